What follows belongs to an exercise in optimizing a design on an open flow for small area, a short achievable clock period and few clock cycles per item; a production flow would make more cautious choices.
RTL that was checked went through simulation tests only; none was proved equivalent to the original.
Order is by start time. A run may have started before the one above it ended, and the first run may already hold edits.
Some runs may be left out. An edit can pass the tests and still lose a function that they never use.
No functional check of the RTL was part of runs 5, 6, 9, 10, 12 to 15, 19 to 21, 26 and 29.

File: flow/run.sh
#!/bin/bash
# synth_recipe.tcl (not shown) runs the flow's synth.tcl, then flattens the netlist and writes it again
# the make line also repeats each setting of config.mk as NAME=value (left out here)
make -C /OpenROAD-flow-scripts/flow DESIGN_CONFIG=/design/flow/config.mk WORK_HOME=/design/flow/orfs CLKGATE_MAP_FILE= SYNTH_SCRIPT=/design/flow/synth_recipe.tcl finish
File: flow/config.mk
export PLATFORM = sky130hd
export DESIGN_NAME = tcmp_codec
export DESIGN_NICKNAME = tcmp_codec
export VERILOG_FILES = /design/flow/design.v
export SDC_FILE = /design/flow/constraint.sdc
export NUM_CORES = 4
export LEC_CHECK = 0
export CAP_MARGIN = 20
export CORE_MARGIN = 2
export CORE_UTILIZATION = 40
export PLACE_DENSITY = 0.6
export SLEW_MARGIN = 20
File: flow/constraint.sdc
create_clock -name core_clock -period 4.5 [get_ports {clk}]
set_input_delay 0.9000 -clock core_clock [delete_from_list [all_inputs] [get_ports {clk}]]
set_output_delay 0.9000 -clock core_clock [all_outputs]
set_load 0.01 [all_outputs]
File: flow/design.v
module tcmp_crc16_byte (
    input  wire [15:0] crc_in,
    input  wire [7:0]  data,
    output reg  [15:0] crc_out
);
    integer i;
    reg [15:0] c;
    always @(*) begin
        c = crc_in ^ {8'h00, data};
        for (i = 0; i < 8; i = i + 1) begin
            if (c[0])
                c = (c >> 1) ^ 16'h8408;
            else
                c = c >> 1;
        end
        crc_out = c;
    end
endmodule
module tcmp_rx (
    input  wire        clk,
    input  wire        rst,
    input  wire        in_valid,
    input  wire [7:0]  in_byte,
    output wire        in_ready,
    output reg         ud_valid,
    output reg  [7:0]  ud_byte,
    output reg         ev_valid,
    output reg  [1:0]  ev_kind,
    output reg  [15:0] ev_family,
    output reg  [7:0]  ev_code,
    output reg  [15:0] ev_paylen
);
    localparam [7:0] FLAG = 8'h7E;
    localparam [7:0] ESC  = 8'h7D;
    localparam [1:0] EV_MSG  = 2'd1;
    localparam [1:0] EV_HDLC = 2'd2;
    localparam [1:0] EV_TCMP = 2'd3;
    localparam [16:0] CNT_MAX = 17'h1FFFF;
    reg        esc;        
    reg        bad;        
    reg [16:0] ucount;     
    reg [7:0]  len_hi, len_lo, lcs;
    reg [15:0] family;
    reg [7:0]  code;
    reg [7:0]  last1;      
    reg [7:0]  last2;      
    reg [15:0] crc;        
    wire accept = in_valid;    
    assign in_ready = 1'b1;
    wire is_flag = (in_byte == FLAG);
    wire is_esc  = (in_byte == ESC);
    wire esc_ok  = (in_byte == 8'h5D) || (in_byte == 8'h5E);
    wire [7:0] unesc_val = esc ? (in_byte ^ 8'h20) : in_byte;
    wire produce = accept && !is_flag && !bad &&
                   (esc ? esc_ok : !is_esc);
    wire [15:0] crc_next;
    tcmp_crc16_byte u_crc (.crc_in(crc), .data(last2), .crc_out(crc_next));
    wire [15:0] declared = {len_hi, len_lo};
    wire [7:0]  lcs_sum  = len_hi + len_lo + lcs;
    wire chk_len_floor   = (ucount >= 17'd8);
    wire chk_crc         = (crc == {last2, last1});
    wire chk_lcs         = (lcs_sum == 8'h00);
    wire chk_length      = ({1'b0, declared} + 17'd3 == ucount);
    wire decode_ok       = chk_len_floor && chk_crc && chk_lcs && chk_length;
    always @(posedge clk) begin
        if (rst) begin
            esc       <= 1'b0;
            bad       <= 1'b0;
            ucount    <= 17'd0;
            crc       <= 16'h6363;
            ud_valid  <= 1'b0;
            ev_valid  <= 1'b0;
            ev_kind   <= 2'd0;
        end else begin
            ud_valid <= 1'b0;
            ev_valid <= 1'b0;
            if (accept) begin
                if (is_flag) begin
                    if (bad || esc) begin
                        ev_valid <= 1'b1;
                        ev_kind  <= EV_HDLC;
                    end else if (ucount != 17'd0) begin
                        ev_valid <= 1'b1;
                        ev_kind  <= decode_ok ? EV_MSG : EV_TCMP;
                    end
                    ev_family <= family;
                    ev_code   <= code;
                    ev_paylen <= declared - 16'd5;
                    esc    <= 1'b0;
                    bad    <= 1'b0;
                    ucount <= 17'd0;
                    crc    <= 16'h6363;
                end else if (!bad) begin
                    if (esc) begin
                        esc <= 1'b0;
                        if (!esc_ok)
                            bad <= 1'b1;
                    end else if (is_esc) begin
                        esc <= 1'b1;
                    end
                end
            end
            if (produce) begin
                ud_valid <= 1'b1;
                ud_byte  <= unesc_val;
                if (ucount != CNT_MAX)
                    ucount <= ucount + 17'd1;
                case (ucount)
                    17'd0: len_hi    <= unesc_val;
                    17'd1: len_lo    <= unesc_val;
                    17'd2: lcs       <= unesc_val;
                    17'd3: family[15:8] <= unesc_val;
                    17'd4: family[7:0]  <= unesc_val;
                    17'd5: code      <= unesc_val;
                    default: ;
                endcase
                last1 <= unesc_val;
                last2 <= last1;
                if (ucount >= 17'd2)
                    crc <= crc_next;
            end
        end
    end
endmodule
module tcmp_tx (
    input  wire        clk,
    input  wire        rst,
    input  wire        msg_valid,
    output wire        msg_ready,
    input  wire [15:0] msg_family,
    input  wire [7:0]  msg_code,
    input  wire [15:0] msg_paylen,
    input  wire        pl_valid,
    output wire        pl_ready,
    input  wire [7:0]  pl_byte,
    output reg         out_valid,
    input  wire        out_ready,
    output reg  [7:0]  out_byte
);
    localparam [7:0] FLAG = 8'h7E;
    localparam [7:0] ESC  = 8'h7D;
    localparam [3:0] S_IDLE = 4'd0,
                     S_SOF  = 4'd1,
                     S_LENH = 4'd2,
                     S_LENL = 4'd3,
                     S_LCS  = 4'd4,
                     S_FAMH = 4'd5,
                     S_FAML = 4'd6,
                     S_CODE = 4'd7,
                     S_PAY  = 4'd8,
                     S_CRCH = 4'd9,
                     S_CRCL = 4'd10,
                     S_EOF  = 4'd11;
    reg [3:0]  state;
    reg [15:0] family;
    reg [7:0]  code;
    reg [15:0] len;        
    reg [15:0] remain;     
    reg        esc_pend;   
    reg [15:0] crc;
    wire [7:0] lcs = 8'h00 - (len[15:8] + len[7:0]);
    reg [7:0] cur;
    always @(*) begin
        case (state)
            S_LENH:  cur = len[15:8];
            S_LENL:  cur = len[7:0];
            S_LCS:   cur = lcs;
            S_FAMH:  cur = family[15:8];
            S_FAML:  cur = family[7:0];
            S_CODE:  cur = code;
            S_PAY:   cur = pl_byte;
            S_CRCH:  cur = crc[15:8];
            S_CRCL:  cur = crc[7:0];
            default: cur = FLAG;
        endcase
    end
    wire is_packet  = (state >= S_LENH) && (state <= S_CRCL);
    wire cur_needs_esc = (cur == FLAG) || (cur == ESC);
    wire slot_free  = !out_valid || out_ready;
    wire have_byte  = (state != S_IDLE) && ((state != S_PAY) || pl_valid);
    wire emit       = slot_free && have_byte;
    wire advance    = emit && (!is_packet || esc_pend || !cur_needs_esc);
    assign msg_ready = (state == S_IDLE);
    assign pl_ready  = (state == S_PAY) && advance;
    wire [15:0] crc_next;
    tcmp_crc16_byte u_crc (.crc_in(crc), .data(cur), .crc_out(crc_next));
    always @(posedge clk) begin
        if (rst) begin
            state     <= S_IDLE;
            esc_pend  <= 1'b0;
            out_valid <= 1'b0;
        end else begin
            if (out_valid && out_ready)
                out_valid <= 1'b0;
            if (state == S_IDLE) begin
                if (msg_valid) begin
                    family <= msg_family;
                    code   <= msg_code;
                    len    <= msg_paylen + 16'd5;
                    remain <= msg_paylen;
                    crc    <= 16'h6363;
                    state  <= S_SOF;
                end
            end else if (emit) begin
                out_valid <= 1'b1;
                if (is_packet && !esc_pend && cur_needs_esc) begin
                    out_byte <= ESC;
                    esc_pend <= 1'b1;
                end else begin
                    out_byte <= esc_pend ? (cur ^ 8'h20) : cur;
                    esc_pend <= 1'b0;
                end
                if (advance) begin
                    if (is_packet && state != S_CRCH && state != S_CRCL)
                        crc <= crc_next;
                    case (state)
                        S_SOF:  state <= S_LENH;
                        S_LENH: state <= S_LENL;
                        S_LENL: state <= S_LCS;
                        S_LCS:  state <= S_FAMH;
                        S_FAMH: state <= S_FAML;
                        S_FAML: state <= S_CODE;
                        S_CODE: state <= (remain == 16'd0) ? S_CRCH : S_PAY;
                        S_PAY: begin
                            remain <= remain - 16'd1;
                            if (remain == 16'd1)
                                state <= S_CRCH;
                        end
                        S_CRCH: state <= S_CRCL;
                        S_CRCL: state <= S_EOF;
                        S_EOF:  state <= S_IDLE;
                        default: state <= S_IDLE;
                    endcase
                end
            end
        end
    end
endmodule
module tcmp_codec (
    input  wire        clk,
    input  wire        rst,
    input  wire        rx_valid,
    input  wire [7:0]  rx_byte,
    output wire        rx_ready,
    output wire        ud_valid,
    output wire [7:0]  ud_byte,
    output wire        ev_valid,
    output wire [1:0]  ev_kind,
    output wire [15:0] ev_family,
    output wire [7:0]  ev_code,
    output wire [15:0] ev_paylen,
    input  wire        msg_valid,
    output wire        msg_ready,
    input  wire [15:0] msg_family,
    input  wire [7:0]  msg_code,
    input  wire [15:0] msg_paylen,
    input  wire        pl_valid,
    output wire        pl_ready,
    input  wire [7:0]  pl_byte,
    output wire        tx_valid,
    input  wire        tx_ready,
    output wire [7:0]  tx_byte
);
    tcmp_rx u_rx (
        .clk(clk), .rst(rst),
        .in_valid(rx_valid), .in_byte(rx_byte), .in_ready(rx_ready),
        .ud_valid(ud_valid), .ud_byte(ud_byte),
        .ev_valid(ev_valid), .ev_kind(ev_kind), .ev_family(ev_family),
        .ev_code(ev_code), .ev_paylen(ev_paylen)
    );
    tcmp_tx u_tx (
        .clk(clk), .rst(rst),
        .msg_valid(msg_valid), .msg_ready(msg_ready),
        .msg_family(msg_family), .msg_code(msg_code), .msg_paylen(msg_paylen),
        .pl_valid(pl_valid), .pl_ready(pl_ready), .pl_byte(pl_byte),
        .out_valid(tx_valid), .out_ready(tx_ready), .out_byte(tx_byte)
    );
endmodule
==> results of run 1 <==
## through the flow
stage / hold slack, ns / util (%)
after floorplan: 0.400 / -
after global placement: 0.402 / 47.0
after global routing: 0.421 / 50.0
after detailed placement: 0.405 / 47.0
after CTS: 0.416 / 50.0
final: 0.414 / 50.0
## cell usage after synthesis (all sizes together) (5+ instances only)
master	n	share of area (%)
xnor2	85	6.4
nand3b	12	0.80
a21oi	61	2.7
edfxtp	184	47
nand2b	14	0.75
or4	6	0.48
a31oi	7	0.37
nand3	33	1.4
xor2	53	4.0
nor3	25	1.1
o21ai	43	1.8
or2	10	0.55
mux2i	10	0.85
a21o	5	0.32
nor2	88	2.8
nand4	15	0.80
clkbuf	24	0.77
dfxtp	45	7.7
and3	18	0.96
nor2b	10	0.53
buf	18	1.3
nand2	75	2.4
mux2	7	0.67
ha	28	3.0
nor4	14	0.75
fa	9	1.5
a211oi	7	0.49
o31ai	5	0.32
and2	9	0.48
inv	37	1.2
o211ai	7	0.49
## repair_timing
action / CTS / global route
endpoints found under the setup margin: 1 / 1
hold endpoints to repair: 0 / 0
resized for setup: 4 / 2
## sequential cells by signal, indices dropped and copies added (netlist names), 2 cells and up
| signal | flops |
|---|---|
| u_rx.ev_code | 8 |
| u_rx.ud_byte | 8 |
| u_tx.len | 16 |
| u_rx.ucount | 17 |
| u_rx.len_lo | 8 |
| u_rx.ev_kind | 2 |
| u_rx.crc | 16 |
| u_tx.crc | 16 |
| u_rx.ev_paylen | 16 |
| u_tx.code | 8 |
| u_rx.len_hi | 8 |
| u_tx.family | 16 |
| u_tx.remain | 16 |
| u_rx.ev_family | 16 |
| u_rx.code | 8 |
| u_rx.lcs | 8 |
| u_rx.family | 16 |
| u_tx.out_byte | 8 |
| u_rx.last2 | 8 |
| u_tx.state | 4 |
## worst max path at each step
stage                     slack, ns  depth (start not counted)        start          end
final                          0.15                         13  u_tx.len[9]     pl_ready
after floorplan                0.23                         12  u_tx.len[1]  u_tx.crc[0]
after global routing           0.04                         13  u_tx.len[9]     pl_ready
after global placement         0.21                         10   pl_byte[0]     pl_ready
after detailed placement       0.21                         10   pl_byte[0]     pl_ready
after CTS                      0.02                         13  u_tx.len[9]     pl_ready
## cells by family after synthesis
kind of cell,after synthesis
simple gates,348
fa+ha+maj,37
mux,17
xor+xnor,139
compound gates,182
flops,229
other cells,1
buf+inv,80
## worst reg2reg max path, cell delays in order, from the launching register on
cell and delay (ns):
sky130_fd_sc_hd__edfxtp_1 0.40, sky130_fd_sc_hd__ha_1 0.29, sky130_fd_sc_hd__inv_1 0.04, sky130_fd_sc_hd__ha_1 0.22, sky130_fd_sc_hd__fa_1 0.44, sky130_fd_sc_hd__nand3b_1 0.13, sky130_fd_sc_hd__a21boi_1 0.08, sky130_fd_sc_hd__or4_4 0.52
sky130_fd_sc_hd__o221ai_2 0.20, sky130_fd_sc_hd__a211oi_2 0.10, sky130_fd_sc_hd__nand3b_4 0.14, sky130_fd_sc_hd__nand2_2 0.10, sky130_fd_sc_hd__a221oi_2 0.30, sky130_fd_sc_hd__buf_4 0.29
## area by class of cell
cell class	count	area, um^2
clock buffer	32	694
timing repair buffer	155	1500
tap	384	480
fill	2572	14400
sequential	229	6430
inverter	38	143
clock inverter	16	159
multi-input combinational	724	4980
## routing by layer
metal  vias to the layer above  part of all wire (%)  track usage [%]
met5                         -                     0                0
met4                         0                   2.3             5.54
met3                        50                   4.7             2.49
met2                       210                    45             30.1
met1                      4055                    47             28.8
li1                       4036                     -                -
## cell usage in the layout, fill, tap and decap left out, types with 6 or more instances in the layout
cell type and n:
sky130_fd_sc_hd__edfxtp_1 184, sky130_fd_sc_hd__clkdlybuf4s50_1 122, sky130_fd_sc_hd__nor2_1 85, sky130_fd_sc_hd__xnor2_1 84
sky130_fd_sc_hd__nand2_1 74, sky130_fd_sc_hd__a21oi_1 59, sky130_fd_sc_hd__xor2_1 52, sky130_fd_sc_hd__dfxtp_1 45
sky130_fd_sc_hd__o21ai_0 42, sky130_fd_sc_hd__inv_1 35, sky130_fd_sc_hd__nand3_1 33, sky130_fd_sc_hd__ha_1 28
sky130_fd_sc_hd__buf_4 28, sky130_fd_sc_hd__clkbuf_16 27, sky130_fd_sc_hd__nor3_1 23, sky130_fd_sc_hd__and3_1 18
sky130_fd_sc_hd__nand4_1 15, sky130_fd_sc_hd__nor4_1 14, sky130_fd_sc_hd__nand2b_1 14, sky130_fd_sc_hd__nand3b_1 11
sky130_fd_sc_hd__nor2b_1 10, sky130_fd_sc_hd__mux2i_1 10, sky130_fd_sc_hd__and2_1 9, sky130_fd_sc_hd__fa_1 9
sky130_fd_sc_hd__a31oi_1 7, sky130_fd_sc_hd__or2_2 7, sky130_fd_sc_hd__o211ai_1 6
==> metrics.yaml, run 1 <==
worst_setup_path:
  cp_num_buf_inv: 2
  cp_top_family: "simple AND/OR/NAND/NOR gates"
  crit_chain: "ha_1 -> inv_1 -> ha_1 -> fa_1 -> nand3b_1 -> a21boi_1 -> or4_4 -> o221ai_2 -> a211oi_2 -> nand3b_4 -> nand2_2 -> nor2_1 -> clkbuf_2"
  path_common_cell: "sky130_fd_sc_hd__ha_1"
  endpoint_kind: "output pin"
  timing_worst_setup_path_type: "reg -> out"
  worstReg2RegEnd: "u_tx.crc[1]"
  critPathRequiredTime_ns: 3.60
  ff2ff_path_depth: 13
  critical_path.max_fanout: 5
  worst_path_largest_cell_delay_ns: 0.52
  cpMaxStageDelayCell: "sky130_fd_sc_hd__or4_4"
  critical_path.startpoint_type: "flop"
  critical_path_arrival_ns: 3.45
  rrSetupSlack_ns: 0.94
  timing.rr.start: "u_tx.len[9]"
synth:
  synth_async_sr_flop_share_pct: 0
  synth_comb_area_leader: "simple AND/OR/NAND/NOR gates"
  synth_net_count: 1132
  netlist_instances: 1033
  syn_area_mm2: 0.0118
  synth_adder_area_share_pct: 4.51
  synth.lib_cells_used.distinct: 84
  synth-edff-count: 184
  synth_xor_xnor_area_share_pct: 10.6
  synthFlopType: "sky130_fd_sc_hd__edfxtp_1"
  synth.mux.area_fraction_pct: 1.52
  synth_compound_gate_area_share_pct: 10.1
  count_of_yosys_warnings_during_synthesis: 3
  seq_area_frac_synth_pct: 54.7
  avg_cell_area_syn_um2: 11.4
  postSynthRegisterBits: 229
  post_synth_and_or_nand_nor_area_fraction_pct: 15.2
placed_design:
  dp.cells: 1530
  gp_routability_congestion: 0.915
  dp_worst_setup_slack_ns: 0.208
  place_area_mm2: 0.0135
  port-buffer-count: 124
  detailed_place_hpwl_um: 22100
clock_tree:
  worst_setup_hold_path_clk_slew_ns: 0.06
  tritoncts_clock_tree: "done"
  number_of_sinks_on_the_clock_net: 229
  cts_hold_buffers: 0
  clkLatencyLatePin_ns: 0.53
  cts_root_buffer: "sky130_fd_sc_hd__clkbuf_16"
  cts.repair_timing.setup_buffer_count: 0
  htreeDepth: 1
  cts.path.max_buffers: 3
  number_of_clock_buffers_inserted_by_tritoncts: 26
drt:
  drc_errors: 0
  routed_via_density: 5.29
  drt_first_iter_violations: 764
  vias: 8351
  detail_route.first_pass.iterations: 6
  detail_route.wirelength_um: 30000
  route.detailed.wl_per_inst_um: 19.0
  ant_nets: 0
grt:
  track_usage_pct: 19.5
  grt_remaining_overflow: 0
  grt_first_pass_wirelength_um: 46800
  number_of_antenna_violations_at_the_first_check_in_global_routing: 0
  number_of_global_route_vias_before_repair: 8130
  maximum_number_of_pins_on_one_net_before_global_route_repair: 43
layout:
  diodes: 0
  nNetsFinal: 1273
  post_route_cell_area_mm2: 0.0144
  final_layout_size_suffix_gt1_share_pct: 9.05
  layout.cells.non_filler: 1578
  area_growth_syn_to_layout_pct: 22.4
timing:
  finalHoldViolations: 0
  clock-skew-final_ns: 0.0103
  finalSetupTns_ns: 0
  finalWorstSetupSlack_ns: 0.153
  clock.fmax_mhz: 230
  worst_slew_margin_rel_pct: 32.5
  unrepaired_setup_endpoints_after_global_routing: "no"
  finalSetupViolCount: 0
  post-route-period-util_pct: 96.6
  period_minus_slack_ns: 4.35
  worstMarginPinSlew_ns: 1.01
  number_of_max_slew_violations_in_the_final_report: 0
floorplan:
  die_w_um: 175
  num_rows: 62
  core-area_mm2: 0.0288
  start_util_pct: 40.8
  pin_count: 126
  die-height_um: 175
  die_area_mm2: 0.0308
run_status:
  run_status: "complete, no violations"
hold_path:
  timing.hold.worst_path_depth: 0
  hold_crit_endpoint: "u_rx.ev_family[6]"
  hold_path.startpoint: "u_rx.family[6]"
  hold_path.class: "reg -> reg"
job:
  maxCapViolCount: 0
Testbench counts, summed over its fixed seeds: cycles 51,433, items 50,921.
Power of run 1 is not shown: the default activity estimate is doubtful for this run.
==> run 2: changes to the inputs <==
==> flow/design.v (replaced) <==
module tcmp_crc16_byte (
    input  wire [15:0] crc_in,
    input  wire [7:0]  data,
    output reg  [15:0] crc_out
);
    integer i;
    reg [15:0] c;
    always @(*) begin
        c = crc_in ^ {8'h00, data};
        for (i = 0; i < 8; i = i + 1) begin
            if (c[0])
                c = (c >> 1) ^ 16'h8408;
            else
                c = c >> 1;
        end
        crc_out = c;
    end
endmodule
module tcmp_rx (
    input  wire        clk,
    input  wire        rst,
    input  wire        in_valid,
    input  wire [7:0]  in_byte,
    output wire        in_ready,
    output reg         ud_valid,
    output reg  [7:0]  ud_byte,
    output reg         ev_valid,
    output reg  [1:0]  ev_kind,
    output wire [15:0] ev_family,
    output wire [7:0]  ev_code,
    output wire [15:0] ev_paylen
);
    localparam [7:0] FLAG = 8'h7E;
    localparam [7:0] ESC  = 8'h7D;
    localparam [1:0] EV_MSG  = 2'd1;
    localparam [1:0] EV_HDLC = 2'd2;
    localparam [1:0] EV_TCMP = 2'd3;
    reg        esc;        
    reg        bad;        
    reg [3:0]  pos;        
    reg [7:0]  sum;        
    reg        lcs_ok;     
    reg [15:0] plen;       
    reg        short;      
    reg [15:0] pcnt;       
    reg [15:0] family;
    reg [7:0]  code;
    reg [7:0]  last2;      
    reg [15:0] crc;        
    assign in_ready  = 1'b1;
    assign ev_family = family;
    assign ev_code   = code;
    assign ev_paylen = plen;
    wire is_flag = (in_byte == FLAG);
    wire is_esc  = (in_byte == ESC);
    wire esc_ok  = (in_byte == 8'h5D) || (in_byte == 8'h5E);
    wire [7:0] unesc_val = esc ? (in_byte ^ 8'h20) : in_byte;
    wire produce = in_valid && !is_flag && !bad &&
                   (esc ? esc_ok : !is_esc);
    wire [15:0] crc_next;
    tcmp_crc16_byte u_crc (.crc_in(crc), .data(last2), .crc_out(crc_next));
    wire [7:0]  sum_next = sum + unesc_val;
    wire [16:0] plen_m5  = {1'b0, plen} - 17'd5;
    wire decode_ok = pos[3] && lcs_ok && !short && (pcnt == plen) &&
                     (crc == {last2, ud_byte});
    always @(posedge clk) begin
        if (rst) begin
            esc      <= 1'b0;
            bad      <= 1'b0;
            pos      <= 4'd0;
            pcnt     <= 16'd0;
            crc      <= 16'h6363;
            ud_valid <= 1'b0;
            ev_valid <= 1'b0;
        end else begin
            ud_valid <= produce;
            ev_valid <= 1'b0;
            if (in_valid) begin
                if (is_flag) begin
                    ev_valid <= bad || esc || (pos != 4'd0);
                    ev_kind  <= (bad || esc) ? EV_HDLC :
                                decode_ok    ? EV_MSG  : EV_TCMP;
                    esc  <= 1'b0;
                    bad  <= 1'b0;
                    pos  <= 4'd0;
                    pcnt <= 16'd0;
                    crc  <= 16'h6363;
                end else if (!bad) begin
                    if (esc) begin
                        esc <= 1'b0;
                        if (!esc_ok)
                            bad <= 1'b1;
                    end else if (is_esc) begin
                        esc <= 1'b1;
                    end
                end
            end
            if (produce) begin
                ud_byte <= unesc_val;
                last2   <= ud_byte;
                if (!pos[3])
                    pos <= pos + 4'd1;
                else if (pcnt != 16'hFFFF)
                    pcnt <= pcnt + 16'd1;
                case (pos)
                    4'd0: sum <= unesc_val;
                    4'd1: begin
                        sum  <= sum_next;
                        plen <= {sum, unesc_val};
                    end
                    4'd2: begin
                        lcs_ok <= (sum_next == 8'h00);
                        plen   <= plen_m5[15:0];
                        short  <= plen_m5[16];
                    end
                    4'd3: family[15:8] <= unesc_val;
                    4'd4: family[7:0]  <= unesc_val;
                    4'd5: code         <= unesc_val;
                    default: ;
                endcase
                if (pos >= 4'd2)
                    crc <= crc_next;
            end
        end
    end
endmodule
module tcmp_tx (
    input  wire        clk,
    input  wire        rst,
    input  wire        msg_valid,
    output wire        msg_ready,
    input  wire [15:0] msg_family,
    input  wire [7:0]  msg_code,
    input  wire [15:0] msg_paylen,
    input  wire        pl_valid,
    output wire        pl_ready,
    input  wire [7:0]  pl_byte,
    output reg         out_valid,
    input  wire        out_ready,
    output reg  [7:0]  out_byte
);
    localparam [7:0] FLAG = 8'h7E;
    localparam [7:0] ESC  = 8'h7D;
    localparam [3:0] S_IDLE = 4'd0,    
                     S_LENH = 4'd1,
                     S_LENL = 4'd2,
                     S_LCS  = 4'd3,
                     S_FAMH = 4'd4,
                     S_FAML = 4'd5,
                     S_CODE = 4'd6,
                     S_PAY  = 4'd7,
                     S_CRCH = 4'd8,
                     S_CRCL = 4'd9,
                     S_EOF  = 4'd10;
    reg [3:0]  state;
    reg [7:0]  hdr;        
    reg [15:0] remain;     
    reg        esc_pend;   
    reg        esc_bit;    
    reg        crc_pend;   
    reg [15:0] crc;
    wire [15:0] len = msg_paylen + 16'd5;
    wire [7:0]  lcs = 8'h00 - (len[15:8] + len[7:0]);
    wire [7:0] crc_data = {out_byte[7:2],
                           (esc_pend && !esc_bit) ? 2'b10 : out_byte[1:0]};
    wire [15:0] crc_fold;
    tcmp_crc16_byte u_crc (.crc_in(crc), .data(crc_data), .crc_out(crc_fold));
    wire [15:0] crc_cur = crc_pend ? crc_fold : crc;
    reg [7:0] cur;
    always @(*) begin
        case (state)
            S_PAY:   cur = pl_byte;
            S_CRCH:  cur = crc_cur[15:8];
            S_CRCL:  cur = crc[7:0];
            default: cur = hdr;
        endcase
    end
    wire is_packet = (state != S_IDLE) && (state != S_EOF);
    wire cur_esc   = (cur[7:2] == 6'b011111) && (cur[1] ^ cur[0]);    
    wire slot_free = !out_valid || out_ready;
    wire have_byte = (state == S_IDLE) ? msg_valid :
                     (state == S_PAY)  ? pl_valid  : 1'b1;
    wire load      = slot_free && (esc_pend || have_byte);
    wire advance   = slot_free && !esc_pend && have_byte;
    assign msg_ready = (state == S_CODE) && slot_free && !esc_pend;
    assign pl_ready  = (state == S_PAY)  && slot_free && !esc_pend;
    always @(posedge clk) begin
        if (rst) begin
            state     <= S_IDLE;
            esc_pend  <= 1'b0;
            crc_pend  <= 1'b0;
            out_valid <= 1'b0;
        end else begin
            if (crc_pend)
                crc <= crc_fold;
            crc_pend <= 1'b0;
            if (out_valid && out_ready)
                out_valid <= 1'b0;
            if (load) begin
                out_valid <= 1'b1;
                if (esc_pend) begin
                    out_byte <= {6'b010111, !esc_bit, esc_bit};   
                    esc_pend <= 1'b0;
                end else if (is_packet && cur_esc) begin
                    out_byte <= ESC;
                    esc_pend <= 1'b1;
                    esc_bit  <= cur[0];
                end else begin
                    out_byte <= is_packet ? cur : FLAG;
                end
            end
            if (advance) begin
                crc_pend <= is_packet && (state != S_CRCH) && (state != S_CRCL);
                case (state)
                    S_IDLE: begin
                        crc   <= 16'h6363;
                        hdr   <= len[15:8];
                        state <= S_LENH;
                    end
                    S_LENH: begin hdr <= len[7:0];          state <= S_LENL; end
                    S_LENL: begin hdr <= lcs;               state <= S_LCS;  end
                    S_LCS:  begin hdr <= msg_family[15:8];  state <= S_FAMH; end
                    S_FAMH: begin hdr <= msg_family[7:0];   state <= S_FAML; end
                    S_FAML: begin hdr <= msg_code;          state <= S_CODE; end
                    S_CODE: begin
                        remain <= msg_paylen;
                        state  <= (msg_paylen == 16'd0) ? S_CRCH : S_PAY;
                    end
                    S_PAY: begin
                        remain <= remain - 16'd1;
                        if (remain == 16'd1)
                            state <= S_CRCH;
                    end
                    S_CRCH: state <= S_CRCL;
                    S_CRCL: state <= S_EOF;
                    default: state <= S_IDLE;    
                endcase
            end
        end
    end
endmodule
module tcmp_codec (
    input  wire        clk,
    input  wire        rst,
    input  wire        rx_valid,
    input  wire [7:0]  rx_byte,
    output wire        rx_ready,
    output wire        ud_valid,
    output wire [7:0]  ud_byte,
    output wire        ev_valid,
    output wire [1:0]  ev_kind,
    output wire [15:0] ev_family,
    output wire [7:0]  ev_code,
    output wire [15:0] ev_paylen,
    input  wire        msg_valid,
    output wire        msg_ready,
    input  wire [15:0] msg_family,
    input  wire [7:0]  msg_code,
    input  wire [15:0] msg_paylen,
    input  wire        pl_valid,
    output wire        pl_ready,
    input  wire [7:0]  pl_byte,
    output wire        tx_valid,
    input  wire        tx_ready,
    output wire [7:0]  tx_byte
);
    tcmp_rx u_rx (
        .clk(clk), .rst(rst),
        .in_valid(rx_valid), .in_byte(rx_byte), .in_ready(rx_ready),
        .ud_valid(ud_valid), .ud_byte(ud_byte),
        .ev_valid(ev_valid), .ev_kind(ev_kind), .ev_family(ev_family),
        .ev_code(ev_code), .ev_paylen(ev_paylen)
    );
    tcmp_tx u_tx (
        .clk(clk), .rst(rst),
        .msg_valid(msg_valid), .msg_ready(msg_ready),
        .msg_family(msg_family), .msg_code(msg_code), .msg_paylen(msg_paylen),
        .pl_valid(pl_valid), .pl_ready(pl_ready), .pl_byte(pl_byte),
        .out_valid(tx_valid), .out_ready(tx_ready), .out_byte(tx_byte)
    );
endmodule
==> run 2 against run 1 <==
Against the previous run:
- cell area decreased by 17%
- highest routed layer unchanged
- core utilization fell by 0.30 points
- wire length down 11%
- register-to-register slack improved by 0.65 ns
- critical path type is now in -> reg
==> metrics.yaml, run 2 <==
layout:
  final_layout_size_suffix_gt1_share_pct: 7.48  # was 9.05%
  post_route_cell_area_mm2: 0.0119  # was 0.0144 mm^2
  mostFrequentLayoutCell: "sky130_fd_sc_hd__clkdlybuf4s50_1"  # was sky130_fd_sc_hd__edfxtp_1
  fin_util_pct: 49.7  # was 50.0%
  final_cell_mix: "sky130_fd_sc_hd__clkdlybuf4s50_1, sky130_fd_sc_hd__edfxtp_1, sky130_fd_sc_hd__nand2_1"  # was sky130_fd_sc_hd__edfxtp_1, sky130_fd_sc_hd__clkdlybuf4s50_1, sky130_fd_sc_hd__nor2_1
  area_growth_syn_to_layout_pct: 23.1  # was 22.4%
  n_fill_cell: 2254  # was 2572
  diodes: 0  # unchanged
  layout.cells.non_filler: 1461  # was 1578
  seqCellArea_mm2: 0.00445  # was 0.00643 mm^2
  nNetsFinal: 1218  # was 1273
  multiInputGateArea_mm2: 0.00495  # was 0.00498 mm^2
drt:
  routed_via_density: 5.44  # was 5.29
  vias: 7948  # was 8351
  drc_errors: 0  # unchanged
  ant_nets: 0  # unchanged
  drt_first_iter_violations: 534  # was 764
  detail_route.wirelength_um: 26600  # was 30000 um
  route.detailed.wl_per_inst_um: 18.2  # was 19.0 um
  detail_route.first_pass.iterations: 5  # was 6
timing:
  period_minus_slack_ns: 4.01  # was 4.35 ns
  unrepaired_setup_endpoints_after_global_routing: "no"  # unchanged
  post-route-period-util_pct: 89.2  # was 96.6%
  finalSetupViolCount: 0  # unchanged
  clock-skew-final_ns: 0.0149  # was 0.0103 ns
  worst_slew_margin_rel_pct: 37.3  # was 32.5%
  finalHoldViolations: 0  # unchanged
  number_of_max_slew_violations_in_the_final_report: 0  # unchanged
  clock.fmax_mhz: 249  # was 230 MHz
  worstMarginPinSlew_ns: 0.941  # was 1.01 ns
  finalSetupTns_ns: 0  # unchanged
synth:
  syn_area_mm2: 0.00970  # was 0.0118 mm^2
  synth_async_sr_flop_share_pct: 0  # unchanged
  netlist_instances: 994  # was 1033
  synth.lib_cells_used.distinct: 75  # was 84
  avg_cell_area_syn_um2: 9.76  # was 11.4 um^2
  synth_net_count: 1088  # was 1132
  seq_area_frac_synth_pct: 45.9  # was 54.7%
  synth_top_cell_area_share_pct: 36.2  # was 47.0%
  count_of_yosys_warnings_during_synthesis: 3  # unchanged
  yosys-top-cells-area: "sky130_fd_sc_hd__edfxtp_1, sky130_fd_sc_hd__dfxtp_1, sky130_fd_sc_hd__xnor2_1"  # unchanged
  synth.cells.most_frequent: "sky130_fd_sc_hd__edfxtp_1, sky130_fd_sc_hd__nand2_1, sky130_fd_sc_hd__nor2_1"  # was sky130_fd_sc_hd__edfxtp_1, sky130_fd_sc_hd__nor2_1, sky130_fd_sc_hd__xnor2_1
  synthMostInstantiatedCell: "sky130_fd_sc_hd__edfxtp_1"  # unchanged
  postSynthRegisterBits: 164  # was 229
  synth_area_leader_cell: "sky130_fd_sc_hd__edfxtp_1"  # unchanged
  synthFlopType: "sky130_fd_sc_hd__edfxtp_1"  # unchanged
  synth-edff-count: 117  # was 184
clock_tree:
  tritoncts_clock_tree: "done"  # unchanged
  htreeDepth: 4  # was 1
  cts_hold_buffers: 0  # unchanged
  resize_count_post_cts: 0  # was 4
  cts.repair_timing.setup_buffer_count: 0  # unchanged
  cts.path.max_buffers: 2  # was 3
  number_of_sinks_on_the_clock_net: 164  # was 229
  number_of_clock_buffers_inserted_by_tritoncts: 17  # was 26
  cts_root_buffer: "sky130_fd_sc_hd__clkbuf_16"  # unchanged
  clkLatencyLatePin_ns: 0.43  # was 0.53 ns
  worst_setup_hold_path_clk_slew_ns: 0.08  # was 0.06 ns
floorplan:
  die_area_mm2: 0.0255  # was 0.0308 mm^2
  die-height_um: 160  # was 175 um
  num_rows: 57  # was 62
  die_w_um: 160  # was 175 um
  start_util_pct: 40.4  # was 40.8%
  core-area_mm2: 0.0240  # was 0.0288 mm^2
  pin_count: 126  # unchanged
hold_path:
  hold_path.class: "reg -> reg"  # unchanged
  hold_path.startpoint: "u_rx.ud_byte[7]"  # was u_rx.family[6]
  hold_crit_endpoint: "u_rx.last2[7]"  # was u_rx.ev_family[6]
  timing.hold.worst_path_depth: 0  # unchanged
worst_setup_path:
  critical_path_arrival_ns: 4.18  # was 3.45 ns
  worst_path_largest_cell_delay_ns: 0.47  # was 0.52 ns
  critical_path.startpoint_type: "primary input"  # was flop
  cp_num_buf_inv: 2  # unchanged
  rrSetupSlack_ns: 1.59  # was 0.94 ns
  crit_chain: "clkdlybuf4s50_1 -> ha_1 -> o21ai_0 -> nor2b_1 -> xnor2_1 -> ha_1 -> inv_1 -> fa_1 -> nor2b_1 -> o21ai_0 -> a21boi_0 -> o21a_1 -> nor3_1 -> nor4_1 -> nor3_1"  # was ha_1 -> inv_1 -> ha_1 -> fa_1 -> nand3b_1 -> a21boi_1 -> or4_4 -> o221ai_2 -> a211oi_2 -> nand3b_4 -> nand2_2 -> nor2_1 -> clkbuf_2
  critical_path.max_fanout: 4  # was 5
  cpMaxStageDelayCell: "sky130_fd_sc_hd__clkdlybuf4s50_1"  # was sky130_fd_sc_hd__or4_4
  timing_worst_setup_path_type: "in -> reg"  # was reg -> out
  timing.rr.start: "u_tx.state[0]"  # was u_tx.len[9]
  worstReg2RegEnd: "u_tx.esc_bit"  # was u_tx.crc[1]
  ff2ff_path_depth: 8  # was 13
  endpoint_kind: "flop"  # was output pin
  cp_top_family: "adder cells"  # was simple AND/OR/NAND/NOR gates
  critPathRequiredTime_ns: 4.67  # was 3.60 ns
grt:
  grt_first_pass_wirelength_um: 42500  # was 46800 um
  grt_remaining_overflow: 0  # unchanged
  grt_util_met3_pct: 4.68  # was 2.49%
  top_usage_layer: "met2"  # unchanged
  number_of_antenna_violations_at_the_first_check_in_global_routing: 0  # unchanged
  met1_usage_pct: 29.6  # was 28.8%
  number_of_global_route_vias_before_repair: 7775  # was 8130
  track_usage_pct: 21.1  # was 19.5%
  met2_track_demand_over_resource_pct: 32.9  # was 30.1%
  maximum_number_of_pins_on_one_net_before_global_route_repair: 44  # was 43
placed_design:
  place_area_mm2: 0.0114  # was 0.0135 mm^2
  port-buffer-count: 124  # unchanged
  dp.cells: 1429  # was 1530
  detailed_place_hpwl_um: 19700  # was 22100 um
  gp_routability_congestion: 0.870  # was 0.915
job:
  maxCapViolCount: 0  # unchanged
run_status:
  run_status: "complete, no violations"  # unchanged
run 2: worst reg2reg max path, cell delays in order, from the launching register on:
cell	delay (ns)
sky130_fd_sc_hd__dfxtp_1	0.46
sky130_fd_sc_hd__buf_4	0.30
sky130_fd_sc_hd__nor4b_4	0.48
sky130_fd_sc_hd__and2_1	0.32
sky130_fd_sc_hd__or3b_1	0.38
sky130_fd_sc_hd__mux2i_1	0.14
sky130_fd_sc_hd__o22a_2	0.22
sky130_fd_sc_hd__xnor2_1	0.15
sky130_fd_sc_hd__and3_1	0.18
run 2: layout make-up:
cell class | count | area share [%]
multi-input cells | 754 | 41.4
flip-flops and latches | 164 | 37.3
clock buffers | 18 | 3.59
repair buffers | 155 | 12.3
well taps | 324 | 3.39
clock inverters | 14 | 0.974
inverters | 32 | 1.01
run 2: layer usage:
layer,part of all wire (%),wire length [um]
met1,46,12400
met2,45,12000
met3,6.6,1740
met4,1.8,481
met5,0,0
run 2: how the worst max path moves through the flow:
stage,slack (ns),start,cells after the start,endpoint
floorplan,0.88,msg_paylen[0],14,u_tx.hdr[7]
global placement,0.14,msg_paylen[1],15,u_tx.hdr[7]
detailed placement,0.07,msg_paylen[1],15,u_tx.hdr[7]
CTS,0.51,msg_paylen[1],15,u_tx.hdr[7]
global route,0.12,msg_paylen[1],15,u_tx.hdr[7]
finish,0.49,msg_paylen[1],15,u_tx.hdr[7]
run 2: through the flow:
step | setup WS [ns] | hold WS (ns)
after floorplan | 0.877 | 0.479
after global placement | 0.142 | 0.493
after detailed placement | 0.0657 | 0.500
after CTS | 0.514 | 0.516
after global routing | 0.116 | 0.533
final | 0.487 | 0.511
run 2: logic make-up after synthesis:
kind of cell / synth area share, %
AND/OR/NAND/NOR: 18.8
AO/OA/AOI/OAI: 14.1
flip-flops: 45.9
XOR/XNOR: 12.6
buffers and inverters: 3.24
adder cells (fa/ha/maj): 4.28
multiplexers: 1.08
other: 0.0386
Testbench counts for the RTL of run 2, summed over its fixed seeds: cycles 50,953, items 50,921.
Power of run 2 is not shown: the default activity estimate is doubtful for this run.
==> run 3: changes to the inputs <==
--- a/flow/config.mk
+++ b/flow/config.mk
@@ -5,8 +5,10 @@
 export SDC_FILE = /design/flow/constraint.sdc
 export NUM_CORES = 4
 export LEC_CHECK = 0
+export ABC_CLOCK_PERIOD_IN_PS = 2000
 export CAP_MARGIN = 20
 export CORE_MARGIN = 2
-export CORE_UTILIZATION = 40
-export PLACE_DENSITY = 0.6
+export CORE_UTILIZATION = 55
+export PLACE_DENSITY = 0.7
+export SETUP_SLACK_MARGIN = 2.4
 export SLEW_MARGIN = 20
==> run 3 against run 2 <==
Against the previous run:
- still clean on timing, DRC and antenna
- die area is 27% lower
- register-to-register slack better by 0.36 ns
- global-route usage is 13 points higher
- count of clock-buffer cells in the layout stayed put
- maximum frequency is 29% higher
- core utilization is 35 points higher
- via count is 18% higher
- critical path type unchanged
- critical endpoint unchanged
==> metrics.yaml, run 3 <==
run_status:
  run_status: "complete, no violations"  # unchanged
placed_design:
  port-buffer-count: 124  # unchanged
  detailed_place_hpwl_um: 19600  # was 19700 um
  place_area_mm2: 0.0117  # was 0.0114 mm^2
  gp_routability_congestion: 0.901  # was 0.870
drt:
  drc_errors: 0  # unchanged
  routed_via_density: 6.16  # was 5.44
  ant_nets: 0  # unchanged
  drt_first_iter_violations: 842  # was 534
  vias: 9342  # was 7948
  route.detailed.wl_per_inst_um: 22.4  # was 18.2 um
  detail_route.first_pass.iterations: 7  # was 5
  detail_route.wirelength_um: 34000  # was 26600 um
worst_setup_path:
  crit_chain: "clkdlybuf4s18_2 -> nand4_1 -> xor2_1 -> ha_1 -> ha_4 -> nor2b_4 -> o21ai_2 -> a21boi_2 -> o21a_1 -> o21a_1 -> nor4_2 -> nor3_1"  # was clkdlybuf4s50_1 -> ha_1 -> o21ai_0 -> nor2b_1 -> xnor2_1 -> ha_1 -> inv_1 -> fa_1 -> nor2b_1 -> o21ai_0 -> a21boi_0 -> o21a_1 -> nor3_1 -> nor4_1 -> nor3_1
  critical_path.startpoint_type: "primary input"  # unchanged
  critical_path.max_fanout: 6  # was 4
  cp_top_family: "simple AND/OR/NAND/NOR gates"  # was adder cells
  endpoint_kind: "flop"  # unchanged
  rrSetupSlack_ns: 1.95  # was 1.59 ns
  worst_path_largest_cell_delay_ns: 0.33  # was 0.47 ns
  path_common_cell: "sky130_fd_sc_hd__o21a_1"
  critPathRequiredTime_ns: 4.67  # about the same
  cpMaxStageDelayCell: "sky130_fd_sc_hd__ha_1"  # was sky130_fd_sc_hd__clkdlybuf4s50_1
  critical_path_arrival_ns: 3.29  # was 4.18 ns
  ff2ff_path_depth: 6  # was 8
  worstReg2RegEnd: "u_rx.plen[14]"  # was u_tx.esc_bit
  timing.rr.start: "u_rx.plen[5]"  # was u_tx.state[0]
  cp_num_buf_inv: 1  # was 2
  critical_path_cell_count: 12  # was 15
  timing_worst_setup_path_type: "in -> reg"  # unchanged
floorplan:
  num_rows: 48  # was 57
  core-area_mm2: 0.0173  # was 0.0240 mm^2
  pin_count: 126  # unchanged
  die-height_um: 137  # was 160 um
  start_util_pct: 56.1  # was 40.4%
  die_w_um: 137  # was 160 um
  die_area_mm2: 0.0187  # was 0.0255 mm^2
synth:
  synth_area_leader_cell: "sky130_fd_sc_hd__edfxtp_1"  # unchanged
  synth_top_cell_area_share_pct: 36.2  # unchanged
  yosys-top-cells-area: "sky130_fd_sc_hd__edfxtp_1, sky130_fd_sc_hd__dfxtp_1, sky130_fd_sc_hd__xnor2_1"  # unchanged
  synth-edff-count: 117  # unchanged
  avg_cell_area_syn_um2: 9.76  # unchanged
  postSynthRegisterBits: 164  # unchanged
  synthMostInstantiatedCell: "sky130_fd_sc_hd__edfxtp_1"  # unchanged
  synth.lib_cells_used.distinct: 75  # unchanged
  syn_area_mm2: 0.00970  # unchanged
  netlist_instances: 994  # unchanged
  synthFlopType: "sky130_fd_sc_hd__edfxtp_1"  # unchanged
  seq_area_frac_synth_pct: 45.9  # unchanged
  synth_net_count: 1088  # unchanged
  synth_async_sr_flop_share_pct: 0  # unchanged
  count_of_yosys_warnings_during_synthesis: 3  # unchanged
  synth.cells.most_frequent: "sky130_fd_sc_hd__edfxtp_1, sky130_fd_sc_hd__nand2_1, sky130_fd_sc_hd__nor2_1"  # unchanged
timing:
  post-route-period-util_pct: 69.2  # was 89.2%
  unrepaired_setup_endpoints_after_global_routing: "yes"  # was no
  finalSetupViolCount: 0  # unchanged
  worst_slew_margin_rel_pct: 49.3  # was 37.3%
  clock.fmax_mhz: 321  # was 249 MHz
  finalHoldViolations: 0  # unchanged
  finalSetupTns_ns: 0  # unchanged
  period_minus_slack_ns: 3.11  # was 4.01 ns
  worstMarginPinSlew_ns: 0.757  # was 0.941 ns
  number_of_max_slew_violations_in_the_final_report: 0  # unchanged
  clock-skew-final_ns: 0.0118  # was 0.0149 ns
layout:
  final_layout_size_suffix_gt1_share_pct: 36.2  # was 7.48%
  diodes: 0  # unchanged
  area_growth_syn_to_layout_pct: 50.5  # was 23.1%
  nNetsFinal: 1372  # was 1218
  final_cell_mix: "sky130_fd_sc_hd__buf_4, sky130_fd_sc_hd__edfxtp_1, sky130_fd_sc_hd__nand2_1"  # was sky130_fd_sc_hd__clkdlybuf4s50_1, sky130_fd_sc_hd__edfxtp_1, sky130_fd_sc_hd__nand2_1
  post_route_cell_area_mm2: 0.0146  # was 0.0119 mm^2
  mostFrequentLayoutCell: "sky130_fd_sc_hd__buf_4"  # was sky130_fd_sc_hd__clkdlybuf4s50_1
job:
  maxCapViolCount: 0  # unchanged
hold_path:
  timing.hold.worst_path_depth: 0  # unchanged
  hold_crit_endpoint: "u_rx.last2[5]"  # was u_rx.last2[7]
  hold_path.startpoint: "u_rx.ud_byte[5]"  # was u_rx.ud_byte[7]
  hold_path.class: "reg -> reg"  # unchanged
grt:
  maximum_number_of_pins_on_one_net_before_global_route_repair: 34  # was 44
  grt_first_pass_wirelength_um: 47900  # was 42500 um
  number_of_global_route_vias_before_repair: 8758  # was 7775
  track_usage_pct: 33.6  # was 21.1%
  grt_remaining_overflow: 0  # unchanged
  number_of_antenna_violations_at_the_first_check_in_global_routing: 0  # unchanged
clock_tree:
  worst_setup_hold_path_clk_slew_ns: 0.07  # was 0.08 ns
  cts_hold_buffers: 0  # unchanged
  number_of_clock_buffers_inserted_by_tritoncts: 17  # unchanged
  htreeDepth: 4  # unchanged
  clkLatencyLatePin_ns: 0.43  # about the same
  number_of_sinks_on_the_clock_net: 164  # unchanged
  cts_root_buffer: "sky130_fd_sc_hd__clkbuf_16"  # unchanged
  tritoncts_clock_tree: "done"  # unchanged
  cts.path.max_buffers: 2  # unchanged
run 3: cell count changes in the layout (fill, tap and decap cells not counted), sizes merged, moves of 3 or more:
cell           delta
clkdlybuf4s50    -90
bufinv            +3
clkdlybuf4s15     +6
buf             +173
dlygate4sd2      +56
clkbuf            +8
clkinv            -3
run 3: kinds of logic (layout without fill, tap and decap cells):
| kind of cell | Yosys count | count (layout) | share of synthesized area (%) |
|---|---|---|---|
| multiplexers | 10 | 10 | 1.08 |
| flip-flops | 164 | 164 | 45.9 |
| buffers and inverters | 76 | 373 | 3.24 |
| other | 1 | 1 | 0.0386 |
| AND/OR/NAND/NOR | 356 | 356 | 18.8 |
| AO/OA/AOI/OAI | 222 | 222 | 14.1 |
| XOR/XNOR | 133 | 133 | 12.6 |
| adder cells (fa/ha/maj) | 32 | 32 | 4.28 |
run 3: how the worst max path moves through the flow:
stage                         from     endpoint  slack [ns]
finish              msg_paylen[10]  u_tx.hdr[7]        1.39
global placement     msg_paylen[0]  u_tx.hdr[7]        0.27
floorplan            msg_paylen[0]  u_tx.hdr[7]        1.14
CTS                  msg_paylen[1]  u_tx.hdr[7]        1.48
global route         msg_paylen[0]  u_tx.hdr[7]        1.30
detailed placement   msg_paylen[0]  u_tx.hdr[7]        0.21
run 3: layout make-up:
class | count | area (um^2)
clock buffers | 18 | 429
multi-input cells | 754 | 6190
flip-flops and latches | 164 | 4480
repair buffers | 309 | 2910
well taps | 225 | 282
clock inverters | 14 | 189
fillers | 959 | 2700
inverters | 32 | 124
run 3: per-layer routing:
metal	up-vias	global-route usage, %	part of all wire, %
li1	4177	-	-
met1	4541	41.0	39
met2	512	58.1	50
met3	112	5.63	6.8
met4	0	15.7	4.5
met5	-	0	0
run 3: metrics by stage:
| stage | util [%] | instances | hold WS (ns) | setup WS [ns] |
|---|---|---|---|---|
| after floorplan | - | 994 | 0.474 | 1.14 |
| after global placement | 67.5 | 1321 | 0.495 | 0.274 |
| after detailed placement | 67.5 | 1321 | 0.490 | 0.210 |
| after CTS | 79.5 | 1471 | 0.506 | 1.48 |
| after global routing | 84.4 | 1516 | 0.505 | 1.30 |
| final | 84.4 | 1516 | 0.489 | 1.39 |
run 3: worst reg2reg max path, delay by kind of cell (launching register included):
family,cells,cell delay (ns)
XOR/XNOR,1,0.14
flip-flops,1,0.45
AO/OA/AOI/OAI,1,0.09
AND/OR/NAND/NOR,4,1.58
run 3: timing repair:
| action | CTS | global route |
|---|---|---|
| gates cloned | 1 | 3 |
| setup buffers | 117 | 42 |
| hold endpoints to repair | 0 | 0 |
| setup endpoints to repair | 270 | 190 |
| gates resized for setup | 320 | 129 |
| pin swaps | 74 | 62 |
Power of run 3 is not shown: the default activity estimate is doubtful for this run.
==> run 4: changes to the inputs <==
--- a/flow/config.mk
+++ b/flow/config.mk
@@ -5,7 +5,6 @@
 export SDC_FILE = /design/flow/constraint.sdc
 export NUM_CORES = 4
 export LEC_CHECK = 0
-export ABC_CLOCK_PERIOD_IN_PS = 2000
 export CAP_MARGIN = 20
 export CORE_MARGIN = 2
 export CORE_UTILIZATION = 55
==> run 4 against run 3 <==
Against the previous run:
- wire length stayed put
- still clean on timing, DRC and antenna
- non-clock buffer count unchanged
- setup slack unchanged
==> metrics.yaml, run 4 <==
drt:
  drt_first_iter_violations: 842  # unchanged
  detail_route.wirelength_um: 34000  # unchanged
  routed_via_density: 6.16  # unchanged
  detail_route.first_pass.iterations: 7  # unchanged
  drc_errors: 0  # unchanged
  route.detailed.wl_per_inst_um: 22.4  # unchanged
  vias: 9342  # unchanged
  ant_nets: 0  # unchanged
grt:
  number_of_global_route_vias_before_repair: 8758  # unchanged
  met1_usage_pct: 41.0  # unchanged
  maximum_number_of_pins_on_one_net_before_global_route_repair: 34  # unchanged
  grt_util_met3_pct: 5.63  # unchanged
  grt_first_pass_wirelength_um: 47900  # unchanged
  track_usage_pct: 33.6  # unchanged
  top_usage_layer: "met2"  # unchanged
  met2_track_demand_over_resource_pct: 58.1  # unchanged
  number_of_antenna_violations_at_the_first_check_in_global_routing: 0  # unchanged
  grt_remaining_overflow: 0  # unchanged
run_status:
  run_status: "complete, no violations"  # unchanged
layout:
  n_fill_cell: 959  # unchanged
  diodes: 0  # unchanged
  final_cell_mix: "sky130_fd_sc_hd__buf_4, sky130_fd_sc_hd__edfxtp_1, sky130_fd_sc_hd__nand2_1"  # unchanged
  area_growth_syn_to_layout_pct: 50.5  # unchanged
  final_layout_size_suffix_gt1_share_pct: 36.2  # unchanged
  seqCellArea_mm2: 0.00448  # unchanged
  mostFrequentLayoutCell: "sky130_fd_sc_hd__buf_4"  # unchanged
  multiInputGateArea_mm2: 0.00619  # unchanged
  nNetsFinal: 1372  # unchanged
worst_setup_path:
  critical_path.max_fanout: 6  # unchanged
  ff2ff_path_depth: 6  # unchanged
  rrSetupSlack_ns: 1.95  # about the same
  critical_path.startpoint_type: "primary input"  # unchanged
  endpoint_kind: "flop"  # unchanged
  worstReg2RegEnd: "u_rx.plen[14]"  # unchanged
  critical_path_arrival_ns: 3.29  # about the same
  timing_worst_setup_path_type: "in -> reg"  # unchanged
  critPathRequiredTime_ns: 4.67  # about the same
  timing.rr.start: "u_rx.plen[5]"  # unchanged
timing:
  finalSetupTns_ns: 0  # unchanged
  post-route-period-util_pct: 69.2  # unchanged
  clock.fmax_mhz: 321  # unchanged
  period_minus_slack_ns: 3.11  # unchanged
  number_of_max_slew_violations_in_the_final_report: 0  # unchanged
  worst_slew_margin_rel_pct: 49.3  # unchanged
  finalHoldViolations: 0  # unchanged
  worstMarginPinSlew_ns: 0.757  # unchanged
  unrepaired_setup_endpoints_after_global_routing: "yes"  # unchanged
  clock-skew-final_ns: 0.0118  # unchanged
  finalSetupViolCount: 0  # unchanged
floorplan:
  pin_count: 126  # unchanged
  die_w_um: 137  # unchanged
  start_util_pct: 56.1  # unchanged
  num_rows: 48  # unchanged
  die_area_mm2: 0.0187  # unchanged
  die-height_um: 137  # unchanged
  core-area_mm2: 0.0173  # unchanged
clock_tree:
  worst_setup_hold_path_clk_slew_ns: 0.07  # about the same
  htreeDepth: 4  # unchanged
  number_of_sinks_on_the_clock_net: 164  # unchanged
  cts.path.max_buffers: 2  # unchanged
  tritoncts_clock_tree: "done"  # unchanged
  cts_hold_buffers: 0  # unchanged
  cts_root_buffer: "sky130_fd_sc_hd__clkbuf_16"  # unchanged
  clkLatencyLatePin_ns: 0.43  # about the same
  number_of_clock_buffers_inserted_by_tritoncts: 17  # unchanged
synth:
  synth.cells.most_frequent: "sky130_fd_sc_hd__edfxtp_1, sky130_fd_sc_hd__nand2_1, sky130_fd_sc_hd__nor2_1"  # unchanged
  seq_area_frac_synth_pct: 45.9  # unchanged
  synth-edff-count: 117  # unchanged
  synth_top_cell_area_share_pct: 36.2  # unchanged
  yosys-top-cells-area: "sky130_fd_sc_hd__edfxtp_1, sky130_fd_sc_hd__dfxtp_1, sky130_fd_sc_hd__xnor2_1"  # unchanged
  netlist_instances: 994  # unchanged
  postSynthRegisterBits: 164  # unchanged
  synthMostInstantiatedCell: "sky130_fd_sc_hd__edfxtp_1"  # unchanged
  syn_area_mm2: 0.00970  # unchanged
  synth_area_leader_cell: "sky130_fd_sc_hd__edfxtp_1"  # unchanged
  synthFlopType: "sky130_fd_sc_hd__edfxtp_1"  # unchanged
  synth_async_sr_flop_share_pct: 0  # unchanged
  count_of_yosys_warnings_during_synthesis: 3  # unchanged
  synth_net_count: 1088  # unchanged
  avg_cell_area_syn_um2: 9.76  # unchanged
  synth.lib_cells_used.distinct: 75  # unchanged
placed_design:
  detailed_place_hpwl_um: 19600  # unchanged
  gp_routability_congestion: 0.901  # unchanged
  port-buffer-count: 124  # unchanged
hold_path:
  hold_crit_endpoint: "u_rx.last2[5]"  # unchanged
  timing.hold.worst_path_depth: 0  # unchanged
  hold_path.startpoint: "u_rx.ud_byte[5]"  # unchanged
  hold_path.class: "reg -> reg"  # unchanged
job:
  maxCapViolCount: 0  # unchanged
==> run 4: cells by family (layout without fill, tap and decap cells) <==
group                      Yosys count  in the layout  synth area share [%]
DFF                                164            164                  45.9
muxes                               10             10                  1.08
other                                1              1                0.0386
buffers and inverters               76            373                  3.24
adders and majority gates           32             32                  4.28
AOI/OAI and AO/OA                  222            222                  14.1
and+or+nand+nor                    356            356                  18.8
xor gates and xnor gates           133            133                  12.6
==> run 4: final cells by class <==
cell class	count	area share [%]
well taps	225	1.93
clock inverters	14	1.29
repair buffers	309	19.9
multi-input cells	754	42.4
clock buffers	18	2.94
flip-flops and latches	164	30.7
inverters	32	0.848
==> run 4: worst max path at each step <==
stage	startpoint	end	slack [ns]	depth (start not counted)
6_report	msg_paylen[10]	u_tx.hdr[7]	1.39	12
5_1_grt	msg_paylen[0]	u_tx.hdr[7]	1.30	12
4_1_cts	msg_paylen[1]	u_tx.hdr[7]	1.48	15
3_5_place_dp	msg_paylen[0]	u_tx.hdr[7]	0.21	16
3_3_place_gp	msg_paylen[0]	u_tx.hdr[7]	0.27	16
2_1_floorplan	msg_paylen[0]	u_tx.hdr[7]	1.14	15
==> run 4: critical path, stage by stage <==
cell and delay, ns:
sky130_fd_sc_hd__clkdlybuf4s18_2 0.30, sky130_fd_sc_hd__nand4_1 0.20, sky130_fd_sc_hd__xor2_1 0.21, sky130_fd_sc_hd__ha_1 0.33
sky130_fd_sc_hd__ha_4 0.23, sky130_fd_sc_hd__nor2b_4 0.12, sky130_fd_sc_hd__o21ai_2 0.16, sky130_fd_sc_hd__a21boi_2 0.08
sky130_fd_sc_hd__o21a_1 0.19, sky130_fd_sc_hd__o21a_1 0.21, sky130_fd_sc_hd__nor4_2 0.27, sky130_fd_sc_hd__nor3_1 0.09
==> run 4: layer usage <==
layer | part of all wire, % | vias up
li1 | - | 4177
met2 | 50 | 512
met1 | 39 | 4541
met4 | 4.5 | 0
met5 | 0 | -
met3 | 6.8 | 112
==> run 4: metrics by stage <==
step | setup WS, ns | cells | instance area (um^2) | hold slack, ns | utilization [%]
after global routing | 1.30 | 1516 | 14600 | 0.505 | 84.4
final | 1.39 | 1516 | 14600 | 0.489 | 84.4
after detailed placement | 0.210 | 1321 | 11700 | 0.490 | 67.5
after global placement | 0.274 | 1321 | 11700 | 0.495 | 67.5
after floorplan | 1.14 | 994 | 10300 | 0.474 | -
after CTS | 1.48 | 1471 | 13800 | 0.506 | 79.5
==> run 4: timing repair <==
| action | CTS | global route |
|---|---|---|
| setup buffers | 117 | 42 |
| gates cloned | 1 | 3 |
| endpoints found under the setup margin | 270 | 190 |
| pin swaps | 74 | 62 |
| gates resized for setup | 320 | 129 |
Power of run 4 is not shown: the default activity estimate is doubtful for this run.
==> run 5: changes to the inputs <==
--- a/flow/design.v
+++ b/flow/design.v
@@ -37,13 +37,12 @@
     localparam [1:0] EV_TCMP = 2'd3;
     reg        esc;        
     reg        bad;        
-    reg [3:0]  pos;        
-    reg [7:0]  sum;        
+    reg        body;       
+    reg [15:0] cnt;        
     reg        lcs_ok;     
     reg [15:0] plen;       
     reg        short;      
-    reg [15:0] pcnt;       
-    reg [15:0] family;
+    reg [15:0] family;     
     reg [7:0]  code;
     reg [7:0]  last2;      
     reg [15:0] crc;        
@@ -59,16 +58,18 @@
                    (esc ? esc_ok : !is_esc);
     wire [15:0] crc_next;
     tcmp_crc16_byte u_crc (.crc_in(crc), .data(last2), .crc_out(crc_next));
-    wire [7:0]  sum_next = sum + unesc_val;
-    wire [16:0] plen_m5  = {1'b0, plen} - 17'd5;
-    wire decode_ok = pos[3] && lcs_ok && !short && (pcnt == plen) &&
+    wire [2:0]  hpos    = cnt[2:0];    
+    wire [7:0]  lcs_sum = plen[15:8] + plen[7:0] + family[15:8];
+    wire [16:0] plen_m5 = {1'b0, plen} - 17'd5;
+    wire        empty   = !body && (hpos == 3'd0);
+    wire decode_ok = body && lcs_ok && !short && (cnt == plen) &&
                      (crc == {last2, ud_byte});
     always @(posedge clk) begin
         if (rst) begin
             esc      <= 1'b0;
             bad      <= 1'b0;
-            pos      <= 4'd0;
-            pcnt     <= 16'd0;
+            body     <= 1'b0;
+            cnt      <= 16'hFFF8;
             crc      <= 16'h6363;
             ud_valid <= 1'b0;
             ev_valid <= 1'b0;
@@ -77,13 +78,13 @@
             ev_valid <= 1'b0;
             if (in_valid) begin
                 if (is_flag) begin
-                    ev_valid <= bad || esc || (pos != 4'd0);
+                    ev_valid <= bad || esc || !empty;
                     ev_kind  <= (bad || esc) ? EV_HDLC :
                                 decode_ok    ? EV_MSG  : EV_TCMP;
                     esc  <= 1'b0;
                     bad  <= 1'b0;
-                    pos  <= 4'd0;
-                    pcnt <= 16'd0;
+                    body <= 1'b0;
+                    cnt  <= 16'hFFF8;
                     crc  <= 16'h6363;
                 end else if (!bad) begin
                     if (esc) begin
@@ -98,27 +99,27 @@
             if (produce) begin
                 ud_byte <= unesc_val;
                 last2   <= ud_byte;
-                if (!pos[3])
-                    pos <= pos + 4'd1;
-                else if (pcnt != 16'hFFFF)
-                    pcnt <= pcnt + 16'd1;
-                case (pos)
-                    4'd0: sum <= unesc_val;
-                    4'd1: begin
-                        sum  <= sum_next;
-                        plen <= {sum, unesc_val};
-                    end
-                    4'd2: begin
-                        lcs_ok <= (sum_next == 8'h00);
-                        plen   <= plen_m5[15:0];
-                        short  <= plen_m5[16];
-                    end
-                    4'd3: family[15:8] <= unesc_val;
-                    4'd4: family[7:0]  <= unesc_val;
-                    4'd5: code         <= unesc_val;
-                    default: ;
-                endcase
-                if (pos >= 4'd2)
+                if (!(body && cnt == 16'hFFFF))
+                    cnt <= cnt + 16'd1;
+                if (!body && hpos == 3'd7)
+                    body <= 1'b1;
+                if (!body) begin
+                    case (hpos)
+                        3'd0: plen[15:8]   <= unesc_val;
+                        3'd1: plen[7:0]    <= unesc_val;
+                        3'd2: family[15:8] <= unesc_val;
+                        3'd3: begin
+                            lcs_ok       <= (lcs_sum == 8'h00);
+                            plen         <= plen_m5[15:0];
+                            short        <= plen_m5[16];
+                            family[15:8] <= unesc_val;
+                        end
+                        3'd4: family[7:0]  <= unesc_val;
+                        3'd5: code         <= unesc_val;
+                        default: ;
+                    endcase
+                end
+                if (body || hpos >= 3'd2)
                     crc <= crc_next;
             end
         end
@@ -153,26 +154,23 @@
                      S_CRCL = 4'd9,
                      S_EOF  = 4'd10;
     reg [3:0]  state;
-    reg [7:0]  hdr;        
     reg [15:0] remain;     
     reg        esc_pend;   
     reg        esc_bit;    
-    reg        crc_pend;   
     reg [15:0] crc;
-    wire [15:0] len = msg_paylen + 16'd5;
-    wire [7:0]  lcs = 8'h00 - (len[15:8] + len[7:0]);
-    wire [7:0] crc_data = {out_byte[7:2],
-                           (esc_pend && !esc_bit) ? 2'b10 : out_byte[1:0]};
-    wire [15:0] crc_fold;
-    tcmp_crc16_byte u_crc (.crc_in(crc), .data(crc_data), .crc_out(crc_fold));
-    wire [15:0] crc_cur = crc_pend ? crc_fold : crc;
     reg [7:0] cur;
     always @(*) begin
         case (state)
+            S_LENH:  cur = remain[15:8];
+            S_LENL:  cur = remain[7:0];
+            S_LCS:   cur = remain[15:8];
+            S_FAMH:  cur = msg_family[15:8];
+            S_FAML:  cur = msg_family[7:0];
+            S_CODE:  cur = msg_code;
             S_PAY:   cur = pl_byte;
-            S_CRCH:  cur = crc_cur[15:8];
+            S_CRCH:  cur = crc[15:8];
             S_CRCL:  cur = crc[7:0];
-            default: cur = hdr;
+            default: cur = FLAG;
         endcase
     end
     wire is_packet = (state != S_IDLE) && (state != S_EOF);
@@ -184,16 +182,14 @@
     wire advance   = slot_free && !esc_pend && have_byte;
     assign msg_ready = (state == S_CODE) && slot_free && !esc_pend;
     assign pl_ready  = (state == S_PAY)  && slot_free && !esc_pend;
+    wire [15:0] crc_next;
+    tcmp_crc16_byte u_crc (.crc_in(crc), .data(cur), .crc_out(crc_next));
     always @(posedge clk) begin
         if (rst) begin
             state     <= S_IDLE;
             esc_pend  <= 1'b0;
-            crc_pend  <= 1'b0;
             out_valid <= 1'b0;
         end else begin
-            if (crc_pend)
-                crc <= crc_fold;
-            crc_pend <= 1'b0;
             if (out_valid && out_ready)
                 out_valid <= 1'b0;
             if (load) begin
@@ -206,22 +202,26 @@
                     esc_pend <= 1'b1;
                     esc_bit  <= cur[0];
                 end else begin
-                    out_byte <= is_packet ? cur : FLAG;
+                    out_byte <= cur;
                 end
             end
             if (advance) begin
-                crc_pend <= is_packet && (state != S_CRCH) && (state != S_CRCL);
+                if (state >= S_LENH && state <= S_PAY)
+                    crc <= crc_next;
                 case (state)
                     S_IDLE: begin
-                        crc   <= 16'h6363;
-                        hdr   <= len[15:8];
-                        state <= S_LENH;
-                    end
-                    S_LENH: begin hdr <= len[7:0];          state <= S_LENL; end
-                    S_LENL: begin hdr <= lcs;               state <= S_LCS;  end
-                    S_LCS:  begin hdr <= msg_family[15:8];  state <= S_FAMH; end
-                    S_FAMH: begin hdr <= msg_family[7:0];   state <= S_FAML; end
-                    S_FAML: begin hdr <= msg_code;          state <= S_CODE; end
+                        crc    <= 16'h6363;
+                        remain <= msg_paylen + 16'd5;
+                        state  <= S_LENH;
+                    end
+                    S_LENH: begin
+                        remain[15:8] <= 8'h00 - (remain[15:8] + remain[7:0]);
+                        state        <= S_LENL;
+                    end
+                    S_LENL: state <= S_LCS;
+                    S_LCS:  state <= S_FAMH;
+                    S_FAMH: state <= S_FAML;
+                    S_FAML: state <= S_CODE;
                     S_CODE: begin
                         remain <= msg_paylen;
                         state  <= (msg_paylen == 16'd0) ? S_CRCH : S_PAY;
--- a/flow/config.mk
+++ b/flow/config.mk
@@ -7,7 +7,7 @@
 export LEC_CHECK = 0
 export CAP_MARGIN = 20
 export CORE_MARGIN = 2
-export CORE_UTILIZATION = 55
-export PLACE_DENSITY = 0.7
-export SETUP_SLACK_MARGIN = 2.4
+export CORE_UTILIZATION = 60
+export PLACE_DENSITY = 0.75
+export SETUP_SLACK_MARGIN = 2.0
 export SLEW_MARGIN = 20
==> run 5 against run 4 <==
Against the previous run:
- critical path type is now reg -> reg
- cell count shrank 13%
- area after synthesis fell by 7.0%
- maximum frequency up 11%
==> metrics.yaml, run 5 <==
placed_design:
  place_area_mm2: 0.0105  # was 0.0117 mm^2
  gp_routability_congestion: 0.917  # was 0.901
  detailed_place_hpwl_um: 18300  # was 19600 um
  port-buffer-count: 124  # unchanged
layout:
  final_layout_size_suffix_gt1_share_pct: 26.5  # was 36.2%
  area_growth_syn_to_layout_pct: 40.0  # was 50.5%
  final_cell_mix: "sky130_fd_sc_hd__edfxtp_1, sky130_fd_sc_hd__clkdlybuf4s50_1, sky130_fd_sc_hd__buf_4"  # was sky130_fd_sc_hd__buf_4, sky130_fd_sc_hd__edfxtp_1, sky130_fd_sc_hd__nand2_1
  n_fill_cell: 697  # was 959
  multiInputGateArea_mm2: 0.00546  # was 0.00619 mm^2
  seqCellArea_mm2: 0.00391  # was 0.00448 mm^2
  diodes: 0  # unchanged
  mostFrequentLayoutCell: "sky130_fd_sc_hd__edfxtp_1"  # was sky130_fd_sc_hd__buf_4
  post_route_cell_area_mm2: 0.0126  # was 0.0146 mm^2
  nNetsFinal: 1225  # was 1372
timing:
  period_minus_slack_ns: 2.81  # was 3.11 ns
  number_of_max_slew_violations_in_the_final_report: 0  # unchanged
  finalSetupViolCount: 0  # unchanged
  post-route-period-util_pct: 62.5  # was 69.2%
  unrepaired_setup_endpoints_after_global_routing: "yes"  # unchanged
  finalSetupTns_ns: 0  # unchanged
  clock-skew-final_ns: 0.0136  # was 0.0118 ns
  worst_slew_margin_rel_pct: 40.5  # was 49.3%
  clock.fmax_mhz: 356  # was 321 MHz
  finalHoldViolations: 0  # unchanged
  worstMarginPinSlew_ns: 0.887  # was 0.757 ns
floorplan:
  die_w_um: 127  # was 137 um
  start_util_pct: 61.9  # was 56.1%
  pin_count: 126  # unchanged
  core-area_mm2: 0.0146  # was 0.0173 mm^2
  die-height_um: 127  # was 137 um
  die_area_mm2: 0.0160  # was 0.0187 mm^2
  num_rows: 44  # was 48
run_status:
  run_status: "complete, no violations"  # unchanged
synth:
  count_of_yosys_warnings_during_synthesis: 3  # unchanged
  postSynthRegisterBits: 144  # was 164
  synthFlopType: "sky130_fd_sc_hd__edfxtp_1"  # unchanged
  synthMostInstantiatedCell: "sky130_fd_sc_hd__edfxtp_1"  # unchanged
  netlist_instances: 906  # was 994
  synth.cells.most_frequent: "sky130_fd_sc_hd__edfxtp_1, sky130_fd_sc_hd__xnor2_1, sky130_fd_sc_hd__nor2_1"  # was sky130_fd_sc_hd__edfxtp_1, sky130_fd_sc_hd__nand2_1, sky130_fd_sc_hd__nor2_1
  synth-edff-count: 101  # was 117
  synth.lib_cells_used.distinct: 86  # was 75
  syn_area_mm2: 0.00903  # was 0.00970 mm^2
  synth_net_count: 1007  # was 1088
  yosys-top-cells-area: "sky130_fd_sc_hd__edfxtp_1, sky130_fd_sc_hd__dfxtp_1, sky130_fd_sc_hd__xnor2_1"  # unchanged
  synth_top_cell_area_share_pct: 33.6  # was 36.2%
  avg_cell_area_syn_um2: 9.96  # was 9.76 um^2
  synth_area_leader_cell: "sky130_fd_sc_hd__edfxtp_1"  # unchanged
  seq_area_frac_synth_pct: 43.1  # was 45.9%
  synth_async_sr_flop_share_pct: 0  # unchanged
grt:
  met1_usage_pct: 45.1  # was 41.0%
  maximum_number_of_pins_on_one_net_before_global_route_repair: 28  # was 34
  number_of_global_route_vias_before_repair: 8202  # was 8758
  number_of_antenna_violations_at_the_first_check_in_global_routing: 1  # was 0
  grt_first_pass_wirelength_um: 43300  # was 47900 um
  top_usage_layer: "met2"  # unchanged
  track_usage_pct: 34.4  # was 33.6%
  grt_util_met3_pct: 9.78  # was 5.63%
  met2_track_demand_over_resource_pct: 56.0  # was 58.1%
  grt_remaining_overflow: 0  # unchanged
worst_setup_path:
  critical_path.max_fanout: 2  # was 6
  worst_path_largest_cell_delay_ns: 0.58  # was 0.33 ns
  timing_worst_setup_path_type: "reg -> reg"  # was in -> reg
  critical_path.startpoint_type: "flop"  # was primary input
  endpoint_kind: "flop"  # unchanged
  cpMaxStageDelayCell: "sky130_fd_sc_hd__fa_1"  # was sky130_fd_sc_hd__ha_1
  cp_top_family: "adder cells"  # was simple AND/OR/NAND/NOR gates
  crit_chain: "fa_1 -> ha_2 -> inv_2 -> fa_2 -> nor2b_1 -> o21a_1 -> o21ai_2 -> nand2b_1 -> a21oi_2 -> xnor2_1 -> a2111oi_2"  # was clkdlybuf4s18_2 -> nand4_1 -> xor2_1 -> ha_1 -> ha_4 -> nor2b_4 -> o21ai_2 -> a21boi_2 -> o21a_1 -> o21a_1 -> nor4_2 -> nor3_1
  critical_path_arrival_ns: 3.00  # was 3.29 ns
  cp_num_buf_inv: 1  # unchanged
  critPathRequiredTime_ns: 4.69  # was 4.67 ns
drt:
  drt_first_iter_violations: 1395  # was 842
  routed_via_density: 6.67  # was 6.16
  vias: 8806  # was 9342
  ant_nets: 0  # unchanged
  route.detailed.wl_per_inst_um: 24.2  # was 22.4 um
  drc_errors: 0  # unchanged
  detail_route.wirelength_um: 31900  # was 34000 um
  detail_route.first_pass.iterations: 9  # was 7
clock_tree:
  number_of_sinks_on_the_clock_net: 144  # was 164
  clkLatencyLatePin_ns: 0.43  # about the same
  htreeDepth: 4  # unchanged
  number_of_clock_buffers_inserted_by_tritoncts: 17  # unchanged
  cts_root_buffer: "sky130_fd_sc_hd__clkbuf_16"  # unchanged
  tritoncts_clock_tree: "done"  # unchanged
  cts.path.max_buffers: 2  # unchanged
  worst_setup_hold_path_clk_slew_ns: 0.06  # was 0.07 ns
hold_path:
  hold_path.class: "reg -> reg"  # unchanged
job:
  maxCapViolCount: 0  # unchanged
-- run 5: cell count changes in the layout (fill, tap and decap cells not counted), sizes merged, moves of 9 or more --
cell           previous run  this run
a21oi                    70        60
a221oi                   11         2
buf                     205       125
clkdlybuf4s50            33        93
dlygate4sd2              56         8
dlymetal6s2s              0        11
edfxtp                  117       101
nand2                    96        60
nor2b                    19         9
o21ai                    78        42
xnor2                    71        92
xor2                     59        32
-- run 5: per-stage QoR --
step / hold slack, ns / instances / util (%) / setup slack [ns]
5_1_grt: 0.506 / 1320 / 86.6 / 1.60
4_1_cts: 0.484 / 1275 / 81.0 / 1.73
3_3_place_gp: 0.457 / 1187 / 72.1 / 0.693
6_report: 0.489 / 1320 / 86.6 / 1.69
3_5_place_dp: 0.474 / 1187 / 72.1 / 0.573
2_1_floorplan: 0.444 / 906 / - / 1.83
-- run 5: tightest hold or removal path, cell delays in order (launching register included) --
cell	delay (ns)
sky130_fd_sc_hd__dfxtp_1	0.31
sky130_fd_sc_hd__nand3_1	0.07
sky130_fd_sc_hd__a21oi_1	0.06
-- run 5: path summary, 6_finish.rpt --
path / from / end / slack (ns) / cells past startpoint
worst max register to register: u_rx.plen[1] / u_rx.lcs_ok / 1.69 / 11
worst min register to register: u_rx.crc[10] / u_rx.crc[10] / 0.49 / 2
worst max-delay path: u_rx.plen[1] / u_rx.lcs_ok / 1.69 / 11
worst min-delay path: u_rx.crc[10] / u_rx.crc[10] / 0.49 / 2
-- run 5: timing repair --
action / CTS / global route
hold buffers: 0 / 0
gates cloned: 2 / 0
setup buffers: 55 / 45
pin swaps: 33 / 54
gates resized for setup: 118 / 117
setup endpoints to repair: 183 / 150
-- run 5: logic make-up after synthesis --
logic type | after synthesis | synth area share, %
AOI/OAI and AO/OA | 189 | 13.8
xor gates and xnor gates | 125 | 12.8
adders and majority gates | 39 | 6.15
buffers and inverters | 83 | 4.42
DFF | 144 | 43.1
muxes | 17 | 1.97
other | 1 | 0.0415
and+or+nand+nor | 308 | 17.7
-- run 5: final cells by class --
cell class | count | area share (%)
Timing Repair Buffer | 240 | 18.3
Sequential cell | 144 | 30.9
Tap cell | 184 | 1.82
Inverter | 42 | 1.28
Multi-Input combinational cell | 679 | 43.2
Clock buffer | 18 | 3.40
Clock inverter | 13 | 1.10
-- run 5: per-layer routing --
layer	up-vias	part of all wire, %	wire, um
li1	3741	-	-
met1	4187	37	11900
met2	716	46	14600
met3	160	11	3580
met4	2	5.5	1750
met5	-	0.041	13
Power of run 5 is not shown: the default activity estimate is doubtful for this run.
==> run 6: changes to the inputs <==
--- a/flow/config.mk
+++ b/flow/config.mk
@@ -9,5 +9,4 @@
 export CORE_MARGIN = 2
 export CORE_UTILIZATION = 60
 export PLACE_DENSITY = 0.75
-export SETUP_SLACK_MARGIN = 2.0
 export SLEW_MARGIN = 20
==> run 6 against run 5 <==
Against the previous run:
- non-clock buffer count decreased by 105
- maximum frequency fell by 22%
- hold slack got worse by 0.0032 ns
- cell count down 7.9%
- setup slack got worse by 0.81 ns
- clock skew is 0.0019 ns lower
- cell area is 13% lower
- flip-flop and latch count is the same
- wire length down 20%
- count of clock-buffer cells in the layout up 3
==> metrics.yaml, run 6 <==
timing:
  post-route-period-util_pct: 80.5  # was 62.5%
  worstMarginPinSlew_ns: 1.07  # was 0.887 ns
  finalHoldViolations: 0  # unchanged
  number_of_max_slew_violations_in_the_final_report: 0  # unchanged
  clock-skew-final_ns: 0.0116  # was 0.0136 ns
  worst_slew_margin_rel_pct: 27.1  # was 40.5%
  unrepaired_setup_endpoints_after_global_routing: "no"  # was yes
  clock.fmax_mhz: 276  # was 356 MHz
  finalSetupTns_ns: 0  # unchanged
  period_minus_slack_ns: 3.62  # was 2.81 ns
  finalSetupViolCount: 0  # unchanged
run_status:
  run_status: "complete, no violations"  # unchanged
grt:
  met2_track_demand_over_resource_pct: 55.3  # was 56.0%
  number_of_antenna_violations_at_the_first_check_in_global_routing: 0  # was 1
  grt_remaining_overflow: 0  # unchanged
  met1_usage_pct: 39.0  # was 45.1%
  track_usage_pct: 32.3  # was 34.4%
  maximum_number_of_pins_on_one_net_before_global_route_repair: 43  # was 28
  number_of_global_route_vias_before_repair: 7744  # was 8202
  grt_first_pass_wirelength_um: 40600  # was 43300 um
  top_usage_layer: "met2"  # unchanged
  grt_util_met3_pct: 6.16  # was 9.78%
floorplan:
  die-height_um: 127  # unchanged
  die_area_mm2: 0.0160  # unchanged
  num_rows: 44  # unchanged
  start_util_pct: 61.9  # unchanged
  die_w_um: 127  # unchanged
  core-area_mm2: 0.0146  # unchanged
  pin_count: 126  # unchanged
synth:
  netlist_instances: 906  # unchanged
  seq_area_frac_synth_pct: 43.1  # unchanged
  count_of_yosys_warnings_during_synthesis: 3  # unchanged
  postSynthRegisterBits: 144  # unchanged
  synth_area_leader_cell: "sky130_fd_sc_hd__edfxtp_1"  # unchanged
  synth_async_sr_flop_share_pct: 0  # unchanged
  yosys-top-cells-area: "sky130_fd_sc_hd__edfxtp_1, sky130_fd_sc_hd__dfxtp_1, sky130_fd_sc_hd__xnor2_1"  # unchanged
  avg_cell_area_syn_um2: 9.96  # unchanged
  syn_area_mm2: 0.00903  # unchanged
  synth.cells.most_frequent: "sky130_fd_sc_hd__edfxtp_1, sky130_fd_sc_hd__xnor2_1, sky130_fd_sc_hd__nor2_1"  # unchanged
  synth-edff-count: 101  # unchanged
  synthFlopType: "sky130_fd_sc_hd__edfxtp_1"  # unchanged
  synth_top_cell_area_share_pct: 33.6  # unchanged
  synth_net_count: 1007  # unchanged
  synth.lib_cells_used.distinct: 86  # unchanged
  synthMostInstantiatedCell: "sky130_fd_sc_hd__edfxtp_1"  # unchanged
worst_setup_path:
  cp_top_family: "compound AO/OA/AOI/OAI gates"  # was adder cells
  critical_path_arrival_ns: 3.70  # was 3.00 ns
  cpMaxStageDelayCell: "sky130_fd_sc_hd__a2111oi_0"  # was sky130_fd_sc_hd__fa_1
  worst_path_largest_cell_delay_ns: 0.90  # was 0.58 ns
  critical_path.max_fanout: 7  # was 2
  timing_worst_setup_path_type: "reg -> reg"  # unchanged
  path_common_cell: "sky130_fd_sc_hd__fa_1"
  critical_path.startpoint_type: "flop"  # unchanged
  cp_num_buf_inv: 1  # unchanged
  crit_chain: "fa_1 -> ha_1 -> inv_1 -> fa_1 -> nor2b_1 -> o21a_1 -> o21ai_0 -> nand2b_1 -> a21oi_1 -> xnor2_1 -> a2111oi_0"  # was fa_1 -> ha_2 -> inv_2 -> fa_2 -> nor2b_1 -> o21a_1 -> o21ai_2 -> nand2b_1 -> a21oi_2 -> xnor2_1 -> a2111oi_2
  critPathRequiredTime_ns: 4.58  # was 4.69 ns
  endpoint_kind: "flop"  # unchanged
drt:
  detail_route.wirelength_um: 25500  # was 31900 um
  detail_route.first_pass.iterations: 5  # was 9
  routed_via_density: 6.36  # was 6.67
  ant_nets: 0  # unchanged
  vias: 7736  # was 8806
  drc_errors: 0  # unchanged
  route.detailed.wl_per_inst_um: 21.0  # was 24.2 um
  drt_first_iter_violations: 781  # was 1395
clock_tree:
  clkLatencyLatePin_ns: 0.43  # about the same
  resize_count_post_cts: 0  # was 118
  cts_root_buffer: "sky130_fd_sc_hd__clkbuf_16"  # unchanged
  number_of_sinks_on_the_clock_net: 144  # unchanged
  cts.path.max_buffers: 2  # unchanged
  cts.repair_timing.setup_buffer_count: 0  # was 55
  number_of_clock_buffers_inserted_by_tritoncts: 17  # unchanged
  worst_setup_hold_path_clk_slew_ns: 0.06  # about the same
  tritoncts_clock_tree: "done"  # unchanged
  cts_hold_buffers: 0  # unchanged
  htreeDepth: 4  # unchanged
layout:
  nNetsFinal: 1120  # was 1225
  final_cell_mix: "sky130_fd_sc_hd__clkdlybuf4s50_1, sky130_fd_sc_hd__edfxtp_1, sky130_fd_sc_hd__xnor2_1"  # was sky130_fd_sc_hd__edfxtp_1, sky130_fd_sc_hd__clkdlybuf4s50_1, sky130_fd_sc_hd__buf_4
  mostFrequentLayoutCell: "sky130_fd_sc_hd__clkdlybuf4s50_1"  # was sky130_fd_sc_hd__edfxtp_1
  final_layout_size_suffix_gt1_share_pct: 6.69  # was 26.5%
  area_growth_syn_to_layout_pct: 21.6  # was 40.0%
  diodes: 0  # unchanged
hold_path:
  hold_path.class: "reg -> reg"  # unchanged
placed_design:
  port-buffer-count: 124  # unchanged
  detailed_place_hpwl_um: 18600  # was 18300 um
  gp_routability_congestion: 0.964  # was 0.917
job:
  maxCapViolCount: 0  # unchanged
[run 6: per-stage QoR]
step | instances | util [%] | hold slack (ns) | setup WS [ns] | area, um^2
CTS | 1216 | 75.2 | 0.481 | 0.957 | 11000
detailed placement | 1184 | 70.9 | 0.472 | 0.519 | 10300
global route | 1216 | 75.3 | 0.531 | 0.778 | 11000
global placement | 1184 | 70.9 | 0.462 | 0.699 | 10300
finish | 1216 | 75.3 | 0.486 | 0.880 | 11000
floorplan | 906 | - | 0.444 | 1.26 | 9030
[run 6: cell families (layout without fill, tap and decap cells)]
kind of cell	Yosys count	in the layout	synth area share [%]
xor gates and xnor gates	125	125	12.8
buffers and inverters	83	209	4.42
AOI/OAI and AO/OA	189	189	13.8
adders and majority gates	39	39	6.15
muxes	17	17	1.97
other	1	1	0.0415
DFF	144	144	43.1
and+or+nand+nor	308	308	17.7
[run 6: cell type report]
| type | count | area (um^2) |
|---|---|---|
| well taps | 184 | 230 |
| repair buffers | 135 | 1320 |
| fillers | 1009 | 3610 |
| clock buffers | 21 | 493 |
| flip-flops and latches | 144 | 3890 |
| multi-input cells | 679 | 4740 |
| inverters | 42 | 158 |
| clock inverters | 11 | 139 |
[run 6: routing by layer]
layer | part of all wire, % | wire length [um] | up-vias
met2 | 50 | 12700 | 447
met4 | 4.3 | 1090 | 0
met3 | 7.8 | 1980 | 78
met5 | 0 | 0 | -
li1 | - | - | 3522
met1 | 38 | 9740 | 3689
[run 6: worst min-delay path, cell delays in order, from the launching register on]
cell and delay, ns:
sky130_fd_sc_hd__dfxtp_1 0.32, sky130_fd_sc_hd__nand3_1 0.06, sky130_fd_sc_hd__a21oi_1 0.05
[run 6: worst paths after layout]
kind | depth (start not counted) | start | slack (ns) | endpoint
max reg2reg | 11 | u_rx.plen[9] | 0.88 | u_rx.lcs_ok
min | 2 | u_rx.crc[10] | 0.49 | u_rx.crc[10]
max | 11 | u_rx.plen[9] | 0.88 | u_rx.lcs_ok
min reg2reg | 2 | u_rx.crc[10] | 0.49 | u_rx.crc[10]
Power of run 6 is not shown: the default activity estimate is doubtful for this run.
==> run 7: changes to the inputs <==
--- a/flow/design.v
+++ b/flow/design.v
@@ -50,11 +50,18 @@
     assign ev_family = family;
     assign ev_code   = code;
     assign ev_paylen = plen;
-    wire is_flag = (in_byte == FLAG);
-    wire is_esc  = (in_byte == ESC);
-    wire esc_ok  = (in_byte == 8'h5D) || (in_byte == 8'h5E);
-    wire [7:0] unesc_val = esc ? (in_byte ^ 8'h20) : in_byte;
-    wire produce = in_valid && !is_flag && !bad &&
+    reg       in_v;
+    reg [7:0] in_b;
+    reg       is_flag, is_esc, esc_ok;
+    always @(posedge clk) begin
+        in_v    <= in_valid && !rst;
+        in_b    <= in_byte;
+        is_flag <= (in_byte == FLAG);
+        is_esc  <= (in_byte == ESC);
+        esc_ok  <= (in_byte == 8'h5D) || (in_byte == 8'h5E);
+    end
+    wire [7:0] unesc_val = {in_b[7:6], in_b[5] ^ esc, in_b[4:0]};
+    wire produce = in_v && !is_flag && !bad &&
                    (esc ? esc_ok : !is_esc);
     wire [15:0] crc_next;
     tcmp_crc16_byte u_crc (.crc_in(crc), .data(last2), .crc_out(crc_next));
@@ -76,7 +83,7 @@
         end else begin
             ud_valid <= produce;
             ev_valid <= 1'b0;
-            if (in_valid) begin
+            if (in_v) begin
                 if (is_flag) begin
                     ev_valid <= bad || esc || !empty;
                     ev_kind  <= (bad || esc) ? EV_HDLC :
@@ -180,30 +187,59 @@
                      (state == S_PAY)  ? pl_valid  : 1'b1;
     wire load      = slot_free && (esc_pend || have_byte);
     wire advance   = slot_free && !esc_pend && have_byte;
-    assign msg_ready = (state == S_CODE) && slot_free && !esc_pend;
-    assign pl_ready  = (state == S_PAY)  && slot_free && !esc_pend;
+    reg [3:0] state_n;
+    reg       esc_pend_n;
+    reg       code_rdy;    
+    reg       pay_rdy;     
+    always @(*) begin
+        state_n    = state;
+        esc_pend_n = esc_pend;
+        if (load)
+            esc_pend_n = !esc_pend && is_packet && cur_esc;
+        if (advance) begin
+            case (state)
+                S_IDLE: state_n = S_LENH;
+                S_LENH: state_n = S_LENL;
+                S_LENL: state_n = S_LCS;
+                S_LCS:  state_n = S_FAMH;
+                S_FAMH: state_n = S_FAML;
+                S_FAML: state_n = S_CODE;
+                S_CODE: state_n = (msg_paylen == 16'd0) ? S_CRCH : S_PAY;
+                S_PAY:  state_n = (remain == 16'd1) ? S_CRCH : S_PAY;
+                S_CRCH: state_n = S_CRCL;
+                S_CRCL: state_n = S_EOF;
+                default: state_n = S_IDLE;    
+            endcase
+        end
+    end
+    assign msg_ready = code_rdy && slot_free;
+    assign pl_ready  = pay_rdy  && slot_free;
     wire [15:0] crc_next;
     tcmp_crc16_byte u_crc (.crc_in(crc), .data(cur), .crc_out(crc_next));
     always @(posedge clk) begin
         if (rst) begin
             state     <= S_IDLE;
             esc_pend  <= 1'b0;
+            code_rdy  <= 1'b0;
+            pay_rdy   <= 1'b0;
             out_valid <= 1'b0;
         end else begin
+            state    <= state_n;
+            esc_pend <= esc_pend_n;
+            code_rdy <= (state_n == S_CODE) && !esc_pend_n;
+            pay_rdy  <= (state_n == S_PAY)  && !esc_pend_n;
             if (out_valid && out_ready)
                 out_valid <= 1'b0;
             if (load) begin
                 out_valid <= 1'b1;
-                if (esc_pend) begin
+                if (esc_pend)
                     out_byte <= {6'b010111, !esc_bit, esc_bit};   
-                    esc_pend <= 1'b0;
-                end else if (is_packet && cur_esc) begin
+                else if (is_packet && cur_esc)
                     out_byte <= ESC;
-                    esc_pend <= 1'b1;
-                    esc_bit  <= cur[0];
-                end else begin
+                else
                     out_byte <= cur;
-                end
+                if (!esc_pend)
+                    esc_bit <= cur[0];
             end
             if (advance) begin
                 if (state >= S_LENH && state <= S_PAY)
@@ -212,28 +248,11 @@
                     S_IDLE: begin
                         crc    <= 16'h6363;
                         remain <= msg_paylen + 16'd5;
-                        state  <= S_LENH;
                     end
-                    S_LENH: begin
-                        remain[15:8] <= 8'h00 - (remain[15:8] + remain[7:0]);
-                        state        <= S_LENL;
-                    end
-                    S_LENL: state <= S_LCS;
-                    S_LCS:  state <= S_FAMH;
-                    S_FAMH: state <= S_FAML;
-                    S_FAML: state <= S_CODE;
-                    S_CODE: begin
-                        remain <= msg_paylen;
-                        state  <= (msg_paylen == 16'd0) ? S_CRCH : S_PAY;
-                    end
-                    S_PAY: begin
-                        remain <= remain - 16'd1;
-                        if (remain == 16'd1)
-                            state <= S_CRCH;
-                    end
-                    S_CRCH: state <= S_CRCL;
-                    S_CRCL: state <= S_EOF;
-                    default: state <= S_IDLE;    
+                    S_LENH: remain[15:8] <= 8'h00 - (remain[15:8] + remain[7:0]);
+                    S_CODE: remain <= msg_paylen;
+                    S_PAY:  remain <= remain - 16'd1;
+                    default: ;
                 endcase
             end
         end
==> run 7 against run 6 <==
Against the previous run:
- core utilization shrank 0.67 points
- setup slack gained 0.30 ns
- via count grew 0.12%
- clock skew grew 0.0038 ns
==> metrics.yaml, run 7 <==
run_status:
  run_status: "complete, no violations"  # unchanged
placed_design:
  port-buffer-count: 124  # unchanged
  gp_routability_congestion: 0.953  # was 0.964
  detailed_place_hpwl_um: 18000  # was 18600 um
timing:
  number_of_max_slew_violations_in_the_final_report: 0  # unchanged
  finalSetupViolCount: 0  # unchanged
  period_minus_slack_ns: 3.32  # was 3.62 ns
  unrepaired_setup_endpoints_after_global_routing: "no"  # unchanged
  finalHoldViolations: 0  # unchanged
  clock-skew-final_ns: 0.0154  # was 0.0116 ns
  timing.hold.ws_ns: 0.486  # about the same
  worstMarginPinSlew_ns: 1.03  # was 1.07 ns
  clock.fmax_mhz: 301  # was 276 MHz
  finalSetupTns_ns: 0  # unchanged
  post-route-period-util_pct: 73.8  # was 80.5%
  worst_slew_margin_rel_pct: 31.2  # was 27.1%
layout:
  final_cell_mix: "sky130_fd_sc_hd__clkdlybuf4s50_1, sky130_fd_sc_hd__edfxtp_1, sky130_fd_sc_hd__xnor2_1"  # unchanged
  nNetsFinal: 1158  # was 1120
  n_fill_cell: 1162  # was 1009
  diodes: 0  # unchanged
  mostFrequentLayoutCell: "sky130_fd_sc_hd__clkdlybuf4s50_1"  # unchanged
  final_layout_size_suffix_gt1_share_pct: 6.82  # was 6.69%
  area_growth_syn_to_layout_pct: 20.6  # was 21.6%
drt:
  vias: 7745  # was 7736
  routed_via_density: 6.04  # was 6.36
  drt_first_iter_violations: 736  # was 781
  detail_route.first_pass.iterations: 5  # unchanged
  drc_errors: 0  # unchanged
  ant_nets: 0  # unchanged
  detail_route.wirelength_um: 24600  # was 25500 um
  route.detailed.wl_per_inst_um: 19.2  # was 21.0 um
synth:
  synth.cells.most_frequent: "sky130_fd_sc_hd__edfxtp_1, sky130_fd_sc_hd__xnor2_1, sky130_fd_sc_hd__nor2_1"  # unchanged
  yosys-top-cells-area: "sky130_fd_sc_hd__edfxtp_1, sky130_fd_sc_hd__dfxtp_1, sky130_fd_sc_hd__xnor2_1"  # unchanged
  synthFlopType: "sky130_fd_sc_hd__edfxtp_1"  # unchanged
  syn_area_mm2: 0.00947  # was 0.00903 mm^2
  synth.lib_cells_used.distinct: 82  # was 86
  seq_area_frac_synth_pct: 44.1  # was 43.1%
  synthMostInstantiatedCell: "sky130_fd_sc_hd__edfxtp_1"  # unchanged
  synth_net_count: 1047  # was 1007
  netlist_instances: 947  # was 906
  synth-edff-count: 101  # unchanged
  synth_async_sr_flop_share_pct: 0  # unchanged
  postSynthRegisterBits: 158  # was 144
  synth_area_leader_cell: "sky130_fd_sc_hd__edfxtp_1"  # unchanged
  synth_top_cell_area_share_pct: 32.0  # was 33.6%
  count_of_yosys_warnings_during_synthesis: 3  # unchanged
  avg_cell_area_syn_um2: 10.0  # was 9.96 um^2
worst_setup_path:
  ff2ff_path_depth: 9  # was 11
  critPathRequiredTime_ns: 3.60  # was 4.58 ns
  worst_path_largest_cell_delay_ns: 0.51  # was 0.90 ns
  cpMaxStageDelayCell: "sky130_fd_sc_hd__clkdlybuf4s50_1"  # was sky130_fd_sc_hd__a2111oi_0
  critical_path_arrival_ns: 2.42  # was 3.70 ns
  crit_chain: "clkdlybuf4s50_1 -> nor2b_1 -> nor2b_1 -> clkdlybuf4s50_1"  # was fa_1 -> ha_1 -> inv_1 -> fa_1 -> nor2b_1 -> o21a_1 -> o21ai_0 -> nand2b_1 -> a21oi_1 -> xnor2_1 -> a2111oi_0
  timing_worst_setup_path_type: "in -> out"  # was reg -> reg
  critical_path_cell_count: 4  # was 11
  cp_num_buf_inv: 2  # was 1
  critical_path.max_fanout: 7  # unchanged
  cp_top_family: "buffers and inverters"  # was compound AO/OA/AOI/OAI gates
  endpoint_kind: "output pin"  # was flop
  critical_path.startpoint_type: "primary input"  # was flop
clock_tree:
  cts.path.max_buffers: 2  # unchanged
  worst_setup_hold_path_clk_slew_ns: 0.06  # about the same
  clkLatencyLatePin_ns: 0.43  # about the same
  number_of_clock_buffers_inserted_by_tritoncts: 17  # unchanged
  htreeDepth: 4  # unchanged
  tritoncts_clock_tree: "done"  # unchanged
  cts_root_buffer: "sky130_fd_sc_hd__clkbuf_16"  # unchanged
  resize_count_post_cts: 0  # unchanged
  cts_hold_buffers: 0  # unchanged
  cts.repair_timing.setup_buffer_count: 0  # unchanged
  number_of_sinks_on_the_clock_net: 158  # was 144
grt:
  number_of_antenna_violations_at_the_first_check_in_global_routing: 0  # unchanged
  grt_first_pass_wirelength_um: 38200  # was 40600 um
  maximum_number_of_pins_on_one_net_before_global_route_repair: 44  # was 43
  number_of_global_route_vias_before_repair: 7203  # was 7744
  grt_remaining_overflow: 0  # unchanged
  track_usage_pct: 29.7  # was 32.3%
floorplan:
  num_rows: 45  # was 44
  start_util_pct: 61.9  # about the same
  pin_count: 126  # unchanged
  die-height_um: 130  # was 127 um
  die_area_mm2: 0.0168  # was 0.0160 mm^2
  core-area_mm2: 0.0153  # was 0.0146 mm^2
  die_w_um: 130  # was 127 um
hold_path:
  timing.hold.worst_path_depth: 2  # unchanged
  hold_path.class: "reg -> reg"  # unchanged
job:
  maxCapViolCount: 0  # unchanged
==> run 7: final cells by class <==
type / instances / area (um^2) / area share [%]
tap: 211 / 264 / 2.31
clock inverter: 9 / 73.8 / 0.646
timing repair buffer: 138 / 1340 / 11.7
clock buffer: 23 / 502 / 4.39
multi-input combinational: 707 / 4930 / 43.2
sequential: 158 / 4170 / 36.5
inverter: 36 / 135 / 1.18
==> run 7: metal layers <==
| metal | vias up | share of wire (%) | track usage [%] |
|---|---|---|---|
| li1 | 3645 | - | - |
| met1 | 3731 | 45 | 43.9 |
| met2 | 338 | 45 | 44.3 |
| met3 | 31 | 8.4 | 6.44 |
| met4 | 0 | 1.6 | 8.48 |
| met5 | - | 0 | 0 |
==> run 7: path summary, 6_finish.rpt <==
kind	slack [ns]	endpoint	from
worst min-delay path	0.49	u_rx.esc	u_rx.is_esc
worst max-delay path	1.18	pl_ready	tx_ready
worst max register to register	1.24	u_tx.crc[9]	u_tx.state[0]
worst min register to register	0.49	u_rx.esc	u_rx.is_esc
==> run 7: cells by family (layout without fill, tap and decap cells) <==
family / Yosys count / in the layout / share of synthesized area (%)
simple gates: 333 / 333 / 18.9
flops: 158 / 158 / 44.1
fa+ha+maj: 38 / 38 / 5.73
compound gates: 194 / 194 / 13.6
buf+inv: 82 / 206 / 3.96
mux: 14 / 14 / 1.57
other cells: 1 / 1 / 0.0396
xor+xnor: 127 / 127 / 12.2
==> run 7: metrics by stage <==
stage | area [um^2] | setup slack (ns) | cells | util, %
floorplan | 9470 | 0.602 | 947 | -
global placement | 10800 | 1.26 | 1249 | 70.8
detailed placement | 10800 | 1.16 | 1249 | 70.8
CTS | 11400 | 1.20 | 1281 | 74.5
global route | 11400 | 1.07 | 1282 | 74.6
finish | 11400 | 1.18 | 1282 | 74.6
==> run 7: worst min-delay path, delay by kind of cell (launching register included) <==
kind               cells  cell delay (ns)
AOI/OAI and AO/OA      1             0.06
and+or+nand+nor        1             0.07
DFF                    1             0.31
Testbench counts for the RTL of run 7, summed over its fixed seeds: cycles 50,961, items 50,921.
Power of run 7 is not shown: the default activity estimate is doubtful for this run.
==> run 8: changes to the inputs <==
--- a/flow/config.mk
+++ b/flow/config.mk
@@ -9,4 +9,5 @@
 export CORE_MARGIN = 2
 export CORE_UTILIZATION = 60
 export PLACE_DENSITY = 0.75
+export SETUP_SLACK_MARGIN = 1.8
 export SLEW_MARGIN = 20
==> run 8 against run 7 <==
Against the previous run:
- non-clock buffer count grew 62
- area after synthesis is the same
- setup slack gained 0.58 ns
- hold slack better by 0.013 ns
- wire length up 15%
- register-to-register slack improved by 0.52 ns
- first-iteration DRC count is 34% higher
- core utilization grew 5.9 points
- highest routed layer unchanged
==> metrics.yaml, run 8 <==
layout:
  nNetsFinal: 1220  # was 1158
  mostFrequentLayoutCell: "sky130_fd_sc_hd__clkdlybuf4s50_1"  # unchanged
  post_route_cell_area_mm2: 0.0123  # was 0.0114 mm^2
  area_growth_syn_to_layout_pct: 30.1  # was 20.6%
  diodes: 0  # unchanged
  final_cell_mix: "sky130_fd_sc_hd__clkdlybuf4s50_1, sky130_fd_sc_hd__edfxtp_1, sky130_fd_sc_hd__xnor2_1"  # unchanged
  final_layout_size_suffix_gt1_share_pct: 16.1  # was 6.82%
grt:
  maximum_number_of_pins_on_one_net_before_global_route_repair: 31  # was 44
  number_of_global_route_vias_before_repair: 7740  # was 7203
  track_usage_pct: 33.2  # was 29.7%
  number_of_antenna_violations_at_the_first_check_in_global_routing: 0  # unchanged
  grt_remaining_overflow: 0  # unchanged
  grt_first_pass_wirelength_um: 42400  # was 38200 um
timing:
  finalSetupViolCount: 0  # unchanged
  worstMarginPinSlew_ns: 1.01  # was 1.03 ns
  finalSetupTns_ns: 0  # unchanged
  finalHoldViolations: 0  # unchanged
  number_of_max_slew_violations_in_the_final_report: 0  # unchanged
  worst_slew_margin_rel_pct: 32.7  # was 31.2%
  period_minus_slack_ns: 2.74  # was 3.32 ns
  unrepaired_setup_endpoints_after_global_routing: "yes"  # was no
  clock-skew-final_ns: 0.0122  # was 0.0154 ns
  post-route-period-util_pct: 60.8  # was 73.8%
  clock.fmax_mhz: 365  # was 301 MHz
worst_setup_path:
  timing_worst_setup_path_type: "reg -> reg"  # was in -> out
  crit_chain: "fa_1 -> ha_1 -> a21o_1 -> a21o_1 -> a21oi_1 -> nor2_1 -> nor2_1 -> xnor2_1 -> nor4_2"  # was clkdlybuf4s50_1 -> nor2b_1 -> nor2b_1 -> clkdlybuf4s50_1
  crit_path_capture: "u_rx.lcs_ok"  # was pl_ready
  endpoint_kind: "flop"  # was output pin
  critPathRequiredTime_ns: 4.72  # was 3.60 ns
  critical_path.max_fanout: 2  # was 7
  critical_path_arrival_ns: 2.95  # was 2.42 ns
  rrSetupSlack_ns: 1.76  # was 1.24 ns
  ff2ff_path_depth: 9  # unchanged
  worstReg2RegEnd: "u_rx.lcs_ok"  # was u_tx.crc[9]
  timing.rr.start: "u_rx.family[10]"  # was u_tx.state[0]
  cpMaxStageDelayCell: "sky130_fd_sc_hd__fa_1"  # was sky130_fd_sc_hd__clkdlybuf4s50_1
  timing.critical_path.from: "u_rx.family[10]"  # was tx_ready
  worst_path_largest_cell_delay_ns: 0.53  # was 0.51 ns
  critical_path.startpoint_type: "flop"  # was primary input
drt:
  vias: 8362  # was 7745
  wl_met1_um: 11700  # was 11000 um
  wl_met2_um: 12800  # was 11200 um
  drt_first_iter_violations: 987  # was 736
  route.detailed.wl_per_inst_um: 21.0  # was 19.2 um
  detail_route.first_pass.iterations: 5  # unchanged
  routed_via_density: 6.22  # was 6.04
  met3RoutedLength_um: 2920  # was 2060 um
  detail_route.wirelength_um: 28200  # was 24600 um
  highest_layer: "met4"  # unchanged
  ant_nets: 0  # unchanged
  drc_errors: 0  # unchanged
synth:
  synthFlopType: "sky130_fd_sc_hd__edfxtp_1"  # unchanged
  count_of_yosys_warnings_during_synthesis: 3  # unchanged
  synthMostInstantiatedCell: "sky130_fd_sc_hd__edfxtp_1"  # unchanged
  postSynthRegisterBits: 158  # unchanged
  synth_top_cell_area_share_pct: 32.0  # unchanged
  synth_async_sr_flop_share_pct: 0  # unchanged
  yosys-top-cells-area: "sky130_fd_sc_hd__edfxtp_1, sky130_fd_sc_hd__dfxtp_1, sky130_fd_sc_hd__xnor2_1"  # unchanged
  synth.cells.most_frequent: "sky130_fd_sc_hd__edfxtp_1, sky130_fd_sc_hd__xnor2_1, sky130_fd_sc_hd__nor2_1"  # unchanged
  syn_area_mm2: 0.00947  # unchanged
  synth_net_count: 1047  # unchanged
  avg_cell_area_syn_um2: 10.0  # unchanged
  netlist_instances: 947  # unchanged
  synth.lib_cells_used.distinct: 82  # unchanged
  synth_area_leader_cell: "sky130_fd_sc_hd__edfxtp_1"  # unchanged
  synth-edff-count: 101  # unchanged
  seq_area_frac_synth_pct: 44.1  # unchanged
hold_path:
  hold_path.class: "reg -> reg"  # unchanged
  hold_path.startpoint: "u_rx.is_esc"  # unchanged
clock_tree:
  htreeDepth: 4  # unchanged
  worst_setup_hold_path_clk_slew_ns: 0.07  # was 0.06 ns
  number_of_clock_buffers_inserted_by_tritoncts: 17  # unchanged
  tritoncts_clock_tree: "done"  # unchanged
  number_of_sinks_on_the_clock_net: 158  # unchanged
  clkLatencyLatePin_ns: 0.43  # about the same
  cts.path.max_buffers: 2  # unchanged
  cts_hold_buffers: 0  # unchanged
  cts_root_buffer: "sky130_fd_sc_hd__clkbuf_16"  # unchanged
placed_design:
  detailed_place_hpwl_um: 18500  # was 18000 um
  port-buffer-count: 124  # unchanged
  gp_routability_congestion: 0.920  # was 0.953
  place_area_mm2: 0.0109  # was 0.0108 mm^2
floorplan:
  core-area_mm2: 0.0153  # unchanged
  die_area_mm2: 0.0168  # unchanged
  die_w_um: 130  # unchanged
  pin_count: 126  # unchanged
  die-height_um: 130  # unchanged
  start_util_pct: 61.9  # unchanged
  num_rows: 45  # unchanged
run_status:
  run_status: "complete, no violations"  # unchanged
job:
  maxCapViolCount: 0  # unchanged
[run 8: timing repair]
action,CTS,global route
pin swaps,16,17
setup buffers,33,27
gates resized for setup,62,40
cloned,2,1
setup endpoints to repair,44,60
[run 8: final cells by class]
cell class,count,area (um^2)
fillers,987,2990
clock inverters,14,155
multi-input cells,707,5190
clock buffers,18,429
flip-flops and latches,158,4190
repair buffers,200,1960
well taps,211,264
inverters,36,139
[run 8: per-layer routing]
layer / up-vias / GRT usage [%]
met1: 3938 / 48.1
li1: 3796 / -
met2: 545 / 48.9
met3: 83 / 8.01
met5: - / 0
met4: 0 / 11.4
[run 8: worst max-delay path, delay by kind of cell (launching register included)]
family	cells	cell delay (ns)
flip-flops	1	0.44
AND/OR/NAND/NOR	3	0.55
AO/OA/AOI/OAI	3	0.54
XOR/XNOR	1	0.13
adder cells (fa/ha/maj)	2	0.84
[run 8: worst min-delay path by stage]
stage	slack (ns)	endpoint	cells after the start
after detailed placement	0.48	u_rx.esc	2
after global placement	0.48	u_rx.esc	2
after global routing	0.54	u_rx.esc	2
after CTS	0.50	u_rx.esc	2
final	0.50	u_rx.esc	2
after floorplan	0.46	u_rx.esc	2
[run 8: cell families after synthesis]
group,Yosys count,share of synthesized area [%]
muxes,14,1.57
xor gates and xnor gates,127,12.2
other,1,0.0396
AOI/OAI and AO/OA,194,13.6
adders and majority gates,38,5.73
buffers and inverters,82,3.96
and+or+nand+nor,333,18.9
DFF,158,44.1
[run 8: through the flow]
step / setup WS, ns / instances / hold WS [ns] / util (%)
floorplan: 1.83 / 947 / 0.461 / -
global placement: 1.27 / 1249 / 0.478 / 70.9
detailed placement: 1.21 / 1249 / 0.483 / 70.9
CTS: 1.76 / 1316 / 0.497 / 77.9
global route: 1.62 / 1344 / 0.538 / 80.5
finish: 1.76 / 1344 / 0.499 / 80.5
Power of run 8 is not shown: the default activity estimate is doubtful for this run.
==> run 9: changes to the inputs <==
--- a/flow/design.v
+++ b/flow/design.v
@@ -66,7 +66,11 @@
     wire [15:0] crc_next;
     tcmp_crc16_byte u_crc (.crc_in(crc), .data(last2), .crc_out(crc_next));
     wire [2:0]  hpos    = cnt[2:0];    
-    wire [7:0]  lcs_sum = plen[15:8] + plen[7:0] + family[15:8];
+    wire [7:0]  lcs_s  = plen[15:8] ^ plen[7:0] ^ family[15:8];
+    wire [7:0]  lcs_c  = (plen[15:8] & plen[7:0]) | (plen[15:8] & family[15:8]) |
+                         (plen[7:0] & family[15:8]);
+    wire [7:0]  lcs_y  = {lcs_c[6:0], 1'b0};
+    wire        lcs_zero = ((lcs_s ^ lcs_y) == {lcs_s[6:0] | lcs_y[6:0], 1'b0});
     wire [16:0] plen_m5 = {1'b0, plen} - 17'd5;
     wire        empty   = !body && (hpos == 3'd0);
     wire decode_ok = body && lcs_ok && !short && (cnt == plen) &&
@@ -116,7 +120,7 @@
                         3'd1: plen[7:0]    <= unesc_val;
                         3'd2: family[15:8] <= unesc_val;
                         3'd3: begin
-                            lcs_ok       <= (lcs_sum == 8'h00);
+                            lcs_ok       <= lcs_zero;
                             plen         <= plen_m5[15:0];
                             short        <= plen_m5[16];
                             family[15:8] <= unesc_val;
@@ -136,12 +140,12 @@
     input  wire        clk,
     input  wire        rst,
     input  wire        msg_valid,
-    output wire        msg_ready,
+    output reg         msg_ready,
     input  wire [15:0] msg_family,
     input  wire [7:0]  msg_code,
     input  wire [15:0] msg_paylen,
     input  wire        pl_valid,
-    output wire        pl_ready,
+    output reg         pl_ready,
     input  wire [7:0]  pl_byte,
     output reg         out_valid,
     input  wire        out_ready,
@@ -165,6 +169,8 @@
     reg        esc_pend;   
     reg        esc_bit;    
     reg [15:0] crc;
+    reg        skid_v;     
+    reg [7:0]  skid;
     reg [7:0] cur;
     always @(*) begin
         case (state)
@@ -182,19 +188,20 @@
     end
     wire is_packet = (state != S_IDLE) && (state != S_EOF);
     wire cur_esc   = (cur[7:2] == 6'b011111) && (cur[1] ^ cur[0]);    
-    wire slot_free = !out_valid || out_ready;
     wire have_byte = (state == S_IDLE) ? msg_valid :
                      (state == S_PAY)  ? pl_valid  : 1'b1;
-    wire load      = slot_free && (esc_pend || have_byte);
-    wire advance   = slot_free && !esc_pend && have_byte;
+    wire make      = !skid_v && (esc_pend || have_byte);
+    wire advance   = !skid_v && !esc_pend && have_byte;
+    wire [7:0] line_byte = esc_pend               ? {6'b010111, !esc_bit, esc_bit} :   
+                           (is_packet && cur_esc) ? ESC : cur;
+    wire out_free = !out_valid || out_ready;
+    wire skid_v_n = out_free ? 1'b0 : (skid_v || make);
     reg [3:0] state_n;
     reg       esc_pend_n;
-    reg       code_rdy;    
-    reg       pay_rdy;     
     always @(*) begin
         state_n    = state;
         esc_pend_n = esc_pend;
-        if (load)
+        if (make)
             esc_pend_n = !esc_pend && is_packet && cur_esc;
         if (advance) begin
             case (state)
@@ -212,35 +219,30 @@
             endcase
         end
     end
-    assign msg_ready = code_rdy && slot_free;
-    assign pl_ready  = pay_rdy  && slot_free;
     wire [15:0] crc_next;
     tcmp_crc16_byte u_crc (.crc_in(crc), .data(cur), .crc_out(crc_next));
     always @(posedge clk) begin
         if (rst) begin
             state     <= S_IDLE;
             esc_pend  <= 1'b0;
-            code_rdy  <= 1'b0;
-            pay_rdy   <= 1'b0;
+            msg_ready <= 1'b0;
+            pl_ready  <= 1'b0;
+            skid_v    <= 1'b0;
             out_valid <= 1'b0;
         end else begin
-            state    <= state_n;
-            esc_pend <= esc_pend_n;
-            code_rdy <= (state_n == S_CODE) && !esc_pend_n;
-            pay_rdy  <= (state_n == S_PAY)  && !esc_pend_n;
-            if (out_valid && out_ready)
-                out_valid <= 1'b0;
-            if (load) begin
-                out_valid <= 1'b1;
-                if (esc_pend)
-                    out_byte <= {6'b010111, !esc_bit, esc_bit};   
-                else if (is_packet && cur_esc)
-                    out_byte <= ESC;
-                else
-                    out_byte <= cur;
-                if (!esc_pend)
-                    esc_bit <= cur[0];
+            state     <= state_n;
+            esc_pend  <= esc_pend_n;
+            skid_v    <= skid_v_n;
+            msg_ready <= (state_n == S_CODE) && !esc_pend_n && !skid_v_n;
+            pl_ready  <= (state_n == S_PAY)  && !esc_pend_n && !skid_v_n;
+            if (out_free) begin
+                out_valid <= skid_v || make;
+                out_byte  <= skid_v ? skid : line_byte;
             end
+            if (!skid_v)
+                skid <= line_byte;
+            if (make && !esc_pend)
+                esc_bit <= cur[0];
             if (advance) begin
                 if (state >= S_LENH && state <= S_PAY)
                     crc <= crc_next;
--- a/flow/config.mk
+++ b/flow/config.mk
@@ -9,5 +9,5 @@
 export CORE_MARGIN = 2
 export CORE_UTILIZATION = 60
 export PLACE_DENSITY = 0.75
-export SETUP_SLACK_MARGIN = 1.8
+export SETUP_SLACK_MARGIN = 2.0
 export SLEW_MARGIN = 20
==> run 9 against run 8 <==
Against the previous run:
- critical path type unchanged
- area after synthesis rose by 2.0%
- via count increased by 4.3%
- wire length rose by 5.8%
- first-iteration DRC count is 3.7% lower
- sequential share of layout area grew 0.19 points
- maximum frequency grew 1.5%
==> metrics.yaml, run 9 <==
run_status:
  run_status: "complete, no violations"  # unchanged
floorplan:
  die-height_um: 131  # was 130 um
  die_w_um: 131  # was 130 um
  num_rows: 46  # was 45
  start_util_pct: 61.0  # was 61.9%
  die_area_mm2: 0.0171  # was 0.0168 mm^2
  pin_count: 126  # unchanged
  core-area_mm2: 0.0158  # was 0.0153 mm^2
synth:
  synth_async_sr_flop_share_pct: 0  # unchanged
  synth.cells.most_frequent: "sky130_fd_sc_hd__edfxtp_1, sky130_fd_sc_hd__xnor2_1, sky130_fd_sc_hd__nor2_1"  # unchanged
  synth_area_leader_cell: "sky130_fd_sc_hd__edfxtp_1"  # unchanged
  count_of_yosys_warnings_during_synthesis: 3  # unchanged
  netlist_instances: 980  # was 947
  synthFlopType: "sky130_fd_sc_hd__edfxtp_1"  # unchanged
  synth_net_count: 1080  # was 1047
  avg_cell_area_syn_um2: 9.86  # was 10.0 um^2
  synth-edff-count: 109  # was 101
  postSynthRegisterBits: 167  # was 158
  seq_area_frac_synth_pct: 45.9  # was 44.1%
  syn_area_mm2: 0.00966  # was 0.00947 mm^2
  synth_top_cell_area_share_pct: 33.9  # was 32.0%
  synthMostInstantiatedCell: "sky130_fd_sc_hd__edfxtp_1"  # unchanged
  synth.lib_cells_used.distinct: 75  # was 82
  yosys-top-cells-area: "sky130_fd_sc_hd__edfxtp_1, sky130_fd_sc_hd__dfxtp_1, sky130_fd_sc_hd__xnor2_1"  # unchanged
layout:
  final_layout_size_suffix_gt1_share_pct: 20.1  # was 16.1%
  area_growth_syn_to_layout_pct: 34.8  # was 30.1%
  nNetsFinal: 1274  # was 1220
  mostFrequentLayoutCell: "sky130_fd_sc_hd__edfxtp_1"  # was sky130_fd_sc_hd__clkdlybuf4s50_1
  diodes: 0  # unchanged
  post_route_cell_area_mm2: 0.0130  # was 0.0123 mm^2
  final_cell_mix: "sky130_fd_sc_hd__edfxtp_1, sky130_fd_sc_hd__clkdlybuf4s50_1, sky130_fd_sc_hd__buf_4"  # was sky130_fd_sc_hd__clkdlybuf4s50_1, sky130_fd_sc_hd__edfxtp_1, sky130_fd_sc_hd__xnor2_1
timing:
  worstMarginPinSlew_ns: 0.767  # was 1.01 ns
  timing.hold.ws_ns: 0.499  # about the same
  unrepaired_setup_endpoints_after_global_routing: "yes"  # unchanged
  finalWorstSetupSlack_ns: 1.80  # was 1.76 ns
  number_of_max_slew_violations_in_the_final_report: 0  # unchanged
  clock-skew-final_ns: 0.0137  # was 0.0122 ns
  post-route-period-util_pct: 59.9  # was 60.8%
  worst_slew_margin_rel_pct: 48.5  # was 32.7%
  finalHoldViolations: 0  # unchanged
  period_minus_slack_ns: 2.70  # was 2.74 ns
  clock.fmax_mhz: 371  # was 365 MHz
  finalSetupTns_ns: 0  # unchanged
  finalSetupViolCount: 0  # unchanged
worst_setup_path:
  worst_path_largest_cell_delay_ns: 0.46  # was 0.53 ns
  critical_path.startpoint_type: "flop"  # unchanged
  critical_path.max_fanout: 7  # was 2
  rrSetupSlack_ns: 1.80  # was 1.76 ns
  critPathRequiredTime_ns: 4.66  # was 4.72 ns
  endpoint_kind: "flop"  # unchanged
  critical_path_arrival_ns: 2.86  # was 2.95 ns
  timing_worst_setup_path_type: "reg -> reg"  # unchanged
  crit_chain: "buf_8 -> buf_4 -> mux2i_1 -> o32ai_2 -> a31oi_4 -> buf_6 -> xnor2_2 -> xnor3_2 -> xnor2_1 -> nor2_1"  # was fa_1 -> ha_1 -> a21o_1 -> a21o_1 -> a21oi_1 -> nor2_1 -> nor2_1 -> xnor2_1 -> nor4_2
  cpMaxStageDelayCell: "sky130_fd_sc_hd__mux2i_1"  # was sky130_fd_sc_hd__fa_1
  worstReg2RegEnd: "u_tx.crc[10]"  # was u_rx.lcs_ok
  timing.rr.start: "u_tx.state[0]"  # was u_rx.family[10]
  ff2ff_path_depth: 10  # was 9
grt:
  grt_remaining_overflow: 0  # unchanged
  track_usage_pct: 32.1  # was 33.2%
  maximum_number_of_pins_on_one_net_before_global_route_repair: 32  # was 31
  number_of_antenna_violations_at_the_first_check_in_global_routing: 0  # unchanged
  number_of_global_route_vias_before_repair: 7986  # was 7740
  grt_first_pass_wirelength_um: 41800  # was 42400 um
drt:
  detail_route.first_pass.iterations: 6  # was 5
  routed_via_density: 6.22  # about the same
  drc_errors: 0  # unchanged
  detail_route.wirelength_um: 29900  # was 28200 um
  route.detailed.wl_per_inst_um: 21.3  # was 21.0 um
  drt_first_iter_violations: 950  # was 987
  vias: 8720  # was 8362
  ant_nets: 0  # unchanged
placed_design:
  port-buffer-count: 124  # unchanged
  gp_routability_congestion: 0.913  # was 0.920
  dp_worst_setup_slack_ns: 1.02  # was 1.21 ns
  place_area_mm2: 0.0111  # was 0.0109 mm^2
  detailed_place_hpwl_um: 18900  # was 18500 um
clock_tree:
  worst_setup_hold_path_clk_slew_ns: 0.08  # was 0.07 ns
  tritoncts_clock_tree: "done"  # unchanged
  number_of_sinks_on_the_clock_net: 167  # was 158
  htreeDepth: 4  # unchanged
  cts_root_buffer: "sky130_fd_sc_hd__clkbuf_16"  # unchanged
  number_of_clock_buffers_inserted_by_tritoncts: 17  # unchanged
  cts.path.max_buffers: 2  # unchanged
  cts_hold_buffers: 0  # unchanged
  clkLatencyLatePin_ns: 0.43  # about the same
job:
  maxCapViolCount: 0  # unchanged
hold_path:
  hold_crit_endpoint: "u_rx.esc"  # unchanged
  timing.hold.worst_path_depth: 2  # unchanged
  hold_path.class: "reg -> reg"  # unchanged
  hold_path.startpoint: "u_rx.is_esc"  # unchanged
[run 9: changes by cell type after synthesis, moves of 5 or more]
| cell | delta |
|---|---|
| sky130_fd_sc_hd__o21ai_0 | +17 |
| sky130_fd_sc_hd__inv_1 | +14 |
| sky130_fd_sc_hd__o21bai_1 | -12 |
| sky130_fd_sc_hd__a21oi_1 | +9 |
| sky130_fd_sc_hd__nand2_1 | +9 |
| sky130_fd_sc_hd__edfxtp_1 | +8 |
| sky130_fd_sc_hd__xor2_1 | -7 |
| sky130_fd_sc_hd__nor3_1 | +6 |
| sky130_fd_sc_hd__nor4_1 | +6 |
| sky130_fd_sc_hd__xnor2_1 | +5 |
[run 9: cells by family after synthesis]
kind of cell,Yosys count,share of synthesized area [%]
AND/OR/NAND/NOR,344,18.5
AO/OA/AOI/OAI,197,12.8
adder cells (fa/ha/maj),38,5.54
flip-flops,167,45.9
multiplexers,12,1.42
buffers and inverters,97,4.26
XOR/XNOR,124,11.5
other,1,0.0388
[run 9: worst max-delay path by stage]
stage	from	to	cells past startpoint
floorplan	msg_family[7]	u_tx.out_byte[1]	5
global placement	pl_valid	u_tx.remain[12]	6
detailed placement	pl_valid	u_tx.remain[13]	6
CTS	msg_family[9]	u_tx.out_byte[0]	8
global route	u_tx.state[0]	u_tx.crc[10]	10
finish	u_tx.state[0]	u_tx.crc[10]	10
[run 9: metrics by stage]
step / util (%) / instances
after global placement: 70.1 / 1286
final: 82.3 / 1403
after detailed placement: 70.1 / 1287
after global routing: 82.3 / 1403
after CTS: 77.3 / 1348
after floorplan: - / 980
[run 9: area by class of cell]
| class | instances | area (um^2) |
|---|---|---|
| clock buffer | 17 | 425 |
| sequential | 167 | 4450 |
| fill | 922 | 2800 |
| clock inverter | 15 | 196 |
| inverter | 50 | 191 |
| tap | 216 | 270 |
| multi-input combinational | 716 | 5360 |
| timing repair buffer | 222 | 2130 |
[run 9: critical path, delay by kind of cell, from the launching register on]
kind | cells | cell delay, ns
xor gates and xnor gates | 3 | 0.71
muxes | 1 | 0.46
DFF | 1 | 0.42
buffers and inverters | 3 | 0.39
AOI/OAI and AO/OA | 2 | 0.38
and+or+nand+nor | 1 | 0.07
[run 9: what timing repair did]
item                       4_1_cts  5_1_grt
cloned                           0        2
pin swaps                       26       55
setup buffers                   29       53
setup endpoints to repair       82      114
resized for setup               75      100
[run 9: metal layers]
metal  GRT usage [%]  wire, um  vias to the layer above
met4            16.0      1350                        0
met1            39.5     11200                     4219
met5               0         0                        -
met2            54.1     15000                      458
li1                -         -                     3940
met3            6.47      2300                      103
Power of run 9 is not shown: the default activity estimate is doubtful for this run.
==> run 10: changes to the inputs <==
--- a/flow/design.v
+++ b/flow/design.v
@@ -153,77 +153,64 @@
 );
     localparam [7:0] FLAG = 8'h7E;
     localparam [7:0] ESC  = 8'h7D;
-    localparam [3:0] S_IDLE = 4'd0,    
-                     S_LENH = 4'd1,
-                     S_LENL = 4'd2,
-                     S_LCS  = 4'd3,
-                     S_FAMH = 4'd4,
-                     S_FAML = 4'd5,
-                     S_CODE = 4'd6,
-                     S_PAY  = 4'd7,
-                     S_CRCH = 4'd8,
-                     S_CRCL = 4'd9,
-                     S_EOF  = 4'd10;
-    reg [3:0]  state;
+    localparam S_IDLE = 0,    
+               S_LENH = 1,
+               S_LENL = 2,
+               S_LCS  = 3,
+               S_FAMH = 4,
+               S_FAML = 5,
+               S_CODE = 6,
+               S_PAY  = 7,
+               S_CRCH = 8,
+               S_CRCL = 9,
+               S_EOF  = 10;
+    reg [10:0] state;
     reg [15:0] remain;     
     reg        esc_pend;   
     reg        esc_bit;    
     reg [15:0] crc;
     reg        skid_v;     
     reg [7:0]  skid;
-    reg [7:0] cur;
-    always @(*) begin
-        case (state)
-            S_LENH:  cur = remain[15:8];
-            S_LENL:  cur = remain[7:0];
-            S_LCS:   cur = remain[15:8];
-            S_FAMH:  cur = msg_family[15:8];
-            S_FAML:  cur = msg_family[7:0];
-            S_CODE:  cur = msg_code;
-            S_PAY:   cur = pl_byte;
-            S_CRCH:  cur = crc[15:8];
-            S_CRCL:  cur = crc[7:0];
-            default: cur = FLAG;
-        endcase
-    end
-    wire is_packet = (state != S_IDLE) && (state != S_EOF);
+    wire is_packet = !state[S_IDLE] && !state[S_EOF];
+    wire [7:0] cur = ({8{state[S_LENH] | state[S_LCS]}} & remain[15:8]) |
+                     ({8{state[S_LENL]}} & remain[7:0]) |
+                     ({8{state[S_FAMH]}} & msg_family[15:8]) |
+                     ({8{state[S_FAML]}} & msg_family[7:0]) |
+                     ({8{state[S_CODE]}} & msg_code) |
+                     ({8{state[S_PAY]}}  & pl_byte) |
+                     ({8{state[S_CRCH]}} & crc[15:8]) |
+                     ({8{state[S_CRCL]}} & crc[7:0]) |
+                     ({8{!is_packet}}    & FLAG);
     wire cur_esc   = (cur[7:2] == 6'b011111) && (cur[1] ^ cur[0]);    
-    wire have_byte = (state == S_IDLE) ? msg_valid :
-                     (state == S_PAY)  ? pl_valid  : 1'b1;
+    wire have_byte = state[S_IDLE] ? msg_valid :
+                     state[S_PAY]  ? pl_valid  : 1'b1;
     wire make      = !skid_v && (esc_pend || have_byte);
     wire advance   = !skid_v && !esc_pend && have_byte;
     wire [7:0] line_byte = esc_pend               ? {6'b010111, !esc_bit, esc_bit} :   
                            (is_packet && cur_esc) ? ESC : cur;
     wire out_free = !out_valid || out_ready;
     wire skid_v_n = out_free ? 1'b0 : (skid_v || make);
-    reg [3:0] state_n;
-    reg       esc_pend_n;
-    always @(*) begin
-        state_n    = state;
-        esc_pend_n = esc_pend;
-        if (make)
-            esc_pend_n = !esc_pend && is_packet && cur_esc;
-        if (advance) begin
-            case (state)
-                S_IDLE: state_n = S_LENH;
-                S_LENH: state_n = S_LENL;
-                S_LENL: state_n = S_LCS;
-                S_LCS:  state_n = S_FAMH;
-                S_FAMH: state_n = S_FAML;
-                S_FAML: state_n = S_CODE;
-                S_CODE: state_n = (msg_paylen == 16'd0) ? S_CRCH : S_PAY;
-                S_PAY:  state_n = (remain == 16'd1) ? S_CRCH : S_PAY;
-                S_CRCH: state_n = S_CRCL;
-                S_CRCL: state_n = S_EOF;
-                default: state_n = S_IDLE;    
-            endcase
-        end
-    end
+    wire pay_zero = (msg_paylen == 16'd0);
+    wire pay_last = (remain == 16'd1);
+    wire [10:0] state_adv;
+    assign state_adv[S_IDLE] = state[S_EOF];
+    assign state_adv[S_LENH] = state[S_IDLE];
+    assign state_adv[S_LENL] = state[S_LENH];
+    assign state_adv[S_LCS]  = state[S_LENL];
+    assign state_adv[S_FAMH] = state[S_LCS];
+    assign state_adv[S_FAML] = state[S_FAMH];
+    assign state_adv[S_CODE] = state[S_FAML];
+    assign state_adv[S_PAY]  = (state[S_CODE] && !pay_zero) || (state[S_PAY] && !pay_last);
+    assign state_adv[S_CRCH] = (state[S_CODE] && pay_zero) || (state[S_PAY] && pay_last);
+    assign state_adv[S_CRCL] = state[S_CRCH];
+    assign state_adv[S_EOF]  = state[S_CRCL];
+    wire [10:0] state_n    = advance ? state_adv : state;
+    wire        esc_pend_n = make ? (!esc_pend && is_packet && cur_esc) : esc_pend;
     wire [15:0] crc_next;
     tcmp_crc16_byte u_crc (.crc_in(crc), .data(cur), .crc_out(crc_next));
     always @(posedge clk) begin
         if (rst) begin
-            state     <= S_IDLE;
+            state     <= 11'd1 << S_IDLE;
             esc_pend  <= 1'b0;
             msg_ready <= 1'b0;
             pl_ready  <= 1'b0;
@@ -233,8 +220,8 @@
             state     <= state_n;
             esc_pend  <= esc_pend_n;
             skid_v    <= skid_v_n;
-            msg_ready <= (state_n == S_CODE) && !esc_pend_n && !skid_v_n;
-            pl_ready  <= (state_n == S_PAY)  && !esc_pend_n && !skid_v_n;
+            msg_ready <= state_n[S_CODE] && !esc_pend_n && !skid_v_n;
+            pl_ready  <= state_n[S_PAY]  && !esc_pend_n && !skid_v_n;
             if (out_free) begin
                 out_valid <= skid_v || make;
                 out_byte  <= skid_v ? skid : line_byte;
@@ -244,18 +231,18 @@
             if (make && !esc_pend)
                 esc_bit <= cur[0];
             if (advance) begin
-                if (state >= S_LENH && state <= S_PAY)
+                if (state[S_IDLE])
+                    crc <= 16'h6363;
+                else if (!state[S_CRCH] && !state[S_CRCL] && !state[S_EOF])
                     crc <= crc_next;
-                case (state)
-                    S_IDLE: begin
-                        crc    <= 16'h6363;
-                        remain <= msg_paylen + 16'd5;
-                    end
-                    S_LENH: remain[15:8] <= 8'h00 - (remain[15:8] + remain[7:0]);
-                    S_CODE: remain <= msg_paylen;
-                    S_PAY:  remain <= remain - 16'd1;
-                    default: ;
-                endcase
+                if (state[S_IDLE])
+                    remain <= msg_paylen + 16'd5;
+                if (state[S_LENH])
+                    remain[15:8] <= 8'h00 - (remain[15:8] + remain[7:0]);
+                if (state[S_CODE])
+                    remain <= msg_paylen;
+                if (state[S_PAY])
+                    remain <= remain - 16'd1;
             end
         end
     end
==> flow/flow/run.sh (new file) <==
#!/bin/bash
# Standard layout, with plain buffers (not delay cells) on the ports.
export BUFFER_PORTS_ARGS="-buffer_cell sky130_fd_sc_hd__buf_2"
bash standard.sh > standard.log 2>&1
==> flow/standard.sh (new file) <==
#!/bin/bash
# synth_recipe.tcl (not shown) runs the flow's synth.tcl, then flattens the netlist and writes it again
# the make line also repeats each setting of config.mk as NAME=value (left out here)
make -C /OpenROAD-flow-scripts/flow DESIGN_CONFIG=/design/flow/config.mk WORK_HOME=/design/flow/orfs CLKGATE_MAP_FILE= SYNTH_SCRIPT=/design/flow/synth_recipe.tcl "${@:-finish}"
--- a/flow/config.mk
+++ b/flow/config.mk
@@ -9,5 +9,5 @@
 export CORE_MARGIN = 2
 export CORE_UTILIZATION = 60
 export PLACE_DENSITY = 0.75
-export SETUP_SLACK_MARGIN = 2.0
+export SETUP_SLACK_MARGIN = 2.4
 export SLEW_MARGIN = 20
removed: flow/run.sh
==> run 10 against run 9 <==
Against the previous run:
- hold slack improved by 0.0056 ns
- cell area down 2.8%
- count of clock-buffer cells in the layout grew 1
- sequential share of layout area grew 2.1 points
- setup slack improved by 0.18 ns
- flip-flop and latch count is 7 higher
- core utilization decreased by 1.7 points
- global-route usage up 0.90 points
- cell count down 2.3%
- synthesized cell count fell by 4.9%
- via count shrank 2.5%
- die area decreased by 1.4%
==> metrics.yaml, run 10 <==
layout:
  area_growth_syn_to_layout_pct: 33.1  # was 34.8%
  mostFrequentLayoutCell: "sky130_fd_sc_hd__buf_2"  # was sky130_fd_sc_hd__edfxtp_1
  final_layout_size_suffix_gt1_share_pct: 34.6  # was 20.1%
  diodes: 0  # unchanged
  post_route_cell_area_mm2: 0.0127  # was 0.0130 mm^2
  nNetsFinal: 1241  # was 1274
  final_cell_mix: "sky130_fd_sc_hd__buf_2, sky130_fd_sc_hd__edfxtp_1, sky130_fd_sc_hd__nor2_1"  # was sky130_fd_sc_hd__edfxtp_1, sky130_fd_sc_hd__clkdlybuf4s50_1, sky130_fd_sc_hd__buf_4
grt:
  number_of_global_route_vias_before_repair: 7827  # was 7986
  maximum_number_of_pins_on_one_net_before_global_route_repair: 40  # was 32
  number_of_antenna_violations_at_the_first_check_in_global_routing: 0  # unchanged
  grt_remaining_overflow: 0  # unchanged
  grt_first_pass_wirelength_um: 41700  # was 41800 um
  track_usage_pct: 33.0  # was 32.1%
synth:
  synth.lib_cells_used.distinct: 66  # was 75
  netlist_instances: 932  # was 980
  seq_area_frac_synth_pct: 48.1  # was 45.9%
  syn_area_mm2: 0.00952  # was 0.00966 mm^2
  yosys-top-cells-area: "sky130_fd_sc_hd__edfxtp_1, sky130_fd_sc_hd__dfxtp_1, sky130_fd_sc_hd__xnor2_1"  # unchanged
  synth-edff-count: 109  # unchanged
  synth_top_cell_area_share_pct: 34.4  # was 33.9%
  synthFlopType: "sky130_fd_sc_hd__edfxtp_1"  # unchanged
  avg_cell_area_syn_um2: 10.2  # was 9.86 um^2
  count_of_yosys_warnings_during_synthesis: 3  # unchanged
  synth_async_sr_flop_share_pct: 0  # unchanged
  synthMostInstantiatedCell: "sky130_fd_sc_hd__edfxtp_1"  # unchanged
  synth.cells.most_frequent: "sky130_fd_sc_hd__edfxtp_1, sky130_fd_sc_hd__nor2_1, sky130_fd_sc_hd__xnor2_1"  # was sky130_fd_sc_hd__edfxtp_1, sky130_fd_sc_hd__xnor2_1, sky130_fd_sc_hd__nor2_1
  postSynthRegisterBits: 174  # was 167
  synth_area_leader_cell: "sky130_fd_sc_hd__edfxtp_1"  # unchanged
  synth_net_count: 1031  # was 1080
worst_setup_path:
  ff2ff_path_depth: 7  # was 10
  path_common_cell: "sky130_fd_sc_hd__or3_4"
  crit_chain: "buf_4 -> or3_4 -> or4_4 -> or3_4 -> nor4_4 -> xnor2_1 -> a21oi_1"  # was buf_8 -> buf_4 -> mux2i_1 -> o32ai_2 -> a31oi_4 -> buf_6 -> xnor2_2 -> xnor3_2 -> xnor2_1 -> nor2_1
  cp_num_buf_inv: 1  # was 3
  critical_path.max_fanout: 4  # was 7
  endpoint_kind: "flop"  # unchanged
  critical_path.startpoint_type: "flop"  # unchanged
  critPathRequiredTime_ns: 4.68  # was 4.66 ns
  rrSetupSlack_ns: 1.98  # was 1.80 ns
  cpMaxStageDelayCell: "sky130_fd_sc_hd__or4_4"  # was sky130_fd_sc_hd__mux2i_1
  cp_top_family: "simple AND/OR/NAND/NOR gates"  # was XOR/XNOR gates
  timing.rr.start: "u_rx.plen[6]"  # was u_tx.state[0]
  worst_path_largest_cell_delay_ns: 0.45  # was 0.46 ns
  timing_worst_setup_path_type: "reg -> reg"  # unchanged
  critical_path_arrival_ns: 2.70  # was 2.86 ns
  worstReg2RegEnd: "u_rx.plen[14]"  # was u_tx.crc[10]
placed_design:
  detailed_place_hpwl_um: 17800  # was 18900 um
  gp_routability_congestion: 0.917  # was 0.913
  place_area_mm2: 0.0105  # was 0.0111 mm^2
  port-buffer-count: 124  # unchanged
timing:
  clock-skew-final_ns: 0.0128  # was 0.0137 ns
  clock.fmax_mhz: 397  # was 371 MHz
  finalSetupViolCount: 0  # unchanged
  worstMarginPinSlew_ns: 0.691  # was 0.767 ns
  finalSetupTns_ns: 0  # unchanged
  post-route-period-util_pct: 56.0  # was 59.9%
  period_minus_slack_ns: 2.52  # was 2.70 ns
  finalHoldViolations: 0  # unchanged
  unrepaired_setup_endpoints_after_global_routing: "yes"  # unchanged
  timing.hold.ws_ns: 0.504  # was 0.499 ns
  number_of_max_slew_violations_in_the_final_report: 0  # unchanged
  worst_slew_margin_rel_pct: 53.8  # was 48.5%
hold_path:
  timing.hold.worst_path_depth: 2  # unchanged
  hold_path.class: "reg -> reg"  # unchanged
  hold_crit_endpoint: "u_rx.esc"  # unchanged
  hold_path.startpoint: "u_rx.is_esc"  # unchanged
drt:
  vias: 8501  # was 8720
  route.detailed.wl_per_inst_um: 22.0  # was 21.3 um
  detail_route.wirelength_um: 30200  # was 29900 um
  detail_route.first_pass.iterations: 5  # was 6
  drc_errors: 0  # unchanged
  ant_nets: 0  # unchanged
  routed_via_density: 6.20  # was 6.22
  drt_first_iter_violations: 924  # was 950
clock_tree:
  cts_root_buffer: "sky130_fd_sc_hd__clkbuf_16"  # unchanged
  tritoncts_clock_tree: "done"  # unchanged
  cts_hold_buffers: 0  # unchanged
  cts.path.max_buffers: 2  # unchanged
  htreeDepth: 4  # unchanged
  clkLatencyLatePin_ns: 0.44  # was 0.43 ns
  number_of_clock_buffers_inserted_by_tritoncts: 17  # unchanged
  worst_setup_hold_path_clk_slew_ns: 0.08  # about the same
  number_of_sinks_on_the_clock_net: 174  # was 167
floorplan:
  core-area_mm2: 0.0157  # was 0.0158 mm^2
  die_area_mm2: 0.0169  # was 0.0171 mm^2
  die_w_um: 130  # was 131 um
  die-height_um: 130  # was 131 um
  start_util_pct: 60.6  # was 61.0%
  pin_count: 126  # unchanged
  num_rows: 46  # unchanged
job:
  maxCapViolCount: 0  # unchanged
run_status:
  run_status: "complete, no violations"  # unchanged
## run 10: area by class of cell
| cell class | count | area [um^2] |
|---|---|---|
| multi-input combinational | 668 | 5250 |
| sequential | 174 | 4600 |
| fill | 923 | 3050 |
| timing repair buffer | 235 | 1730 |
| clock buffer | 18 | 429 |
| tap | 216 | 270 |
| clock inverter | 14 | 216 |
| inverter | 46 | 176 |
## run 10: logic make-up after synthesis
group | count (synthesis) | share of synthesized area, %
other | 1 | 0.0394
xor gates and xnor gates | 124 | 11.9
and+or+nand+nor | 314 | 16.6
muxes | 21 | 2.30
DFF | 174 | 48.1
buffers and inverters | 90 | 3.77
AOI/OAI and AO/OA | 171 | 11.9
adders and majority gates | 37 | 5.49
## run 10: per-layer routing
| layer | routed length (um) | global-route usage, % | up-vias |
|---|---|---|---|
| met1 | 11100 | 39.3 | 4117 |
| met4 | 1650 | 18.8 | 0 |
| met3 | 2380 | 6.85 | 135 |
| li1 | - | - | 3759 |
| met5 | 0 | 0 | - |
| met2 | 15100 | 55.8 | 490 |
## run 10: stage by stage
step / cells / worst slack [ns] / util (%)
after global routing: 1371 / 1.93 / 80.6
after detailed placement: 1232 / 1.74 / 66.6
final: 1371 / 1.98 / 80.6
after global placement: 1232 / 1.80 / 66.6
after floorplan: 932 / 2.05 / -
after CTS: 1336 / 2.10 / 76.7
## run 10: worst reg2reg max path: stages (launching register included)
cell and delay (ns):
sky130_fd_sc_hd__edfxtp_1 0.43, sky130_fd_sc_hd__buf_4 0.17, sky130_fd_sc_hd__or3_4 0.39, sky130_fd_sc_hd__or4_4 0.45, sky130_fd_sc_hd__or3_4 0.40, sky130_fd_sc_hd__nor4_4 0.18
sky130_fd_sc_hd__xnor2_1 0.15, sky130_fd_sc_hd__a21oi_1 0.08
## run 10: timing repair
item | CTS | global route
pin swaps | 30 | 36
endpoints found under the setup margin | 176 | 134
cloned | 1 | 1
setup buffers | 71 | 34
gates resized for setup | 82 | 62
## run 10: how the worst max path moves through the flow
stage,startpoint,endpoint,slack (ns),cells after the start
floorplan,msg_family[8],u_tx.crc[7],2.05,6
global placement,msg_family[8],u_tx.crc[7],1.80,7
detailed placement,rst,u_rx.cnt[11],1.74,5
CTS,u_rx.plen[4],u_rx.lcs_ok,2.10,8
global route,u_rx.plen[6],u_rx.plen[14],1.93,7
finish,u_rx.plen[6],u_rx.plen[14],1.98,7
Power of run 10 is not shown: the default activity estimate is doubtful for this run.
==> run 11: changes to the inputs <==
==> flow/design.v: back to that of run 7 <==
--- a/flow/config.mk
+++ b/flow/config.mk
@@ -9,5 +9,5 @@
 export CORE_MARGIN = 2
 export CORE_UTILIZATION = 60
 export PLACE_DENSITY = 0.75
-export SETUP_SLACK_MARGIN = 2.4
+export SETUP_SLACK_MARGIN = 1.8
 export SLEW_MARGIN = 20
==> run 11 against run 10 <==
Against the previous run:
- critical path depth rose by 1
- die area is 0.45% lower
- cell count down 4.3%
- flip-flop and latch count is 16 lower
- sequential share of layout area increased by 0.89 points
- cell area decreased by 11%
- area after synthesis shrank 0.47%
- critical endpoint is now u_tx.pay_rdy
==> metrics.yaml, run 11 <==
timing:
  finalSetupTns_ns: 0  # unchanged
  finalHoldViolations: 0  # unchanged
  period_minus_slack_ns: 2.76  # was 2.52 ns
  worstMarginPinSlew_ns: 1.07  # was 0.691 ns
  finalSetupViolCount: 0  # unchanged
  worst_slew_margin_rel_pct: 28.6  # was 53.8%
  number_of_max_slew_violations_in_the_final_report: 0  # unchanged
  post-route-period-util_pct: 61.3  # was 56.0%
  clock.fmax_mhz: 363  # was 397 MHz
  unrepaired_setup_endpoints_after_global_routing: "yes"  # unchanged
  clock-skew-final_ns: 0.00945  # was 0.0128 ns
floorplan:
  start_util_pct: 61.9  # was 60.6%
  core-area_mm2: 0.0153  # was 0.0157 mm^2
  die_w_um: 130  # about the same
  die_area_mm2: 0.0168  # was 0.0169 mm^2
  die-height_um: 130  # about the same
  num_rows: 45  # was 46
  pin_count: 126  # unchanged
grt:
  maximum_number_of_pins_on_one_net_before_global_route_repair: 45  # was 40
  grt_remaining_overflow: 0  # unchanged
  number_of_global_route_vias_before_repair: 7128  # was 7827
  grt_first_pass_wirelength_um: 38100  # was 41700 um
  track_usage_pct: 29.6  # was 33.0%
  number_of_antenna_violations_at_the_first_check_in_global_routing: 0  # unchanged
worst_setup_path:
  timing_worst_setup_path_type: "reg -> reg"  # unchanged
  critical_path.max_fanout: 20  # was 4
  ff2ff_path_depth: 8  # was 7
  critical_path_arrival_ns: 3.04  # was 2.70 ns
  critical_path_cell_count: 8  # was 7
  critPathRequiredTime_ns: 4.79  # was 4.68 ns
  crit_chain: "buf_8 -> and4bb_4 -> a22o_1 -> a211oi_4 -> or4b_1 -> or4_4 -> nand3b_4 -> nor4b_1"  # was buf_4 -> or3_4 -> or4_4 -> or3_4 -> nor4_4 -> xnor2_1 -> a21oi_1
  critical_path.startpoint_type: "flop"  # unchanged
  cp_top_family: "simple AND/OR/NAND/NOR gates"  # unchanged
  endpoint_kind: "flop"  # unchanged
  cpMaxStageDelayCell: "sky130_fd_sc_hd__or4b_1"  # was sky130_fd_sc_hd__or4_4
  cp_num_buf_inv: 1  # unchanged
  worst_path_largest_cell_delay_ns: 0.49  # was 0.45 ns
layout:
  final_layout_size_suffix_gt1_share_pct: 23.5  # was 34.6%
  fin_util_pct: 73.5  # was 80.6%
  layout.cells.non_filler: 1312  # was 1371
  mostFrequentLayoutCell: "sky130_fd_sc_hd__buf_2"  # unchanged
  diodes: 0  # unchanged
  nNetsFinal: 1188  # was 1241
  final_cell_mix: "sky130_fd_sc_hd__buf_2, sky130_fd_sc_hd__edfxtp_1, sky130_fd_sc_hd__xnor2_1"  # was sky130_fd_sc_hd__buf_2, sky130_fd_sc_hd__edfxtp_1, sky130_fd_sc_hd__nor2_1
  area_growth_syn_to_layout_pct: 18.9  # was 33.1%
  n_fill_cell: 1122  # was 923
synth:
  synth_async_sr_flop_share_pct: 0  # unchanged
  seq_area_frac_synth_pct: 44.1  # was 48.1%
  postSynthRegisterBits: 158  # was 174
  synth.lib_cells_used.distinct: 82  # was 66
  synthMostInstantiatedCell: "sky130_fd_sc_hd__edfxtp_1"  # unchanged
  synth_top_cell_area_share_pct: 32.0  # was 34.4%
  synth_net_count: 1047  # was 1031
  synth.cells.most_frequent: "sky130_fd_sc_hd__edfxtp_1, sky130_fd_sc_hd__xnor2_1, sky130_fd_sc_hd__nor2_1"  # was sky130_fd_sc_hd__edfxtp_1, sky130_fd_sc_hd__nor2_1, sky130_fd_sc_hd__xnor2_1
  synth_area_leader_cell: "sky130_fd_sc_hd__edfxtp_1"  # unchanged
  synth-edff-count: 101  # was 109
  syn_area_mm2: 0.00947  # was 0.00952 mm^2
  synthFlopType: "sky130_fd_sc_hd__edfxtp_1"  # unchanged
  netlist_instances: 947  # was 932
  count_of_yosys_warnings_during_synthesis: 3  # unchanged
  avg_cell_area_syn_um2: 10.0  # was 10.2 um^2
  yosys-top-cells-area: "sky130_fd_sc_hd__edfxtp_1, sky130_fd_sc_hd__dfxtp_1, sky130_fd_sc_hd__xnor2_1"  # unchanged
placed_design:
  detailed_place_hpwl_um: 17600  # was 17800 um
  gp_routability_congestion: 0.934  # was 0.917
  port-buffer-count: 124  # unchanged
  dp.cells: 1246  # was 1232
drt:
  vias: 7946  # was 8501
  routed_via_density: 6.06  # was 6.20
  detail_route.first_pass.iterations: 5  # unchanged
  ant_nets: 0  # unchanged
  route.detailed.wl_per_inst_um: 19.1  # was 22.0 um
  detail_route.wirelength_um: 25100  # was 30200 um
  drc_errors: 0  # unchanged
  drt_first_iter_violations: 913  # was 924
clock_tree:
  cts_hold_buffers: 0  # unchanged
  clkLatencyLatePin_ns: 0.42  # was 0.44 ns
  cts.path.max_buffers: 2  # unchanged
  tritoncts_clock_tree: "done"  # unchanged
  cts_root_buffer: "sky130_fd_sc_hd__clkbuf_16"  # unchanged
  worst_setup_hold_path_clk_slew_ns: 0.07  # was 0.08 ns
  number_of_clock_buffers_inserted_by_tritoncts: 17  # unchanged
  htreeDepth: 4  # unchanged
  number_of_sinks_on_the_clock_net: 158  # was 174
hold_path:
  hold_path.class: "reg -> reg"  # unchanged
  timing.hold.worst_path_depth: 2  # unchanged
job:
  maxCapViolCount: 0  # unchanged
run_status:
  run_status: "complete, no violations"  # unchanged
[run 11: cell count changes after synthesis, moves of 8 or more]
cell	delta
sky130_fd_sc_hd__nor2_1	-22
sky130_fd_sc_hd__and3_1	+8
sky130_fd_sc_hd__inv_1	-10
sky130_fd_sc_hd__nand2_1	+11
sky130_fd_sc_hd__edfxtp_1	-8
sky130_fd_sc_hd__o21bai_1	+13
sky130_fd_sc_hd__dfxtp_1	-8
[run 11: kinds of logic after synthesis]
kind of cell | share of synthesized area, %
compound gates | 13.6
xor+xnor | 12.2
mux | 1.57
fa+ha+maj | 5.73
simple gates | 18.9
other cells | 0.0396
buf+inv | 3.96
flops | 44.1
[run 11: worst paths after layout]
check / to / slack (ns) / startpoint
worst max-delay path: u_tx.pay_rdy / 1.74 / u_tx.state[1]
worst min-delay path: u_rx.esc / 0.51 / u_rx.is_esc
worst max register to register: u_tx.pay_rdy / 1.74 / u_tx.state[1]
worst min register to register: u_rx.esc / 0.51 / u_rx.is_esc
[run 11: through the flow]
stage          hold WS, ns  cell area, um^2  worst slack, ns
2_1_floorplan        0.461             9500             1.83
3_3_place_gp         0.485            10200             1.27
3_5_place_dp         0.492            10200             1.16
4_1_cts              0.511            11000             1.77
5_1_grt              0.535            11300             1.68
6_report             0.512            11300             1.74
[run 11: cell type report]
| cell class | count | area, um^2 | area share [%] |
|---|---|---|---|
| Timing Repair Buffer | 168 | 1000 | 8.88 |
| Clock inverter | 15 | 150 | 1.33 |
| Sequential cell | 158 | 4190 | 37.2 |
| Inverter | 36 | 139 | 1.23 |
| Tap cell | 211 | 264 | 2.34 |
| Clock buffer | 17 | 425 | 3.78 |
| Multi-Input combinational cell | 707 | 5100 | 45.3 |
[run 11: worst min-delay path, stage by stage (launching register included)]
cell                       delay (ns)
sky130_fd_sc_hd__dfxtp_1         0.32
sky130_fd_sc_hd__nand4b_1        0.08
sky130_fd_sc_hd__a21oi_1         0.06
[run 11: metal layers]
metal  track usage [%]  wire length (um)  vias to the layer above
met5                 0                 0                        -
met4              7.53               499                        0
met3              7.02              2420                       43
met2              42.6             11100                      416
met1              45.1             11100                     3779
li1                  -                 -                     3708
[run 11: repair_timing]
action	4_1_cts	5_1_grt
pin swaps	4	16
setup buffers	13	21
gates resized for setup	21	28
endpoints found under the setup margin	37	75
Testbench counts for the RTL of run 11, summed over its fixed seeds: cycles 50,961, items 50,921.
Power of run 11 is not shown: the default activity estimate is doubtful for this run.
==> run 12: changes to the inputs <==
--- a/flow/design.v
+++ b/flow/design.v
@@ -42,6 +42,7 @@
     reg        lcs_ok;     
     reg [15:0] plen;       
     reg        short;      
+    reg        lo_borrow;  
     reg [15:0] family;     
     reg [7:0]  code;
     reg [7:0]  last2;      
@@ -66,8 +67,13 @@
     wire [15:0] crc_next;
     tcmp_crc16_byte u_crc (.crc_in(crc), .data(last2), .crc_out(crc_next));
     wire [2:0]  hpos    = cnt[2:0];    
-    wire [7:0]  lcs_sum = plen[15:8] + plen[7:0] + family[15:8];
-    wire [16:0] plen_m5 = {1'b0, plen} - 17'd5;
+    wire [7:0]  lcs_s  = plen[15:8] ^ plen[7:0] ^ family[15:8];
+    wire [7:0]  lcs_c  = (plen[15:8] & plen[7:0]) | (plen[15:8] & family[15:8]) |
+                         (plen[7:0] & family[15:8]);
+    wire [7:0]  lcs_y  = {lcs_c[6:0], 1'b0};
+    wire        lcs_zero = ((lcs_s ^ lcs_y) == {lcs_s[6:0] | lcs_y[6:0], 1'b0});
+    wire [8:0]  plen_lo_m5 = {1'b0, plen[7:0]} - 9'd5;
+    wire [8:0]  plen_hi_m1 = {1'b0, plen[15:8]} - {8'd0, lo_borrow};
     wire        empty   = !body && (hpos == 3'd0);
     wire decode_ok = body && lcs_ok && !short && (cnt == plen) &&
                      (crc == {last2, ud_byte});
@@ -116,12 +122,16 @@
                         3'd1: plen[7:0]    <= unesc_val;
                         3'd2: family[15:8] <= unesc_val;
                         3'd3: begin
-                            lcs_ok       <= (lcs_sum == 8'h00);
-                            plen         <= plen_m5[15:0];
-                            short        <= plen_m5[16];
+                            lcs_ok       <= lcs_zero;
+                            plen[7:0]    <= plen_lo_m5[7:0];
+                            lo_borrow    <= plen_lo_m5[8];
                             family[15:8] <= unesc_val;
                         end
-                        3'd4: family[7:0]  <= unesc_val;
+                        3'd4: begin
+                            plen[15:8]   <= plen_hi_m1[7:0];
+                            short        <= plen_hi_m1[8];
+                            family[7:0]  <= unesc_val;
+                        end
                         3'd5: code         <= unesc_val;
                         default: ;
                     endcase
@@ -136,12 +146,12 @@
     input  wire        clk,
     input  wire        rst,
     input  wire        msg_valid,
-    output wire        msg_ready,
+    output reg         msg_ready,
     input  wire [15:0] msg_family,
     input  wire [7:0]  msg_code,
     input  wire [15:0] msg_paylen,
     input  wire        pl_valid,
-    output wire        pl_ready,
+    output reg         pl_ready,
     input  wire [7:0]  pl_byte,
     output reg         out_valid,
     input  wire        out_ready,
@@ -149,111 +159,100 @@
 );
     localparam [7:0] FLAG = 8'h7E;
     localparam [7:0] ESC  = 8'h7D;
-    localparam [3:0] S_IDLE = 4'd0,    
-                     S_LENH = 4'd1,
-                     S_LENL = 4'd2,
-                     S_LCS  = 4'd3,
-                     S_FAMH = 4'd4,
-                     S_FAML = 4'd5,
-                     S_CODE = 4'd6,
-                     S_PAY  = 4'd7,
-                     S_CRCH = 4'd8,
-                     S_CRCL = 4'd9,
-                     S_EOF  = 4'd10;
-    reg [3:0]  state;
+    localparam S_IDLE = 0,    
+               S_LENH = 1,
+               S_LENL = 2,
+               S_LCS  = 3,
+               S_FAMH = 4,
+               S_FAML = 5,
+               S_CODE = 6,
+               S_PAY  = 7,
+               S_CRCH = 8,
+               S_CRCL = 9,
+               S_EOF  = 10;
+    reg [10:0] state;
     reg [15:0] remain;     
     reg        esc_pend;   
     reg        esc_bit;    
     reg [15:0] crc;
-    reg [7:0] cur;
-    always @(*) begin
-        case (state)
-            S_LENH:  cur = remain[15:8];
-            S_LENL:  cur = remain[7:0];
-            S_LCS:   cur = remain[15:8];
-            S_FAMH:  cur = msg_family[15:8];
-            S_FAML:  cur = msg_family[7:0];
-            S_CODE:  cur = msg_code;
-            S_PAY:   cur = pl_byte;
-            S_CRCH:  cur = crc[15:8];
-            S_CRCL:  cur = crc[7:0];
-            default: cur = FLAG;
-        endcase
-    end
-    wire is_packet = (state != S_IDLE) && (state != S_EOF);
+    reg        pay_last;   
+    reg        skid_v;     
+    reg [7:0]  skid;
+    wire is_packet = !state[S_IDLE] && !state[S_EOF];
+    wire [7:0] cur = ({8{state[S_LENH] | state[S_LCS]}} & remain[15:8]) |
+                     ({8{state[S_LENL]}} & remain[7:0]) |
+                     ({8{state[S_FAMH]}} & msg_family[15:8]) |
+                     ({8{state[S_FAML]}} & msg_family[7:0]) |
+                     ({8{state[S_CODE]}} & msg_code) |
+                     ({8{state[S_PAY]}}  & pl_byte) |
+                     ({8{state[S_CRCH]}} & crc[15:8]) |
+                     ({8{state[S_CRCL]}} & crc[7:0]) |
+                     ({8{!is_packet}}    & FLAG);
     wire cur_esc   = (cur[7:2] == 6'b011111) && (cur[1] ^ cur[0]);    
-    wire slot_free = !out_valid || out_ready;
-    wire have_byte = (state == S_IDLE) ? msg_valid :
-                     (state == S_PAY)  ? pl_valid  : 1'b1;
-    wire load      = slot_free && (esc_pend || have_byte);
-    wire advance   = slot_free && !esc_pend && have_byte;
-    reg [3:0] state_n;
-    reg       esc_pend_n;
-    reg       code_rdy;    
-    reg       pay_rdy;     
-    always @(*) begin
-        state_n    = state;
-        esc_pend_n = esc_pend;
-        if (load)
-            esc_pend_n = !esc_pend && is_packet && cur_esc;
-        if (advance) begin
-            case (state)
-                S_IDLE: state_n = S_LENH;
-                S_LENH: state_n = S_LENL;
-                S_LENL: state_n = S_LCS;
-                S_LCS:  state_n = S_FAMH;
-                S_FAMH: state_n = S_FAML;
-                S_FAML: state_n = S_CODE;
-                S_CODE: state_n = (msg_paylen == 16'd0) ? S_CRCH : S_PAY;
-                S_PAY:  state_n = (remain == 16'd1) ? S_CRCH : S_PAY;
-                S_CRCH: state_n = S_CRCL;
-                S_CRCL: state_n = S_EOF;
-                default: state_n = S_IDLE;    
-            endcase
-        end
-    end
-    assign msg_ready = code_rdy && slot_free;
-    assign pl_ready  = pay_rdy  && slot_free;
+    wire have_byte = state[S_IDLE] ? msg_valid :
+                     state[S_PAY]  ? pl_valid  : 1'b1;
+    wire make      = !skid_v && (esc_pend || have_byte);
+    wire advance   = !skid_v && !esc_pend && have_byte;
+    wire [7:0] line_byte = esc_pend               ? {6'b010111, !esc_bit, esc_bit} :   
+                           (is_packet && cur_esc) ? ESC : cur;
+    wire out_free = !out_valid || out_ready;
+    wire skid_v_n = out_free ? 1'b0 : (skid_v || make);
+    wire pay_zero = (msg_paylen == 16'd0);
+    wire [10:0] state_adv;
+    assign state_adv[S_IDLE] = state[S_EOF];
+    assign state_adv[S_LENH] = state[S_IDLE];
+    assign state_adv[S_LENL] = state[S_LENH];
+    assign state_adv[S_LCS]  = state[S_LENL];
+    assign state_adv[S_FAMH] = state[S_LCS];
+    assign state_adv[S_FAML] = state[S_FAMH];
+    assign state_adv[S_CODE] = state[S_FAML];
+    assign state_adv[S_PAY]  = (state[S_CODE] && !pay_zero) || (state[S_PAY] && !pay_last);
+    assign state_adv[S_CRCH] = (state[S_CODE] && pay_zero) || (state[S_PAY] && pay_last);
+    assign state_adv[S_CRCL] = state[S_CRCH];
+    assign state_adv[S_EOF]  = state[S_CRCL];
+    wire [10:0] state_n    = advance ? state_adv : state;
+    wire        esc_pend_n = make ? (!esc_pend && is_packet && cur_esc) : esc_pend;
     wire [15:0] crc_next;
     tcmp_crc16_byte u_crc (.crc_in(crc), .data(cur), .crc_out(crc_next));
     always @(posedge clk) begin
         if (rst) begin
-            state     <= S_IDLE;
+            state     <= 11'd1 << S_IDLE;
             esc_pend  <= 1'b0;
-            code_rdy  <= 1'b0;
-            pay_rdy   <= 1'b0;
+            msg_ready <= 1'b0;
+            pl_ready  <= 1'b0;
+            skid_v    <= 1'b0;
             out_valid <= 1'b0;
         end else begin
-            state    <= state_n;
-            esc_pend <= esc_pend_n;
-            code_rdy <= (state_n == S_CODE) && !esc_pend_n;
-            pay_rdy  <= (state_n == S_PAY)  && !esc_pend_n;
-            if (out_valid && out_ready)
-                out_valid <= 1'b0;
-            if (load) begin
-                out_valid <= 1'b1;
-                if (esc_pend)
-                    out_byte <= {6'b010111, !esc_bit, esc_bit};   
-                else if (is_packet && cur_esc)
-                    out_byte <= ESC;
-                else
-                    out_byte <= cur;
-                if (!esc_pend)
-                    esc_bit <= cur[0];
-            end
+            state     <= state_n;
+            esc_pend  <= esc_pend_n;
+            skid_v    <= skid_v_n;
+            msg_ready <= state_n[S_CODE] && !esc_pend_n && !skid_v_n;
+            pl_ready  <= state_n[S_PAY]  && !esc_pend_n && !skid_v_n;
+            if (out_free) begin
+                out_valid <= skid_v || make;
+                out_byte  <= skid_v ? skid : line_byte;
+            end
+            if (!skid_v)
+                skid <= line_byte;
+            if (make && !esc_pend)
+                esc_bit <= cur[0];
             if (advance) begin
-                if (state >= S_LENH && state <= S_PAY)
+                if (state[S_IDLE])
+                    crc <= 16'h6363;
+                else if (!state[S_CRCH] && !state[S_CRCL] && !state[S_EOF])
                     crc <= crc_next;
-                case (state)
-                    S_IDLE: begin
-                        crc    <= 16'h6363;
-                        remain <= msg_paylen + 16'd5;
-                    end
-                    S_LENH: remain[15:8] <= 8'h00 - (remain[15:8] + remain[7:0]);
-                    S_CODE: remain <= msg_paylen;
-                    S_PAY:  remain <= remain - 16'd1;
-                    default: ;
-                endcase
+                if (state[S_IDLE])
+                    remain <= msg_paylen + 16'd5;
+                if (state[S_LENH])
+                    remain[15:8] <= 8'h00 - (remain[15:8] + remain[7:0]);
+                if (state[S_CODE]) begin
+                    remain   <= msg_paylen;
+                    pay_last <= (msg_paylen == 16'd1);
+                end
+                if (state[S_PAY]) begin
+                    remain   <= remain - 16'd1;
+                    pay_last <= (remain == 16'd2);
+                end
             end
         end
     end
==> run 12 against run 11 <==
Against the previous run:
- core utilization shrank 3.5 points
- critical path depth grew 3
- global-route usage shrank 0.099 points
- cell area shrank 2.0%
- die area grew 1.6%
- maximum frequency grew 4.0%
==> metrics.yaml, run 12 <==
drt:
  drt_first_iter_violations: 681  # was 913
  ant_nets: 0  # unchanged
  vias: 7569  # was 7946
  routed_via_density: 5.88  # was 6.06
  drc_errors: 0  # unchanged
  detail_route.first_pass.iterations: 5  # unchanged
  route.detailed.wl_per_inst_um: 19.1  # about the same
  detail_route.wirelength_um: 24500  # was 25100 um
synth:
  synth_top_cell_area_share_pct: 34.6  # was 32.0%
  synth_xor_xnor_area_share_pct: 11.7  # was 12.2%
  synth_area_leader_cell: "sky130_fd_sc_hd__edfxtp_1"  # unchanged
  synth_adder_area_share_pct: 5.95  # was 5.73%
  seq_area_frac_synth_pct: 48.1  # was 44.1%
  post_synth_and_or_nand_nor_area_fraction_pct: 16.2  # was 18.9%
  synth.mux.area_fraction_pct: 2.17  # was 1.57%
  synth_compound_gate_area_share_pct: 11.8  # was 13.6%
  synth_async_sr_flop_share_pct: 0  # unchanged
  synth.cells.most_frequent: "sky130_fd_sc_hd__edfxtp_1, sky130_fd_sc_hd__nor2_1, sky130_fd_sc_hd__xnor2_1"  # was sky130_fd_sc_hd__edfxtp_1, sky130_fd_sc_hd__xnor2_1, sky130_fd_sc_hd__nor2_1
  count_of_yosys_warnings_during_synthesis: 3  # unchanged
  synth-edff-count: 111  # was 101
  synth.lib_cells_used.distinct: 66  # was 82
  synthMostInstantiatedCell: "sky130_fd_sc_hd__edfxtp_1"  # unchanged
  netlist_instances: 944  # was 947
  synth_comb_area_leader: "simple AND/OR/NAND/NOR gates"  # unchanged
  postSynthRegisterBits: 176  # was 158
  syn_area_mm2: 0.00963  # was 0.00947 mm^2
  synthFlopType: "sky130_fd_sc_hd__edfxtp_1"  # unchanged
  avg_cell_area_syn_um2: 10.2  # was 10.0 um^2
  yosys-top-cells-area: "sky130_fd_sc_hd__edfxtp_1, sky130_fd_sc_hd__dfxtp_1, sky130_fd_sc_hd__xnor2_1"  # unchanged
  synth_net_count: 1047  # unchanged
clock_tree:
  htreeDepth: 4  # unchanged
  number_of_clock_buffers_inserted_by_tritoncts: 17  # unchanged
  worst_setup_hold_path_clk_slew_ns: 0.07  # about the same
  cts.path.max_buffers: 2  # unchanged
  tritoncts_clock_tree: "done"  # unchanged
  cts_root_buffer: "sky130_fd_sc_hd__clkbuf_16"  # unchanged
  number_of_sinks_on_the_clock_net: 176  # was 158
  cts_hold_buffers: 0  # unchanged
  clkLatencyLatePin_ns: 0.43  # was 0.42 ns
timing:
  clock.fmax_mhz: 377  # was 363 MHz
  worstMarginPinSlew_ns: 1.03  # was 1.07 ns
  finalHoldViolations: 0  # unchanged
  period_minus_slack_ns: 2.65  # was 2.76 ns
  number_of_max_slew_violations_in_the_final_report: 0  # unchanged
  clock-skew-final_ns: 0.00610  # was 0.00945 ns
  timing.hold.ws_ns: 0.515  # was 0.512 ns
  post-route-period-util_pct: 58.9  # was 61.3%
  unrepaired_setup_endpoints_after_global_routing: "yes"  # unchanged
  finalSetupTns_ns: 0  # unchanged
  finalSetupViolCount: 0  # unchanged
  worst_slew_margin_rel_pct: 31.3  # was 28.6%
worst_setup_path:
  critical_path_arrival_ns: 2.93  # was 3.04 ns
  cp_num_buf_inv: 2  # was 1
  critPathRequiredTime_ns: 4.78  # was 4.79 ns
  critical_path.startpoint_type: "flop"  # unchanged
  timing_worst_setup_path_type: "reg -> reg"  # unchanged
  critical_path.max_fanout: 3  # was 20
  worst_path_largest_cell_delay_ns: 0.44  # was 0.49 ns
  crit_chain: "ha_1 -> inv_1 -> ha_1 -> inv_1 -> fa_1 -> nor2b_1 -> o31a_1 -> o21ai_0 -> or4bb_1 -> nand3b_1 -> o2bb2ai_1"  # was buf_8 -> and4bb_4 -> a22o_1 -> a211oi_4 -> or4b_1 -> or4_4 -> nand3b_4 -> nor4b_1
  cpMaxStageDelayCell: "sky130_fd_sc_hd__edfxtp_1"  # was sky130_fd_sc_hd__or4b_1
  endpoint_kind: "flop"  # unchanged
  cp_top_family: "adder cells"  # was simple AND/OR/NAND/NOR gates
placed_design:
  port-buffer-count: 124  # unchanged
  dp.cells: 1249  # was 1246
  detailed_place_hpwl_um: 17300  # was 17600 um
  gp_routability_congestion: 0.899  # was 0.934
grt:
  grt_first_pass_wirelength_um: 38200  # was 38100 um
  grt_remaining_overflow: 0  # unchanged
  track_usage_pct: 29.5  # was 29.6%
  number_of_global_route_vias_before_repair: 7158  # was 7128
  number_of_antenna_violations_at_the_first_check_in_global_routing: 0  # unchanged
  maximum_number_of_pins_on_one_net_before_global_route_repair: 38  # was 45
job:
  maxCapViolCount: 0  # unchanged
layout:
  final_cell_mix: "sky130_fd_sc_hd__buf_2, sky130_fd_sc_hd__edfxtp_1, sky130_fd_sc_hd__nor2_1"  # was sky130_fd_sc_hd__buf_2, sky130_fd_sc_hd__edfxtp_1, sky130_fd_sc_hd__xnor2_1
  nNetsFinal: 1162  # was 1188
  mostFrequentLayoutCell: "sky130_fd_sc_hd__buf_2"  # unchanged
  fin_util_pct: 70.0  # was 73.5%
  n_fill_cell: 1258  # was 1122
  final_layout_size_suffix_gt1_share_pct: 17.7  # was 23.5%
  area_growth_syn_to_layout_pct: 14.6  # was 18.9%
  layout.cells.non_filler: 1288  # was 1312
  diodes: 0  # unchanged
hold_path:
  hold_path.class: "reg -> reg"  # unchanged
floorplan:
  num_rows: 46  # was 45
  die_area_mm2: 0.0171  # was 0.0168 mm^2
  die_w_um: 131  # was 130 um
  die-height_um: 131  # was 130 um
  pin_count: 126  # unchanged
  core-area_mm2: 0.0158  # was 0.0153 mm^2
  start_util_pct: 61.1  # was 61.9%
run_status:
  run_status: "complete, no violations"  # unchanged
## run 12: final timing paths
kind                        start              end  slack (ns)  cells after the start
hold / removal    u_rx.ud_byte[4]    u_rx.last2[4]        0.51                      0
hold reg to reg   u_rx.ud_byte[4]    u_rx.last2[4]        0.51                      0
setup reg to reg   u_tx.remain[1]  u_tx.remain[15]        1.85                     11
setup / recovery   u_tx.remain[1]  u_tx.remain[15]        1.85                     11
## run 12: stage by stage
step / setup WS (ns) / instance area (um^2)
after global routing: 1.74 / 11000
after global placement: 1.68 / 10400
after floorplan: 1.82 / 9630
after detailed placement: 1.66 / 10400
after CTS: 1.84 / 11000
final: 1.85 / 11000
## run 12: area by class of cell
class | instances | area [um^2] | share of cell area, %
clock buffer | 18 | 439 | 3.98
multi-input combinational | 677 | 4640 | 42.1
inverter | 48 | 180 | 1.63
tap | 216 | 270 | 2.45
clock inverter | 14 | 140 | 1.27
sequential | 176 | 4630 | 42.0
timing repair buffer | 139 | 733 | 6.64
## run 12: what timing repair did
| action | 4_1_cts | 5_1_grt |
|---|---|---|
| endpoints found under the setup margin | 1 | 10 |
| gates resized for setup | 1 | 2 |
| setup buffers | 0 | 7 |
## run 12: worst register-to-register path: stages, from the launching register on
cell and delay (ns):
sky130_fd_sc_hd__edfxtp_1 0.44, sky130_fd_sc_hd__ha_1 0.31, sky130_fd_sc_hd__inv_1 0.04, sky130_fd_sc_hd__ha_1 0.22, sky130_fd_sc_hd__inv_1 0.08, sky130_fd_sc_hd__fa_1 0.21
sky130_fd_sc_hd__nor2b_1 0.08, sky130_fd_sc_hd__o31a_1 0.25, sky130_fd_sc_hd__o21ai_0 0.22, sky130_fd_sc_hd__or4bb_1 0.43, sky130_fd_sc_hd__nand3b_1 0.12, sky130_fd_sc_hd__o2bb2ai_1 0.13
## run 12: cell families (layout without fill, tap and decap cells)
logic type	Yosys count	in the layout
AND/OR/NAND/NOR	315	315
AO/OA/AOI/OAI	177	177
flip-flops	176	176
XOR/XNOR	123	123
buffers and inverters	91	219
adder cells (fa/ha/maj)	41	41
multiplexers	20	20
other	1	1
## run 12: layer usage
layer	vias to the layer above	part of all wire (%)	GRT usage, %
met4	0	2.3	9.57
met3	46	6.7	5.62
met1	3609	42	38.7
li1	3608	-	-
met2	306	49	50.0
met5	-	0	0
Power of run 12 is not shown: the default activity estimate is doubtful for this run.
==> run 13: changes to the inputs <==
--- a/flow/config.mk
+++ b/flow/config.mk
@@ -9,5 +9,5 @@
 export CORE_MARGIN = 2
 export CORE_UTILIZATION = 60
 export PLACE_DENSITY = 0.75
-export SETUP_SLACK_MARGIN = 1.8
+export SETUP_SLACK_MARGIN = 2.1
 export SLEW_MARGIN = 20
==> run 13 against run 12 <==
Against the previous run:
- core utilization is 1.5 points higher
- setup slack better by 0.19 ns
- wire length is 0.27% higher
- critical endpoint unchanged
- count of clock-buffer cells in the layout stayed put
- global-route usage is 0.070 points lower
- still clean
==> metrics.yaml, run 13 <==
layout:
  final_layout_size_suffix_gt1_share_pct: 21.7  # was 17.7%
  diodes: 0  # unchanged
  final_cell_mix: "sky130_fd_sc_hd__buf_2, sky130_fd_sc_hd__edfxtp_1, sky130_fd_sc_hd__nor2_1"  # unchanged
  area_growth_syn_to_layout_pct: 17.0  # was 14.6%
  mostFrequentLayoutCell: "sky130_fd_sc_hd__buf_2"  # unchanged
  nNetsFinal: 1170  # was 1162
worst_setup_path:
  worstReg2RegEnd: "u_tx.remain[15]"  # unchanged
  worst_path_largest_cell_delay_ns: 0.43  # was 0.44 ns
  timing_worst_setup_path_type: "reg -> reg"  # unchanged
  cpMaxStageDelayCell: "sky130_fd_sc_hd__edfxtp_1"  # unchanged
  endpoint_kind: "flop"  # unchanged
  critPathRequiredTime_ns: 4.79  # was 4.78 ns
  cp_top_family: "adder cells"  # unchanged
  critical_path.max_fanout: 2  # was 3
  cp_num_buf_inv: 2  # unchanged
  rrSetupSlack_ns: 2.04  # was 1.85 ns
  timing.critical_path.from: "u_tx.remain[1]"  # unchanged
  critical_path.startpoint_type: "flop"  # unchanged
  crit_chain: "ha_1 -> inv_1 -> ha_2 -> inv_2 -> fa_2 -> nor2b_4 -> o31a_1 -> o21ai_2 -> or4bb_1 -> nand3b_1 -> o2bb2ai_1"  # was ha_1 -> inv_1 -> ha_1 -> inv_1 -> fa_1 -> nor2b_1 -> o31a_1 -> o21ai_0 -> or4bb_1 -> nand3b_1 -> o2bb2ai_1
  critical_path_arrival_ns: 2.74  # was 2.93 ns
  timing.rr.start: "u_tx.remain[1]"  # unchanged
  ff2ff_path_depth: 11  # unchanged
drt:
  drt_first_iter_violations: 674  # was 681
  drc_errors: 0  # unchanged
  detail_route.first_pass.iterations: 7  # was 5
  vias: 7658  # was 7569
  ant_nets: 0  # unchanged
  route.detailed.wl_per_inst_um: 19.0  # was 19.1 um
  routed_via_density: 5.91  # was 5.88
  detail_route.wirelength_um: 24600  # was 24500 um
synth:
  synth_async_sr_flop_share_pct: 0  # unchanged
  seq_area_frac_synth_pct: 48.1  # unchanged
  synth_top_cell_area_share_pct: 34.6  # unchanged
  synth.cells.most_frequent: "sky130_fd_sc_hd__edfxtp_1, sky130_fd_sc_hd__nor2_1, sky130_fd_sc_hd__xnor2_1"  # unchanged
  synth.lib_cells_used.distinct: 66  # unchanged
  count_of_yosys_warnings_during_synthesis: 3  # unchanged
  synth_area_leader_cell: "sky130_fd_sc_hd__edfxtp_1"  # unchanged
  synth_net_count: 1047  # unchanged
  synthFlopType: "sky130_fd_sc_hd__edfxtp_1"  # unchanged
  netlist_instances: 944  # unchanged
  syn_area_mm2: 0.00963  # unchanged
  synth-edff-count: 111  # unchanged
  yosys-top-cells-area: "sky130_fd_sc_hd__edfxtp_1, sky130_fd_sc_hd__dfxtp_1, sky130_fd_sc_hd__xnor2_1"  # unchanged
  synthMostInstantiatedCell: "sky130_fd_sc_hd__edfxtp_1"  # unchanged
  avg_cell_area_syn_um2: 10.2  # unchanged
  postSynthRegisterBits: 176  # unchanged
grt:
  grt_first_pass_wirelength_um: 38200  # about the same
  number_of_antenna_violations_at_the_first_check_in_global_routing: 0  # unchanged
  maximum_number_of_pins_on_one_net_before_global_route_repair: 38  # unchanged
  track_usage_pct: 29.5  # about the same
  number_of_global_route_vias_before_repair: 7218  # was 7158
  grt_remaining_overflow: 0  # unchanged
clock_tree:
  cts_root_buffer: "sky130_fd_sc_hd__clkbuf_16"  # unchanged
  htreeDepth: 4  # unchanged
  tritoncts_clock_tree: "done"  # unchanged
  cts_hold_buffers: 0  # unchanged
  worst_setup_hold_path_clk_slew_ns: 0.07  # about the same
  cts.path.max_buffers: 2  # unchanged
  number_of_clock_buffers_inserted_by_tritoncts: 17  # unchanged
  number_of_sinks_on_the_clock_net: 176  # unchanged
  clkLatencyLatePin_ns: 0.43  # about the same
timing:
  finalWorstSetupSlack_ns: 2.04  # was 1.85 ns
  post-route-period-util_pct: 54.6  # was 58.9%
  unrepaired_setup_endpoints_after_global_routing: "yes"  # unchanged
  clock-skew-final_ns: 0.00955  # was 0.00610 ns
  clock.fmax_mhz: 407  # was 377 MHz
  worstMarginPinSlew_ns: 0.846  # was 1.03 ns
  finalSetupTns_ns: 0  # unchanged
  worst_slew_margin_rel_pct: 43.4  # was 31.3%
  finalHoldViolations: 0  # unchanged
  period_minus_slack_ns: 2.46  # was 2.65 ns
  number_of_max_slew_violations_in_the_final_report: 0  # unchanged
  finalSetupViolCount: 0  # unchanged
floorplan:
  die_area_mm2: 0.0171  # unchanged
  core-area_mm2: 0.0158  # unchanged
  start_util_pct: 61.1  # unchanged
  die-height_um: 131  # unchanged
  pin_count: 126  # unchanged
  num_rows: 46  # unchanged
  die_w_um: 131  # unchanged
placed_design:
  port-buffer-count: 124  # unchanged
  detailed_place_hpwl_um: 17500  # was 17300 um
  gp_routability_congestion: 0.886  # was 0.899
  dp_worst_setup_slack_ns: 1.59  # was 1.66 ns
hold_path:
  hold_path.class: "reg -> reg"  # unchanged
  timing.hold.worst_path_depth: 1  # was 0
  hold_path.startpoint: "u_rx.cnt[13]"  # was u_rx.ud_byte[4]
  hold_crit_endpoint: "u_rx.cnt[13]"  # was u_rx.last2[4]
run_status:
  run_status: "complete, no violations"  # unchanged
job:
  maxCapViolCount: 0  # unchanged
[run 13: per-stage QoR]
step | hold slack (ns) | util, % | instances | instance area, um^2
3_3_place_gp | 0.480 | 66.0 | 1245 | 10400
3_5_place_dp | 0.490 | 66.0 | 1245 | 10400
4_1_cts | 0.507 | 70.5 | 1287 | 11100
5_1_grt | 0.522 | 71.5 | 1296 | 11300
2_1_floorplan | 0.461 | - | 944 | 9690
6_report | 0.511 | 71.5 | 1296 | 11300
[run 13: per-layer routing]
| metal | GRT usage (%) | routed length, um |
|---|---|---|
| met1 | 38.5 | 10100 |
| met2 | 51.0 | 12300 |
| met3 | 5.42 | 1720 |
| met4 | 7.82 | 469 |
| met5 | 0 | 0 |
[run 13: cell families after synthesis]
family / count (synthesis) / synth area share, %
AOI/OAI and AO/OA: 177 / 11.8
adders and majority gates: 41 / 5.95
DFF: 176 / 48.1
xor gates and xnor gates: 123 / 11.7
buffers and inverters: 91 / 4.04
muxes: 20 / 2.17
other: 1 / 0.0389
and+or+nand+nor: 315 / 16.2
[run 13: area by class of cell]
type,instances,area [um^2]
Timing Repair inverter,1,5.00
Clock buffer,18,429
Inverter,48,184
Clock inverter,14,158
Fill cell,1218,4500
Timing Repair Buffer,146,792
Sequential cell,176,4640
Tap cell,216,270
Multi-Input combinational cell,677,4790
[run 13: how the worst max path moves through the flow]
stage,slack (ns),cells after the start,endpoint
finish,2.04,11,u_tx.remain[15]
CTS,1.88,4,u_rx.family[11]
global route,1.93,11,u_tx.remain[15]
detailed placement,1.59,3,u_tx.crc[6]
floorplan,2.05,5,u_tx.crc[2]
global placement,1.68,5,u_rx.cnt[11]
[run 13: repair_timing]
action / 4_1_cts / 5_1_grt
setup endpoints to repair: 116 / 76
gates resized for setup: 17 / 21
setup buffers: 9 / 9
gates cloned: 1 / 0
pin swaps: 3 / 8
Power of run 13 is not shown: the default activity estimate is doubtful for this run.
==> run 14: changes to the inputs <==
--- a/flow/config.mk
+++ b/flow/config.mk
@@ -7,7 +7,8 @@
 export LEC_CHECK = 0
 export CAP_MARGIN = 20
 export CORE_MARGIN = 2
-export CORE_UTILIZATION = 60
-export PLACE_DENSITY = 0.75
-export SETUP_SLACK_MARGIN = 2.1
+export CORE_UTILIZATION = 70
+export CTS_BUF_LIST = sky130_fd_sc_hd__clkbuf_4 sky130_fd_sc_hd__clkbuf_8
+export PLACE_DENSITY = 0.85
+export SETUP_SLACK_MARGIN = 1.8
 export SLEW_MARGIN = 20
==> run 14 against run 13 <==
Against the previous run:
- cell count fell by 3.2%
- via count rose by 2.5%
- critical path depth fell by 6
- still clean
- maximum frequency fell by 5.7%
- global-route usage rose by 4.6 points
==> metrics.yaml, run 14 <==
run_status:
  run_status: "complete, no violations"  # unchanged
job:
  maxCapViolCount: 0  # unchanged
timing:
  finalHoldViolations: 0  # unchanged
  clock-skew-final_ns: 0.0116  # was 0.00955 ns
  worst_slew_margin_rel_pct: 30.8  # was 43.4%
  number_of_max_slew_violations_in_the_final_report: 0  # unchanged
  period_minus_slack_ns: 2.61  # was 2.46 ns
  clock.fmax_mhz: 384  # was 407 MHz
  finalSetupViolCount: 0  # unchanged
  finalSetupTns_ns: 0  # unchanged
  worstMarginPinSlew_ns: 1.04  # was 0.846 ns
  post-route-period-util_pct: 57.9  # was 54.6%
  unrepaired_setup_endpoints_after_global_routing: "yes"  # unchanged
grt:
  grt_first_pass_wirelength_um: 38100  # was 38200 um
  track_usage_pct: 34.1  # was 29.5%
  number_of_global_route_vias_before_repair: 7453  # was 7218
  maximum_number_of_pins_on_one_net_before_global_route_repair: 38  # unchanged
  grt_remaining_overflow: 0  # unchanged
  number_of_antenna_violations_at_the_first_check_in_global_routing: 0  # unchanged
drt:
  ant_nets: 0  # unchanged
  drt_first_iter_violations: 971  # was 674
  vias: 7852  # was 7658
  routed_via_density: 6.26  # was 5.91
  detail_route.wirelength_um: 24600  # about the same
  route.detailed.wl_per_inst_um: 19.6  # was 19.0 um
  drc_errors: 0  # unchanged
  detail_route.first_pass.iterations: 6  # was 7
placed_design:
  port-buffer-count: 124  # unchanged
  dp.cells: 1209  # was 1245
  gp_routability_congestion: 0.932  # was 0.886
  place_area_mm2: 0.0103  # was 0.0104 mm^2
  detailed_place_hpwl_um: 17200  # was 17500 um
layout:
  nNetsFinal: 1169  # was 1170
  diodes: 0  # unchanged
  mostFrequentLayoutCell: "sky130_fd_sc_hd__buf_2"  # unchanged
  final_layout_size_suffix_gt1_share_pct: 18.3  # was 21.7%
  area_growth_syn_to_layout_pct: 12.7  # was 17.0%
  fin_util_pct: 81.4  # was 71.5%
  final_cell_mix: "sky130_fd_sc_hd__buf_2, sky130_fd_sc_hd__edfxtp_1, sky130_fd_sc_hd__nor2_1"  # unchanged
  layout.cells.non_filler: 1255  # was 1296
  post_route_cell_area_mm2: 0.0109  # was 0.0113 mm^2
synth:
  yosys-top-cells-area: "sky130_fd_sc_hd__edfxtp_1, sky130_fd_sc_hd__dfxtp_1, sky130_fd_sc_hd__xnor2_1"  # unchanged
  synth_area_leader_cell: "sky130_fd_sc_hd__edfxtp_1"  # unchanged
  synth-edff-count: 111  # unchanged
  syn_area_mm2: 0.00963  # unchanged
  synthMostInstantiatedCell: "sky130_fd_sc_hd__edfxtp_1"  # unchanged
  avg_cell_area_syn_um2: 10.2  # unchanged
  netlist_instances: 944  # unchanged
  synth_async_sr_flop_share_pct: 0  # unchanged
  synth_net_count: 1047  # unchanged
  synth.lib_cells_used.distinct: 66  # unchanged
  synthFlopType: "sky130_fd_sc_hd__edfxtp_1"  # unchanged
  count_of_yosys_warnings_during_synthesis: 3  # unchanged
  postSynthRegisterBits: 176  # unchanged
  synth_top_cell_area_share_pct: 34.6  # unchanged
  synth.cells.most_frequent: "sky130_fd_sc_hd__edfxtp_1, sky130_fd_sc_hd__nor2_1, sky130_fd_sc_hd__xnor2_1"  # unchanged
  seq_area_frac_synth_pct: 48.1  # unchanged
worst_setup_path:
  worst_path_largest_cell_delay_ns: 0.77  # was 0.43 ns
  crit_chain: "nand2b_1 -> or4_1 -> nor2_1 -> buf_4 -> and3_1"  # was ha_1 -> inv_1 -> ha_2 -> inv_2 -> fa_2 -> nor2b_4 -> o31a_1 -> o21ai_2 -> or4bb_1 -> nand3b_1 -> o2bb2ai_1
  endpoint_kind: "flop"  # unchanged
  critical_path_arrival_ns: 2.74  # about the same
  critical_path.max_fanout: 17  # was 2
  cpMaxStageDelayCell: "sky130_fd_sc_hd__or4_1"  # was sky130_fd_sc_hd__edfxtp_1
  critPathRequiredTime_ns: 4.63  # was 4.79 ns
  timing_worst_setup_path_type: "reg -> reg"  # unchanged
  critical_path.startpoint_type: "flop"  # unchanged
clock_tree:
  cts.path.max_buffers: 2  # unchanged
  htreeDepth: 4  # unchanged
  tritoncts_clock_tree: "done"  # unchanged
  worst_setup_hold_path_clk_slew_ns: 0.10  # was 0.07 ns
  clkLatencyLatePin_ns: 0.48  # was 0.43 ns
  cts_root_buffer: "sky130_fd_sc_hd__clkbuf_8"  # was sky130_fd_sc_hd__clkbuf_16
  number_of_clock_buffers_inserted_by_tritoncts: 17  # unchanged
  number_of_sinks_on_the_clock_net: 176  # unchanged
floorplan:
  die_w_um: 121  # was 131 um
  die_area_mm2: 0.0147  # was 0.0171 mm^2
  start_util_pct: 72.2  # was 61.1%
  pin_count: 126  # unchanged
  die-height_um: 121  # was 131 um
  core-area_mm2: 0.0133  # was 0.0158 mm^2
  num_rows: 42  # was 46
hold_path:
  hold_path.class: "reg -> reg"  # unchanged
-- run 14: cell count changes in the layout (fill, tap and decap cells not counted), sizes merged --
cell	delta
clkinv	+4
clkbuf	-1
inv	-2
clkinvlp	-2
-- run 14: critical path: cells and delay by family (launching register included) --
kind / cells / cell delay [ns]
buffers and inverters: 1 / 0.27
flip-flops: 1 / 0.37
AND/OR/NAND/NOR: 4 / 1.61
-- run 14: area by class of cell --
type / count / area, um^2
Tap cell: 176 / 220
Clock buffer: 17 / 234
Clock inverter: 15 / 173
Fill cell: 845 / 2490
Timing Repair Buffer: 146 / 786
Inverter: 48 / 180
Sequential cell: 176 / 4630
Multi-Input combinational cell: 677 / 4630
-- run 14: path summary, 6_finish.rpt --
path / from / to / slack [ns] / cells after the start
setup reg to reg: u_rx.is_flag / u_rx.plen[5] / 1.89 / 5
hold reg to reg: u_rx.crc[3] / u_rx.crc[3] / 0.52 / 2
hold / removal: u_rx.crc[3] / u_rx.crc[3] / 0.52 / 2
setup / recovery: u_rx.is_flag / u_rx.plen[5] / 1.89 / 5
-- run 14: logic make-up (layout without fill, tap and decap cells) --
| family | Yosys count | count (layout) | synth area share [%] |
|---|---|---|---|
| and+or+nand+nor | 315 | 315 | 16.2 |
| AOI/OAI and AO/OA | 177 | 177 | 11.8 |
| DFF | 176 | 176 | 48.1 |
| xor gates and xnor gates | 123 | 123 | 11.7 |
| buffers and inverters | 91 | 226 | 4.04 |
| adders and majority gates | 41 | 41 | 5.95 |
| muxes | 20 | 20 | 2.17 |
| other | 1 | 1 | 0.0389 |
-- run 14: timing repair --
action	in CTS	in global routing
hold buffers	0	0
setup endpoints to repair	0	10
gates resized for setup	0	4
setup buffers	0	14
-- run 14: layer usage --
metal | global-route usage [%] | share of wire, %
met2 | 56.1 | 49
met5 | 0 | 0
met1 | 43.5 | 39
met3 | 6.77 | 8.1
met4 | 16.2 | 4.0
-- run 14: per-stage QoR --
| step | setup WS (ns) | hold slack (ns) |
|---|---|---|
| 6_report | 1.89 | 0.520 |
| 5_1_grt | 1.78 | 0.503 |
| 4_1_cts | 1.85 | 0.508 |
| 3_5_place_dp | 1.64 | 0.501 |
| 3_3_place_gp | 1.67 | 0.485 |
| 2_1_floorplan | 1.82 | 0.461 |
Power of run 14 is not shown: the default activity estimate is doubtful for this run.
==> run 15: changes to the inputs <==
--- a/flow/design.v
+++ b/flow/design.v
@@ -66,6 +66,12 @@
                    (esc ? esc_ok : !is_esc);
     wire [15:0] crc_next;
     tcmp_crc16_byte u_crc (.crc_in(crc), .data(last2), .crc_out(crc_next));
+    reg [15:0] cnt_inc;
+    integer i;
+    always @(*) begin
+        for (i = 0; i < 16; i = i + 1)
+            cnt_inc[i] = cnt[i] ^ &(cnt | ~((16'd1 << i) - 16'd1));
+    end
     wire [2:0]  hpos    = cnt[2:0];    
     wire [7:0]  lcs_s  = plen[15:8] ^ plen[7:0] ^ family[15:8];
     wire [7:0]  lcs_c  = (plen[15:8] & plen[7:0]) | (plen[15:8] & family[15:8]) |
@@ -113,7 +119,7 @@
                 ud_byte <= unesc_val;
                 last2   <= ud_byte;
                 if (!(body && cnt == 16'hFFFF))
-                    cnt <= cnt + 16'd1;
+                    cnt <= cnt_inc;
                 if (!body && hpos == 3'd7)
                     body <= 1'b1;
                 if (!body) begin
@@ -212,6 +218,28 @@
     assign state_adv[S_EOF]  = state[S_CRCL];
     wire [10:0] state_n    = advance ? state_adv : state;
     wire        esc_pend_n = make ? (!esc_pend && is_packet && cur_esc) : esc_pend;
+    reg [15:0] remain_dec;
+    reg [15:0] len;
+    reg [7:0]  lcs_sum;    
+    reg [7:0]  lcs;        
+    reg        cy;
+    integer i;
+    always @(*) begin
+        for (i = 0; i < 16; i = i + 1)
+            remain_dec[i] = remain[i] ^ ~|(remain & ((16'd1 << i) - 16'd1));
+        cy = 1'b0;
+        for (i = 0; i < 16; i = i + 1) begin
+            len[i] = msg_paylen[i] ^ (i == 0 || i == 2) ^ cy;
+            cy     = (i == 0 || i == 2) ? (msg_paylen[i] | cy) : (msg_paylen[i] & cy);
+        end
+        cy = 1'b0;
+        for (i = 0; i < 8; i = i + 1) begin
+            lcs_sum[i] = remain[8+i] ^ remain[i] ^ cy;
+            cy         = (remain[8+i] & remain[i]) | (cy & (remain[8+i] | remain[i]));
+        end
+        for (i = 0; i < 8; i = i + 1)
+            lcs[i] = ~(lcs_sum[i] ^ ~|(lcs_sum & ((8'd1 << i) - 8'd1)));
+    end
     wire [15:0] crc_next;
     tcmp_crc16_byte u_crc (.crc_in(crc), .data(cur), .crc_out(crc_next));
     always @(posedge clk) begin
@@ -242,15 +270,15 @@
                 else if (!state[S_CRCH] && !state[S_CRCL] && !state[S_EOF])
                     crc <= crc_next;
                 if (state[S_IDLE])
-                    remain <= msg_paylen + 16'd5;
+                    remain <= len;
                 if (state[S_LENH])
-                    remain[15:8] <= 8'h00 - (remain[15:8] + remain[7:0]);
+                    remain[15:8] <= lcs;
                 if (state[S_CODE]) begin
                     remain   <= msg_paylen;
                     pay_last <= (msg_paylen == 16'd1);
                 end
                 if (state[S_PAY]) begin
-                    remain   <= remain - 16'd1;
+                    remain   <= remain_dec;
                     pay_last <= (remain == 16'd2);
                 end
             end
--- a/flow/config.mk
+++ b/flow/config.mk
@@ -10,5 +10,5 @@
 export CORE_UTILIZATION = 70
 export CTS_BUF_LIST = sky130_fd_sc_hd__clkbuf_4 sky130_fd_sc_hd__clkbuf_8
 export PLACE_DENSITY = 0.85
-export SETUP_SLACK_MARGIN = 1.8
+export SETUP_SLACK_MARGIN = 2.2
 export SLEW_MARGIN = 20
==> run 15 against run 14 <==
Against the previous run:
- register-to-register slack lost 0.98 ns
- non-clock buffer count grew 26
- core utilization grew 4.5 points
- highest routed layer unchanged
- cell count shrank 1.2%
- maximum frequency shrank 27%
- first-iteration DRC count grew 1.9%
- wire length grew 3.5%
- synthesized cell count shrank 3.6%
- sequential share of layout area shrank 2.0 points
- die area shrank 0.56%
==> metrics.yaml, run 15 <==
worst_setup_path:
  critical_path_arrival_ns: 3.83  # was 2.74 ns
  ff2ff_path_depth: 14  # was 5
  endpoint_kind: "flop"  # unchanged
  critPathRequiredTime_ns: 4.74  # was 4.63 ns
  rrSetupSlack_ns: 0.91  # was 1.89 ns
  path_common_cell: "sky130_fd_sc_hd__fa_2"
  crit_chain: "ha_2 -> inv_2 -> fa_2 -> fa_2 -> fa_2 -> inv_2 -> fa_2 -> fa_2 -> fa_2 -> nor4_4 -> nor2_1 -> mux2i_1 -> o21ai_1 -> mux2_4"  # was nand2b_1 -> or4_1 -> nor2_1 -> buf_4 -> and3_1
  cp_top_family: "adder cells"  # was simple AND/OR/NAND/NOR gates
  critical_path.max_fanout: 3  # was 17
  cpMaxStageDelayCell: "sky130_fd_sc_hd__fa_2"  # was sky130_fd_sc_hd__or4_1
  cp_num_buf_inv: 2  # was 1
  critical_path.startpoint_type: "flop"  # unchanged
  timing_worst_setup_path_type: "reg -> reg"  # unchanged
  worst_path_largest_cell_delay_ns: 0.46  # was 0.77 ns
  critical_path_cell_count: 14  # was 5
drt:
  drc_errors: 0  # unchanged
  wl_met1_um: 10200  # was 9610 um
  vias: 7702  # was 7852
  ant_nets: 0  # unchanged
  highest_layer: "met4"  # unchanged
  wl_met2_um: 12200  # was 12000 um
  drt_first_iter_violations: 989  # was 971
  met3RoutedLength_um: 2410  # was 1990 um
  route.detailed.wl_per_inst_um: 20.6  # was 19.6 um
  detail_route.wirelength_um: 25500  # was 24600 um
  routed_via_density: 6.21  # was 6.26
  detail_route.first_pass.iterations: 8  # was 6
floorplan:
  die_w_um: 121  # about the same
  start_util_pct: 72.0  # was 72.2%
  die_area_mm2: 0.0146  # was 0.0147 mm^2
  die-height_um: 121  # about the same
  pin_count: 126  # unchanged
  num_rows: 42  # unchanged
  core-area_mm2: 0.0133  # about the same
timing:
  period_minus_slack_ns: 3.59  # was 2.61 ns
  finalSetupTns_ns: 0  # unchanged
  number_of_max_slew_violations_in_the_final_report: 0  # unchanged
  unrepaired_setup_endpoints_after_global_routing: "yes"  # unchanged
  finalSetupViolCount: 0  # unchanged
  worstMarginPinSlew_ns: 0.980  # was 1.04 ns
  clock.fmax_mhz: 279  # was 384 MHz
  post-route-period-util_pct: 79.7  # was 57.9%
  finalHoldViolations: 0  # unchanged
  worst_slew_margin_rel_pct: 34.5  # was 30.8%
  clock-skew-final_ns: 0.0115  # was 0.0116 ns
synth:
  synth_top_cell_area_share_pct: 34.8  # was 34.6%
  yosys-top-cells-area: "sky130_fd_sc_hd__edfxtp_1, sky130_fd_sc_hd__dfxtp_1, sky130_fd_sc_hd__xnor2_1"  # unchanged
  synth_net_count: 1026  # was 1047
  synth-edff-count: 111  # unchanged
  seq_area_frac_synth_pct: 48.4  # was 48.1%
  syn_area_mm2: 0.00958  # was 0.00963 mm^2
  synthFlopType: "sky130_fd_sc_hd__edfxtp_1"  # unchanged
  avg_cell_area_syn_um2: 10.5  # was 10.2 um^2
  synth_async_sr_flop_share_pct: 0  # unchanged
  postSynthRegisterBits: 176  # unchanged
  count_of_yosys_warnings_during_synthesis: 3  # unchanged
  synthMostInstantiatedCell: "sky130_fd_sc_hd__edfxtp_1"  # unchanged
  synth_area_leader_cell: "sky130_fd_sc_hd__edfxtp_1"  # unchanged
  synth.cells.most_frequent: "sky130_fd_sc_hd__edfxtp_1, sky130_fd_sc_hd__nor2_1, sky130_fd_sc_hd__xnor2_1"  # unchanged
  synth.lib_cells_used.distinct: 66  # unchanged
  netlist_instances: 910  # was 944
layout:
  nNetsFinal: 1167  # was 1169
  final_layout_size_suffix_gt1_share_pct: 27.3  # was 18.3%
  mostFrequentLayoutCell: "sky130_fd_sc_hd__buf_2"  # unchanged
  final_cell_mix: "sky130_fd_sc_hd__buf_2, sky130_fd_sc_hd__edfxtp_1, sky130_fd_sc_hd__nor2_1"  # unchanged
  diodes: 0  # unchanged
  area_growth_syn_to_layout_pct: 19.2  # was 12.7%
job:
  maxCapViolCount: 0  # unchanged
clock_tree:
  worst_setup_hold_path_clk_slew_ns: 0.10  # about the same
  number_of_sinks_on_the_clock_net: 176  # unchanged
  cts_hold_buffers: 0  # unchanged
  cts_root_buffer: "sky130_fd_sc_hd__clkbuf_8"  # unchanged
  htreeDepth: 4  # unchanged
  clkLatencyLatePin_ns: 0.49  # was 0.48 ns
  tritoncts_clock_tree: "done"  # unchanged
  cts.path.max_buffers: 2  # unchanged
  number_of_clock_buffers_inserted_by_tritoncts: 17  # unchanged
run_status:
  run_status: "complete, no violations"  # unchanged
placed_design:
  detailed_place_hpwl_um: 16900  # was 17200 um
  gp_routability_congestion: 0.931  # was 0.932
  port-buffer-count: 124  # unchanged
grt:
  maximum_number_of_pins_on_one_net_before_global_route_repair: 36  # was 38
  number_of_antenna_violations_at_the_first_check_in_global_routing: 0  # unchanged
  grt_remaining_overflow: 0  # unchanged
  grt_first_pass_wirelength_um: 37800  # was 38100 um
  track_usage_pct: 34.2  # was 34.1%
  number_of_global_route_vias_before_repair: 7143  # was 7453
hold_path:
  hold_path.class: "reg -> reg"  # unchanged
  timing.hold.worst_path_depth: 0  # was 2
## run 15: changes by cell type after synthesis, moves of 6 or more
cell	delta
sky130_fd_sc_hd__xor2_1	-14
sky130_fd_sc_hd__nor3_1	-9
sky130_fd_sc_hd__and3_1	+6
sky130_fd_sc_hd__nor2_1	-15
sky130_fd_sc_hd__a22oi_1	-8
sky130_fd_sc_hd__clkbuf_1	+8
sky130_fd_sc_hd__nand3_1	-7
sky130_fd_sc_hd__nor4_1	-6
sky130_fd_sc_hd__o21ai_0	-7
sky130_fd_sc_hd__ha_1	+8
sky130_fd_sc_hd__a211oi_1	+6
## run 15: worst paths after layout
check | to | startpoint
worst max-delay path | u_tx.remain[14] | u_tx.remain[0]
worst min-delay path | u_rx.last2[7] | u_rx.ud_byte[7]
worst max register to register | u_tx.remain[14] | u_tx.remain[0]
worst min register to register | u_rx.last2[7] | u_rx.ud_byte[7]
## run 15: layout make-up
class                   instances  area, um^2
repair buffers                172        1030
multi-input cells             636        4940
clock inverters                15         168
fillers                       717        1870
inverters                      48         183
well taps                     176         220
clock buffers                  17         234
flip-flops and latches        176        4650
## run 15: per-layer routing
metal | GRT usage [%] | vias up
met2 | 53.2 | 458
met5 | 0 | -
li1 | - | 3517
met1 | 48.2 | 3654
met4 | 11.5 | 0
met3 | 6.95 | 73
## run 15: metrics by stage
step / instance area, um^2 / hold WS, ns / std cells / utilization, % / setup slack [ns]
after floorplan: 9850 / 0.476 / 910 / - / 0.659
after global placement: 10500 / 0.488 / 1170 / 79.2 / 0.428
after detailed placement: 10500 / 0.486 / 1170 / 79.2 / 0.390
after CTS: 11100 / 0.498 / 1213 / 83.7 / 0.746
after global routing: 11400 / 0.503 / 1240 / 85.9 / 0.759
final: 11400 / 0.509 / 1240 / 85.9 / 0.914
## run 15: cells by family (layout without fill, tap and decap cells)
family / after synthesis / after routing / share of synthesized area, %
AO/OA/AOI/OAI: 166 / 166 / 11.4
AND/OR/NAND/NOR: 282 / 282 / 14.8
multiplexers: 20 / 20 / 2.17
XOR/XNOR: 113 / 113 / 10.9
flip-flops: 176 / 176 / 48.4
other: 1 / 1 / 0.0392
adder cells (fa/ha/maj): 54 / 54 / 8.07
buffers and inverters: 98 / 252 / 4.30
## run 15: what timing repair did
| item | 4_1_cts | 5_1_grt |
|---|---|---|
| setup buffers | 11 | 27 |
| endpoints found under the setup margin | 122 | 69 |
| pin swaps | 28 | 19 |
| gates resized for setup | 35 | 28 |
Power of run 15 is not shown: the default activity estimate is doubtful for this run.
==> run 16: changes to the inputs <==
--- a/flow/design.v
+++ b/flow/design.v
@@ -219,26 +219,10 @@
     wire [10:0] state_n    = advance ? state_adv : state;
     wire        esc_pend_n = make ? (!esc_pend && is_packet && cur_esc) : esc_pend;
     reg [15:0] remain_dec;
-    reg [15:0] len;
-    reg [7:0]  lcs_sum;    
-    reg [7:0]  lcs;        
-    reg        cy;
     integer i;
     always @(*) begin
         for (i = 0; i < 16; i = i + 1)
             remain_dec[i] = remain[i] ^ ~|(remain & ((16'd1 << i) - 16'd1));
-        cy = 1'b0;
-        for (i = 0; i < 16; i = i + 1) begin
-            len[i] = msg_paylen[i] ^ (i == 0 || i == 2) ^ cy;
-            cy     = (i == 0 || i == 2) ? (msg_paylen[i] | cy) : (msg_paylen[i] & cy);
-        end
-        cy = 1'b0;
-        for (i = 0; i < 8; i = i + 1) begin
-            lcs_sum[i] = remain[8+i] ^ remain[i] ^ cy;
-            cy         = (remain[8+i] & remain[i]) | (cy & (remain[8+i] | remain[i]));
-        end
-        for (i = 0; i < 8; i = i + 1)
-            lcs[i] = ~(lcs_sum[i] ^ ~|(lcs_sum & ((8'd1 << i) - 8'd1)));
     end
     wire [15:0] crc_next;
     tcmp_crc16_byte u_crc (.crc_in(crc), .data(cur), .crc_out(crc_next));
@@ -270,9 +254,9 @@
                 else if (!state[S_CRCH] && !state[S_CRCL] && !state[S_EOF])
                     crc <= crc_next;
                 if (state[S_IDLE])
-                    remain <= len;
+                    remain <= msg_paylen + 16'd5;
                 if (state[S_LENH])
-                    remain[15:8] <= lcs;
+                    remain[15:8] <= 8'h00 - (remain[15:8] + remain[7:0]);
                 if (state[S_CODE]) begin
                     remain   <= msg_paylen;
                     pay_last <= (msg_paylen == 16'd1);
--- a/flow/config.mk
+++ b/flow/config.mk
@@ -10,5 +10,5 @@
 export CORE_UTILIZATION = 70
 export CTS_BUF_LIST = sky130_fd_sc_hd__clkbuf_4 sky130_fd_sc_hd__clkbuf_8
 export PLACE_DENSITY = 0.85
-export SETUP_SLACK_MARGIN = 2.2
+export SETUP_SLACK_MARGIN = 2.5
 export SLEW_MARGIN = 20
==> run 16 against run 15 <==
Against the previous run:
- the flow now stops in global routing (5_1_grt)
- area after synthesis fell by 0.31%
- synthesized cell count grew 1.9%
==> metrics.yaml, run 16 <==
run_status:
  run_status: "aborted with a tool error"  # was complete, no violations
  failing_step: "global routing (5_1_grt)"
  error: "[ERROR GRT-0232] Routing congestion too high. Check the congestion heatmap in the GUI."
floorplan:
  start_util_pct: 71.8  # was 72.0%
  num_rows: 42  # unchanged
  die-height_um: 121  # about the same
  pin_count: 126  # unchanged
  die_w_um: 121  # about the same
synth:
  synth_top_cell_area_share_pct: 34.9  # was 34.8%
  synth-edff-count: 111  # unchanged
  netlist_instances: 927  # was 910
  synth_async_sr_flop_share_pct: 0  # unchanged
  syn_area_mm2: 0.00955  # was 0.00958 mm^2
  count_of_yosys_warnings_during_synthesis: 3  # unchanged
  yosys-top-cells-area: "sky130_fd_sc_hd__edfxtp_1, sky130_fd_sc_hd__dfxtp_1, sky130_fd_sc_hd__xnor2_1"  # unchanged
  synth.lib_cells_used.distinct: 72  # was 66
  synth_area_leader_cell: "sky130_fd_sc_hd__edfxtp_1"  # unchanged
  synth_net_count: 1034  # was 1026
  synthFlopType: "sky130_fd_sc_hd__edfxtp_1"  # unchanged
  postSynthRegisterBits: 176  # unchanged
  seq_area_frac_synth_pct: 48.5  # was 48.4%
  avg_cell_area_syn_um2: 10.3  # was 10.5 um^2
  synthMostInstantiatedCell: "sky130_fd_sc_hd__edfxtp_1"  # unchanged
  synth.cells.most_frequent: "sky130_fd_sc_hd__edfxtp_1, sky130_fd_sc_hd__nor2_1, sky130_fd_sc_hd__dfxtp_1"  # was sky130_fd_sc_hd__edfxtp_1, sky130_fd_sc_hd__nor2_1, sky130_fd_sc_hd__xnor2_1
clock_tree:
  cts_hold_buffers: 0  # unchanged
  number_of_sinks_on_the_clock_net: 176  # unchanged
  cts_root_buffer: "sky130_fd_sc_hd__clkbuf_8"  # unchanged
  number_of_clock_buffers_inserted_by_tritoncts: 17  # unchanged
  cts.path.max_buffers: 2  # unchanged
  htreeDepth: 4  # unchanged
grt:
  maximum_number_of_pins_on_one_net_before_global_route_repair: 29
  track_usage_pct: 77.0
  number_of_antenna_violations_at_the_first_check_in_global_routing: 1
  grt_remaining_overflow: 15
placed_design:
  dp_worst_setup_slack_ns: 1.81  # was 0.390 ns
  detailed_place_hpwl_um: 17400  # was 16900 um
  gp_routability_congestion: 0.917  # was 0.931
  port-buffer-count: 124  # unchanged
  place_area_mm2: 0.0104  # was 0.0105 mm^2
timing:
  timing.worst_endpoint.kind: "register input"
  repair-timing-grt-worst-ep: "u_rx.lcs_ok$_DFFE_PP_/D"
==> run 16: changes by cell type after synthesis, sizes merged, moves of 6 or more <==
cell,before,now
a211oi,11,2
buf,21,13
inv,48,54
mux2i,14,8
nand2,49,58
nor3,25,32
xnor2,79,66
xor2,32,46
==> run 16: through the flow <==
step           hold slack (ns)  utilization, %  cells
2_1_floorplan            0.458               -    927
3_3_place_gp             0.478            78.1   1188
3_5_place_dp             0.490            78.1   1188
4_1_cts                  0.497            88.1   1286
==> run 16: layer usage <==
metal  overflow  GRT usage (%)
met5          0           15.8
met4         11           81.3
met3          0           58.3
met2          4           92.4
met1          0           79.1
==> run 16: worst max path at each step <==
| stage | to | start | slack, ns |
|---|---|---|---|
| after floorplan | u_tx.crc[2] | msg_family[2] | 2.10 |
| after global placement | u_tx.crc[2] | pl_byte[6] | 1.85 |
| after detailed placement | u_tx.crc[2] | pl_byte[6] | 1.81 |
| after CTS | u_tx.remain[13] | u_tx.remain[1] | 2.18 |
==> run 16: timing repair <==
item	CTS
endpoints found under the setup margin	183
setup buffers	62
gates resized for setup	74
pin swaps	27
cloned	4
endpoints found under the hold margin	0
==> run 16: kinds of logic after synthesis <==
kind of cell / synth area share [%]
fa+ha+maj: 6.53
mux: 1.43
compound gates: 12.4
xor+xnor: 11.1
other cells: 0.0393
simple gates: 15.8
flops: 48.5
buf+inv: 4.21
Testbench counts for the RTL of run 16, summed over its fixed seeds: cycles 50,961, items 50,921.
==> run 17: changes to the inputs <==
==> flow/flow/run.sh (replaced) <==
#!/bin/bash
# Standard layout, with plain buffers (not delay cells) on the ports, and
# adders left to abc as plain logic instead of ripple full-adder cells.
export BUFFER_PORTS_ARGS="-buffer_cell sky130_fd_sc_hd__buf_2"
export ADDER_MAP_FILE=
bash standard.sh > standard.log 2>&1
--- a/flow/config.mk
+++ b/flow/config.mk
@@ -10,5 +10,5 @@
 export CORE_UTILIZATION = 70
 export CTS_BUF_LIST = sky130_fd_sc_hd__clkbuf_4 sky130_fd_sc_hd__clkbuf_8
 export PLACE_DENSITY = 0.85
-export SETUP_SLACK_MARGIN = 2.5
+export SETUP_SLACK_MARGIN = 2.2
 export SLEW_MARGIN = 20
==> run 17 against run 16 <==
Against the previous run:
- the run now finishes clean
- area after synthesis down 1.0%
- synthesized cell count up 4.0%
==> metrics.yaml, run 17 <==
run_status:
  run_status: "complete, no violations"  # was aborted with a tool error
clock_tree:
  number_of_clock_buffers_inserted_by_tritoncts: 17  # unchanged
  worst_setup_hold_path_clk_slew_ns: 0.10
  clkLatencyLatePin_ns: 0.49
  cts_root_buffer: "sky130_fd_sc_hd__clkbuf_8"  # unchanged
  tritoncts_clock_tree: "done"
  cts.path.max_buffers: 2  # unchanged
  htreeDepth: 4  # unchanged
  number_of_sinks_on_the_clock_net: 176  # unchanged
timing:
  worstMarginPinSlew_ns: 0.865
  post-route-period-util_pct: 56.8
  unrepaired_setup_endpoints_after_global_routing: "yes"
  finalSetupViolCount: 0
  number_of_max_slew_violations_in_the_final_report: 0
  clock-skew-final_ns: 0.0160
  finalHoldViolations: 0
  period_minus_slack_ns: 2.56
  finalSetupTns_ns: 0
  worst_slew_margin_rel_pct: 42.1
  clock.fmax_mhz: 391
layout:
  final_cell_mix: "sky130_fd_sc_hd__buf_2, sky130_fd_sc_hd__edfxtp_1, sky130_fd_sc_hd__nor2_1"
  multiInputGateArea_mm2: 0.00508
  n_fill_cell: 562
  area_growth_syn_to_layout_pct: 23.7
  nNetsFinal: 1176
  mostFrequentLayoutCell: "sky130_fd_sc_hd__buf_2"
  diodes: 0
  seqCellArea_mm2: 0.00465
  final_layout_size_suffix_gt1_share_pct: 29.0
floorplan:
  die_w_um: 120  # was 121 um
  start_util_pct: 71.7  # was 71.8%
  num_rows: 42  # unchanged
  pin_count: 126  # unchanged
  core-area_mm2: 0.0132
  die_area_mm2: 0.0144
  die-height_um: 120  # was 121 um
drt:
  vias: 9115
  drt_first_iter_violations: 1760
  detail_route.wirelength_um: 30900
  detail_route.first_pass.iterations: 12
  ant_nets: 0
  route.detailed.wl_per_inst_um: 23.7
  drc_errors: 0
  routed_via_density: 7.00
grt:
  number_of_global_route_vias_before_repair: 7657
  maximum_number_of_pins_on_one_net_before_global_route_repair: 39
  grt_first_pass_wirelength_um: 40700
  grt_remaining_overflow: 0
  number_of_antenna_violations_at_the_first_check_in_global_routing: 0
  track_usage_pct: 36.7
placed_design:
  gp_routability_congestion: 0.877  # was 0.917
  port-buffer-count: 124  # unchanged
  detailed_place_hpwl_um: 16700  # was 17400 um
worst_setup_path:
  rrSetupSlack_ns: 1.94
  critPathRequiredTime_ns: 4.87
  critical_path.max_fanout: 7
  timing_worst_setup_path_type: "reg -> reg"
  endpoint_kind: "flop"
  worstReg2RegEnd: "u_rx.cnt[1]"
  critical_path_arrival_ns: 2.93
  critical_path.startpoint_type: "flop"
  ff2ff_path_depth: 7
  timing.rr.start: "u_rx.cnt[7]"
job:
  maxCapViolCount: 0
synth:
  avg_cell_area_syn_um2: 9.80  # was 10.3 um^2
  synth-edff-count: 111  # unchanged
  postSynthRegisterBits: 176  # unchanged
  synth_net_count: 1026  # was 1034
  synth_async_sr_flop_share_pct: 0  # unchanged
  synth_area_leader_cell: "sky130_fd_sc_hd__edfxtp_1"  # unchanged
  synth_top_cell_area_share_pct: 35.3  # was 34.9%
  count_of_yosys_warnings_during_synthesis: 3  # unchanged
  seq_area_frac_synth_pct: 49.0  # was 48.5%
  netlist_instances: 964  # was 927
  syn_area_mm2: 0.00945  # was 0.00955 mm^2
  synth.lib_cells_used.distinct: 72  # unchanged
  yosys-top-cells-area: "sky130_fd_sc_hd__edfxtp_1, sky130_fd_sc_hd__dfxtp_1, sky130_fd_sc_hd__xnor2_1"  # unchanged
  synthFlopType: "sky130_fd_sc_hd__edfxtp_1"  # unchanged
  synthMostInstantiatedCell: "sky130_fd_sc_hd__edfxtp_1"  # unchanged
  synth.cells.most_frequent: "sky130_fd_sc_hd__edfxtp_1, sky130_fd_sc_hd__nor2_1, sky130_fd_sc_hd__xnor2_1"  # was sky130_fd_sc_hd__edfxtp_1, sky130_fd_sc_hd__nor2_1, sky130_fd_sc_hd__dfxtp_1
hold_path:
  hold_path.startpoint: "u_rx.ud_byte[0]"
  hold_path.class: "reg -> reg"
  hold_crit_endpoint: "u_rx.last2[0]"
  timing.hold.worst_path_depth: 0
==> run 17: repair_timing <==
action,in CTS,in global routing
gates cloned,0,0
endpoints found under the setup margin,100,94
setup buffers,32,40
hold buffers,0,0
resized for setup,31,72
pin swaps,11,37
endpoints found under the hold margin,0,0
==> run 17: kinds of logic (layout without fill, tap and decap cells) <==
logic type | after synthesis | in the layout | share of synthesized area (%)
xor+xnor | 140 | 140 | 13.1
buf+inv | 89 | 252 | 3.81
fa+ha+maj | 6 | 6 | 0.649
other cells | 1 | 1 | 0.0397
simple gates | 331 | 331 | 17.4
compound gates | 206 | 206 | 14.4
flops | 176 | 176 | 49.0
mux | 15 | 15 | 1.63
==> run 17: per-stage QoR <==
stage          util [%]  cells  hold WS, ns  area [um^2]  setup WS (ns)
6_report           88.6   1303        0.518        11700           1.94
5_1_grt            88.6   1303        0.513        11700           1.92
4_1_cts            83.2   1263        0.518        11000           2.06
3_5_place_dp       77.6   1199        0.495        10200           1.46
3_3_place_gp       77.5   1198        0.486        10200           1.55
2_1_floorplan         -    964        0.474         9670           1.93
==> run 17: worst max-delay path by stage <==
| stage | endpoint | from | cells after the start | slack, ns |
|---|---|---|---|---|
| after floorplan | u_tx.remain[15] | msg_paylen[8] | 8 | 1.93 |
| after global placement | u_rx.cnt[9] | rst | 8 | 1.55 |
| after detailed placement | u_rx.cnt[9] | rst | 8 | 1.46 |
| after CTS | u_rx.lcs_ok | u_rx.plen[8] | 7 | 2.06 |
| after global routing | u_rx.lcs_ok | u_rx.plen[8] | 7 | 1.92 |
| final | u_rx.cnt[1] | u_rx.cnt[7] | 7 | 1.94 |
==> run 17: layout make-up <==
cell class | instances | share of cell area (%)
Clock inverter | 15 | 1.32
Sequential cell | 176 | 39.8
Tap cell | 176 | 1.88
Multi-Input combinational cell | 699 | 43.4
Inverter | 19 | 0.706
Timing Repair Buffer | 201 | 10.8
Clock buffer | 17 | 2.00
==> run 17: layer usage <==
metal	track usage, %	vias up	wire, um
li1	-	3786	-
met1	52.6	4193	11100
met2	56.3	913	14000
met3	8.11	223	4060
met4	11.2	0	1690
met5	0	-	0
==> run 17: critical path, cell delays in order, from the launching register on <==
cell and delay (ns):
sky130_fd_sc_hd__dfxtp_1 0.50, sky130_fd_sc_hd__nand4_1 0.20, sky130_fd_sc_hd__nor4_4 0.46, sky130_fd_sc_hd__nand4_1 0.24
sky130_fd_sc_hd__o21a_1 0.34, sky130_fd_sc_hd__nor2_1 0.23, sky130_fd_sc_hd__a21oi_1 0.09, sky130_fd_sc_hd__a211oi_1 0.37
Power of run 17 is not shown: the default activity estimate is doubtful for this run.
==> run 18: changes to the inputs <==
==> flow/flow/run.sh (replaced) <==
#!/bin/bash
# Standard layout, with plain buffers (not delay cells) on the ports.
export BUFFER_PORTS_ARGS="-buffer_cell sky130_fd_sc_hd__buf_2"
bash standard.sh > standard.log 2>&1
==> run 18 against run 17 <==
Against the previous run:
- cell area down 4.7%
- critical path depth up 4
- core utilization down 4.9 points
- hold slack worse by 0.021 ns
- still clean
- highest routed layer unchanged
- cell count down 3.1%
- non-clock buffer count down 31
- critical path type unchanged
- via count down 12%
- synthesized cell count down 3.8%
- register-to-register slack better by 0.11 ns
- count of clock-buffer cells in the layout up 2
==> metrics.yaml, run 18 <==
grt:
  number_of_antenna_violations_at_the_first_check_in_global_routing: 0  # unchanged
  grt_first_pass_wirelength_um: 38600  # was 40700 um
  track_usage_pct: 34.8  # was 36.7%
  grt_remaining_overflow: 0  # unchanged
  maximum_number_of_pins_on_one_net_before_global_route_repair: 40  # was 39
  number_of_global_route_vias_before_repair: 7437  # was 7657
layout:
  seqCellArea_mm2: 0.00464  # was 0.00465 mm^2
  final_layout_size_suffix_gt1_share_pct: 24.0  # was 29.0%
  mostFrequentLayoutCell: "sky130_fd_sc_hd__buf_2"  # unchanged
  final_cell_mix: "sky130_fd_sc_hd__buf_2, sky130_fd_sc_hd__edfxtp_1, sky130_fd_sc_hd__nor2_1"  # unchanged
  multiInputGateArea_mm2: 0.00469  # was 0.00508 mm^2
  diodes: 0  # unchanged
  area_growth_syn_to_layout_pct: 16.6  # was 23.7%
  layout.cells.non_filler: 1262  # was 1303
  fin_util_pct: 83.8  # was 88.6%
  n_fill_cell: 754  # was 562
  nNetsFinal: 1180  # was 1176
timing:
  period_minus_slack_ns: 2.44  # was 2.56 ns
  worst_slew_margin_rel_pct: 47.7  # was 42.1%
  post-route-period-util_pct: 54.3  # was 56.8%
  finalSetupViolCount: 0  # unchanged
  number_of_max_slew_violations_in_the_final_report: 0  # unchanged
  clock-skew-final_ns: 0.0119  # was 0.0160 ns
  clock.fmax_mhz: 409  # was 391 MHz
  unrepaired_setup_endpoints_after_global_routing: "yes"  # unchanged
  finalHoldViolations: 0  # unchanged
  finalSetupTns_ns: 0  # unchanged
  worstMarginPinSlew_ns: 0.783  # was 0.865 ns
floorplan:
  die_area_mm2: 0.0146  # was 0.0144 mm^2
  die-height_um: 121  # was 120 um
  core-area_mm2: 0.0133  # was 0.0132 mm^2
  num_rows: 42  # unchanged
  die_w_um: 121  # was 120 um
  start_util_pct: 71.8  # was 71.7%
  pin_count: 126  # unchanged
synth:
  synth.cells.most_frequent: "sky130_fd_sc_hd__edfxtp_1, sky130_fd_sc_hd__nor2_1, sky130_fd_sc_hd__dfxtp_1"  # was sky130_fd_sc_hd__edfxtp_1, sky130_fd_sc_hd__nor2_1, sky130_fd_sc_hd__xnor2_1
  syn_area_mm2: 0.00955  # was 0.00945 mm^2
  synthFlopType: "sky130_fd_sc_hd__edfxtp_1"  # unchanged
  synth_net_count: 1034  # was 1026
  synth-edff-count: 111  # unchanged
  synthMostInstantiatedCell: "sky130_fd_sc_hd__edfxtp_1"  # unchanged
  netlist_instances: 927  # was 964
  yosys-top-cells-area: "sky130_fd_sc_hd__edfxtp_1, sky130_fd_sc_hd__dfxtp_1, sky130_fd_sc_hd__xnor2_1"  # unchanged
  count_of_yosys_warnings_during_synthesis: 3  # unchanged
  synth_async_sr_flop_share_pct: 0  # unchanged
  postSynthRegisterBits: 176  # unchanged
  synth_top_cell_area_share_pct: 34.9  # was 35.3%
  synth.lib_cells_used.distinct: 72  # unchanged
  seq_area_frac_synth_pct: 48.5  # was 49.0%
  avg_cell_area_syn_um2: 10.3  # was 9.80 um^2
  synth_area_leader_cell: "sky130_fd_sc_hd__edfxtp_1"  # unchanged
worst_setup_path:
  timing_worst_setup_path_type: "reg -> reg"  # unchanged
  ff2ff_path_depth: 11  # was 7
  endpoint_kind: "flop"  # unchanged
  critical_path.max_fanout: 2  # was 7
  critical_path_arrival_ns: 2.67  # was 2.93 ns
  critical_path.startpoint_type: "flop"  # unchanged
  critPathRequiredTime_ns: 4.73  # was 4.87 ns
clock_tree:
  number_of_sinks_on_the_clock_net: 176  # unchanged
  tritoncts_clock_tree: "done"  # unchanged
  cts_root_buffer: "sky130_fd_sc_hd__clkbuf_8"  # unchanged
  clkLatencyLatePin_ns: 0.48  # was 0.49 ns
  htreeDepth: 4  # unchanged
  number_of_clock_buffers_inserted_by_tritoncts: 17  # unchanged
  cts.path.max_buffers: 2  # unchanged
  worst_setup_hold_path_clk_slew_ns: 0.09  # was 0.10 ns
  cts_hold_buffers: 0  # unchanged
placed_design:
  detailed_place_hpwl_um: 16900  # was 16700 um
  gp_routability_congestion: 0.880  # was 0.877
  port-buffer-count: 124  # unchanged
  dp.cells: 1188  # was 1199
drt:
  route.detailed.wl_per_inst_um: 20.7  # was 23.7 um
  detail_route.first_pass.iterations: 8  # was 12
  detail_route.wirelength_um: 26100  # was 30900 um
  drc_errors: 0  # unchanged
  ant_nets: 0  # unchanged
  vias: 8032  # was 9115
  routed_via_density: 6.36  # was 7.00
  drt_first_iter_violations: 928  # was 1760
hold_path:
  timing.hold.worst_path_depth: 2  # was 0
  hold_path.class: "reg -> reg"  # unchanged
run_status:
  run_status: "complete, no violations"  # unchanged
job:
  maxCapViolCount: 0  # unchanged
==> run 18: changes by cell type in the layout (fill, tap and decap cells not counted), sizes merged, moves of 8 or more <==
cell | before | now
xnor2 | 80 | 66
ha | 0 | 37
xor2 | 60 | 46
inv | 25 | 60
fa | 0 | 8
nand2 | 66 | 58
nand2b | 18 | 9
buf | 200 | 170
o21ai | 40 | 28
nand3 | 23 | 13
==> run 18: worst max-delay path, stage by stage, from the launching register on <==
cell and delay (ns):
sky130_fd_sc_hd__edfxtp_1 0.45, sky130_fd_sc_hd__ha_1 0.33, sky130_fd_sc_hd__inv_1 0.07, sky130_fd_sc_hd__ha_2 0.19
sky130_fd_sc_hd__inv_2 0.04, sky130_fd_sc_hd__fa_2 0.35, sky130_fd_sc_hd__nor2b_2 0.13, sky130_fd_sc_hd__o21ai_2 0.07
sky130_fd_sc_hd__nand2_1 0.08, sky130_fd_sc_hd__xor2_1 0.07, sky130_fd_sc_hd__a221o_1 0.30, sky130_fd_sc_hd__a2bb2oi_2 0.13
==> run 18: final cells by class <==
class	count	share of cell area, %
multi-input cells	653	42.1
flip-flops and latches	176	41.7
repair buffers	170	8.97
clock buffers	19	2.24
well taps	176	1.98
inverters	55	1.85
clock inverters	13	1.17
==> run 18: cells by family after synthesis <==
family	synth area share, %
adder cells (fa/ha/maj)	6.53
AND/OR/NAND/NOR	15.8
XOR/XNOR	11.1
AO/OA/AOI/OAI	12.4
multiplexers	1.43
flip-flops	48.5
other	0.0393
buffers and inverters	4.21
==> run 18: path summary, 6_finish.rpt <==
kind	endpoint	startpoint	slack [ns]
min	u_tx.state[10]	u_tx.state[10]	0.50
max reg2reg	u_tx.remain[13]	u_tx.remain[1]	2.06
max	u_tx.remain[13]	u_tx.remain[1]	2.06
min reg2reg	u_tx.state[10]	u_tx.state[10]	0.50
==> run 18: stage by stage <==
step | cell area (um^2) | setup slack [ns] | hold slack (ns)
2_1_floorplan | 9610 | 2.10 | 0.458
6_report | 11100 | 2.06 | 0.497
3_3_place_gp | 10300 | 1.90 | 0.473
3_5_place_dp | 10300 | 1.82 | 0.484
5_1_grt | 11100 | 1.99 | 0.522
4_1_cts | 10900 | 2.08 | 0.496
==> run 18: what timing repair did <==
item / CTS / global route
pin swaps: 6 / 13
hold endpoints to repair: 0 / 0
gates resized for setup: 16 / 25
setup buffers: 18 / 23
gates cloned: 1 / 0
endpoints found under the setup margin: 85 / 80
==> run 18: per-layer routing <==
layer  part of all wire (%)  vias up  wire length [um]  global-route usage (%)
met5                      0        -                 0                       0
met1                     38     3800              9780                    44.1
li1                       -     3611                 -                       -
met4                    4.7        0              1220                    17.4
met3                    7.9      123              2070                    5.57
met2                     50      498             13000                    58.3
Power of run 18 is not shown: the default activity estimate is doubtful for this run.
==> run 19: changes to the inputs <==
--- a/flow/design.v
+++ b/flow/design.v
@@ -256,7 +256,9 @@
                 if (state[S_IDLE])
                     remain <= msg_paylen + 16'd5;
                 if (state[S_LENH])
-                    remain[15:8] <= 8'h00 - (remain[15:8] + remain[7:0]);
+                    remain[15:8] <= remain[15:8] + remain[7:0];
+                if (state[S_LENL])
+                    remain[15:8] <= 8'h00 - remain[15:8];
                 if (state[S_CODE]) begin
                     remain   <= msg_paylen;
                     pay_last <= (msg_paylen == 16'd1);
==> run 19 against run 18 <==
Against the previous run:
- sequential share of layout area down 0.85 points
- via count up 2.1%
- still clean on timing, DRC and antenna
- critical path depth down 4
- clock skew up 0.0024 ns
- setup slack better by 0.0048 ns
- maximum frequency up 0.19%
- wire length up 5.3%
==> metrics.yaml, run 19 <==
synth:
  avg_cell_area_syn_um2: 10.2  # was 10.3 um^2
  postSynthRegisterBits: 176  # unchanged
  synth_net_count: 1050  # was 1034
  synth_area_leader_cell: "sky130_fd_sc_hd__edfxtp_1"  # unchanged
  synthMostInstantiatedCell: "sky130_fd_sc_hd__edfxtp_1"  # unchanged
  synth.lib_cells_used.distinct: 75  # was 72
  yosys-top-cells-area: "sky130_fd_sc_hd__edfxtp_1, sky130_fd_sc_hd__dfxtp_1, sky130_fd_sc_hd__xnor2_1"  # unchanged
  syn_area_mm2: 0.00969  # was 0.00955 mm^2
  synth.cells.most_frequent: "sky130_fd_sc_hd__edfxtp_1, sky130_fd_sc_hd__nor2_1, sky130_fd_sc_hd__xnor2_1"  # was sky130_fd_sc_hd__edfxtp_1, sky130_fd_sc_hd__nor2_1, sky130_fd_sc_hd__dfxtp_1
  synth-edff-count: 111  # unchanged
  synth_top_cell_area_share_pct: 34.4  # was 34.9%
  count_of_yosys_warnings_during_synthesis: 3  # unchanged
  netlist_instances: 946  # was 927
  seq_area_frac_synth_pct: 47.8  # was 48.5%
  synth_async_sr_flop_share_pct: 0  # unchanged
  synthFlopType: "sky130_fd_sc_hd__edfxtp_1"  # unchanged
placed_design:
  place_area_mm2: 0.0104  # was 0.0103 mm^2
  gp_routability_congestion: 0.896  # was 0.880
  detailed_place_hpwl_um: 17500  # was 16900 um
  dp_worst_setup_slack_ns: 1.69  # was 1.82 ns
  port-buffer-count: 124  # unchanged
timing:
  clock.fmax_mhz: 410  # was 409 MHz
  worst_slew_margin_rel_pct: 31.0  # was 47.7%
  finalSetupTns_ns: 0  # unchanged
  worstMarginPinSlew_ns: 1.03  # was 0.783 ns
  timing.hold.ws_ns: 0.509  # was 0.497 ns
  period_minus_slack_ns: 2.44  # about the same
  finalSetupViolCount: 0  # unchanged
  finalHoldViolations: 0  # unchanged
  finalWorstSetupSlack_ns: 2.06  # about the same
  number_of_max_slew_violations_in_the_final_report: 0  # unchanged
  post-route-period-util_pct: 54.2  # was 54.3%
  clock-skew-final_ns: 0.0143  # was 0.0119 ns
  unrepaired_setup_endpoints_after_global_routing: "yes"  # unchanged
floorplan:
  num_rows: 42  # unchanged
  start_util_pct: 72.3  # was 71.8%
  die-height_um: 122  # was 121 um
  die_w_um: 122  # was 121 um
  pin_count: 126  # unchanged
  die_area_mm2: 0.0148  # was 0.0146 mm^2
  core-area_mm2: 0.0134  # was 0.0133 mm^2
job:
  maxCapViolCount: 0  # unchanged
grt:
  grt_remaining_overflow: 0  # unchanged
  number_of_antenna_violations_at_the_first_check_in_global_routing: 0  # unchanged
  maximum_number_of_pins_on_one_net_before_global_route_repair: 39  # was 40
  track_usage_pct: 36.0  # was 34.8%
  grt_first_pass_wirelength_um: 40000  # was 38600 um
  number_of_global_route_vias_before_repair: 7822  # was 7437
worst_setup_path:
  critPathRequiredTime_ns: 4.74  # was 4.73 ns
  critical_path_arrival_ns: 2.68  # was 2.67 ns
  cp_num_buf_inv: 1  # was 2
  cpMaxStageDelayCell: "sky130_fd_sc_hd__fa_1"  # was sky130_fd_sc_hd__edfxtp_1
  cp_top_family: "adder cells"  # unchanged
  worst_path_largest_cell_delay_ns: 0.58  # was 0.45 ns
  critical_path.startpoint_type: "flop"  # unchanged
  rrSetupSlack_ns: 2.06  # about the same
  crit_chain: "fa_1 -> inv_1 -> ha_4 -> xnor2_1 -> nor4_2 -> nand2_1 -> nor4_2"  # was ha_1 -> inv_1 -> ha_2 -> inv_2 -> fa_2 -> nor2b_2 -> o21ai_2 -> nand2_1 -> xor2_1 -> a221o_1 -> a2bb2oi_2
  endpoint_kind: "flop"  # unchanged
  path_common_cell: "sky130_fd_sc_hd__nor4_2"
  timing_worst_setup_path_type: "reg -> reg"  # unchanged
  critical_path.max_fanout: 2  # unchanged
clock_tree:
  tritoncts_clock_tree: "done"  # unchanged
  cts.path.max_buffers: 2  # unchanged
  worst_setup_hold_path_clk_slew_ns: 0.10  # was 0.09 ns
  clkLatencyLatePin_ns: 0.46  # was 0.48 ns
  cts_hold_buffers: 0  # unchanged
  cts_root_buffer: "sky130_fd_sc_hd__clkbuf_8"  # unchanged
  number_of_sinks_on_the_clock_net: 176  # unchanged
  number_of_clock_buffers_inserted_by_tritoncts: 17  # unchanged
  htreeDepth: 4  # unchanged
layout:
  mostFrequentLayoutCell: "sky130_fd_sc_hd__buf_2"  # unchanged
  post_route_cell_area_mm2: 0.0114  # was 0.0111 mm^2
  final_layout_size_suffix_gt1_share_pct: 25.5  # was 24.0%
  nNetsFinal: 1195  # was 1180
  n_fill_cell: 730  # was 754
  final_cell_mix: "sky130_fd_sc_hd__buf_2, sky130_fd_sc_hd__edfxtp_1, sky130_fd_sc_hd__nor2_1"  # unchanged
  area_growth_syn_to_layout_pct: 17.5  # was 16.6%
drt:
  ant_nets: 0  # unchanged
  detail_route.wirelength_um: 27400  # was 26100 um
  drc_errors: 0  # unchanged
  detail_route.first_pass.iterations: 7  # was 8
  route.detailed.wl_per_inst_um: 21.4  # was 20.7 um
  drt_first_iter_violations: 1025  # was 928
  routed_via_density: 6.40  # was 6.36
  vias: 8198  # was 8032
run_status:
  run_status: "complete, no violations"  # unchanged
hold_path:
  hold_path.class: "reg -> reg"  # unchanged
[run 19: changes by cell type after synthesis, moves of 5 or more]
cell | previous run | this run
sky130_fd_sc_hd__a22oi_1 | 9 | 15
sky130_fd_sc_hd__buf_2 | 6 | 13
sky130_fd_sc_hd__a221oi_1 | 5 | 10
sky130_fd_sc_hd__o21ai_1 | 0 | 20
sky130_fd_sc_hd__inv_1 | 54 | 45
sky130_fd_sc_hd__xnor2_1 | 62 | 70
sky130_fd_sc_hd__xor2_1 | 46 | 54
sky130_fd_sc_hd__a222oi_1 | 6 | 1
sky130_fd_sc_hd__nand3_1 | 13 | 23
sky130_fd_sc_hd__clkbuf_1 | 31 | 25
[run 19: cells by family (layout without fill, tap and decap cells)]
group	after synthesis	count (layout)	synth area share, %
AO/OA/AOI/OAI	186	186	12.3
XOR/XNOR	130	130	12.3
adder cells (fa/ha/maj)	42	42	6.04
buffers and inverters	90	248	3.89
flip-flops	176	176	47.8
multiplexers	13	13	1.41
other	1	2	0.0387
AND/OR/NAND/NOR	308	308	16.2
[run 19: worst min-delay path, cell delays in order, from the launching register on]
cell and delay, ns:
sky130_fd_sc_hd__dfxtp_1 0.35, sky130_fd_sc_hd__nand2_1 0.06, sky130_fd_sc_hd__o21ai_1 0.05
[run 19: per-stage QoR]
stage | instances | util [%]
2_1_floorplan | 946 | -
3_3_place_gp | 1208 | 77.9
3_5_place_dp | 1208 | 77.9
4_1_cts | 1261 | 82.9
5_1_grt | 1280 | 85.0
6_report | 1281 | 85.0
[run 19: layout make-up]
class | instances | area, um^2 | share of cell area [%]
clock inverter | 11 | 153 | 1.34
clock buffer | 21 | 270 | 2.37
antenna | 1 | 2.50 | 0.0220
timing repair buffer | 171 | 993 | 8.72
inverter | 45 | 169 | 1.48
sequential | 176 | 4650 | 40.8
tap | 176 | 220 | 1.93
multi-input combinational | 680 | 4930 | 43.3
[run 19: worst paths after layout]
kind	startpoint	to	cells past startpoint
worst max-delay path	u_rx.plen[5]	u_rx.lcs_ok	7
worst min-delay path	u_rx.cnt[3]	u_rx.cnt[3]	2
worst max register to register	u_rx.plen[5]	u_rx.lcs_ok	7
worst min register to register	u_rx.cnt[3]	u_rx.cnt[3]	2
[run 19: per-layer routing]
layer  wire length, um  GRT usage, %  part of all wire (%)
met4              1660          20.3                   6.0
met1              9730          44.1                    35
met5                 0             0                     0
met3              2660          6.37                   9.7
met2             13400          60.4                    49
[run 19: timing repair]
| item | in CTS | in global routing |
|---|---|---|
| pin swaps | 9 | 17 |
| setup buffers | 21 | 19 |
| gates resized for setup | 20 | 39 |
| endpoints found under the setup margin | 92 | 96 |
| hold endpoints to repair | 0 | 0 |
Power of run 19 is not shown: the default activity estimate is doubtful for this run.
==> run 20: changes to the inputs <==
--- a/flow/config.mk
+++ b/flow/config.mk
@@ -7,8 +7,8 @@
 export LEC_CHECK = 0
 export CAP_MARGIN = 20
 export CORE_MARGIN = 2
-export CORE_UTILIZATION = 70
+export CORE_UTILIZATION = 65
 export CTS_BUF_LIST = sky130_fd_sc_hd__clkbuf_4 sky130_fd_sc_hd__clkbuf_8
-export PLACE_DENSITY = 0.85
-export SETUP_SLACK_MARGIN = 2.2
+export PLACE_DENSITY = 0.8
+export SETUP_SLACK_MARGIN = 2.5
 export SLEW_MARGIN = 20
==> run 20 against run 19 <==
Against the previous run:
- still clean on timing, DRC and antenna
- cell area grew 11%
- flip-flop and latch count is the same
- sequential share of layout area shrank 4.1 points
- area after synthesis is the same
- maximum frequency grew 2.2%
==> metrics.yaml, run 20 <==
synth:
  synth.cells.most_frequent: "sky130_fd_sc_hd__edfxtp_1, sky130_fd_sc_hd__nor2_1, sky130_fd_sc_hd__xnor2_1"  # unchanged
  seq_area_frac_synth_pct: 47.8  # unchanged
  synth.lib_cells_used.distinct: 75  # unchanged
  count_of_yosys_warnings_during_synthesis: 3  # unchanged
  synth_net_count: 1050  # unchanged
  yosys-top-cells-area: "sky130_fd_sc_hd__edfxtp_1, sky130_fd_sc_hd__dfxtp_1, sky130_fd_sc_hd__xnor2_1"  # unchanged
  syn_area_mm2: 0.00969  # unchanged
  synth_async_sr_flop_share_pct: 0  # unchanged
  synth-edff-count: 111  # unchanged
  synth_area_leader_cell: "sky130_fd_sc_hd__edfxtp_1"  # unchanged
  synth_top_cell_area_share_pct: 34.4  # unchanged
  postSynthRegisterBits: 176  # unchanged
  synthMostInstantiatedCell: "sky130_fd_sc_hd__edfxtp_1"  # unchanged
  avg_cell_area_syn_um2: 10.2  # unchanged
  synthFlopType: "sky130_fd_sc_hd__edfxtp_1"  # unchanged
  netlist_instances: 946  # unchanged
worst_setup_path:
  critical_path.max_fanout: 2  # unchanged
  ff2ff_path_depth: 7  # unchanged
  timing.rr.start: "u_rx.plen[14]"  # was u_rx.plen[5]
  cpMaxStageDelayCell: "sky130_fd_sc_hd__fa_1"  # unchanged
  critical_path.startpoint_type: "flop"  # unchanged
  timing_worst_setup_path_type: "reg -> reg"  # unchanged
  endpoint_kind: "flop"  # unchanged
  worst_path_largest_cell_delay_ns: 0.58  # about the same
  critical_path_arrival_ns: 2.68  # about the same
  worstReg2RegEnd: "u_rx.lcs_ok"  # unchanged
  crit_chain: "fa_1 -> inv_1 -> ha_4 -> xnor2_1 -> nor4_1 -> nand2_1 -> nor4_2"  # was fa_1 -> inv_1 -> ha_4 -> xnor2_1 -> nor4_2 -> nand2_1 -> nor4_2
  rrSetupSlack_ns: 2.11  # was 2.06 ns
  critPathRequiredTime_ns: 4.79  # was 4.74 ns
placed_design:
  place_area_mm2: 0.0106  # was 0.0104 mm^2
  port-buffer-count: 124  # unchanged
  dp_worst_setup_slack_ns: 1.71  # was 1.69 ns
  gp_routability_congestion: 0.885  # was 0.896
  detailed_place_hpwl_um: 17400  # was 17500 um
floorplan:
  num_rows: 44  # was 42
  pin_count: 126  # unchanged
  die_w_um: 126  # was 122 um
  die_area_mm2: 0.0159  # was 0.0148 mm^2
  core-area_mm2: 0.0145  # was 0.0134 mm^2
  start_util_pct: 66.7  # was 72.3%
  die-height_um: 126  # was 122 um
hold_path:
  hold_path.startpoint: "u_rx.esc"  # was u_rx.cnt[3]
  hold_crit_endpoint: "u_rx.esc"  # was u_rx.cnt[3]
  hold_path.class: "reg -> reg"  # unchanged
  timing.hold.worst_path_depth: 2  # unchanged
timing:
  finalSetupViolCount: 0  # unchanged
  finalSetupTns_ns: 0  # unchanged
  unrepaired_setup_endpoints_after_global_routing: "yes"  # unchanged
  clock-skew-final_ns: 0.0122  # was 0.0143 ns
  finalWorstSetupSlack_ns: 2.11  # was 2.06 ns
  worst_slew_margin_rel_pct: 22.3  # was 31.0%
  finalHoldViolations: 0  # unchanged
  post-route-period-util_pct: 53.1  # was 54.2%
  period_minus_slack_ns: 2.39  # was 2.44 ns
  clock.fmax_mhz: 419  # was 410 MHz
  number_of_max_slew_violations_in_the_final_report: 0  # unchanged
  worstMarginPinSlew_ns: 1.16  # was 1.03 ns
drt:
  detail_route.first_pass.iterations: 8  # was 7
  drt_first_iter_violations: 1206  # was 1025
  routed_via_density: 6.50  # was 6.40
  vias: 8911  # was 8198
  drc_errors: 0  # unchanged
  detail_route.wirelength_um: 31700  # was 27400 um
  ant_nets: 0  # unchanged
  route.detailed.wl_per_inst_um: 23.2  # was 21.4 um
clock_tree:
  number_of_clock_buffers_inserted_by_tritoncts: 17  # unchanged
  number_of_sinks_on_the_clock_net: 176  # unchanged
  cts_root_buffer: "sky130_fd_sc_hd__clkbuf_8"  # unchanged
  htreeDepth: 4  # unchanged
  cts.path.max_buffers: 2  # unchanged
  worst_setup_hold_path_clk_slew_ns: 0.09  # was 0.10 ns
  clkLatencyLatePin_ns: 0.48  # was 0.46 ns
  tritoncts_clock_tree: "done"  # unchanged
layout:
  diodes: 0  # was 1
  fin_util_pct: 87.3  # was 85.0%
  final_cell_mix: "sky130_fd_sc_hd__edfxtp_1, sky130_fd_sc_hd__buf_2, sky130_fd_sc_hd__buf_4"  # was sky130_fd_sc_hd__buf_2, sky130_fd_sc_hd__edfxtp_1, sky130_fd_sc_hd__nor2_1
  area_growth_syn_to_layout_pct: 31.0  # was 17.5%
  post_route_cell_area_mm2: 0.0127  # was 0.0114 mm^2
  nNetsFinal: 1277  # was 1195
  mostFrequentLayoutCell: "sky130_fd_sc_hd__edfxtp_1"  # was sky130_fd_sc_hd__buf_2
  final_layout_size_suffix_gt1_share_pct: 35.7  # was 25.5%
grt:
  maximum_number_of_pins_on_one_net_before_global_route_repair: 33  # was 39
  grt_first_pass_wirelength_um: 42800  # was 40000 um
  track_usage_pct: 34.6  # was 36.0%
  number_of_global_route_vias_before_repair: 8100  # was 7822
  grt_remaining_overflow: 0  # unchanged
  number_of_antenna_violations_at_the_first_check_in_global_routing: 0  # unchanged
run_status:
  run_status: "complete, no violations"  # unchanged
job:
  maxCapViolCount: 0  # unchanged
run 20: cell counts after synthesis:
No cell type changed its count.
run 20: cells by family (layout without fill, tap and decap cells):
group                    after synthesis  after routing  synth area share, %
AO/OA/AOI/OAI                        186            186                 12.3
XOR/XNOR                             130            130                 12.3
adder cells (fa/ha/maj)               42             42                 6.04
buffers and inverters                 90            328                 3.89
flip-flops                           176            176                 47.8
multiplexers                          13             13                 1.41
other                                  1              1               0.0387
AND/OR/NAND/NOR                      308            310                 16.2
run 20: how the worst max path moves through the flow:
| stage | start | slack, ns | endpoint | cells after the start |
|---|---|---|---|---|
| 2_1_floorplan | msg_family[6] | 2.06 | u_tx.crc[2] | 6 |
| 3_3_place_gp | msg_family[7] | 1.73 | u_tx.out_byte[1] | 6 |
| 3_5_place_dp | msg_family[7] | 1.71 | u_tx.skid[1] | 6 |
| 4_1_cts | u_rx.family[12] | 2.26 | u_rx.lcs_ok | 7 |
| 5_1_grt | u_rx.plen[14] | 2.05 | u_rx.lcs_ok | 7 |
| 6_report | u_rx.plen[14] | 2.11 | u_rx.lcs_ok | 7 |
run 20: metal layers:
layer / GRT usage, % / routed length, um
met5: 0 / 0
met2: 59.1 / 15500
met1: 42.8 / 10700
met3: 6.12 / 3340
met4: 16.5 / 2170
run 20: cell type report:
type	instances	area [um^2]
fillers	691	1840
flip-flops and latches	176	4660
well taps	184	230
clock inverters	13	129
multi-input cells	682	5390
clock buffers	19	249
repair buffers	251	1850
inverters	45	175
run 20: repair_timing:
action	in CTS	in global routing
resized for setup	98	67
gates cloned	3	1
hold endpoints to repair	0	0
setup buffers	84	34
pin swaps	46	39
hold buffers	0	0
setup endpoints to repair	162	120
run 20: worst max-delay path, delay by kind of cell (launching register included):
family / cells / cell delay [ns]
xor gates and xnor gates: 1 / 0.13
buffers and inverters: 1 / 0.08
DFF: 1 / 0.49
adders and majority gates: 2 / 0.80
and+or+nand+nor: 3 / 0.72
run 20: stage by stage:
stage	hold slack, ns	instances
2_1_floorplan	0.458	946
3_3_place_gp	0.474	1216
3_5_place_dp	0.485	1216
4_1_cts	0.503	1335
5_1_grt	0.517	1370
6_report	0.505	1370
Power of run 20 is not shown: the default activity estimate is doubtful for this run.
==> run 21: changes to the inputs <==
--- a/flow/design.v
+++ b/flow/design.v
@@ -73,11 +73,10 @@
             cnt_inc[i] = cnt[i] ^ &(cnt | ~((16'd1 << i) - 16'd1));
     end
     wire [2:0]  hpos    = cnt[2:0];    
-    wire [7:0]  lcs_s  = plen[15:8] ^ plen[7:0] ^ family[15:8];
-    wire [7:0]  lcs_c  = (plen[15:8] & plen[7:0]) | (plen[15:8] & family[15:8]) |
-                         (plen[7:0] & family[15:8]);
-    wire [7:0]  lcs_y  = {lcs_c[6:0], 1'b0};
-    wire        lcs_zero = ((lcs_s ^ lcs_y) == {lcs_s[6:0] | lcs_y[6:0], 1'b0});
+    wire [7:0]  len_sum  = plen[15:8] + plen[7:0];
+    wire [7:0]  lcs_x    = family[7:0];
+    wire [7:0]  lcs_y    = family[15:8];
+    wire        lcs_zero = ((lcs_x ^ lcs_y) == {lcs_x[6:0] | lcs_y[6:0], 1'b0});
     wire [8:0]  plen_lo_m5 = {1'b0, plen[7:0]} - 9'd5;
     wire [8:0]  plen_hi_m1 = {1'b0, plen[15:8]} - {8'd0, lo_borrow};
     wire        empty   = !body && (hpos == 3'd0);
@@ -126,7 +125,10 @@
                     case (hpos)
                         3'd0: plen[15:8]   <= unesc_val;
                         3'd1: plen[7:0]    <= unesc_val;
-                        3'd2: family[15:8] <= unesc_val;
+                        3'd2: begin
+                            family[15:8] <= unesc_val;
+                            family[7:0]  <= len_sum;
+                        end
                         3'd3: begin
                             lcs_ok       <= lcs_zero;
                             plen[7:0]    <= plen_lo_m5[7:0];
--- a/flow/config.mk
+++ b/flow/config.mk
@@ -7,8 +7,8 @@
 export LEC_CHECK = 0
 export CAP_MARGIN = 20
 export CORE_MARGIN = 2
-export CORE_UTILIZATION = 65
+export CORE_UTILIZATION = 70
 export CTS_BUF_LIST = sky130_fd_sc_hd__clkbuf_4 sky130_fd_sc_hd__clkbuf_8
-export PLACE_DENSITY = 0.8
-export SETUP_SLACK_MARGIN = 2.5
+export PLACE_DENSITY = 0.85
+export SETUP_SLACK_MARGIN = 2.2
 export SLEW_MARGIN = 20
==> run 21 against run 20 <==
Against the previous run:
- global-route usage is 1.8 points higher
- core utilization down 4.0 points
- synthesized cell count up 5.7%
- register-to-register slack got worse by 0.18 ns
- via count is 2.4% lower
- maximum frequency down 7.0%
- die area shrank 4.7%
- critical path type unchanged
- largest cell class unchanged
- highest routed layer unchanged
==> metrics.yaml, run 21 <==
timing:
  clock-skew-final_ns: 0.0149  # was 0.0122 ns
  post-route-period-util_pct: 57.0  # was 53.1%
  number_of_max_slew_violations_in_the_final_report: 0  # unchanged
  finalSetupViolCount: 0  # unchanged
  finalSetupTns_ns: 0  # unchanged
  clock.fmax_mhz: 390  # was 419 MHz
  finalHoldViolations: 0  # unchanged
  period_minus_slack_ns: 2.57  # was 2.39 ns
  worstMarginPinSlew_ns: 0.909  # was 1.16 ns
  unrepaired_setup_endpoints_after_global_routing: "yes"  # unchanged
  worst_slew_margin_rel_pct: 39.2  # was 22.3%
  finalWorstSetupSlack_ns: 1.93  # was 2.11 ns
drt:
  drt_first_iter_violations: 1009  # was 1206
  drc_errors: 0  # unchanged
  detail_route.wirelength_um: 28100  # was 31700 um
  vias: 8700  # was 8911
  detail_route.first_pass.iterations: 7  # was 8
  ant_nets: 0  # unchanged
  routed_via_density: 6.53  # was 6.50
  route.detailed.wl_per_inst_um: 21.1  # was 23.2 um
job:
  maxCapViolCount: 0  # unchanged
worst_setup_path:
  worst_path_largest_cell_delay_ns: 0.55  # was 0.58 ns
  critical_path.startpoint_type: "flop"  # unchanged
  cpMaxStageDelayCell: "sky130_fd_sc_hd__edfxtp_1"  # was sky130_fd_sc_hd__fa_1
  critPathRequiredTime_ns: 4.74  # was 4.79 ns
  critical_path.max_fanout: 5  # was 2
  ff2ff_path_depth: 6  # was 7
  cp_num_buf_inv: 0  # was 1
  endpoint_kind: "flop"  # unchanged
  crit_chain: "ha_1 -> o21a_1 -> a211oi_2 -> nor2_1 -> or4b_4 -> a31o_2"  # was fa_1 -> inv_1 -> ha_4 -> xnor2_1 -> nor4_1 -> nand2_1 -> nor4_2
  timing_worst_setup_path_type: "reg -> reg"  # unchanged
  critical_path_cell_count: 6  # was 7
  cp_top_family: "compound AO/OA/AOI/OAI gates"  # was adder cells
  critical_path_arrival_ns: 2.80  # was 2.68 ns
clock_tree:
  clkLatencyLatePin_ns: 0.47  # was 0.48 ns
  htreeDepth: 4  # unchanged
  number_of_clock_buffers_inserted_by_tritoncts: 17  # unchanged
  number_of_sinks_on_the_clock_net: 176  # unchanged
  worst_setup_hold_path_clk_slew_ns: 0.10  # was 0.09 ns
  cts_root_buffer: "sky130_fd_sc_hd__clkbuf_8"  # unchanged
  cts_hold_buffers: 0  # unchanged
  cts.path.max_buffers: 2  # unchanged
  tritoncts_clock_tree: "done"  # unchanged
synth:
  synth.lib_cells_used.distinct: 73  # was 75
  syn_area_mm2: 0.00993  # was 0.00969 mm^2
  synth.cells.most_frequent: "sky130_fd_sc_hd__edfxtp_1, sky130_fd_sc_hd__nor2_1, sky130_fd_sc_hd__nand2_1"  # was sky130_fd_sc_hd__edfxtp_1, sky130_fd_sc_hd__nor2_1, sky130_fd_sc_hd__xnor2_1
  synth_async_sr_flop_share_pct: 0  # unchanged
  synth_top_cell_area_share_pct: 33.6  # was 34.4%
  netlist_instances: 1000  # was 946
  seq_area_frac_synth_pct: 46.7  # was 47.8%
  synth-edff-count: 111  # unchanged
  synth_net_count: 1106  # was 1050
  synthFlopType: "sky130_fd_sc_hd__edfxtp_1"  # unchanged
  synthMostInstantiatedCell: "sky130_fd_sc_hd__edfxtp_1"  # unchanged
  yosys-top-cells-area: "sky130_fd_sc_hd__edfxtp_1, sky130_fd_sc_hd__dfxtp_1, sky130_fd_sc_hd__xnor2_1"  # unchanged
  avg_cell_area_syn_um2: 9.93  # was 10.2 um^2
  count_of_yosys_warnings_during_synthesis: 3  # unchanged
  synth_area_leader_cell: "sky130_fd_sc_hd__edfxtp_1"  # unchanged
  postSynthRegisterBits: 176  # unchanged
floorplan:
  die-height_um: 123  # was 126 um
  start_util_pct: 71.5  # was 66.7%
  die_w_um: 123  # was 126 um
  core-area_mm2: 0.0139  # was 0.0145 mm^2
  die_area_mm2: 0.0152  # was 0.0159 mm^2
  pin_count: 126  # unchanged
  num_rows: 43  # was 44
layout:
  mostFrequentLayoutCell: "sky130_fd_sc_hd__buf_2"  # was sky130_fd_sc_hd__edfxtp_1
  diodes: 0  # unchanged
  area_growth_syn_to_layout_pct: 16.6  # was 31.0%
  final_layout_size_suffix_gt1_share_pct: 24.7  # was 35.7%
  nNetsFinal: 1245  # was 1277
  fin_util_pct: 83.4  # was 87.3%
  final_cell_mix: "sky130_fd_sc_hd__buf_2, sky130_fd_sc_hd__edfxtp_1, sky130_fd_sc_hd__nor2_1"  # was sky130_fd_sc_hd__edfxtp_1, sky130_fd_sc_hd__buf_2, sky130_fd_sc_hd__buf_4
grt:
  number_of_global_route_vias_before_repair: 8221  # was 8100
  maximum_number_of_pins_on_one_net_before_global_route_repair: 38  # was 33
  number_of_antenna_violations_at_the_first_check_in_global_routing: 0  # unchanged
  track_usage_pct: 36.5  # was 34.6%
  grt_first_pass_wirelength_um: 41900  # was 42800 um
  grt_remaining_overflow: 0  # unchanged
run_status:
  run_status: "complete, no violations"  # unchanged
hold_path:
  hold_path.class: "reg -> reg"  # unchanged
  timing.hold.worst_path_depth: 0  # was 2
placed_design:
  dp_worst_setup_slack_ns: 1.74  # was 1.71 ns
  gp_routability_congestion: 0.939  # was 0.885
  detailed_place_hpwl_um: 18600  # was 17400 um
  port-buffer-count: 124  # unchanged
[run 21: cell count changes after synthesis, sizes merged, moves of 7 or more]
cell,previous run,this run
inv,45,52
nor2,86,95
nor3,27,34
ha,34,42
nand2,61,74
[run 21: metal layers]
| layer | track usage, % | up-vias | part of all wire (%) | wire, um |
|---|---|---|---|---|
| li1 | - | 3857 | - | - |
| met3 | 7.98 | 136 | 9.1 | 2570 |
| met1 | 44.0 | 4116 | 36 | 10100 |
| met5 | 0 | - | 0 | 0 |
| met2 | 62.9 | 591 | 50 | 14000 |
| met4 | 16.2 | 0 | 5.1 | 1440 |
[run 21: logic make-up (layout without fill, tap and decap cells)]
| kind of cell | after synthesis | count (layout) | synth area share, % |
|---|---|---|---|
| AO/OA/AOI/OAI | 200 | 200 | 13.2 |
| XOR/XNOR | 134 | 134 | 12.2 |
| adder cells (fa/ha/maj) | 44 | 44 | 5.70 |
| buffers and inverters | 100 | 251 | 4.20 |
| flip-flops | 176 | 176 | 46.7 |
| multiplexers | 12 | 12 | 1.29 |
| other | 1 | 1 | 0.0378 |
| AND/OR/NAND/NOR | 333 | 334 | 16.7 |
[run 21: stage by stage]
| step | hold slack (ns) | cell area (um^2) | cells |
|---|---|---|---|
| 2_1_floorplan | 0.465 | 10000 | 1000 |
| 3_3_place_gp | 0.494 | 10700 | 1265 |
| 3_5_place_dp | 0.503 | 10700 | 1265 |
| 4_1_cts | 0.516 | 11300 | 1312 |
| 5_1_grt | 0.518 | 11600 | 1332 |
| 6_report | 0.511 | 11600 | 1332 |
[run 21: path summary, 6_finish.rpt]
path                                 startpoint              end  slack [ns]
worst min register to register  u_rx.ud_byte[2]    u_rx.last2[2]        0.51
worst min-delay path            u_rx.ud_byte[2]    u_rx.last2[2]        0.51
worst max-delay path             u_tx.remain[3]  u_tx.remain[15]        1.93
worst max register to register   u_tx.remain[3]  u_tx.remain[15]        1.93
[run 21: worst reg2reg max path, delay by kind of cell, from the launching register on]
family                     cells  cell delay (ns)
adders and majority gates      1             0.43
AOI/OAI and AO/OA              3             0.73
DFF                            1             0.55
and+or+nand+nor                2             0.63
[run 21: repair_timing]
action                                  4_1_cts  5_1_grt
pin swaps                                     8       16
endpoints found under the setup margin       71       85
setup buffers                                15       19
resized for setup                            17       45
cloned                                        0        1
endpoints found under the hold margin         0        0
[run 21: cell type report]
class | count | area (um^2)
inverter | 53 | 199
clock buffer | 17 | 234
timing repair buffer | 166 | 947
sequential | 176 | 4650
clock inverter | 15 | 160
tap | 180 | 225
multi-input combinational | 725 | 5160
fill | 793 | 2310
Power of run 21 is not shown: the default activity estimate is doubtful for this run.
==> run 22: changes to the inputs <==
--- a/flow/design.v
+++ b/flow/design.v
@@ -73,10 +73,11 @@
             cnt_inc[i] = cnt[i] ^ &(cnt | ~((16'd1 << i) - 16'd1));
     end
     wire [2:0]  hpos    = cnt[2:0];    
-    wire [7:0]  len_sum  = plen[15:8] + plen[7:0];
-    wire [7:0]  lcs_x    = family[7:0];
-    wire [7:0]  lcs_y    = family[15:8];
-    wire        lcs_zero = ((lcs_x ^ lcs_y) == {lcs_x[6:0] | lcs_y[6:0], 1'b0});
+    wire [7:0]  lcs_s  = plen[15:8] ^ plen[7:0] ^ family[15:8];
+    wire [7:0]  lcs_c  = (plen[15:8] & plen[7:0]) | (plen[15:8] & family[15:8]) |
+                         (plen[7:0] & family[15:8]);
+    wire [7:0]  lcs_y  = {lcs_c[6:0], 1'b0};
+    wire        lcs_zero = ((lcs_s ^ lcs_y) == {lcs_s[6:0] | lcs_y[6:0], 1'b0});
     wire [8:0]  plen_lo_m5 = {1'b0, plen[7:0]} - 9'd5;
     wire [8:0]  plen_hi_m1 = {1'b0, plen[15:8]} - {8'd0, lo_borrow};
     wire        empty   = !body && (hpos == 3'd0);
@@ -125,10 +126,7 @@
                     case (hpos)
                         3'd0: plen[15:8]   <= unesc_val;
                         3'd1: plen[7:0]    <= unesc_val;
-                        3'd2: begin
-                            family[15:8] <= unesc_val;
-                            family[7:0]  <= len_sum;
-                        end
+                        3'd2: family[15:8] <= unesc_val;
                         3'd3: begin
                             lcs_ok       <= lcs_zero;
                             plen[7:0]    <= plen_lo_m5[7:0];
@@ -258,9 +256,7 @@
                 if (state[S_IDLE])
                     remain <= msg_paylen + 16'd5;
                 if (state[S_LENH])
-                    remain[15:8] <= remain[15:8] + remain[7:0];
-                if (state[S_LENL])
-                    remain[15:8] <= 8'h00 - remain[15:8];
+                    remain[15:8] <= 8'h00 - (remain[15:8] + remain[7:0]);
                 if (state[S_CODE]) begin
                     remain   <= msg_paylen;
                     pay_last <= (msg_paylen == 16'd1);
--- a/flow/config.mk
+++ b/flow/config.mk
@@ -10,5 +10,5 @@
 export CORE_UTILIZATION = 70
 export CTS_BUF_LIST = sky130_fd_sc_hd__clkbuf_4 sky130_fd_sc_hd__clkbuf_8
 export PLACE_DENSITY = 0.85
-export SETUP_SLACK_MARGIN = 2.2
+export SETUP_SLACK_MARGIN = 2.0
 export SLEW_MARGIN = 20
==> run 22 against run 21 <==
Against the previous run:
- core utilization shrank 2.1 points
- cell area fell by 6.6%
- maximum frequency is 3.9% higher
- flip-flop and latch count is the same
- clock skew increased by 0.0053 ns
- non-clock buffer count shrank 27
- die area is 3.7% lower
- cell count fell by 7.6%
- synthesized cell count shrank 7.3%
- register-to-register slack gained 0.096 ns
- highest routed layer unchanged
==> metrics.yaml, run 22 <==
worst_setup_path:
  critical_path.startpoint_type: "flop"  # unchanged
  critical_path.max_fanout: 16  # was 5
  worst_path_largest_cell_delay_ns: 0.45  # was 0.55 ns
  timing.rr.start: "u_tx.state[1]"  # was u_tx.remain[3]
  cpMaxStageDelayCell: "sky130_fd_sc_hd__and4_1"  # was sky130_fd_sc_hd__edfxtp_1
  timing_worst_setup_path_type: "reg -> reg"  # unchanged
  critical_path_arrival_ns: 2.73  # was 2.80 ns
  cp_top_family: "simple AND/OR/NAND/NOR gates"  # was compound AO/OA/AOI/OAI gates
  critPathRequiredTime_ns: 4.75  # was 4.74 ns
  endpoint_kind: "flop"  # unchanged
  timing.critical_path.from: "u_tx.state[1]"  # was u_tx.remain[3]
  crit_chain: "or2_1 -> a222oi_1 -> and4_1 -> xnor3_1 -> xnor2_1 -> nor2_1"  # was ha_1 -> o21a_1 -> a211oi_2 -> nor2_1 -> or4b_4 -> a31o_2
  cp_num_buf_inv: 0  # unchanged
timing:
  period_minus_slack_ns: 2.47  # was 2.57 ns
  finalSetupTns_ns: 0  # unchanged
  worstMarginPinSlew_ns: 0.702  # was 0.909 ns
  post-route-period-util_pct: 54.9  # was 57.0%
  worst_slew_margin_rel_pct: 53.0  # was 39.2%
  finalHoldViolations: 0  # unchanged
  number_of_max_slew_violations_in_the_final_report: 0  # unchanged
  clock-skew-final_ns: 0.0202  # was 0.0149 ns
  clock.fmax_mhz: 405  # was 390 MHz
  finalSetupViolCount: 0  # unchanged
  unrepaired_setup_endpoints_after_global_routing: "yes"  # unchanged
synth:
  yosys-top-cells-area: "sky130_fd_sc_hd__edfxtp_1, sky130_fd_sc_hd__dfxtp_1, sky130_fd_sc_hd__xnor2_1"  # unchanged
  synth.cells.most_frequent: "sky130_fd_sc_hd__edfxtp_1, sky130_fd_sc_hd__nor2_1, sky130_fd_sc_hd__dfxtp_1"  # was sky130_fd_sc_hd__edfxtp_1, sky130_fd_sc_hd__nor2_1, sky130_fd_sc_hd__nand2_1
  synth_async_sr_flop_share_pct: 0  # unchanged
  seq_area_frac_synth_pct: 48.5  # was 46.7%
  synth-edff-count: 111  # unchanged
  synth.lib_cells_used.distinct: 72  # was 73
  postSynthRegisterBits: 176  # unchanged
  netlist_instances: 927  # was 1000
  synthFlopType: "sky130_fd_sc_hd__edfxtp_1"  # unchanged
  synth_net_count: 1034  # was 1106
  count_of_yosys_warnings_during_synthesis: 3  # unchanged
  syn_area_mm2: 0.00955  # was 0.00993 mm^2
  synth_top_cell_area_share_pct: 34.9  # was 33.6%
  avg_cell_area_syn_um2: 10.3  # was 9.93 um^2
  synthMostInstantiatedCell: "sky130_fd_sc_hd__edfxtp_1"  # unchanged
  synth_area_leader_cell: "sky130_fd_sc_hd__edfxtp_1"  # unchanged
placed_design:
  gp_routability_congestion: 0.921  # was 0.939
  port-buffer-count: 124  # unchanged
  place_area_mm2: 0.0102  # was 0.0107 mm^2
  detailed_place_hpwl_um: 17100  # was 18600 um
clock_tree:
  tritoncts_clock_tree: "done"  # unchanged
  cts_hold_buffers: 0  # unchanged
  clkLatencyLatePin_ns: 0.49  # was 0.47 ns
  cts.path.max_buffers: 2  # unchanged
  number_of_clock_buffers_inserted_by_tritoncts: 17  # unchanged
  number_of_sinks_on_the_clock_net: 176  # unchanged
  cts_root_buffer: "sky130_fd_sc_hd__clkbuf_8"  # unchanged
  htreeDepth: 4  # unchanged
  worst_setup_hold_path_clk_slew_ns: 0.11  # was 0.10 ns
job:
  maxCapViolCount: 0  # unchanged
floorplan:
  die_area_mm2: 0.0146  # was 0.0152 mm^2
  die_w_um: 121  # was 123 um
  start_util_pct: 71.8  # was 71.5%
  die-height_um: 121  # was 123 um
  pin_count: 126  # unchanged
  core-area_mm2: 0.0133  # was 0.0139 mm^2
  num_rows: 42  # was 43
drt:
  drt_first_iter_violations: 957  # was 1009
  detail_route.first_pass.iterations: 5  # was 7
  met3RoutedLength_um: 2440  # was 2570 um
  highest_layer: "met4"  # unchanged
  vias: 7753  # was 8700
  route.detailed.wl_per_inst_um: 19.6  # was 21.1 um
  ant_nets: 0  # unchanged
  wl_met2_um: 11400  # was 14000 um
  drc_errors: 0  # unchanged
  routed_via_density: 6.30  # was 6.53
  detail_route.wirelength_um: 24100  # was 28100 um
  wl_met1_um: 9740  # was 10100 um
layout:
  n_fill_cell: 845  # was 793
  fin_util_pct: 81.3  # was 83.4%
  area_growth_syn_to_layout_pct: 13.2  # was 16.6%
  post_route_cell_area_mm2: 0.0108  # was 0.0116 mm^2
  diodes: 0  # unchanged
  nNetsFinal: 1149  # was 1245
  final_layout_size_suffix_gt1_share_pct: 20.3  # was 24.7%
  mostFrequentLayoutCell: "sky130_fd_sc_hd__buf_2"  # unchanged
  final_cell_mix: "sky130_fd_sc_hd__buf_2, sky130_fd_sc_hd__edfxtp_1, sky130_fd_sc_hd__nor2_1"  # unchanged
grt:
  number_of_antenna_violations_at_the_first_check_in_global_routing: 0  # unchanged
  maximum_number_of_pins_on_one_net_before_global_route_repair: 46  # was 38
  grt_remaining_overflow: 0  # unchanged
  grt_first_pass_wirelength_um: 37300  # was 41900 um
  track_usage_pct: 33.4  # was 36.5%
  number_of_global_route_vias_before_repair: 7225  # was 8221
hold_path:
  hold_path.startpoint: "u_rx.ud_byte[4]"  # was u_rx.ud_byte[2]
  hold_path.class: "reg -> reg"  # unchanged
run_status:
  run_status: "complete, no violations"  # unchanged
## run 22: cell types whose count changed in the layout (fill, tap and decap cells not counted), moves of 6 or more
cell,previous run,this run
sky130_fd_sc_hd__buf_4,39,14
sky130_fd_sc_hd__o21ai_0,49,27
sky130_fd_sc_hd__nand2_1,70,56
sky130_fd_sc_hd__xor2_1,59,46
sky130_fd_sc_hd__nand3_1,22,13
sky130_fd_sc_hd__a221oi_1,11,5
sky130_fd_sc_hd__a22oi_1,3,9
sky130_fd_sc_hd__fa_1,1,7
## run 22: path summary, 6_finish.rpt
kind	endpoint	slack (ns)	cells past startpoint
max	u_tx.crc[10]	2.03	6
min	u_rx.last2[4]	0.51	0
max reg2reg	u_tx.crc[10]	2.03	6
min reg2reg	u_rx.last2[4]	0.51	0
## run 22: final cells by class
type / count / area (um^2) / area share (%)
Tap cell: 176 / 220 / 2.04
Clock buffer: 20 / 269 / 2.49
Sequential cell: 176 / 4640 / 42.9
Multi-Input combinational cell: 653 / 4610 / 42.7
Clock inverter: 12 / 124 / 1.15
Timing Repair Buffer: 139 / 737 / 6.82
Inverter: 55 / 206 / 1.91
## run 22: cell families after synthesis
group	share of synthesized area, %
muxes	1.43
AOI/OAI and AO/OA	12.4
xor gates and xnor gates	11.1
buffers and inverters	4.21
adders and majority gates	6.53
other	0.0393
DFF	48.5
and+or+nand+nor	15.8
## run 22: through the flow
step           worst slack, ns  std cells  hold slack, ns
2_1_floorplan             2.04        927           0.458
4_1_cts                   1.84       1223           0.505
3_3_place_gp              1.85       1188           0.480
6_report                  2.03       1231           0.511
5_1_grt                   1.95       1231           0.507
3_5_place_dp              1.79       1188           0.479
## run 22: routing by layer
layer	vias to the layer above	track usage, %
met3	56	5.99
met2	455	52.3
li1	3555	-
met4	0	10.1
met5	-	0
met1	3687	47.9
## run 22: what timing repair did
item	4_1_cts	5_1_grt
pin swaps	1	6
endpoints found under the setup margin	34	100
setup buffers	3	7
resized for setup	6	22
gates cloned	0	1
Testbench counts for the RTL of run 22, summed over its fixed seeds: cycles 50,961, items 50,921.
Power of run 22 is not shown: the default activity estimate is doubtful for this run.
==> run 23: changes to the inputs <==
==> flow/flow/run.sh (replaced) <==
#!/bin/bash
# Standard layout, with plain buffers (not delay cells) on the ports.
export BUFFER_PORTS_ARGS="-buffer_cell sky130_fd_sc_hd__buf_1"
bash standard.sh > standard.log 2>&1
==> run 23 against run 22 <==
Against the previous run:
- die area unchanged
- maximum frequency increased by 0.43%
- setup slack improved by 0.011 ns
- via count decreased by 2.0%
- global-route usage decreased by 1.2 points
- critical path depth decreased by 2
- area after synthesis unchanged
- critical path type unchanged
- largest cell class unchanged
- highest routed layer unchanged
==> metrics.yaml, run 23 <==
floorplan:
  die_w_um: 121  # unchanged
  num_rows: 42  # unchanged
  pin_count: 126  # unchanged
  die_area_mm2: 0.0146  # unchanged
  die-height_um: 121  # unchanged
  core-area_mm2: 0.0133  # unchanged
  start_util_pct: 71.8  # unchanged
synth:
  avg_cell_area_syn_um2: 10.3  # unchanged
  synth.cells.most_frequent: "sky130_fd_sc_hd__edfxtp_1, sky130_fd_sc_hd__nor2_1, sky130_fd_sc_hd__dfxtp_1"  # unchanged
  postSynthRegisterBits: 176  # unchanged
  syn_area_mm2: 0.00955  # unchanged
  synthMostInstantiatedCell: "sky130_fd_sc_hd__edfxtp_1"  # unchanged
  synth_net_count: 1034  # unchanged
  yosys-top-cells-area: "sky130_fd_sc_hd__edfxtp_1, sky130_fd_sc_hd__dfxtp_1, sky130_fd_sc_hd__xnor2_1"  # unchanged
  count_of_yosys_warnings_during_synthesis: 3  # unchanged
  synthFlopType: "sky130_fd_sc_hd__edfxtp_1"  # unchanged
  synth-edff-count: 111  # unchanged
  synth_async_sr_flop_share_pct: 0  # unchanged
  netlist_instances: 927  # unchanged
  synth_area_leader_cell: "sky130_fd_sc_hd__edfxtp_1"  # unchanged
  synth.lib_cells_used.distinct: 72  # unchanged
  seq_area_frac_synth_pct: 48.5  # unchanged
  synth_top_cell_area_share_pct: 34.9  # unchanged
timing:
  clock.fmax_mhz: 406  # was 405 MHz
  finalSetupTns_ns: 0  # unchanged
  clock-skew-final_ns: 0.0159  # was 0.0202 ns
  period_minus_slack_ns: 2.46  # was 2.47 ns
  worstMarginPinSlew_ns: 0.773  # was 0.702 ns
  post-route-period-util_pct: 54.7  # was 54.9%
  finalHoldViolations: 0  # unchanged
  finalSetupViolCount: 0  # unchanged
  unrepaired_setup_endpoints_after_global_routing: "yes"  # unchanged
  worst_slew_margin_rel_pct: 48.4  # was 53.0%
  number_of_max_slew_violations_in_the_final_report: 0  # unchanged
worst_setup_path:
  endpoint_kind: "flop"  # unchanged
  critical_path.max_fanout: 12  # was 16
  cpMaxStageDelayCell: "sky130_fd_sc_hd__or3_1"  # was sky130_fd_sc_hd__and4_1
  cp_top_family: "simple AND/OR/NAND/NOR gates"  # unchanged
  critPathRequiredTime_ns: 4.63  # was 4.75 ns
  critical_path.startpoint_type: "flop"  # unchanged
  cp_num_buf_inv: 0  # unchanged
  critical_path_arrival_ns: 2.59  # was 2.73 ns
  timing_worst_setup_path_type: "reg -> reg"  # unchanged
  crit_chain: "or2_2 -> or3_1 -> nor2_1 -> o31a_1"  # was or2_1 -> a222oi_1 -> and4_1 -> xnor3_1 -> xnor2_1 -> nor2_1
  worst_path_largest_cell_delay_ns: 0.58  # was 0.45 ns
drt:
  detail_route.wirelength_um: 22900  # was 24100 um
  drt_first_iter_violations: 1054  # was 957
  ant_nets: 0  # unchanged
  route.detailed.wl_per_inst_um: 18.7  # was 19.6 um
  routed_via_density: 6.19  # was 6.30
  vias: 7596  # was 7753
  detail_route.first_pass.iterations: 5  # unchanged
  drc_errors: 0  # unchanged
clock_tree:
  number_of_sinks_on_the_clock_net: 176  # unchanged
  cts_root_buffer: "sky130_fd_sc_hd__clkbuf_8"  # unchanged
  cts.path.max_buffers: 2  # unchanged
  clkLatencyLatePin_ns: 0.49  # about the same
  worst_setup_hold_path_clk_slew_ns: 0.10  # was 0.11 ns
  number_of_clock_buffers_inserted_by_tritoncts: 17  # unchanged
  tritoncts_clock_tree: "done"  # unchanged
  htreeDepth: 4  # unchanged
  cts_hold_buffers: 0  # unchanged
placed_design:
  port-buffer-count: 124  # unchanged
  gp_routability_congestion: 0.936  # was 0.921
  detailed_place_hpwl_um: 16500  # was 17100 um
grt:
  track_usage_pct: 32.2  # was 33.4%
  grt_first_pass_wirelength_um: 36000  # was 37300 um
  number_of_antenna_violations_at_the_first_check_in_global_routing: 0  # unchanged
  number_of_global_route_vias_before_repair: 7072  # was 7225
  maximum_number_of_pins_on_one_net_before_global_route_repair: 47  # was 46
  grt_remaining_overflow: 0  # unchanged
layout:
  diodes: 0  # unchanged
  final_layout_size_suffix_gt1_share_pct: 7.61  # was 20.3%
  final_cell_mix: "sky130_fd_sc_hd__buf_1, sky130_fd_sc_hd__edfxtp_1, sky130_fd_sc_hd__nor2_1"  # was sky130_fd_sc_hd__buf_2, sky130_fd_sc_hd__edfxtp_1, sky130_fd_sc_hd__nor2_1
  area_growth_syn_to_layout_pct: 10.5  # was 13.2%
  nNetsFinal: 1145  # was 1149
  mostFrequentLayoutCell: "sky130_fd_sc_hd__buf_1"  # was sky130_fd_sc_hd__buf_2
job:
  maxCapViolCount: 0  # unchanged
hold_path:
  hold_path.class: "reg -> reg"  # unchanged
run_status:
  run_status: "complete, no violations"  # unchanged
==> run 23: cell types whose count changed in the layout (fill, tap and decap cells not counted), moves of 4 or more <==
cell | before | now
sky130_fd_sc_hd__buf_1 | 0 | 123
sky130_fd_sc_hd__buf_2 | 124 | 0
sky130_fd_sc_hd__buf_4 | 14 | 10
sky130_fd_sc_hd__dfxtp_2 | 4 | 0
==> run 23: cells by family after synthesis <==
family / Yosys count / synth area share, %
AO/OA/AOI/OAI: 181 / 12.4
other: 1 / 0.0393
adder cells (fa/ha/maj): 45 / 6.53
XOR/XNOR: 114 / 11.1
flip-flops: 176 / 48.5
buffers and inverters: 99 / 4.21
AND/OR/NAND/NOR: 298 / 15.8
multiplexers: 13 / 1.43
==> run 23: final cells by class <==
class / count / area, um^2
sequential: 176 / 4640
multi-input combinational: 653 / 4570
fill: 832 / 2740
timing repair buffer: 135 / 553
clock buffer: 19 / 255
tap: 176 / 220
inverter: 55 / 206
clock inverter: 13 / 101
==> run 23: routing by layer <==
metal  global-route usage, %  wire length [um]  part of all wire [%]  vias to the layer above
met4                    8.36               308                   1.3                        0
met3                    9.25              2430                    11                       36
met1                    45.5              9440                    41                     3612
met5                       0                 0                     0                        -
li1                        -                 -                     -                     3543
met2                    49.3             10700                    47                      405
==> run 23: tightest hold or removal path: cells and delay by family (launching register included) <==
kind,cells,cell delay (ns)
AO/OA/AOI/OAI,1,0.05
flip-flops,1,0.35
buffers and inverters,1,0.06
==> run 23: worst paths after layout <==
kind,from,cells past startpoint,slack (ns),end
min reg2reg,u_rx.cnt[9],2,0.50,u_rx.cnt[9]
max,u_tx.skid_v,4,2.04,u_tx.remain[1]
min,u_rx.cnt[9],2,0.50,u_rx.cnt[9]
max reg2reg,u_tx.skid_v,4,2.04,u_tx.remain[1]
==> run 23: repair_timing <==
item | CTS | global route
setup endpoints to repair | 70 | 86
cloned | 1 | 0
gates resized for setup | 6 | 13
pin swaps | 1 | 1
setup buffers | 3 | 4
==> run 23: through the flow <==
stage,hold slack [ns],util [%],cell area (um^2),cells,setup WS [ns]
global route,0.503,79.4,10600,1227,1.90
CTS,0.493,78.8,10500,1223,1.96
floorplan,0.458,-,9550,927,2.04
detailed placement,0.468,75.8,10100,1187,1.65
global placement,0.463,75.8,10100,1187,1.74
finish,0.502,79.4,10600,1227,2.04
Power of run 23 is not shown: the default activity estimate is doubtful for this run.
==> run 24: changes to the inputs <==
--- a/flow/config.mk
+++ b/flow/config.mk
@@ -10,5 +10,5 @@
 export CORE_UTILIZATION = 70
 export CTS_BUF_LIST = sky130_fd_sc_hd__clkbuf_4 sky130_fd_sc_hd__clkbuf_8
 export PLACE_DENSITY = 0.85
-export SETUP_SLACK_MARGIN = 2.0
+export SETUP_SLACK_MARGIN = 2.15
 export SLEW_MARGIN = 20
==> run 24 against run 23 <==
Against the previous run:
- maximum frequency increased by 2.1%
- synthesized cell count did not move
- first-iteration DRC count grew 21%
- wire length rose by 10%
- global-route usage increased by 2.2 points
- critical path depth increased by 7
==> metrics.yaml, run 24 <==
run_status:
  run_status: "complete, no violations"  # unchanged
synth:
  postSynthRegisterBits: 176  # unchanged
  synth_top_cell_area_share_pct: 34.9  # unchanged
  synth_area_leader_cell: "sky130_fd_sc_hd__edfxtp_1"  # unchanged
  syn_area_mm2: 0.00955  # unchanged
  synth.lib_cells_used.distinct: 72  # unchanged
  synthMostInstantiatedCell: "sky130_fd_sc_hd__edfxtp_1"  # unchanged
  synth_async_sr_flop_share_pct: 0  # unchanged
  avg_cell_area_syn_um2: 10.3  # unchanged
  synthFlopType: "sky130_fd_sc_hd__edfxtp_1"  # unchanged
  count_of_yosys_warnings_during_synthesis: 3  # unchanged
  synth-edff-count: 111  # unchanged
  yosys-top-cells-area: "sky130_fd_sc_hd__edfxtp_1, sky130_fd_sc_hd__dfxtp_1, sky130_fd_sc_hd__xnor2_1"  # unchanged
  netlist_instances: 927  # unchanged
  synth_net_count: 1034  # unchanged
  seq_area_frac_synth_pct: 48.5  # unchanged
  synth.cells.most_frequent: "sky130_fd_sc_hd__edfxtp_1, sky130_fd_sc_hd__nor2_1, sky130_fd_sc_hd__dfxtp_1"  # unchanged
timing:
  number_of_max_slew_violations_in_the_final_report: 0  # unchanged
  finalSetupViolCount: 0  # unchanged
  worst_slew_margin_rel_pct: 40.1  # was 48.4%
  worstMarginPinSlew_ns: 0.895  # was 0.773 ns
  post-route-period-util_pct: 53.5  # was 54.7%
  clock.fmax_mhz: 415  # was 406 MHz
  finalSetupTns_ns: 0  # unchanged
  period_minus_slack_ns: 2.41  # was 2.46 ns
  unrepaired_setup_endpoints_after_global_routing: "yes"  # unchanged
  clock-skew-final_ns: 0.0129  # was 0.0159 ns
  finalHoldViolations: 0  # unchanged
layout:
  final_layout_size_suffix_gt1_share_pct: 11.3  # was 7.61%
  final_cell_mix: "sky130_fd_sc_hd__buf_1, sky130_fd_sc_hd__edfxtp_1, sky130_fd_sc_hd__nor2_1"  # unchanged
  n_fill_cell: 832  # unchanged
  area_growth_syn_to_layout_pct: 13.5  # was 10.5%
  diodes: 0  # unchanged
  mostFrequentLayoutCell: "sky130_fd_sc_hd__buf_1"  # unchanged
  nNetsFinal: 1165  # was 1145
drt:
  routed_via_density: 6.33  # was 6.19
  route.detailed.wl_per_inst_um: 20.2  # was 18.7 um
  detail_route.first_pass.iterations: 6  # was 5
  drc_errors: 0  # unchanged
  detail_route.wirelength_um: 25200  # was 22900 um
  ant_nets: 0  # unchanged
  drt_first_iter_violations: 1279  # was 1054
  vias: 7899  # was 7596
grt:
  track_usage_pct: 34.4  # was 32.2%
  number_of_global_route_vias_before_repair: 7389  # was 7072
  number_of_antenna_violations_at_the_first_check_in_global_routing: 0  # unchanged
  grt_remaining_overflow: 0  # unchanged
  maximum_number_of_pins_on_one_net_before_global_route_repair: 47  # unchanged
  grt_first_pass_wirelength_um: 38400  # was 36000 um
worst_setup_path:
  timing_worst_setup_path_type: "reg -> reg"  # unchanged
  ff2ff_path_depth: 11  # was 4
  critical_path.startpoint_type: "flop"  # unchanged
  critical_path_arrival_ns: 2.62  # was 2.59 ns
  critical_path.max_fanout: 3  # was 12
  endpoint_kind: "flop"  # unchanged
  critPathRequiredTime_ns: 4.72  # was 4.63 ns
  rrSetupSlack_ns: 2.09  # was 2.04 ns
clock_tree:
  tritoncts_clock_tree: "done"  # unchanged
  number_of_sinks_on_the_clock_net: 176  # unchanged
  clkLatencyLatePin_ns: 0.47  # was 0.49 ns
  cts_root_buffer: "sky130_fd_sc_hd__clkbuf_8"  # unchanged
  cts.path.max_buffers: 2  # unchanged
  number_of_clock_buffers_inserted_by_tritoncts: 17  # unchanged
  htreeDepth: 4  # unchanged
  worst_setup_hold_path_clk_slew_ns: 0.10  # about the same
floorplan:
  die-height_um: 121  # unchanged
  die_w_um: 121  # unchanged
  core-area_mm2: 0.0133  # unchanged
  start_util_pct: 71.8  # unchanged
  pin_count: 126  # unchanged
  num_rows: 42  # unchanged
  die_area_mm2: 0.0146  # unchanged
placed_design:
  port-buffer-count: 124  # unchanged
  gp_routability_congestion: 0.937  # was 0.936
  detailed_place_hpwl_um: 17500  # was 16500 um
hold_path:
  timing.hold.worst_path_depth: 2  # unchanged
  hold_path.class: "reg -> reg"  # unchanged
job:
  maxCapViolCount: 0  # unchanged
[run 24: cell counts after synthesis]
No cell type changed its count.
[run 24: cell families after synthesis]
logic type | synth area share, %
other | 0.0393
buffers and inverters | 4.21
and+or+nand+nor | 15.8
muxes | 1.43
xor gates and xnor gates | 11.1
adders and majority gates | 6.53
AOI/OAI and AO/OA | 12.4
DFF | 48.5
[run 24: final timing paths]
check / startpoint / end
min: u_tx.state[3] / u_tx.state[4]
max: u_tx.remain[0] / u_tx.remain[13]
max reg2reg: u_tx.remain[0] / u_tx.remain[13]
min reg2reg: u_tx.state[3] / u_tx.state[4]
[run 24: final cells by class]
class / instances / area, um^2 / share of cell area [%]
Multi-Input combinational cell: 653 / 4690 / 43.3
Sequential cell: 176 / 4640 / 42.8
Timing Repair Buffer: 154 / 711 / 6.56
Clock buffer: 17 / 234 / 2.16
Tap cell: 176 / 220 / 2.03
Inverter: 55 / 210 / 1.94
Clock inverter: 15 / 120 / 1.11
Timing Repair inverter: 1 / 5.00 / 0.0462
[run 24: what timing repair did]
action,in CTS,in global routing
hold buffers,0,0
setup endpoints to repair,119,126
resized for setup,15,26
pin swaps,1,7
gates cloned,1,1
setup buffers,8,18
[run 24: critical path, cell delays in order, from the launching register on]
cell and delay, ns:
sky130_fd_sc_hd__edfxtp_1 0.44, sky130_fd_sc_hd__inv_1 0.15, sky130_fd_sc_hd__ha_1 0.18, sky130_fd_sc_hd__ha_2 0.19
sky130_fd_sc_hd__inv_2 0.04, sky130_fd_sc_hd__fa_2 0.35, sky130_fd_sc_hd__nor2b_2 0.13, sky130_fd_sc_hd__o21ai_2 0.08
sky130_fd_sc_hd__nand2_1 0.08, sky130_fd_sc_hd__xor2_1 0.06, sky130_fd_sc_hd__a221o_1 0.32, sky130_fd_sc_hd__a2bb2oi_1 0.13
[run 24: metrics by stage]
step / util [%] / hold slack, ns / area [um^2] / instances / worst slack, ns
5_1_grt: 81.5 / 0.523 / 10800 / 1247 / 2.02
3_3_place_gp: 76.1 / 0.476 / 10100 / 1187 / 1.67
4_1_cts: 79.7 / 0.492 / 10600 / 1228 / 2.00
2_1_floorplan: - / 0.458 / 9600 / 927 / 2.10
3_5_place_dp: 76.1 / 0.482 / 10100 / 1187 / 1.56
6_report: 81.5 / 0.495 / 10800 / 1247 / 2.09
[run 24: metal layers]
layer	up-vias	wire [um]	global-route usage, %
met1	3738	10400	48.9
met4	0	613	11.7
met3	59	2870	8.58
li1	3585	-	-
met2	517	11300	51.9
met5	-	0	0
Power of run 24 is not shown: the default activity estimate is doubtful for this run.
==> run 25: changes to the inputs <==
--- a/flow/config.mk
+++ b/flow/config.mk
@@ -10,5 +10,5 @@
 export CORE_UTILIZATION = 70
 export CTS_BUF_LIST = sky130_fd_sc_hd__clkbuf_4 sky130_fd_sc_hd__clkbuf_8
 export PLACE_DENSITY = 0.85
-export SETUP_SLACK_MARGIN = 2.15
+export SETUP_SLACK_MARGIN = 1.85
 export SLEW_MARGIN = 20
==> run 25 against run 24 <==
Against the previous run:
- core utilization down 2.3 points
- critical path type unchanged
- clock skew up 0.0011 ns
- still clean
- maximum frequency down 10%
- die area unchanged
- area after synthesis unchanged
- critical path depth down 7
- flip-flop and latch count unchanged
- global-route usage down 3.2 points
- synthesized cell count unchanged
- register-to-register slack worse by 0.27 ns
- hold slack better by 0.0024 ns
- count of clock-buffer cells in the layout up 3
- critical endpoint is now u_rx.family[9]
==> metrics.yaml, run 25 <==
grt:
  maximum_number_of_pins_on_one_net_before_global_route_repair: 47  # unchanged
  number_of_antenna_violations_at_the_first_check_in_global_routing: 0  # unchanged
  grt_first_pass_wirelength_um: 34900  # was 38400 um
  grt_remaining_overflow: 0  # unchanged
  number_of_global_route_vias_before_repair: 6776  # was 7389
  track_usage_pct: 31.2  # was 34.4%
synth:
  synthFlopType: "sky130_fd_sc_hd__edfxtp_1"  # unchanged
  count_of_yosys_warnings_during_synthesis: 3  # unchanged
  synth_area_leader_cell: "sky130_fd_sc_hd__edfxtp_1"  # unchanged
  syn_area_mm2: 0.00955  # unchanged
  synth-edff-count: 111  # unchanged
  avg_cell_area_syn_um2: 10.3  # unchanged
  seq_area_frac_synth_pct: 48.5  # unchanged
  postSynthRegisterBits: 176  # unchanged
  synth_top_cell_area_share_pct: 34.9  # unchanged
  synth_async_sr_flop_share_pct: 0  # unchanged
  synth_net_count: 1034  # unchanged
  synth.cells.most_frequent: "sky130_fd_sc_hd__edfxtp_1, sky130_fd_sc_hd__nor2_1, sky130_fd_sc_hd__dfxtp_1"  # unchanged
  synth.lib_cells_used.distinct: 72  # unchanged
  netlist_instances: 927  # unchanged
  synthMostInstantiatedCell: "sky130_fd_sc_hd__edfxtp_1"  # unchanged
  yosys-top-cells-area: "sky130_fd_sc_hd__edfxtp_1, sky130_fd_sc_hd__dfxtp_1, sky130_fd_sc_hd__xnor2_1"  # unchanged
clock_tree:
  cts_root_buffer: "sky130_fd_sc_hd__clkbuf_8"  # unchanged
  cts_hold_buffers: 0  # unchanged
  clkLatencyLatePin_ns: 0.47  # about the same
  number_of_sinks_on_the_clock_net: 176  # unchanged
  worst_setup_hold_path_clk_slew_ns: 0.09  # was 0.10 ns
  tritoncts_clock_tree: "done"  # unchanged
  number_of_clock_buffers_inserted_by_tritoncts: 17  # unchanged
  cts.path.max_buffers: 2  # unchanged
  htreeDepth: 4  # unchanged
placed_design:
  dp.cells: 1188  # was 1187
  port-buffer-count: 124  # unchanged
  gp_routability_congestion: 0.878  # was 0.937
  detailed_place_hpwl_um: 16200  # was 17500 um
  place_area_mm2: 0.0101  # about the same
timing:
  unrepaired_setup_endpoints_after_global_routing: "yes"  # unchanged
  number_of_max_slew_violations_in_the_final_report: 0  # unchanged
  clock.fmax_mhz: 374  # was 415 MHz
  finalSetupTns_ns: 0  # unchanged
  worst_slew_margin_rel_pct: 29.9  # was 40.1%
  clock-skew-final_ns: 0.0139  # was 0.0129 ns
  worstMarginPinSlew_ns: 1.05  # was 0.895 ns
  post-route-period-util_pct: 59.5  # was 53.5%
  period_minus_slack_ns: 2.68  # was 2.41 ns
  finalSetupViolCount: 0  # unchanged
  finalHoldViolations: 0  # unchanged
floorplan:
  core-area_mm2: 0.0133  # unchanged
  die_w_um: 121  # unchanged
  num_rows: 42  # unchanged
  die-height_um: 121  # unchanged
  start_util_pct: 71.8  # unchanged
  die_area_mm2: 0.0146  # unchanged
  pin_count: 126  # unchanged
drt:
  detail_route.first_pass.iterations: 6  # unchanged
  vias: 7536  # was 7899
  route.detailed.wl_per_inst_um: 18.0  # was 20.2 um
  detail_route.wirelength_um: 22100  # was 25200 um
  ant_nets: 0  # unchanged
  routed_via_density: 6.14  # was 6.33
  drc_errors: 0  # unchanged
  drt_first_iter_violations: 995  # was 1279
worst_setup_path:
  crit_chain: "nand2b_1 -> or4_1 -> or3_1 -> nor2_1"  # was inv_1 -> ha_1 -> ha_2 -> inv_2 -> fa_2 -> nor2b_2 -> o21ai_2 -> nand2_1 -> xor2_1 -> a221o_1 -> a2bb2oi_1
  critical_path_arrival_ns: 2.78  # was 2.62 ns
  endpoint_kind: "flop"  # unchanged
  worst_path_largest_cell_delay_ns: 0.76  # was 0.44 ns
  cpMaxStageDelayCell: "sky130_fd_sc_hd__or4_1"  # was sky130_fd_sc_hd__edfxtp_1
  critical_path.startpoint_type: "flop"  # unchanged
  critical_path.max_fanout: 9  # was 3
  timing_worst_setup_path_type: "reg -> reg"  # unchanged
  critPathRequiredTime_ns: 4.61  # was 4.72 ns
layout:
  layout.cells.non_filler: 1228  # was 1247
  post_route_cell_area_mm2: 0.0105  # was 0.0108 mm^2
  nNetsFinal: 1146  # was 1165
  n_fill_cell: 872  # was 832
  final_layout_size_suffix_gt1_share_pct: 6.84  # was 11.3%
  diodes: 0  # unchanged
  multiInputGateArea_mm2: 0.00453  # was 0.00469 mm^2
  mostFrequentLayoutCell: "sky130_fd_sc_hd__buf_1"  # unchanged
  final_cell_mix: "sky130_fd_sc_hd__buf_1, sky130_fd_sc_hd__edfxtp_1, sky130_fd_sc_hd__nor2_1"  # unchanged
  area_growth_syn_to_layout_pct: 10.3  # was 13.5%
  seqCellArea_mm2: 0.00464  # about the same
hold_path:
  hold_path.class: "reg -> reg"  # unchanged
job:
  maxCapViolCount: 0  # unchanged
run_status:
  run_status: "complete, no violations"  # unchanged
==> run 25: cell counts after synthesis <==
Identical to the previous run, type by type.
==> run 25: through the flow <==
step                      worst slack (ns)  util (%)  hold WS, ns
final                                 1.82      79.2        0.498
after global routing                  1.74      79.2        0.524
after CTS                             1.85      78.8        0.501
after detailed placement              1.51      75.8        0.489
after global placement                1.53      75.8        0.478
after floorplan                       1.94         -        0.458
==> run 25: critical path, delay by kind of cell, from the launching register on <==
| family | cells | cell delay, ns |
|---|---|---|
| simple gates | 4 | 1.99 |
| flops | 1 | 0.33 |
==> run 25: logic make-up after synthesis <==
logic type	after synthesis	share of synthesized area (%)
and+or+nand+nor	298	15.8
AOI/OAI and AO/OA	181	12.4
DFF	176	48.5
xor gates and xnor gates	114	11.1
buffers and inverters	99	4.21
adders and majority gates	45	6.53
muxes	13	1.43
other	1	0.0393
==> run 25: final cells by class <==
| cell class | instances | share of cell area, % |
|---|---|---|
| clock buffers | 20 | 2.55 |
| repair buffers | 137 | 5.36 |
| flip-flops and latches | 176 | 44.0 |
| clock inverters | 12 | 1.02 |
| inverters | 55 | 1.96 |
| multi-input cells | 652 | 43.0 |
| well taps | 176 | 2.09 |
==> run 25: timing repair <==
item | CTS | global route
setup buffers | 2 | 6
pin swaps | 0 | 3
resized for setup | 4 | 5
endpoints found under the setup margin | 53 | 46
==> run 25: worst paths after layout <==
kind	from	endpoint	slack, ns	depth (start not counted)
max reg2reg	u_rx.is_flag	u_rx.family[9]	1.82	4
max	u_rx.is_flag	u_rx.family[9]	1.82	4
min	u_tx.state[10]	u_tx.state[10]	0.50	2
min reg2reg	u_tx.state[10]	u_tx.state[10]	0.50	2
==> run 25: layer usage <==
layer | vias to the layer above | track usage [%] | share of wire, %
met2 | 401 | 47.1 | 45
met3 | 47 | 5.61 | 11
met4 | 0 | 9.59 | 1.8
met5 | - | 0 | 0
li1 | 3550 | - | -
met1 | 3538 | 46.4 | 42
Power of run 25 is not shown: the default activity estimate is doubtful for this run.
==> run 26: changes to the inputs <==
--- a/flow/design.v
+++ b/flow/design.v
@@ -218,12 +218,16 @@
     assign state_adv[S_EOF]  = state[S_CRCL];
     wire [10:0] state_n    = advance ? state_adv : state;
     wire        esc_pend_n = make ? (!esc_pend && is_packet && cur_esc) : esc_pend;
-    reg [15:0] remain_dec;
+    reg [7:0] lo_dec, hi_dec;
     integer i;
     always @(*) begin
-        for (i = 0; i < 16; i = i + 1)
-            remain_dec[i] = remain[i] ^ ~|(remain & ((16'd1 << i) - 16'd1));
+        for (i = 0; i < 8; i = i + 1) begin
+            lo_dec[i] = remain[i]   ^ ~|(remain[7:0]  & ((8'd1 << i) - 8'd1));
+            hi_dec[i] = remain[8+i] ^ ~|(remain[15:8] & ((8'd1 << i) - 8'd1));
+        end
     end
+    wire        lo_zero    = (remain[7:0] == 8'd0);
+    wire [15:0] remain_dec = {lo_zero ? hi_dec : remain[15:8], lo_dec};
     wire [15:0] crc_next;
     tcmp_crc16_byte u_crc (.crc_in(crc), .data(cur), .crc_out(crc_next));
     always @(posedge clk) begin
--- a/flow/config.mk
+++ b/flow/config.mk
@@ -10,5 +10,5 @@
 export CORE_UTILIZATION = 70
 export CTS_BUF_LIST = sky130_fd_sc_hd__clkbuf_4 sky130_fd_sc_hd__clkbuf_8
 export PLACE_DENSITY = 0.85
-export SETUP_SLACK_MARGIN = 1.85
+export SETUP_SLACK_MARGIN = 2.0
 export SLEW_MARGIN = 20
==> run 26 against run 25 <==
Against the previous run:
- still clean on timing, DRC and antenna
- via count grew 1.5%
- setup slack gained 0.25 ns
- global-route usage grew 1.7 points
- maximum frequency grew 10%
- wire length grew 8.2%
- hold slack lost 0.0011 ns
- clock skew shrank 0.0037 ns
- core utilization grew 1.3 points
- cell area grew 2.1%
- non-clock buffer count grew 1
- die area grew 1.1%
- critical path depth grew 4
- largest cell class is now multi-input gates
- highest routed layer is now met5
==> metrics.yaml, run 26 <==
synth:
  synth_async_sr_flop_share_pct: 0  # unchanged
  seq_area_frac_synth_pct: 48.0  # was 48.5%
  synth_net_count: 1041  # was 1034
  avg_cell_area_syn_um2: 10.4  # was 10.3 um^2
  synthMostInstantiatedCell: "sky130_fd_sc_hd__edfxtp_1"  # unchanged
  count_of_yosys_warnings_during_synthesis: 3  # unchanged
  synth.lib_cells_used.distinct: 73  # was 72
  synth-edff-count: 111  # unchanged
  synth.cells.most_frequent: "sky130_fd_sc_hd__edfxtp_1, sky130_fd_sc_hd__nor2_1, sky130_fd_sc_hd__xnor2_1"  # was sky130_fd_sc_hd__edfxtp_1, sky130_fd_sc_hd__nor2_1, sky130_fd_sc_hd__dfxtp_1
  synthFlopType: "sky130_fd_sc_hd__edfxtp_1"  # unchanged
  synth_top_cell_area_share_pct: 34.5  # was 34.9%
  postSynthRegisterBits: 176  # unchanged
  syn_area_mm2: 0.00966  # was 0.00955 mm^2
  netlist_instances: 932  # was 927
  yosys-top-cells-area: "sky130_fd_sc_hd__edfxtp_1, sky130_fd_sc_hd__dfxtp_1, sky130_fd_sc_hd__xnor2_1"  # unchanged
  synth_area_leader_cell: "sky130_fd_sc_hd__edfxtp_1"  # unchanged
worst_setup_path:
  critical_path.startpoint_type: "flop"  # unchanged
  critical_path_arrival_ns: 2.65  # was 2.78 ns
  critPathRequiredTime_ns: 4.72  # was 4.61 ns
  critical_path.max_fanout: 3  # was 9
  timing_worst_setup_path_type: "reg -> reg"  # unchanged
  endpoint_kind: "flop"  # unchanged
grt:
  number_of_antenna_violations_at_the_first_check_in_global_routing: 1  # was 0
  grt_remaining_overflow: 0  # unchanged
  maximum_number_of_pins_on_one_net_before_global_route_repair: 48  # was 47
  track_usage_pct: 32.9  # was 31.2%
  grt_first_pass_wirelength_um: 36900  # was 34900 um
  number_of_global_route_vias_before_repair: 7061  # was 6776
clock_tree:
  cts_hold_buffers: 0  # unchanged
  cts_root_buffer: "sky130_fd_sc_hd__clkbuf_8"  # unchanged
  number_of_clock_buffers_inserted_by_tritoncts: 17  # unchanged
  worst_setup_hold_path_clk_slew_ns: 0.10  # was 0.09 ns
  tritoncts_clock_tree: "done"  # unchanged
  cts.path.max_buffers: 2  # unchanged
  number_of_sinks_on_the_clock_net: 176  # unchanged
  htreeDepth: 4  # unchanged
  clkLatencyLatePin_ns: 0.49  # was 0.47 ns
timing:
  period_minus_slack_ns: 2.43  # was 2.68 ns
  timing.hold.ws_ns: 0.497  # was 0.498 ns
  clock.fmax_mhz: 411  # was 374 MHz
  post-route-period-util_pct: 54.0  # was 59.5%
  worst_slew_margin_rel_pct: 44.2  # was 29.9%
  finalSetupViolCount: 0  # unchanged
  unrepaired_setup_endpoints_after_global_routing: "yes"  # unchanged
  finalHoldViolations: 0  # unchanged
  worstMarginPinSlew_ns: 0.835  # was 1.05 ns
  number_of_max_slew_violations_in_the_final_report: 0  # unchanged
  finalSetupTns_ns: 0  # unchanged
  clock-skew-final_ns: 0.0103  # was 0.0139 ns
layout:
  final_layout_size_suffix_gt1_share_pct: 8.43  # was 6.84%
  area_growth_syn_to_layout_pct: 11.3  # was 10.3%
  diodes: 0  # unchanged
  mostFrequentLayoutCell: "sky130_fd_sc_hd__buf_1"  # unchanged
  nNetsFinal: 1152  # was 1146
  final_cell_mix: "sky130_fd_sc_hd__buf_1, sky130_fd_sc_hd__edfxtp_1, sky130_fd_sc_hd__nor2_1"  # unchanged
placed_design:
  detailed_place_hpwl_um: 17000  # was 16200 um
  port-buffer-count: 124  # unchanged
  gp_routability_congestion: 0.909  # was 0.878
floorplan:
  num_rows: 42  # unchanged
  start_util_pct: 72.4  # was 71.8%
  die-height_um: 121  # about the same
  die_area_mm2: 0.0148  # was 0.0146 mm^2
  pin_count: 126  # unchanged
  die_w_um: 121  # about the same
  core-area_mm2: 0.0133  # about the same
drt:
  route.detailed.wl_per_inst_um: 19.4  # was 18.0 um
  drt_first_iter_violations: 812  # was 995
  drc_errors: 0  # unchanged
  ant_nets: 0  # unchanged
  detail_route.first_pass.iterations: 5  # was 6
  detail_route.wirelength_um: 23900  # was 22100 um
  routed_via_density: 6.21  # was 6.14
  vias: 7651  # was 7536
job:
  maxCapViolCount: 0  # unchanged
run_status:
  run_status: "complete, no violations"  # unchanged
hold_path:
  hold_path.class: "reg -> reg"  # unchanged
==> run 26: cell count changes in the layout (fill, tap and decap cells not counted), moves of 6 or more <==
| cell | delta |
|---|---|
| sky130_fd_sc_hd__a22oi_1 | +9 |
| sky130_fd_sc_hd__o21ai_0 | +6 |
| sky130_fd_sc_hd__nand2_1 | -11 |
| sky130_fd_sc_hd__a21oi_1 | -6 |
| sky130_fd_sc_hd__xor2_1 | -10 |
| sky130_fd_sc_hd__xnor2_1 | +15 |
==> run 26: layout make-up <==
type / count / area (um^2)
Clock inverter: 15 / 198
Timing Repair Buffer: 138 / 574
Tap cell: 176 / 220
Sequential cell: 176 / 4640
Clock buffer: 17 / 234
Multi-Input combinational cell: 658 / 4680
Fill cell: 864 / 2600
Inverter: 52 / 203
==> run 26: worst max-delay path, stage by stage (launching register included) <==
cell and delay, ns:
sky130_fd_sc_hd__edfxtp_1 0.45, sky130_fd_sc_hd__ha_1 0.31, sky130_fd_sc_hd__inv_1 0.07, sky130_fd_sc_hd__ha_2 0.18
sky130_fd_sc_hd__inv_1 0.05, sky130_fd_sc_hd__fa_2 0.52, sky130_fd_sc_hd__nor3_1 0.04, sky130_fd_sc_hd__a2111oi_1 0.48
sky130_fd_sc_hd__a21oi_1 0.07
==> run 26: kinds of logic (layout without fill, tap and decap cells) <==
logic type	after synthesis	in the layout	share of synthesized area, %
other cells	1	1	0.0388
buf+inv	98	222	4.15
xor+xnor	119	119	11.4
flops	176	176	48.0
simple gates	300	300	16.2
fa+ha+maj	47	47	6.71
mux	15	15	1.65
compound gates	176	176	11.8
==> run 26: final timing paths <==
check                  from  cells after the start  slack (ns)              end
max          u_tx.remain[9]                      8        2.07  u_tx.remain[10]
min             u_rx.is_esc                      2        0.50         u_rx.esc
max reg2reg  u_tx.remain[9]                      8        2.07  u_tx.remain[10]
min reg2reg     u_rx.is_esc                      2        0.50         u_rx.esc
==> run 26: repair_timing <==
action	4_1_cts	5_1_grt
pin swaps	0	9
setup buffers	3	5
gates resized for setup	16	13
endpoints found under the setup margin	109	88
==> run 26: through the flow <==
step / instance area [um^2] / worst slack (ns) / utilization [%] / instances
6_report: 10800 / 2.07 / 80.5 / 1232
3_5_place_dp: 10200 / 1.59 / 76.3 / 1192
5_1_grt: 10800 / 1.94 / 80.5 / 1232
2_1_floorplan: 9660 / 2.08 / - / 932
3_3_place_gp: 10200 / 1.65 / 76.3 / 1192
4_1_cts: 10700 / 2.00 / 80.0 / 1227
==> run 26: per-layer routing <==
layer | part of all wire, % | global-route usage [%]
met1 | 41 | 46.3
met2 | 47 | 51.6
met3 | 9.2 | 6.91
met4 | 2.0 | 10.3
met5 | 0.054 | 0
Power of run 26 is not shown: the default activity estimate is doubtful for this run.
==> run 27: changes to the inputs <==
--- a/flow/design.v
+++ b/flow/design.v
@@ -218,16 +218,12 @@
     assign state_adv[S_EOF]  = state[S_CRCL];
     wire [10:0] state_n    = advance ? state_adv : state;
     wire        esc_pend_n = make ? (!esc_pend && is_packet && cur_esc) : esc_pend;
-    reg [7:0] lo_dec, hi_dec;
+    reg [15:0] remain_dec;
     integer i;
     always @(*) begin
-        for (i = 0; i < 8; i = i + 1) begin
-            lo_dec[i] = remain[i]   ^ ~|(remain[7:0]  & ((8'd1 << i) - 8'd1));
-            hi_dec[i] = remain[8+i] ^ ~|(remain[15:8] & ((8'd1 << i) - 8'd1));
-        end
+        for (i = 0; i < 16; i = i + 1)
+            remain_dec[i] = remain[i] ^ ~|(remain & ((16'd1 << i) - 16'd1));
     end
-    wire        lo_zero    = (remain[7:0] == 8'd0);
-    wire [15:0] remain_dec = {lo_zero ? hi_dec : remain[15:8], lo_dec};
     wire [15:0] crc_next;
     tcmp_crc16_byte u_crc (.crc_in(crc), .data(cur), .crc_out(crc_next));
     always @(posedge clk) begin
--- a/flow/config.mk
+++ b/flow/config.mk
@@ -9,6 +9,7 @@
 export CORE_MARGIN = 2
 export CORE_UTILIZATION = 70
 export CTS_BUF_LIST = sky130_fd_sc_hd__clkbuf_4 sky130_fd_sc_hd__clkbuf_8
+export GPL_TIMING_DRIVEN = 1
 export PLACE_DENSITY = 0.85
-export SETUP_SLACK_MARGIN = 2.0
+export SETUP_SLACK_MARGIN = 2.1
 export SLEW_MARGIN = 20
==> run 27 against run 26 <==
Against the previous run:
- count of clock-buffer cells in the layout unchanged
- setup slack improved by 0.0092 ns
- largest cell class unchanged
- first-iteration DRC count decreased by 3.3%
- sequential share of layout area decreased by 0.56 points
- wire length increased by 4.8%
==> metrics.yaml, run 27 <==
run_status:
  run_status: "complete, no violations"  # unchanged
layout:
  diodes: 0  # unchanged
  final_cell_mix: "sky130_fd_sc_hd__buf_1, sky130_fd_sc_hd__edfxtp_1, sky130_fd_sc_hd__nor2_1"  # unchanged
  mostFrequentLayoutCell: "sky130_fd_sc_hd__buf_1"  # unchanged
  final_layout_size_suffix_gt1_share_pct: 10.6  # was 8.43%
  seqCellArea_mm2: 0.00464  # about the same
  multiInputGateArea_mm2: 0.00465  # was 0.00468 mm^2
  area_growth_syn_to_layout_pct: 14.1  # was 11.3%
  nNetsFinal: 1169  # was 1152
  n_fill_cell: 784  # was 864
hold_path:
  hold_path.class: "reg -> reg"  # unchanged
  timing.hold.worst_path_depth: 1  # was 2
  hold_path.startpoint: "u_rx.cnt[13]"  # was u_rx.is_esc
  hold_crit_endpoint: "u_rx.cnt[13]"  # was u_rx.esc
drt:
  routed_via_density: 6.32  # was 6.21
  vias: 7897  # was 7651
  drc_errors: 0  # unchanged
  ant_nets: 0  # unchanged
  detail_route.wirelength_um: 25100  # was 23900 um
  detail_route.first_pass.iterations: 7  # was 5
  route.detailed.wl_per_inst_um: 20.1  # was 19.4 um
  drt_first_iter_violations: 785  # was 812
synth:
  syn_area_mm2: 0.00955  # was 0.00966 mm^2
  count_of_yosys_warnings_during_synthesis: 3  # unchanged
  netlist_instances: 927  # was 932
  synth.lib_cells_used.distinct: 72  # was 73
  synthFlopType: "sky130_fd_sc_hd__edfxtp_1"  # unchanged
  avg_cell_area_syn_um2: 10.3  # was 10.4 um^2
  postSynthRegisterBits: 176  # unchanged
  seq_area_frac_synth_pct: 48.5  # was 48.0%
  synth-edff-count: 111  # unchanged
  yosys-top-cells-area: "sky130_fd_sc_hd__edfxtp_1, sky130_fd_sc_hd__dfxtp_1, sky130_fd_sc_hd__xnor2_1"  # unchanged
  synthMostInstantiatedCell: "sky130_fd_sc_hd__edfxtp_1"  # unchanged
  synth_net_count: 1034  # was 1041
  synth.cells.most_frequent: "sky130_fd_sc_hd__edfxtp_1, sky130_fd_sc_hd__nor2_1, sky130_fd_sc_hd__dfxtp_1"  # was sky130_fd_sc_hd__edfxtp_1, sky130_fd_sc_hd__nor2_1, sky130_fd_sc_hd__xnor2_1
  synth_top_cell_area_share_pct: 34.9  # was 34.5%
  synth_async_sr_flop_share_pct: 0  # unchanged
  synth_area_leader_cell: "sky130_fd_sc_hd__edfxtp_1"  # unchanged
clock_tree:
  clkLatencyLatePin_ns: 0.47  # was 0.49 ns
  cts.path.max_buffers: 2  # unchanged
  number_of_clock_buffers_inserted_by_tritoncts: 17  # unchanged
  number_of_sinks_on_the_clock_net: 176  # unchanged
  cts_hold_buffers: 0  # unchanged
  htreeDepth: 4  # unchanged
  tritoncts_clock_tree: "done"  # unchanged
  cts_root_buffer: "sky130_fd_sc_hd__clkbuf_8"  # unchanged
  worst_setup_hold_path_clk_slew_ns: 0.10  # about the same
floorplan:
  die-height_um: 121  # about the same
  pin_count: 126  # unchanged
  core-area_mm2: 0.0133  # about the same
  num_rows: 42  # unchanged
  start_util_pct: 71.8  # was 72.4%
  die_w_um: 121  # about the same
  die_area_mm2: 0.0146  # was 0.0148 mm^2
grt:
  grt_remaining_overflow: 0  # unchanged
  number_of_antenna_violations_at_the_first_check_in_global_routing: 0  # was 1
  track_usage_pct: 33.4  # was 32.9%
  maximum_number_of_pins_on_one_net_before_global_route_repair: 46  # was 48
  grt_first_pass_wirelength_um: 37400  # was 36900 um
  number_of_global_route_vias_before_repair: 7204  # was 7061
timing:
  post-route-period-util_pct: 53.8  # was 54.0%
  finalHoldViolations: 0  # unchanged
  number_of_max_slew_violations_in_the_final_report: 0  # unchanged
  worstMarginPinSlew_ns: 0.709  # was 0.835 ns
  finalSetupViolCount: 0  # unchanged
  clock.fmax_mhz: 413  # was 411 MHz
  clock-skew-final_ns: 0.0170  # was 0.0103 ns
  unrepaired_setup_endpoints_after_global_routing: "yes"  # unchanged
  worst_slew_margin_rel_pct: 52.6  # was 44.2%
  period_minus_slack_ns: 2.42  # was 2.43 ns
  finalSetupTns_ns: 0  # unchanged
worst_setup_path:
  ff2ff_path_depth: 6  # was 8
  timing.rr.start: "u_tx.state[1]"  # was u_tx.remain[9]
  timing_worst_setup_path_type: "reg -> reg"  # unchanged
  rrSetupSlack_ns: 2.08  # was 2.07 ns
  critical_path_arrival_ns: 2.65  # about the same
  critical_path.max_fanout: 16  # was 3
  critPathRequiredTime_ns: 4.72  # about the same
  critical_path.startpoint_type: "flop"  # unchanged
  worstReg2RegEnd: "u_tx.crc[10]"  # was u_tx.remain[10]
  endpoint_kind: "flop"  # unchanged
placed_design:
  detailed_place_hpwl_um: 16600  # was 17000 um
  gp_routability_congestion: 0.881  # was 0.909
  port-buffer-count: 124  # unchanged
job:
  maxCapViolCount: 0  # unchanged
## run 27: worst max-delay path, cell delays in order (launching register included)
cell and delay [ns]:
sky130_fd_sc_hd__dfxtp_4 0.42, sky130_fd_sc_hd__or2_1 0.33, sky130_fd_sc_hd__a222oi_1 0.50, sky130_fd_sc_hd__and4_4 0.32
sky130_fd_sc_hd__xnor3_1 0.37, sky130_fd_sc_hd__xnor2_1 0.19, sky130_fd_sc_hd__nor2_1 0.06
## run 27: worst max path at each step
stage               slack, ns           start               to  depth (start not counted)
floorplan                2.10       msg_valid      u_tx.crc[0]                          5
global placement         1.81   msg_paylen[3]  u_tx.remain[11]                          7
detailed placement       1.72   msg_paylen[3]  u_tx.remain[11]                          7
CTS                      1.85       u_rx.in_v      u_rx.cnt[3]                          6
global route             1.98  u_tx.remain[9]  u_tx.remain[13]                         11
finish                   2.08   u_tx.state[1]     u_tx.crc[10]                          6
## run 27: what timing repair did
action	CTS	global route
endpoints found under the setup margin	102	104
gates resized for setup	15	15
setup buffers	8	22
cloned	0	1
pin swaps	5	6
## run 27: layer usage
layer	share of wire [%]	track usage, %	wire length (um)
met1	38	40.5	9560
met2	51	58.4	12700
met3	7.4	6.27	1850
met4	4.0	14.5	994
met5	0	0	0
## run 27: cells by family after synthesis
group	Yosys count	synth area share, %
other	1	0.0393
XOR/XNOR	114	11.1
AND/OR/NAND/NOR	298	15.8
buffers and inverters	99	4.21
AO/OA/AOI/OAI	181	12.4
multiplexers	13	1.43
flip-flops	176	48.5
adder cells (fa/ha/maj)	45	6.53
## run 27: metrics by stage
step                hold slack [ns]  utilization, %  area (um^2)  setup slack (ns)  std cells
floorplan                     0.458               -         9590              2.10        927
global placement              0.482            76.1        10100              1.81       1188
detailed placement            0.493            76.1        10100              1.72       1188
CTS                           0.509            80.2        10700              1.85       1227
global route                  0.522            81.9        10900              1.98       1250
finish                        0.513            81.9        10900              2.08       1250
## run 27: final cells by class
class                      instances  share of cell area (%)
clock inverter                    14                    1.83
sequential                       176                    42.6
multi-input combinational        653                    42.7
clock buffer                      17                    2.15
tap                              176                    2.02
timing repair buffer             159                    6.84
inverter                          55                    1.89
Testbench counts for the RTL of run 27, summed over its fixed seeds: cycles 50,961, items 50,921.
Power of run 27 is not shown: the default activity estimate is doubtful for this run.
==> run 28: changes to the inputs <==
--- a/flow/config.mk
+++ b/flow/config.mk
@@ -7,9 +7,8 @@
 export LEC_CHECK = 0
 export CAP_MARGIN = 20
 export CORE_MARGIN = 2
-export CORE_UTILIZATION = 70
+export CORE_UTILIZATION = 65
 export CTS_BUF_LIST = sky130_fd_sc_hd__clkbuf_4 sky130_fd_sc_hd__clkbuf_8
-export GPL_TIMING_DRIVEN = 1
-export PLACE_DENSITY = 0.85
+export PLACE_DENSITY = 0.8
 export SETUP_SLACK_MARGIN = 2.1
 export SLEW_MARGIN = 20
==> run 28 against run 27 <==
Against the previous run:
- cell count stayed put
- die area up 7.4%
- first-iteration DRC count decreased by 8.7%
- core utilization down 7.1 points
- register-to-register slack better by 0.05 ns
- global-route usage down 3.2 points
- largest cell class unchanged
- setup slack gained 0.048 ns
- count of clock-buffer cells in the layout did not move
- non-clock buffer count decreased by 9
==> metrics.yaml, run 28 <==
worst_setup_path:
  endpoint_kind: "flop"  # unchanged
  crit_chain: "ha_1 -> inv_1 -> ha_2 -> inv_1 -> fa_2 -> nor2b_2 -> o21ai_2 -> nand2_1 -> xor2_1 -> a221o_1 -> a2bb2oi_1"  # was or2_1 -> a222oi_1 -> and4_4 -> xnor3_1 -> xnor2_1 -> nor2_1
  cp_top_family: "adder cells"  # was simple AND/OR/NAND/NOR gates
  ff2ff_path_depth: 11  # was 6
  path_common_cell: "sky130_fd_sc_hd__inv_1"
  critPathRequiredTime_ns: 4.72  # about the same
  cpMaxStageDelayCell: "sky130_fd_sc_hd__edfxtp_1"  # was sky130_fd_sc_hd__a222oi_1
  timing_worst_setup_path_type: "reg -> reg"  # unchanged
  critical_path.max_fanout: 2  # was 16
  critical_path_arrival_ns: 2.59  # was 2.65 ns
  cp_num_buf_inv: 2  # was 0
  timing.rr.start: "u_tx.remain[9]"  # was u_tx.state[1]
  rrSetupSlack_ns: 2.13  # was 2.08 ns
  worstReg2RegEnd: "u_tx.remain[13]"  # was u_tx.crc[10]
  worst_path_largest_cell_delay_ns: 0.41  # was 0.50 ns
  critical_path.startpoint_type: "flop"  # unchanged
drt:
  drt_first_iter_violations: 717  # was 785
  detail_route.wirelength_um: 24000  # was 25100 um
  ant_nets: 0  # unchanged
  route.detailed.wl_per_inst_um: 19.2  # was 20.1 um
  vias: 7669  # was 7897
  routed_via_density: 6.14  # was 6.32
  drc_errors: 0  # unchanged
  detail_route.first_pass.iterations: 7  # unchanged
timing:
  post-route-period-util_pct: 52.8  # was 53.8%
  clock.fmax_mhz: 421  # was 413 MHz
  number_of_max_slew_violations_in_the_final_report: 0  # unchanged
  unrepaired_setup_endpoints_after_global_routing: "yes"  # unchanged
  worstMarginPinSlew_ns: 0.731  # was 0.709 ns
  period_minus_slack_ns: 2.37  # was 2.42 ns
  clock-skew-final_ns: 0.0122  # was 0.0170 ns
  worst_slew_margin_rel_pct: 51.2  # was 52.6%
  finalSetupTns_ns: 0  # unchanged
  finalSetupViolCount: 0  # unchanged
  finalHoldViolations: 0  # unchanged
synth:
  synth_area_leader_cell: "sky130_fd_sc_hd__edfxtp_1"  # unchanged
  netlist_instances: 927  # unchanged
  synth-edff-count: 111  # unchanged
  postSynthRegisterBits: 176  # unchanged
  yosys-top-cells-area: "sky130_fd_sc_hd__edfxtp_1, sky130_fd_sc_hd__dfxtp_1, sky130_fd_sc_hd__xnor2_1"  # unchanged
  synth.lib_cells_used.distinct: 72  # unchanged
  synth_top_cell_area_share_pct: 34.9  # unchanged
  count_of_yosys_warnings_during_synthesis: 3  # unchanged
  synthMostInstantiatedCell: "sky130_fd_sc_hd__edfxtp_1"  # unchanged
  seq_area_frac_synth_pct: 48.5  # unchanged
  synth_net_count: 1034  # unchanged
  synthFlopType: "sky130_fd_sc_hd__edfxtp_1"  # unchanged
  avg_cell_area_syn_um2: 10.3  # unchanged
  synth.cells.most_frequent: "sky130_fd_sc_hd__edfxtp_1, sky130_fd_sc_hd__nor2_1, sky130_fd_sc_hd__dfxtp_1"  # unchanged
  synth_async_sr_flop_share_pct: 0  # unchanged
  syn_area_mm2: 0.00955  # unchanged
layout:
  nNetsFinal: 1160  # was 1169
  n_fill_cell: 1022  # was 784
  final_cell_mix: "sky130_fd_sc_hd__buf_1, sky130_fd_sc_hd__edfxtp_1, sky130_fd_sc_hd__nor2_1"  # unchanged
  mostFrequentLayoutCell: "sky130_fd_sc_hd__buf_1"  # unchanged
  multiInputGateArea_mm2: 0.00465  # about the same
  seqCellArea_mm2: 0.00464  # about the same
  area_growth_syn_to_layout_pct: 13.1  # was 14.1%
  diodes: 0  # unchanged
  fin_util_pct: 74.8  # was 81.9%
  final_layout_size_suffix_gt1_share_pct: 10.3  # was 10.6%
hold_path:
  hold_path.startpoint: "u_rx.ud_byte[1]"  # was u_rx.cnt[13]
  timing.hold.worst_path_depth: 0  # was 1
  hold_path.class: "reg -> reg"  # unchanged
  hold_crit_endpoint: "u_rx.last2[1]"  # was u_rx.cnt[13]
floorplan:
  start_util_pct: 66.2  # was 71.8%
  die_area_mm2: 0.0157  # was 0.0146 mm^2
  die_w_um: 125  # was 121 um
  core-area_mm2: 0.0144  # was 0.0133 mm^2
  num_rows: 44  # was 42
  die-height_um: 125  # was 121 um
  pin_count: 126  # unchanged
clock_tree:
  clkLatencyLatePin_ns: 0.48  # was 0.47 ns
  number_of_sinks_on_the_clock_net: 176  # unchanged
  htreeDepth: 4  # unchanged
  cts_hold_buffers: 0  # unchanged
  worst_setup_hold_path_clk_slew_ns: 0.10  # about the same
  cts_root_buffer: "sky130_fd_sc_hd__clkbuf_8"  # unchanged
  number_of_clock_buffers_inserted_by_tritoncts: 17  # unchanged
  tritoncts_clock_tree: "done"  # unchanged
  cts.path.max_buffers: 2  # unchanged
job:
  maxCapViolCount: 0  # unchanged
placed_design:
  port-buffer-count: 124  # unchanged
  gp_routability_congestion: 0.944  # was 0.881
  detailed_place_hpwl_um: 17100  # was 16600 um
grt:
  number_of_antenna_violations_at_the_first_check_in_global_routing: 0  # unchanged
  number_of_global_route_vias_before_repair: 7143  # was 7204
  grt_remaining_overflow: 0  # unchanged
  track_usage_pct: 30.3  # was 33.4%
  grt_first_pass_wirelength_um: 37300  # was 37400 um
  maximum_number_of_pins_on_one_net_before_global_route_repair: 46  # unchanged
run_status:
  run_status: "complete, no violations"  # unchanged
-- run 28: kinds of logic after synthesis --
logic type / count (synthesis) / synth area share [%]
AO/OA/AOI/OAI: 181 / 12.4
flip-flops: 176 / 48.5
other: 1 / 0.0393
XOR/XNOR: 114 / 11.1
buffers and inverters: 99 / 4.21
multiplexers: 13 / 1.43
adder cells (fa/ha/maj): 45 / 6.53
AND/OR/NAND/NOR: 298 / 15.8
-- run 28: worst max path at each step --
stage / cells after the start / startpoint / endpoint / slack, ns
3_5_place_dp: 4 / u_tx.state[0] / u_tx.crc[11] / 1.70
6_report: 11 / u_tx.remain[9] / u_tx.remain[13] / 2.13
5_1_grt: 11 / u_tx.remain[9] / u_tx.remain[13] / 2.01
3_3_place_gp: 7 / msg_paylen[0] / u_tx.remain[10] / 1.78
2_1_floorplan: 5 / msg_valid / u_tx.crc[0] / 2.10
4_1_cts: 6 / u_rx.is_flag / u_rx.cnt[3] / 1.81
-- run 28: final cells by class --
cell class	count	area share (%)
Multi-Input combinational cell	653	43.1
Sequential cell	176	43.0
Timing Repair Buffer	150	6.32
Clock buffer	17	2.17
Tap cell	184	2.13
Inverter	55	1.91
Clock inverter	15	1.32
-- run 28: layer usage --
metal | GRT usage (%) | vias up | share of wire [%]
li1 | - | 3573 | -
met1 | 43.5 | 3677 | 43
met5 | 0 | - | 0
met2 | 46.4 | 369 | 46
met4 | 10.0 | 0 | 2.4
met3 | 6.16 | 50 | 8.5
-- run 28: what timing repair did --
item	4_1_cts	5_1_grt
resized for setup	14	23
pin swaps	4	3
setup buffers	6	16
cloned	0	1
endpoints found under the setup margin	114	108
-- run 28: per-stage QoR --
step,cell area [um^2],hold WS [ns],setup WS (ns),instances
after floorplan,9590,0.458,2.10,927
after global placement,10100,0.461,1.78,1195
after detailed placement,10100,0.472,1.70,1195
after CTS,10600,0.496,1.81,1233
after global routing,10800,0.507,2.01,1250
final,10800,0.500,2.13,1250
Power of run 28 is not shown: the default activity estimate is doubtful for this run.
==> run 29: changes to the inputs <==
--- a/flow/design.v
+++ b/flow/design.v
@@ -218,12 +218,16 @@
     assign state_adv[S_EOF]  = state[S_CRCL];
     wire [10:0] state_n    = advance ? state_adv : state;
     wire        esc_pend_n = make ? (!esc_pend && is_packet && cur_esc) : esc_pend;
-    reg [15:0] remain_dec;
+    reg [7:0] lo_dec, hi_dec;
     integer i;
     always @(*) begin
-        for (i = 0; i < 16; i = i + 1)
-            remain_dec[i] = remain[i] ^ ~|(remain & ((16'd1 << i) - 16'd1));
+        for (i = 0; i < 8; i = i + 1) begin
+            lo_dec[i] = remain[i]   ^ ~|(remain[7:0]  & ((8'd1 << i) - 8'd1));
+            hi_dec[i] = remain[8+i] ^ ~|(remain[15:8] & ((8'd1 << i) - 8'd1));
+        end
     end
+    wire        lo_zero    = (remain[7:0] == 8'd0);
+    wire [15:0] remain_dec = {lo_zero ? hi_dec : remain[15:8], lo_dec};
     wire [15:0] crc_next;
     tcmp_crc16_byte u_crc (.crc_in(crc), .data(cur), .crc_out(crc_next));
     always @(posedge clk) begin
==> run 29 against run 28 <==
Against the previous run:
- area after synthesis increased by 1.2%
- wire length decreased by 4.5%
- count of clock-buffer cells in the layout increased by 4
- highest routed layer unchanged
==> metrics.yaml, run 29 <==
drt:
  ant_nets: 0  # unchanged
  drt_first_iter_violations: 798  # was 717
  drc_errors: 0  # unchanged
  vias: 7436  # was 7669
  detail_route.first_pass.iterations: 5  # was 7
  detail_route.wirelength_um: 22900  # was 24000 um
  routed_via_density: 5.94  # was 6.14
  route.detailed.wl_per_inst_um: 18.3  # was 19.2 um
hold_path:
  timing.hold.worst_path_depth: 0  # unchanged
  hold_path.startpoint: "u_rx.ud_byte[0]"  # was u_rx.ud_byte[1]
  hold_path.class: "reg -> reg"  # unchanged
  hold_crit_endpoint: "u_rx.last2[0]"  # was u_rx.last2[1]
synth:
  synth.mux.area_fraction_pct: 1.65  # was 1.43%
  post_synth_and_or_nand_nor_area_fraction_pct: 16.2  # was 15.8%
  synth-edff-count: 111  # unchanged
  netlist_instances: 932  # was 927
  synth_compound_gate_area_share_pct: 11.8  # was 12.4%
  synth.cells.most_frequent: "sky130_fd_sc_hd__edfxtp_1, sky130_fd_sc_hd__nor2_1, sky130_fd_sc_hd__xnor2_1"  # was sky130_fd_sc_hd__edfxtp_1, sky130_fd_sc_hd__nor2_1, sky130_fd_sc_hd__dfxtp_1
  postSynthRegisterBits: 176  # unchanged
  synth_xor_xnor_area_share_pct: 11.4  # was 11.1%
  seq_area_frac_synth_pct: 48.0  # was 48.5%
  synthFlopType: "sky130_fd_sc_hd__edfxtp_1"  # unchanged
  synth_comb_area_leader: "simple AND/OR/NAND/NOR gates"  # unchanged
  avg_cell_area_syn_um2: 10.4  # was 10.3 um^2
  synthMostInstantiatedCell: "sky130_fd_sc_hd__edfxtp_1"  # unchanged
  count_of_yosys_warnings_during_synthesis: 3  # unchanged
  synth_top_cell_area_share_pct: 34.5  # was 34.9%
  synth_area_leader_cell: "sky130_fd_sc_hd__edfxtp_1"  # unchanged
  yosys-top-cells-area: "sky130_fd_sc_hd__edfxtp_1, sky130_fd_sc_hd__dfxtp_1, sky130_fd_sc_hd__xnor2_1"  # unchanged
  syn_area_mm2: 0.00966  # was 0.00955 mm^2
  synth_adder_area_share_pct: 6.71  # was 6.53%
  synth_net_count: 1041  # was 1034
  synth_async_sr_flop_share_pct: 0  # unchanged
  synth.lib_cells_used.distinct: 73  # was 72
clock_tree:
  cts_root_buffer: "sky130_fd_sc_hd__clkbuf_8"  # unchanged
  cts_hold_buffers: 0  # unchanged
  clkLatencyLatePin_ns: 0.47  # was 0.48 ns
  worst_setup_hold_path_clk_slew_ns: 0.09  # was 0.10 ns
  htreeDepth: 4  # unchanged
  tritoncts_clock_tree: "done"  # unchanged
  number_of_clock_buffers_inserted_by_tritoncts: 17  # unchanged
  cts.path.max_buffers: 2  # unchanged
  number_of_sinks_on_the_clock_net: 176  # unchanged
timing:
  clock.fmax_mhz: 408  # was 421 MHz
  post-route-period-util_pct: 54.5  # was 52.8%
  finalHoldViolations: 0  # unchanged
  finalSetupViolCount: 0  # unchanged
  unrepaired_setup_endpoints_after_global_routing: "yes"  # unchanged
  clock-skew-final_ns: 0.0147  # was 0.0122 ns
  finalSetupTns_ns: 0  # unchanged
  period_minus_slack_ns: 2.45  # was 2.37 ns
  worstMarginPinSlew_ns: 0.686  # was 0.731 ns
  number_of_max_slew_violations_in_the_final_report: 0  # unchanged
  worst_slew_margin_rel_pct: 54.3  # was 51.2%
placed_design:
  gp_routability_congestion: 0.886  # was 0.944
  detailed_place_hpwl_um: 16600  # was 17100 um
  port-buffer-count: 124  # unchanged
grt:
  number_of_antenna_violations_at_the_first_check_in_global_routing: 0  # unchanged
  grt_remaining_overflow: 0  # unchanged
  grt_first_pass_wirelength_um: 36300  # was 37300 um
  number_of_global_route_vias_before_repair: 6958  # was 7143
  maximum_number_of_pins_on_one_net_before_global_route_repair: 48  # was 46
  track_usage_pct: 29.2  # was 30.3%
job:
  maxCapViolCount: 0  # unchanged
worst_setup_path:
  worstReg2RegEnd: "u_tx.remain[10]"  # was u_tx.remain[13]
  endpoint_kind: "flop"  # unchanged
  timing_worst_setup_path_type: "reg -> reg"  # unchanged
  critical_path_arrival_ns: 2.64  # was 2.59 ns
  critical_path.max_fanout: 3  # was 2
  timing.rr.start: "u_tx.remain[9]"  # unchanged
  critPathRequiredTime_ns: 4.69  # was 4.72 ns
  critical_path.startpoint_type: "flop"  # unchanged
  rrSetupSlack_ns: 2.05  # was 2.13 ns
  ff2ff_path_depth: 8  # was 11
floorplan:
  num_rows: 44  # unchanged
  pin_count: 126  # unchanged
  start_util_pct: 66.5  # was 66.2%
  die-height_um: 126  # was 125 um
  die_w_um: 126  # was 125 um
  die_area_mm2: 0.0158  # was 0.0157 mm^2
  core-area_mm2: 0.0145  # was 0.0144 mm^2
layout:
  final_cell_mix: "sky130_fd_sc_hd__buf_1, sky130_fd_sc_hd__edfxtp_1, sky130_fd_sc_hd__nor2_1"  # unchanged
  nNetsFinal: 1164  # was 1160
  final_layout_size_suffix_gt1_share_pct: 10.0  # was 10.3%
  diodes: 0  # unchanged
  mostFrequentLayoutCell: "sky130_fd_sc_hd__buf_1"  # unchanged
  area_growth_syn_to_layout_pct: 12.6  # was 13.1%
run_status:
  run_status: "complete, no violations"  # unchanged
run 29: changes by cell type after synthesis, moves of 5 or more:
cell and change:
sky130_fd_sc_hd__xnor2_1 +15, sky130_fd_sc_hd__nand2_1 -11, sky130_fd_sc_hd__xor2_1 -10, sky130_fd_sc_hd__a22oi_1 +9, sky130_fd_sc_hd__o21ai_0 +7, sky130_fd_sc_hd__a21oi_1 -5
sky130_fd_sc_hd__a222oi_1 -5, sky130_fd_sc_hd__o31ai_1 -5
run 29: repair_timing:
| item | in CTS | in global routing |
|---|---|---|
| setup endpoints to repair | 102 | 88 |
| gates cloned | 0 | 0 |
| setup buffers | 4 | 15 |
| pin swaps | 6 | 7 |
| resized for setup | 18 | 13 |
run 29: layout make-up:
cell class / count / area (um^2)
well taps: 184 / 230
repair buffers: 150 / 668
fillers: 1035 / 3660
inverters: 52 / 200
clock inverters: 11 / 155
multi-input cells: 658 / 4710
clock buffers: 21 / 264
flip-flops and latches: 176 / 4640
run 29: per-layer routing:
layer  up-vias  wire length [um]  global-route usage [%]  share of wire (%)
met5         -                 0                       0                  0
met4         0               286                    7.69                1.2
met3        27              1880                    6.03                8.2
met2       327             10600                    44.0                 46
met1      3513             10100                    43.4                 44
li1       3569                 -                       -                  -
run 29: worst max-delay path by stage:
stage                              start              end  slack [ns]
after floorplan           msg_family[10]      u_tx.crc[2]        2.08
after global placement         msg_valid      u_tx.crc[5]        1.71
after detailed placement       msg_valid      u_tx.crc[2]        1.62
after CTS                 u_tx.remain[9]  u_tx.remain[15]        2.11
after global routing      u_tx.remain[9]  u_tx.remain[13]        1.92
final                     u_tx.remain[9]  u_tx.remain[10]        2.05
run 29: per-stage QoR:
step / instances / utilization, % / instance area (um^2) / setup WS, ns / hold slack [ns]
2_1_floorplan: 932 / - / 9680 / 2.08 / 0.458
3_5_place_dp: 1201 / 70.3 / 10200 / 1.62 / 0.481
6_report: 1252 / 74.8 / 10900 / 2.05 / 0.504
3_3_place_gp: 1201 / 70.3 / 10200 / 1.71 / 0.474
4_1_cts: 1237 / 73.8 / 10700 / 2.11 / 0.503
5_1_grt: 1252 / 74.8 / 10900 / 1.92 / 0.518
run 29: cell families (layout without fill, tap and decap cells):
| logic type | Yosys count | after routing |
|---|---|---|
| compound gates | 176 | 176 |
| xor+xnor | 119 | 119 |
| fa+ha+maj | 47 | 47 |
| buf+inv | 98 | 234 |
| flops | 176 | 176 |
| mux | 15 | 15 |
| other cells | 1 | 1 |
| simple gates | 300 | 300 |
run 29: critical path, cell delays in order (launching register included):
cell	delay, ns
sky130_fd_sc_hd__edfxtp_1	0.45
sky130_fd_sc_hd__ha_1	0.30
sky130_fd_sc_hd__inv_1	0.06
sky130_fd_sc_hd__ha_1	0.16
sky130_fd_sc_hd__inv_1	0.06
sky130_fd_sc_hd__fa_2	0.52
sky130_fd_sc_hd__nor3_1	0.04
sky130_fd_sc_hd__a2111oi_0	0.53
sky130_fd_sc_hd__a21oi_1	0.07
Power of run 29 is not shown: the default activity estimate is doubtful for this run.

==> re-timing with driven ports <==
The flow's constraints put no driver on any port. The routed layouts listed below were extracted and timed again, unchanged, in two steps. Step 1: set_driving_cell puts a clkbuf_16 on clk and a buf_2 on each other input, an assumption about the parent block. Step 2, shift: input delay + t, output delay - t, t = (earliest + latest rising clock arrival at the registers) / 2. This alone moves slack from input paths to output paths. Three values: ideal, step 1, step 2; two values: the first two.
run | t, ns | slack for setup (ns) | worst setup path at the end | worst slew at a driven data input, ns | cell pins on the clock port's net
run 1 | 0.575 | 0.153 / 0.104 / 0.655 | input to output | 0.06 | 1
run 2 | 0.474 | 0.487 / 0.515 / 0.041 | input to register | 0.06 | 1
run 3 | 0.469 | 1.388 / 1.398 / 0.929 | input to register | 0.09 | 1
run 4 | 0.469 | 1.388 / 1.398 / 0.929 | input to register | 0.09 | 1
run 5 | 0.470 | 1.688 / 1.688 / 1.325 | input to register | 0.07 | 1
run 6 | 0.471 | 0.880 / 0.880 / 0.544 | input to register | 0.05 | 1
run 7 | 0.463 | 1.180 / 1.154 / 1.131 | input to register | 0.05 | 1
run 8 | 0.474 | 1.763 / 1.755 / 1.281 | input to register | 0.05 | 1
run 9 | 0.475 | 1.803 / 1.803 / 1.508 | input to register | 0.05 | 1
run 10 | 0.488 | 1.978 / 1.978 / 1.734 | input to register | 0.05 | 1
run 11 | 0.462 | 1.743 / 1.743 / 1.470 | input to register | 0.04 | 1
run 12 | 0.470 | 1.849 / 1.849 / 1.632 | input to register | 0.04 | 1
run 13 | 0.473 | 2.042 / 2.042 / 1.719 | input to register | 0.06 | 1
run 14 | 0.514 | 1.895 / 1.895 / 1.626 | input to register | 0.06 | 1
run 15 | 0.520 | 0.914 / 0.914 / 0.474 | input to register | 0.05 | 1
run 17 | 0.526 | 1.943 / 1.943 / 1.661 | input to register | 0.05 | 1
run 18 | 0.510 | 2.055 / 2.055 / 1.768 | input to register | 0.05 | 1
run 19 | 0.491 | 2.060 / 2.060 / 1.747 | input to register | 0.04 | 1
run 20 | 0.512 | 2.112 / 2.112 / 1.730 | input to register | 0.05 | 1
run 21 | 0.494 | 1.933 / 1.933 / 1.677 | input to register | 0.04 | 1
run 22 | 0.523 | 2.029 / 2.029 / 1.750 | input to register | 0.03 | 1
run 23 | 0.517 | 2.040 / 2.040 / 1.724 | input to register | 0.04 | 1
run 24 | 0.499 | 2.091 / 2.091 / 1.809 | input to register | 0.04 | 1
run 25 | 0.500 | 1.823 / 1.823 / 1.631 | input to register | 0.04 | 1
run 26 | 0.518 | 2.068 / 2.068 / 1.713 | input to register | 0.04 | 1
run 27 | 0.495 | 2.077 / 2.077 / 1.806 | input to register | 0.04 | 1
run 28 | 0.509 | 2.126 / 2.126 / 1.708 | input to register | 0.04 | 1
run 29 | 0.500 | 2.048 / 2.048 / 1.700 | input to register | 0.04 | 1
After both steps setup and hold are still met in every run listed. The setup slack of run 8, which loses most, moves by -0.008 ns with the drivers and by -0.482 ns with both steps.
